What follows belongs to an exercise in optimizing a design on an open flow for small area, a short achievable clock period and few clock cycles; a production flow would make more cautious choices.
At most, simulation tests tie the RTL to the original design; equivalence was not proved.
Runs are listed by start time; runs that overlapped did not see each other's results, and the first one shown may already differ from the original design.
Some runs may be left out. An edit can pass the tests and still lose a function that they never use.
The RTL of runs 3 to 18, 31 to 34 and 50 was laid out without a check of its function.
No activity file was given, so power comes from the tool's default toggle rates.

## flow/config.mk

```make
export PLATFORM = sky130hd
export DESIGN_NAME = ota_core
export DESIGN_NICKNAME = ota_core
export VERILOG_FILES = /design/flow/design.v
export SDC_FILE = /design/flow/constraint.sdc
export NUM_CORES = 4
export LEC_CHECK = 0
export CAP_MARGIN = 20
export CORE_MARGIN = 2
export CORE_UTILIZATION = 40
export SLEW_MARGIN = 20
```

## flow/run.sh

```bash
#!/bin/bash
# synth_recipe.tcl (not shown) runs the flow's synth.tcl, then flattens the netlist and writes it again
# the make line also repeats each setting of config.mk as NAME=value (left out here)
make -C /OpenROAD-flow-scripts/flow DESIGN_CONFIG=/design/flow/config.mk WORK_HOME=/design/flow/orfs CLKGATE_MAP_FILE= SYNTH_SCRIPT=/design/flow/synth_recipe.tcl finish
```

## flow/design.v

```verilog
module ota_core (
    input  wire        clk,
    input  wire        rst,
    input  wire        cmd_valid,
    output wire        cmd_ready,
    input  wire [2:0]  cmd_op,
    input  wire [31:0] cmd_arg,
    input  wire        in_valid,
    output wire        in_ready,
    input  wire [7:0]  in_data,
    output reg         rsp_valid,
    output reg  [31:0] rsp_data,
    output reg         out_valid,
    output reg  [7:0]  out_data,
    output reg         dict_we,
    output reg  [10:0] dict_waddr,
    output reg  [7:0]  dict_wdata,
    output reg  [10:0] dict_raddr,
    input  wire [7:0]  dict_rdata
);
    localparam [31:0] MAGIC_DEFAULT = 32'h45535033;
    localparam [2:0] OP_CFG_MAGIC = 3'd1;
    localparam [2:0] OP_START     = 3'd2;
    localparam [2:0] OP_POLL      = 3'd3;
    localparam [2:0] OP_PROGRESS  = 3'd4;
    localparam [2:0] OP_VERIFY    = 3'd5;
    localparam [2:0] OP_RELEASE   = 3'd6;
    localparam [31:0] RES_INPROGRESS = 32'd0;
    localparam [31:0] RES_DONE       = 32'd1;
    localparam [31:0] ERR_HDR_LENGTH = -32'sd8;
    localparam [31:0] ERR_HDR_MAGIC  = -32'sd9;
    localparam [31:0] ERR_CHECKSUM   = -32'sd10;
    localparam [31:0] ERR_DOWNLOAD   = -32'sd11;
    localparam [2:0] ST_IDLE      = 3'd0;
    localparam [2:0] ST_HEADER    = 3'd1;
    localparam [2:0] ST_FILE      = 3'd2;
    localparam [2:0] ST_COMPLETED = 3'd3;
    localparam [2:0] ST_MAGIC     = 3'd4;
    localparam [2:0] ST_ERROR     = 3'd5;
    reg [2:0]  st;
    reg        err_is_len;
    reg [31:0] magic_cfg;
    reg        busy;             
    reg [32:0] rem;              
    reg [31:0] written;          
    reg        wrapped;          
    reg [31:0] crc;
    reg [31:0] hdr_crc;
    reg [4:0]  hdr_fill;
    reg        len_ok, mag_ok, lborrow;
    reg [31:0] cl;               
    reg        more;             
    reg [7:0]  ib;               
    reg        ibv;
    reg [22:0] bitq;             
    reg [4:0]  bitcnt;
    reg        fresh;            
    reg        rd_act;           
    reg [4:0]  cnt;              
    reg        dv;               
    reg [10:0] dp;               
    reg [31:0] crc_next;
    integer i;
    always @* begin
        crc_next = crc ^ {24'd0, ib};
        for (i = 0; i < 8; i = i + 1)
            crc_next = crc_next[0] ? ((crc_next >> 1) ^ 32'hEDB88320) : (crc_next >> 1);
    end
    wire active = (st == ST_HEADER) || (st == ST_FILE) || (st == ST_COMPLETED);
    wire [31:0] err_code = (st == ST_MAGIC) ? ERR_HDR_MAGIC :
                           (err_is_len      ? ERR_HDR_LENGTH : ERR_DOWNLOAD);
    wire tok_lit = (bitcnt >= 5'd9)  &&  bitq[22];
    wire tok_ref = (bitcnt >= 5'd16) && !bitq[22];
    wire tp      = fresh && (tok_lit || tok_ref);
    wire take_lit = tp &&  bitq[22] && !rd_act && !dv;
    wire take_ref = tp && !bitq[22] && (!rd_act || cnt == 5'd0);
    wire take    = take_lit || take_ref;
    wire in_file = (st == ST_FILE);
    wire ib_go   = ibv && (!in_file || !tp || take);
    wire feed    = ibv && in_file && (!tp || take);
    assign cmd_ready = !busy;
    assign in_ready  = busy && more && (!ibv || ib_go);
    wire cmd_fire = cmd_valid && !busy;
    wire in_fire  = in_valid && in_ready;
    wire poll_end = busy && !more && !ibv && !tp && !rd_act && !dv;
    wire       fwd     = out_valid && (dp == written[10:0]);
    wire       wr_done = wrapped || (dp < written[10:0]);
    wire [7:0] dbyte   = fwd ? out_data :
                         wr_done ? dict_rdata :
                         ((dp >= 11'd17) ? 8'h20 : 8'h00);
    wire [4:0]  shamt = take ? (bitq[22] ? 5'd9 : 5'd16) : 5'd0;
    wire [22:0] q1    = bitq << shamt;
    wire [4:0]  c1    = bitcnt - shamt;
    wire [7:0] rbyte = rem[8*hdr_fill[1:0] +: 8];
    wire [8:0] ldiff = {1'b0, rbyte} - {1'b0, (hdr_fill[1:0] == 2'd0) ? 8'd8 : {7'd0, lborrow}};
    always @* begin
        dict_we    = out_valid;
        dict_wdata = out_data;
        dict_waddr = written[10:0];
    end
    always @(posedge clk) begin
        if (rst) begin
            st        <= ST_IDLE;
            busy      <= 1'b0;
            magic_cfg <= MAGIC_DEFAULT;
            rsp_valid <= 1'b0;
            out_valid <= 1'b0;
            ibv       <= 1'b0;
            fresh     <= 1'b0;
            rd_act    <= 1'b0;
            dv        <= 1'b0;
        end else begin
            rsp_valid <= 1'b0;
            if (cmd_fire) begin
                case (cmd_op)
                OP_CFG_MAGIC: begin
                    rsp_valid <= 1'b1;
                    if (active) begin
                        rsp_data <= ERR_DOWNLOAD;
                    end else begin
                        magic_cfg <= cmd_arg;
                        rsp_data  <= RES_DONE;
                    end
                end
                OP_START: begin
                    rsp_valid <= 1'b1;
                    if (active) begin
                        rsp_data <= ERR_DOWNLOAD;
                    end else begin
                        rsp_data <= cmd_arg;
                        rem      <= {1'b0, cmd_arg};
                        written  <= 32'd0;
                        wrapped  <= 1'b0;
                        crc      <= 32'hFFFFFFFF;
                        hdr_fill <= 5'd0;
                        len_ok   <= 1'b1;
                        mag_ok   <= 1'b1;
                        lborrow  <= 1'b0;
                        bitq     <= 23'd0;
                        bitcnt   <= 5'd0;
                        fresh    <= 1'b0;
                        st       <= ST_HEADER;
                    end
                end
                OP_POLL: begin
                    busy <= 1'b1;
                    cl   <= cmd_arg;
                    more <= (cmd_arg != 32'd0);
                end
                OP_PROGRESS: begin
                    rsp_valid <= 1'b1;
                    if (st == ST_IDLE)
                        rsp_data <= ERR_DOWNLOAD;
                    else if (active)
                        rsp_data <= written;
                    else
                        rsp_data <= err_code;
                end
                OP_VERIFY: begin
                    rsp_valid <= 1'b1;
                    if (st == ST_COMPLETED)
                        rsp_data <= (~crc == hdr_crc) ? RES_DONE : ERR_CHECKSUM;
                    else if (st == ST_MAGIC || st == ST_ERROR)
                        rsp_data <= err_code;
                    else
                        rsp_data <= ERR_DOWNLOAD;
                end
                OP_RELEASE: begin
                    st        <= ST_IDLE;
                    rsp_valid <= 1'b1;
                    rsp_data  <= RES_DONE;
                end
                default: begin
                    rsp_valid <= 1'b1;
                    rsp_data  <= ERR_DOWNLOAD;
                end
                endcase
            end
            if (in_fire) begin
                ib   <= in_data;
                ibv  <= 1'b1;
                cl   <= cl - 32'd1;
                more <= (cl != 32'd1);
            end else if (ib_go) begin
                ibv  <= 1'b0;
            end
            if (ib_go) begin
                if (st == ST_HEADER) begin
                    hdr_fill <= hdr_fill + 5'd1;
                    if (hdr_fill[4:2] == 3'd0) begin
                        len_ok  <= len_ok && (ib == ldiff[7:0]);
                        lborrow <= ldiff[8];
                    end
                    if (hdr_fill[4:2] == 3'd1)
                        hdr_crc <= {ib, hdr_crc[31:8]};
                    if (hdr_fill[4:2] == 3'd2)
                        mag_ok <= mag_ok && (ib == magic_cfg[8*hdr_fill[1:0] +: 8]);
                    if (hdr_fill >= 5'd8)
                        crc <= crc_next;
                    if (hdr_fill == 5'd19) begin
                        if (!len_ok || lborrow) begin
                            st         <= ST_ERROR;
                            err_is_len <= 1'b1;
                        end else if (!mag_ok) begin
                            st <= ST_MAGIC;
                        end else begin
                            st <= ST_FILE;
                        end
                    end
                end else if (in_file) begin
                    crc <= crc_next;
                    rem <= rem - 33'd1;
                end
            end
            if (feed) begin
                bitq   <= q1 | ({ib, 15'd0} >> c1);
                bitcnt <= c1 + 5'd8;
                fresh  <= 1'b1;
            end else if (take) begin
                bitq   <= q1;
                bitcnt <= c1;
                fresh  <= 1'b0;
            end
            if (take_ref) begin
                dict_raddr <= bitq[21:11] + 11'd17;
                cnt        <= {1'b0, bitq[10:7]} + 5'd1;
                rd_act     <= 1'b1;
            end else if (rd_act) begin
                dict_raddr <= dict_raddr + 11'd1;
                cnt        <= cnt - 5'd1;
                if (cnt == 5'd0)
                    rd_act <= 1'b0;
            end
            dv <= rd_act;
            dp <= dict_raddr;
            out_valid <= dv || take_lit;
            if (dv)
                out_data <= dbyte;
            else if (take_lit)
                out_data <= bitq[21:14];
            if (out_valid) begin
                written <= written + 32'd1;
                if (written[10:0] == 11'd2047)
                    wrapped <= 1'b1;
            end
            if (poll_end) begin
                busy      <= 1'b0;
                rsp_valid <= 1'b1;
                case (st)
                ST_IDLE:      rsp_data <= ERR_DOWNLOAD;
                ST_HEADER:    rsp_data <= RES_INPROGRESS;
                ST_COMPLETED: rsp_data <= RES_DONE;
                ST_FILE: begin
                    if (rem == 33'd20) begin
                        st       <= ST_COMPLETED;
                        rsp_data <= RES_DONE;
                    end else if (rem[32] || rem[31:0] < 32'd20) begin
                        st         <= ST_ERROR;
                        err_is_len <= 1'b0;
                        rsp_data   <= ERR_DOWNLOAD;
                    end else begin
                        rsp_data <= RES_INPROGRESS;
                    end
                end
                default:      rsp_data <= err_code;
                endcase
            end
        end
    end
endmodule
```

## flow/constraint.sdc

```tcl
create_clock -name core_clock -period 10.0 [get_ports {clk}]
set_input_delay 2.0000 -clock core_clock [delete_from_list [all_inputs] [get_ports {clk}]]
set_output_delay 2.0000 -clock core_clock [all_outputs]
set_load 0.01 [all_outputs]
```

==> results of run 1 <==
-- flip-flops by register name, indices dropped and copies added (netlist names), 5 cells and up --
| signal | count |
|---|---|
| bitcnt | 5 |
| dp | 11 |
| rem | 33 |
| ib | 8 |
| written | 32 |
| bitq | 23 |
| dict_raddr | 11 |
| magic_cfg | 32 |
| cnt | 5 |
| cl | 32 |
| hdr_fill | 5 |
| crc | 32 |
| rsp_data | 32 |
| hdr_crc | 32 |
| out_data | 8 |
-- worst paths after layout --
| kind | to | depth (start not counted) |
|---|---|---|
| worst max register to register | ib[1]$_DFFE_PP_ | 8 |
| worst min-delay path | magic_cfg[28]$_SDFFE_PP0P_ | 2 |
| worst max-delay path | in_ready | 6 |
| worst min register to register | magic_cfg[28]$_SDFFE_PP0P_ | 2 |
-- logic make-up (layout without fill, tap and decap cells) --
kind of cell    count (synthesis)  after routing  share of synthesized area [%]
simple gates                  677            677                           17.6
compound gates                452            452                           15.3
flops                         317            317                           47.6
xor+xnor                      201            201                           9.80
buf+inv                       179            268                           4.50
mux                            39             39                           3.58
fa+ha+maj                      25             25                           1.64
-- tightest hold or removal path, cell delays in order (launching register included) --
cell                      delay, ps
sky130_fd_sc_hd__dfxtp_1        300
sky130_fd_sc_hd__nand2_1         50
sky130_fd_sc_hd__a21oi_1         50
-- through the flow --
step	hold slack [ps]	area (um^2)
global placement	438	20700
finish	456	22000
floorplan	421	19100
global route	475	22000
detailed placement	450	20700
CTS	457	22000
-- power by group --
part,internal (mW),switching (mW)
combinational,0.145,0.184
sequential,1.48,0.0441
clock,0.830,0.568
-- per-layer routing --
layer | track usage, % | vias to the layer above | part of all wire, %
met5 | 0 | - | 0
met4 | 7.30 | 0 | 2.9
met3 | 3.33 | 106 | 7.0
met2 | 34.9 | 566 | 46
met1 | 31.2 | 7480 | 44
li1 | - | 7095 | -
-- cells in the final DEF (no fill, tap or decap), drive strengths merged, types with 39 or more instances in the layout --
cell / netlist / routed
a21oi: 142 / 142
inv: 45 / 45
edfxtp: 275 / 275
nor4: 39 / 39
clkbuf: 61 / 56
and2: 41 / 41
nor2: 146 / 146
clkdlybuf4s50: 0 / 128
dfxtp: 42 / 42
nand3: 60 / 60
nand2: 197 / 197
xnor2: 135 / 135
o21ai: 111 / 111
xor2: 66 / 66
nor3: 75 / 75
-- cell type report --
type / instances / area, um^2
multi-input cells: 1394 / 9240
well taps: 615 / 769
clock buffers: 56 / 1120
clock inverters: 14 / 120
flip-flops and latches: 317 / 9100
inverters: 45 / 171
fillers: 4428 / 25400
repair buffers: 153 / 1490
==> qor.tcl, run 1 <==
set qor(status) {complete, no violations}
set qor(wire_length_of_the_first_global_routing_pass_mm) 86.1
set qor(crit_buf_inv) 2
set qor(power.density_mw_per_mm2) 148
set qor(worst_pin_slew_ps) 1130
set qor(viasPerCell) 5.88
set qor(dieHeight_um) 223
set qor(r2r-start) {cnt[0]$_DFFE_PP_}
set qor(die_boundary_width_um) 223
set qor(highest_achievable_clock_rate_mhz) 188
set qor(route.final.wire_length_mm) 55.6
set qor(worst_ep_arrival_time_ps) 3320
set qor(route.vias.total) 15200
set qor(clock-sinks) 317
set qor(pin_count_of_the_biggest_net_entering_global_routing) 78
set qor(cts_repair_resizes) 0
set qor(ctsHoldBuffers) 0
set qor(ys_seq_elements) 317
set qor(cellLeakagePower_nw) 7.32
set qor(placedCellCount) 2523
set qor(synth_largest_area_cell) {sky130_fd_sc_hd__edfxtp_1}
set qor(worst-r2r-setup-slack_ps) 6240
set qor(die_area_mm2) 0.0495
set qor(post_layout_nonfiller_instances) 2594
set qor(cts.root.buffer_cell) {sky130_fd_sc_hd__clkbuf_16}
set qor(fin_tns_setup_ps) 0
set qor(synth_common_cells) {sky130_fd_sc_hd__edfxtp_1, sky130_fd_sc_hd__nand2_1, sky130_fd_sc_hd__nor2_1, sky130_fd_sc_hd__a21oi_1, sky130_fd_sc_hd__xnor2_1}
set qor(crit_path_start_kind) {flop}
set qor(synth.net_count) 1970
set qor(num-nets-final) 2029
set qor(insertedDiodeCount) 0
set qor(seq_area_frac_synth_pct) 47.6
set qor(synth_cell_area_mm2) 0.0191
set qor(async_flop_share_pct) 0
set qor(min_path_type) {reg -> reg}
set qor(synth.lib_cells_used.distinct) 95
set qor(clock_skew_ps) 23.4
set qor(numCtsBuffers) 38
set qor(grt-ovfl-total) 0
set qor(fin_total_pwr_mw) 3.25
set qor(synth_top_area_share_pct) 43.2
set qor(port_buffers) 129
set qor(delay_of_the_slowest_critical_path_stage_ps) 760
set qor(drt_first_iter_violations) 1400
set qor(gp_routability_congestion) 0.885
set qor(number_of_antenna_violations_at_the_first_check_in_global_routing) 0
set qor(timing.critical_path.to_type) {output port}
set qor(worstHoldStart) {magic_cfg[28]$_SDFFE_PP0P_}
set qor(io_pins) 130
set qor(highest_fanout_seen_on_the_critical_path) 4
set qor(clk_transition_reported_paths_ps) 60
set qor(first_pass_iters) 6
set qor(grt_pass1_vias) 14600
set qor(core_region_area_mm2) 0.0474
set qor(setup_viol) 0
set qor(floorplan.initialDensity_pct) 40.3
set qor(preCtsSetupSlack_ps) 4930
set qor(insertion_delay_ps) 570
set qor(cts.repair_timing.setup_buffer_count) 0
set qor(area_growth_syn_to_layout_pct) 15.2
set qor(timing_hold_violations_final) 0
set qor(synthTopCellsByArea) {sky130_fd_sc_hd__edfxtp_1, sky130_fd_sc_hd__xnor2_1, sky130_fd_sc_hd__dfxtp_1}
set qor(std_cell_rows) 80
set qor(yosysWarningCount) 1
set qor(tritoncts_clock_tree) {done}
set qor(grt_use_total_pct) 22.1
set qor(detail_route.wl_per_cell_um) 21.4
set qor(number_of_enable_type_register_cells_in_the_synthesized_netlist) 275
set qor(htree_levels) 2
set qor(layout-drive-gt1-share_pct) 8.54
set qor(report.final.slew_viol_count) 0
set qor(critPathLaunch) {cnt[0]$_DFFE_PP_}
set qor(core_util_final_pct) 46.4
set qor(max_cap_violations) 0
set qor(worstPathCellList) {inv_1 -> ha_1 -> nor4b_1 -> o21ai_0 -> a31oi_1 -> clkdlybuf4s50_1}
set qor(syn-instance-count) 1890
set qor(fin_crit_sh_pct) 53.2
set qor(place.detailed.hpwl_mm) 37.2
set qor(route.antenna.remaining_nets) 0
set qor(max-slew-margin-rel_pct) 24.6
set qor(rsz0062_at_grt) {false}
set qor(synthFlopType) {sky130_fd_sc_hd__edfxtp_1}
set qor(crit_type) {reg -> out}
set qor(worst_ir_drop_vdd_v) 0.0000932
set qor(avg_cell_area_syn_um2) 10.1
set qor(worstPathRequired_ps) 8000
set qor(synth_most_common_cell) {sky130_fd_sc_hd__edfxtp_1}
set qor(crit_slowest_cell) {sky130_fd_sc_hd__a31oi_1}
set qor(worst_case_setup_margin_in_the_final_layout_ps) 4680
set qor(cpLargestDelayFamily) {compound AO/OA/AOI/OAI gates}
set qor(period_needed_ps) 5320
set qor(ctsLongestPathBuffers) 3
set qor(drc_errors) 0
Testbench counts, summed over its fixed seeds: cycles 146,567.
==> run 2: changes to the inputs <==
--- a/flow/config.mk
+++ b/flow/config.mk
@@ -6,6 +6,8 @@
 export NUM_CORES = 4
 export LEC_CHECK = 0
+export ABC_CLOCK_PERIOD_IN_PS = 3000
 export CAP_MARGIN = 20
 export CORE_MARGIN = 2
 export CORE_UTILIZATION = 40
+export SETUP_SLACK_MARGIN = 5
 export SLEW_MARGIN = 20
==> qor.tcl, run 2 <==
set qor(grtUsageMet1_pct) 30.8
set qor(floorplan.initialDensity_pct) 40.3
set qor(avg_cell_area_syn_um2) 10.1
set qor(area_growth_syn_to_layout_pct) 15.7
set qor(number_of_antenna_violations_at_the_first_check_in_global_routing) 1
set qor(seq_area_frac_synth_pct) 47.6
set qor(insertion_delay_ps) 570
set qor(crit_slowest_cell) {sky130_fd_sc_hd__clkdlybuf4s50_1}
set qor(ctsLongestPathBuffers) 3
set qor(synth_common_cells) {sky130_fd_sc_hd__edfxtp_1, sky130_fd_sc_hd__nand2_1, sky130_fd_sc_hd__nor2_1, sky130_fd_sc_hd__a21oi_1, sky130_fd_sc_hd__xnor2_1}
set qor(crit_buf_inv) 2
set qor(p_sw_uw) 802
set qor(fillCellCount) 4439
set qor(cts.root.buffer_cell) {sky130_fd_sc_hd__clkbuf_16}
set qor(grt_pass1_vias) 14600
set qor(fin_total_pwr_mw) 3.29
set qor(dpl-instance-area_mm2) 0.0208
set qor(ys_seq_elements) 317
set qor(insertedDiodeCount) 0
set qor(gp_routability_congestion) 0.885
set qor(core_region_area_mm2) 0.0474
set qor(place.detailed.hpwl_mm) 37.6
set qor(async_flop_share_pct) 0
set qor(post_layout_nonfiller_instances) 2595
set qor(cellLeakagePower_nw) 7.37
set qor(worst-r2r-setup-slack_ps) 6570
set qor(worstPathCellList) {buf_4 -> o311ai_2 -> a21boi_2 -> a31oi_4 -> clkdlybuf4s50_1}
set qor(max_flop_register) {rem}
set qor(synth_largest_area_cell) {sky130_fd_sc_hd__edfxtp_1}
set qor(highest_fanout_seen_on_the_critical_path) 26
set qor(period_needed_ps) 4830
set qor(global_route.peak_usage_layer) {met2}
set qor(yosysWarningCount) 1
set qor(number_of_enable_type_register_cells_in_the_synthesized_netlist) 275
set qor(htree_levels) 2
set qor(final_cell_mix) {sky130_fd_sc_hd__edfxtp_1, sky130_fd_sc_hd__nand2_1, sky130_fd_sc_hd__nor2_1, sky130_fd_sc_hd__a21oi_1, sky130_fd_sc_hd__clkdlybuf4s50_1}
set qor(route.vias.total) 15300
set qor(viasPerCell) 5.91
set qor(synth_cell_area_mm2) 0.0191
set qor(worst_ep_arrival_time_ps) 2830
set qor(power.clock.fraction_pct) 43.6
set qor(combinationalPowerShare_pct) 10.0
set qor(status) {complete, no violations}
set qor(grt_util_met2_pct) 34.8
set qor(grt_use_total_pct) 22.3
set qor(max-slew-margin-rel_pct) 27.9
set qor(largest_register_ff_count) 33
set qor(num-nets-final) 2031
set qor(crit_path_start_kind) {flop}
set qor(clk_transition_reported_paths_ps) 60
set qor(highest_achievable_clock_rate_mhz) 207
set qor(synth.net_count) 1970
set qor(synthFlopType) {sky130_fd_sc_hd__edfxtp_1}
set qor(drt_first_iter_violations) 1584
set qor(fin_tns_setup_ps) 0
set qor(worst_case_setup_margin_in_the_final_layout_ps) 5170
set qor(delay_of_the_slowest_critical_path_stage_ps) 610
set qor(clock_skew_ps) 25.4
set qor(cpLargestDelayFamily) {compound AO/OA/AOI/OAI gates}
set qor(max_cap_violations) 0
set qor(synth_top_area_share_pct) 43.2
set qor(worst_pin_slew_ps) 1080
set qor(worstPathRequired_ps) 8000
set qor(ctsHoldBuffers) 0
set qor(pin_count_of_the_biggest_net_entering_global_routing) 69
set qor(layout.cells.most_common) {sky130_fd_sc_hd__edfxtp_1}
set qor(grt-ovfl-total) 0
set qor(core_util_final_pct) 46.6
set qor(fin_crit_sh_pct) 48.3
set qor(synth_most_common_cell) {sky130_fd_sc_hd__edfxtp_1}
set qor(synthTopCellsByArea) {sky130_fd_sc_hd__edfxtp_1, sky130_fd_sc_hd__xnor2_1, sky130_fd_sc_hd__dfxtp_1}
set qor(hold_slack_ps) 454
set qor(crit_type) {reg -> out}
set qor(numCtsBuffers) 38
set qor(route.final.wire_length_mm) 56.1
set qor(swShare_pct) 24.4
set qor(rsz0062_at_grt) {false}
set qor(tritoncts_clock_tree) {done}
set qor(first_pass_iters) 5
set qor(min_path_type) {reg -> reg}
set qor(die_boundary_width_um) 223
set qor(placedCellCount) 2524
set qor(worst_ir_drop_vdd_v) 0.0000943
set qor(cell_internal_pwr_mw) 2.48
set qor(drc_errors) 0
set qor(std_cell_rows) 80
set qor(synth.lib_cells_used.distinct) 95
set qor(wire_length_of_the_first_global_routing_pass_mm) 86.7
set qor(die_area_mm2) 0.0495
set qor(io_pins) 130
set qor(preCtsSetupSlack_ps) 5240
set qor(timing.critical_path.to_type) {output port}
set qor(route.antenna.remaining_nets) 0
set qor(met3_usage_pct) 4.81
set qor(final_area_mm2) 0.0221
set qor(sequentialPowerShare_pct) 46.3
set qor(timing_hold_violations_final) 0
set qor(clock-sinks) 317
set qor(detail_route.wl_per_cell_um) 21.6
set qor(syn-instance-count) 1890
set qor(power.density_mw_per_mm2) 149
set qor(layout-drive-gt1-share_pct) 8.99
set qor(port_buffers) 129
set qor(setup_viol) 0
set qor(report.final.slew_viol_count) 0
set qor(dieHeight_um) 223
-- run 2: cell counts after synthesis --
No cell type changed its count.
-- run 2: kinds of logic (layout without fill, tap and decap cells) --
logic type / Yosys count / after routing / share of synthesized area (%)
AOI/OAI and AO/OA: 452 / 452 / 15.3
xor gates and xnor gates: 201 / 201 / 9.80
adders and majority gates: 25 / 25 / 1.64
buffers and inverters: 179 / 269 / 4.50
DFF: 317 / 317 / 47.6
muxes: 39 / 39 / 3.58
and+or+nand+nor: 677 / 677 / 17.6
-- run 2: per-layer routing --
layer	vias to the layer above	wire, um
li1	7110	-
met1	7521	24400
met2	592	25500
met3	107	4370
met4	2	1820
met5	-	15
-- run 2: layout make-up --
cell class                      count  area [um^2]  area share, %
Clock buffer                       51         1110           5.04
Clock inverter                     18          164          0.741
Inverter                           45          171          0.775
Multi-Input combinational cell   1394         9270           41.9
Sequential cell                   317         9100           41.1
Tap cell                          615          769           3.48
Timing Repair Buffer              155         1530           6.94
-- run 2: what timing repair did --
item,4_1_cts,5_1_grt
resized for setup,3,1
setup buffers,0,1
endpoints found under the setup margin,1,1
pin swaps,0,1
-- run 2: worst reg2reg max path, stage by stage (launching register included) --
cell and delay (ps):
sky130_fd_sc_hd__edfxtp_1 360, sky130_fd_sc_hd__buf_4 240, sky130_fd_sc_hd__o311ai_2 480, sky130_fd_sc_hd__a21boi_2 240, sky130_fd_sc_hd__a31oi_4 350, sky130_fd_sc_hd__buf_4 180, sky130_fd_sc_hd__nand2_2 40, sky130_fd_sc_hd__buf_4 300
sky130_fd_sc_hd__nor2_1 870
-- run 2: final timing paths --
kind | from | endpoint | depth (start not counted)
max reg2reg | bitcnt[1]$_DFFE_PP_ | ib[5]$_DFFE_PP_ | 8
max | bitcnt[1]$_DFFE_PP_ | in_ready | 5
min | magic_cfg[13]$_SDFFE_PP0P_ | magic_cfg[13]$_SDFFE_PP0P_ | 2
min reg2reg | magic_cfg[13]$_SDFFE_PP0P_ | magic_cfg[13]$_SDFFE_PP0P_ | 2
-- run 2: power by group through the flow --
| stage | sequential (mW) | clock (mW) | combinational [mW] |
|---|---|---|---|
| 6_report | 1.52 | 1.43 | 0.330 |
| 5_1_grt | 1.53 | 1.50 | 0.360 |
| 4_1_cts | 1.52 | 1.45 | 0.329 |
| 3_5_place_dp | 1.55 | 0 | 0.327 |
| 3_3_place_gp | 1.55 | 0 | 0.321 |
| 2_1_floorplan | 1.54 | 0 | 0.214 |
==> run 3: changes to the inputs <==
==> flow/design.v (replaced) <==
module ota_core (
    input  wire        clk,
    input  wire        rst,
    input  wire        cmd_valid,
    output reg         cmd_ready,
    input  wire [2:0]  cmd_op,
    input  wire [31:0] cmd_arg,
    input  wire        in_valid,
    output reg         in_ready,
    input  wire [7:0]  in_data,
    output reg         rsp_valid,
    output reg  [31:0] rsp_data,
    output reg         out_valid,
    output reg  [7:0]  out_data,
    output reg         dict_we,
    output reg  [10:0] dict_waddr,
    output reg  [7:0]  dict_wdata,
    output reg  [10:0] dict_raddr,
    input  wire [7:0]  dict_rdata
);
    localparam [31:0] MAGIC_DEFAULT = 32'h45535033;
    localparam [2:0] OP_CFG_MAGIC = 3'd1;
    localparam [2:0] OP_START     = 3'd2;
    localparam [2:0] OP_POLL      = 3'd3;
    localparam [2:0] OP_PROGRESS  = 3'd4;
    localparam [2:0] OP_VERIFY    = 3'd5;
    localparam [2:0] OP_RELEASE   = 3'd6;
    localparam [31:0] RES_INPROGRESS = 32'd0;
    localparam [31:0] RES_DONE       = 32'd1;
    localparam [31:0] ERR_HDR_LENGTH = -32'sd8;
    localparam [31:0] ERR_HDR_MAGIC  = -32'sd9;
    localparam [31:0] ERR_CHECKSUM   = -32'sd10;
    localparam [31:0] ERR_DOWNLOAD   = -32'sd11;
    localparam [2:0] ST_IDLE      = 3'd0;
    localparam [2:0] ST_HEADER    = 3'd1;
    localparam [2:0] ST_FILE      = 3'd2;
    localparam [2:0] ST_COMPLETED = 3'd3;
    localparam [2:0] ST_MAGIC     = 3'd4;
    localparam [2:0] ST_ERROR     = 3'd5;
    reg [2:0]  st;
    reg        err_is_len;
    reg [31:0] magic_cfg;
    reg [32:0] rem;              
    reg [31:0] written;          
    reg        wrapped;          
    reg [31:0] crc;
    reg [31:0] hdr_crc;
    reg [4:0]  hdr_fill;
    reg        len_ok, mag_ok, lborrow;
    reg [31:0] cl;               
    reg        more;             
    reg [7:0]  b0, b1;           
    reg        v0, v1;
    reg [30:0] bitq;             
    reg [4:0]  bitcnt;
    reg [1:0]  nopp;             
    reg        rd_act;           
    reg        a_lit;            
    reg [4:0]  cnt;              
    reg        dv;               
    reg        d_lit;            
    reg [10:0] dp;               
    wire busy = !cmd_ready;      
    reg [31:0] crc_next;
    integer i;
    always @* begin
        crc_next = crc ^ {24'd0, b0};
        for (i = 0; i < 8; i = i + 1)
            crc_next = crc_next[0] ? ((crc_next >> 1) ^ 32'hEDB88320) : (crc_next >> 1);
    end
    wire active  = (st == ST_HEADER) || (st == ST_FILE) || (st == ST_COMPLETED);
    wire in_file = (st == ST_FILE);
    wire in_hdr  = (st == ST_HEADER);
    wire full_ok = bitq[30] ? (bitcnt >= 5'd9)  : (bitcnt >= 5'd16);
    wire part_ok = bitq[30] ? (bitcnt >= 5'd17) : (bitcnt >= 5'd24);
    wire tp      = (nopp != 2'd0) && full_ok;
    wire take    = tp && (!rd_act || cnt == 5'd0);
    wire [1:0] nopp_a = !full_ok ? 2'd0 :
                        take     ? {1'b0, nopp[1] && part_ok} :
                        (nopp[1] && !part_ok) ? 2'd1 : nopp;
    wire feed    = v0 && in_file && !nopp_a[1];
    wire ib_go   = v0 && (!in_file || !nopp_a[1]);
    wire cmd_fire = cmd_valid && cmd_ready;
    wire in_fire  = in_valid && in_ready;
    wire poll_end = busy && !more && !v0 && !tp && !rd_act && !dv;
    wire       fwd     = out_valid && (dp == written[10:0]);
    wire       wr_done = wrapped || (dp < written[10:0]);
    wire [7:0] dbyte   = d_lit ? dp[7:0] :
                         fwd ? out_data :
                         wr_done ? dict_rdata :
                         ((dp >= 11'd17) ? 8'h20 : 8'h00);
    wire [4:0]  shamt = take ? (bitq[30] ? 5'd9 : 5'd16) : 5'd0;
    wire [30:0] q1    = bitq << shamt;
    wire [4:0]  c1    = bitcnt - shamt;
    wire [7:0] rbyte = rem[8*hdr_fill[1:0] +: 8];
    wire [8:0] ldiff = {1'b0, rbyte} - {1'b0, (hdr_fill[1:0] == 2'd0) ? 8'd8 : {7'd0, lborrow}};
    wire v1_n   = (v1 && !ib_go) || (v0 && in_fire && !ib_go);
    wire more_n = in_fire ? (cl != 32'd1) : more;
    wire       r_arg = !busy && (cmd_op == OP_START) && !active;
    wire       r_wr  = !busy && (cmd_op == OP_PROGRESS) && active;
    reg  [4:0] r_code;
    always @* begin
        r_code = ERR_DOWNLOAD[4:0];
        if (busy) begin
            case (st)
            ST_HEADER:    r_code = RES_INPROGRESS[4:0];
            ST_COMPLETED: r_code = RES_DONE[4:0];
            ST_FILE:      r_code = (rem == 33'd20) ? RES_DONE[4:0] :
                                   (rem[32] || rem[31:0] < 32'd20) ? ERR_DOWNLOAD[4:0] :
                                   RES_INPROGRESS[4:0];
            ST_MAGIC:     r_code = ERR_HDR_MAGIC[4:0];
            ST_ERROR:     r_code = err_is_len ? ERR_HDR_LENGTH[4:0] : ERR_DOWNLOAD[4:0];
            default:      r_code = ERR_DOWNLOAD[4:0];
            endcase
        end else begin
            case (cmd_op)
            OP_CFG_MAGIC: r_code = active ? ERR_DOWNLOAD[4:0] : RES_DONE[4:0];
            OP_PROGRESS, OP_VERIFY: begin
                if (st == ST_MAGIC)
                    r_code = ERR_HDR_MAGIC[4:0];
                else if (st == ST_ERROR)
                    r_code = err_is_len ? ERR_HDR_LENGTH[4:0] : ERR_DOWNLOAD[4:0];
                else if (cmd_op == OP_VERIFY && st == ST_COMPLETED)
                    r_code = (~crc == hdr_crc) ? RES_DONE[4:0] : ERR_CHECKSUM[4:0];
                else
                    r_code = ERR_DOWNLOAD[4:0];
            end
            OP_RELEASE:   r_code = RES_DONE[4:0];
            default:      r_code = ERR_DOWNLOAD[4:0];
            endcase
        end
    end
    always @* begin
        dict_we    = out_valid;
        dict_wdata = out_data;
        dict_waddr = written[10:0];
    end
    always @(posedge clk) begin
        rsp_data <= r_arg ? cmd_arg : r_wr ? written : {{27{r_code[4]}}, r_code};
        if (rst) begin
            st        <= ST_IDLE;
            cmd_ready <= 1'b1;
            in_ready  <= 1'b0;
            more      <= 1'b0;
            magic_cfg <= MAGIC_DEFAULT;
            rsp_valid <= 1'b0;
            out_valid <= 1'b0;
            v0        <= 1'b0;
            v1        <= 1'b0;
            nopp      <= 2'd0;
            rd_act    <= 1'b0;
            dv        <= 1'b0;
        end else begin
            rsp_valid <= cmd_fire ? (cmd_op != OP_POLL) : poll_end;
            if (cmd_fire) begin
                case (cmd_op)
                OP_CFG_MAGIC: if (!active) magic_cfg <= cmd_arg;
                OP_START: if (!active) begin
                    rem      <= {1'b0, cmd_arg};
                    crc      <= 32'hFFFFFFFF;
                    hdr_fill <= 5'd0;
                    len_ok   <= 1'b1;
                    mag_ok   <= 1'b1;
                    lborrow  <= 1'b0;
                    bitq     <= 31'd0;
                    bitcnt   <= 5'd0;
                    nopp     <= 2'd0;
                    st       <= ST_HEADER;
                end
                OP_RELEASE: st <= ST_IDLE;
                default: ;
                endcase
            end
            if (cmd_fire && cmd_op == OP_POLL) begin
                cmd_ready <= 1'b0;
                cl        <= cmd_arg;
                more      <= (cmd_arg != 32'd0);
                in_ready  <= (cmd_arg != 32'd0);
            end else begin
                if (in_fire)
                    cl <= cl - 32'd1;
                more     <= more_n;
                in_ready <= more_n && !v1_n;
            end
            if (ib_go) begin
                b0 <= (v1 || !in_fire) ? b1 : in_data;
                v0 <= v1 || in_fire;
            end else if (in_fire && !v0) begin
                b0 <= in_data;
                v0 <= 1'b1;
            end
            if (in_fire && (v1 ? ib_go : (v0 && !ib_go)))
                b1 <= in_data;
            v1 <= v1_n;
            if (ib_go) begin
                if (in_hdr) begin
                    hdr_fill <= hdr_fill + 5'd1;
                    if (hdr_fill[4:2] == 3'd0) begin
                        len_ok  <= len_ok && (b0 == ldiff[7:0]);
                        lborrow <= ldiff[8];
                    end
                    if (hdr_fill[4:2] == 3'd1)
                        hdr_crc <= {b0, hdr_crc[31:8]};
                    if (hdr_fill[4:2] == 3'd2)
                        mag_ok <= mag_ok && (b0 == magic_cfg[8*hdr_fill[1:0] +: 8]);
                    if (hdr_fill >= 5'd8)
                        crc <= crc_next;
                    if (hdr_fill == 5'd19) begin
                        if (!len_ok || lborrow) begin
                            st         <= ST_ERROR;
                            err_is_len <= 1'b1;
                        end else if (!mag_ok) begin
                            st <= ST_MAGIC;
                        end else begin
                            st <= ST_FILE;
                        end
                    end
                end else if (in_file) begin
                    crc <= crc_next;
                    rem <= rem - 33'd1;
                end
            end
            if (feed) begin
                bitq   <= q1 | ({b0, 23'd0} >> c1);
                bitcnt <= c1 + 5'd8;
            end else if (take) begin
                bitq   <= q1;
                bitcnt <= c1;
            end
            if (in_file)
                nopp <= nopp_a + {1'b0, feed};
            if (take) begin
                rd_act <= 1'b1;
                a_lit  <= bitq[30];
                dict_raddr <= bitq[30] ? {3'd0, bitq[29:22]} : bitq[29:19] + 11'd17;
                cnt        <= bitq[30] ? 5'd0 : {1'b0, bitq[18:15]} + 5'd1;
            end else begin
                if (cnt == 5'd0)
                    rd_act <= 1'b0;
                a_lit      <= 1'b0;
                dict_raddr <= dict_raddr + 11'd1;
                cnt        <= cnt - 5'd1;
            end
            dv    <= rd_act;
            d_lit <= a_lit;
            dp    <= dict_raddr;
            out_valid <= dv;
            out_data  <= dbyte;
            if (out_valid) begin
                written <= written + 32'd1;
                if (written[10:0] == 11'd2047)
                    wrapped <= 1'b1;
            end
            if (poll_end) begin
                cmd_ready <= 1'b1;
                if (in_file) begin
                    if (rem == 33'd20) begin
                        st <= ST_COMPLETED;
                    end else if (rem[32] || rem[31:0] < 32'd20) begin
                        st         <= ST_ERROR;
                        err_is_len <= 1'b0;
                    end
                end
            end
            if (cmd_fire && cmd_op == OP_START && !active) begin
                written <= 32'd0;
                wrapped <= 1'b0;
            end
        end
    end
endmodule
--- a/flow/config.mk
+++ b/flow/config.mk
@@ -6,8 +6,6 @@
 export NUM_CORES = 4
 export LEC_CHECK = 0
-export ABC_CLOCK_PERIOD_IN_PS = 3000
 export CAP_MARGIN = 20
 export CORE_MARGIN = 2
 export CORE_UTILIZATION = 40
-export SETUP_SLACK_MARGIN = 5
 export SLEW_MARGIN = 20
==> qor.tcl, run 3 <==
set qor(detail_route.wirelength.met1_mm) 25.1
set qor(place.detailed.hpwl_mm) 39.9
set qor(die_boundary_width_um) 223
set qor(cellLeakagePower_nw) 7.44
set qor(clock_skew_ps) 19.7
set qor(dieHeight_um) 223
set qor(worstHoldStart) {a_lit$_SDFFCE_PN0N_}
set qor(area_growth_syn_to_layout_pct) 15.6
set qor(layout.cells.most_common) {sky130_fd_sc_hd__edfxtp_1}
set qor(synthTopCellsByArea) {sky130_fd_sc_hd__edfxtp_1, sky130_fd_sc_hd__dfxtp_1, sky130_fd_sc_hd__xnor2_1}
set qor(port_buffers) 129
set qor(ys_seq_elements) 338
set qor(insertedDiodeCount) 0
set qor(max-slew-margin-rel_pct) 24.9
set qor(timing_hold_violations_final) 0
set qor(grt-ovfl-total) 0
set qor(syn-instance-count) 1930
set qor(crit_path_start_kind) {input pin}
set qor(cts.repair_timing.setup_buffer_count) 0
set qor(synth_top_area_share_pct) 40.5
set qor(ctsLongestPathBuffers) 3
set qor(synth.lib_cells_used.distinct) 79
set qor(drt_first_iter_violations) 1618
set qor(worst_pin_slew_ps) 1130
set qor(report.final.slew_viol_count) 0
set qor(synth_largest_area_cell) {sky130_fd_sc_hd__edfxtp_1}
set qor(wl_met3_mm) 3.72
set qor(route.antenna.remaining_nets) 0
set qor(hold_end) {d_lit$_DFFE_PN_}
set qor(rsz0062_at_grt) {false}
set qor(setup_viol) 0
set qor(grt_pass1_vias) 15000
set qor(met2_wirelength_mm) 26.5
set qor(num-nets-final) 2079
set qor(drc_errors) 0
set qor(max_flop_register) {rem}
set qor(layout-drive-gt1-share_pct) 8.65
set qor(route.final.wire_length_mm) 56.7
set qor(number_of_enable_type_register_cells_in_the_synthesized_netlist) 260
set qor(worstRegToRegCells) 9
set qor(yosysWarningCount) 1
set qor(first_pass_iters) 6
set qor(delay_of_the_slowest_critical_path_stage_ps) 690
set qor(clk_transition_reported_paths_ps) 60
set qor(r2r-start) {bitcnt[0]$_DFFE_PP_}
set qor(synth_cell_area_mm2) 0.0193
set qor(core_region_area_mm2) 0.0476
set qor(avg_cell_area_syn_um2) 9.98
set qor(route.vias.total) 15500
set qor(io_pins) 130
set qor(synth.net_count) 2014
set qor(max_cap_violations) 0
set qor(floorplan.initialDensity_pct) 40.4
set qor(cpLargestDelayFamily) {simple AND/OR/NAND/NOR gates}
set qor(synth_most_common_cell) {sky130_fd_sc_hd__edfxtp_1}
set qor(synthFlopType) {sky130_fd_sc_hd__edfxtp_1}
set qor(die_area_mm2) 0.0499
set qor(worstPathCellList) {clkdlybuf4s50_1 -> nor2b_1 -> nand3_1 -> nor2_4 -> buf_4 -> inv_1 -> nand2_1 -> o21ai_0 -> a21boi_0}
set qor(viasPerCell) 5.88
set qor(insertion_delay_ps) 560
set qor(highest_fanout_seen_on_the_critical_path) 71
set qor(ctsHoldBuffers) 0
set qor(detail_route.wl_per_cell_um) 21.5
set qor(worstPathRequired_ps) 10380
set qor(htree_levels) 2
set qor(wire_length_of_the_first_global_routing_pass_mm) 88.4
set qor(seq_area_frac_synth_pct) 48.6
set qor(std_cell_rows) 80
set qor(numCtsBuffers) 38
set qor(largest_register_ff_count) 33
set qor(cts_repair_resizes) 0
set qor(timing.critical_path.to_type) {flop}
set qor(routed.top_layer) {met5}
set qor(async_flop_share_pct) 0
set qor(grt_use_total_pct) 22.6
set qor(synth_common_cells) {sky130_fd_sc_hd__edfxtp_1, sky130_fd_sc_hd__nand2_1, sky130_fd_sc_hd__nor2_1, sky130_fd_sc_hd__a21oi_1, sky130_fd_sc_hd__o21ai_0}
set qor(cts.root.buffer_cell) {sky130_fd_sc_hd__clkbuf_16}
set qor(gp_routability_congestion) 0.880
set qor(core_util_final_pct) 46.7
set qor(period_needed_ps) 4840
set qor(highest_achievable_clock_rate_mhz) 207
set qor(worst_ir_drop_vdd_v) 0.0000901
set qor(clock-sinks) 338
set qor(crit_type) {in -> reg}
set qor(fin_crit_sh_pct) 48.4
set qor(fin_tns_setup_ps) 0
set qor(pin_count_of_the_biggest_net_entering_global_routing) 74
set qor(min_path_cells) 0
set qor(number_of_antenna_violations_at_the_first_check_in_global_routing) 1
set qor(power.density_mw_per_mm2) 154
set qor(worst-r2r-setup-slack_ps) 5770
set qor(min_path_type) {reg -> reg}
set qor(final_cell_mix) {sky130_fd_sc_hd__edfxtp_1, sky130_fd_sc_hd__nand2_1, sky130_fd_sc_hd__nor2_1, sky130_fd_sc_hd__a21oi_1, sky130_fd_sc_hd__clkdlybuf4s50_1}
set qor(tritoncts_clock_tree) {done}
set qor(critical_path.reg2reg.endpoint) {bitq[13]$_DFFE_PP_}
set qor(worst_ep_arrival_time_ps) 5220
set qor(status) {complete, no violations}
set qor(crit_slowest_cell) {sky130_fd_sc_hd__nand2_1}
set qor(crit_buf_inv) 3
## run 3: how the worst max path moves through the flow
stage                     startpoint                   endpoint  slack [ps]  cells past startpoint
after global placement     cmd_op[1]  written[20]$_SDFFCE_PP0P_        4820                      8
after global routing       cmd_op[1]          rem[30]$_DFFE_PN_        4920                      9
after floorplan                  rst       hdr_crc[0]$_DFFE_PP_        3920                      2
final                      cmd_op[1]          rem[29]$_DFFE_PN_        5160                      9
after detailed placement   cmd_op[1]          rem[15]$_DFFE_PN_        4680                      9
after CTS                  cmd_op[1]          rem[29]$_DFFE_PN_        5260                      9
## run 3: final cells by class
| type | count | area [um^2] |
|---|---|---|
| clock buffer | 52 | 1100 |
| clock inverter | 16 | 134 |
| fill | 4461 | 25400 |
| inverter | 64 | 243 |
| multi-input combinational | 1400 | 9160 |
| sequential | 338 | 9370 |
| tap | 615 | 769 |
| timing repair buffer | 153 | 1490 |
## run 3: routing by layer
| layer | vias to the layer above | global-route usage, % |
|---|---|---|
| li1 | 7263 | - |
| met2 | 546 | 36.2 |
| met3 | 94 | 3.57 |
| met5 | - | 0 |
| met1 | 7610 | 31.3 |
| met4 | 2 | 7.05 |
## run 3: logic make-up after synthesis
group | Yosys count | share of synthesized area, %
DFF | 338 | 48.6
muxes | 56 | 4.20
and+or+nand+nor | 678 | 17.2
adders and majority gates | 29 | 1.88
AOI/OAI and AO/OA | 437 | 14.8
buffers and inverters | 192 | 4.18
xor gates and xnor gates | 200 | 9.09
## run 3: metrics by stage
| step | hold WS [ps] | cell area (um^2) | setup slack (ps) | instances | power (mW) |
|---|---|---|---|---|---|
| 3_5_place_dp | 419 | 21000 | 4680 | 2570 | 2.06 |
| 2_1_floorplan | 400 | 19300 | 3920 | 1930 | 1.89 |
| 4_1_cts | 433 | 22200 | 5260 | 2638 | 3.46 |
| 5_1_grt | 448 | 22300 | 4920 | 2638 | 3.55 |
| 6_report | 431 | 22300 | 5160 | 2638 | 3.43 |
| 3_3_place_gp | 405 | 21000 | 4820 | 2568 | 2.05 |
## run 3: power by group
part           leakage [nW]  switching [mW]  internal (mW)
Clock                 0.607           0.578          0.821
Combinational          3.75           0.206          0.186
Sequential             3.08          0.0628           1.57
==> run 4: changes to the inputs <==
--- a/flow/config.mk
+++ b/flow/config.mk
@@ -6,6 +6,8 @@
 export NUM_CORES = 4
 export LEC_CHECK = 0
+export ABC_CLOCK_PERIOD_IN_PS = 3000
 export CAP_MARGIN = 20
 export CORE_MARGIN = 2
 export CORE_UTILIZATION = 40
+export SETUP_SLACK_MARGIN = 5
 export SLEW_MARGIN = 20
==> qor.tcl, run 4 <==
set qor(status) {complete, no violations}
set qor(wire_length_of_the_first_global_routing_pass_mm) 87.7
set qor(critPathLaunch) {cmd_op[1]}
set qor(setup_viol) 0
set qor(ctsLongestPathBuffers) 3
set qor(period_needed_ps) 4600
set qor(floorplan.initialDensity_pct) 40.4
set qor(worst-r2r-setup-slack_ps) 5720
set qor(place.detailed.hpwl_mm) 39.6
set qor(core_region_area_mm2) 0.0476
set qor(synth_top_area_share_pct) 40.5
set qor(fin_crit_sh_pct) 46.0
set qor(number_of_antenna_violations_at_the_first_check_in_global_routing) 1
set qor(worst_ir_drop_vdd_v) 0.000111
set qor(grt-ovfl-total) 0
set qor(seq_area_frac_synth_pct) 48.6
set qor(viasPerCell) 5.88
set qor(max-slew-margin-rel_pct) 25.1
set qor(post_synth_xor_area_fraction_pct) 9.09
set qor(synth_comb_area_leader) {simple AND/OR/NAND/NOR gates}
set qor(port_buffers) 129
set qor(synthTopCellsByArea) {sky130_fd_sc_hd__edfxtp_1, sky130_fd_sc_hd__dfxtp_1, sky130_fd_sc_hd__xnor2_1}
set qor(cellLeakagePower_nw) 7.49
set qor(rsz0062_at_grt) {false}
set qor(clock-sinks) 338
set qor(timing_hold_violations_final) 0
set qor(crit_slowest_cell) {sky130_fd_sc_hd__buf_4}
set qor(async_flop_share_pct) 0
set qor(route.vias.total) 15500
set qor(route.antenna.remaining_nets) 0
set qor(cts.repair_timing.setup_buffer_count) 0
set qor(min_path_type) {reg -> reg}
set qor(layout-drive-gt1-share_pct) 8.98
set qor(layout.cells.most_common) {sky130_fd_sc_hd__edfxtp_1}
set qor(highest_fanout_seen_on_the_critical_path) 71
set qor(post_layout_nonfiller_instances) 2642
set qor(core_util_final_pct) 47.0
set qor(gp_routability_congestion) 0.888
set qor(highest_achievable_clock_rate_mhz) 217
set qor(power.density_mw_per_mm2) 157
set qor(delay_of_the_slowest_critical_path_stage_ps) 660
set qor(fillCellCount) 4368
set qor(cts.root.buffer_cell) {sky130_fd_sc_hd__clkbuf_16}
set qor(io_pins) 130
set qor(numCtsBuffers) 39
set qor(insertion_delay_ps) 560
set qor(syn-instance-count) 1930
set qor(synth_most_common_cell) {sky130_fd_sc_hd__edfxtp_1}
set qor(worst_pin_slew_ps) 1120
set qor(area_fraction_in_compound_gates_after_synthesis_pct) 14.8
set qor(synth_cell_area_mm2) 0.0193
set qor(worstHoldStart) {a_lit$_SDFFCE_PN0N_}
set qor(synth_largest_area_cell) {sky130_fd_sc_hd__edfxtp_1}
set qor(sequential_cell_area_mm2) 0.00937
set qor(yosysWarningCount) 1
set qor(clock_skew_ps) 17.7
set qor(htree_levels) 2
set qor(synth.net_count) 2014
set qor(tritoncts_clock_tree) {done}
set qor(synth_common_cells) {sky130_fd_sc_hd__edfxtp_1, sky130_fd_sc_hd__nand2_1, sky130_fd_sc_hd__nor2_1, sky130_fd_sc_hd__a21oi_1, sky130_fd_sc_hd__o21ai_0}
set qor(ctsHoldBuffers) 0
set qor(crit_type) {in -> reg}
set qor(largest_register_ff_count) 33
set qor(die_area_mm2) 0.0499
set qor(worst_ep_arrival_time_ps) 4880
set qor(num-nets-final) 2081
set qor(drc_errors) 0
set qor(worstPathRequired_ps) 10290
set qor(timing.critical_path.to_type) {flop}
set qor(die_boundary_width_um) 223
set qor(max_flop_register) {rem}
set qor(route.final.wire_length_mm) 56.7
set qor(detail_route.wl_per_cell_um) 21.5
set qor(fin_total_pwr_mw) 3.51
set qor(number_of_enable_type_register_cells_in_the_synthesized_netlist) 260
set qor(crit_path_start_kind) {input pin}
set qor(area_growth_syn_to_layout_pct) 16.1
set qor(synth_fa_ha_area_share_pct) 1.88
set qor(synth.lib_cells_used.distinct) 79
set qor(clk_transition_reported_paths_ps) 60
set qor(final_cell_mix) {sky130_fd_sc_hd__edfxtp_1, sky130_fd_sc_hd__nand2_1, sky130_fd_sc_hd__nor2_1, sky130_fd_sc_hd__a21oi_1, sky130_fd_sc_hd__clkdlybuf4s50_1}
set qor(multi_input_area_mm2) 0.00917
set qor(first_pass_iters) 6
set qor(grt_pass1_vias) 14800
set qor(worstPathCellList) {clkdlybuf4s50_1 -> nor2b_1 -> nand3_1 -> nor2_4 -> buf_4 -> inv_1 -> buf_4 -> and2_1 -> o21ai_0 -> o21ai_0}
set qor(avg_cell_area_syn_um2) 9.98
set qor(r2r-start) {bitcnt[0]$_DFFE_PP_}
set qor(dieHeight_um) 223
set qor(cts_repair_resizes) 0
set qor(pin_count_of_the_biggest_net_entering_global_routing) 72
set qor(ys_seq_elements) 338
set qor(max_cap_violations) 0
set qor(synthesized_area_fraction_occupied_by_and_or_nand_nor_cells_pct) 17.2
set qor(post_synth_mux_area_share_pct) 4.20
set qor(report.final.slew_viol_count) 0
set qor(std_cell_rows) 80
set qor(insertedDiodeCount) 0
set qor(placedCellCount) 2570
set qor(fin_tns_setup_ps) 0
set qor(drt_first_iter_violations) 1608
set qor(synthFlopType) {sky130_fd_sc_hd__edfxtp_1}
set qor(grt_use_total_pct) 22.5
-- run 4: changes by cell type in the layout (fill, tap and decap cells not counted), sizes merged --
cell,previous run,this run
inv,64,66
buf,25,26
bufinv,2,3
-- run 4: worst paths after layout --
path                                               to  cells past startpoint
worst max-delay path            hdr_fill[2]$_DFFE_PN_                     10
worst min-delay path                  d_lit$_DFFE_PN_                      0
worst max register to register     bitq[13]$_DFFE_PP_                      9
worst min register to register        d_lit$_DFFE_PN_                      0
-- run 4: worst max-delay path, delay by kind of cell --
| family | cells | cell delay [ps] |
|---|---|---|
| compound gates | 2 | 250 |
| buf+inv | 4 | 1650 |
| simple gates | 4 | 970 |
-- run 4: power by group --
| part | internal (mW) | switching (mW) | total (mW) |
|---|---|---|---|
| Clock | 0.873 | 0.604 | 1.48 |
| Sequential | 1.57 | 0.0611 | 1.64 |
| Combinational | 0.186 | 0.208 | 0.395 |
| Total | 2.63 | 0.873 | 3.51 |
-- run 4: cells by family after synthesis --
| logic type | Yosys count |
|---|---|
| xor gates and xnor gates | 200 |
| AOI/OAI and AO/OA | 437 |
| DFF | 338 |
| and+or+nand+nor | 678 |
| muxes | 56 |
| buffers and inverters | 192 |
| adders and majority gates | 29 |
-- run 4: per-layer routing --
layer / global-route usage [%] / wire length, um / vias to the layer above
li1: - / - / 7296
met1: 31.7 / 25200 / 7557
met2: 35.4 / 25900 / 588
met3: 4.12 / 4210 / 95
met4: 6.34 / 1360 / 2
met5: 0 / 16 / -
-- run 4: final cells by class --
cell class / instances / area share, %
clock buffers: 52 / 5.04
clock inverters: 19 / 0.794
inverters: 64 / 1.09
multi-input cells: 1400 / 41.0
flip-flops and latches: 338 / 41.9
well taps: 615 / 3.44
repair buffers: 154 / 6.77
-- run 4: per-stage QoR --
stage                     setup WS (ps)  hold slack (ps)  area (um^2)
after global placement             4850              403        21000
after global routing               5180              443        22400
after floorplan                    5110              400        19300
final                              5400              436        22400
after CTS                          5270              441        22300
after detailed placement           4700              427        21000
==> run 5: changes to the inputs <==
==> flow/flow/run.sh (new file) <==
#!/bin/bash
set -euo pipefail
bash standard.sh SETUP_SLACK_MARGIN=7 finish > standard_flow.log 2>&1
==> flow/standard.sh (new file) <==
#!/bin/bash
# synth_recipe.tcl (not shown) runs the flow's synth.tcl, then flattens the netlist and writes it again
# the make line also repeats each setting of config.mk as NAME=value (left out here)
make -C /OpenROAD-flow-scripts/flow DESIGN_CONFIG=/design/flow/config.mk WORK_HOME=/design/flow/orfs CLKGATE_MAP_FILE= SYNTH_SCRIPT=/design/flow/synth_recipe.tcl "${@:-finish}"
--- a/flow/config.mk
+++ b/flow/config.mk
@@ -10,4 +10,3 @@
 export CORE_MARGIN = 2
 export CORE_UTILIZATION = 40
-export SETUP_SLACK_MARGIN = 5
 export SLEW_MARGIN = 20
removed: flow/run.sh
==> qor.tcl, run 5 <==
set qor(worst-r2r-setup-slack_ps) 6960
set qor(grt_pass1_vias) 15500
set qor(avg_cell_area_syn_um2) 9.98
set qor(dieHeight_um) 223
set qor(timing.critical_path.to_type) {output port}
set qor(number_of_antenna_violations_at_the_first_check_in_global_routing) 0
set qor(wire_length_of_the_first_global_routing_pass_mm) 91.4
set qor(synth_most_common_cell) {sky130_fd_sc_hd__edfxtp_1}
set qor(synth.lib_cells_used.distinct) 79
set qor(synthTopCellsByArea) {sky130_fd_sc_hd__edfxtp_1, sky130_fd_sc_hd__dfxtp_1, sky130_fd_sc_hd__xnor2_1}
set qor(crit_path_start_kind) {flop}
set qor(numCtsBuffers) 39
set qor(max-slew-margin-rel_pct) 36.7
set qor(synth_largest_area_cell) {sky130_fd_sc_hd__edfxtp_1}
set qor(worst_pin_slew_ps) 941
set qor(synth.net_count) 2014
set qor(largest_register_ff_count) 33
set qor(timing_hold_violations_final) 0
set qor(htree_levels) 2
set qor(crit_slowest_cell) {sky130_fd_sc_hd__edfxtp_1}
set qor(crit_buf_inv) 1
set qor(port_buffers) 129
set qor(seq_area_frac_synth_pct) 48.6
set qor(viasPerCell) 5.89
set qor(synthFlopType) {sky130_fd_sc_hd__edfxtp_1}
set qor(drt_first_iter_violations) 1698
set qor(synth_top_area_share_pct) 40.5
set qor(detail_route.wl_per_cell_um) 21.9
set qor(pin_count_of_the_biggest_net_entering_global_routing) 74
set qor(worst_ep_arrival_time_ps) 1210
set qor(clock_skew_ps) 29.9
set qor(grt_use_total_pct) 23.4
set qor(ctsLongestPathBuffers) 3
set qor(drc_errors) 0
set qor(synth_common_cells) {sky130_fd_sc_hd__edfxtp_1, sky130_fd_sc_hd__nand2_1, sky130_fd_sc_hd__nor2_1, sky130_fd_sc_hd__a21oi_1, sky130_fd_sc_hd__o21ai_0}
set qor(synth_cell_area_mm2) 0.0193
set qor(gp_routability_congestion) 0.870
set qor(report.final.slew_viol_count) 0
set qor(delay_of_the_slowest_critical_path_stage_ps) 470
set qor(cellLeakagePower_nw) 8.64
set qor(power.density_mw_per_mm2) 147
set qor(insertion_delay_ps) 590
set qor(cpLargestDelayFamily) {flip-flops}
set qor(grt_util_met2_pct) 36.9
set qor(period_needed_ps) 3210
set qor(num-nets-final) 2211
set qor(ys_seq_elements) 338
set qor(met3_usage_pct) 4.31
set qor(status) {complete, no violations}
set qor(max_flop_register) {rem}
set qor(io_pins) 130
set qor(die_boundary_width_um) 223
set qor(std_cell_rows) 80
set qor(clock-sinks) 338
set qor(final_cell_mix) {sky130_fd_sc_hd__edfxtp_1, sky130_fd_sc_hd__nand2_1, sky130_fd_sc_hd__nor2_1, sky130_fd_sc_hd__a21oi_1, sky130_fd_sc_hd__buf_4}
set qor(min_path_type) {reg -> reg}
set qor(clk_transition_reported_paths_ps) 50
set qor(syn-instance-count) 1930
set qor(die_area_mm2) 0.0499
set qor(hold_slack_ps) 428
set qor(fin_tns_setup_ps) 0
set qor(setup_viol) 0
set qor(worstPathCellList) {buf_6}
set qor(number_of_enable_type_register_cells_in_the_synthesized_netlist) 260
set qor(yosysWarningCount) 1
set qor(route.vias.total) 16300
set qor(grt-ovfl-total) 0
set qor(place.detailed.hpwl_mm) 38.7
set qor(core_region_area_mm2) 0.0476
set qor(worst_ir_drop_vdd_v) 0.000121
set qor(first_pass_iters) 6
set qor(insertedDiodeCount) 0
set qor(async_flop_share_pct) 0
set qor(grtUsageMet1_pct) 32.4
set qor(area_growth_syn_to_layout_pct) 27.0
set qor(layout.cells.most_common) {sky130_fd_sc_hd__edfxtp_1}
set qor(route.antenna.remaining_nets) 0
set qor(global_route.peak_usage_layer) {met2}
set qor(rsz0062_at_grt) {true}
set qor(crit_type) {reg -> out}
set qor(ctsHoldBuffers) 0
set qor(max_cap_violations) 0
set qor(fin_crit_sh_pct) 32.1
set qor(layout-drive-gt1-share_pct) 23.2
set qor(tritoncts_clock_tree) {done}
set qor(route.final.wire_length_mm) 60.8
set qor(cts.root.buffer_cell) {sky130_fd_sc_hd__clkbuf_16}
set qor(worstPathRequired_ps) 8000
set qor(highest_achievable_clock_rate_mhz) 312
set qor(floorplan.initialDensity_pct) 40.4
set qor(highest_fanout_seen_on_the_critical_path) 4
-- run 5: cells by family after synthesis --
logic type / count (synthesis) / share of synthesized area, %
flops: 338 / 48.6
buf+inv: 192 / 4.18
mux: 56 / 4.20
xor+xnor: 200 / 9.09
compound gates: 437 / 14.8
fa+ha+maj: 29 / 1.88
simple gates: 678 / 17.2
-- run 5: path summary, 6_finish.rpt --
kind	from	endpoint	cells past startpoint
max	dict_raddr[5]$_DFFE_PN_	dict_raddr[5]	1
min	a_lit$_SDFFCE_PN0N_	d_lit$_DFFE_PN_	0
max reg2reg	rem[1]$_DFFE_PN_	rem[21]$_DFFE_PN_	8
min reg2reg	a_lit$_SDFFCE_PN0N_	d_lit$_DFFE_PN_	0
-- run 5: report_power, final --
part / internal [mW] / total [mW] / switching [mW]
clock network: 0.883 / 1.50 / 0.620
logic: 0.216 / 0.453 / 0.237
registers: 1.58 / 1.64 / 0.0603
total: 2.67 / 3.59 / 0.917
-- run 5: area by class of cell --
class	count	area, um^2
inverters	64	269
repair buffers	279	2620
well taps	615	769
clock buffers	52	1060
clock inverters	18	256
flip-flops and latches	338	9410
multi-input cells	1405	10100
fillers	4175	23200
-- run 5: metal layers --
layer,share of wire [%],vias to the layer above
met5,0,-
met4,3.6,0
met3,8.0,124
met2,46,726
met1,42,7926
li1,-,7547
-- run 5: timing repair --
item,4_1_cts,5_1_grt
gates cloned,9,3
gates resized for setup,482,88
endpoints found under the setup margin,514,313
pin swaps,14,32
setup buffers,69,50
-- run 5: through the flow --
stage | area [um^2] | setup slack (ps) | utilization (%) | power, mW | cells
2_1_floorplan | 19900 | 6260 | - | 1.91 | 1930
3_3_place_gp | 21400 | 5330 | 44.9 | 2.07 | 2570
3_5_place_dp | 21400 | 5260 | 44.9 | 2.07 | 2570
4_1_cts | 23600 | 6760 | 49.6 | 3.59 | 2718
5_1_grt | 24500 | 6760 | 51.3 | 3.70 | 2771
6_report | 24500 | 6790 | 51.3 | 3.59 | 2771
==> run 6: changes to the inputs <==
--- a/flow/design.v
+++ b/flow/design.v
@@ -83,4 +83,6 @@
     wire cmd_fire = cmd_valid && cmd_ready;
     wire in_fire  = in_valid && in_ready;
+    wire do_start = cmd_fire && (cmd_op == OP_START) && !active;
+    wire do_poll  = cmd_fire && (cmd_op == OP_POLL);
     wire poll_end = busy && !more && !v0 && !tp && !rd_act && !dv;
     wire       fwd     = out_valid && (dp == written[10:0]);
@@ -137,5 +139,4 @@
     end
     always @(posedge clk) begin
-        rsp_data <= r_arg ? cmd_arg : r_wr ? written : {{27{r_code[4]}}, r_code};
         if (rst) begin
             st        <= ST_IDLE;
@@ -153,119 +154,98 @@
         end else begin
             rsp_valid <= cmd_fire ? (cmd_op != OP_POLL) : poll_end;
-            if (cmd_fire) begin
-                case (cmd_op)
-                OP_CFG_MAGIC: if (!active) magic_cfg <= cmd_arg;
-                OP_START: if (!active) begin
-                    rem      <= {1'b0, cmd_arg};
-                    crc      <= 32'hFFFFFFFF;
-                    hdr_fill <= 5'd0;
-                    len_ok   <= 1'b1;
-                    mag_ok   <= 1'b1;
-                    lborrow  <= 1'b0;
-                    bitq     <= 31'd0;
-                    bitcnt   <= 5'd0;
-                    nopp     <= 2'd0;
-                    st       <= ST_HEADER;
-                end
-                OP_RELEASE: st <= ST_IDLE;
-                default: ;
-                endcase
-            end
-            if (cmd_fire && cmd_op == OP_POLL) begin
-                cmd_ready <= 1'b0;
-                cl        <= cmd_arg;
-                more      <= (cmd_arg != 32'd0);
-                in_ready  <= (cmd_arg != 32'd0);
+            cmd_ready <= cmd_ready ? !do_poll : poll_end;
+            if (cmd_fire && cmd_op == OP_CFG_MAGIC && !active)
+                magic_cfg <= cmd_arg;
+            if (do_start)
+                st <= ST_HEADER;
+            else if (cmd_fire && cmd_op == OP_RELEASE)
+                st <= ST_IDLE;
+            else if (ib_go && in_hdr && hdr_fill == 5'd19)
+                st <= (!len_ok || lborrow) ? ST_ERROR : (!mag_ok ? ST_MAGIC : ST_FILE);
+            else if (poll_end && in_file && (rem == 33'd20))
+                st <= ST_COMPLETED;
+            else if (poll_end && in_file && (rem[32] || rem[31:0] < 32'd20))
+                st <= ST_ERROR;
+            if (do_poll) begin
+                more     <= (cmd_arg != 32'd0);
+                in_ready <= (cmd_arg != 32'd0);
             end else begin
-                if (in_fire)
-                    cl <= cl - 32'd1;
                 more     <= more_n;
                 in_ready <= more_n && !v1_n;
             end
-            if (ib_go) begin
-                b0 <= (v1 || !in_fire) ? b1 : in_data;
-                v0 <= v1 || in_fire;
-            end else if (in_fire && !v0) begin
-                b0 <= in_data;
-                v0 <= 1'b1;
+            v0 <= ib_go ? (v1 || in_fire) : (v0 || in_fire);
+            v1 <= v1_n;
+            if (do_start)
+                nopp <= 2'd0;
+            else if (in_file)
+                nopp <= nopp_a + {1'b0, feed};
+            rd_act    <= take || (rd_act && cnt != 5'd0);
+            dv        <= rd_act;
+            out_valid <= dv;
+        end
+    end
+    always @(posedge clk) begin
+        rsp_data <= r_arg ? cmd_arg : r_wr ? written : {{27{r_code[4]}}, r_code};
+        if (cmd_fire && cmd_op == OP_POLL)
+            cl <= cmd_arg;
+        else if (in_fire)
+            cl <= cl - 32'd1;
+        if (ib_go || !v0)
+            b0 <= v1 ? b1 : in_data;
+        if (!v1)
+            b1 <= in_data;
+        if (poll_end && in_file)
+            err_is_len <= 1'b0;
+        if (do_start) begin
+            rem      <= {1'b0, cmd_arg};
+            crc      <= 32'hFFFFFFFF;
+            hdr_fill <= 5'd0;
+            len_ok   <= 1'b1;
+            mag_ok   <= 1'b1;
+            lborrow  <= 1'b0;
+        end else if (ib_go) begin
+            if (in_hdr) begin
+                hdr_fill <= hdr_fill + 5'd1;
+                if (hdr_fill[4:2] == 3'd0) begin
+                    len_ok  <= len_ok && (b0 == ldiff[7:0]);
+                    lborrow <= ldiff[8];
+                end
+                if (hdr_fill[4:2] == 3'd1)
+                    hdr_crc <= {b0, hdr_crc[31:8]};
+                if (hdr_fill[4:2] == 3'd2)
+                    mag_ok <= mag_ok && (b0 == magic_cfg[8*hdr_fill[1:0] +: 8]);
+                if (hdr_fill >= 5'd8)
+                    crc <= crc_next;
+                if (hdr_fill == 5'd19)
+                    err_is_len <= 1'b1;
+            end else if (in_file) begin
+                crc <= crc_next;
+                rem <= rem - 33'd1;
             end
-            if (in_fire && (v1 ? ib_go : (v0 && !ib_go)))
-                b1 <= in_data;
-            v1 <= v1_n;
-            if (ib_go) begin
-                if (in_hdr) begin
-                    hdr_fill <= hdr_fill + 5'd1;
-                    if (hdr_fill[4:2] == 3'd0) begin
-                        len_ok  <= len_ok && (b0 == ldiff[7:0]);
-                        lborrow <= ldiff[8];
-                    end
-                    if (hdr_fill[4:2] == 3'd1)
-                        hdr_crc <= {b0, hdr_crc[31:8]};
-                    if (hdr_fill[4:2] == 3'd2)
-                        mag_ok <= mag_ok && (b0 == magic_cfg[8*hdr_fill[1:0] +: 8]);
-                    if (hdr_fill >= 5'd8)
-                        crc <= crc_next;
-                    if (hdr_fill == 5'd19) begin
-                        if (!len_ok || lborrow) begin
-                            st         <= ST_ERROR;
-                            err_is_len <= 1'b1;
-                        end else if (!mag_ok) begin
-                            st <= ST_MAGIC;
-                        end else begin
-                            st <= ST_FILE;
-                        end
-                    end
-                end else if (in_file) begin
-                    crc <= crc_next;
-                    rem <= rem - 33'd1;
-                end
-            end
-            if (feed) begin
-                bitq   <= q1 | ({b0, 23'd0} >> c1);
-                bitcnt <= c1 + 5'd8;
-            end else if (take) begin
-                bitq   <= q1;
-                bitcnt <= c1;
-            end
-            if (in_file)
-                nopp <= nopp_a + {1'b0, feed};
-            if (take) begin
-                rd_act <= 1'b1;
-                a_lit  <= bitq[30];
-                dict_raddr <= bitq[30] ? {3'd0, bitq[29:22]} : bitq[29:19] + 11'd17;
-                cnt        <= bitq[30] ? 5'd0 : {1'b0, bitq[18:15]} + 5'd1;
-            end else begin
-                if (cnt == 5'd0)
-                    rd_act <= 1'b0;
-                a_lit      <= 1'b0;
-                dict_raddr <= dict_raddr + 11'd1;
-                cnt        <= cnt - 5'd1;
-            end
-            dv    <= rd_act;
-            d_lit <= a_lit;
-            dp    <= dict_raddr;
-            out_valid <= dv;
-            out_data  <= dbyte;
-            if (out_valid) begin
-                written <= written + 32'd1;
-                if (written[10:0] == 11'd2047)
-                    wrapped <= 1'b1;
-            end
-            if (poll_end) begin
-                cmd_ready <= 1'b1;
-                if (in_file) begin
-                    if (rem == 33'd20) begin
-                        st <= ST_COMPLETED;
-                    end else if (rem[32] || rem[31:0] < 32'd20) begin
-                        st         <= ST_ERROR;
-                        err_is_len <= 1'b0;
-                    end
-                end
-            end
-            if (cmd_fire && cmd_op == OP_START && !active) begin
-                written <= 32'd0;
-                wrapped <= 1'b0;
-            end
-        end
+        end
+        if (do_start) begin
+            bitq   <= 31'd0;
+            bitcnt <= 5'd0;
+        end else if (feed) begin
+            bitq   <= q1 | ({b0, 23'd0} >> c1);
+            bitcnt <= c1 + 5'd8;
+        end else if (take) begin
+            bitq   <= q1;
+            bitcnt <= c1;
+        end
+        if (take) begin
+            a_lit      <= bitq[30];
+            dict_raddr <= bitq[30] ? {3'd0, bitq[29:22]} : bitq[29:19] + 11'd17;
+            cnt        <= bitq[30] ? 5'd0 : {1'b0, bitq[18:15]} + 5'd1;
+        end else begin
+            a_lit      <= 1'b0;
+            dict_raddr <= dict_raddr + 11'd1;
+            cnt        <= cnt - 5'd1;
+        end
+        d_lit    <= a_lit;
+        dp       <= dict_raddr;
+        out_data <= dbyte;
+        written  <= do_start ? 32'd0 : written + {31'd0, out_valid};
+        wrapped  <= do_start ? 1'b0 : (wrapped || (out_valid && written[10:0] == 11'd2047));
     end
 endmodule
--- a/flow/config.mk
+++ b/flow/config.mk
@@ -9,4 +9,4 @@
 export CAP_MARGIN = 20
 export CORE_MARGIN = 2
-export CORE_UTILIZATION = 40
+export CORE_UTILIZATION = 60
 export SLEW_MARGIN = 20
==> qor.tcl, run 6 <==
set qor(htree_levels) 2
set qor(synth.net_count) 1920
set qor(synth_top_area_share_pct) 26.1
set qor(drc_errors) 0
set qor(max_cap_violations) 0
set qor(worst_ep_arrival_time_ps) 3600
set qor(grt-ovfl-total) 0
set qor(layout.cells.most_common) {sky130_fd_sc_hd__nand2_1}
set qor(place.detailed.hpwl_mm) 31.9
set qor(number_of_antenna_violations_at_the_first_check_in_global_routing) 0
set qor(detail_route.wl_per_cell_um) 21.4
set qor(core_region_area_mm2) 0.0285
set qor(num-nets-final) 2074
set qor(max_flop_register) {rem}
set qor(synthTopCellsByArea) {sky130_fd_sc_hd__dfxtp_1, sky130_fd_sc_hd__edfxtp_1, sky130_fd_sc_hd__xnor2_1}
set qor(clk_transition_reported_paths_ps) 60
set qor(async_flop_share_pct) 0
set qor(highest_achievable_clock_rate_mhz) 314
set qor(route.vias.total) 14800
set qor(ys_seq_elements) 338
set qor(synth_most_common_cell) {sky130_fd_sc_hd__dfxtp_1}
set qor(report.final.slew_viol_count) 0
set qor(timing_hold_violations_final) 0
set qor(first_pass_iters) 6
set qor(yosysWarningCount) 1
set qor(timing.critical_path.to_type) {flop}
set qor(std_cell_rows) 62
set qor(insertion_delay_ps) 530
set qor(highest_fanout_seen_on_the_critical_path) 6
set qor(period_needed_ps) 3190
set qor(wire_length_of_the_first_global_routing_pass_mm) 79.3
set qor(die_area_mm2) 0.0303
set qor(power.density_mw_per_mm2) 186
set qor(max-slew-margin-rel_pct) 27.3
set qor(setup.worst_path.end) {bitq[6]$_SDFFE_PP0P_}
set qor(cts.root.buffer_cell) {sky130_fd_sc_hd__clkbuf_16}
set qor(layout-drive-gt1-share_pct) 20.4
set qor(core_util_final_pct) 75.4
set qor(final_cell_mix) {sky130_fd_sc_hd__nand2_1, sky130_fd_sc_hd__dfxtp_1, sky130_fd_sc_hd__nor2_1, sky130_fd_sc_hd__xnor2_1, sky130_fd_sc_hd__edfxtp_1}
set qor(port_buffers) 129
set qor(ctsLongestPathBuffers) 3
set qor(critPathLaunch) {cnt[0]$_DFF_P_}
set qor(critical_path.reg2reg.endpoint) {bitq[6]$_SDFFE_PP0P_}
set qor(grt_use_total_pct) 33.0
set qor(fin_tns_setup_ps) 0
set qor(status) {complete, no violations}
set qor(synth_cell_area_mm2) 0.0173
set qor(route.antenna.remaining_nets) 0
set qor(synth_common_cells) {sky130_fd_sc_hd__dfxtp_1, sky130_fd_sc_hd__nand2_1, sky130_fd_sc_hd__nor2_1, sky130_fd_sc_hd__xnor2_1, sky130_fd_sc_hd__edfxtp_1}
set qor(synthFlopType) {sky130_fd_sc_hd__dfxtp_1}
set qor(pin_count_of_the_biggest_net_entering_global_routing) 67
set qor(numCtsBuffers) 38
set qor(gp_routability_congestion) 0.881
set qor(min_path_type) {reg -> reg}
set qor(grt_pass1_vias) 14400
set qor(drt_first_iter_violations) 1408
set qor(number_of_enable_type_register_cells_in_the_synthesized_netlist) 112
set qor(worst_pin_slew_ps) 1090
set qor(crit_path_start_kind) {flop}
set qor(die_boundary_width_um) 174
set qor(fin_crit_sh_pct) 31.9
set qor(cellLeakagePower_nw) 7.90
set qor(r2r-start) {cnt[0]$_DFF_P_}
set qor(dpl-instance-area_mm2) 0.0188
set qor(worst-r2r-setup-slack_ps) 6810
set qor(synth_largest_area_cell) {sky130_fd_sc_hd__dfxtp_1}
set qor(synth.lib_cells_used.distinct) 73
set qor(worst_ir_drop_vdd_v) 0.000246
set qor(worstRegToRegCells) 11
set qor(tritoncts_clock_tree) {done}
set qor(viasPerCell) 6.18
set qor(setup_viol) 0
set qor(io_pins) 130
set qor(largest_register_ff_count) 33
set qor(clock-sinks) 338
set qor(delay_of_the_slowest_critical_path_stage_ps) 600
set qor(worstPathCellList) {inv_2 -> ha_4 -> or4b_4 -> a221oi_4 -> buf_4 -> buf_8 -> xnor2_4 -> mux4_2 -> o2bb2ai_2 -> a31o_1 -> a32o_1}
set qor(syn-instance-count) 1835
set qor(ctsHoldBuffers) 0
set qor(area_growth_syn_to_layout_pct) 24.0
set qor(route.final.wire_length_mm) 51.4
set qor(seq_area_frac_synth_pct) 45.5
set qor(final_area_mm2) 0.0215
set qor(rsz0062_at_grt) {true}
set qor(worstPathRequired_ps) 10410
set qor(crit_slowest_cell) {sky130_fd_sc_hd__mux4_2}
set qor(clock_skew_ps) 11.4
set qor(dieHeight_um) 174
set qor(floorplan.initialDensity_pct) 60.8
set qor(insertedDiodeCount) 0
set qor(crit_type) {reg -> reg}
set qor(avg_cell_area_syn_um2) 9.45
[run 6: power by group]
part | total, mW | internal (mW) | switching [mW]
clock network | 1.44 | 0.878 | 0.558
registers | 1.71 | 1.57 | 0.135
logic | 0.855 | 0.409 | 0.446
[run 6: worst min-delay path by stage]
stage | startpoint | endpoint | slack [ps] | cells past startpoint
3_5_place_dp | a_lit$_SDFF_PP0_ | d_lit$_DFF_P_ | 320 | 0
4_1_cts | a_lit$_SDFF_PP0_ | d_lit$_DFF_P_ | 330 | 0
5_1_grt | a_lit$_SDFF_PP0_ | d_lit$_DFF_P_ | 330 | 0
6_report | a_lit$_SDFF_PP0_ | d_lit$_DFF_P_ | 330 | 0
3_3_place_gp | a_lit$_SDFF_PP0_ | d_lit$_DFF_P_ | 320 | 0
2_1_floorplan | a_lit$_SDFF_PP0_ | d_lit$_DFF_P_ | 310 | 0
[run 6: timing repair]
item                       in CTS  in global routing
gates cloned                   11                  1
resized for setup             499                 74
setup endpoints to repair     385                194
pin swaps                      25                 29
setup buffers                  61                 19
[run 6: metrics by stage]
stage | worst slack (ps) | total power [mW] | cells | hold slack [ps]
finish | 6810 | 4.00 | 2401 | 326
global route | 6760 | 4.15 | 2401 | 331
CTS | 6880 | 3.96 | 2381 | 327
detailed placement | 4730 | 2.48 | 2241 | 320
global placement | 4850 | 2.46 | 2241 | 318
floorplan | 6770 | 2.19 | 1835 | 310
[run 6: worst max-delay path, delay by kind of cell (launching register included)]
family                     cells  cell delay (ps)
and+or+nand+nor                1              520
buffers and inverters          3              370
AOI/OAI and AO/OA              4              980
muxes                          1              600
DFF                            1              320
xor gates and xnor gates       1              170
adders and majority gates      1              120
[run 6: kinds of logic (layout without fill, tap and decap cells)]
logic type               Yosys count  count (layout)  synth area share (%)
AND/OR/NAND/NOR                  670             678                  18.4
AO/OA/AOI/OAI                    350             351                  13.2
XOR/XNOR                         232             232                  11.8
adder cells (fa/ha/maj)           30              30                  2.16
buffers and inverters            153             326                  3.75
flip-flops                       338             338                  45.5
multiplexers                      62              62                  5.20
[run 6: layout make-up]
type,count,area [um^2]
Clock buffer,53,1110
Clock inverter,15,176
Fill cell,2120,7040
Inverter,37,140
Multi-Input combinational cell,1353,9600
Sequential cell,338,7980
Tap cell,384,480
Timing Repair Buffer,221,2030
[run 6: routing by layer]
| layer | vias up | wire (um) | global-route usage (%) |
|---|---|---|---|
| met4 | 0 | 2360 | 14.4 |
| met3 | 162 | 3920 | 5.14 |
| met1 | 7165 | 20700 | 42.9 |
| li1 | 6847 | - | - |
| met2 | 663 | 24500 | 54.9 |
| met5 | - | 0 | 0 |
==> run 7: changes to the inputs <==
--- a/flow/config.mk
+++ b/flow/config.mk
@@ -9,4 +9,4 @@
 export CAP_MARGIN = 20
 export CORE_MARGIN = 2
-export CORE_UTILIZATION = 60
+export CORE_UTILIZATION = 40
 export SLEW_MARGIN = 20
==> qor.tcl, run 7 <==
set qor(fillCellCount) 3932
set qor(core_region_area_mm2) 0.0430
set qor(synth_common_cells) {sky130_fd_sc_hd__dfxtp_1, sky130_fd_sc_hd__nand2_1, sky130_fd_sc_hd__nor2_1, sky130_fd_sc_hd__xnor2_1, sky130_fd_sc_hd__edfxtp_1}
set qor(post_layout_nonfiller_instances) 2611
set qor(num-nets-final) 2081
set qor(highest_fanout_seen_on_the_critical_path) 2
set qor(htree_levels) 2
set qor(drt_first_iter_violations) 1085
set qor(fin_crit_sh_pct) 31.0
set qor(crit_buf_inv) 1
set qor(period_needed_ps) 3100
set qor(crit_slowest_cell) {sky130_fd_sc_hd__edfxtp_1}
set qor(max_cap_violations) 0
set qor(number_of_antenna_violations_at_the_first_check_in_global_routing) 4
set qor(pin_count_of_the_biggest_net_entering_global_routing) 67
set qor(worstPathCellList) {buf_2}
set qor(crit_path_start_kind) {flop}
set qor(syn-instance-count) 1835
set qor(min_path_type) {reg -> reg}
set qor(cellLeakagePower_nw) 7.97
set qor(detail_route.wl_per_cell_um) 20.1
set qor(max_flop_register) {rem}
set qor(swShare_pct) 28.4
set qor(async_flop_share_pct) 0
set qor(avg_cell_area_syn_um2) 9.45
set qor(synth_most_common_cell) {sky130_fd_sc_hd__dfxtp_1}
set qor(cell_internal_pwr_mw) 2.99
set qor(timing_hold_violations_final) 0
set qor(delay_of_the_slowest_critical_path_stage_ps) 390
set qor(worst_ir_drop_vdd_v) 0.000180
set qor(rsz0062_at_grt) {true}
set qor(ctsHoldBuffers) 0
set qor(yosysWarningCount) 1
set qor(combinationalPowerShare_pct) 22.1
set qor(tritoncts_clock_tree) {done}
set qor(highest_achievable_clock_rate_mhz) 323
set qor(numCtsBuffers) 40
set qor(setup_viol) 0
set qor(synth.net_count) 1920
set qor(viasPerCell) 5.56
set qor(report.final.slew_viol_count) 0
set qor(timing.critical_path.to_type) {output port}
set qor(status) {complete, no violations}
set qor(clock-sinks) 338
set qor(synth_cell_area_mm2) 0.0173
set qor(place.detailed.hpwl_mm) 33.8
set qor(synth_largest_area_cell) {sky130_fd_sc_hd__dfxtp_1}
set qor(cpLargestDelayFamily) {flip-flops}
set qor(cts.root.buffer_cell) {sky130_fd_sc_hd__clkbuf_16}
set qor(die_area_mm2) 0.0450
set qor(synth.lib_cells_used.distinct) 73
set qor(sequentialPowerShare_pct) 41.1
set qor(ctsLongestPathBuffers) 3
set qor(crit_type) {reg -> out}
set qor(insertion_delay_ps) 550
set qor(route.final.wire_length_mm) 52.6
set qor(final_cell_mix) {sky130_fd_sc_hd__nand2_1, sky130_fd_sc_hd__dfxtp_1, sky130_fd_sc_hd__nor2_1, sky130_fd_sc_hd__xnor2_1, sky130_fd_sc_hd__edfxtp_1}
set qor(worst_ep_arrival_time_ps) 1100
set qor(port_buffers) 129
set qor(synthTopCellsByArea) {sky130_fd_sc_hd__dfxtp_1, sky130_fd_sc_hd__edfxtp_1, sky130_fd_sc_hd__xnor2_1}
set qor(floorplan.initialDensity_pct) 40.4
set qor(power.clock.fraction_pct) 36.9
set qor(power.density_mw_per_mm2) 190
set qor(clk_transition_reported_paths_ps) 60
set qor(drc_errors) 0
set qor(synthFlopType) {sky130_fd_sc_hd__dfxtp_1}
set qor(largest_register_ff_count) 33
set qor(p_sw_mw) 1.19
set qor(first_pass_iters) 8
set qor(number_of_enable_type_register_cells_in_the_synthesized_netlist) 112
set qor(route.antenna.remaining_nets) 0
set qor(wire_length_of_the_first_global_routing_pass_mm) 80.2
set qor(fin_tns_setup_ps) 0
set qor(max-slew-margin-rel_pct) 33.5
set qor(ys_seq_elements) 338
set qor(grt_use_total_pct) 23.0
set qor(placedCellCount) 2443
set qor(dieHeight_um) 212
set qor(std_cell_rows) 76
set qor(worstPathRequired_ps) 8000
set qor(synth_top_area_share_pct) 26.1
set qor(worst_pin_slew_ps) 989
set qor(clock_skew_ps) 12.1
set qor(layout.cells.most_common) {sky130_fd_sc_hd__nand2_1}
set qor(route.vias.total) 14500
set qor(area_growth_syn_to_layout_pct) 26.7
set qor(gp_routability_congestion) 0.871
set qor(die_boundary_width_um) 212
set qor(seq_area_frac_synth_pct) 45.5
set qor(layout-drive-gt1-share_pct) 22.4
set qor(grt_pass1_vias) 14200
set qor(grt-ovfl-total) 0
set qor(insertedDiodeCount) 0
set qor(io_pins) 130
set qor(fin_total_pwr_mw) 4.17
-- run 7: power by group through the flow --
stage | Sequential, mW | Combinational, mW | Clock, mW
floorplan | 1.70 | 0.489 | 0
global placement | 1.73 | 0.740 | 0
detailed placement | 1.73 | 0.752 | 0
CTS | 1.71 | 0.858 | 1.57
global route | 1.73 | 1.00 | 1.62
finish | 1.71 | 0.921 | 1.54
-- run 7: cell families after synthesis --
logic type | share of synthesized area, %
and+or+nand+nor | 18.4
AOI/OAI and AO/OA | 13.2
DFF | 45.5
xor gates and xnor gates | 11.8
buffers and inverters | 3.75
muxes | 5.20
adders and majority gates | 2.16
-- run 7: timing repair --
item	4_1_cts	5_1_grt
setup buffers	70	19
cloned	6	1
endpoints found under the setup margin	385	241
gates resized for setup	531	124
pin swaps	25	34
-- run 7: layout make-up --
type / count / area [um^2] / area share (%)
Clock buffer: 61 / 1270 / 5.76
Clock inverter: 11 / 129 / 0.587
Inverter: 37 / 143 / 0.649
Multi-Input combinational cell: 1348 / 9540 / 43.4
Sequential cell: 338 / 8010 / 36.4
Tap cell: 585 / 732 / 3.33
Timing Repair Buffer: 231 / 2150 / 9.80
-- run 7: final timing paths --
| check | startpoint | endpoint | depth (start not counted) | slack, ps |
|---|---|---|---|---|
| worst max-delay path | out_data[5]$_DFFE_PP_ | dict_wdata[5] | 1 | 6900 |
| worst min-delay path | a_lit$_SDFF_PP0_ | d_lit$_DFF_P_ | 0 | 330 |
| worst min register to register | a_lit$_SDFF_PP0_ | d_lit$_DFF_P_ | 0 | 330 |
| worst max register to register | cnt[0]$_DFF_P_ | bitq[6]$_SDFFE_PP0P_ | 10 | 6970 |
-- run 7: per-stage QoR --
stage               cell area (um^2)  setup WS (ps)  hold WS, ps  utilization (%)
detailed placement             19100           4800          319             44.3
finish                         22000           6900          333             51.1
CTS                            21400           6860          340             49.9
floorplan                      17700           6770          310                -
global route                   22000           6840          351             51.1
global placement               19100           4860          319             44.3
-- run 7: routing by layer --
layer  up-vias  GRT usage, %  part of all wire, %
li1       6873             -                    -
met1      7053          30.1                   44
met2       468          36.9                   46
met3       114          5.14                  6.4
met4         8          9.07                  3.5
met5         -             0                0.074
==> run 8: changes to the inputs <==
==> flow/flow/run.sh (replaced) <==
#!/bin/bash
set -euo pipefail
bash standard.sh SETUP_SLACK_MARGIN=7.3 finish > standard_flow.log 2>&1
==> qor.tcl, run 8 <==
set qor(status) {complete, no violations}
set qor(synth_top_area_share_pct) 26.1
set qor(placedCellCount) 2444
set qor(async_flop_share_pct) 0
set qor(final_cell_mix) {sky130_fd_sc_hd__dfxtp_1, sky130_fd_sc_hd__nand2_1, sky130_fd_sc_hd__nor2_1, sky130_fd_sc_hd__xnor2_1, sky130_fd_sc_hd__edfxtp_1}
set qor(htree_levels) 2
set qor(hold_slack_ps) 343
set qor(global_route.peak_usage_layer) {met2}
set qor(synthTopCellsByArea) {sky130_fd_sc_hd__dfxtp_1, sky130_fd_sc_hd__edfxtp_1, sky130_fd_sc_hd__xnor2_1}
set qor(insertion_delay_ps) 580
set qor(grt_pass1_vias) 14900
set qor(clock_skew_ps) 21.6
set qor(highest_achievable_clock_rate_mhz) 314
set qor(yosysWarningCount) 1
set qor(worst_case_setup_margin_in_the_final_layout_ps) 6820
set qor(layout.cells.most_common) {sky130_fd_sc_hd__dfxtp_1}
set qor(route.antenna.remaining_nets) 0
set qor(worst_pin_slew_ps) 1350
set qor(grt_util_met2_pct) 42.1
set qor(ctsLongestPathBuffers) 3
set qor(drc_errors) 0
set qor(insertedDiodeCount) 0
set qor(dpl-instance-area_mm2) 0.0192
set qor(crit_slowest_cell) {sky130_fd_sc_hd__or4b_4}
set qor(area_growth_syn_to_layout_pct) 39.1
set qor(crit_type) {reg -> reg}
set qor(synth.net_count) 1920
set qor(synth_common_cells) {sky130_fd_sc_hd__dfxtp_1, sky130_fd_sc_hd__nand2_1, sky130_fd_sc_hd__nor2_1, sky130_fd_sc_hd__xnor2_1, sky130_fd_sc_hd__edfxtp_1}
set qor(grt_use_total_pct) 25.5
set qor(cellLeakagePower_nw) 8.86
set qor(place.detailed.hpwl_mm) 34.1
set qor(viasPerCell) 5.75
set qor(clock-sinks) 338
set qor(route.vias.total) 15400
set qor(critical-path-top-cell-by-count) {sky130_fd_sc_hd__ha_4}
set qor(tritoncts_clock_tree) {done}
set qor(ctsHoldBuffers) 0
set qor(numCtsBuffers) 40
set qor(met3_usage_pct) 4.98
set qor(fin_tns_setup_ps) 0
set qor(synth_largest_area_cell) {sky130_fd_sc_hd__dfxtp_1}
set qor(syn-instance-count) 1835
set qor(post_layout_nonfiller_instances) 2678
set qor(seq_area_frac_synth_pct) 45.5
set qor(report.final.slew_viol_count) 0
set qor(avg_cell_area_syn_um2) 9.45
set qor(swShare_pct) 30.0
set qor(rsz0062_at_grt) {true}
set qor(timing_hold_violations_final) 0
set qor(synth_cell_area_mm2) 0.0173
set qor(gp_routability_congestion) 0.855
set qor(clk_transition_reported_paths_ps) 60
set qor(drt_first_iter_violations) 1385
set qor(period_needed_ps) 3180
set qor(worstPathRequired_ps) 10500
set qor(worst_ir_drop_vdd_v) 0.000113
set qor(max_cap_violations) 0
set qor(max_flop_register) {rem}
set qor(detail_route.wl_per_cell_um) 22.6
set qor(delay_of_the_slowest_critical_path_stage_ps) 510
set qor(timing.critical_path.to_type) {flop}
set qor(die_area_mm2) 0.0450
set qor(pin_count_of_the_biggest_net_entering_global_routing) 62
set qor(layout-drive-gt1-share_pct) 34.4
set qor(grtUsageMet1_pct) 33.0
set qor(number_of_antenna_violations_at_the_first_check_in_global_routing) 0
set qor(preCtsSetupSlack_ps) 4820
set qor(largest_register_ff_count) 33
set qor(worst_ep_arrival_time_ps) 3680
set qor(highest_fanout_seen_on_the_critical_path) 4
set qor(die_boundary_width_um) 212
set qor(power.clock.fraction_pct) 35.6
set qor(wire_length_of_the_first_global_routing_pass_mm) 87.7
set qor(dieHeight_um) 212
set qor(port_buffers) 129
set qor(worstPathCellList) {inv_2 -> ha_4 -> or4b_4 -> a221oi_4 -> nor2b_4 -> ha_4 -> nand2b_4 -> a221oi_2 -> o32a_1 -> nand2_4 -> buf_4 -> nor3_4 -> o21ai_1 -> a21oi_1}
set qor(grt-ovfl-total) 0
set qor(max-slew-margin-rel_pct) 9.86
set qor(crit_path_start_kind) {flop}
set qor(first_pass_iters) 5
set qor(floorplan.initialDensity_pct) 40.4
set qor(io_pins) 130
set qor(fin_crit_sh_pct) 31.8
set qor(p_sw_mw) 1.25
set qor(synth_most_common_cell) {sky130_fd_sc_hd__dfxtp_1}
set qor(core_util_final_pct) 56.1
set qor(sequentialPowerShare_pct) 41.2
set qor(fin_total_pwr_mw) 4.16
set qor(final_area_mm2) 0.0241
set qor(combinationalPowerShare_pct) 23.2
set qor(cts.root.buffer_cell) {sky130_fd_sc_hd__clkbuf_16}
set qor(synth.lib_cells_used.distinct) 73
set qor(cell_internal_pwr_mw) 2.91
set qor(setup_viol) 0
set qor(std_cell_rows) 76
set qor(min_path_type) {reg -> reg}
set qor(ys_seq_elements) 338
set qor(route.final.wire_length_mm) 60.5
set qor(num-nets-final) 2146
set qor(core_region_area_mm2) 0.0430
set qor(number_of_enable_type_register_cells_in_the_synthesized_netlist) 112
set qor(synthFlopType) {sky130_fd_sc_hd__dfxtp_1}
set qor(power.density_mw_per_mm2) 173
-- run 8: cell count changes in the layout (fill, tap and decap cells not counted), sizes merged, moves of 3 or more --
| cell | delta |
|---|---|
| clkbuf | -8 |
| or2 | +3 |
| clkinv | +5 |
| nand2 | +7 |
| buf | +76 |
| dlygate4sd2 | -19 |
-- run 8: final timing paths --
| path | start | endpoint | slack (ps) | cells after the start |
|---|---|---|---|---|
| max | cnt[1]$_DFF_P_ | bitq[14]$_SDFFE_PP0P_ | 6820 | 14 |
| min | a_lit$_SDFF_PP0_ | d_lit$_DFF_P_ | 340 | 0 |
| max reg2reg | cnt[1]$_DFF_P_ | bitq[14]$_SDFFE_PP0P_ | 6820 | 14 |
| min reg2reg | a_lit$_SDFF_PP0_ | d_lit$_DFF_P_ | 340 | 0 |
-- run 8: power groups by stage --
stage	Clock, mW	Sequential, mW	Combinational, mW
2_1_floorplan	0	1.70	0.497
3_3_place_gp	0	1.74	0.745
3_5_place_dp	0	1.74	0.755
4_1_cts	1.50	1.71	0.890
5_1_grt	1.56	1.73	1.04
6_report	1.48	1.72	0.966
-- run 8: cells by family (layout without fill, tap and decap cells) --
family	count (synthesis)	count (layout)	synth area share, %
xor gates and xnor gates	232	232	11.8
muxes	62	62	5.20
adders and majority gates	30	30	2.16
and+or+nand+nor	670	684	18.4
DFF	338	338	45.5
AOI/OAI and AO/OA	350	350	13.2
buffers and inverters	153	397	3.75
-- run 8: metal layers --
metal | wire length, um | share of wire, %
met1 | 24800 | 41
met2 | 29200 | 48
met3 | 4250 | 7.0
met4 | 2220 | 3.7
met5 | 0 | 0
-- run 8: layout make-up --
cell class                 count  area [um^2]
tap                          585          732
multi-input combinational   1358        10700
inverter                      37          140
fill                        3646        18900
sequential                   338         8010
timing repair buffer         286         3240
clock inverter                17          191
clock buffer                  57         1110
-- run 8: worst max-delay path, delay by kind of cell (launching register included) --
| kind | cells | cell delay, ps |
|---|---|---|
| AOI/OAI and AO/OA | 5 | 1180 |
| and+or+nand+nor | 5 | 1090 |
| buffers and inverters | 2 | 240 |
| DFF | 1 | 320 |
| adders and majority gates | 2 | 280 |
-- run 8: what timing repair did --
item,4_1_cts,5_1_grt
setup buffers,93,31
resized for setup,808,273
cloned,24,12
pin swaps,83,109
setup endpoints to repair,393,317
==> run 9: changes to the inputs <==
--- a/flow/design.v
+++ b/flow/design.v
@@ -58,4 +58,5 @@
     reg        a_lit;            
     reg [4:0]  cnt;              
+    reg        last;             
     reg        dv;               
     reg        d_lit;            
@@ -75,5 +76,5 @@
     wire part_ok = bitq[30] ? (bitcnt >= 5'd17) : (bitcnt >= 5'd24);
     wire tp      = (nopp != 2'd0) && full_ok;
-    wire take    = tp && (!rd_act || cnt == 5'd0);
+    wire take    = tp && (!rd_act || last);
     wire [1:0] nopp_a = !full_ok ? 2'd0 :
                         take     ? {1'b0, nopp[1] && part_ok} :
@@ -92,7 +93,10 @@
                          wr_done ? dict_rdata :
                          ((dp >= 11'd17) ? 8'h20 : 8'h00);
-    wire [4:0]  shamt = take ? (bitq[30] ? 5'd9 : 5'd16) : 5'd0;
-    wire [30:0] q1    = bitq << shamt;
-    wire [4:0]  c1    = bitcnt - shamt;
+    wire [38:0] ins   = {b0, 31'd0} >> bitcnt;
+    wire [38:0] qx    = {bitq, 8'd0} | (feed ? ins : 39'd0);
+    wire [30:0] q_n   = !take ? qx[38:8] : (bitq[30] ? qx[29:0] << 1 : qx[22:0] << 8);
+    wire [4:0]  c_n   = !take ? (feed ? bitcnt + 5'd8 : bitcnt) :
+                        bitq[30] ? (feed ? bitcnt - 5'd1 : bitcnt - 5'd9) :
+                                   (feed ? bitcnt - 5'd8 : bitcnt - 5'd16);
     wire [7:0] rbyte = rem[8*hdr_fill[1:0] +: 8];
     wire [8:0] ldiff = {1'b0, rbyte} - {1'b0, (hdr_fill[1:0] == 2'd0) ? 8'd8 : {7'd0, lborrow}};
@@ -180,5 +184,5 @@
             else if (in_file)
                 nopp <= nopp_a + {1'b0, feed};
-            rd_act    <= take || (rd_act && cnt != 5'd0);
+            rd_act    <= take || (rd_act && !last);
             dv        <= rd_act;
             out_valid <= dv;
@@ -227,10 +231,7 @@
             bitq   <= 31'd0;
             bitcnt <= 5'd0;
-        end else if (feed) begin
-            bitq   <= q1 | ({b0, 23'd0} >> c1);
-            bitcnt <= c1 + 5'd8;
-        end else if (take) begin
-            bitq   <= q1;
-            bitcnt <= c1;
+        end else begin
+            bitq   <= q_n;
+            bitcnt <= c_n;
         end
         if (take) begin
@@ -238,8 +239,10 @@
             dict_raddr <= bitq[30] ? {3'd0, bitq[29:22]} : bitq[29:19] + 11'd17;
             cnt        <= bitq[30] ? 5'd0 : {1'b0, bitq[18:15]} + 5'd1;
+            last       <= bitq[30];
         end else begin
             a_lit      <= 1'b0;
             dict_raddr <= dict_raddr + 11'd1;
             cnt        <= cnt - 5'd1;
+            last       <= (cnt == 5'd1);
         end
         d_lit    <= a_lit;
==> flow/flow/run.sh (replaced) <==
#!/bin/bash
set -euo pipefail
bash standard.sh SETUP_SLACK_MARGIN=6.8 finish > standard_flow.log 2>&1
==> qor.tcl, run 9 <==
set qor(synth.lib_cells_used.distinct) 80
set qor(tritoncts_clock_tree) {done}
set qor(std_cell_rows) 76
set qor(timing_hold_violations_final) 0
set qor(power.density_mw_per_mm2) 188
set qor(crit_type) {reg -> out}
set qor(first_pass_iters) 5
set qor(max_cap_violations) 0
set qor(highest_achievable_clock_rate_mhz) 315
set qor(final_area_mm2) 0.0209
set qor(insertedDiodeCount) 0
set qor(pin_count_of_the_biggest_net_entering_global_routing) 56
set qor(timing.critical_path.to_type) {output port}
set qor(largest_register_ff_count) 33
set qor(layout.cells.most_common) {sky130_fd_sc_hd__nand2_1}
set qor(async_flop_share_pct) 0
set qor(ctsLongestPathBuffers) 3
set qor(crit_path_start_kind) {flop}
set qor(floorplan.initialDensity_pct) 40.7
set qor(highest_fanout_seen_on_the_critical_path) 1
set qor(detail_route.wl_per_cell_um) 19.9
set qor(grt-ovfl-total) 0
set qor(num-nets-final) 2087
set qor(period_needed_ps) 3170
set qor(synth_largest_area_cell) {sky130_fd_sc_hd__dfxtp_1}
set qor(ctsHoldBuffers) 0
set qor(cts.root.buffer_cell) {sky130_fd_sc_hd__clkbuf_16}
set qor(synth.net_count) 1993
set qor(worst_ir_drop_vdd_v) 0.000103
set qor(syn-instance-count) 1903
set qor(worst_case_setup_margin_in_the_final_layout_ps) 6830
set qor(numCtsBuffers) 39
set qor(placedCellCount) 2512
set qor(max_flop_register) {rem}
set qor(number_of_enable_type_register_cells_in_the_synthesized_netlist) 112
set qor(route.antenna.remaining_nets) 0
set qor(dieHeight_um) 214
set qor(die_area_mm2) 0.0456
set qor(grt_pass1_vias) 14000
set qor(route.final.wire_length_mm) 52.1
set qor(rsz0062_at_grt) {false}
set qor(post_layout_nonfiller_instances) 2611
set qor(synth_most_common_cell) {sky130_fd_sc_hd__nand2_1}
set qor(ys_seq_elements) 339
set qor(dpl-instance-area_mm2) 0.0192
set qor(viasPerCell) 5.52
set qor(route.vias.total) 14400
set qor(clk_transition_reported_paths_ps) 60
set qor(core_region_area_mm2) 0.0432
set qor(clock_skew_ps) 18.2
set qor(post_synth_mux_area_share_pct) 4.15
set qor(worst_pin_slew_ps) 1070
set qor(die_boundary_width_um) 214
set qor(clock-sinks) 339
set qor(synth_cell_area_mm2) 0.0176
set qor(post_synth_xor_area_fraction_pct) 11.6
set qor(drc_errors) 0
set qor(worst_ep_arrival_time_ps) 1170
set qor(area_fraction_in_compound_gates_after_synthesis_pct) 12.9
set qor(crit_buf_inv) 1
set qor(cellLeakagePower_nw) 7.50
set qor(number_of_antenna_violations_at_the_first_check_in_global_routing) 1
set qor(synth_common_cells) {sky130_fd_sc_hd__nand2_1, sky130_fd_sc_hd__dfxtp_1, sky130_fd_sc_hd__nor2_1, sky130_fd_sc_hd__xnor2_1, sky130_fd_sc_hd__edfxtp_1}
set qor(fin_crit_sh_pct) 31.7
set qor(synth_comb_area_leader) {simple AND/OR/NAND/NOR gates}
set qor(fin_tns_setup_ps) 0
set qor(synthFlopType) {sky130_fd_sc_hd__dfxtp_1}
set qor(delay_of_the_slowest_critical_path_stage_ps) 370
set qor(avg_cell_area_syn_um2) 9.23
set qor(synth_fa_ha_area_share_pct) 2.49
set qor(grt_use_total_pct) 22.9
set qor(wire_length_of_the_first_global_routing_pass_mm) 80.5
set qor(seq_area_frac_synth_pct) 45.0
set qor(setup_viol) 0
set qor(io_pins) 130
set qor(place.detailed.hpwl_mm) 35.3
set qor(insertion_delay_ps) 550
set qor(area_growth_syn_to_layout_pct) 19.2
set qor(final_cell_mix) {sky130_fd_sc_hd__nand2_1, sky130_fd_sc_hd__dfxtp_1, sky130_fd_sc_hd__nor2_1, sky130_fd_sc_hd__xnor2_1, sky130_fd_sc_hd__edfxtp_1}
set qor(synthTopCellsByArea) {sky130_fd_sc_hd__dfxtp_1, sky130_fd_sc_hd__edfxtp_1, sky130_fd_sc_hd__xnor2_1}
set qor(worstPathRequired_ps) 8000
set qor(status) {complete, no violations}
set qor(min_path_type) {reg -> reg}
set qor(yosysWarningCount) 1
set qor(preCtsSetupSlack_ps) 5310
set qor(worstPathCellList) {clkdlybuf4s15_1}
set qor(crit_slowest_cell) {sky130_fd_sc_hd__dfxtp_1}
set qor(report.final.slew_viol_count) 0
set qor(drt_first_iter_violations) 1080
set qor(port_buffers) 129
set qor(layout-drive-gt1-share_pct) 14.4
set qor(synthesized_area_fraction_occupied_by_and_or_nand_nor_cells_pct) 19.8
set qor(synth_top_area_share_pct) 25.9
set qor(max-slew-margin-rel_pct) 28.2
set qor(cpLargestDelayFamily) {flip-flops}
set qor(htree_levels) 2
set qor(gp_routability_congestion) 0.924
[run 9: changes by cell type in the layout (fill, tap and decap cells not counted), moves of 29 or more]
cell and change:
sky130_fd_sc_hd__a21oi_1 +34, sky130_fd_sc_hd__buf_4 -51, sky130_fd_sc_hd__buf_6 -87, sky130_fd_sc_hd__dlygate4sd2_1 +42
sky130_fd_sc_hd__nand2_1 +124, sky130_fd_sc_hd__nand2_4 -31, sky130_fd_sc_hd__nor2_1 +32, sky130_fd_sc_hd__nor2_4 -29
sky130_fd_sc_hd__o21ai_0 +43, sky130_fd_sc_hd__o21ai_2 -29
[run 9: area by class of cell]
class / count / area, um^2
clock buffer: 59 / 1160
multi-input combinational: 1407 / 9200
sequential: 339 / 7980
tap: 585 / 732
clock inverter: 11 / 133
timing repair buffer: 171 / 1570
fill: 4117 / 22200
inverter: 39 / 154
[run 9: cells by family (layout without fill, tap and decap cells)]
family / count (synthesis) / in the layout
AO/OA/AOI/OAI: 360 / 360
AND/OR/NAND/NOR: 731 / 736
adder cells (fa/ha/maj): 35 / 35
buffers and inverters: 162 / 280
multiplexers: 45 / 45
XOR/XNOR: 231 / 231
flip-flops: 339 / 339
[run 9: final timing paths]
| check | startpoint | end | slack [ps] | cells past startpoint |
|---|---|---|---|---|
| setup / recovery | rsp_valid$_SDFF_PP0_ | rsp_valid | 6830 | 1 |
| hold / removal | a_lit$_SDFF_PP0_ | d_lit$_DFF_P_ | 330 | 0 |
| setup reg to reg | bitcnt[3]$_SDFFE_PP0P_ | bitq[18]$_SDFF_PP0_ | 6920 | 11 |
| hold reg to reg | a_lit$_SDFF_PP0_ | d_lit$_DFF_P_ | 330 | 0 |
[run 9: routing by layer]
metal  vias up  wire, um  track usage [%]
met5         -        13                0
met4         2      1350             6.82
met3        97      3700             4.32
met2       516     24000             36.8
met1      6901     23000             31.3
li1       6904         -                -
[run 9: power by group]
part / leakage, nW / total [mW] / internal [mW] / switching, mW
combinational: 3.93 / 0.750 / 0.346 / 0.404
clock: 0.641 / 1.46 / 0.880 / 0.577
sequential: 2.92 / 1.72 / 1.57 / 0.148
total: 7.50 / 3.93 / 2.80 / 1.13
[run 9: timing repair]
| action | CTS | global route |
|---|---|---|
| pin swaps | 3 | 2 |
| gates cloned | 6 | 0 |
| setup buffers | 15 | 8 |
| endpoints found under the setup margin | 388 | 241 |
| gates resized for setup | 264 | 55 |
[run 9: through the flow]
stage          util (%)  power, mW  hold slack [ps]
2_1_floorplan         -       2.22              310
3_3_place_gp       44.6       2.51              316
3_5_place_dp       44.6       2.52              323
4_1_cts            48.2       3.95              334
5_1_grt            48.5       4.11              350
6_report           48.5       3.93              334
==> run 10: changes to the inputs <==
==> flow/flow/run.sh (replaced) <==
#!/bin/bash
set -euo pipefail
bash standard.sh SETUP_SLACK_MARGIN=7 finish > standard_flow.log 2>&1
==> qor.tcl, run 10 <==
set qor(status) {complete, no violations}
set qor(ctsLongestPathBuffers) 3
set qor(sequentialPowerShare_pct) 43.1
set qor(route.vias.total) 14700
set qor(largest_register_ff_count) 33
set qor(wire_length_of_the_first_global_routing_pass_mm) 81.1
set qor(worstPathCellList) {buf_2}
set qor(wl_met3_mm) 3.64
set qor(die_boundary_width_um) 214
set qor(hold_end) {d_lit$_DFF_P_}
set qor(area_growth_syn_to_layout_pct) 22.5
set qor(core_region_area_mm2) 0.0432
set qor(pin_count_of_the_biggest_net_entering_global_routing) 56
set qor(timing.critical_path.to_type) {output port}
set qor(min_path_cells) 0
set qor(worstHoldStart) {a_lit$_SDFF_PP0_}
set qor(synthTopCellsByArea) {sky130_fd_sc_hd__dfxtp_1, sky130_fd_sc_hd__edfxtp_1, sky130_fd_sc_hd__xnor2_1}
set qor(port_buffers) 129
set qor(worst-r2r-setup-slack_ps) 7100
set qor(grt_pass1_vias) 14200
set qor(highest_fanout_seen_on_the_critical_path) 2
set qor(worstPathRequired_ps) 8000
set qor(first_pass_iters) 6
set qor(worst_ep_arrival_time_ps) 1110
set qor(period_needed_ps) 3110
set qor(layout-drive-gt1-share_pct) 20.5
set qor(max_flop_register) {rem}
set qor(crit_buf_inv) 1
set qor(route.antenna.remaining_nets) 0
set qor(grt-ovfl-total) 0
set qor(drc_errors) 0
set qor(syn-instance-count) 1903
set qor(r2r-start) {bitcnt[0]$_SDFFE_PP0P_}
set qor(detail_route.wl_per_cell_um) 20.2
set qor(met2_wirelength_mm) 25.2
set qor(clock_skew_ps) 17.3
set qor(crit_type) {reg -> out}
set qor(place.detailed.hpwl_mm) 35.1
set qor(fin_crit_sh_pct) 31.1
set qor(route.final.wire_length_mm) 53.5
set qor(crit_path_start_kind) {flop}
set qor(avg_cell_area_syn_um2) 9.23
set qor(preCtsSetupSlack_ps) 5170
set qor(power.density_mw_per_mm2) 185
set qor(htree_levels) 2
set qor(die_area_mm2) 0.0456
set qor(combinationalPowerShare_pct) 21.3
set qor(io_pins) 130
set qor(worst_ir_drop_vdd_v) 0.000109
set qor(grt_use_total_pct) 23.1
set qor(synth.net_count) 1993
set qor(min_path_type) {reg -> reg}
set qor(synth_cell_area_mm2) 0.0176
set qor(number_of_antenna_violations_at_the_first_check_in_global_routing) 1
set qor(cell_internal_pwr_mw) 2.80
set qor(critPathLaunch) {out_data[4]$_DFFE_PP_}
set qor(cts.root.buffer_cell) {sky130_fd_sc_hd__clkbuf_16}
set qor(rsz0062_at_grt) {true}
set qor(async_flop_share_pct) 0
set qor(max-slew-margin-rel_pct) 34.2
set qor(num-nets-final) 2120
set qor(crit_slowest_cell) {sky130_fd_sc_hd__edfxtp_1}
set qor(ys_seq_elements) 339
set qor(cellLeakagePower_nw) 7.68
set qor(worst_pin_slew_ps) 980
set qor(highest_achievable_clock_rate_mhz) 322
set qor(numCtsBuffers) 40
set qor(power.clock.fraction_pct) 35.6
set qor(fillCellCount) 4070
set qor(synth_common_cells) {sky130_fd_sc_hd__nand2_1, sky130_fd_sc_hd__dfxtp_1, sky130_fd_sc_hd__nor2_1, sky130_fd_sc_hd__xnor2_1, sky130_fd_sc_hd__edfxtp_1}
set qor(drt_first_iter_violations) 1368
set qor(critical_path.reg2reg.endpoint) {bitq[29]$_SDFF_PP0_}
set qor(setup_viol) 0
set qor(std_cell_rows) 76
set qor(timing_hold_violations_final) 0
set qor(synth_most_common_cell) {sky130_fd_sc_hd__nand2_1}
set qor(p_sw_mw) 1.18
set qor(ctsHoldBuffers) 0
set qor(viasPerCell) 5.54
set qor(synth_top_area_share_pct) 25.9
set qor(fin_tns_setup_ps) 0
set qor(cpLargestDelayFamily) {flip-flops}
set qor(synth.lib_cells_used.distinct) 80
set qor(clock-sinks) 339
set qor(final_cell_mix) {sky130_fd_sc_hd__nand2_1, sky130_fd_sc_hd__dfxtp_1, sky130_fd_sc_hd__nor2_1, sky130_fd_sc_hd__xnor2_1, sky130_fd_sc_hd__edfxtp_1}
set qor(worst_case_setup_margin_in_the_final_layout_ps) 6890
set qor(tritoncts_clock_tree) {done}
set qor(fin_total_pwr_mw) 3.98
set qor(synth_largest_area_cell) {sky130_fd_sc_hd__dfxtp_1}
set qor(dieHeight_um) 214
set qor(report.final.slew_viol_count) 0
set qor(layout.cells.most_common) {sky130_fd_sc_hd__nand2_1}
set qor(floorplan.initialDensity_pct) 40.7
set qor(max_cap_violations) 0
set qor(detail_route.wirelength.met1_mm) 22.9
set qor(worstRegToRegCells) 11
set qor(yosysWarningCount) 1
set qor(clk_transition_reported_paths_ps) 60
set qor(synthFlopType) {sky130_fd_sc_hd__dfxtp_1}
set qor(gp_routability_congestion) 0.911
set qor(delay_of_the_slowest_critical_path_stage_ps) 400
set qor(swShare_pct) 29.6
set qor(insertion_delay_ps) 560
set qor(seq_area_frac_synth_pct) 45.0
set qor(number_of_enable_type_register_cells_in_the_synthesized_netlist) 112
set qor(routed.top_layer) {met4}
run 10: kinds of logic after synthesis:
logic type,count (synthesis),share of synthesized area [%]
compound gates,360,12.9
fa+ha+maj,35,2.49
xor+xnor,231,11.6
buf+inv,162,4.10
mux,45,4.15
flops,339,45.0
simple gates,731,19.8
run 10: metal layers:
layer	up-vias	GRT usage, %
met5	-	0
met4	0	8.48
met3	109	4.23
met2	484	38.1
met1	7105	30.2
li1	6974	-
run 10: how the worst max path moves through the flow:
stage | to | slack (ps) | depth (start not counted)
floorplan | rem[0]$_DFFE_PP_ | 6670 | 7
detailed placement | rem[25]$_DFFE_PP_ | 5170 | 6
global placement | rem[21]$_DFFE_PP_ | 5260 | 6
global route | out_data[1] | 6850 | 1
CTS | dict_wdata[4] | 6860 | 1
finish | out_data[4] | 6890 | 1
run 10: area by class of cell:
| class | count | area [um^2] | area share [%] |
|---|---|---|---|
| multi-input combinational | 1405 | 9380 | 43.6 |
| sequential | 339 | 8040 | 37.4 |
| timing repair buffer | 205 | 1940 | 9.02 |
| clock buffer | 56 | 1120 | 5.22 |
| tap | 585 | 732 | 3.40 |
| inverter | 39 | 154 | 0.715 |
| clock inverter | 18 | 136 | 0.634 |
| antenna | 1 | 2.50 | 0.0116 |
run 10: per-stage QoR:
step	area, um^2	utilization (%)	instances	hold WS, ps
after floorplan	18000	-	1903	310
after global placement	19300	44.8	2508	317
after detailed placement	19300	44.8	2508	316
after CTS	21200	49.0	2633	331
after global routing	21500	49.8	2648	343
final	21500	49.8	2648	328
run 10: power groups by stage:
stage / Clock, mW / Sequential, mW / Combinational, mW
after CTS: 1.45 / 1.71 / 0.820
after global routing: 1.49 / 1.73 / 0.930
after detailed placement: 0 / 1.74 / 0.784
final: 1.42 / 1.72 / 0.846
after global placement: 0 / 1.74 / 0.772
after floorplan: 0 / 1.71 / 0.523
run 10: what timing repair did:
action | 4_1_cts | 5_1_grt
cloned | 4 | 2
gates resized for setup | 514 | 60
pin swaps | 8 | 4
setup endpoints to repair | 405 | 307
setup buffers | 47 | 12
==> run 11: changes to the inputs <==
--- a/flow/design.v
+++ b/flow/design.v
@@ -86,5 +86,5 @@
     wire do_start = cmd_fire && (cmd_op == OP_START) && !active;
     wire do_poll  = cmd_fire && (cmd_op == OP_POLL);
-    wire poll_end = busy && !more && !v0 && !tp && !rd_act && !dv;
+    wire poll_end = busy && !more && !v0 && !tp && !rd_act;
     wire       fwd     = out_valid && (dp == written[10:0]);
     wire       wr_done = wrapped || (dp < written[10:0]);
@@ -103,5 +103,6 @@
     wire v1_n   = (v1 && !ib_go) || (v0 && in_fire && !ib_go);
     wire more_n = in_fire ? (cl != 32'd1) : more;
-    wire       r_arg = !busy && (cmd_op == OP_START) && !active;
+    wire [31:0] written_n = written + {31'd0, out_valid};
+    wire       r_arg = !busy && ((cmd_op == OP_START && !active) || cmd_op == OP_POLL);
     wire       r_wr  = !busy && (cmd_op == OP_PROGRESS) && active;
     reg  [4:0] r_code;
@@ -138,4 +139,5 @@
     end
     always @* begin
+        rsp_data   = cl;
         dict_we    = out_valid;
         dict_wdata = out_data;
@@ -190,7 +192,6 @@
     end
     always @(posedge clk) begin
-        rsp_data <= r_arg ? cmd_arg : r_wr ? written : {{27{r_code[4]}}, r_code};
-        if (cmd_fire && cmd_op == OP_POLL)
-            cl <= cmd_arg;
+        if (!busy || poll_end)
+            cl <= r_arg ? cmd_arg : r_wr ? written_n : {{27{r_code[4]}}, r_code};
         else if (in_fire)
             cl <= cl - 32'd1;
@@ -249,5 +250,5 @@
         dp       <= dict_raddr;
         out_data <= dbyte;
-        written  <= do_start ? 32'd0 : written + {31'd0, out_valid};
+        written  <= do_start ? 32'd0 : written_n;
         wrapped  <= do_start ? 1'b0 : (wrapped || (out_valid && written[10:0] == 11'd2047));
     end
--- a/flow/config.mk
+++ b/flow/config.mk
@@ -6,5 +6,5 @@
 export NUM_CORES = 4
 export LEC_CHECK = 0
-export ABC_CLOCK_PERIOD_IN_PS = 3000
+export ABC_CLOCK_PERIOD_IN_PS = 2000
 export CAP_MARGIN = 20
 export CORE_MARGIN = 2
==> qor.tcl, run 11 <==
set qor(status) {complete, no violations}
set qor(dieHeight_um) 210
set qor(core_util_final_pct) 51.2
set qor(die_area_mm2) 0.0440
set qor(route.final.wire_length_mm) 53.8
set qor(worst_ep_arrival_time_ps) 1180
set qor(die_boundary_width_um) 210
set qor(number_of_enable_type_register_cells_in_the_synthesized_netlist) 112
set qor(max_cap_violations) 0
set qor(yosysWarningCount) 1
set qor(synth.lib_cells_used.distinct) 83
set qor(gp_routability_congestion) 0.878
set qor(synth_common_cells) {sky130_fd_sc_hd__nand2_1, sky130_fd_sc_hd__dfxtp_1, sky130_fd_sc_hd__xnor2_1, sky130_fd_sc_hd__nor2_1, sky130_fd_sc_hd__a21oi_1}
set qor(place.detailed.hpwl_mm) 35.5
set qor(route.vias.total) 14800
set qor(first_pass_iters) 7
set qor(ctsHoldBuffers) 0
set qor(fillCellCount) 3801
set qor(cpLargestDelayFamily) {flip-flops}
set qor(avg_cell_area_syn_um2) 9.15
set qor(insertedDiodeCount) 0
set qor(detail_route.wl_per_cell_um) 20.8
set qor(crit_slowest_cell) {sky130_fd_sc_hd__edfxtp_1}
set qor(pin_count_of_the_biggest_net_entering_global_routing) 53
set qor(ctsLongestPathBuffers) 3
set qor(rsz0062_at_grt) {true}
set qor(seq_area_frac_synth_pct) 42.9
set qor(clock-sinks) 307
set qor(synth_cell_area_mm2) 0.0169
set qor(viasPerCell) 5.70
set qor(drt_first_iter_violations) 1347
set qor(ys_seq_elements) 307
set qor(synth_most_common_cell) {sky130_fd_sc_hd__nand2_1}
set qor(route.antenna.remaining_nets) 0
set qor(max_flop_register) {rem}
set qor(grt-ovfl-total) 0
set qor(timing.critical_path.to_type) {output port}
set qor(syn-instance-count) 1849
set qor(std_cell_rows) 75
set qor(io_pins) 130
set qor(floorplan.initialDensity_pct) 40.4
set qor(drc_errors) 0
set qor(worst_pin_slew_ps) 920
set qor(crit_path_start_kind) {flop}
set qor(period_needed_ps) 3180
set qor(delay_of_the_slowest_critical_path_stage_ps) 470
set qor(grt_use_total_pct) 23.9
set qor(numCtsBuffers) 36
set qor(cellLeakagePower_nw) 7.91
set qor(clk_transition_reported_paths_ps) 60
set qor(highest_achievable_clock_rate_mhz) 314
set qor(crit_buf_inv) 1
set qor(worst_ir_drop_vdd_v) 0.000117
set qor(fin_crit_sh_pct) 31.8
set qor(layout-drive-gt1-share_pct) 22.2
set qor(area_growth_syn_to_layout_pct) 26.6
set qor(grt_pass1_vias) 14300
set qor(cts.root.buffer_cell) {sky130_fd_sc_hd__clkbuf_16}
set qor(htree_levels) 2
set qor(insertion_delay_ps) 530
set qor(wire_length_of_the_first_global_routing_pass_mm) 82.5
set qor(highest_fanout_seen_on_the_critical_path) 2
set qor(layout.cells.most_common) {sky130_fd_sc_hd__nand2_1}
set qor(report.final.slew_viol_count) 0
set qor(synth_top_area_share_pct) 23.1
set qor(min_path_type) {reg -> reg}
set qor(async_flop_share_pct) 0
set qor(worstPathCellList) {buf_2}
set qor(clock_skew_ps) 11.4
set qor(core_region_area_mm2) 0.0419
set qor(port_buffers) 129
set qor(number_of_antenna_violations_at_the_first_check_in_global_routing) 2
set qor(timing_hold_violations_final) 0
set qor(power.density_mw_per_mm2) 179
set qor(synthTopCellsByArea) {sky130_fd_sc_hd__dfxtp_1, sky130_fd_sc_hd__edfxtp_1, sky130_fd_sc_hd__xnor2_1}
set qor(tritoncts_clock_tree) {done}
set qor(setup_viol) 0
set qor(synthFlopType) {sky130_fd_sc_hd__dfxtp_1}
set qor(max-slew-margin-rel_pct) 38.2
set qor(synth_largest_area_cell) {sky130_fd_sc_hd__dfxtp_1}
set qor(crit_type) {reg -> out}
set qor(fin_tns_setup_ps) 0
set qor(num-nets-final) 2115
set qor(final_cell_mix) {sky130_fd_sc_hd__nand2_1, sky130_fd_sc_hd__dfxtp_1, sky130_fd_sc_hd__xnor2_1, sky130_fd_sc_hd__nor2_1, sky130_fd_sc_hd__edfxtp_1}
set qor(worstPathRequired_ps) 8000
set qor(largest_register_ff_count) 33
set qor(synth.net_count) 1939
run 11: cell types whose count changed after synthesis, sizes merged, moves of 14 or more:
cell / before / now
dfxtp: 227 / 195
nor2: 162 / 129
xor2: 97 / 78
o22ai: 12 / 38
nand2: 296 / 244
o21ai: 111 / 86
and2: 8 / 22
xnor2: 134 / 158
run 11: logic make-up (layout without fill, tap and decap cells):
kind of cell,after synthesis,in the layout,synth area share [%]
simple gates,673,675,19.6
compound gates,382,383,13.9
flops,307,307,42.9
xor+xnor,236,236,12.3
buf+inv,167,366,4.25
mux,49,49,4.44
fa+ha+maj,35,35,2.59
run 11: where the power goes:
part           switching (mW)  leakage, nW  internal, mW  total (mW)
sequential              0.124         2.68          1.43        1.55
clock                   0.545        0.646         0.922        1.47
combinational           0.423         4.59         0.398       0.822
run 11: area by class of cell:
type / instances / area (um^2) / area share, %
Inverter: 46 / 176 / 0.823
Clock inverter: 15 / 228 / 1.06
Tap cell: 539 / 674 / 3.15
Multi-Input combinational cell: 1378 / 9600 / 44.8
Clock buffer: 49 / 1090 / 5.11
Timing Repair Buffer: 256 / 2310 / 10.8
Sequential cell: 307 / 7340 / 34.3
run 11: path summary, 6_finish.rpt:
check / start / end / slack, ps / cells after the start
max: cl[9]$_DFFE_PP_ / rsp_data[9] / 6820 / 1
min: a_lit$_SDFF_PP0_ / d_lit$_DFF_P_ / 330 / 0
max reg2reg: bitcnt[3]$_SDFFE_PP0P_ / cl[31]$_DFFE_PP_ / 7030 / 11
min reg2reg: a_lit$_SDFF_PP0_ / d_lit$_DFF_P_ / 330 / 0
run 11: repair_timing:
item,in CTS,in global routing
endpoints found under the setup margin,354,127
pin swaps,16,13
cloned,6,2
setup buffers,76,29
gates resized for setup,466,55
run 11: routing by layer:
metal / part of all wire, % / vias up / GRT usage, %
met3: 6.6 / 109 / 3.95
met1: 43 / 7181 / 32.0
met5: 0 / - / 0
li1: - / 6950 / -
met4: 3.3 / 0 / 8.68
met2: 47 / 513 / 39.2
run 11: through the flow:
step / setup slack [ps] / cells / hold slack, ps / area, um^2 / power, mW
floorplan: 6670 / 1849 / 310 / 17400 / 2.03
global placement: 5000 / 2412 / 317 / 18800 / 2.31
detailed placement: 4890 / 2413 / 312 / 18800 / 2.32
CTS: 6810 / 2559 / 337 / 20900 / 3.84
global route: 6790 / 2590 / 342 / 21400 / 4.00
finish: 6820 / 2590 / 332 / 21400 / 3.84
==> run 12: changes to the inputs <==
--- a/flow/config.mk
+++ b/flow/config.mk
@@ -6,5 +6,5 @@
 export NUM_CORES = 4
 export LEC_CHECK = 0
-export ABC_CLOCK_PERIOD_IN_PS = 2000
+export ABC_CLOCK_PERIOD_IN_PS = 3000
 export CAP_MARGIN = 20
 export CORE_MARGIN = 2
==> qor.tcl, run 12 <==
set qor(timing_hold_violations_final) 0
set qor(ys_seq_elements) 307
set qor(placedCellCount) 2413
set qor(drt_first_iter_violations) 1347
set qor(insertedDiodeCount) 0
set qor(number_of_antenna_violations_at_the_first_check_in_global_routing) 2
set qor(clock_skew_ps) 11.4
set qor(post_synth_mux_area_share_pct) 4.44
set qor(layout-drive-gt1-share_pct) 22.2
set qor(grt_use_total_pct) 23.9
set qor(highest_achievable_clock_rate_mhz) 314
set qor(pin_count_of_the_biggest_net_entering_global_routing) 53
set qor(grt-ovfl-total) 0
set qor(max-slew-margin-rel_pct) 38.2
set qor(yosysWarningCount) 1
set qor(rsz0062_at_grt) {true}
set qor(layout.cells.most_common) {sky130_fd_sc_hd__nand2_1}
set qor(dieHeight_um) 210
set qor(synth.lib_cells_used.distinct) 83
set qor(seq_area_frac_synth_pct) 42.9
set qor(ctsHoldBuffers) 0
set qor(synth_comb_area_leader) {simple AND/OR/NAND/NOR gates}
set qor(place.detailed.hpwl_mm) 35.5
set qor(crit_buf_inv) 1
set qor(largest_register_ff_count) 33
set qor(max_flop_register) {rem}
set qor(viasPerCell) 5.70
set qor(crit_slowest_cell) {sky130_fd_sc_hd__edfxtp_1}
set qor(core_region_area_mm2) 0.0419
set qor(hold_slack_ps) 332
set qor(worstPathCellList) {buf_2}
set qor(area_fraction_in_compound_gates_after_synthesis_pct) 13.9
set qor(timing.critical_path.to_type) {output port}
set qor(post_layout_nonfiller_instances) 2590
set qor(number_of_enable_type_register_cells_in_the_synthesized_netlist) 112
set qor(status) {complete, no violations}
set qor(synth.net_count) 1939
set qor(preCtsSetupSlack_ps) 4890
set qor(crit_path_start_kind) {flop}
set qor(route.antenna.remaining_nets) 0
set qor(synthFlopType) {sky130_fd_sc_hd__dfxtp_1}
set qor(setup_viol) 0
set qor(gp_routability_congestion) 0.878
set qor(ctsLongestPathBuffers) 3
set qor(clock-sinks) 307
set qor(cpLargestDelayFamily) {flip-flops}
set qor(synthTopCellsByArea) {sky130_fd_sc_hd__dfxtp_1, sky130_fd_sc_hd__edfxtp_1, sky130_fd_sc_hd__xnor2_1}
set qor(worst_pin_slew_ps) 920
set qor(route.vias.total) 14800
set qor(avg_cell_area_syn_um2) 9.15
set qor(async_flop_share_pct) 0
set qor(min_path_type) {reg -> reg}
set qor(die_area_mm2) 0.0440
set qor(tritoncts_clock_tree) {done}
set qor(highest_fanout_seen_on_the_critical_path) 2
set qor(num-nets-final) 2115
set qor(synth_cell_area_mm2) 0.0169
set qor(std_cell_rows) 75
set qor(first_pass_iters) 7
set qor(worstPathRequired_ps) 8000
set qor(report.final.slew_viol_count) 0
set qor(delay_of_the_slowest_critical_path_stage_ps) 470
set qor(area_growth_syn_to_layout_pct) 26.6
set qor(floorplan.initialDensity_pct) 40.4
set qor(htree_levels) 2
set qor(synth_common_cells) {sky130_fd_sc_hd__nand2_1, sky130_fd_sc_hd__dfxtp_1, sky130_fd_sc_hd__xnor2_1, sky130_fd_sc_hd__nor2_1, sky130_fd_sc_hd__a21oi_1}
set qor(syn-instance-count) 1849
set qor(power.density_mw_per_mm2) 179
set qor(numCtsBuffers) 36
set qor(post_synth_xor_area_fraction_pct) 12.3
set qor(die_boundary_width_um) 210
set qor(detail_route.wl_per_cell_um) 20.8
set qor(cts.root.buffer_cell) {sky130_fd_sc_hd__clkbuf_16}
set qor(insertion_delay_ps) 530
set qor(worst_case_setup_margin_in_the_final_layout_ps) 6820
set qor(drc_errors) 0
set qor(io_pins) 130
set qor(crit_type) {reg -> out}
set qor(fin_tns_setup_ps) 0
set qor(period_needed_ps) 3180
set qor(clk_transition_reported_paths_ps) 60
set qor(wire_length_of_the_first_global_routing_pass_mm) 82.5
set qor(synth_fa_ha_area_share_pct) 2.59
set qor(route.final.wire_length_mm) 53.8
set qor(synthesized_area_fraction_occupied_by_and_or_nand_nor_cells_pct) 19.6
set qor(cellLeakagePower_nw) 7.91
set qor(port_buffers) 129
set qor(final_cell_mix) {sky130_fd_sc_hd__nand2_1, sky130_fd_sc_hd__dfxtp_1, sky130_fd_sc_hd__xnor2_1, sky130_fd_sc_hd__nor2_1, sky130_fd_sc_hd__edfxtp_1}
set qor(grt_pass1_vias) 14300
set qor(worst_ir_drop_vdd_v) 0.000117
set qor(synth_most_common_cell) {sky130_fd_sc_hd__nand2_1}
set qor(max_cap_violations) 0
set qor(synth_largest_area_cell) {sky130_fd_sc_hd__dfxtp_1}
set qor(worst_ep_arrival_time_ps) 1180
set qor(synth_top_area_share_pct) 23.1
set qor(fin_crit_sh_pct) 31.8
==> run 12: cell counts after synthesis <==
No cell type changed its count.
==> run 12: layer usage <==
layer / wire [um] / GRT usage [%]
met2: 25400 / 39.2
met3: 3550 / 3.95
met5: 0 / 0
met4: 1760 / 8.68
met1: 23100 / 32.0
==> run 12: worst paths after layout <==
path	start	to	slack (ps)	depth (start not counted)
hold / removal	a_lit$_SDFF_PP0_	d_lit$_DFF_P_	330	0
hold reg to reg	a_lit$_SDFF_PP0_	d_lit$_DFF_P_	330	0
setup / recovery	cl[9]$_DFFE_PP_	rsp_data[9]	6820	1
setup reg to reg	bitcnt[3]$_SDFFE_PP0P_	cl[31]$_DFFE_PP_	7030	11
==> run 12: repair_timing <==
action	CTS	global route
setup endpoints to repair	354	127
pin swaps	16	13
setup buffers	76	29
gates cloned	6	2
resized for setup	466	55
==> run 12: per-stage QoR <==
| stage | utilization, % | cell area [um^2] | power [mW] |
|---|---|---|---|
| 3_5_place_dp | 44.9 | 18800 | 2.32 |
| 2_1_floorplan | - | 17400 | 2.03 |
| 5_1_grt | 51.2 | 21400 | 4.00 |
| 3_3_place_gp | 44.9 | 18800 | 2.31 |
| 4_1_cts | 50.0 | 20900 | 3.84 |
| 6_report | 51.2 | 21400 | 3.84 |
==> run 12: power by group <==
group,switching (mW),internal [mW],leakage [nW],total (mW)
Clock,0.545,0.922,0.646,1.47
Combinational,0.423,0.398,4.59,0.822
Sequential,0.124,1.43,2.68,1.55
Total,1.09,2.75,7.91,3.84
==> run 12: kinds of logic (layout without fill, tap and decap cells) <==
group | after synthesis | after routing
AND/OR/NAND/NOR | 673 | 675
AO/OA/AOI/OAI | 382 | 383
flip-flops | 307 | 307
XOR/XNOR | 236 | 236
buffers and inverters | 167 | 366
multiplexers | 49 | 49
adder cells (fa/ha/maj) | 35 | 35
==> run 12: cell type report <==
cell class	instances	area, um^2
flip-flops and latches	307	7340
fillers	3801	20400
repair buffers	256	2310
multi-input cells	1378	9600
clock inverters	15	228
inverters	46	176
well taps	539	674
clock buffers	49	1090
==> run 13: changes to the inputs <==
--- a/flow/design.v
+++ b/flow/design.v
@@ -49,5 +49,4 @@
     reg        len_ok, mag_ok, lborrow;
     reg [31:0] cl;               
-    reg        more;             
     reg [7:0]  b0, b1;           
     reg        v0, v1;
@@ -86,4 +85,5 @@
     wire do_start = cmd_fire && (cmd_op == OP_START) && !active;
     wire do_poll  = cmd_fire && (cmd_op == OP_POLL);
+    wire more     = (cl != 32'd0);
     wire poll_end = busy && !more && !v0 && !tp && !rd_act;
     wire       fwd     = out_valid && (dp == written[10:0]);
@@ -149,5 +149,4 @@
             cmd_ready <= 1'b1;
             in_ready  <= 1'b0;
-            more      <= 1'b0;
             magic_cfg <= MAGIC_DEFAULT;
             rsp_valid <= 1'b0;
@@ -174,9 +173,7 @@
                 st <= ST_ERROR;
             if (do_poll) begin
-                more     <= (cmd_arg != 32'd0);
-                in_ready <= (cmd_arg != 32'd0);
+                in_ready <= 1'b1;
             end else begin
-                more     <= more_n;
-                in_ready <= more_n && !v1_n;
+                in_ready <= busy && more_n && !v1_n;
             end
             v0 <= ib_go ? (v1 || in_fire) : (v0 || in_fire);
--- a/flow/config.mk
+++ b/flow/config.mk
@@ -6,5 +6,4 @@
 export NUM_CORES = 4
 export LEC_CHECK = 0
-export ABC_CLOCK_PERIOD_IN_PS = 3000
 export CAP_MARGIN = 20
 export CORE_MARGIN = 2
==> qor.tcl, run 13 <==
set qor(num-nets-final) 2136
set qor(route.final.wire_length_mm) 58.8
set qor(clock_skew_ps) 22.7
set qor(floorplan.initialDensity_pct) 40.7
set qor(numCtsBuffers) 37
set qor(fillCellCount) 3753
set qor(grt_pass1_vias) 14700
set qor(wire_length_of_the_first_global_routing_pass_mm) 86.4
set qor(core_region_area_mm2) 0.0420
set qor(fin_tns_setup_ps) 0
set qor(gp_routability_congestion) 0.934
set qor(grt_use_total_pct) 24.9
set qor(area_growth_syn_to_layout_pct) 30.3
set qor(largest_register_ff_count) 33
set qor(worstRegToRegCells) 9
set qor(clk_transition_reported_paths_ps) 60
set qor(ctsHoldBuffers) 0
set qor(ctsLongestPathBuffers) 3
set qor(die_area_mm2) 0.0444
set qor(drt_first_iter_violations) 1563
set qor(route.vias.total) 15500
set qor(fin_total_pwr_mw) 3.86
set qor(highest_achievable_clock_rate_mhz) 308
set qor(synth.net_count) 1924
set qor(avg_cell_area_syn_um2) 9.33
set qor(layout-drive-gt1-share_pct) 23.1
set qor(synth_common_cells) {sky130_fd_sc_hd__nand2_1, sky130_fd_sc_hd__dfxtp_1, sky130_fd_sc_hd__xnor2_1, sky130_fd_sc_hd__nor2_1, sky130_fd_sc_hd__edfxtp_1}
set qor(critPathLaunch) {cmd_op[2]}
set qor(insertedDiodeCount) 0
set qor(status) {complete, no violations}
set qor(final_cell_mix) {sky130_fd_sc_hd__nand2_1, sky130_fd_sc_hd__dfxtp_1, sky130_fd_sc_hd__xnor2_1, sky130_fd_sc_hd__edfxtp_1, sky130_fd_sc_hd__buf_4}
set qor(dieHeight_um) 211
set qor(highest_fanout_seen_on_the_critical_path) 7
set qor(yosysWarningCount) 1
set qor(route.antenna.remaining_nets) 0
set qor(layout.cells.most_common) {sky130_fd_sc_hd__nand2_1}
set qor(cts.root.buffer_cell) {sky130_fd_sc_hd__clkbuf_16}
set qor(place.detailed.hpwl_mm) 36.4
set qor(max-slew-margin-rel_pct) 25.8
set qor(std_cell_rows) 75
set qor(synth_largest_area_cell) {sky130_fd_sc_hd__dfxtp_1}
set qor(htree_levels) 2
set qor(rsz0062_at_grt) {true}
set qor(synth.lib_cells_used.distinct) 86
set qor(drc_errors) 0
set qor(dpl-instance-area_mm2) 0.0189
set qor(syn-instance-count) 1833
set qor(synth_most_common_cell) {sky130_fd_sc_hd__nand2_1}
set qor(worst_ir_drop_vdd_v) 0.000111
set qor(port_buffers) 129
set qor(worstPathRequired_ps) 10270
set qor(setup.worst_path.end) {cl[16]$_DFFE_PP_}
set qor(first_pass_iters) 7
set qor(io_pins) 130
set qor(viasPerCell) 5.92
set qor(timing.critical_path.to_type) {flop}
set qor(max_cap_violations) 0
set qor(max_flop_register) {rem}
set qor(fin_crit_sh_pct) 32.5
set qor(crit_path_start_kind) {input pin}
set qor(power.density_mw_per_mm2) 173
set qor(min_path_type) {reg -> reg}
set qor(insertion_delay_ps) 530
set qor(seq_area_frac_synth_pct) 42.4
set qor(period_needed_ps) 3250
set qor(synthTopCellsByArea) {sky130_fd_sc_hd__dfxtp_1, sky130_fd_sc_hd__edfxtp_1, sky130_fd_sc_hd__xnor2_1}
set qor(number_of_enable_type_register_cells_in_the_synthesized_netlist) 112
set qor(tritoncts_clock_tree) {done}
set qor(worst-r2r-setup-slack_ps) 6810
set qor(final_area_mm2) 0.0223
set qor(setup_viol) 0
set qor(worst_pin_slew_ps) 1110
set qor(clock-sinks) 306
set qor(synth_top_area_share_pct) 22.7
set qor(pin_count_of_the_biggest_net_entering_global_routing) 57
set qor(worst_ep_arrival_time_ps) 3520
set qor(r2r-start) {rem[19]$_DFFE_PP_}
set qor(report.final.slew_viol_count) 0
set qor(critical_path.reg2reg.endpoint) {cl[16]$_DFFE_PP_}
set qor(die_boundary_width_um) 211
set qor(synth_cell_area_mm2) 0.0171
set qor(number_of_antenna_violations_at_the_first_check_in_global_routing) 2
set qor(grt-ovfl-total) 0
set qor(timing_hold_violations_final) 0
set qor(ys_seq_elements) 306
set qor(detail_route.wl_per_cell_um) 22.5
set qor(synthFlopType) {sky130_fd_sc_hd__dfxtp_1}
set qor(cellLeakagePower_nw) 7.97
set qor(async_flop_share_pct) 0
set qor(crit_type) {in -> reg}
[run 13: changes by cell type after synthesis, sizes merged, moves of 10 or more]
cell,previous run,this run
mux2i,12,23
nor2b,25,15
nand2,244,219
o21ai,86,76
nor2,129,114
xor2,78,98
a21oi,126,91
nor3,44,56
xnor2,158,132
a31oi,12,22
[run 13: how the worst min path moves through the flow]
stage,from,end,depth (start not counted)
3_5_place_dp,a_lit$_SDFF_PP0_,d_lit$_DFF_P_,0
4_1_cts,a_lit$_SDFF_PP0_,d_lit$_DFF_P_,0
2_1_floorplan,a_lit$_SDFF_PP0_,d_lit$_DFF_P_,0
5_1_grt,a_lit$_SDFF_PP0_,d_lit$_DFF_P_,0
3_3_place_gp,a_lit$_SDFF_PP0_,d_lit$_DFF_P_,0
6_report,a_lit$_SDFF_PP0_,d_lit$_DFF_P_,0
[run 13: cell families (layout without fill, tap and decap cells)]
kind of cell	count (synthesis)	count (layout)	synth area share, %
buffers and inverters	168	402	4.35
DFF	306	306	42.4
xor gates and xnor gates	230	230	11.8
adders and majority gates	36	36	2.63
and+or+nand+nor	662	669	19.4
muxes	56	56	4.97
AOI/OAI and AO/OA	375	375	14.5
[run 13: critical path: stages]
cell	delay, ps
sky130_fd_sc_hd__buf_12	110
sky130_fd_sc_hd__buf_12	120
sky130_fd_sc_hd__or4b_4	510
sky130_fd_sc_hd__a21oi_2	160
sky130_fd_sc_hd__a221o_2	160
sky130_fd_sc_hd__buf_6	100
sky130_fd_sc_hd__buf_6	120
sky130_fd_sc_hd__buf_12	150
sky130_fd_sc_hd__a31oi_4	90
[run 13: final cells by class]
class	count	area, um^2	area share [%]
sequential	306	7330	32.9
clock inverter	19	280	1.26
clock buffer	49	1040	4.69
timing repair buffer	288	2890	13.0
inverter	46	188	0.842
tap	539	674	3.03
multi-input combinational	1366	9880	44.3
[run 13: report_power, final]
group / total [mW] / internal, mW / switching, mW
clock network: 1.47 / 0.919 / 0.547
logic: 0.850 / 0.413 / 0.437
registers: 1.55 / 1.43 / 0.121
[run 13: repair_timing]
item,CTS,global route
endpoints found under the setup margin,372,264
gates cloned,11,14
pin swaps,12,21
setup buffers,88,35
gates resized for setup,474,110
[run 13: routing by layer]
metal  track usage [%]  share of wire [%]
met1              33.6                 42
met2              41.0                 47
met3              3.94                7.7
met4              8.16                3.7
met5                 0              0.044
[run 13: per-stage QoR]
stage                     utilization (%)  std cells  hold WS, ps  worst slack (ps)
after detailed placement             44.9       2397          318              4560
after global placement               44.9       2397          319              4640
final                                53.0       2613          329              6750
after global routing                 53.0       2613          338              6760
after floorplan                         -       1833          310              6570
after CTS                            50.8       2564          331              6790
==> run 14: changes to the inputs <==
--- a/flow/design.v
+++ b/flow/design.v
@@ -69,4 +69,30 @@
             crc_next = crc_next[0] ? ((crc_next >> 1) ^ 32'hEDB88320) : (crc_next >> 1);
     end
+    function [32:0] inc33;
+        input [32:0] a;
+        input        ci;
+        integer k;
+        reg c;
+        begin
+            c = ci;
+            for (k = 0; k < 33; k = k + 1) begin
+                inc33[k] = a[k] ^ c;
+                c = c & a[k];
+            end
+        end
+    endfunction
+    function [32:0] dec33;
+        input [32:0] a;
+        input        bi;
+        integer k;
+        reg b;
+        begin
+            b = bi;
+            for (k = 0; k < 33; k = k + 1) begin
+                dec33[k] = a[k] ^ b;
+                b = b & ~a[k];
+            end
+        end
+    endfunction
     wire active  = (st == ST_HEADER) || (st == ST_FILE) || (st == ST_COMPLETED);
     wire in_file = (st == ST_FILE);
@@ -103,5 +129,6 @@
     wire v1_n   = (v1 && !ib_go) || (v0 && in_fire && !ib_go);
     wire more_n = in_fire ? (cl != 32'd1) : more;
-    wire [31:0] written_n = written + {31'd0, out_valid};
+    wire [32:0] written_x = inc33({1'b0, written}, out_valid);
+    wire [31:0] written_n = written_x[31:0];
     wire       r_arg = !busy && ((cmd_op == OP_START && !active) || cmd_op == OP_POLL);
     wire       r_wr  = !busy && (cmd_op == OP_PROGRESS) && active;
@@ -192,5 +219,5 @@
             cl <= r_arg ? cmd_arg : r_wr ? written_n : {{27{r_code[4]}}, r_code};
         else if (in_fire)
-            cl <= cl - 32'd1;
+            cl <= dec33({1'b0, cl}, 1'b1);
         if (ib_go || !v0)
             b0 <= v1 ? b1 : in_data;
@@ -223,5 +250,5 @@
             end else if (in_file) begin
                 crc <= crc_next;
-                rem <= rem - 33'd1;
+                rem <= dec33(rem, 1'b1);
             end
         end
==> qor.tcl, run 14 <==
set qor(hold_slack_ps) 331
set qor(htree_levels) 2
set qor(drt_first_iter_violations) 962
set qor(synth_most_common_cell) {sky130_fd_sc_hd__dfxtp_1}
set qor(insertion_delay_ps) 550
set qor(first_pass_iters) 5
set qor(fin_total_pwr_mw) 3.33
set qor(viasPerCell) 5.56
set qor(largest_register_ff_count) 33
set qor(timing_hold_violations_final) 0
set qor(fillCellCount) 3615
set qor(port_buffers) 129
set qor(area_growth_syn_to_layout_pct) 35.8
set qor(grt_use_total_pct) 24.6
set qor(core_util_final_pct) 54.9
set qor(worst_pin_slew_ps) 817
set qor(numCtsBuffers) 36
set qor(place.detailed.hpwl_mm) 35.1
set qor(route.final.wire_length_mm) 52.3
set qor(critical-path-top-cell-by-count) {sky130_fd_sc_hd__ha_4}
set qor(async_flop_share_pct) 0
set qor(route.vias.total) 13700
set qor(final_area_mm2) 0.0223
set qor(avg_cell_area_syn_um2) 9.73
set qor(floorplan.initialDensity_pct) 40.4
set qor(synth_top_area_share_pct) 23.6
set qor(dieHeight_um) 207
set qor(layout.cells.most_common) {sky130_fd_sc_hd__nand2_1}
set qor(num-nets-final) 2076
set qor(crit_type) {reg -> reg}
set qor(die_area_mm2) 0.0428
set qor(worstPathRequired_ps) 10390
set qor(ctsLongestPathBuffers) 3
set qor(gp_routability_congestion) 0.865
set qor(cts.root.buffer_cell) {sky130_fd_sc_hd__clkbuf_16}
set qor(crit_path_start_kind) {flop}
set qor(route.antenna.remaining_nets) 0
set qor(synth_common_cells) {sky130_fd_sc_hd__dfxtp_1, sky130_fd_sc_hd__nand2_1, sky130_fd_sc_hd__nor2_1, sky130_fd_sc_hd__ha_1, sky130_fd_sc_hd__edfxtp_1}
set qor(clock-sinks) 306
set qor(critPathLaunch) {cl[0]$_DFFE_PP_}
set qor(max_flop_register) {rem}
set qor(std_cell_rows) 74
set qor(tritoncts_clock_tree) {done}
set qor(core_region_area_mm2) 0.0407
set qor(insertedDiodeCount) 0
set qor(met3_usage_pct) 4.36
set qor(yosysWarningCount) 1
set qor(synth.lib_cells_used.distinct) 82
set qor(final_cell_mix) {sky130_fd_sc_hd__nand2_1, sky130_fd_sc_hd__dfxtp_1, sky130_fd_sc_hd__nor2_1, sky130_fd_sc_hd__edfxtp_1, sky130_fd_sc_hd__xnor2_1}
set qor(dpl-instance-area_mm2) 0.0192
set qor(report.final.slew_viol_count) 0
set qor(layout-drive-gt1-share_pct) 28.9
set qor(worst_ep_arrival_time_ps) 6150
set qor(cellLeakagePower_nw) 8.55
set qor(synthTopCellsByArea) {sky130_fd_sc_hd__dfxtp_1, sky130_fd_sc_hd__edfxtp_1, sky130_fd_sc_hd__ha_1}
set qor(grtUsageMet1_pct) 32.1
set qor(io_pins) 130
set qor(min_path_type) {reg -> reg}
set qor(number_of_antenna_violations_at_the_first_check_in_global_routing) 1
set qor(seq_area_frac_synth_pct) 44.0
set qor(highest_fanout_seen_on_the_critical_path) 3
set qor(grt-ovfl-total) 0
set qor(status) {complete, no violations}
set qor(timing.critical_path.to_type) {flop}
set qor(highest_achievable_clock_rate_mhz) 174
set qor(synthFlopType) {sky130_fd_sc_hd__dfxtp_1}
set qor(pin_count_of_the_biggest_net_entering_global_routing) 51
set qor(syn-instance-count) 1691
set qor(setup_viol) 0
set qor(crit_slowest_cell) {sky130_fd_sc_hd__edfxtp_1}
set qor(worst_ir_drop_vdd_v) 0.000100
set qor(max_cap_violations) 0
set qor(period_needed_ps) 5760
set qor(grt_util_met2_pct) 40.6
set qor(power.density_mw_per_mm2) 149
set qor(fin_crit_sh_pct) 57.6
set qor(clk_transition_reported_paths_ps) 60
set qor(synth_cell_area_mm2) 0.0165
set qor(worst-r2r-setup-slack_ps) 4240
set qor(synth_largest_area_cell) {sky130_fd_sc_hd__dfxtp_1}
set qor(detail_route.wl_per_cell_um) 21.3
set qor(delay_of_the_slowest_critical_path_stage_ps) 360
set qor(wire_length_of_the_first_global_routing_pass_mm) 79.7
set qor(fin_tns_setup_ps) 0
set qor(synth.net_count) 1868
set qor(global_route.peak_usage_layer) {met2}
set qor(worstHoldStart) {a_lit$_SDFF_PN0_}
set qor(die_boundary_width_um) 207
set qor(ys_seq_elements) 306
set qor(grt_pass1_vias) 13700
set qor(clock_skew_ps) 18.2
set qor(drc_errors) 0
set qor(rsz0062_at_grt) {true}
set qor(max-slew-margin-rel_pct) 44.8
set qor(r2r-start) {cl[0]$_DFFE_PP_}
set qor(number_of_enable_type_register_cells_in_the_synthesized_netlist) 112
run 14: changes by cell type after synthesis, sizes merged, moves of 20 or more:
cell and change:
a221oi +26, ha +86, inv +53, nand2 -29, nor3 -38, o21ai -30, xnor2 -20, xor2 -57
run 14: final cells by class:
cell class | count | area [um^2] | area share [%]
clock inverter | 12 | 145 | 0.649
inverter | 101 | 394 | 1.76
timing repair buffer | 276 | 2650 | 11.9
tap | 532 | 666 | 2.98
multi-input combinational | 1178 | 10100 | 45.0
sequential | 306 | 7350 | 32.9
clock buffer | 54 | 1080 | 4.84
run 14: cells by family (layout without fill, tap and decap cells):
group,after synthesis,after routing,synth area share [%]
flip-flops,306,306,44.0
AND/OR/NAND/NOR,520,526,15.0
multiplexers,46,46,4.45
adder cells (fa/ha/maj),122,122,9.27
AO/OA/AOI/OAI,330,330,13.4
buffers and inverters,213,443,5.50
XOR/XNOR,154,154,8.32
run 14: path summary, 6_finish.rpt:
kind	depth (start not counted)	to
setup / recovery	33	cl[31]$_DFFE_PP_
hold / removal	0	d_lit$_DFF_P_
setup reg to reg	33	cl[31]$_DFFE_PP_
hold reg to reg	0	d_lit$_DFF_P_
run 14: layer usage:
metal / vias up / wire [um] / share of wire, %
li1: 6434 / - / -
met1: 6666 / 22700 / 43
met2: 471 / 24200 / 46
met3: 104 / 3630 / 6.9
met4: 2 / 1780 / 3.4
met5: - / 18 / 0.034
run 14: timing repair:
| item | 4_1_cts | 5_1_grt |
|---|---|---|
| pin swaps | 15 | 18 |
| setup buffers | 87 | 33 |
| hold buffers | 0 | 0 |
| gates cloned | 14 | 3 |
| endpoints found under the setup margin | 353 | 244 |
| gates resized for setup | 493 | 91 |
run 14: stage by stage:
stage,std cells,setup WS [ps]
3_5_place_dp,2256,4130
5_1_grt,2459,4070
3_3_place_gp,2256,4200
4_1_cts,2423,4220
2_1_floorplan,1691,4360
6_report,2459,4240
run 14: worst max-delay path: cells and delay by family (launching register included):
| kind | cells | cell delay (ps) |
|---|---|---|
| fa+ha+maj | 30 | 4810 |
| flops | 1 | 360 |
| compound gates | 1 | 230 |
| xor+xnor | 1 | 120 |
| buf+inv | 1 | 50 |
run 14: power breakdown:
group / internal (mW) / total (mW) / leakage (nW) / switching (mW)
Sequential: 1.34 / 1.40 / 2.67 / 0.0589
Clock: 0.830 / 1.37 / 0.602 / 0.545
Combinational: 0.273 / 0.555 / 5.27 / 0.282
==> run 15: changes to the inputs <==
--- a/flow/design.v
+++ b/flow/design.v
@@ -61,5 +61,7 @@
     reg        d_lit;            
     reg [10:0] dp;               
-    wire busy = !cmd_ready;      
+    reg        go;               
+    reg [2:0]  op_r;             
+    reg        busy;             
     reg [31:0] crc_next;
     integer i;
@@ -69,30 +71,4 @@
             crc_next = crc_next[0] ? ((crc_next >> 1) ^ 32'hEDB88320) : (crc_next >> 1);
     end
-    function [32:0] inc33;
-        input [32:0] a;
-        input        ci;
-        integer k;
-        reg c;
-        begin
-            c = ci;
-            for (k = 0; k < 33; k = k + 1) begin
-                inc33[k] = a[k] ^ c;
-                c = c & a[k];
-            end
-        end
-    endfunction
-    function [32:0] dec33;
-        input [32:0] a;
-        input        bi;
-        integer k;
-        reg b;
-        begin
-            b = bi;
-            for (k = 0; k < 33; k = k + 1) begin
-                dec33[k] = a[k] ^ b;
-                b = b & ~a[k];
-            end
-        end
-    endfunction
     wire active  = (st == ST_HEADER) || (st == ST_FILE) || (st == ST_COMPLETED);
     wire in_file = (st == ST_FILE);
@@ -109,6 +85,6 @@
     wire cmd_fire = cmd_valid && cmd_ready;
     wire in_fire  = in_valid && in_ready;
-    wire do_start = cmd_fire && (cmd_op == OP_START) && !active;
-    wire do_poll  = cmd_fire && (cmd_op == OP_POLL);
+    wire do_start = go && (op_r == OP_START) && !active;
+    wire do_poll  = go && (op_r == OP_POLL);
     wire more     = (cl != 32'd0);
     wire poll_end = busy && !more && !v0 && !tp && !rd_act;
@@ -129,8 +105,6 @@
     wire v1_n   = (v1 && !ib_go) || (v0 && in_fire && !ib_go);
     wire more_n = in_fire ? (cl != 32'd1) : more;
-    wire [32:0] written_x = inc33({1'b0, written}, out_valid);
-    wire [31:0] written_n = written_x[31:0];
-    wire       r_arg = !busy && ((cmd_op == OP_START && !active) || cmd_op == OP_POLL);
-    wire       r_wr  = !busy && (cmd_op == OP_PROGRESS) && active;
+    wire [31:0] written_n = written + {31'd0, out_valid};
+    wire       r_wr  = (op_r == OP_PROGRESS) && active;
     reg  [4:0] r_code;
     always @* begin
@@ -148,5 +122,5 @@
             endcase
         end else begin
-            case (cmd_op)
+            case (op_r)
             OP_CFG_MAGIC: r_code = active ? ERR_DOWNLOAD[4:0] : RES_DONE[4:0];
             OP_PROGRESS, OP_VERIFY: begin
@@ -155,5 +129,5 @@
                 else if (st == ST_ERROR)
                     r_code = err_is_len ? ERR_HDR_LENGTH[4:0] : ERR_DOWNLOAD[4:0];
-                else if (cmd_op == OP_VERIFY && st == ST_COMPLETED)
+                else if (op_r == OP_VERIFY && st == ST_COMPLETED)
                     r_code = (~crc == hdr_crc) ? RES_DONE[4:0] : ERR_CHECKSUM[4:0];
                 else
@@ -175,4 +149,6 @@
             st        <= ST_IDLE;
             cmd_ready <= 1'b1;
+            go        <= 1'b0;
+            busy      <= 1'b0;
             in_ready  <= 1'b0;
             magic_cfg <= MAGIC_DEFAULT;
@@ -185,11 +161,13 @@
             dv        <= 1'b0;
         end else begin
-            rsp_valid <= cmd_fire ? (cmd_op != OP_POLL) : poll_end;
-            cmd_ready <= cmd_ready ? !do_poll : poll_end;
-            if (cmd_fire && cmd_op == OP_CFG_MAGIC && !active)
-                magic_cfg <= cmd_arg;
+            go        <= cmd_fire;
+            rsp_valid <= go ? (op_r != OP_POLL) : poll_end;
+            cmd_ready <= cmd_ready ? !cmd_valid : (go ? (op_r != OP_POLL) : poll_end);
+            busy      <= busy ? !poll_end : do_poll;
+            if (go && op_r == OP_CFG_MAGIC && !active)
+                magic_cfg <= cl;
             if (do_start)
                 st <= ST_HEADER;
-            else if (cmd_fire && cmd_op == OP_RELEASE)
+            else if (go && op_r == OP_RELEASE)
                 st <= ST_IDLE;
             else if (ib_go && in_hdr && hdr_fill == 5'd19)
@@ -216,8 +194,15 @@
     end
     always @(posedge clk) begin
-        if (!busy || poll_end)
-            cl <= r_arg ? cmd_arg : r_wr ? written_n : {{27{r_code[4]}}, r_code};
-        else if (in_fire)
-            cl <= dec33({1'b0, cl}, 1'b1);
+        if (cmd_ready)
+            op_r <= cmd_op;
+        if (cmd_ready)
+            cl <= cmd_arg;
+        else if (go) begin
+            if (!(op_r == OP_POLL || (op_r == OP_START && !active)))
+                cl <= r_wr ? written_n : {{27{r_code[4]}}, r_code};
+        end else if (in_fire)
+            cl <= cl - 32'd1;
+        else if (poll_end)
+            cl <= {{27{r_code[4]}}, r_code};
         if (ib_go || !v0)
             b0 <= v1 ? b1 : in_data;
@@ -227,5 +212,5 @@
             err_is_len <= 1'b0;
         if (do_start) begin
-            rem      <= {1'b0, cmd_arg};
+            rem      <= {1'b0, cl};
             crc      <= 32'hFFFFFFFF;
             hdr_fill <= 5'd0;
@@ -250,5 +235,5 @@
             end else if (in_file) begin
                 crc <= crc_next;
-                rem <= dec33(rem, 1'b1);
+                rem <= rem - 33'd1;
             end
         end
==> qor.tcl, run 15 <==
set qor(status) {complete, no violations}
set qor(number_of_enable_type_register_cells_in_the_synthesized_netlist) 115
set qor(clk_transition_reported_paths_ps) 60
set qor(ctsLongestPathBuffers) 3
set qor(floorplan.initialDensity_pct) 40.4
set qor(die_boundary_width_um) 212
set qor(placedCellCount) 2459
set qor(synth_common_cells) {sky130_fd_sc_hd__nand2_1, sky130_fd_sc_hd__dfxtp_1, sky130_fd_sc_hd__xnor2_1, sky130_fd_sc_hd__nor2_1, sky130_fd_sc_hd__edfxtp_1}
set qor(pin_count_of_the_biggest_net_entering_global_routing) 68
set qor(min_path_type) {reg -> reg}
set qor(worst_ep_arrival_time_ps) 1270
set qor(report.final.slew_viol_count) 0
set qor(largest_register_ff_count) 33
set qor(timing_hold_violations_final) 0
set qor(detail_route.wl_per_cell_um) 20.8
set qor(worst-r2r-setup-slack_ps) 6880
set qor(worst_ir_drop_vdd_v) 0.000150
set qor(cts.root.buffer_cell) {sky130_fd_sc_hd__clkbuf_16}
set qor(place.detailed.hpwl_mm) 37.2
set qor(combinationalPowerShare_pct) 32.6
set qor(ctsHoldBuffers) 0
set qor(io_pins) 130
set qor(crit_slowest_cell) {sky130_fd_sc_hd__edfxtp_1}
set qor(highest_fanout_seen_on_the_critical_path) 2
set qor(crit_buf_inv) 1
set qor(swShare_pct) 34.6
set qor(core_util_final_pct) 49.5
set qor(synth_cell_area_mm2) 0.0173
set qor(p_sw_mw) 1.63
set qor(path_depth) 1
set qor(clock-sinks) 311
set qor(final_area_mm2) 0.0212
set qor(numCtsBuffers) 37
set qor(min_path_cells) 0
set qor(max_cap_violations) 0
set qor(synth_largest_area_cell) {sky130_fd_sc_hd__dfxtp_1}
set qor(power.clock.fraction_pct) 29.6
set qor(fin_total_pwr_mw) 4.70
set qor(yosysWarningCount) 1
set qor(grt-ovfl-total) 0
set qor(max-slew-margin-rel_pct) 28.7
set qor(period_needed_ps) 3270
set qor(worstHoldStart) {a_lit$_SDFF_PP0_}
set qor(crit_path_start_kind) {flop}
set qor(fillCellCount) 3953
set qor(area_growth_syn_to_layout_pct) 22.6
set qor(final_cell_mix) {sky130_fd_sc_hd__nand2_1, sky130_fd_sc_hd__dfxtp_1, sky130_fd_sc_hd__xnor2_1, sky130_fd_sc_hd__nor2_1, sky130_fd_sc_hd__buf_4}
set qor(critical_path.reg2reg.endpoint) {st[2]$_SDFFE_PP0P_}
set qor(clock_skew_ps) 33.3
set qor(std_cell_rows) 76
set qor(cell_internal_pwr_mw) 3.07
set qor(cellLeakagePower_nw) 7.68
set qor(fin_tns_setup_ps) 0
set qor(viasPerCell) 5.66
set qor(insertion_delay_ps) 560
set qor(power.density_mw_per_mm2) 221
set qor(worstPathCellList) {buf_2}
set qor(route.antenna.remaining_nets) 0
set qor(worstPathRequired_ps) 8000
set qor(tritoncts_clock_tree) {done}
set qor(drc_errors) 0
set qor(r2r-start) {cl[21]$_DFFE_PP_}
set qor(grt_pass1_vias) 14300
set qor(synth.net_count) 1948
set qor(delay_of_the_slowest_critical_path_stage_ps) 520
set qor(grt_use_total_pct) 24.2
set qor(num-nets-final) 2123
set qor(worst_pin_slew_ps) 1060
set qor(port_buffers) 129
set qor(ys_seq_elements) 311
set qor(dpl-instance-area_mm2) 0.0189
set qor(layout.cells.most_common) {sky130_fd_sc_hd__nand2_1}
set qor(rsz0062_at_grt) {true}
set qor(sequentialPowerShare_pct) 37.8
set qor(synth_top_area_share_pct) 22.6
set qor(preCtsSetupSlack_ps) 5560
set qor(synthTopCellsByArea) {sky130_fd_sc_hd__dfxtp_1, sky130_fd_sc_hd__edfxtp_1, sky130_fd_sc_hd__xnor2_1}
set qor(first_pass_iters) 6
set qor(worstRegToRegCells) 11
set qor(syn-instance-count) 1857
set qor(layout-drive-gt1-share_pct) 20.0
set qor(number_of_antenna_violations_at_the_first_check_in_global_routing) 0
set qor(route.final.wire_length_mm) 55.0
set qor(async_flop_share_pct) 0
set qor(synthFlopType) {sky130_fd_sc_hd__dfxtp_1}
set qor(crit_type) {reg -> out}
set qor(dieHeight_um) 212
set qor(synth.lib_cells_used.distinct) 93
set qor(setup_viol) 0
set qor(max_flop_register) {rem}
set qor(synth_most_common_cell) {sky130_fd_sc_hd__nand2_1}
set qor(die_area_mm2) 0.0450
set qor(wire_length_of_the_first_global_routing_pass_mm) 84.0
set qor(route.vias.total) 15000
set qor(avg_cell_area_syn_um2) 9.33
set qor(insertedDiodeCount) 0
set qor(cpLargestDelayFamily) {flip-flops}
set qor(htree_levels) 2
set qor(fin_crit_sh_pct) 32.7
set qor(post_layout_nonfiller_instances) 2645
set qor(hold_slack_ps) 339
set qor(hold_end) {d_lit$_DFF_P_}
set qor(highest_achievable_clock_rate_mhz) 306
set qor(seq_area_frac_synth_pct) 42.6
set qor(gp_routability_congestion) 0.902
set qor(core_region_area_mm2) 0.0429
set qor(timing.critical_path.to_type) {output port}
set qor(worst_case_setup_margin_in_the_final_layout_ps) 6730
set qor(drt_first_iter_violations) 1485
[run 15: cell types whose count changed after synthesis, sizes merged, moves of 41 or more]
| cell | change |
|---|---|
| o21ai | +54 |
| a21oi | -41 |
| inv | -54 |
| ha | -86 |
| xor2 | +41 |
| xnor2 | +44 |
[run 15: worst max path at each step]
stage	startpoint	end
floorplan	in_valid	cl[0]$_DFFE_PP_
CTS	cl[1]$_DFFE_PP_	rsp_data[1]
detailed placement	bitcnt[4]$_SDFFE_PP0P_	nopp[1]$_SDFFE_PP0N_
global route	cl[1]$_DFFE_PP_	rsp_data[1]
global placement	bitcnt[4]$_SDFFE_PP0P_	nopp[1]$_SDFFE_PP0N_
finish	cl[1]$_DFFE_PP_	rsp_data[1]
[run 15: logic make-up after synthesis]
group	synth area share [%]
AND/OR/NAND/NOR	19.4
AO/OA/AOI/OAI	14.3
flip-flops	42.6
XOR/XNOR	12.1
buffers and inverters	4.46
multiplexers	4.56
adder cells (fa/ha/maj)	2.60
[run 15: area by class of cell]
type                    instances  area [um^2]  share of cell area, %
clock buffers                  51         1040                   4.89
clock inverters                16          194                  0.913
inverters                      48          200                  0.942
multi-input cells            1375         9490                   44.7
flip-flops and latches        311         7480                   35.2
well taps                     585          732                   3.44
repair buffers                258         2110                   9.92
repair inverters                1         7.51                 0.0353
[run 15: routing by layer]
| metal | wire length [um] | vias up | global-route usage [%] |
|---|---|---|---|
| met4 | 2520 | 0 | 11.3 |
| met1 | 23600 | 7205 | 32.2 |
| li1 | - | 7025 | - |
| met3 | 3480 | 125 | 3.44 |
| met5 | 0 | - | 0 |
| met2 | 25400 | 627 | 39.1 |
[run 15: power by group through the flow]
stage	clock (mW)	sequential, mW	combinational, mW
2_1_floorplan	0	1.72	0.984
3_3_place_gp	0	1.83	1.32
3_5_place_dp	0	1.84	1.33
4_1_cts	1.41	1.77	1.46
5_1_grt	1.46	1.80	1.66
6_report	1.39	1.78	1.53
[run 15: timing repair]
action / in CTS / in global routing
gates cloned: 3 / 0
gates resized for setup: 407 / 47
setup buffers: 73 / 43
pin swaps: 11 / 26
setup endpoints to repair: 262 / 202
==> run 16: changes to the inputs <==
--- a/flow/config.mk
+++ b/flow/config.mk
@@ -9,3 +9,4 @@
 export CORE_MARGIN = 2
 export CORE_UTILIZATION = 40
+export CTS_BUF_LIST = sky130_fd_sc_hd__clkbuf_8
 export SLEW_MARGIN = 20
==> qor.tcl, run 16 <==
set qor(fillCellCount) 4026
set qor(synth_largest_area_cell) {sky130_fd_sc_hd__dfxtp_1}
set qor(worst-r2r-setup-slack_ps) 7030
set qor(max-slew-margin-rel_pct) 29.1
set qor(status) {complete, no violations}
set qor(crit_type) {reg -> out}
set qor(area_fraction_in_compound_gates_after_synthesis_pct) 14.3
set qor(final_cell_mix) {sky130_fd_sc_hd__nand2_1, sky130_fd_sc_hd__dfxtp_1, sky130_fd_sc_hd__xnor2_1, sky130_fd_sc_hd__nor2_1, sky130_fd_sc_hd__edfxtp_1}
set qor(insertion_delay_ps) 660
set qor(layout-drive-gt1-share_pct) 20.3
set qor(drc_errors) 0
set qor(clk_transition_reported_paths_ps) 60
set qor(grt_use_total_pct) 24.3
set qor(worst_pin_slew_ps) 1060
set qor(number_of_enable_type_register_cells_in_the_synthesized_netlist) 115
set qor(post_synth_xor_area_fraction_pct) 12.1
set qor(hold_end) {d_lit$_DFF_P_}
set qor(route.antenna.remaining_nets) 0
set qor(avg_cell_area_syn_um2) 9.33
set qor(crit_buf_inv) 1
set qor(timing_hold_violations_final) 0
set qor(ctsLongestPathBuffers) 3
set qor(fin_tns_setup_ps) 0
set qor(cts.root.buffer_cell) {sky130_fd_sc_hd__clkbuf_8}
set qor(largest_register_ff_count) 33
set qor(seq_area_frac_synth_pct) 42.6
set qor(synthFlopType) {sky130_fd_sc_hd__dfxtp_1}
set qor(core_region_area_mm2) 0.0429
set qor(viasPerCell) 5.65
set qor(die_area_mm2) 0.0450
set qor(route.final.wire_length_mm) 55.1
set qor(gp_routability_congestion) 0.902
set qor(report.final.slew_viol_count) 0
set qor(area_growth_syn_to_layout_pct) 21.6
set qor(clock-sinks) 311
set qor(tritoncts_clock_tree) {done}
set qor(num-nets-final) 2132
set qor(std_cell_rows) 76
set qor(grt-ovfl-total) 0
set qor(fin_crit_sh_pct) 33.6
set qor(worstPathRequired_ps) 8000
set qor(worst_ep_arrival_time_ps) 1360
set qor(crit_slowest_cell) {sky130_fd_sc_hd__edfxtp_1}
set qor(number_of_antenna_violations_at_the_first_check_in_global_routing) 0
set qor(crit_path_start_kind) {flop}
set qor(port_buffers) 129
set qor(synth.lib_cells_used.distinct) 93
set qor(worstRegToRegCells) 9
set qor(power.density_mw_per_mm2) 213
set qor(htree_levels) 2
set qor(pin_count_of_the_biggest_net_entering_global_routing) 68
set qor(first_pass_iters) 6
set qor(io_pins) 130
set qor(min_path_type) {reg -> reg}
set qor(floorplan.initialDensity_pct) 40.4
set qor(rsz0062_at_grt) {true}
set qor(numCtsBuffers) 56
set qor(synthesized_area_fraction_occupied_by_and_or_nand_nor_cells_pct) 19.4
set qor(syn-instance-count) 1857
set qor(worst_ir_drop_vdd_v) 0.000118
set qor(multi_input_area_mm2) 0.00949
set qor(yosysWarningCount) 1
set qor(drt_first_iter_violations) 1351
set qor(synth_top_area_share_pct) 22.6
set qor(critical_path.reg2reg.endpoint) {cl[27]$_DFFE_PP_}
set qor(die_boundary_width_um) 212
set qor(highest_achievable_clock_rate_mhz) 297
set qor(cellLeakagePower_nw) 7.70
set qor(max_flop_register) {rem}
set qor(synth_cell_area_mm2) 0.0173
set qor(min_path_cells) 0
set qor(synth.net_count) 1948
set qor(setup_viol) 0
set qor(post_synth_mux_area_share_pct) 4.56
set qor(insertedDiodeCount) 0
set qor(hold_slack_ps) 340
set qor(sequential_cell_area_mm2) 0.00747
set qor(r2r-start) {cl[5]$_DFFE_PP_}
set qor(synth_common_cells) {sky130_fd_sc_hd__nand2_1, sky130_fd_sc_hd__dfxtp_1, sky130_fd_sc_hd__xnor2_1, sky130_fd_sc_hd__nor2_1, sky130_fd_sc_hd__edfxtp_1}
set qor(synth_most_common_cell) {sky130_fd_sc_hd__nand2_1}
set qor(path_depth) 1
set qor(timing.critical_path.to_type) {output port}
set qor(max_cap_violations) 0
set qor(wire_length_of_the_first_global_routing_pass_mm) 84.3
set qor(highest_fanout_seen_on_the_critical_path) 2
set qor(route.vias.total) 15100
set qor(clock_skew_ps) 63.9
set qor(ctsHoldBuffers) 0
set qor(cpLargestDelayFamily) {flip-flops}
set qor(synth_comb_area_leader) {simple AND/OR/NAND/NOR gates}
set qor(place.detailed.hpwl_mm) 37.2
set qor(dieHeight_um) 212
set qor(detail_route.wl_per_cell_um) 20.6
set qor(core_util_final_pct) 49.1
set qor(ys_seq_elements) 311
set qor(synth_fa_ha_area_share_pct) 2.60
set qor(worstPathCellList) {buf_2}
set qor(critPathLaunch) {cl[4]$_DFFE_PP_}
set qor(layout.cells.most_common) {sky130_fd_sc_hd__nand2_1}
set qor(period_needed_ps) 3360
set qor(worstHoldStart) {a_lit$_SDFF_PP0_}
set qor(delay_of_the_slowest_critical_path_stage_ps) 510
set qor(synthTopCellsByArea) {sky130_fd_sc_hd__dfxtp_1, sky130_fd_sc_hd__edfxtp_1, sky130_fd_sc_hd__xnor2_1}
set qor(async_flop_share_pct) 0
set qor(grt_pass1_vias) 14500
==> run 16: cell counts after synthesis <==
Identical to the previous run, type by type.
==> run 16: layer usage <==
metal	GRT usage, %	vias to the layer above	share of wire, %
li1	-	7057	-
met1	32.1	7163	42
met2	38.7	717	45
met3	3.59	144	7.6
met4	12.5	0	5.1
met5	0	-	0
==> run 16: through the flow <==
| step | setup WS (ps) | power [mW] | instance area, um^2 | cells |
|---|---|---|---|---|
| detailed placement | 5560 | 3.17 | 18900 | 2459 |
| global route | 6620 | 4.72 | 21100 | 2670 |
| floorplan | 6900 | 2.70 | 17400 | 1857 |
| CTS | 6590 | 4.44 | 20600 | 2636 |
| finish | 6640 | 4.48 | 21100 | 2670 |
| global placement | 5620 | 3.16 | 18900 | 2459 |
==> run 16: worst max path at each step <==
stage / to / slack, ps
floorplan: cl[0]$_DFFE_PP_ / 6900
global placement: nopp[1]$_SDFFE_PP0N_ / 5620
global route: rsp_data[4] / 6620
CTS: rsp_data[4] / 6590
detailed placement: nopp[1]$_SDFFE_PP0N_ / 5560
finish: rsp_data[4] / 6640
==> run 16: layout make-up <==
type | instances | area share, %
repair buffers | 247 | 9.86
multi-input cells | 1376 | 45.0
well taps | 585 | 3.47
repair inverters | 1 | 0.0356
inverters | 48 | 0.915
clock buffers | 68 | 4.44
flip-flops and latches | 311 | 35.5
clock inverters | 34 | 0.772
==> run 16: cells by family (layout without fill, tap and decap cells) <==
group | after synthesis | after routing
xor gates and xnor gates | 238 | 238
AOI/OAI and AO/OA | 376 | 376
buffers and inverters | 173 | 398
DFF | 311 | 311
adders and majority gates | 36 | 36
muxes | 54 | 54
and+or+nand+nor | 669 | 672
==> run 16: repair_timing <==
action,CTS,global route
pin swaps,8,18
gates resized for setup,404,48
endpoints found under the setup margin,260,198
endpoints found under the hold margin,0,0
setup buffers,73,32
gates cloned,2,2
==> run 16: where the power goes <==
group          switching [mW]  internal, mW
clock                   0.562         0.617
combinational           0.819         0.704
sequential              0.248          1.53
total                    1.63          2.85
==> run 17: changes to the inputs <==
--- a/flow/design.v
+++ b/flow/design.v
@@ -88,11 +88,30 @@
     wire do_poll  = go && (op_r == OP_POLL);
     wire more     = (cl != 32'd0);
+    function [32:0] pfx_and;
+        input [32:0] x;
+        integer j, l;
+        begin
+            pfx_and = x;
+            for (l = 0; l < 6; l = l + 1)
+                for (j = 0; j < 33; j = j + 1)
+                    if (j & (1 << l))
+                        pfx_and[j] = pfx_and[j] & pfx_and[((j >> l) << l) - 1];
+        end
+    endfunction
+    wire [32:0] cl_p  = pfx_and({1'b1, ~cl});
+    wire [31:0] cl_z  = {cl_p[30:0], 1'b1};
+    wire [32:0] rem_p = pfx_and(~rem);
+    wire [32:0] rem_z = {rem_p[31:0], 1'b1};
+    wire [32:0] wr_p  = pfx_and({1'b1, written});
+    wire [31:0] wr_z  = {wr_p[30:0], 1'b1};
     wire poll_end = busy && !more && !v0 && !tp && !rd_act;
     wire       fwd     = out_valid && (dp == written[10:0]);
     wire       wr_done = wrapped || (dp < written[10:0]);
-    wire [7:0] dbyte   = d_lit ? dp[7:0] :
-                         fwd ? out_data :
-                         wr_done ? dict_rdata :
-                         ((dp >= 11'd17) ? 8'h20 : 8'h00);
+    wire       s_lit   = d_lit;
+    wire       s_fwd   = !d_lit && fwd;
+    wire       s_ram   = !d_lit && !fwd && wr_done;
+    wire       s_spc   = !d_lit && !fwd && !wr_done && (dp >= 11'd17);
+    wire [7:0] dbyte   = ({8{s_lit}} & dp[7:0]) | ({8{s_fwd}} & out_data) |
+                         ({8{s_ram}} & dict_rdata) | {2'b00, s_spc, 5'b00000};
     wire [38:0] ins   = {b0, 31'd0} >> bitcnt;
     wire [38:0] qx    = {bitq, 8'd0} | (feed ? ins : 39'd0);
@@ -105,5 +124,5 @@
     wire v1_n   = (v1 && !ib_go) || (v0 && in_fire && !ib_go);
     wire more_n = in_fire ? (cl != 32'd1) : more;
-    wire [31:0] written_n = written + {31'd0, out_valid};
+    wire [31:0] written_n = written ^ ({32{out_valid}} & wr_z);
     wire       r_wr  = (op_r == OP_PROGRESS) && active;
     reg  [4:0] r_code;
@@ -198,11 +217,8 @@
         if (cmd_ready)
             cl <= cmd_arg;
-        else if (go) begin
-            if (!(op_r == OP_POLL || (op_r == OP_START && !active)))
-                cl <= r_wr ? written_n : {{27{r_code[4]}}, r_code};
-        end else if (in_fire)
-            cl <= cl - 32'd1;
-        else if (poll_end)
-            cl <= {{27{r_code[4]}}, r_code};
+        else if ((go && !(op_r == OP_POLL || (op_r == OP_START && !active))) || poll_end)
+            cl <= (go && r_wr) ? written_n : {{27{r_code[4]}}, r_code};
+        else
+            cl <= cl ^ ({32{in_fire}} & cl_z);    
         if (ib_go || !v0)
             b0 <= v1 ? b1 : in_data;
@@ -218,6 +234,8 @@
             mag_ok   <= 1'b1;
             lborrow  <= 1'b0;
-        end else if (ib_go) begin
-            if (in_hdr) begin
+        end else begin
+            if (ib_go && in_file)
+                rem <= rem ^ rem_z;                              
+            if (ib_go && in_hdr) begin
                 hdr_fill <= hdr_fill + 5'd1;
                 if (hdr_fill[4:2] == 3'd0) begin
@@ -233,7 +251,6 @@
                 if (hdr_fill == 5'd19)
                     err_is_len <= 1'b1;
-            end else if (in_file) begin
+            end else if (ib_go && in_file) begin
                 crc <= crc_next;
-                rem <= rem - 33'd1;
             end
         end
--- a/flow/config.mk
+++ b/flow/config.mk
@@ -9,4 +9,3 @@
 export CORE_MARGIN = 2
 export CORE_UTILIZATION = 40
-export CTS_BUF_LIST = sky130_fd_sc_hd__clkbuf_8
 export SLEW_MARGIN = 20
==> qor.tcl, run 17 <==
set qor(post_synth_xor_area_fraction_pct) 12.4
set qor(grt_use_total_pct) 23.7
set qor(synth.lib_cells_used.distinct) 86
set qor(layout-drive-gt1-share_pct) 20.9
set qor(power.clock.fraction_pct) 32.2
set qor(highest_achievable_clock_rate_mhz) 327
set qor(synth_top_area_share_pct) 28.8
set qor(combinationalPowerShare_pct) 31.4
set qor(insertion_delay_ps) 580
set qor(cellLeakagePower_nw) 7.66
set qor(p_sw_mw) 1.54
set qor(rsz0062_at_grt) {true}
set qor(fillCellCount) 3696
set qor(die_area_mm2) 0.0427
set qor(htree_levels) 2
set qor(max-slew-margin-rel_pct) 38.4
set qor(tritoncts_clock_tree) {done}
set qor(route.vias.total) 14100
set qor(worst_ir_drop_vdd_v) 0.000163
set qor(synth.net_count) 1892
set qor(fin_tns_setup_ps) 0
set qor(cell_internal_pwr_mw) 3.17
set qor(highest_fanout_seen_on_the_critical_path) 2
set qor(cts.root.buffer_cell) {sky130_fd_sc_hd__clkbuf_16}
set qor(cpLargestDelayFamily) {flip-flops}
set qor(place.detailed.hpwl_mm) 34.3
set qor(timing.critical_path.to_type) {output port}
set qor(floorplan.initialDensity_pct) 40.4
set qor(seq_area_frac_synth_pct) 42.5
set qor(worstPathRequired_ps) 8000
set qor(synth_cell_area_mm2) 0.0164
set qor(clock_skew_ps) 34.3
set qor(drt_first_iter_violations) 968
set qor(route.antenna.remaining_nets) 0
set qor(syn-instance-count) 1801
set qor(worstPathCellList) {buf_6}
set qor(dieHeight_um) 207
set qor(fin_crit_sh_pct) 30.6
set qor(max_cap_violations) 0
set qor(io_pins) 130
set qor(synthFlopType) {sky130_fd_sc_hd__dfxtp_1}
set qor(area_growth_syn_to_layout_pct) 26.4
set qor(max_flop_register) {rem}
set qor(synthesized_area_fraction_occupied_by_and_or_nand_nor_cells_pct) 19.1
set qor(hold_slack_ps) 345
set qor(drc_errors) 0
set qor(number_of_enable_type_register_cells_in_the_synthesized_netlist) 75
set qor(clock-sinks) 311
set qor(report.final.slew_viol_count) 0
set qor(synthTopCellsByArea) {sky130_fd_sc_hd__dfxtp_1, sky130_fd_sc_hd__edfxtp_1, sky130_fd_sc_hd__xnor2_1}
set qor(min_path_type) {reg -> reg}
set qor(grt-ovfl-total) 0
set qor(period_needed_ps) 3060
set qor(post_synth_mux_area_share_pct) 4.19
set qor(route.final.wire_length_mm) 50.6
set qor(insertedDiodeCount) 0
set qor(synth_fa_ha_area_share_pct) 2.74
set qor(async_flop_share_pct) 0
set qor(crit_path_start_kind) {flop}
set qor(std_cell_rows) 74
set qor(swShare_pct) 32.7
set qor(sequential_cell_area_mm2) 0.00720
set qor(layout.cells.most_common) {sky130_fd_sc_hd__nand2_1}
set qor(timing_hold_violations_final) 0
set qor(synth_largest_area_cell) {sky130_fd_sc_hd__dfxtp_1}
set qor(avg_cell_area_syn_um2) 9.12
set qor(crit_buf_inv) 1
set qor(ctsLongestPathBuffers) 3
set qor(clk_transition_reported_paths_ps) 60
set qor(crit_type) {reg -> out}
set qor(status) {complete, no violations}
set qor(worst_ep_arrival_time_ps) 1060
set qor(detail_route.wl_per_cell_um) 20.1
set qor(wire_length_of_the_first_global_routing_pass_mm) 78.6
set qor(ys_seq_elements) 311
set qor(num-nets-final) 2044
set qor(viasPerCell) 5.60
set qor(synth_most_common_cell) {sky130_fd_sc_hd__dfxtp_1}
set qor(final_cell_mix) {sky130_fd_sc_hd__nand2_1, sky130_fd_sc_hd__xnor2_1, sky130_fd_sc_hd__dfxtp_1, sky130_fd_sc_hd__nor2_1, sky130_fd_sc_hd__buf_4}
set qor(synth_comb_area_leader) {simple AND/OR/NAND/NOR gates}
set qor(number_of_antenna_violations_at_the_first_check_in_global_routing) 0
set qor(area_fraction_in_compound_gates_after_synthesis_pct) 14.3
set qor(port_buffers) 129
set qor(delay_of_the_slowest_critical_path_stage_ps) 360
set qor(gp_routability_congestion) 0.897
set qor(synth_common_cells) {sky130_fd_sc_hd__dfxtp_1, sky130_fd_sc_hd__nand2_1, sky130_fd_sc_hd__xnor2_1, sky130_fd_sc_hd__nor2_1, sky130_fd_sc_hd__clkbuf_1}
set qor(first_pass_iters) 5
set qor(die_boundary_width_um) 207
set qor(pin_count_of_the_biggest_net_entering_global_routing) 79
set qor(largest_register_ff_count) 33
set qor(core_region_area_mm2) 0.0406
set qor(multi_input_area_mm2) 0.00904
set qor(worst_pin_slew_ps) 901
set qor(yosysWarningCount) 1
set qor(sequentialPowerShare_pct) 36.4
set qor(numCtsBuffers) 38
set qor(grt_pass1_vias) 13700
set qor(crit_slowest_cell) {sky130_fd_sc_hd__dfxtp_4}
set qor(power.density_mw_per_mm2) 227
set qor(setup_viol) 0
-- run 17: per-layer routing --
metal  GRT usage, %  up-vias  wire (um)
met5              0        -          0
met4           9.01        0       1650
met3           3.64       90       3170
met2           38.1      493      23400
met1           32.1     6806      22400
li1               -     6685          -
-- run 17: worst paths after layout --
path	from	end	slack, ps	cells after the start
worst max-delay path	cl[9]$_DFF_P_	rsp_data[9]	6940	1
worst min-delay path	a_lit$_SDFF_PP0_	d_lit$_DFF_P_	350	0
worst min register to register	a_lit$_SDFF_PP0_	d_lit$_DFF_P_	350	0
worst max register to register	rem[0]$_DFFE_PP_	rem[27]$_DFFE_PP_	7080	10
-- run 17: repair_timing --
item / in CTS / in global routing
resized for setup: 527 / 44
gates cloned: 0 / 1
setup buffers: 65 / 20
pin swaps: 9 / 15
setup endpoints to repair: 212 / 199
hold buffers: 0 / 0
-- run 17: area by class of cell --
type	instances	area share, %
clock buffers	50	4.99
clock inverters	18	1.62
inverters	64	1.22
multi-input cells	1305	43.6
flip-flops and latches	311	34.7
well taps	532	3.21
repair buffers	233	10.7
-- run 17: power groups by stage --
stage,clock [mW],sequential (mW),combinational [mW]
6_report,1.52,1.72,1.48
3_5_place_dp,0,1.75,1.30
5_1_grt,1.59,1.74,1.62
2_1_floorplan,0,1.66,0.950
3_3_place_gp,0,1.75,1.29
4_1_cts,1.54,1.71,1.46
-- run 17: cells by family after synthesis --
logic type,Yosys count
AO/OA/AOI/OAI,347
AND/OR/NAND/NOR,643
buffers and inverters,185
flip-flops,311
multiplexers,46
adder cells (fa/ha/maj),36
XOR/XNOR,233
-- run 17: stage by stage --
stage | instances | instance area (um^2) | util [%] | power, mW | setup WS (ps)
after floorplan | 1801 | 16500 | - | 2.61 | 6680
after global placement | 2359 | 18100 | 44.5 | 3.04 | 6000
after detailed placement | 2359 | 18100 | 44.5 | 3.05 | 5940
after CTS | 2492 | 20400 | 50.2 | 4.71 | 6910
after global routing | 2513 | 20800 | 51.1 | 4.95 | 6920
final | 2513 | 20800 | 51.1 | 4.71 | 6940
==> run 18: changes to the inputs <==
==> flow/flow/run.sh (replaced) <==
#!/bin/bash
set -euo pipefail
bash standard.sh SETUP_SLACK_MARGIN=6.9 finish > standard_flow.log 2>&1
--- a/flow/config.mk
+++ b/flow/config.mk
@@ -8,4 +8,4 @@
 export CAP_MARGIN = 20
 export CORE_MARGIN = 2
-export CORE_UTILIZATION = 40
+export CORE_UTILIZATION = 50
 export SLEW_MARGIN = 20
==> qor.tcl, run 18 <==
set qor(post_layout_nonfiller_instances) 2403
set qor(numCtsBuffers) 37
set qor(report.final.slew_viol_count) 0
set qor(synth_most_common_cell) {sky130_fd_sc_hd__dfxtp_1}
set qor(crit_buf_inv) 1
set qor(synth.lib_cells_used.distinct) 86
set qor(ctsLongestPathBuffers) 3
set qor(detail_route.wl_per_cell_um) 21.2
set qor(fin_crit_sh_pct) 30.9
set qor(max_cap_violations) 0
set qor(worst_ep_arrival_time_ps) 1090
set qor(crit_type) {reg -> out}
set qor(dieHeight_um) 185
set qor(synthesized_area_fraction_occupied_by_and_or_nand_nor_cells_pct) 19.1
set qor(die_area_mm2) 0.0343
set qor(floorplan.initialDensity_pct) 50.6
set qor(r2r-start) {cl[4]$_DFF_P_}
set qor(min_path_type) {reg -> reg}
set qor(placedCellCount) 2267
set qor(max-slew-margin-rel_pct) 35.6
set qor(grt-ovfl-total) 0
set qor(number_of_enable_type_register_cells_in_the_synthesized_netlist) 75
set qor(route.vias.total) 14200
set qor(yosysWarningCount) 1
set qor(swShare_pct) 33.7
set qor(htree_levels) 2
set qor(async_flop_share_pct) 0
set qor(drt_first_iter_violations) 1091
set qor(synth_fa_ha_area_share_pct) 2.74
set qor(p_sw_mw) 1.51
set qor(core_util_final_pct) 61.3
set qor(worstPathRequired_ps) 8000
set qor(pin_count_of_the_biggest_net_entering_global_routing) 72
set qor(synth.net_count) 1892
set qor(sequential_cell_area_mm2) 0.00717
set qor(ys_seq_elements) 311
set qor(synthTopCellsByArea) {sky130_fd_sc_hd__dfxtp_1, sky130_fd_sc_hd__edfxtp_1, sky130_fd_sc_hd__xnor2_1}
set qor(timing.critical_path.to_type) {output port}
set qor(port_buffers) 129
set qor(combinationalPowerShare_pct) 31.2
set qor(die_boundary_width_um) 185
set qor(largest_register_ff_count) 33
set qor(setup.worst_path.end) {rsp_data[14]}
set qor(clock_skew_ps) 24.2
set qor(core_region_area_mm2) 0.0325
set qor(tritoncts_clock_tree) {done}
set qor(post_synth_xor_area_fraction_pct) 12.4
set qor(synth_comb_area_leader) {simple AND/OR/NAND/NOR gates}
set qor(synthFlopType) {sky130_fd_sc_hd__dfxtp_1}
set qor(place.detailed.hpwl_mm) 33.3
set qor(crit_path_start_kind) {flop}
set qor(period_needed_ps) 3090
set qor(num-nets-final) 2025
set qor(critPathLaunch) {cl[14]$_DFF_P_}
set qor(number_of_antenna_violations_at_the_first_check_in_global_routing) 0
set qor(worst-r2r-setup-slack_ps) 6960
set qor(drc_errors) 0
set qor(gp_routability_congestion) 0.903
set qor(crit_slowest_cell) {sky130_fd_sc_hd__dfxtp_4}
set qor(synth_largest_area_cell) {sky130_fd_sc_hd__dfxtp_1}
set qor(min_path_cells) 0
set qor(grt_pass1_vias) 13600
set qor(avg_cell_area_syn_um2) 9.12
set qor(fillCellCount) 2827
set qor(delay_of_the_slowest_critical_path_stage_ps) 360
set qor(power.density_mw_per_mm2) 225
set qor(worstPathCellList) {clkdlybuf4s15_2}
set qor(sequentialPowerShare_pct) 38.3
set qor(hold_slack_ps) 372
set qor(final_cell_mix) {sky130_fd_sc_hd__nand2_1, sky130_fd_sc_hd__xnor2_1, sky130_fd_sc_hd__dfxtp_1, sky130_fd_sc_hd__nor2_1, sky130_fd_sc_hd__a21oi_1}
set qor(cellLeakagePower_nw) 7.37
set qor(std_cell_rows) 66
set qor(layout-drive-gt1-share_pct) 19.6
set qor(wire_length_of_the_first_global_routing_pass_mm) 78.4
set qor(post_synth_mux_area_share_pct) 4.19
set qor(viasPerCell) 5.89
set qor(multi_input_area_mm2) 0.00898
set qor(syn-instance-count) 1801
set qor(route.final.wire_length_mm) 50.9
set qor(highest_achievable_clock_rate_mhz) 324
set qor(area_growth_syn_to_layout_pct) 21.1
set qor(clock-sinks) 311
set qor(io_pins) 130
set qor(critical_path.reg2reg.endpoint) {cl[15]$_DFF_P_}
set qor(synth_common_cells) {sky130_fd_sc_hd__dfxtp_1, sky130_fd_sc_hd__nand2_1, sky130_fd_sc_hd__xnor2_1, sky130_fd_sc_hd__nor2_1, sky130_fd_sc_hd__clkbuf_1}
set qor(cpLargestDelayFamily) {flip-flops}
set qor(fin_tns_setup_ps) 0
set qor(max_flop_register) {rem}
set qor(cts.root.buffer_cell) {sky130_fd_sc_hd__clkbuf_16}
set qor(layout.cells.most_common) {sky130_fd_sc_hd__nand2_1}
set qor(first_pass_iters) 7
set qor(clk_transition_reported_paths_ps) 60
set qor(grt_use_total_pct) 29.4
set qor(path_depth) 1
set qor(cell_internal_pwr_mw) 2.96
set qor(synth_cell_area_mm2) 0.0164
set qor(insertion_delay_ps) 530
set qor(setup_viol) 0
set qor(highest_fanout_seen_on_the_critical_path) 2
set qor(worstRegToRegCells) 7
set qor(seq_area_frac_synth_pct) 42.5
set qor(insertedDiodeCount) 0
set qor(route.antenna.remaining_nets) 0
set qor(power.clock.fraction_pct) 30.5
set qor(rsz0062_at_grt) {true}
set qor(area_fraction_in_compound_gates_after_synthesis_pct) 14.3
set qor(worst_ir_drop_vdd_v) 0.000141
set qor(timing_hold_violations_final) 0
set qor(synth_top_area_share_pct) 28.8
set qor(status) {complete, no violations}
set qor(worst_pin_slew_ps) 959
run 18: cell type report:
class	instances	share of cell area, %
well taps	442	2.78
repair buffers	215	8.53
flip-flops and latches	311	36.1
clock buffers	49	5.35
inverters	64	1.26
multi-input cells	1305	45.2
clock inverters	17	0.849
run 18: worst min path at each step:
stage	startpoint	to	slack (ps)
finish	a_lit$_SDFF_PP0_	d_lit$_DFF_P_	370
global route	a_lit$_SDFF_PP0_	d_lit$_DFF_P_	390
floorplan	a_lit$_SDFF_PP0_	d_lit$_DFF_P_	310
detailed placement	a_lit$_SDFF_PP0_	d_lit$_DFF_P_	340
global placement	a_lit$_SDFF_PP0_	d_lit$_DFF_P_	360
CTS	a_lit$_SDFF_PP0_	d_lit$_DFF_P_	370
run 18: layer usage:
layer | GRT usage, % | wire length, um | vias to the layer above
met3 | 4.05 | 3190 | 130
met2 | 47.4 | 23200 | 563
met5 | 0 | 0 | -
met1 | 40.5 | 22700 | 6821
met4 | 10.3 | 1850 | 0
li1 | - | - | 6640
run 18: cells by family after synthesis:
logic type	after synthesis
and+or+nand+nor	643
xor gates and xnor gates	233
adders and majority gates	36
DFF	311
AOI/OAI and AO/OA	347
muxes	46
buffers and inverters	185
run 18: power groups by stage:
stage	sequential (mW)	combinational (mW)	clock (mW)
after floorplan	1.66	0.950	0
after global placement	1.77	1.29	0
after detailed placement	1.77	1.30	0
after CTS	1.70	1.39	1.38
after global routing	1.73	1.53	1.43
final	1.71	1.39	1.36
run 18: repair_timing:
item / CTS / global route
cloned: 0 / 0
setup buffers: 55 / 15
endpoints found under the setup margin: 210 / 184
endpoints found under the hold margin: 0 / 0
pin swaps: 6 / 7
hold buffers: 0 / 0
resized for setup: 387 / 54
run 18: stage by stage:
stage / cell area, um^2 / setup slack [ps] / total power [mW]
after global placement: 18000 / 6030 / 3.05
after floorplan: 16500 / 6680 / 2.61
final: 19900 / 6910 / 4.47
after global routing: 19900 / 6740 / 4.69
after detailed placement: 18000 / 5930 / 3.06
after CTS: 19800 / 6830 / 4.48
==> run 19: changes to the inputs <==
--- a/flow/design.v
+++ b/flow/design.v
@@ -196,9 +196,8 @@
             else if (poll_end && in_file && (rem[32] || rem[31:0] < 32'd20))
                 st <= ST_ERROR;
-            if (do_poll) begin
+            if (cmd_fire)
                 in_ready <= 1'b1;
-            end else begin
-                in_ready <= busy && more_n && !v1_n;
-            end
+            else
+                in_ready <= (busy || do_poll) && more_n && !v1_n;
             v0 <= ib_go ? (v1 || in_fire) : (v0 || in_fire);
             v1 <= v1_n;
==> qor.tcl, run 19 <==
set qor(status) {complete, no violations}
set qor(ctsHoldBuffers) 0
set qor(clk_transition_reported_paths_ps) 60
set qor(htree_levels) 2
set qor(port_buffers) 129
set qor(dieHeight_um) 187
set qor(yosysWarningCount) 1
set qor(seq-power_mw) 1.64
set qor(avg_cell_area_syn_um2) 9.08
set qor(cts.root.buffer_cell) {sky130_fd_sc_hd__clkbuf_16}
set qor(critical-path-top-cell-by-count) {sky130_fd_sc_hd__buf_6}
set qor(clock_skew_ps) 17.2
set qor(clock-sinks) 311
set qor(route.final.wire_length_mm) 52.0
set qor(crit_slowest_cell) {sky130_fd_sc_hd__or3_4}
set qor(pin_count_of_the_biggest_net_entering_global_routing) 92
set qor(insertion_delay_ps) 530
set qor(place.detailed.hpwl_mm) 34.0
set qor(async_flop_share_pct) 0
set qor(synth.net_count) 1925
set qor(final_cell_mix) {sky130_fd_sc_hd__nand2_1, sky130_fd_sc_hd__dfxtp_1, sky130_fd_sc_hd__nor2_1, sky130_fd_sc_hd__xnor2_1, sky130_fd_sc_hd__xor2_1}
set qor(comb-power_mw) 1.10
set qor(synth_largest_area_cell) {sky130_fd_sc_hd__dfxtp_1}
set qor(numCtsBuffers) 37
set qor(crit_path_start_kind) {input pin}
set qor(crit_type) {in -> reg}
set qor(synthTopCellsByArea) {sky130_fd_sc_hd__dfxtp_1, sky130_fd_sc_hd__edfxtp_1, sky130_fd_sc_hd__xnor2_1}
set qor(setup_viol) 0
set qor(synth_top_area_share_pct) 28.4
set qor(dpl-instance-area_mm2) 0.0181
set qor(gp_routability_congestion) 0.913
set qor(fin_tns_setup_ps) 0
set qor(core_region_area_mm2) 0.0327
set qor(swShare_pct) 32.9
set qor(max_cap_violations) 0
set qor(syn-instance-count) 1834
set qor(p_sw_mw) 1.31
set qor(highest_achievable_clock_rate_mhz) 291
set qor(std_cell_rows) 66
set qor(preCtsSetupSlack_ps) 5310
set qor(fin_total_pwr_mw) 3.97
set qor(viasPerCell) 5.92
set qor(synth_most_common_cell) {sky130_fd_sc_hd__dfxtp_1}
set qor(fin_crit_sh_pct) 34.4
set qor(insertedDiodeCount) 0
set qor(max_flop_register) {rem}
set qor(die_area_mm2) 0.0348
set qor(timing_hold_violations_final) 0
set qor(ys_seq_elements) 311
set qor(sequentialPowerShare_pct) 41.4
set qor(synth.lib_cells_used.distinct) 92
set qor(crit_buf_inv) 5
set qor(timing.critical_path.to_type) {flop}
set qor(worstPathCellList) {buf_6 -> nor4bb_4 -> nor3b_4 -> buf_6 -> buf_6 -> buf_6 -> nand4_1 -> or3_4 -> buf_4 -> a31oi_4 -> a21oi_1 -> a21oi_1}
set qor(die_boundary_width_um) 187
set qor(layout.cells.most_common) {sky130_fd_sc_hd__nand2_1}
set qor(grt_use_total_pct) 28.8
set qor(highest_fanout_seen_on_the_critical_path) 4
set qor(layout-drive-gt1-share_pct) 20.3
set qor(grt-ovfl-total) 0
set qor(first_pass_iters) 5
set qor(rsz0062_at_grt) {true}
set qor(worst_pin_slew_ps) 1030
set qor(worstPathRequired_ps) 10460
set qor(grt_pass1_vias) 13700
set qor(worst_ir_drop_vdd_v) 0.000126
set qor(worst_ep_arrival_time_ps) 3900
set qor(io_pins) 130
set qor(synthFlopType) {sky130_fd_sc_hd__dfxtp_1}
set qor(tritoncts_clock_tree) {done}
set qor(cell_internal_pwr_mw) 2.66
set qor(synth_cell_area_mm2) 0.0167
set qor(cpLargestDelayFamily) {simple AND/OR/NAND/NOR gates}
set qor(detail_route.wl_per_cell_um) 21.3
set qor(seq_area_frac_synth_pct) 41.9
set qor(min_path_type) {reg -> reg}
set qor(final_area_mm2) 0.0201
set qor(synth_common_cells) {sky130_fd_sc_hd__dfxtp_1, sky130_fd_sc_hd__nand2_1, sky130_fd_sc_hd__nor2_1, sky130_fd_sc_hd__xnor2_1, sky130_fd_sc_hd__xor2_1}
set qor(floorplan.initialDensity_pct) 50.9
set qor(route.antenna.remaining_nets) 0
set qor(power.clock.fraction_pct) 30.9
set qor(combinationalPowerShare_pct) 27.7
set qor(route.vias.total) 14500
set qor(delay_of_the_slowest_critical_path_stage_ps) 410
set qor(max-slew-margin-rel_pct) 31.5
set qor(cellLeakagePower_nw) 7.52
set qor(power.density_mw_per_mm2) 197
set qor(largest_register_ff_count) 33
set qor(num-nets-final) 2068
set qor(ctsLongestPathBuffers) 3
set qor(period_needed_ps) 3440
set qor(drt_first_iter_violations) 1329
set qor(clock_net_power_mw) 1.23
set qor(report.final.slew_viol_count) 0
set qor(number_of_antenna_violations_at_the_first_check_in_global_routing) 0
set qor(area_growth_syn_to_layout_pct) 21.0
set qor(worst_case_setup_margin_in_the_final_layout_ps) 6560
set qor(number_of_enable_type_register_cells_in_the_synthesized_netlist) 75
set qor(drc_errors) 0
set qor(wire_length_of_the_first_global_routing_pass_mm) 79.2
set qor(maxPowerGroup) {sequential cells}
-- run 19: cell count changes in the layout (fill, tap and decap cells not counted), moves of 6 or more --
cell | before | now
sky130_fd_sc_hd__xor2_1 | 63 | 90
sky130_fd_sc_hd__xnor2_1 | 170 | 132
sky130_fd_sc_hd__nor4_2 | 7 | 1
sky130_fd_sc_hd__clkdlybuf4s15_2 | 18 | 1
sky130_fd_sc_hd__nand2_1 | 230 | 213
sky130_fd_sc_hd__nand4_1 | 24 | 32
sky130_fd_sc_hd__clkbuf_2 | 6 | 0
sky130_fd_sc_hd__nor4_1 | 29 | 11
sky130_fd_sc_hd__nand3b_1 | 17 | 8
sky130_fd_sc_hd__clkbuf_1 | 5 | 11
sky130_fd_sc_hd__nand3_1 | 35 | 71
sky130_fd_sc_hd__buf_2 | 52 | 72
sky130_fd_sc_hd__nor2_1 | 135 | 153
sky130_fd_sc_hd__a2111oi_0 | 7 | 1
-- run 19: cell type report --
type	instances	area, um^2
fillers	2915	12600
multi-input cells	1343	9340
clock buffers	51	1010
inverters	63	246
clock inverters	11	53.8
flip-flops and latches	311	7180
well taps	442	553
repair buffers	221	1760
-- run 19: worst paths after layout --
path / start / end / slack [ps] / depth (start not counted)
max: in_valid / cl[20]$_DFF_P_ / 6560 / 12
min: a_lit$_SDFF_PP0_ / d_lit$_DFF_P_ / 320 / 0
max reg2reg: cl[9]$_DFF_P_ / cl[5]$_DFF_P_ / 6840 / 10
min reg2reg: a_lit$_SDFF_PP0_ / d_lit$_DFF_P_ / 320 / 0
-- run 19: cell families (layout without fill, tap and decap cells) --
logic type	after synthesis	in the layout	share of synthesized area, %
DFF	311	311	41.9
xor gates and xnor gates	226	226	11.9
AOI/OAI and AO/OA	354	355	14.3
adders and majority gates	36	36	2.70
and+or+nand+nor	671	673	19.8
buffers and inverters	183	346	4.78
muxes	53	53	4.65
-- run 19: layer usage --
layer / track usage [%] / part of all wire (%)
met1: 38.9 / 43
met2: 46.8 / 47
met3: 4.53 / 6.5
met4: 10.4 / 3.7
met5: 0 / 0
-- run 19: per-stage QoR --
step / hold slack (ps) / utilization, % / instances
6_report: 324 / 61.6 / 2442
5_1_grt: 329 / 61.6 / 2442
4_1_cts: 327 / 60.5 / 2415
3_5_place_dp: 314 / 55.4 / 2300
3_3_place_gp: 317 / 55.4 / 2300
2_1_floorplan: 310 / - / 1834
-- run 19: what timing repair did --
item	4_1_cts	5_1_grt
setup buffers	49	25
setup endpoints to repair	235	147
cloned	4	2
gates resized for setup	446	70
pin swaps	11	16
Testbench counts for the RTL of run 19, summed over its fixed seeds: cycles 130,440.
==> run 20: changes to the inputs <==
--- a/flow/config.mk
+++ b/flow/config.mk
@@ -8,4 +8,4 @@
 export CAP_MARGIN = 20
 export CORE_MARGIN = 2
-export CORE_UTILIZATION = 50
+export CORE_UTILIZATION = 60
 export SLEW_MARGIN = 20
==> qor.tcl, run 20 <==
set qor(status) {complete, no violations}
set qor(insertion_delay_ps) 510
set qor(drc_errors) 0
set qor(io_pins) 130
set qor(route.antenna.remaining_nets) 0
set qor(worstHoldStart) {a_lit$_SDFF_PP0_}
set qor(grt_use_total_pct) 34.2
set qor(synth_cell_area_mm2) 0.0167
set qor(crit_path_start_kind) {input pin}
set qor(syn-instance-count) 1834
set qor(ys_seq_elements) 311
set qor(ctsHoldBuffers) 0
set qor(synthFlopType) {sky130_fd_sc_hd__dfxtp_1}
set qor(synth_largest_area_cell) {sky130_fd_sc_hd__dfxtp_1}
set qor(rsz0062_at_grt) {true}
set qor(die_area_mm2) 0.0291
set qor(timing_hold_violations_final) 0
set qor(place.detailed.hpwl_mm) 33.1
set qor(clock_skew_ps) 15.4
set qor(largest_register_ff_count) 33
set qor(gp_routability_congestion) 0.939
set qor(critical_path.reg2reg.endpoint) {cl[14]$_DFF_P_}
set qor(pin_count_of_the_biggest_net_entering_global_routing) 92
set qor(worst_ir_drop_vdd_v) 0.000115
set qor(max_cap_violations) 0
set qor(highest_fanout_seen_on_the_critical_path) 2
set qor(synth_most_common_cell) {sky130_fd_sc_hd__dfxtp_1}
set qor(timing.critical_path.to_type) {flop}
set qor(worstRegToRegCells) 11
set qor(highest_achievable_clock_rate_mhz) 292
set qor(setup_viol) 0
set qor(synth.lib_cells_used.distinct) 92
set qor(crit_type) {in -> reg}
set qor(final_cell_mix) {sky130_fd_sc_hd__nand2_1, sky130_fd_sc_hd__dfxtp_1, sky130_fd_sc_hd__nor2_1, sky130_fd_sc_hd__xnor2_1, sky130_fd_sc_hd__xor2_1}
set qor(route.vias.total) 15000
set qor(period_needed_ps) 3420
set qor(ctsLongestPathBuffers) 3
set qor(grt_pass1_vias) 14100
set qor(fin_crit_sh_pct) 34.2
set qor(number_of_antenna_violations_at_the_first_check_in_global_routing) 2
set qor(grt-ovfl-total) 0
set qor(r2r-start) {cl[11]$_DFF_P_}
set qor(yosysWarningCount) 1
set qor(number_of_enable_type_register_cells_in_the_synthesized_netlist) 75
set qor(power.density_mw_per_mm2) 198
set qor(cellLeakagePower_nw) 7.55
set qor(layout-drive-gt1-share_pct) 21.1
set qor(async_flop_share_pct) 0
set qor(avg_cell_area_syn_um2) 9.08
set qor(area_growth_syn_to_layout_pct) 21.5
set qor(worst_ep_arrival_time_ps) 3810
set qor(min_path_type) {reg -> reg}
set qor(synth_top_area_share_pct) 28.4
set qor(viasPerCell) 6.30
set qor(synth_common_cells) {sky130_fd_sc_hd__dfxtp_1, sky130_fd_sc_hd__nand2_1, sky130_fd_sc_hd__nor2_1, sky130_fd_sc_hd__xnor2_1, sky130_fd_sc_hd__xor2_1}
set qor(clk_transition_reported_paths_ps) 60
set qor(hold_slack_ps) 350
set qor(drt_first_iter_violations) 1687
set qor(hold_end) {d_lit$_DFF_P_}
set qor(min_path_cells) 0
set qor(port_buffers) 129
set qor(max-slew-margin-rel_pct) 33.8
set qor(worst_pin_slew_ps) 993
set qor(final_area_mm2) 0.0202
set qor(worst-r2r-setup-slack_ps) 6720
set qor(first_pass_iters) 6
set qor(tritoncts_clock_tree) {done}
set qor(cts.root.buffer_cell) {sky130_fd_sc_hd__clkbuf_16}
set qor(std_cell_rows) 60
set qor(route.final.wire_length_mm) 52.6
set qor(detail_route.wl_per_cell_um) 22.1
set qor(clock-sinks) 311
set qor(floorplan.initialDensity_pct) 61.5
set qor(max_flop_register) {rem}
set qor(htree_levels) 2
set qor(dpl-instance-area_mm2) 0.0180
set qor(num-nets-final) 2076
set qor(worstPathRequired_ps) 10390
set qor(die_boundary_width_um) 171
set qor(report.final.slew_viol_count) 0
set qor(insertedDiodeCount) 0
set qor(fin_tns_setup_ps) 0
set qor(numCtsBuffers) 35
set qor(wire_length_of_the_first_global_routing_pass_mm) 78.0
set qor(synthTopCellsByArea) {sky130_fd_sc_hd__dfxtp_1, sky130_fd_sc_hd__edfxtp_1, sky130_fd_sc_hd__xnor2_1}
set qor(synth.net_count) 1925
set qor(seq_area_frac_synth_pct) 41.9
set qor(dieHeight_um) 171
set qor(fillCellCount) 1984
set qor(core_region_area_mm2) 0.0271
set qor(layout.cells.most_common) {sky130_fd_sc_hd__nand2_1}
set qor(fin_total_pwr_mw) 4.01
==> run 20: worst max path at each step <==
stage | from | depth (start not counted) | end | slack, ps
global route | in_valid | 12 | cl[20]$_DFF_P_ | 6540
finish | in_valid | 12 | cl[14]$_DFF_P_ | 6580
CTS | in_valid | 8 | cl[27]$_DFF_P_ | 6670
global placement | in_valid | 8 | cl[25]$_DFF_P_ | 5340
detailed placement | in_valid | 8 | cl[27]$_DFF_P_ | 5390
floorplan | in_valid | 7 | cl[25]$_DFF_P_ | 6220
==> run 20: cell families after synthesis <==
logic type | synth area share (%)
AO/OA/AOI/OAI | 14.3
multiplexers | 4.65
buffers and inverters | 4.78
AND/OR/NAND/NOR | 19.8
XOR/XNOR | 11.9
flip-flops | 41.9
adder cells (fa/ha/maj) | 2.70
==> run 20: metal layers <==
layer / wire length (um) / vias up / track usage [%]
met2: 24900 / 794 / 56.7
met5: 13 / - / 0
met3: 4350 / 187 / 5.64
li1: - / 6823 / -
met1: 20900 / 7199 / 44.9
met4: 2450 / 2 / 13.1
==> run 20: critical path, cell delays in order <==
cell	delay (ps)
sky130_fd_sc_hd__buf_6	70
sky130_fd_sc_hd__nor4bb_4	220
sky130_fd_sc_hd__nor3b_4	250
sky130_fd_sc_hd__buf_4	140
sky130_fd_sc_hd__buf_6	90
sky130_fd_sc_hd__buf_6	90
sky130_fd_sc_hd__buf_6	100
sky130_fd_sc_hd__nand4_1	200
sky130_fd_sc_hd__nor2_2	200
sky130_fd_sc_hd__xnor2_1	150
sky130_fd_sc_hd__nand3_1	110
sky130_fd_sc_hd__o221a_2	170
==> run 20: metrics by stage <==
step	setup WS, ps	utilization, %	instances
2_1_floorplan	6220	-	1834
3_3_place_gp	5340	66.6	2229
3_5_place_dp	5390	66.6	2229
4_1_cts	6670	73.0	2343
5_1_grt	6540	74.7	2381
6_report	6580	74.7	2381
==> run 20: timing repair <==
action / 4_1_cts / 5_1_grt
gates cloned: 2 / 4
setup buffers: 51 / 34
resized for setup: 378 / 110
endpoints found under the setup margin: 247 / 146
pin swaps: 19 / 31
==> run 20: cell type report <==
cell class	count	area (um^2)	share of cell area (%)
Inverter	63	246	1.22
Multi-Input combinational cell	1345	9400	46.4
Tap cell	372	465	2.30
Timing Repair Buffer	229	1900	9.38
Sequential cell	311	7180	35.5
Clock inverter	10	55.1	0.272
Clock buffer	51	1000	4.94
==> run 20: where the power goes <==
group | total, mW | internal [mW] | switching (mW)
clock | 1.21 | 0.695 | 0.517
sequential | 1.65 | 1.45 | 0.193
combinational | 1.15 | 0.539 | 0.609
==> run 21: changes to the inputs <==
==> flow/flow/run.sh (replaced) <==
#!/bin/bash
set -euo pipefail
bash standard.sh SETUP_SLACK_MARGIN=7 finish > standard_flow.log 2>&1
--- a/flow/config.mk
+++ b/flow/config.mk
@@ -8,4 +8,4 @@
 export CAP_MARGIN = 20
 export CORE_MARGIN = 2
-export CORE_UTILIZATION = 60
+export CORE_UTILIZATION = 50
 export SLEW_MARGIN = 20
==> qor.tcl, run 21 <==
set qor(worstRegToRegCells) 11
set qor(detail_route.wl_per_cell_um) 21.6
set qor(std_cell_rows) 66
set qor(combinationalPowerShare_pct) 28.8
set qor(report.final.slew_viol_count) 0
set qor(critical_path.reg2reg.endpoint) {cl[11]$_DFF_P_}
set qor(crit_type) {in -> reg}
set qor(pin_count_of_the_biggest_net_entering_global_routing) 92
set qor(post_layout_nonfiller_instances) 2452
set qor(numCtsBuffers) 36
set qor(met3_usage_pct) 5.49
set qor(hold_end) {d_lit$_DFF_P_}
set qor(multi_input_area_mm2) 0.00937
set qor(max_cap_violations) 0
set qor(fillCellCount) 2766
set qor(insertedDiodeCount) 0
set qor(synth_cell_area_mm2) 0.0167
set qor(die_area_mm2) 0.0348
set qor(insertion_delay_ps) 540
set qor(clock_skew_ps) 23.3
set qor(route.antenna.remaining_nets) 0
set qor(cell_internal_pwr_mw) 2.86
set qor(synthTopCellsByArea) {sky130_fd_sc_hd__dfxtp_1, sky130_fd_sc_hd__edfxtp_1, sky130_fd_sc_hd__xnor2_1}
set qor(worst_ir_drop_vdd_v) 0.000179
set qor(synth_largest_area_cell) {sky130_fd_sc_hd__dfxtp_1}
set qor(dieHeight_um) 187
set qor(power.density_mw_per_mm2) 203
set qor(grt-ovfl-total) 0
set qor(synth_common_cells) {sky130_fd_sc_hd__dfxtp_1, sky130_fd_sc_hd__nand2_1, sky130_fd_sc_hd__nor2_1, sky130_fd_sc_hd__xnor2_1, sky130_fd_sc_hd__xor2_1}
set qor(floorplan.initialDensity_pct) 50.9
set qor(min_path_cells) 0
set qor(grt_pass1_vias) 14000
set qor(max-slew-margin-rel_pct) 31.5
set qor(async_flop_share_pct) 0
set qor(htree_levels) 2
set qor(yosysWarningCount) 1
set qor(fin_crit_sh_pct) 34.4
set qor(synth_most_common_cell) {sky130_fd_sc_hd__dfxtp_1}
set qor(core_region_area_mm2) 0.0327
set qor(number_of_enable_type_register_cells_in_the_synthesized_netlist) 75
set qor(min_path_type) {reg -> reg}
set qor(ctsLongestPathBuffers) 3
set qor(grtUsageMet1_pct) 39.1
set qor(wire_length_of_the_first_global_routing_pass_mm) 81.4
set qor(gp_routability_congestion) 0.919
set qor(period_needed_ps) 3440
set qor(grt_use_total_pct) 29.8
set qor(worstPathRequired_ps) 10420
set qor(synth_top_area_share_pct) 28.4
set qor(io_pins) 130
set qor(power.clock.fraction_pct) 32.0
set qor(first_pass_iters) 6
set qor(grt_util_met2_pct) 47.8
set qor(worst-r2r-setup-slack_ps) 6930
set qor(highest_fanout_seen_on_the_critical_path) 8
set qor(status) {complete, no violations}
set qor(layout.cells.most_common) {sky130_fd_sc_hd__nand2_1}
set qor(layout-drive-gt1-share_pct) 21.1
set qor(seq_area_frac_synth_pct) 41.9
set qor(crit_path_start_kind) {input pin}
set qor(max_flop_register) {rem}
set qor(timing.critical_path.to_type) {flop}
set qor(place.detailed.hpwl_mm) 34.5
set qor(global_route.peak_usage_layer) {met2}
set qor(synthFlopType) {sky130_fd_sc_hd__dfxtp_1}
set qor(route.vias.total) 14600
set qor(worst_pin_slew_ps) 1010
set qor(viasPerCell) 5.93
set qor(synth.lib_cells_used.distinct) 92
set qor(ys_seq_elements) 311
set qor(tritoncts_clock_tree) {done}
set qor(worstPathCellList) {buf_8 -> nor4bb_4 -> nor3b_4 -> buf_4 -> buf_6 -> nand2_4 -> o21ai_1 -> or4b_2 -> o221a_1}
set qor(worst_ep_arrival_time_ps) 3870
set qor(cellLeakagePower_nw) 7.73
set qor(cts.root.buffer_cell) {sky130_fd_sc_hd__clkbuf_16}
set qor(largest_register_ff_count) 33
set qor(final_cell_mix) {sky130_fd_sc_hd__nand2_1, sky130_fd_sc_hd__dfxtp_1, sky130_fd_sc_hd__nor2_1, sky130_fd_sc_hd__xnor2_1, sky130_fd_sc_hd__xor2_1}
set qor(delay_of_the_slowest_critical_path_stage_ps) 610
set qor(placedCellCount) 2298
set qor(die_boundary_width_um) 187
set qor(p_sw_mw) 1.34
set qor(fin_tns_setup_ps) 0
set qor(synth.net_count) 1925
set qor(route.final.wire_length_mm) 53.0
set qor(drc_errors) 0
set qor(port_buffers) 129
set qor(r2r-start) {cl[9]$_DFF_P_}
set qor(swShare_pct) 31.9
set qor(worstHoldStart) {a_lit$_SDFF_PP0_}
set qor(highest_achievable_clock_rate_mhz) 290
set qor(setup_viol) 0
set qor(core_util_final_pct) 63.4
set qor(sequential_cell_area_mm2) 0.00719
set qor(area_growth_syn_to_layout_pct) 24.4
set qor(syn-instance-count) 1834
set qor(number_of_antenna_violations_at_the_first_check_in_global_routing) 0
set qor(num-nets-final) 2076
set qor(avg_cell_area_syn_um2) 9.08
set qor(clock-sinks) 311
set qor(sequentialPowerShare_pct) 39.2
set qor(rsz0062_at_grt) {true}
set qor(timing_hold_violations_final) 0
set qor(drt_first_iter_violations) 1278
set qor(clk_transition_reported_paths_ps) 60
set qor(crit_slowest_cell) {sky130_fd_sc_hd__or4b_2}
-- run 21: cell counts after synthesis --
No cell type changed its count.
-- run 21: power by group through the flow --
stage	logic [mW]	registers, mW	clock network, mW
after global placement	1.04	1.68	0
after floorplan	0.772	1.61	0
after global routing	1.32	1.67	1.41
final	1.21	1.65	1.34
after CTS	1.17	1.63	1.35
after detailed placement	1.05	1.68	0
-- run 21: critical path: cells and delay by family --
family / cells / cell delay [ps]
and+or+nand+nor: 4 / 1190
buffers and inverters: 3 / 330
AOI/OAI and AO/OA: 2 / 330
-- run 21: how the worst max path moves through the flow --
stage	from	endpoint	slack, ps	depth (start not counted)
finish	in_valid	cl[16]$_DFF_P_	6560	9
global route	in_valid	cl[16]$_DFF_P_	6510	9
CTS	in_valid	cl[16]$_DFF_P_	6690	9
detailed placement	in_valid	cl[25]$_DFF_P_	5370	8
global placement	in_valid	cl[25]$_DFF_P_	5380	8
floorplan	in_valid	cl[25]$_DFF_P_	6220	7
-- run 21: area by class of cell --
cell class | count | share of cell area (%)
well taps | 442 | 2.67
flip-flops and latches | 311 | 34.7
clock buffers | 48 | 4.81
clock inverters | 15 | 0.876
repair buffers | 227 | 10.5
multi-input cells | 1346 | 45.2
inverters | 63 | 1.19
-- run 21: layer usage --
metal	vias to the layer above	share of wire [%]	wire (um)
li1	6821	-	-
met1	7011	43	22600
met2	573	46	24400
met3	147	6.9	3680
met4	0	4.5	2380
met5	-	0	0
-- run 21: through the flow --
| step | total power, mW | worst slack, ps | area, um^2 | hold slack [ps] |
|---|---|---|---|---|
| after floorplan | 2.38 | 6220 | 16700 | 310 |
| after global placement | 2.73 | 5380 | 18100 | 322 |
| after detailed placement | 2.74 | 5370 | 18100 | 318 |
| after CTS | 4.15 | 6690 | 20300 | 335 |
| after global routing | 4.39 | 6510 | 20700 | 341 |
| final | 4.20 | 6560 | 20700 | 330 |
-- run 21: timing repair --
action	in CTS	in global routing
setup endpoints to repair	253	190
hold buffers	0	0
cloned	6	1
pin swaps	10	24
gates resized for setup	521	69
setup buffers	70	14
-- run 21: cell families (layout without fill, tap and decap cells) --
kind of cell / count (synthesis) / after routing / share of synthesized area (%)
AO/OA/AOI/OAI: 354 / 355 / 14.3
XOR/XNOR: 226 / 226 / 11.9
adder cells (fa/ha/maj): 36 / 36 / 2.70
buffers and inverters: 183 / 353 / 4.78
flip-flops: 311 / 311 / 41.9
multiplexers: 53 / 53 / 4.65
AND/OR/NAND/NOR: 671 / 676 / 19.8
==> run 22: changes to the inputs <==
--- a/flow/design.v
+++ b/flow/design.v
@@ -87,5 +87,9 @@
     wire do_start = go && (op_r == OP_START) && !active;
     wire do_poll  = go && (op_r == OP_POLL);
-    wire more     = (cl != 32'd0);
+    reg         took;
+    wire        cl_eq0 = (cl == 32'd0);
+    wire        cl_eq1 = (cl == 32'd1);
+    wire        cl_eq2 = (cl == 32'd2);
+    wire        more   = !(took ? cl_eq1 : cl_eq0);
     function [32:0] pfx_and;
         input [32:0] x;
@@ -123,5 +127,5 @@
     wire [8:0] ldiff = {1'b0, rbyte} - {1'b0, (hdr_fill[1:0] == 2'd0) ? 8'd8 : {7'd0, lborrow}};
     wire v1_n   = (v1 && !ib_go) || (v0 && in_fire && !ib_go);
-    wire more_n = in_fire ? (cl != 32'd1) : more;
+    wire more_n = in_fire ? !(took ? cl_eq2 : cl_eq1) : more;
     wire [31:0] written_n = written ^ ({32{out_valid}} & wr_z);
     wire       r_wr  = (op_r == OP_PROGRESS) && active;
@@ -219,5 +223,6 @@
             cl <= (go && r_wr) ? written_n : {{27{r_code[4]}}, r_code};
         else
-            cl <= cl ^ ({32{in_fire}} & cl_z);    
+            cl <= cl ^ ({32{took}} & cl_z);       
+        took <= in_fire;
         if (ib_go || !v0)
             b0 <= v1 ? b1 : in_data;
==> flow/flow/run.sh (replaced) <==
#!/bin/bash
set -euo pipefail
bash standard.sh SETUP_SLACK_MARGIN=6.9 finish > standard_flow.log 2>&1
==> qor.tcl, run 22 <==
set qor(pin_count_of_the_biggest_net_entering_global_routing) 61
set qor(synth_common_cells) {sky130_fd_sc_hd__dfxtp_1, sky130_fd_sc_hd__nand2_1, sky130_fd_sc_hd__xnor2_1, sky130_fd_sc_hd__nor2_1, sky130_fd_sc_hd__a21oi_1}
set qor(drt_first_iter_violations) 1112
set qor(synth_most_common_cell) {sky130_fd_sc_hd__dfxtp_1}
set qor(synthTopCellsByArea) {sky130_fd_sc_hd__dfxtp_1, sky130_fd_sc_hd__edfxtp_1, sky130_fd_sc_hd__xnor2_1}
set qor(htree_levels) 2
set qor(min_path_type) {reg -> reg}
set qor(setup_viol) 0
set qor(core_region_area_mm2) 0.0327
set qor(hold_slack_ps) 326
set qor(route.antenna.remaining_nets) 0
set qor(status) {complete, no violations}
set qor(met3_usage_pct) 3.33
set qor(cts.root.buffer_cell) {sky130_fd_sc_hd__clkbuf_16}
set qor(fillCellCount) 2900
set qor(async_flop_share_pct) 0
set qor(number_of_antenna_violations_at_the_first_check_in_global_routing) 0
set qor(delay_of_the_slowest_critical_path_stage_ps) 340
set qor(drc_errors) 0
set qor(highest_achievable_clock_rate_mhz) 321
set qor(worstPathRequired_ps) 8000
set qor(fin_crit_sh_pct) 31.1
set qor(fin_tns_setup_ps) 0
set qor(grt_pass1_vias) 13400
set qor(grtUsageMet1_pct) 38.1
set qor(cellLeakagePower_nw) 7.52
set qor(insertion_delay_ps) 520
set qor(final_cell_mix) {sky130_fd_sc_hd__nand2_1, sky130_fd_sc_hd__dfxtp_1, sky130_fd_sc_hd__xnor2_1, sky130_fd_sc_hd__nor2_1, sky130_fd_sc_hd__a21oi_1}
set qor(seq_area_frac_synth_pct) 42.0
set qor(clock-sinks) 312
set qor(number_of_enable_type_register_cells_in_the_synthesized_netlist) 75
set qor(num-nets-final) 2030
set qor(cpLargestDelayFamily) {flip-flops}
set qor(synthFlopType) {sky130_fd_sc_hd__dfxtp_1}
set qor(highest_fanout_seen_on_the_critical_path) 3
set qor(ctsHoldBuffers) 0
set qor(port_buffers) 129
set qor(crit_path_start_kind) {flop}
set qor(worstRegToRegCells) 8
set qor(wire_length_of_the_first_global_routing_pass_mm) 77.6
set qor(ys_seq_elements) 312
set qor(worst_ir_drop_vdd_v) 0.000130
set qor(path_depth) 1
set qor(report.final.slew_viol_count) 0
set qor(area_growth_syn_to_layout_pct) 19.3
set qor(route.vias.total) 14100
set qor(max_flop_register) {rem}
set qor(route.final.wire_length_mm) 49.8
set qor(largest_register_ff_count) 33
set qor(rsz0062_at_grt) {true}
set qor(worst-r2r-setup-slack_ps) 7080
set qor(viasPerCell) 5.86
set qor(insertedDiodeCount) 0
set qor(global_route.peak_usage_layer) {met2}
set qor(max-slew-margin-rel_pct) 33.6
set qor(grt-ovfl-total) 0
set qor(crit_buf_inv) 1
set qor(first_pass_iters) 7
set qor(io_pins) 130
set qor(grt_util_met2_pct) 47.1
set qor(crit_type) {reg -> out}
set qor(place.detailed.hpwl_mm) 33.7
set qor(timing_hold_violations_final) 0
set qor(gp_routability_congestion) 0.915
set qor(die_area_mm2) 0.0348
set qor(worstPathCellList) {dlygate4sd2_1}
set qor(crit_slowest_cell) {sky130_fd_sc_hd__dfxtp_1}
set qor(synth_top_area_share_pct) 28.5
set qor(period_needed_ps) 3110
set qor(layout.cells.most_common) {sky130_fd_sc_hd__nand2_1}
set qor(floorplan.initialDensity_pct) 51.0
set qor(avg_cell_area_syn_um2) 9.12
set qor(yosysWarningCount) 1
set qor(detail_route.wl_per_cell_um) 20.7
set qor(numCtsBuffers) 36
set qor(synth.lib_cells_used.distinct) 89
set qor(clock_skew_ps) 22.9
set qor(tritoncts_clock_tree) {done}
set qor(clk_transition_reported_paths_ps) 60
set qor(synth_cell_area_mm2) 0.0167
set qor(min_path_cells) 0
set qor(die_boundary_width_um) 187
set qor(std_cell_rows) 66
set qor(syn-instance-count) 1827
set qor(dieHeight_um) 187
set qor(worst_pin_slew_ps) 988
set qor(synth_largest_area_cell) {sky130_fd_sc_hd__dfxtp_1}
set qor(timing.critical_path.to_type) {output port}
set qor(ctsLongestPathBuffers) 3
set qor(synth.net_count) 1919
set qor(worst_ep_arrival_time_ps) 1110
set qor(layout-drive-gt1-share_pct) 18.3
set qor(max_cap_violations) 0
set qor(power.density_mw_per_mm2) 225
set qor(grt_use_total_pct) 28.0
-- run 22: cell families after synthesis --
group | share of synthesized area, %
xor gates and xnor gates | 11.8
DFF | 42.0
buffers and inverters | 4.92
adders and majority gates | 2.84
muxes | 4.70
and+or+nand+nor | 19.7
AOI/OAI and AO/OA | 14.0
-- run 22: report_power, final --
| part | leakage (nW) | switching (mW) | internal [mW] |
|---|---|---|---|
| Sequential | 2.67 | 0.232 | 1.50 |
| Clock | 0.645 | 0.550 | 0.884 |
| Combinational | 4.20 | 0.706 | 0.606 |
-- run 22: metal layers --
layer | part of all wire (%) | up-vias
met2 | 48 | 487
met5 | 0 | -
li1 | - | 6692
met4 | 2.7 | 0
met3 | 5.3 | 88
met1 | 44 | 6847
-- run 22: final timing paths --
kind / from / to
max: out_data[4]$_DFF_P_ / dict_wdata[4]
min reg2reg: a_lit$_SDFF_PP0_ / d_lit$_DFF_P_
max reg2reg: rem[12]$_DFFE_PP_ / cl[10]$_DFF_P_
min: a_lit$_SDFF_PP0_ / d_lit$_DFF_P_
-- run 22: what timing repair did --
action,4_1_cts,5_1_grt
setup buffers,46,8
pin swaps,3,4
endpoints found under the setup margin,218,136
gates resized for setup,365,53
gates cloned,2,0
-- run 22: stage by stage --
stage               cells  instance area [um^2]  setup slack, ps  utilization [%]  power (mW)
floorplan            1827                 16700             6940                -        2.61
global placement     2285                 18000             5860             55.2        3.01
detailed placement   2286                 18100             5760             55.2        3.02
CTS                  2400                 19900             6860             60.8        4.50
global route         2408                 19900             6820             60.8        4.70
finish               2408                 19900             6890             60.8        4.48
-- run 22: final cells by class --
type	count	area, um^2	area share [%]
Multi-Input combinational cell	1330	9010	45.3
Sequential cell	312	7200	36.2
Timing Repair Buffer	196	1580	7.92
Clock buffer	50	1110	5.57
Tap cell	442	553	2.78
Inverter	62	243	1.22
Clock inverter	16	198	0.994
Testbench counts for the RTL of run 22, summed over its fixed seeds: cycles 130,440.
==> run 23: changes to the inputs <==
==> flow/flow/run.sh (replaced) <==
#!/bin/bash
set -euo pipefail
bash standard.sh SETUP_SLACK_MARGIN=7 finish > standard_flow.log 2>&1
--- a/flow/config.mk
+++ b/flow/config.mk
@@ -8,4 +8,4 @@
 export CAP_MARGIN = 20
 export CORE_MARGIN = 2
-export CORE_UTILIZATION = 50
+export CORE_UTILIZATION = 40
 export SLEW_MARGIN = 20
==> qor.tcl, run 23 <==
set qor(status) {complete, no violations}
set qor(std_cell_rows) 74
set qor(syn-instance-count) 1827
set qor(synthesized_area_fraction_occupied_by_and_or_nand_nor_cells_pct) 19.7
set qor(insertedDiodeCount) 0
set qor(critical_path.reg2reg.endpoint) {bitq[16]$_SDFF_PP0_}
set qor(synth.net_count) 1919
set qor(viasPerCell) 5.62
set qor(area_fraction_in_compound_gates_after_synthesis_pct) 14.0
set qor(htree_levels) 2
set qor(grt_pass1_vias) 13800
set qor(met2_wirelength_mm) 24.8
set qor(port_buffers) 129
set qor(timing.critical_path.to_type) {output port}
set qor(fin_tns_setup_ps) 0
set qor(placedCellCount) 2375
set qor(worst_ep_arrival_time_ps) 1030
set qor(timing_hold_violations_final) 0
set qor(route.vias.total) 14100
set qor(largest_register_ff_count) 33
set qor(max_flop_register) {rem}
set qor(critPathLaunch) {cl[13]$_DFF_P_}
set qor(worst_ir_drop_vdd_v) 0.000116
set qor(delay_of_the_slowest_critical_path_stage_ps) 380
set qor(routed.top_layer) {met4}
set qor(crit_slowest_cell) {sky130_fd_sc_hd__dfxtp_4}
set qor(synth_fa_ha_area_share_pct) 2.84
set qor(crit_buf_inv) 1
set qor(post_layout_nonfiller_instances) 2517
set qor(synthTopCellsByArea) {sky130_fd_sc_hd__dfxtp_1, sky130_fd_sc_hd__edfxtp_1, sky130_fd_sc_hd__xnor2_1}
set qor(report.final.slew_viol_count) 0
set qor(insertion_delay_ps) 540
set qor(avg_cell_area_syn_um2) 9.12
set qor(floorplan.initialDensity_pct) 40.6
set qor(clk_transition_reported_paths_ps) 60
set qor(highest_achievable_clock_rate_mhz) 330
set qor(path_depth) 1
set qor(io_pins) 130
set qor(number_of_enable_type_register_cells_in_the_synthesized_netlist) 75
set qor(min_path_type) {reg -> reg}
set qor(setup_viol) 0
set qor(route.final.wire_length_mm) 51.7
set qor(cellLeakagePower_nw) 7.67
set qor(die_area_mm2) 0.0433
set qor(clock_skew_ps) 16.2
set qor(detail_route.wl_per_cell_um) 20.5
set qor(worst-r2r-setup-slack_ps) 7100
set qor(r2r-start) {bitcnt[1]$_SDFFE_PP0P_}
set qor(seq_area_frac_synth_pct) 42.0
set qor(first_pass_iters) 6
set qor(core_region_area_mm2) 0.0410
set qor(yosysWarningCount) 1
set qor(final_area_mm2) 0.0205
set qor(power.density_mw_per_mm2) 221
set qor(worst_pin_slew_ps) 1020
set qor(max_cap_violations) 0
set qor(num-nets-final) 2053
set qor(wire_length_of_the_first_global_routing_pass_mm) 79.9
set qor(dieHeight_um) 208
set qor(tritoncts_clock_tree) {done}
set qor(drc_errors) 0
set qor(rsz0062_at_grt) {true}
set qor(layout-drive-gt1-share_pct) 19.1
set qor(synth_comb_area_leader) {simple AND/OR/NAND/NOR gates}
set qor(period_needed_ps) 3030
set qor(gp_routability_congestion) 0.919
set qor(worstPathRequired_ps) 8000
set qor(fin_crit_sh_pct) 30.3
set qor(grt_use_total_pct) 23.3
set qor(layout.cells.most_common) {sky130_fd_sc_hd__nand2_1}
set qor(synthFlopType) {sky130_fd_sc_hd__dfxtp_1}
set qor(final_cell_mix) {sky130_fd_sc_hd__nand2_1, sky130_fd_sc_hd__dfxtp_1, sky130_fd_sc_hd__xnor2_1, sky130_fd_sc_hd__nor2_1, sky130_fd_sc_hd__a21oi_1}
set qor(place.detailed.hpwl_mm) 34.3
set qor(post_synth_mux_area_share_pct) 4.70
set qor(max-slew-margin-rel_pct) 31.8
set qor(synth_cell_area_mm2) 0.0167
set qor(async_flop_share_pct) 0
set qor(ys_seq_elements) 312
set qor(cpLargestDelayFamily) {flip-flops}
set qor(area_growth_syn_to_layout_pct) 22.7
set qor(detail_route.wirelength.met1_mm) 22.3
set qor(die_boundary_width_um) 208
set qor(crit_path_start_kind) {flop}
set qor(number_of_antenna_violations_at_the_first_check_in_global_routing) 0
set qor(synth_largest_area_cell) {sky130_fd_sc_hd__dfxtp_1}
set qor(pin_count_of_the_biggest_net_entering_global_routing) 81
set qor(core_util_final_pct) 49.9
set qor(grt-ovfl-total) 0
set qor(route.antenna.remaining_nets) 0
set qor(worstRegToRegCells) 9
set qor(clock-sinks) 312
set qor(ctsLongestPathBuffers) 3
set qor(numCtsBuffers) 37
set qor(dpl-instance-area_mm2) 0.0182
set qor(synth.lib_cells_used.distinct) 89
set qor(wl_met3_mm) 3.08
set qor(drt_first_iter_violations) 1288
set qor(synth_top_area_share_pct) 28.5
set qor(worstPathCellList) {buf_6}
set qor(highest_fanout_seen_on_the_critical_path) 2
set qor(cts.root.buffer_cell) {sky130_fd_sc_hd__clkbuf_16}
set qor(post_synth_xor_area_fraction_pct) 11.8
set qor(ctsHoldBuffers) 0
set qor(crit_type) {reg -> out}
set qor(setup.worst_path.end) {rsp_data[13]}
set qor(synth_common_cells) {sky130_fd_sc_hd__dfxtp_1, sky130_fd_sc_hd__nand2_1, sky130_fd_sc_hd__xnor2_1, sky130_fd_sc_hd__nor2_1, sky130_fd_sc_hd__a21oi_1}
set qor(synth_most_common_cell) {sky130_fd_sc_hd__dfxtp_1}
-- run 23: kinds of logic after synthesis --
kind of cell / count (synthesis)
adder cells (fa/ha/maj): 38
buffers and inverters: 187
multiplexers: 50
XOR/XNOR: 224
AND/OR/NAND/NOR: 660
AO/OA/AOI/OAI: 356
flip-flops: 312
-- run 23: cell type report --
class | instances | area [um^2]
well taps | 532 | 666
flip-flops and latches | 312 | 7210
repair buffers | 219 | 2110
fillers | 3776 | 20600
inverters | 62 | 243
clock buffers | 51 | 1030
multi-input cells | 1329 | 9040
clock inverters | 12 | 141
-- run 23: worst min-delay path by stage --
| stage | startpoint | endpoint | slack [ps] | cells past startpoint |
|---|---|---|---|---|
| after floorplan | a_lit$_SDFF_PP0_ | d_lit$_DFF_P_ | 310 | 0 |
| after global placement | a_lit$_SDFF_PP0_ | d_lit$_DFF_P_ | 340 | 0 |
| after detailed placement | a_lit$_SDFF_PP0_ | d_lit$_DFF_P_ | 350 | 0 |
| after CTS | a_lit$_SDFF_PP0_ | d_lit$_DFF_P_ | 350 | 0 |
| after global routing | a_lit$_SDFF_PP0_ | d_lit$_DFF_P_ | 360 | 0 |
| final | a_lit$_SDFF_PP0_ | d_lit$_DFF_P_ | 350 | 0 |
-- run 23: timing repair --
| item | in CTS | in global routing |
|---|---|---|
| setup buffers | 64 | 13 |
| hold endpoints to repair | 0 | 0 |
| pin swaps | 3 | 5 |
| gates resized for setup | 507 | 36 |
| setup endpoints to repair | 222 | 200 |
| cloned | 1 | 0 |
-- run 23: layer usage --
metal  vias to the layer above  track usage (%)
met2                       508             39.1
met1                      6809             30.3
met5                         -                0
li1                       6720                -
met4                         0             8.48
met3                       104             3.91
-- run 23: through the flow --
| step | total power, mW | hold slack, ps | worst slack, ps |
|---|---|---|---|
| final | 4.52 | 349 | 6970 |
| after global placement | 3.02 | 344 | 5950 |
| after detailed placement | 3.03 | 348 | 5830 |
| after floorplan | 2.61 | 310 | 6990 |
| after global routing | 4.75 | 363 | 6930 |
| after CTS | 4.51 | 354 | 6940 |
-- run 23: power by group --
part / internal (mW) / leakage, nW / switching, mW
sequential: 1.50 / 2.67 / 0.236
clock: 0.796 / 0.567 / 0.543
combinational: 0.712 / 4.43 / 0.734
==> run 24: changes to the inputs <==
--- a/flow/config.mk
+++ b/flow/config.mk
@@ -9,3 +9,5 @@
 export CORE_MARGIN = 2
 export CORE_UTILIZATION = 40
+export CTS_CLUSTER_DIAMETER = 50
+export CTS_CLUSTER_SIZE = 25
 export SLEW_MARGIN = 20
==> qor.tcl, run 24 <==
set qor(crit_slowest_cell) {sky130_fd_sc_hd__dfxtp_4}
set qor(die_boundary_width_um) 208
set qor(period_needed_ps) 3060
set qor(avg_cell_area_syn_um2) 9.12
set qor(largest_register_ff_count) 33
set qor(ctsHoldBuffers) 0
set qor(drc_errors) 0
set qor(dieHeight_um) 208
set qor(number_of_enable_type_register_cells_in_the_synthesized_netlist) 75
set qor(route.antenna.remaining_nets) 0
set qor(viasPerCell) 5.68
set qor(min_path_type) {reg -> reg}
set qor(preCtsSetupSlack_ps) 5830
set qor(async_flop_share_pct) 0
set qor(synth_most_common_cell) {sky130_fd_sc_hd__dfxtp_1}
set qor(area_growth_syn_to_layout_pct) 24.1
set qor(clock_skew_ps) 21.3
set qor(crit_type) {reg -> out}
set qor(max_flop_register) {rem}
set qor(place.detailed.hpwl_mm) 34.3
set qor(highest_fanout_seen_on_the_critical_path) 2
set qor(report.final.slew_viol_count) 0
set qor(synth.lib_cells_used.distinct) 89
set qor(fillCellCount) 3729
set qor(worst_ir_drop_vdd_v) 0.000108
set qor(grt_use_total_pct) 23.2
set qor(ctsLongestPathBuffers) 3
set qor(detail_route.wl_per_cell_um) 20.5
set qor(die_area_mm2) 0.0433
set qor(ys_seq_elements) 312
set qor(crit_path_start_kind) {flop}
set qor(htree_levels) 2
set qor(first_pass_iters) 9
set qor(synthFlopType) {sky130_fd_sc_hd__dfxtp_1}
set qor(highest_achievable_clock_rate_mhz) 326
set qor(wire_length_of_the_first_global_routing_pass_mm) 79.7
set qor(core_region_area_mm2) 0.0410
set qor(grt_pass1_vias) 13800
set qor(max_cap_violations) 0
set qor(cts.root.buffer_cell) {sky130_fd_sc_hd__clkbuf_16}
set qor(grt-ovfl-total) 0
set qor(gp_routability_congestion) 0.919
set qor(synth.net_count) 1919
set qor(status) {complete, no violations}
set qor(fin_crit_sh_pct) 30.6
set qor(synth_largest_area_cell) {sky130_fd_sc_hd__dfxtp_1}
set qor(tritoncts_clock_tree) {done}
set qor(worst_ep_arrival_time_ps) 1060
set qor(layout-drive-gt1-share_pct) 20.1
set qor(synthTopCellsByArea) {sky130_fd_sc_hd__dfxtp_1, sky130_fd_sc_hd__edfxtp_1, sky130_fd_sc_hd__xnor2_1}
set qor(insertion_delay_ps) 570
set qor(clk_transition_reported_paths_ps) 70
set qor(port_buffers) 129
set qor(clock-sinks) 312
set qor(delay_of_the_slowest_critical_path_stage_ps) 390
set qor(setup_viol) 0
set qor(num-nets-final) 2053
set qor(worstPathCellList) {buf_6}
set qor(number_of_antenna_violations_at_the_first_check_in_global_routing) 0
set qor(route.final.wire_length_mm) 51.7
set qor(rsz0062_at_grt) {true}
set qor(worst_case_setup_margin_in_the_final_layout_ps) 6940
set qor(insertedDiodeCount) 0
set qor(io_pins) 130
set qor(yosysWarningCount) 1
set qor(seq_area_frac_synth_pct) 42.0
set qor(pin_count_of_the_biggest_net_entering_global_routing) 81
set qor(synth_top_area_share_pct) 28.5
set qor(drt_first_iter_violations) 1429
set qor(power.density_mw_per_mm2) 227
set qor(fin_tns_setup_ps) 0
set qor(timing_hold_violations_final) 0
set qor(floorplan.initialDensity_pct) 40.6
set qor(synth_common_cells) {sky130_fd_sc_hd__dfxtp_1, sky130_fd_sc_hd__nand2_1, sky130_fd_sc_hd__xnor2_1, sky130_fd_sc_hd__nor2_1, sky130_fd_sc_hd__a21oi_1}
set qor(synth_cell_area_mm2) 0.0167
set qor(core_util_final_pct) 50.4
set qor(worst-r2r-setup-slack_ps) 7080
set qor(max-slew-margin-rel_pct) 32.1
set qor(timing.critical_path.to_type) {output port}
set qor(final_cell_mix) {sky130_fd_sc_hd__nand2_1, sky130_fd_sc_hd__dfxtp_1, sky130_fd_sc_hd__xnor2_1, sky130_fd_sc_hd__nor2_1, sky130_fd_sc_hd__a21oi_1}
set qor(cellLeakagePower_nw) 7.78
set qor(cpLargestDelayFamily) {flip-flops}
set qor(route.vias.total) 14300
set qor(syn-instance-count) 1827
set qor(std_cell_rows) 74
set qor(layout.cells.most_common) {sky130_fd_sc_hd__nand2_1}
set qor(crit_buf_inv) 1
set qor(worstPathRequired_ps) 8000
set qor(worst_pin_slew_ps) 1010
set qor(numCtsBuffers) 39
==> run 24: cell counts after synthesis <==
Identical to the previous run, type by type.
==> run 24: stage by stage <==
stage	std cells	power [mW]	cell area, um^2	hold slack, ps
finish	2524	4.69	20700	358
global route	2524	4.91	20700	374
CTS	2512	4.69	20400	365
detailed placement	2375	3.03	18200	348
global placement	2375	3.02	18200	344
floorplan	1827	2.61	16700	310
==> run 24: final timing paths <==
path                     start        endpoint  cells after the start
min reg2reg   a_lit$_SDFF_PP0_   d_lit$_DFF_P_                      0
min           a_lit$_SDFF_PP0_   d_lit$_DFF_P_                      0
max reg2reg  rem[12]$_DFFE_PP_  cl[30]$_DFF_P_                      8
max             cl[13]$_DFF_P_    rsp_data[13]                      1
==> run 24: logic make-up (layout without fill, tap and decap cells) <==
kind of cell / after synthesis / count (layout) / share of synthesized area, %
AO/OA/AOI/OAI: 356 / 357 / 14.0
XOR/XNOR: 224 / 224 / 11.8
adder cells (fa/ha/maj): 38 / 38 / 2.84
buffers and inverters: 187 / 351 / 4.92
flip-flops: 312 / 312 / 42.0
multiplexers: 50 / 50 / 4.70
AND/OR/NAND/NOR: 660 / 660 / 19.7
==> run 24: metal layers <==
metal  global-route usage, %  routed length (um)  vias to the layer above  share of wire [%]
li1                        -                   -                     6727                  -
met1                    30.1               22000                     6939                 43
met2                    39.0               24600                      560                 48
met3                    3.65                3260                      121                6.3
met4                    8.91                1810                        0                3.5
met5                       0                   0                        -                  0
==> run 24: area by class of cell <==
| type | count | area, um^2 | area share [%] |
|---|---|---|---|
| inverters | 62 | 243 | 1.17 |
| multi-input cells | 1329 | 9030 | 43.7 |
| flip-flops and latches | 312 | 7220 | 34.9 |
| well taps | 532 | 666 | 3.22 |
| clock inverters | 30 | 369 | 1.78 |
| clock buffers | 42 | 1030 | 4.97 |
| repair buffers | 217 | 2130 | 10.3 |
==> run 24: power by group <==
group	total, mW	internal [mW]	switching, mW
Clock	1.51	0.843	0.664
Combinational	1.44	0.714	0.730
Sequential	1.74	1.50	0.240
==> run 24: what timing repair did <==
item / CTS / global route
gates cloned: 1 / 1
endpoints found under the setup margin: 221 / 204
pin swaps: 3 / 4
resized for setup: 510 / 31
setup buffers: 64 / 10
==> run 25: changes to the inputs <==
--- a/flow/config.mk
+++ b/flow/config.mk
@@ -9,5 +9,4 @@
 export CORE_MARGIN = 2
 export CORE_UTILIZATION = 40
-export CTS_CLUSTER_DIAMETER = 50
-export CTS_CLUSTER_SIZE = 25
 export SLEW_MARGIN = 20
+export TNS_END_PERCENT = 20
==> qor.tcl, run 25 <==
set qor(max-slew-margin-rel_pct) 33.2
set qor(grt_pass1_vias) 13700
set qor(worst_ep_arrival_time_ps) 1080
set qor(setup_viol) 0
set qor(highest_achievable_clock_rate_mhz) 325
set qor(report.final.slew_viol_count) 0
set qor(io_pins) 130
set qor(post_layout_nonfiller_instances) 2515
set qor(floorplan.initialDensity_pct) 40.6
set qor(gp_routability_congestion) 0.870
set qor(first_pass_iters) 6
set qor(ys_seq_elements) 312
set qor(std_cell_rows) 74
set qor(worstRegToRegCells) 5
set qor(layout.cells.most_common) {sky130_fd_sc_hd__nand2_1}
set qor(yosysWarningCount) 1
set qor(r2r-start) {st[2]$_SDFFE_PP0P_}
set qor(fillCellCount) 3822
set qor(timing_hold_violations_final) 0
set qor(power.density_mw_per_mm2) 224
set qor(wire_length_of_the_first_global_routing_pass_mm) 79.9
set qor(synth_top_area_share_pct) 28.5
set qor(hold_slack_ps) 352
set qor(timing.critical_path.to_type) {output port}
set qor(status) {complete, no violations}
set qor(fin_crit_sh_pct) 30.8
set qor(route.final.wire_length_mm) 51.7
set qor(pin_count_of_the_biggest_net_entering_global_routing) 79
set qor(min_path_type) {reg -> reg}
set qor(ctsHoldBuffers) 0
set qor(synthFlopType) {sky130_fd_sc_hd__dfxtp_1}
set qor(port_buffers) 129
set qor(tritoncts_clock_tree) {done}
set qor(insertion_delay_ps) 570
set qor(placedCellCount) 2375
set qor(multi_input_area_mm2) 0.00901
set qor(worstPathCellList) {buf_6}
set qor(viasPerCell) 5.66
set qor(largest_register_ff_count) 33
set qor(detail_route.wirelength.met1_mm) 22.6
set qor(met2_wirelength_mm) 24.0
set qor(max_flop_register) {rem}
set qor(die_boundary_width_um) 208
set qor(syn-instance-count) 1827
set qor(detail_route.wl_per_cell_um) 20.6
set qor(worst_pin_slew_ps) 997
set qor(min_path_cells) 0
set qor(ctsLongestPathBuffers) 3
set qor(crit_path_start_kind) {flop}
set qor(synthTopCellsByArea) {sky130_fd_sc_hd__dfxtp_1, sky130_fd_sc_hd__edfxtp_1, sky130_fd_sc_hd__xnor2_1}
set qor(numCtsBuffers) 37
set qor(worst_case_setup_margin_in_the_final_layout_ps) 6920
set qor(seq_area_frac_synth_pct) 42.0
set qor(grt-ovfl-total) 0
set qor(num-nets-final) 2046
set qor(fin_tns_setup_ps) 0
set qor(rsz0062_at_grt) {true}
set qor(place.detailed.hpwl_mm) 34.6
set qor(area_growth_syn_to_layout_pct) 21.3
set qor(synth_largest_area_cell) {sky130_fd_sc_hd__dfxtp_1}
set qor(delay_of_the_slowest_critical_path_stage_ps) 400
set qor(insertedDiodeCount) 0
set qor(grt_use_total_pct) 23.4
set qor(routed.top_layer) {met4}
set qor(sequential_cell_area_mm2) 0.00722
set qor(number_of_enable_type_register_cells_in_the_synthesized_netlist) 75
set qor(wl_met3_mm) 3.29
set qor(fin_total_pwr_mw) 4.54
set qor(worst-r2r-setup-slack_ps) 6970
set qor(crit_buf_inv) 1
set qor(final_cell_mix) {sky130_fd_sc_hd__nand2_1, sky130_fd_sc_hd__dfxtp_1, sky130_fd_sc_hd__xnor2_1, sky130_fd_sc_hd__nor2_1, sky130_fd_sc_hd__a21oi_1}
set qor(synth_most_common_cell) {sky130_fd_sc_hd__dfxtp_1}
set qor(highest_fanout_seen_on_the_critical_path) 2
set qor(critical_path.reg2reg.endpoint) {rem[9]$_DFFE_PP_}
set qor(period_needed_ps) 3080
set qor(crit_type) {reg -> out}
set qor(route.vias.total) 14200
set qor(synth_common_cells) {sky130_fd_sc_hd__dfxtp_1, sky130_fd_sc_hd__nand2_1, sky130_fd_sc_hd__xnor2_1, sky130_fd_sc_hd__nor2_1, sky130_fd_sc_hd__a21oi_1}
set qor(cellLeakagePower_nw) 7.63
set qor(cts.root.buffer_cell) {sky130_fd_sc_hd__clkbuf_16}
set qor(synth_cell_area_mm2) 0.0167
set qor(clock_skew_ps) 31.5
set qor(layout-drive-gt1-share_pct) 19.1
set qor(drc_errors) 0
set qor(preCtsSetupSlack_ps) 5710
set qor(avg_cell_area_syn_um2) 9.12
set qor(clk_transition_reported_paths_ps) 60
set qor(hold_end) {d_lit$_DFF_P_}
set qor(worstHoldStart) {a_lit$_SDFF_PP0_}
set qor(drt_first_iter_violations) 1404
set qor(number_of_antenna_violations_at_the_first_check_in_global_routing) 0
set qor(synth.net_count) 1919
set qor(async_flop_share_pct) 0
set qor(cpLargestDelayFamily) {flip-flops}
set qor(clock-sinks) 312
set qor(synth.lib_cells_used.distinct) 89
set qor(dieHeight_um) 208
set qor(worst_ir_drop_vdd_v) 0.000182
set qor(max_cap_violations) 0
set qor(route.antenna.remaining_nets) 0
set qor(crit_slowest_cell) {sky130_fd_sc_hd__dfxtp_4}
set qor(core_region_area_mm2) 0.0410
set qor(htree_levels) 2
set qor(die_area_mm2) 0.0433
set qor(worstPathRequired_ps) 8000
[run 25: cell counts after synthesis]
No cell type changed its count.
[run 25: cell families after synthesis]
group / share of synthesized area [%]
DFF: 42.0
buffers and inverters: 4.92
and+or+nand+nor: 19.7
xor gates and xnor gates: 11.8
muxes: 4.70
AOI/OAI and AO/OA: 14.0
adders and majority gates: 2.84
[run 25: worst max-delay path by stage]
stage                                start                to  slack [ps]  depth (start not counted)
floorplan           bitcnt[1]$_SDFFE_PP0P_    cl[28]$_DFF_P_        6820                         12
global placement    bitcnt[3]$_SDFFE_PP0P_    cl[28]$_DFF_P_        5880                          9
detailed placement  bitcnt[3]$_SDFFE_PP0P_    cl[21]$_DFF_P_        5710                          9
CTS                   out_valid$_SDFF_PP0_           dict_we        6900                          1
global route            st[2]$_SDFFE_PP0P_  rem[9]$_DFFE_PP_        6840                          5
finish                      cl[10]$_DFF_P_      rsp_data[10]        6920                          1
[run 25: power breakdown]
part	leakage, nW	internal (mW)	switching (mW)	total (mW)
logic	4.31	0.622	0.736	1.36
clock network	0.641	0.887	0.573	1.46
registers	2.67	1.50	0.216	1.72
[run 25: routing by layer]
metal	up-vias	GRT usage [%]
met5	-	0
li1	6720	-
met3	114	3.40
met2	554	37.9
met4	0	9.35
met1	6841	31.4
[run 25: layout make-up]
class | instances | area share (%)
clock buffer | 51 | 5.30
multi-input combinational | 1329 | 44.6
sequential | 312 | 35.7
timing repair buffer | 212 | 8.75
clock inverter | 17 | 1.20
inverter | 62 | 1.20
tap | 532 | 3.29
[run 25: timing repair]
action | CTS | global route
endpoints found under the setup margin | 256 | 228
gates cloned | 1 | 0
pin swaps | 3 | 7
setup buffers | 54 | 17
gates resized for setup | 453 | 29
[run 25: metrics by stage]
stage | area, um^2 | util (%)
after floorplan | 16700 | -
after global placement | 18200 | 44.3
after detailed placement | 18200 | 44.3
after CTS | 20000 | 48.7
after global routing | 20200 | 49.3
final | 20200 | 49.3
==> run 26: changes to the inputs <==
==> flow/flow/run.sh (replaced) <==
#!/bin/bash
set -euo pipefail
bash standard.sh SETUP_SLACK_MARGIN=7 CTS_ARGS=-sink_clustering_enable\ -repair_clock_nets\ -sink_buffer_max_cap_derate\ 0.05 finish > standard_flow.log 2>&1
--- a/flow/config.mk
+++ b/flow/config.mk
@@ -10,3 +10,2 @@
 export CORE_UTILIZATION = 40
 export SLEW_MARGIN = 20
-export TNS_END_PERCENT = 20
==> qor.tcl, run 26 <==
set qor(clock_skew_ps) 52.0
set qor(worstPathRequired_ps) 8000
set qor(synth.lib_cells_used.distinct) 89
set qor(drt_first_iter_violations) 1442
set qor(area_growth_syn_to_layout_pct) 22.7
set qor(place.detailed.hpwl_mm) 34.3
set qor(power.density_mw_per_mm2) 214
set qor(fin_total_pwr_mw) 4.38
set qor(async_flop_share_pct) 0
set qor(worst_case_setup_margin_in_the_final_layout_ps) 6640
set qor(highest_achievable_clock_rate_mhz) 297
set qor(rsz0062_at_grt) {true}
set qor(worst_ir_drop_vdd_v) 0.000110
set qor(gp_routability_congestion) 0.919
set qor(ys_seq_elements) 312
set qor(cellLeakagePower_nw) 7.70
set qor(num-nets-final) 2076
set qor(seq_area_frac_synth_pct) 42.0
set qor(worstPathCellList) {buf_6}
set qor(min_path_type) {reg -> reg}
set qor(crit_path_start_kind) {flop}
set qor(std_cell_rows) 74
set qor(grt_use_total_pct) 23.4
set qor(ctsLongestPathBuffers) 3
set qor(floorplan.initialDensity_pct) 40.6
set qor(max_cap_violations) 0
set qor(combinationalPowerShare_pct) 33.0
set qor(clock-sinks) 312
set qor(report.final.slew_viol_count) 0
set qor(avg_cell_area_syn_um2) 9.12
set qor(io_pins) 130
set qor(layout.cells.most_common) {sky130_fd_sc_hd__nand2_1}
set qor(numCtsBuffers) 56
set qor(synth.net_count) 1919
set qor(tritoncts_clock_tree) {done}
set qor(htree_levels) 2
set qor(synthFlopType) {sky130_fd_sc_hd__dfxtp_1}
set qor(drc_errors) 0
set qor(route.antenna.remaining_nets) 0
set qor(worst_ep_arrival_time_ps) 1360
set qor(preCtsSetupSlack_ps) 5830
set qor(fin_tns_setup_ps) 0
set qor(port_buffers) 129
set qor(crit_slowest_cell) {sky130_fd_sc_hd__dfxtp_4}
set qor(synth_largest_area_cell) {sky130_fd_sc_hd__dfxtp_1}
set qor(route.final.wire_length_mm) 51.8
set qor(layout-drive-gt1-share_pct) 20.4
set qor(number_of_enable_type_register_cells_in_the_synthesized_netlist) 75
set qor(insertion_delay_ps) 860
set qor(detail_route.wl_per_cell_um) 20.3
set qor(sequentialPowerShare_pct) 39.8
set qor(final_cell_mix) {sky130_fd_sc_hd__nand2_1, sky130_fd_sc_hd__dfxtp_1, sky130_fd_sc_hd__xnor2_1, sky130_fd_sc_hd__nor2_1, sky130_fd_sc_hd__a21oi_1}
set qor(grt-ovfl-total) 0
set qor(synth_common_cells) {sky130_fd_sc_hd__dfxtp_1, sky130_fd_sc_hd__nand2_1, sky130_fd_sc_hd__xnor2_1, sky130_fd_sc_hd__nor2_1, sky130_fd_sc_hd__a21oi_1}
set qor(grt_pass1_vias) 13900
set qor(ctsHoldBuffers) 0
set qor(period_needed_ps) 3360
set qor(power.clock.fraction_pct) 27.2
set qor(fin_crit_sh_pct) 33.6
set qor(viasPerCell) 5.57
set qor(wire_length_of_the_first_global_routing_pass_mm) 79.9
set qor(synthTopCellsByArea) {sky130_fd_sc_hd__dfxtp_1, sky130_fd_sc_hd__edfxtp_1, sky130_fd_sc_hd__xnor2_1}
set qor(cpLargestDelayFamily) {flip-flops}
set qor(route.vias.total) 14300
set qor(largest_register_ff_count) 33
set qor(max_flop_register) {rem}
set qor(number_of_antenna_violations_at_the_first_check_in_global_routing) 1
set qor(max-slew-margin-rel_pct) 31.0
set qor(die_area_mm2) 0.0433
set qor(core_region_area_mm2) 0.0410
set qor(pin_count_of_the_biggest_net_entering_global_routing) 81
set qor(hold_slack_ps) 344
set qor(timing.critical_path.to_type) {output port}
set qor(worst_pin_slew_ps) 1030
set qor(synth_cell_area_mm2) 0.0167
set qor(syn-instance-count) 1827
set qor(highest_fanout_seen_on_the_critical_path) 2
set qor(synth_most_common_cell) {sky130_fd_sc_hd__dfxtp_1}
set qor(crit_type) {reg -> out}
set qor(timing_hold_violations_final) 0
set qor(dieHeight_um) 208
set qor(crit_buf_inv) 1
set qor(first_pass_iters) 6
set qor(synth_top_area_share_pct) 28.5
set qor(p_sw_mw) 1.51
set qor(clk_transition_reported_paths_ps) 70
set qor(yosysWarningCount) 1
set qor(core_util_final_pct) 49.9
set qor(delay_of_the_slowest_critical_path_stage_ps) 390
set qor(die_boundary_width_um) 208
set qor(setup_viol) 0
set qor(cell_internal_pwr_mw) 2.87
set qor(status) {complete, no violations}
set qor(swShare_pct) 34.5
set qor(cts.root.buffer_cell) {sky130_fd_sc_hd__clkbuf_4}
run 26: changes by cell type in the layout (fill, tap and decap cells not counted), sizes merged, moves of 2 or more:
cell	change
buf	+9
bufinv	-5
clkinv	-3
inv	-2
clkbuf	+45
run 26: per-layer routing:
metal / part of all wire, % / vias up / track usage (%) / wire, um
met5: 0 / - / 0 / 0
met4: 3.9 / 0 / 9.68 / 2010
met3: 7.5 / 130 / 5.46 / 3870
met2: 47 / 529 / 38.2 / 24200
met1: 42 / 6815 / 29.9 / 21800
li1: - / 6786 / - / -
run 26: cells by family (layout without fill, tap and decap cells):
logic type / Yosys count / in the layout / share of synthesized area (%)
compound gates: 356 / 357 / 14.0
xor+xnor: 224 / 224 / 11.8
fa+ha+maj: 38 / 38 / 2.84
buf+inv: 187 / 385 / 4.92
flops: 312 / 312 / 42.0
mux: 50 / 50 / 4.70
other cells: 0 / 1 / 0
simple gates: 660 / 661 / 19.7
run 26: worst paths after layout:
kind / from / to / slack, ps / depth (start not counted)
setup / recovery: cl[17]$_DFF_P_ / rsp_data[17] / 6640 / 1
hold / removal: a_lit$_SDFF_PP0_ / d_lit$_DFF_P_ / 340 / 0
setup reg to reg: written[6]$_SDFF_PP0_ / out_data[5]$_DFF_P_ / 7150 / 10
hold reg to reg: a_lit$_SDFF_PP0_ / d_lit$_DFF_P_ / 340 / 0
run 26: layout make-up:
class	count	area [um^2]
timing repair buffer	222	2190
sequential	312	7220
antenna	1	2.50
clock inverter	6	30.0
fill	3774	20600
clock buffer	95	1070
inverter	62	243
tap	532	666
multi-input combinational	1330	9040
run 26: power by group through the flow:
| stage | logic, mW | clock network [mW] | registers (mW) |
|---|---|---|---|
| after floorplan | 0.935 | 0 | 1.67 |
| after global placement | 1.24 | 0 | 1.78 |
| after detailed placement | 1.26 | 0 | 1.78 |
| after CTS | 1.42 | 1.22 | 1.74 |
| after global routing | 1.57 | 1.27 | 1.77 |
| final | 1.44 | 1.19 | 1.74 |
run 26: metrics by stage:
stage,std cells,area [um^2]
3_3_place_gp,2375,18200
2_1_floorplan,1827,16700
6_report,2560,20500
3_5_place_dp,2375,18200
4_1_cts,2547,20200
5_1_grt,2560,20500
run 26: timing repair:
item | CTS | global route
pin swaps | 4 | 3
resized for setup | 510 | 34
endpoints found under the setup margin | 219 | 187
setup buffers | 69 | 9
gates cloned | 2 | 1
==> run 27: changes to the inputs <==
==> flow/flow/run.sh (replaced) <==
#!/bin/bash
set -euo pipefail
bash standard.sh SETUP_SLACK_MARGIN=7 CTS_ARGS=-sink_clustering_enable\ -repair_clock_nets\ -sink_buffer_max_cap_derate\ 0.003 finish > standard_flow.log 2>&1
==> qor.tcl, run 27 <==
set qor(numCtsBuffers) 37
set qor(synth_top_area_share_pct) 28.5
set qor(timing_hold_violations_final) 0
set qor(worstHoldStart) {a_lit$_SDFF_PP0_}
set qor(die_boundary_width_um) 208
set qor(p_sw_mw) 1.51
set qor(htree_levels) 2
set qor(synthTopCellsByArea) {sky130_fd_sc_hd__dfxtp_1, sky130_fd_sc_hd__edfxtp_1, sky130_fd_sc_hd__xnor2_1}
set qor(synth_common_cells) {sky130_fd_sc_hd__dfxtp_1, sky130_fd_sc_hd__nand2_1, sky130_fd_sc_hd__xnor2_1, sky130_fd_sc_hd__nor2_1, sky130_fd_sc_hd__a21oi_1}
set qor(die_area_mm2) 0.0433
set qor(cell_internal_pwr_mw) 3.01
set qor(sequentialPowerShare_pct) 38.4
set qor(highest_fanout_seen_on_the_critical_path) 2
set qor(power.clock.fraction_pct) 29.6
set qor(seq_area_frac_synth_pct) 42.0
set qor(area_growth_syn_to_layout_pct) 22.7
set qor(final_area_mm2) 0.0205
set qor(number_of_antenna_violations_at_the_first_check_in_global_routing) 0
set qor(synth.lib_cells_used.distinct) 89
set qor(tritoncts_clock_tree) {done}
set qor(setup_viol) 0
set qor(crit_path_start_kind) {flop}
set qor(worst_ep_arrival_time_ps) 1030
set qor(detail_route.wl_per_cell_um) 20.5
set qor(max-slew-margin-rel_pct) 31.8
set qor(min_path_cells) 0
set qor(crit_buf_inv) 1
set qor(swShare_pct) 33.4
set qor(num-nets-final) 2053
set qor(fin_tns_setup_ps) 0
set qor(worstPathCellList) {buf_6}
set qor(rsz0062_at_grt) {true}
set qor(final_cell_mix) {sky130_fd_sc_hd__nand2_1, sky130_fd_sc_hd__dfxtp_1, sky130_fd_sc_hd__xnor2_1, sky130_fd_sc_hd__nor2_1, sky130_fd_sc_hd__a21oi_1}
set qor(worst_ir_drop_vdd_v) 0.000116
set qor(worstPathRequired_ps) 8000
set qor(period_needed_ps) 3030
set qor(synth_cell_area_mm2) 0.0167
set qor(dpl-instance-area_mm2) 0.0182
set qor(port_buffers) 129
set qor(wire_length_of_the_first_global_routing_pass_mm) 79.9
set qor(min_path_type) {reg -> reg}
set qor(max_cap_violations) 0
set qor(route.antenna.remaining_nets) 0
set qor(crit_slowest_cell) {sky130_fd_sc_hd__dfxtp_4}
set qor(worstRegToRegCells) 9
set qor(ctsLongestPathBuffers) 3
set qor(synth_most_common_cell) {sky130_fd_sc_hd__dfxtp_1}
set qor(largest_register_ff_count) 33
set qor(route.vias.total) 14100
set qor(viasPerCell) 5.62
set qor(timing.critical_path.to_type) {output port}
set qor(crit_type) {reg -> out}
set qor(drt_first_iter_violations) 1288
set qor(insertion_delay_ps) 540
set qor(worst_pin_slew_ps) 1020
set qor(clock-sinks) 312
set qor(cellLeakagePower_nw) 7.67
set qor(hold_end) {d_lit$_DFF_P_}
set qor(delay_of_the_slowest_critical_path_stage_ps) 380
set qor(r2r-start) {bitcnt[1]$_SDFFE_PP0P_}
set qor(fin_crit_sh_pct) 30.3
set qor(async_flop_share_pct) 0
set qor(route.final.wire_length_mm) 51.7
set qor(drc_errors) 0
set qor(ys_seq_elements) 312
set qor(core_region_area_mm2) 0.0410
set qor(std_cell_rows) 74
set qor(max_flop_register) {rem}
set qor(grt_pass1_vias) 13800
set qor(cts_repair_resizes) 507
set qor(io_pins) 130
set qor(dieHeight_um) 208
set qor(clk_transition_reported_paths_ps) 60
set qor(critical_path.reg2reg.endpoint) {bitq[16]$_SDFF_PP0_}
set qor(synthFlopType) {sky130_fd_sc_hd__dfxtp_1}
set qor(synth.net_count) 1919
set qor(first_pass_iters) 6
set qor(power.density_mw_per_mm2) 221
set qor(cpLargestDelayFamily) {flip-flops}
set qor(synth_largest_area_cell) {sky130_fd_sc_hd__dfxtp_1}
set qor(floorplan.initialDensity_pct) 40.6
set qor(worst-r2r-setup-slack_ps) 7100
set qor(cts.repair_timing.setup_buffer_count) 64
set qor(pin_count_of_the_biggest_net_entering_global_routing) 81
set qor(gp_routability_congestion) 0.919
set qor(ctsHoldBuffers) 0
set qor(layout-drive-gt1-share_pct) 19.1
set qor(yosysWarningCount) 1
set qor(status) {complete, no violations}
set qor(grt-ovfl-total) 0
set qor(number_of_enable_type_register_cells_in_the_synthesized_netlist) 75
set qor(highest_achievable_clock_rate_mhz) 330
set qor(syn-instance-count) 1827
set qor(insertedDiodeCount) 0
set qor(combinationalPowerShare_pct) 32.0
set qor(layout.cells.most_common) {sky130_fd_sc_hd__nand2_1}
set qor(grt_use_total_pct) 23.3
set qor(critPathLaunch) {cl[13]$_DFF_P_}
set qor(fillCellCount) 3776
set qor(avg_cell_area_syn_um2) 9.12
set qor(place.detailed.hpwl_mm) 34.3
set qor(report.final.slew_viol_count) 0
set qor(clock_skew_ps) 16.2
set qor(cts.root.buffer_cell) {sky130_fd_sc_hd__clkbuf_16}
[run 27: power groups by stage]
stage                     clock network [mW]  registers (mW)  logic [mW]
after floorplan                            0            1.67       0.935
after global placement                     0            1.78        1.24
after detailed placement                   0            1.78        1.26
after CTS                               1.36            1.74        1.41
after global routing                    1.41            1.77        1.57
final                                   1.34            1.74        1.45
[run 27: logic make-up after synthesis]
| family | Yosys count | synth area share (%) |
|---|---|---|
| AO/OA/AOI/OAI | 356 | 14.0 |
| XOR/XNOR | 224 | 11.8 |
| adder cells (fa/ha/maj) | 38 | 2.84 |
| buffers and inverters | 187 | 4.92 |
| flip-flops | 312 | 42.0 |
| multiplexers | 50 | 4.70 |
| AND/OR/NAND/NOR | 660 | 19.7 |
[run 27: final cells by class]
| type | instances | area [um^2] | share of cell area (%) |
|---|---|---|---|
| flip-flops and latches | 312 | 7210 | 35.3 |
| repair buffers | 219 | 2110 | 10.3 |
| clock buffers | 51 | 1030 | 5.03 |
| well taps | 532 | 666 | 3.25 |
| inverters | 62 | 243 | 1.19 |
| clock inverters | 12 | 141 | 0.691 |
| multi-input cells | 1329 | 9040 | 44.2 |
[run 27: worst max path at each step]
stage | endpoint | slack (ps) | cells after the start
after floorplan | in_ready$_SDFF_PP0_ | 6990 | 7
after global routing | bitq[16]$_SDFF_PP0_ | 6930 | 9
after CTS | rsp_data[13] | 6940 | 1
after detailed placement | cl[30]$_DFF_P_ | 5830 | 8
after global placement | cl[31]$_DFF_P_ | 5950 | 8
final | rsp_data[13] | 6970 | 1
[run 27: worst reg2reg max path: cells and delay by family (launching register included)]
| family | cells | cell delay [ps] |
|---|---|---|
| adder cells (fa/ha/maj) | 1 | 210 |
| buffers and inverters | 3 | 530 |
| AO/OA/AOI/OAI | 2 | 920 |
| AND/OR/NAND/NOR | 3 | 650 |
| flip-flops | 1 | 450 |
[run 27: through the flow]
stage / hold slack [ps] / setup slack [ps] / std cells / total power [mW] / utilization (%)
5_1_grt: 363 / 6930 / 2517 / 4.75 / 49.9
3_3_place_gp: 344 / 5950 / 2375 / 3.02 / 44.3
2_1_floorplan: 310 / 6990 / 1827 / 2.61 / -
3_5_place_dp: 348 / 5830 / 2375 / 3.03 / 44.3
4_1_cts: 354 / 6940 / 2503 / 4.51 / 49.2
6_report: 349 / 6970 / 2517 / 4.52 / 49.9
[run 27: per-layer routing]
metal  GRT usage (%)  vias to the layer above  wire length (um)
li1                -                     6720                 -
met1            30.3                     6809             22300
met2            39.1                      508             24800
met3            3.91                      104              3080
met4            8.48                        0              1540
met5               0                        -                 0
==> run 28: changes to the inputs <==
==> flow/flow/run.sh (replaced) <==
#!/bin/bash
set -euo pipefail
bash standard.sh SETUP_SLACK_MARGIN=6.95 finish > standard_flow.log 2>&1
==> qor.tcl, run 28 <==
set qor(min_path_type) {reg -> reg}
set qor(worstPathRequired_ps) 8000
set qor(final_cell_mix) {sky130_fd_sc_hd__nand2_1, sky130_fd_sc_hd__dfxtp_1, sky130_fd_sc_hd__xnor2_1, sky130_fd_sc_hd__nor2_1, sky130_fd_sc_hd__a21oi_1}
set qor(largest_register_ff_count) 33
set qor(fin_crit_sh_pct) 30.3
set qor(post_layout_nonfiller_instances) 2501
set qor(crit_buf_inv) 1
set qor(floorplan.initialDensity_pct) 40.6
set qor(drc_errors) 0
set qor(drt_first_iter_violations) 1297
set qor(number_of_enable_type_register_cells_in_the_synthesized_netlist) 75
set qor(numCtsBuffers) 37
set qor(worst_ep_arrival_time_ps) 1030
set qor(fillCellCount) 3856
set qor(num-nets-final) 2035
set qor(ys_seq_elements) 312
set qor(synth_top_area_share_pct) 28.5
set qor(synthFlopType) {sky130_fd_sc_hd__dfxtp_1}
set qor(layout-drive-gt1-share_pct) 18.8
set qor(synth_most_common_cell) {sky130_fd_sc_hd__dfxtp_1}
set qor(async_flop_share_pct) 0
set qor(route.antenna.remaining_nets) 0
set qor(setup_viol) 0
set qor(grt-ovfl-total) 0
set qor(route.final.wire_length_mm) 51.4
set qor(clock_skew_ps) 22.7
set qor(viasPerCell) 5.66
set qor(layout.cells.most_common) {sky130_fd_sc_hd__nand2_1}
set qor(avg_cell_area_syn_um2) 9.12
set qor(clk_transition_reported_paths_ps) 60
set qor(seq_area_frac_synth_pct) 42.0
set qor(area_growth_syn_to_layout_pct) 20.6
set qor(yosysWarningCount) 1
set qor(synth_largest_area_cell) {sky130_fd_sc_hd__dfxtp_1}
set qor(max_cap_violations) 0
set qor(std_cell_rows) 74
set qor(grt_use_total_pct) 23.1
set qor(multi_input_area_mm2) 0.00903
set qor(synthTopCellsByArea) {sky130_fd_sc_hd__dfxtp_1, sky130_fd_sc_hd__edfxtp_1, sky130_fd_sc_hd__xnor2_1}
set qor(cts.root.buffer_cell) {sky130_fd_sc_hd__clkbuf_16}
set qor(synth_cell_area_mm2) 0.0167
set qor(synth.net_count) 1919
set qor(grtUsageMet1_pct) 30.4
set qor(timing.critical_path.to_type) {output port}
set qor(core_util_final_pct) 49.0
set qor(number_of_antenna_violations_at_the_first_check_in_global_routing) 0
set qor(tritoncts_clock_tree) {done}
set qor(insertion_delay_ps) 530
set qor(sequential_cell_area_mm2) 0.00721
set qor(max_flop_register) {rem}
set qor(cellLeakagePower_nw) 7.55
set qor(insertedDiodeCount) 0
set qor(route.vias.total) 14200
set qor(grt_pass1_vias) 13700
set qor(worstPathCellList) {buf_6}
set qor(worst_pin_slew_ps) 1040
set qor(report.final.slew_viol_count) 0
set qor(max-slew-margin-rel_pct) 30.2
set qor(wire_length_of_the_first_global_routing_pass_mm) 79.7
set qor(crit_slowest_cell) {sky130_fd_sc_hd__dfxtp_4}
set qor(dpl-instance-area_mm2) 0.0182
set qor(first_pass_iters) 5
set qor(gp_routability_congestion) 0.902
set qor(met3_usage_pct) 3.64
set qor(ctsHoldBuffers) 0
set qor(highest_fanout_seen_on_the_critical_path) 2
set qor(timing_hold_violations_final) 0
set qor(syn-instance-count) 1827
set qor(die_area_mm2) 0.0433
set qor(delay_of_the_slowest_critical_path_stage_ps) 390
set qor(detail_route.wl_per_cell_um) 20.6
set qor(grt_util_met2_pct) 38.8
set qor(crit_type) {reg -> out}
set qor(place.detailed.hpwl_mm) 34.2
set qor(dieHeight_um) 208
set qor(final_area_mm2) 0.0201
set qor(worst_ir_drop_vdd_v) 0.000107
set qor(synth.lib_cells_used.distinct) 89
set qor(fin_tns_setup_ps) 0
set qor(htree_levels) 2
set qor(rsz0062_at_grt) {true}
set qor(status) {complete, no violations}
set qor(global_route.peak_usage_layer) {met2}
set qor(core_region_area_mm2) 0.0410
set qor(synth_common_cells) {sky130_fd_sc_hd__dfxtp_1, sky130_fd_sc_hd__nand2_1, sky130_fd_sc_hd__xnor2_1, sky130_fd_sc_hd__nor2_1, sky130_fd_sc_hd__a21oi_1}
set qor(period_needed_ps) 3030
set qor(io_pins) 130
set qor(placedCellCount) 2376
set qor(fin_total_pwr_mw) 4.50
set qor(cpLargestDelayFamily) {flip-flops}
set qor(crit_path_start_kind) {flop}
set qor(highest_achievable_clock_rate_mhz) 330
set qor(port_buffers) 129
set qor(clock-sinks) 312
set qor(pin_count_of_the_biggest_net_entering_global_routing) 82
set qor(die_boundary_width_um) 208
set qor(ctsLongestPathBuffers) 3
set qor(power.density_mw_per_mm2) 224
set qor(worst-r2r-setup-slack_ps) 7000
-- run 28: changes by cell type in the layout (fill, tap and decap cells not counted), sizes merged, moves of 2 or more --
cell,before,now
buf,165,145
bufinv,3,5
clkinvlp,4,6
clkinv,9,13
clkbuf,51,45
-- run 28: final timing paths --
path,startpoint,end,depth (start not counted)
setup / recovery,cl[17]$_DFF_P_,rsp_data[17],1
hold / removal,a_lit$_SDFF_PP0_,d_lit$_DFF_P_,0
setup reg to reg,rem[0]$_DFFE_PP_,rem[17]$_DFFE_PP_,12
hold reg to reg,a_lit$_SDFF_PP0_,d_lit$_DFF_P_,0
-- run 28: kinds of logic (layout without fill, tap and decap cells) --
family                   Yosys count  count (layout)  synth area share [%]
XOR/XNOR                         224             224                  11.8
flip-flops                       312             312                  42.0
multiplexers                      50              50                  4.70
AND/OR/NAND/NOR                  660             660                  19.7
adder cells (fa/ha/maj)           38              38                  2.84
AO/OA/AOI/OAI                    356             358                  14.0
buffers and inverters            187             327                  4.92
-- run 28: metal layers --
metal  part of all wire, %  vias to the layer above
li1                      -                     6694
met1                    44                     6884
met2                    47                      469
met3                   6.3                      106
met4                   3.0                        0
met5                     0                        -
-- run 28: power breakdown --
part           internal [mW]  switching (mW)  total, mW
registers               1.50           0.234       1.73
clock network          0.877           0.558       1.43
logic                  0.618           0.715       1.33
total                   3.00            1.51       4.50
-- run 28: repair_timing --
item,in CTS,in global routing
gates resized for setup,440,39
setup endpoints to repair,221,127
setup buffers,55,3
gates cloned,2,0
pin swaps,2,2
-- run 28: through the flow --
stage | setup WS, ps | hold slack, ps
2_1_floorplan | 6960 | 310
3_3_place_gp | 6120 | 345
3_5_place_dp | 5940 | 339
4_1_cts | 6820 | 353
5_1_grt | 6840 | 358
6_report | 6970 | 353
-- run 28: area by class of cell --
class	count	share of cell area, %
Clock buffer	44	5.21
Multi-Input combinational cell	1330	44.9
Clock inverter	21	1.19
Inverter	62	1.21
Timing Repair Buffer	200	8.30
Tap cell	532	3.31
Sequential cell	312	35.8
==> run 29: changes to the inputs <==
--- a/flow/config.mk
+++ b/flow/config.mk
@@ -9,3 +9,4 @@
 export CORE_MARGIN = 2
 export CORE_UTILIZATION = 40
+export GPL_TIMING_DRIVEN = 1
 export SLEW_MARGIN = 20
==> qor.tcl, run 29 <==
set qor(synthTopCellsByArea) {sky130_fd_sc_hd__dfxtp_1, sky130_fd_sc_hd__edfxtp_1, sky130_fd_sc_hd__xnor2_1}
set qor(max-slew-margin-rel_pct) 30.2
set qor(area_fraction_in_compound_gates_after_synthesis_pct) 14.0
set qor(detail_route.wl_per_cell_um) 20.6
set qor(max_flop_register) {rem}
set qor(synthFlopType) {sky130_fd_sc_hd__dfxtp_1}
set qor(synth_top_area_share_pct) 28.5
set qor(yosysWarningCount) 1
set qor(seq_area_frac_synth_pct) 42.0
set qor(synth.lib_cells_used.distinct) 89
set qor(crit_slowest_cell) {sky130_fd_sc_hd__dfxtp_4}
set qor(crit_type) {reg -> out}
set qor(numCtsBuffers) 37
set qor(worstPathRequired_ps) 8000
set qor(highest_achievable_clock_rate_mhz) 330
set qor(port_buffers) 129
set qor(ctsHoldBuffers) 0
set qor(floorplan.initialDensity_pct) 40.6
set qor(report.final.slew_viol_count) 0
set qor(layout-drive-gt1-share_pct) 18.8
set qor(drc_errors) 0
set qor(multi_input_area_mm2) 0.00903
set qor(core_region_area_mm2) 0.0410
set qor(grt_use_total_pct) 23.1
set qor(period_needed_ps) 3030
set qor(route.final.wire_length_mm) 51.4
set qor(sequential_cell_area_mm2) 0.00721
set qor(synth_most_common_cell) {sky130_fd_sc_hd__dfxtp_1}
set qor(wire_length_of_the_first_global_routing_pass_mm) 79.7
set qor(post_synth_xor_area_fraction_pct) 11.8
set qor(tritoncts_clock_tree) {done}
set qor(final_cell_mix) {sky130_fd_sc_hd__nand2_1, sky130_fd_sc_hd__dfxtp_1, sky130_fd_sc_hd__xnor2_1, sky130_fd_sc_hd__nor2_1, sky130_fd_sc_hd__a21oi_1}
set qor(clock-sinks) 312
set qor(io_pins) 130
set qor(first_pass_iters) 5
set qor(max_cap_violations) 0
set qor(cpLargestDelayFamily) {flip-flops}
set qor(grt-ovfl-total) 0
set qor(min_path_type) {reg -> reg}
set qor(syn-instance-count) 1827
set qor(synth_largest_area_cell) {sky130_fd_sc_hd__dfxtp_1}
set qor(grt_pass1_vias) 13700
set qor(rsz0062_at_grt) {true}
set qor(final_area_mm2) 0.0201
set qor(setup_viol) 0
set qor(viasPerCell) 5.66
set qor(die_boundary_width_um) 208
set qor(synth_fa_ha_area_share_pct) 2.84
set qor(fin_tns_setup_ps) 0
set qor(synthesized_area_fraction_occupied_by_and_or_nand_nor_cells_pct) 19.7
set qor(synth_common_cells) {sky130_fd_sc_hd__dfxtp_1, sky130_fd_sc_hd__nand2_1, sky130_fd_sc_hd__xnor2_1, sky130_fd_sc_hd__nor2_1, sky130_fd_sc_hd__a21oi_1}
set qor(fillCellCount) 3856
set qor(power.density_mw_per_mm2) 224
set qor(worst_ep_arrival_time_ps) 1030
set qor(route.vias.total) 14200
set qor(crit_path_start_kind) {flop}
set qor(area_growth_syn_to_layout_pct) 20.6
set qor(ys_seq_elements) 312
set qor(number_of_enable_type_register_cells_in_the_synthesized_netlist) 75
set qor(insertion_delay_ps) 530
set qor(fin_total_pwr_mw) 4.50
set qor(largest_register_ff_count) 33
set qor(avg_cell_area_syn_um2) 9.12
set qor(timing.critical_path.to_type) {output port}
set qor(worst_ir_drop_vdd_v) 0.000107
set qor(htree_levels) 2
set qor(clock_skew_ps) 22.7
set qor(dpl-instance-area_mm2) 0.0182
set qor(pin_count_of_the_biggest_net_entering_global_routing) 82
set qor(cellLeakagePower_nw) 7.55
set qor(clk_transition_reported_paths_ps) 60
set qor(crit_buf_inv) 1
set qor(worstPathCellList) {buf_6}
set qor(route.antenna.remaining_nets) 0
set qor(dieHeight_um) 208
set qor(insertedDiodeCount) 0
set qor(drt_first_iter_violations) 1297
set qor(async_flop_share_pct) 0
set qor(synth_comb_area_leader) {simple AND/OR/NAND/NOR gates}
set qor(num-nets-final) 2035
set qor(highest_fanout_seen_on_the_critical_path) 2
set qor(worst_pin_slew_ps) 1040
set qor(status) {complete, no violations}
set qor(ctsLongestPathBuffers) 3
set qor(delay_of_the_slowest_critical_path_stage_ps) 390
set qor(std_cell_rows) 74
set qor(gp_routability_congestion) 0.902
set qor(synth_cell_area_mm2) 0.0167
set qor(place.detailed.hpwl_mm) 34.2
set qor(layout.cells.most_common) {sky130_fd_sc_hd__nand2_1}
set qor(timing_hold_violations_final) 0
set qor(fin_crit_sh_pct) 30.3
set qor(number_of_antenna_violations_at_the_first_check_in_global_routing) 0
set qor(worst-r2r-setup-slack_ps) 7000
set qor(cts.root.buffer_cell) {sky130_fd_sc_hd__clkbuf_16}
set qor(post_synth_mux_area_share_pct) 4.70
set qor(die_area_mm2) 0.0433
set qor(synth.net_count) 1919
run 29: cell counts in the layout (fill, tap and decap cells not counted):
No cell type changed its count.
run 29: worst reg2reg max path: cells and delay by family, from the launching register on:
family / cells / cell delay, ps
simple gates: 6 / 1530
flops: 1 / 420
fa+ha+maj: 2 / 380
buf+inv: 2 / 200
xor+xnor: 1 / 110
compound gates: 1 / 80
run 29: path summary, 6_finish.rpt:
path,endpoint,depth (start not counted),startpoint
worst min register to register,d_lit$_DFF_P_,0,a_lit$_SDFF_PP0_
worst max register to register,rem[17]$_DFFE_PP_,12,rem[0]$_DFFE_PP_
worst min-delay path,d_lit$_DFF_P_,0,a_lit$_SDFF_PP0_
worst max-delay path,rsp_data[17],1,cl[17]$_DFF_P_
run 29: through the flow:
step                      util, %  instances  setup WS [ps]  hold WS, ps
after global routing         49.0       2501           6840          358
after floorplan                 -       1827           6960          310
final                        49.0       2501           6970          353
after global placement       44.3       2375           6120          345
after CTS                    48.5       2498           6820          353
after detailed placement     44.3       2376           5940          339
run 29: cells by family after synthesis:
group                    after synthesis
AND/OR/NAND/NOR                      660
AO/OA/AOI/OAI                        356
flip-flops                           312
XOR/XNOR                             224
buffers and inverters                187
multiplexers                          50
adder cells (fa/ha/maj)               38
run 29: layer usage:
layer  routed length (um)  up-vias  global-route usage [%]
met2                24200      469                    38.8
met5                    0        -                       0
met3                 3240      106                    3.64
met4                 1560        0                    7.84
li1                     -     6694                       -
met1                22400     6884                    30.4
run 29: power by group:
group	switching, mW	total [mW]	internal [mW]
Clock	0.558	1.43	0.877
Combinational	0.715	1.33	0.618
Sequential	0.234	1.73	1.50
run 29: final cells by class:
type / count / share of cell area [%]
Sequential cell: 312 / 35.8
Timing Repair Buffer: 200 / 8.30
Clock buffer: 44 / 5.21
Clock inverter: 21 / 1.19
Inverter: 62 / 1.21
Multi-Input combinational cell: 1330 / 44.9
Tap cell: 532 / 3.31
run 29: timing repair:
item / 4_1_cts / 5_1_grt
hold endpoints to repair: 0 / 0
cloned: 2 / 0
setup buffers: 55 / 3
resized for setup: 440 / 39
endpoints found under the setup margin: 221 / 127
pin swaps: 2 / 2
==> run 30: changes to the inputs <==
--- a/flow/config.mk
+++ b/flow/config.mk
@@ -8,5 +8,4 @@
 export CAP_MARGIN = 20
 export CORE_MARGIN = 2
-export CORE_UTILIZATION = 40
-export GPL_TIMING_DRIVEN = 1
+export CORE_UTILIZATION = 45
 export SLEW_MARGIN = 20
==> qor.tcl, run 30 <==
set qor(status) {complete, no violations}
set qor(crit_buf_inv) 1
set qor(viasPerCell) 5.78
set qor(num-nets-final) 2033
set qor(worstPathRequired_ps) 8000
set qor(gp_routability_congestion) 0.907
set qor(drc_errors) 0
set qor(htree_levels) 2
set qor(cell_internal_pwr_mw) 2.93
set qor(synth.lib_cells_used.distinct) 89
set qor(swShare_pct) 33.6
set qor(synth_cell_area_mm2) 0.0167
set qor(port_buffers) 129
set qor(sequential_cell_area_mm2) 0.00720
set qor(worst_pin_slew_ps) 932
set qor(power.density_mw_per_mm2) 223
set qor(detail_route.wl_per_cell_um) 20.7
set qor(grt_pass1_vias) 13700
set qor(p_sw_mw) 1.48
set qor(seq_area_frac_synth_pct) 42.0
set qor(worst_ir_drop_vdd_v) 0.000133
set qor(number_of_antenna_violations_at_the_first_check_in_global_routing) 0
set qor(highest_achievable_clock_rate_mhz) 331
set qor(crit_type) {reg -> out}
set qor(multi_input_area_mm2) 0.00904
set qor(drt_first_iter_violations) 1054
set qor(setup_viol) 0
set qor(delay_of_the_slowest_critical_path_stage_ps) 360
set qor(max_flop_register) {rem}
set qor(clock_skew_ps) 11.9
set qor(period_needed_ps) 3020
set qor(layout.cells.most_common) {sky130_fd_sc_hd__nand2_1}
set qor(dieHeight_um) 196
set qor(layout-drive-gt1-share_pct) 18.5
set qor(area_growth_syn_to_layout_pct) 18.8
set qor(fin_total_pwr_mw) 4.41
set qor(synth.net_count) 1919
set qor(combinationalPowerShare_pct) 29.9
set qor(synth_common_cells) {sky130_fd_sc_hd__dfxtp_1, sky130_fd_sc_hd__nand2_1, sky130_fd_sc_hd__xnor2_1, sky130_fd_sc_hd__nor2_1, sky130_fd_sc_hd__a21oi_1}
set qor(core_region_area_mm2) 0.0365
set qor(clock-sinks) 312
set qor(route.final.wire_length_mm) 50.3
set qor(sequentialPowerShare_pct) 39.2
set qor(min_path_type) {reg -> reg}
set qor(ctsLongestPathBuffers) 3
set qor(numCtsBuffers) 36
set qor(io_pins) 130
set qor(wire_length_of_the_first_global_routing_pass_mm) 78.3
set qor(cts.root.buffer_cell) {sky130_fd_sc_hd__clkbuf_16}
set qor(clk_transition_reported_paths_ps) 60
set qor(worst_case_setup_margin_in_the_final_layout_ps) 6980
set qor(pin_count_of_the_biggest_net_entering_global_routing) 61
set qor(timing_hold_violations_final) 0
set qor(synth_largest_area_cell) {sky130_fd_sc_hd__dfxtp_1}
set qor(worstRegToRegCells) 9
set qor(avg_cell_area_syn_um2) 9.12
set qor(post_layout_nonfiller_instances) 2435
set qor(synth_top_area_share_pct) 28.5
set qor(cellLeakagePower_nw) 7.45
set qor(worstPathCellList) {buf_4}
set qor(std_cell_rows) 70
set qor(ys_seq_elements) 312
set qor(path_depth) 1
set qor(min_path_cells) 0
set qor(fin_crit_sh_pct) 30.2
set qor(insertion_delay_ps) 520
set qor(async_flop_share_pct) 0
set qor(syn-instance-count) 1827
set qor(worst_ep_arrival_time_ps) 1020
set qor(die_boundary_width_um) 196
set qor(final_cell_mix) {sky130_fd_sc_hd__nand2_1, sky130_fd_sc_hd__dfxtp_1, sky130_fd_sc_hd__xnor2_1, sky130_fd_sc_hd__nor2_1, sky130_fd_sc_hd__a21oi_1}
set qor(route.vias.total) 14100
set qor(first_pass_iters) 6
set qor(tritoncts_clock_tree) {done}
set qor(timing.critical_path.to_type) {output port}
set qor(placedCellCount) 2311
set qor(max-slew-margin-rel_pct) 37.4
set qor(max_cap_violations) 0
set qor(grt_use_total_pct) 25.8
set qor(power.clock.fraction_pct) 30.9
set qor(route.antenna.remaining_nets) 0
set qor(synthTopCellsByArea) {sky130_fd_sc_hd__dfxtp_1, sky130_fd_sc_hd__edfxtp_1, sky130_fd_sc_hd__xnor2_1}
set qor(number_of_enable_type_register_cells_in_the_synthesized_netlist) 75
set qor(fillCellCount) 3351
set qor(crit_path_start_kind) {flop}
set qor(fin_tns_setup_ps) 0
set qor(insertedDiodeCount) 0
set qor(hold_slack_ps) 330
set qor(ctsHoldBuffers) 0
set qor(synth_most_common_cell) {sky130_fd_sc_hd__dfxtp_1}
set qor(yosysWarningCount) 1
set qor(grt-ovfl-total) 0
set qor(synthFlopType) {sky130_fd_sc_hd__dfxtp_1}
set qor(rsz0062_at_grt) {false}
set qor(floorplan.initialDensity_pct) 45.6
set qor(cpLargestDelayFamily) {flip-flops}
set qor(die_area_mm2) 0.0386
set qor(report.final.slew_viol_count) 0
set qor(highest_fanout_seen_on_the_critical_path) 5
set qor(preCtsSetupSlack_ps) 5980
set qor(largest_register_ff_count) 33
set qor(place.detailed.hpwl_mm) 34.4
set qor(crit_slowest_cell) {sky130_fd_sc_hd__dfxtp_4}
run 30: changes by cell type in the layout (fill, tap and decap cells not counted), sizes merged:
cell | before | now
clkbuf | 45 | 51
clkinv | 13 | 10
clkinvlp | 6 | 3
a21oi | 100 | 99
bufinv | 5 | 4
run 30: kinds of logic after synthesis:
family,after synthesis,synth area share (%)
AOI/OAI and AO/OA,356,14.0
xor gates and xnor gates,224,11.8
adders and majority gates,38,2.84
buffers and inverters,187,4.92
DFF,312,42.0
muxes,50,4.70
and+or+nand+nor,660,19.7
run 30: final cells by class:
type | instances | share of cell area [%]
flip-flops and latches | 312 | 36.4
well taps | 468 | 2.96
repair buffers | 200 | 7.66
inverters | 62 | 1.23
clock inverters | 14 | 0.872
multi-input cells | 1329 | 45.7
clock buffers | 50 | 5.23
run 30: per-stage QoR:
step,utilization (%),area (um^2)
2_1_floorplan,-,16700
3_3_place_gp,49.5,18100
3_5_place_dp,49.5,18100
4_1_cts,53.7,19600
5_1_grt,54.2,19800
6_report,54.2,19800
run 30: what timing repair did:
item                                    CTS  global route
setup buffers                            49            10
resized for setup                       427            30
endpoints found under the hold margin     0             0
cloned                                    1             0
pin swaps                                 2             5
endpoints found under the setup margin  222           134
run 30: routing by layer:
layer	vias up	part of all wire, %	GRT usage (%)
li1	6682	-	-
met1	6809	44	35.0
met2	481	47	42.8
met3	113	6.0	3.44
met4	0	3.1	8.11
met5	-	0	0
run 30: path summary, 6_finish.rpt:
check	from	endpoint	slack [ps]
worst max-delay path	dict_raddr[8]$_DFF_P_	dict_raddr[8]	6980
worst min register to register	a_lit$_SDFF_PP0_	d_lit$_DFF_P_	330
worst min-delay path	a_lit$_SDFF_PP0_	d_lit$_DFF_P_	330
worst max register to register	bitcnt[1]$_SDFFE_PP0P_	cl[14]$_DFF_P_	7090
run 30: power groups by stage:
stage          sequential (mW)  combinational, mW  clock [mW]
4_1_cts                   1.73               1.30        1.38
3_5_place_dp              1.78               1.26           0
3_3_place_gp              1.78               1.25           0
6_report                  1.73               1.32        1.36
5_1_grt                   1.76               1.44        1.43
2_1_floorplan             1.67              0.934           0
==> run 31: changes to the inputs <==
--- a/flow/design.v
+++ b/flow/design.v
@@ -126,4 +126,5 @@
     wire [7:0] rbyte = rem[8*hdr_fill[1:0] +: 8];
     wire [8:0] ldiff = {1'b0, rbyte} - {1'b0, (hdr_fill[1:0] == 2'd0) ? 8'd8 : {7'd0, lborrow}};
+    wire       hdr_eq = (b0 == (hdr_fill[3] ? magic_cfg[8*hdr_fill[1:0] +: 8] : ldiff[7:0]));
     wire v1_n   = (v1 && !ib_go) || (v0 && in_fire && !ib_go);
     wire more_n = in_fire ? !(took ? cl_eq2 : cl_eq1) : more;
@@ -244,5 +245,5 @@
                 hdr_fill <= hdr_fill + 5'd1;
                 if (hdr_fill[4:2] == 3'd0) begin
-                    len_ok  <= len_ok && (b0 == ldiff[7:0]);
+                    len_ok  <= len_ok && hdr_eq;
                     lborrow <= ldiff[8];
                 end
@@ -250,5 +251,5 @@
                     hdr_crc <= {b0, hdr_crc[31:8]};
                 if (hdr_fill[4:2] == 3'd2)
-                    mag_ok <= mag_ok && (b0 == magic_cfg[8*hdr_fill[1:0] +: 8]);
+                    mag_ok <= mag_ok && hdr_eq;
                 if (hdr_fill >= 5'd8)
                     crc <= crc_next;
--- a/flow/config.mk
+++ b/flow/config.mk
@@ -8,4 +8,4 @@
 export CAP_MARGIN = 20
 export CORE_MARGIN = 2
-export CORE_UTILIZATION = 45
+export CORE_UTILIZATION = 40
 export SLEW_MARGIN = 20
==> qor.tcl, run 31 <==
set qor(status) {complete, no violations}
set qor(clk_transition_reported_paths_ps) 60
set qor(htree_levels) 2
set qor(delay_of_the_slowest_critical_path_stage_ps) 350
set qor(ctsLongestPathBuffers) 3
set qor(pin_count_of_the_biggest_net_entering_global_routing) 81
set qor(critical_path.reg2reg.endpoint) {cl[7]$_DFF_P_}
set qor(min_path_cells) 0
set qor(highest_achievable_clock_rate_mhz) 319
set qor(number_of_antenna_violations_at_the_first_check_in_global_routing) 1
set qor(dieHeight_um) 206
set qor(synth_fa_ha_area_share_pct) 2.89
set qor(setup_viol) 0
set qor(worstPathRequired_ps) 8000
set qor(synth.net_count) 1900
set qor(hold_slack_ps) 347
set qor(cts.root.buffer_cell) {sky130_fd_sc_hd__clkbuf_16}
set qor(yosysWarningCount) 1
set qor(num-nets-final) 2057
set qor(final_cell_mix) {sky130_fd_sc_hd__nand2_1, sky130_fd_sc_hd__dfxtp_1, sky130_fd_sc_hd__nor2_1, sky130_fd_sc_hd__xnor2_1, sky130_fd_sc_hd__xor2_1}
set qor(floorplan.initialDensity_pct) 40.3
set qor(final_area_mm2) 0.0205
set qor(synth_most_common_cell) {sky130_fd_sc_hd__nand2_1}
set qor(report.final.slew_viol_count) 0
set qor(synth_common_cells) {sky130_fd_sc_hd__nand2_1, sky130_fd_sc_hd__dfxtp_1, sky130_fd_sc_hd__nor2_1, sky130_fd_sc_hd__xnor2_1, sky130_fd_sc_hd__xor2_1}
set qor(layout-drive-gt1-share_pct) 20.2
set qor(viasPerCell) 5.55
set qor(synthTopCellsByArea) {sky130_fd_sc_hd__dfxtp_1, sky130_fd_sc_hd__edfxtp_1, sky130_fd_sc_hd__xnor2_1}
set qor(first_pass_iters) 6
set qor(die_boundary_width_um) 206
set qor(worst_pin_slew_ps) 1090
set qor(synth.lib_cells_used.distinct) 85
set qor(max-slew-margin-rel_pct) 27.4
set qor(worstPathCellList) {buf_12 -> buf_6}
set qor(crit_path_start_kind) {flop}
set qor(route.final.wire_length_mm) 49.7
set qor(clock_skew_ps) 28.3
set qor(ys_seq_elements) 312
set qor(io_pins) 130
set qor(gp_routability_congestion) 0.892
set qor(max_cap_violations) 0
set qor(drc_errors) 0
set qor(power.density_mw_per_mm2) 185
set qor(std_cell_rows) 74
set qor(timing.critical_path.to_type) {output port}
set qor(crit_buf_inv) 2
set qor(tritoncts_clock_tree) {done}
set qor(drt_first_iter_violations) 964
set qor(worst-r2r-setup-slack_ps) 6930
set qor(synthesized_area_fraction_occupied_by_and_or_nand_nor_cells_pct) 18.7
set qor(core_region_area_mm2) 0.0406
set qor(synth_cell_area_mm2) 0.0164
set qor(route.vias.total) 14000
set qor(highest_fanout_seen_on_the_critical_path) 2
set qor(synth_top_area_share_pct) 29.0
set qor(worstHoldStart) {a_lit$_SDFF_PP0_}
set qor(worst_ep_arrival_time_ps) 1130
set qor(fin_tns_setup_ps) 0
set qor(rsz0062_at_grt) {true}
set qor(seq_area_frac_synth_pct) 42.7
set qor(cellLeakagePower_nw) 7.73
set qor(numCtsBuffers) 37
set qor(fin_crit_sh_pct) 31.3
set qor(clock-sinks) 312
set qor(synth_comb_area_leader) {simple AND/OR/NAND/NOR gates}
set qor(area_fraction_in_compound_gates_after_synthesis_pct) 14.3
set qor(place.detailed.hpwl_mm) 33.4
set qor(max_flop_register) {rem}
set qor(layout.cells.most_common) {sky130_fd_sc_hd__nand2_1}
set qor(post_synth_xor_area_fraction_pct) 12.0
set qor(period_needed_ps) 3130
set qor(wire_length_of_the_first_global_routing_pass_mm) 76.8
set qor(number_of_enable_type_register_cells_in_the_synthesized_netlist) 75
set qor(post_synth_mux_area_share_pct) 4.55
set qor(timing_hold_violations_final) 0
set qor(synthFlopType) {sky130_fd_sc_hd__dfxtp_1}
set qor(cpLargestDelayFamily) {flip-flops}
set qor(dpl-instance-area_mm2) 0.0179
set qor(largest_register_ff_count) 33
set qor(async_flop_share_pct) 0
set qor(worstRegToRegCells) 9
set qor(path_depth) 2
set qor(syn-instance-count) 1808
set qor(die_area_mm2) 0.0426
set qor(worst_ir_drop_vdd_v) 0.000120
set qor(synth_largest_area_cell) {sky130_fd_sc_hd__dfxtp_1}
set qor(port_buffers) 129
set qor(crit_type) {reg -> out}
set qor(insertion_delay_ps) 570
set qor(min_path_type) {reg -> reg}
set qor(area_growth_syn_to_layout_pct) 25.2
set qor(critPathLaunch) {cmd_ready$_SDFF_PP1_}
set qor(avg_cell_area_syn_um2) 9.05
set qor(route.antenna.remaining_nets) 0
set qor(crit_slowest_cell) {sky130_fd_sc_hd__dfxtp_4}
set qor(r2r-start) {cl[10]$_DFF_P_}
set qor(detail_route.wl_per_cell_um) 19.7
set qor(hold_end) {d_lit$_DFF_P_}
set qor(grt_use_total_pct) 23.2
set qor(grt-ovfl-total) 0
set qor(grt_pass1_vias) 13400
set qor(ctsHoldBuffers) 0
set qor(insertedDiodeCount) 0
run 31: stage by stage:
stage,utilization [%],setup WS [ps],cells,power (mW)
floorplan,-,7020,1808,2.07
global placement,44.1,6310,2366,2.31
detailed placement,44.1,6230,2366,2.32
CTS,49.7,6830,2502,3.80
global route,50.4,6830,2525,3.95
finish,50.4,6870,2525,3.79
run 31: worst reg2reg max path, cell delays in order, from the launching register on:
cell and delay [ps]:
sky130_fd_sc_hd__dfxtp_4 370, sky130_fd_sc_hd__buf_6 130, sky130_fd_sc_hd__or4_4 530, sky130_fd_sc_hd__and4bb_2 350
sky130_fd_sc_hd__nand4_1 220, sky130_fd_sc_hd__or4b_4 590, sky130_fd_sc_hd__and2_4 200, sky130_fd_sc_hd__nor2_4 190
sky130_fd_sc_hd__and2_4 240, sky130_fd_sc_hd__a222oi_1 100
run 31: worst max path at each step:
stage                                end  slack (ps)
floorplan           nopp[1]$_SDFFE_PP0P_        7020
global placement     bitq[13]$_SDFF_PP0_        6310
detailed placement   bitq[13]$_SDFF_PP0_        6230
CTS                            cmd_ready        6830
global route                   cmd_ready        6830
finish                         cmd_ready        6870
run 31: repair_timing:
item | 4_1_cts | 5_1_grt
pin swaps | 14 | 16
gates resized for setup | 523 | 37
setup endpoints to repair | 218 | 159
cloned | 5 | 0
setup buffers | 64 | 23
run 31: power by group:
| group | internal, mW | leakage, nW | switching [mW] | total (mW) |
|---|---|---|---|---|
| Clock | 0.850 | 0.621 | 0.559 | 1.41 |
| Sequential | 1.38 | 2.67 | 0.103 | 1.48 |
| Combinational | 0.419 | 4.44 | 0.481 | 0.899 |
run 31: cells by family after synthesis:
family / after synthesis
compound gates: 364
flops: 312
fa+ha+maj: 38
xor+xnor: 222
mux: 52
simple gates: 638
buf+inv: 182
run 31: layer usage:
metal	track usage [%]	routed length [um]	vias up
li1	-	-	6693
met1	31.2	22100	6723
met2	37.0	22800	501
met3	4.10	3090	92
met4	8.85	1660	0
met5	0	0	-
run 31: cell type report:
type / instances / area [um^2]
inverter: 65 / 250
clock buffer: 49 / 1010
timing repair buffer: 232 / 2230
clock inverter: 18 / 265
sequential: 312 / 7230
fill: 3716 / 20200
tap: 532 / 666
multi-input combinational: 1317 / 8840
==> run 32: changes to the inputs <==
--- a/flow/config.mk
+++ b/flow/config.mk
@@ -8,4 +8,4 @@
 export CAP_MARGIN = 20
 export CORE_MARGIN = 2
-export CORE_UTILIZATION = 40
+export CORE_UTILIZATION = 45
 export SLEW_MARGIN = 20
==> qor.tcl, run 32 <==
set qor(worstPathRequired_ps) 8000
set qor(synthesized_area_fraction_occupied_by_and_or_nand_nor_cells_pct) 18.7
set qor(numCtsBuffers) 37
set qor(syn-instance-count) 1808
set qor(clk_transition_reported_paths_ps) 60
set qor(synthTopCellsByArea) {sky130_fd_sc_hd__dfxtp_1, sky130_fd_sc_hd__edfxtp_1, sky130_fd_sc_hd__xnor2_1}
set qor(post_layout_nonfiller_instances) 2432
set qor(floorplan.initialDensity_pct) 45.9
set qor(max_cap_violations) 0
set qor(report.final.slew_viol_count) 0
set qor(setup_viol) 0
set qor(status) {complete, no violations}
set qor(post_synth_mux_area_share_pct) 4.55
set qor(route.vias.total) 14000
set qor(detail_route.wl_per_cell_um) 20.6
set qor(first_pass_iters) 5
set qor(yosysWarningCount) 1
set qor(ys_seq_elements) 312
set qor(core_region_area_mm2) 0.0357
set qor(worst_pin_slew_ps) 991
set qor(grt-ovfl-total) 0
set qor(grt_pass1_vias) 13700
set qor(fillCellCount) 3296
set qor(pin_count_of_the_biggest_net_entering_global_routing) 75
set qor(htree_levels) 2
set qor(power.density_mw_per_mm2) 190
set qor(synth_common_cells) {sky130_fd_sc_hd__nand2_1, sky130_fd_sc_hd__dfxtp_1, sky130_fd_sc_hd__nor2_1, sky130_fd_sc_hd__xnor2_1, sky130_fd_sc_hd__xor2_1}
set qor(synth.lib_cells_used.distinct) 85
set qor(crit_slowest_cell) {sky130_fd_sc_hd__dfxtp_4}
set qor(die_area_mm2) 0.0379
set qor(avg_cell_area_syn_um2) 9.05
set qor(seq_area_frac_synth_pct) 42.7
set qor(worst_ep_arrival_time_ps) 1120
set qor(highest_achievable_clock_rate_mhz) 321
set qor(number_of_enable_type_register_cells_in_the_synthesized_netlist) 75
set qor(dieHeight_um) 195
set qor(synth_fa_ha_area_share_pct) 2.89
set qor(timing_hold_violations_final) 0
set qor(synthFlopType) {sky130_fd_sc_hd__dfxtp_1}
set qor(route.final.wire_length_mm) 50.0
set qor(num-nets-final) 2033
set qor(delay_of_the_slowest_critical_path_stage_ps) 350
set qor(synth_largest_area_cell) {sky130_fd_sc_hd__dfxtp_1}
set qor(layout-drive-gt1-share_pct) 19.4
set qor(insertion_delay_ps) 530
set qor(synth_top_area_share_pct) 29.0
set qor(post_synth_xor_area_fraction_pct) 12.0
set qor(async_flop_share_pct) 0
set qor(crit_path_start_kind) {flop}
set qor(final_cell_mix) {sky130_fd_sc_hd__nand2_1, sky130_fd_sc_hd__dfxtp_1, sky130_fd_sc_hd__nor2_1, sky130_fd_sc_hd__xnor2_1, sky130_fd_sc_hd__xor2_1}
set qor(std_cell_rows) 69
set qor(synth.net_count) 1900
set qor(largest_register_ff_count) 33
set qor(crit_type) {reg -> out}
set qor(area_growth_syn_to_layout_pct) 21.4
set qor(max_flop_register) {rem}
set qor(cts.root.buffer_cell) {sky130_fd_sc_hd__clkbuf_16}
set qor(cellLeakagePower_nw) 7.53
set qor(drc_errors) 0
set qor(viasPerCell) 5.74
set qor(wire_length_of_the_first_global_routing_pass_mm) 78.8
set qor(drt_first_iter_violations) 1064
set qor(synth_cell_area_mm2) 0.0164
set qor(ctsHoldBuffers) 0
set qor(min_path_type) {reg -> reg}
set qor(fin_tns_setup_ps) 0
set qor(io_pins) 130
set qor(synth_most_common_cell) {sky130_fd_sc_hd__nand2_1}
set qor(clock_skew_ps) 22.0
set qor(port_buffers) 129
set qor(worstPathCellList) {buf_12 -> buf_8}
set qor(layout.cells.most_common) {sky130_fd_sc_hd__nand2_1}
set qor(fin_crit_sh_pct) 31.2
set qor(ctsLongestPathBuffers) 3
set qor(highest_fanout_seen_on_the_critical_path) 2
set qor(tritoncts_clock_tree) {done}
set qor(clock-sinks) 312
set qor(max-slew-margin-rel_pct) 33.5
set qor(placedCellCount) 2297
set qor(die_boundary_width_um) 195
set qor(place.detailed.hpwl_mm) 34.0
set qor(period_needed_ps) 3120
set qor(grt_use_total_pct) 26.2
set qor(synth_comb_area_leader) {simple AND/OR/NAND/NOR gates}
set qor(worst_ir_drop_vdd_v) 0.000113
set qor(timing.critical_path.to_type) {output port}
set qor(gp_routability_congestion) 0.933
set qor(area_fraction_in_compound_gates_after_synthesis_pct) 14.3
set qor(number_of_antenna_violations_at_the_first_check_in_global_routing) 2
set qor(rsz0062_at_grt) {true}
set qor(route.antenna.remaining_nets) 0
-- run 32: cell counts after synthesis --
Identical to the previous run, type by type.
-- run 32: metal layers --
| layer | share of wire, % | track usage (%) | up-vias |
|---|---|---|---|
| li1 | - | - | 6646 |
| met1 | 45 | 36.5 | 6719 |
| met2 | 45 | 41.2 | 492 |
| met3 | 6.8 | 4.25 | 99 |
| met4 | 3.3 | 9.12 | 2 |
| met5 | 0.022 | 0 | - |
-- run 32: worst paths after layout --
path                        start             end  slack (ps)  cells past startpoint
max          cmd_ready$_SDFF_PP1_       cmd_ready        6880                      2
min              a_lit$_SDFF_PP0_   d_lit$_DFF_P_         330                      0
max reg2reg        cl[10]$_DFF_P_  cl[14]$_DFF_P_        6980                      9
min reg2reg      a_lit$_SDFF_PP0_   d_lit$_DFF_P_         330                      0
-- run 32: repair_timing --
item,4_1_cts,5_1_grt
pin swaps,4,13
setup buffers,49,11
gates cloned,4,1
setup endpoints to repair,213,147
resized for setup,442,53
-- run 32: worst max-delay path: cells and delay by family (launching register included) --
kind	cells	cell delay (ps)
flip-flops	1	350
buffers and inverters	2	230
-- run 32: kinds of logic (layout without fill, tap and decap cells) --
logic type	after synthesis	count (layout)
compound gates	364	364
fa+ha+maj	38	38
mux	52	52
simple gates	638	641
flops	312	312
buf+inv	182	341
other cells	0	1
xor+xnor	222	222
-- run 32: final cells by class --
type | count | area (um^2) | share of cell area [%]
multi-input cells | 1317 | 8820 | 44.4
flip-flops and latches | 312 | 7220 | 36.3
repair buffers | 208 | 1670 | 8.40
clock buffers | 61 | 1240 | 6.25
well taps | 461 | 577 | 2.90
inverters | 65 | 253 | 1.27
clock inverters | 7 | 92.6 | 0.466
diodes | 1 | 2.50 | 0.0126
-- run 32: power breakdown --
part	total [mW]	internal, mW	switching [mW]
clock	1.44	0.901	0.539
combinational	0.859	0.386	0.473
sequential	1.48	1.38	0.104
-- run 32: through the flow --
stage          setup WS (ps)  utilization [%]  power [mW]  area [um^2]  hold slack (ps)
2_1_floorplan           7020                -        2.07        16400              310
3_3_place_gp            6410             50.1        2.31        17900              325
3_5_place_dp            6250             50.1        2.31        17900              322
4_1_cts                 6850             54.9        3.79        19600              335
5_1_grt                 6850             55.7        3.94        19900              346
6_report                6880             55.7        3.78        19900              333
==> run 33: changes to the inputs <==
--- a/flow/design.v
+++ b/flow/design.v
@@ -44,4 +44,5 @@
     reg [31:0] written;          
     reg        wrapped;          
+    reg        wr_inc;           
     reg [31:0] crc;
     reg [31:0] hdr_crc;
@@ -84,4 +85,5 @@
     wire ib_go   = v0 && (!in_file || !nopp_a[1]);
     wire cmd_fire = cmd_valid && cmd_ready;
+    wire idle     = !go && !busy;    
     wire in_fire  = in_valid && in_ready;
     wire do_start = go && (op_r == OP_START) && !active;
@@ -110,5 +112,5 @@
     wire [31:0] wr_z  = {wr_p[30:0], 1'b1};
     wire poll_end = busy && !more && !v0 && !tp && !rd_act;
-    wire       fwd     = out_valid && (dp == written[10:0]);
+    wire       fwd     = wr_inc && (dp == written[10:0]);
     wire       wr_done = wrapped || (dp < written[10:0]);
     wire       s_lit   = d_lit;
@@ -129,5 +131,5 @@
     wire v1_n   = (v1 && !ib_go) || (v0 && in_fire && !ib_go);
     wire more_n = in_fire ? !(took ? cl_eq2 : cl_eq1) : more;
-    wire [31:0] written_n = written ^ ({32{out_valid}} & wr_z);
+    wire [31:0] written_n = written ^ ({32{wr_inc}} & wr_z);
     wire       r_wr  = (op_r == OP_PROGRESS) && active;
     reg  [4:0] r_code;
@@ -217,7 +219,7 @@
     end
     always @(posedge clk) begin
-        if (cmd_ready)
+        if (idle)
             op_r <= cmd_op;
-        if (cmd_ready)
+        if (idle)
             cl <= cmd_arg;
         else if ((go && !(op_r == OP_POLL || (op_r == OP_START && !active))) || poll_end)
@@ -282,5 +284,6 @@
         out_data <= dbyte;
         written  <= do_start ? 32'd0 : written_n;
-        wrapped  <= do_start ? 1'b0 : (wrapped || (out_valid && written[10:0] == 11'd2047));
+        wrapped  <= do_start ? 1'b0 : (wrapped || (wr_inc && written[10:0] == 11'd2047));
+        wr_inc   <= dv;
     end
 endmodule
==> qor.tcl, run 33 <==
set qor(status) {complete, no violations}
set qor(crit_path_start_kind) {flop}
set qor(layout-drive-gt1-share_pct) 21.2
set qor(first_pass_iters) 5
set qor(io_pins) 130
set qor(route.vias.total) 14400
set qor(global_route.peak_usage_layer) {met2}
set qor(ys_seq_elements) 313
set qor(seq_area_frac_synth_pct) 42.7
set qor(preCtsSetupSlack_ps) 5590
set qor(die_boundary_width_um) 195
set qor(viasPerCell) 5.78
set qor(drc_errors) 0
set qor(rsz0062_at_grt) {true}
set qor(wl_met3_mm) 3.29
set qor(worst_case_setup_margin_in_the_final_layout_ps) 6890
set qor(worst_ir_drop_vdd_v) 0.000158
set qor(num-nets-final) 2093
set qor(max_cap_violations) 0
set qor(number_of_enable_type_register_cells_in_the_synthesized_netlist) 75
set qor(place.detailed.hpwl_mm) 33.9
set qor(met3_usage_pct) 4.08
set qor(fin_crit_sh_pct) 31.1
set qor(fin_tns_setup_ps) 0
set qor(final_cell_mix) {sky130_fd_sc_hd__nand2_1, sky130_fd_sc_hd__dfxtp_1, sky130_fd_sc_hd__xnor2_1, sky130_fd_sc_hd__nor2_1, sky130_fd_sc_hd__a21oi_1}
set qor(post_layout_nonfiller_instances) 2490
set qor(layout.cells.most_common) {sky130_fd_sc_hd__nand2_1}
set qor(worst_pin_slew_ps) 964
set qor(yosysWarningCount) 1
set qor(route.antenna.remaining_nets) 0
set qor(crit_type) {reg -> reg}
set qor(drt_first_iter_violations) 1139
set qor(clk_transition_reported_paths_ps) 60
set qor(worst_ep_arrival_time_ps) 3550
set qor(wire_length_of_the_first_global_routing_pass_mm) 79.3
set qor(std_cell_rows) 69
set qor(synthTopCellsByArea) {sky130_fd_sc_hd__dfxtp_1, sky130_fd_sc_hd__edfxtp_1, sky130_fd_sc_hd__xnor2_1}
set qor(gp_routability_congestion) 0.877
set qor(synth_most_common_cell) {sky130_fd_sc_hd__dfxtp_1}
set qor(max_flop_register) {rem}
set qor(insertion_delay_ps) 540
set qor(grt_pass1_vias) 13800
set qor(async_flop_share_pct) 0
set qor(grt_use_total_pct) 26.4
set qor(floorplan.initialDensity_pct) 46.0
set qor(min_path_type) {reg -> reg}
set qor(synth.lib_cells_used.distinct) 80
set qor(port_buffers) 129
set qor(insertedDiodeCount) 0
set qor(pin_count_of_the_biggest_net_entering_global_routing) 85
set qor(tritoncts_clock_tree) {done}
set qor(period_needed_ps) 3110
set qor(synth_cell_area_mm2) 0.0164
set qor(synth_top_area_share_pct) 29.0
set qor(ctsHoldBuffers) 0
set qor(syn-instance-count) 1836
set qor(clock-sinks) 313
set qor(largest_register_ff_count) 33
set qor(report.final.slew_viol_count) 0
set qor(grt_util_met2_pct) 42.6
set qor(htree_levels) 2
set qor(synth_largest_area_cell) {sky130_fd_sc_hd__dfxtp_1}
set qor(dieHeight_um) 195
set qor(power.density_mw_per_mm2) 210
set qor(met2_wirelength_mm) 23.6
set qor(core_region_area_mm2) 0.0357
set qor(route.final.wire_length_mm) 51.7
set qor(cts.root.buffer_cell) {sky130_fd_sc_hd__clkbuf_16}
set qor(routed.top_layer) {met4}
set qor(placedCellCount) 2320
set qor(hold_slack_ps) 353
set qor(timing.critical_path.to_type) {flop}
set qor(area_growth_syn_to_layout_pct) 24.2
set qor(clock_skew_ps) 21.0
set qor(synth_common_cells) {sky130_fd_sc_hd__dfxtp_1, sky130_fd_sc_hd__nand2_1, sky130_fd_sc_hd__xnor2_1, sky130_fd_sc_hd__nor2_1, sky130_fd_sc_hd__a21oi_1}
set qor(highest_achievable_clock_rate_mhz) 322
set qor(worstHoldStart) {a_lit$_SDFF_PP0_}
set qor(final_area_mm2) 0.0204
set qor(synth.net_count) 1928
set qor(cellLeakagePower_nw) 7.56
set qor(die_area_mm2) 0.0381
set qor(critPathLaunch) {rem[24]$_DFFE_PP_}
set qor(grt-ovfl-total) 0
set qor(synthFlopType) {sky130_fd_sc_hd__dfxtp_1}
set qor(numCtsBuffers) 37
set qor(setup_viol) 0
set qor(worstPathRequired_ps) 10440
set qor(detail_route.wl_per_cell_um) 20.8
set qor(dpl-instance-area_mm2) 0.0179
set qor(avg_cell_area_syn_um2) 8.95
set qor(timing_hold_violations_final) 0
set qor(detail_route.wirelength.met1_mm) 23.0
set qor(grtUsageMet1_pct) 36.0
set qor(r2r-start) {rem[24]$_DFFE_PP_}
set qor(max-slew-margin-rel_pct) 35.1
set qor(highest_fanout_seen_on_the_critical_path) 3
set qor(ctsLongestPathBuffers) 3
set qor(number_of_antenna_violations_at_the_first_check_in_global_routing) 0
run 33: changes by cell type after synthesis, moves of 12 or more:
cell,delta
sky130_fd_sc_hd__xnor2_1,+47
sky130_fd_sc_hd__nand3b_1,-14
sky130_fd_sc_hd__o31a_1,+12
sky130_fd_sc_hd__o22ai_1,+15
sky130_fd_sc_hd__nand2_1,-17
sky130_fd_sc_hd__a21oi_1,+24
sky130_fd_sc_hd__nand3_1,+31
sky130_fd_sc_hd__xor2_1,-41
run 33: cells by family after synthesis:
family                   share of synthesized area (%)
adder cells (fa/ha/maj)                           2.88
AO/OA/AOI/OAI                                     14.7
buffers and inverters                             4.80
flip-flops                                        42.7
AND/OR/NAND/NOR                                   18.7
multiplexers                                      4.15
XOR/XNOR                                          12.1
run 33: path summary, 6_finish.rpt:
path	depth (start not counted)	slack, ps	end
setup reg to reg	11	6890	mag_ok$_SDFFE_PP1P_
hold / removal	0	350	d_lit$_DFF_P_
setup / recovery	11	6890	mag_ok$_SDFFE_PP1P_
hold reg to reg	0	350	d_lit$_DFF_P_
run 33: cell type report:
type | count | area (um^2)
clock inverters | 8 | 98.8
inverters | 64 | 258
well taps | 461 | 577
multi-input cells | 1343 | 9000
fillers | 3247 | 15300
flip-flops and latches | 313 | 7250
clock buffers | 59 | 1210
repair inverters | 2 | 12.5
repair buffers | 240 | 2010
run 33: repair_timing:
item                       in CTS  in global routing
resized for setup             485                 47
setup buffers                  65                 31
setup endpoints to repair     232                138
pin swaps                      12                 16
cloned                          5                  2
run 33: critical path, stage by stage (launching register included):
cell and delay (ps):
sky130_fd_sc_hd__edfxtp_1 440, sky130_fd_sc_hd__mux4_2 520, sky130_fd_sc_hd__inv_2 90, sky130_fd_sc_hd__ha_4 140, sky130_fd_sc_hd__inv_1 50, sky130_fd_sc_hd__o31a_1 260
sky130_fd_sc_hd__o31a_1 330, sky130_fd_sc_hd__o31ai_4 260, sky130_fd_sc_hd__xnor2_1 150, sky130_fd_sc_hd__a2111o_1 150, sky130_fd_sc_hd__or4b_1 440, sky130_fd_sc_hd__a21o_1 190
run 33: through the flow:
stage / power, mW / utilization (%)
6_report: 4.29 / 57.1
5_1_grt: 4.48 / 57.1
4_1_cts: 4.25 / 55.7
3_5_place_dp: 2.76 / 50.2
3_3_place_gp: 2.76 / 50.1
2_1_floorplan: 2.41 / -
run 33: where the power goes:
| part | internal [mW] | switching [mW] | total [mW] |
|---|---|---|---|
| registers | 1.46 | 0.195 | 1.66 |
| clock network | 0.882 | 0.552 | 1.43 |
| logic | 0.569 | 0.627 | 1.20 |
| total | 2.91 | 1.37 | 4.29 |
==> run 34: changes to the inputs <==
==> flow/flow/run.sh (replaced) <==
#!/bin/bash
set -euo pipefail
bash standard.sh SETUP_SLACK_MARGIN=7 finish > standard_flow.log 2>&1
==> qor.tcl, run 34 <==
set qor(status) {complete, no violations}
set qor(insertion_delay_ps) 540
set qor(route.antenna.remaining_nets) 0
set qor(synth.net_count) 1928
set qor(synthTopCellsByArea) {sky130_fd_sc_hd__dfxtp_1, sky130_fd_sc_hd__edfxtp_1, sky130_fd_sc_hd__xnor2_1}
set qor(place.detailed.hpwl_mm) 34.4
set qor(core_region_area_mm2) 0.0357
set qor(pin_count_of_the_biggest_net_entering_global_routing) 62
set qor(synth_cell_area_mm2) 0.0164
set qor(synth.lib_cells_used.distinct) 80
set qor(avg_cell_area_syn_um2) 8.95
set qor(ys_seq_elements) 313
set qor(worstRegToRegCells) 12
set qor(yosysWarningCount) 1
set qor(crit_buf_inv) 2
set qor(crit_slowest_cell) {sky130_fd_sc_hd__mux4_2}
set qor(cellLeakagePower_nw) 7.68
set qor(synth_comb_area_leader) {simple AND/OR/NAND/NOR gates}
set qor(layout.cells.most_common) {sky130_fd_sc_hd__nand2_1}
set qor(number_of_antenna_violations_at_the_first_check_in_global_routing) 0
set qor(largest_register_ff_count) 33
set qor(r2r-start) {rem[24]$_DFFE_PP_}
set qor(max-slew-margin-rel_pct) 37.5
set qor(preCtsSetupSlack_ps) 5970
set qor(worst_ir_drop_vdd_v) 0.000131
set qor(io_pins) 130
set qor(grt-ovfl-total) 0
set qor(async_flop_share_pct) 0
set qor(timing_hold_violations_final) 0
set qor(min_path_type) {reg -> reg}
set qor(worstPathCellList) {mux4_2 -> inv_2 -> ha_4 -> ha_4 -> inv_2 -> o21a_4 -> or4_1 -> a31oi_1 -> a2111o_1 -> a2111o_1 -> or4b_4 -> a21o_1}
set qor(sequential_cell_area_mm2) 0.00725
set qor(detail_route.wl_per_cell_um) 20.9
set qor(area_fraction_in_compound_gates_after_synthesis_pct) 14.7
set qor(worstHoldStart) {dv$_SDFF_PP0_}
set qor(report.final.slew_viol_count) 0
set qor(fillCellCount) 3154
set qor(post_synth_mux_area_share_pct) 4.15
set qor(timing.critical_path.to_type) {flop}
set qor(seq_area_frac_synth_pct) 42.7
set qor(worst_pin_slew_ps) 937
set qor(final_cell_mix) {sky130_fd_sc_hd__nand2_1, sky130_fd_sc_hd__dfxtp_1, sky130_fd_sc_hd__xnor2_1, sky130_fd_sc_hd__nor2_1, sky130_fd_sc_hd__buf_4}
set qor(viasPerCell) 5.87
set qor(gp_routability_congestion) 0.929
set qor(route.final.wire_length_mm) 52.5
set qor(power.density_mw_per_mm2) 203
set qor(delay_of_the_slowest_critical_path_stage_ps) 510
set qor(synthesized_area_fraction_occupied_by_and_or_nand_nor_cells_pct) 18.7
set qor(fin_crit_sh_pct) 31.7
set qor(grt_pass1_vias) 14000
set qor(max_flop_register) {rem}
set qor(crit_path_start_kind) {flop}
set qor(insertedDiodeCount) 0
set qor(synth_top_area_share_pct) 29.0
set qor(rsz0062_at_grt) {true}
set qor(worstPathRequired_ps) 10430
set qor(number_of_enable_type_register_cells_in_the_synthesized_netlist) 75
set qor(ctsLongestPathBuffers) 3
set qor(floorplan.initialDensity_pct) 46.0
set qor(hold_end) {wr_inc$_DFF_P_}
set qor(synth_largest_area_cell) {sky130_fd_sc_hd__dfxtp_1}
set qor(dieHeight_um) 195
set qor(clk_transition_reported_paths_ps) 60
set qor(die_boundary_width_um) 195
set qor(area_growth_syn_to_layout_pct) 26.2
set qor(critical_path.reg2reg.endpoint) {mag_ok$_SDFFE_PP1P_}
set qor(std_cell_rows) 69
set qor(fin_total_pwr_mw) 4.22
set qor(num-nets-final) 2111
set qor(clock_skew_ps) 14.1
set qor(drt_first_iter_violations) 1395
set qor(route.vias.total) 14700
set qor(post_layout_nonfiller_instances) 2507
set qor(numCtsBuffers) 36
set qor(wire_length_of_the_first_global_routing_pass_mm) 80.5
set qor(min_path_cells) 0
set qor(placedCellCount) 2320
set qor(syn-instance-count) 1836
set qor(synth_fa_ha_area_share_pct) 2.88
set qor(die_area_mm2) 0.0381
set qor(worst_ep_arrival_time_ps) 3590
set qor(crit_type) {reg -> reg}
set qor(tritoncts_clock_tree) {done}
set qor(grt_use_total_pct) 26.6
set qor(synthFlopType) {sky130_fd_sc_hd__dfxtp_1}
set qor(drc_errors) 0
set qor(highest_achievable_clock_rate_mhz) 316
set qor(port_buffers) 129
set qor(fin_tns_setup_ps) 0
set qor(period_needed_ps) 3170
set qor(setup_viol) 0
set qor(post_synth_xor_area_fraction_pct) 12.1
set qor(worst_case_setup_margin_in_the_final_layout_ps) 6830
set qor(cpLargestDelayFamily) {compound AO/OA/AOI/OAI gates}
set qor(layout-drive-gt1-share_pct) 22.3
set qor(first_pass_iters) 6
set qor(synth_common_cells) {sky130_fd_sc_hd__dfxtp_1, sky130_fd_sc_hd__nand2_1, sky130_fd_sc_hd__xnor2_1, sky130_fd_sc_hd__nor2_1, sky130_fd_sc_hd__a21oi_1}
set qor(clock-sinks) 313
set qor(max_cap_violations) 0
set qor(htree_levels) 2
set qor(worst-r2r-setup-slack_ps) 6830
set qor(synth_most_common_cell) {sky130_fd_sc_hd__dfxtp_1}
set qor(multi_input_area_mm2) 0.00903
set qor(highest_fanout_seen_on_the_critical_path) 7
set qor(cts.root.buffer_cell) {sky130_fd_sc_hd__clkbuf_16}
==> run 34: area by class of cell <==
cell class,instances,area share (%)
clock buffer,54,5.33
clock inverter,11,0.350
inverter,64,1.27
multi-input combinational,1343,43.5
sequential,313,35.0
tap,461,2.78
timing repair buffer,260,11.8
timing repair inverter,1,0.0362
==> run 34: worst max path at each step <==
stage                             startpoint              endpoint  slack (ps)  cells after the start
floorplan           hdr_fill[0]$_SDFFE_PP0P_   mag_ok$_SDFFE_PP1P_        6830                     14
global placement      bitcnt[0]$_SDFFE_PP0P_  crc[12]$_SDFFE_PP1P_        6030                     10
finish                     rem[24]$_DFFE_PP_   mag_ok$_SDFFE_PP1P_        6830                     12
global route               rem[24]$_DFFE_PP_   mag_ok$_SDFFE_PP1P_        6760                     12
CTS                        rem[24]$_DFFE_PP_   mag_ok$_SDFFE_PP1P_        6810                     11
detailed placement    bitcnt[0]$_SDFFE_PP0P_  crc[25]$_SDFFE_PP1P_        5970                     11
==> run 34: repair_timing <==
item	4_1_cts	5_1_grt
pin swaps	8	17
gates resized for setup	551	54
setup buffers	85	31
setup endpoints to repair	232	222
cloned	4	2
hold buffers	0	0
==> run 34: metal layers <==
layer | wire length [um] | share of wire [%] | vias up | global-route usage [%]
met5 | 0 | 0 | - | 0
met4 | 1600 | 3.1 | 0 | 8.82
met3 | 3510 | 6.7 | 126 | 3.82
met2 | 24500 | 47 | 617 | 44.4
met1 | 22900 | 44 | 7106 | 35.5
li1 | - | - | 6860 | -
==> run 34: cells by family after synthesis <==
| group | after synthesis |
|---|---|
| and+or+nand+nor | 642 |
| AOI/OAI and AO/OA | 389 |
| DFF | 313 |
| xor gates and xnor gates | 227 |
| buffers and inverters | 184 |
| muxes | 43 |
| adders and majority gates | 38 |
==> run 34: where the power goes <==
group | total (mW) | internal (mW) | leakage, nW | switching (mW)
clock network | 1.31 | 0.770 | 0.585 | 0.540
logic | 1.26 | 0.617 | 4.41 | 0.639
registers | 1.65 | 1.46 | 2.68 | 0.189
total | 4.22 | 2.85 | 7.68 | 1.37
==> run 34: through the flow <==
step,hold slack [ps],util [%],area [um^2]
2_1_floorplan,310,-,16500
3_3_place_gp,350,50.1,17900
3_5_place_dp,336,50.1,17900
4_1_cts,360,56.6,20200
5_1_grt,371,58.0,20700
6_report,358,58.0,20700
==> run 35: changes to the inputs <==
--- a/flow/design.v
+++ b/flow/design.v
@@ -57,5 +57,5 @@
     reg        rd_act;           
     reg        a_lit;            
-    reg [4:0]  cnt;              
+    reg [3:0]  cnt;              
     reg        last;             
     reg        dv;               
@@ -128,5 +128,4 @@
     wire [7:0] rbyte = rem[8*hdr_fill[1:0] +: 8];
     wire [8:0] ldiff = {1'b0, rbyte} - {1'b0, (hdr_fill[1:0] == 2'd0) ? 8'd8 : {7'd0, lborrow}};
-    wire       hdr_eq = (b0 == (hdr_fill[3] ? magic_cfg[8*hdr_fill[1:0] +: 8] : ldiff[7:0]));
     wire v1_n   = (v1 && !ib_go) || (v0 && in_fire && !ib_go);
     wire more_n = in_fire ? !(took ? cl_eq2 : cl_eq1) : more;
@@ -247,5 +246,5 @@
                 hdr_fill <= hdr_fill + 5'd1;
                 if (hdr_fill[4:2] == 3'd0) begin
-                    len_ok  <= len_ok && hdr_eq;
+                    len_ok  <= len_ok && (b0 == ldiff[7:0]);
                     lborrow <= ldiff[8];
                 end
@@ -253,5 +252,5 @@
                     hdr_crc <= {b0, hdr_crc[31:8]};
                 if (hdr_fill[4:2] == 3'd2)
-                    mag_ok <= mag_ok && hdr_eq;
+                    mag_ok <= mag_ok && (b0 == magic_cfg[8*hdr_fill[1:0] +: 8]);
                 if (hdr_fill >= 5'd8)
                     crc <= crc_next;
@@ -272,11 +271,11 @@
             a_lit      <= bitq[30];
             dict_raddr <= bitq[30] ? {3'd0, bitq[29:22]} : bitq[29:19] + 11'd17;
-            cnt        <= bitq[30] ? 5'd0 : {1'b0, bitq[18:15]} + 5'd1;
+            cnt        <= bitq[18:15];
             last       <= bitq[30];
         end else begin
             a_lit      <= 1'b0;
             dict_raddr <= dict_raddr + 11'd1;
-            cnt        <= cnt - 5'd1;
-            last       <= (cnt == 5'd1);
+            cnt        <= cnt - 4'd1;
+            last       <= (cnt == 4'd0);
         end
         d_lit    <= a_lit;
==> flow/flow/run.sh (replaced) <==
#!/bin/bash
set -euo pipefail
bash standard.sh SETUP_SLACK_MARGIN=6.95 finish > standard_flow.log 2>&1
==> qor.tcl, run 35 <==
set qor(layout-drive-gt1-share_pct) 19.7
set qor(crit_path_start_kind) {flop}
set qor(crit_type) {reg -> out}
set qor(synth_largest_area_cell) {sky130_fd_sc_hd__dfxtp_1}
set qor(combinationalPowerShare_pct) 28.4
set qor(power.density_mw_per_mm2) 216
set qor(worstPathCellList) {buf_6}
set qor(fin_tns_setup_ps) 0
set qor(pin_count_of_the_biggest_net_entering_global_routing) 62
set qor(grt_pass1_vias) 13800
set qor(drt_first_iter_violations) 1180
set qor(critical_path.reg2reg.endpoint) {cl[24]$_DFF_P_}
set qor(sequentialPowerShare_pct) 38.7
set qor(synth_common_cells) {sky130_fd_sc_hd__dfxtp_1, sky130_fd_sc_hd__nand2_1, sky130_fd_sc_hd__nor2_1, sky130_fd_sc_hd__xnor2_1, sky130_fd_sc_hd__xor2_1}
set qor(r2r-start) {cl[4]$_DFF_P_}
set qor(route.antenna.remaining_nets) 0
set qor(floorplan.initialDensity_pct) 45.5
set qor(synth.lib_cells_used.distinct) 79
set qor(gp_routability_congestion) 0.915
set qor(crit_buf_inv) 1
set qor(async_flop_share_pct) 0
set qor(insertedDiodeCount) 0
set qor(highest_fanout_seen_on_the_critical_path) 2
set qor(viasPerCell) 5.75
set qor(cpLargestDelayFamily) {flip-flops}
set qor(timing.critical_path.to_type) {output port}
set qor(num-nets-final) 2042
set qor(highest_achievable_clock_rate_mhz) 330
set qor(worstPathRequired_ps) 8000
set qor(worst-r2r-setup-slack_ps) 7020
set qor(p_sw_mw) 1.40
set qor(synth.net_count) 1913
set qor(worst_ep_arrival_time_ps) 1030
set qor(place.detailed.hpwl_mm) 35.5
set qor(detail_route.wl_per_cell_um) 21.1
set qor(final_cell_mix) {sky130_fd_sc_hd__nand2_1, sky130_fd_sc_hd__dfxtp_1, sky130_fd_sc_hd__xnor2_1, sky130_fd_sc_hd__nor2_1, sky130_fd_sc_hd__xor2_1}
set qor(synth_cell_area_mm2) 0.0166
set qor(insertion_delay_ps) 540
set qor(cts.root.buffer_cell) {sky130_fd_sc_hd__clkbuf_16}
set qor(worst_ir_drop_vdd_v) 0.000120
set qor(ctsLongestPathBuffers) 3
set qor(drc_errors) 0
set qor(first_pass_iters) 6
set qor(report.final.slew_viol_count) 0
set qor(swShare_pct) 32.2
set qor(min_path_type) {reg -> reg}
set qor(syn-instance-count) 1823
set qor(worstHoldStart) {a_lit$_SDFF_PP0_}
set qor(route.vias.total) 14100
set qor(dieHeight_um) 196
set qor(core_region_area_mm2) 0.0364
set qor(rsz0062_at_grt) {true}
set qor(tritoncts_clock_tree) {done}
set qor(area_growth_syn_to_layout_pct) 21.4
set qor(hold_end) {d_lit$_DFF_P_}
set qor(route.final.wire_length_mm) 51.6
set qor(synthFlopType) {sky130_fd_sc_hd__dfxtp_1}
set qor(worst_pin_slew_ps) 1160
set qor(fin_crit_sh_pct) 30.3
set qor(crit_slowest_cell) {sky130_fd_sc_hd__dfxtp_4}
set qor(status) {complete, no violations}
set qor(synthTopCellsByArea) {sky130_fd_sc_hd__dfxtp_1, sky130_fd_sc_hd__edfxtp_1, sky130_fd_sc_hd__xnor2_1}
set qor(max-slew-margin-rel_pct) 22.2
set qor(synth_top_area_share_pct) 28.6
set qor(die_boundary_width_um) 196
set qor(std_cell_rows) 70
set qor(ctsHoldBuffers) 0
set qor(min_path_cells) 0
set qor(clock_skew_ps) 15.5
set qor(grt-ovfl-total) 0
set qor(cellLeakagePower_nw) 7.42
set qor(cell_internal_pwr_mw) 2.95
set qor(htree_levels) 2
set qor(max_flop_register) {rem}
set qor(ys_seq_elements) 312
set qor(seq_area_frac_synth_pct) 42.2
set qor(timing_hold_violations_final) 0
set qor(grt_use_total_pct) 26.6
set qor(io_pins) 130
set qor(yosysWarningCount) 1
set qor(number_of_antenna_violations_at_the_first_check_in_global_routing) 0
set qor(avg_cell_area_syn_um2) 9.09
set qor(die_area_mm2) 0.0384
set qor(power.clock.fraction_pct) 32.9
set qor(period_needed_ps) 3030
set qor(numCtsBuffers) 37
set qor(wire_length_of_the_first_global_routing_pass_mm) 79.4
set qor(synth_most_common_cell) {sky130_fd_sc_hd__dfxtp_1}
set qor(delay_of_the_slowest_critical_path_stage_ps) 360
set qor(clk_transition_reported_paths_ps) 60
set qor(port_buffers) 129
set qor(core_util_final_pct) 55.2
set qor(setup_viol) 0
set qor(number_of_enable_type_register_cells_in_the_synthesized_netlist) 75
set qor(worstRegToRegCells) 9
set qor(layout.cells.most_common) {sky130_fd_sc_hd__nand2_1}
set qor(largest_register_ff_count) 33
set qor(clock-sinks) 312
set qor(max_cap_violations) 0
[run 35: routing by layer]
layer  vias to the layer above  GRT usage [%]  part of all wire, %  wire (um)
met5                         -              0                    0          0
met4                         0           12.1                  4.6       2400
met3                       121           4.74                  5.7       2940
met2                       427           42.9                   46      23900
met1                      6799           34.9                   43      22300
li1                       6710              -                    -          -
[run 35: area by class of cell]
cell class	instances	area, um^2
Timing Repair Buffer	212	1800
Sequential cell	312	7200
Fill cell	3312	16300
Multi-Input combinational cell	1345	9050
Clock buffer	56	1140
Inverter	44	171
Clock inverter	9	150
Tap cell	468	586
[run 35: per-stage QoR]
stage / instances / setup slack [ps] / total power [mW] / cell area (um^2) / hold WS [ps]
2_1_floorplan: 1823 / 6950 / 2.46 / 16600 / 310
3_3_place_gp: 2307 / 5860 / 2.84 / 18000 / 321
3_5_place_dp: 2309 / 5680 / 2.86 / 18000 / 314
4_1_cts: 2422 / 6940 / 4.33 / 19700 / 328
5_1_grt: 2446 / 6940 / 4.56 / 20100 / 328
6_report: 2446 / 6970 / 4.35 / 20100 / 326
[run 35: power groups by stage]
stage / logic, mW / registers, mW / clock network (mW)
3_5_place_dp: 1.14 / 1.72 / 0
3_3_place_gp: 1.12 / 1.72 / 0
4_1_cts: 1.19 / 1.68 / 1.46
2_1_floorplan: 0.809 / 1.65 / 0
5_1_grt: 1.34 / 1.71 / 1.51
6_report: 1.23 / 1.68 / 1.43
[run 35: worst max-delay path by stage]
| stage | to | cells after the start | start |
|---|---|---|---|
| after floorplan | len_ok$_SDFFE_PP1P_ | 11 | hdr_fill[0]$_SDFFE_PP0P_ |
| after global placement | cl[14]$_DFF_P_ | 7 | bitcnt[3]$_SDFFE_PP0P_ |
| after detailed placement | cl[21]$_DFF_P_ | 7 | bitcnt[3]$_SDFFE_PP0P_ |
| after CTS | cl[15]$_DFF_P_ | 7 | cl[17]$_DFF_P_ |
| after global routing | len_ok$_SDFFE_PP1P_ | 10 | hdr_fill[0]$_SDFFE_PP0P_ |
| final | rsp_data[12] | 1 | cl[12]$_DFF_P_ |
[run 35: kinds of logic (layout without fill, tap and decap cells)]
family                     Yosys count  after routing  synth area share, %
AOI/OAI and AO/OA                  358            359                 13.7
buffers and inverters              170            321                 4.49
adders and majority gates           36             36                 2.70
and+or+nand+nor                    673            676                 20.3
muxes                               49             49                 4.67
xor gates and xnor gates           225            225                 11.9
DFF                                312            312                 42.2
[run 35: repair_timing]
action	CTS	global route
resized for setup	475	36
endpoints found under the setup margin	237	100
setup buffers	45	22
pin swaps	4	7
cloned	3	1
Testbench counts for the RTL of run 35, summed over its fixed seeds: cycles 130,440.
==> run 36: changes to the inputs <==
--- a/flow/config.mk
+++ b/flow/config.mk
@@ -8,4 +8,4 @@
 export CAP_MARGIN = 20
 export CORE_MARGIN = 2
-export CORE_UTILIZATION = 45
+export CORE_UTILIZATION = 40
 export SLEW_MARGIN = 20
==> qor.tcl, run 36 <==
set qor(status) {complete, no violations}
set qor(path_depth) 1
set qor(min_path_cells) 0
set qor(grtUsageMet1_pct) 29.6
set qor(crit_buf_inv) 1
set qor(ctsLongestPathBuffers) 3
set qor(first_pass_iters) 5
set qor(place.detailed.hpwl_mm) 35.3
set qor(tritoncts_clock_tree) {done}
set qor(fin_total_pwr_mw) 4.27
set qor(placedCellCount) 2376
set qor(synthTopCellsByArea) {sky130_fd_sc_hd__dfxtp_1, sky130_fd_sc_hd__edfxtp_1, sky130_fd_sc_hd__xnor2_1}
set qor(cell_internal_pwr_mw) 2.88
set qor(drc_errors) 0
set qor(rsz0062_at_grt) {true}
set qor(wire_length_of_the_first_global_routing_pass_mm) 79.1
set qor(timing_hold_violations_final) 0
set qor(fin_crit_sh_pct) 30.4
set qor(period_needed_ps) 3040
set qor(cellLeakagePower_nw) 7.37
set qor(async_flop_share_pct) 0
set qor(grt_pass1_vias) 13600
set qor(number_of_enable_type_register_cells_in_the_synthesized_netlist) 75
set qor(detail_route.wl_per_cell_um) 20.4
set qor(worstPathRequired_ps) 8000
set qor(gp_routability_congestion) 0.904
set qor(crit_path_start_kind) {flop}
set qor(number_of_antenna_violations_at_the_first_check_in_global_routing) 0
set qor(max_cap_violations) 0
set qor(layout-drive-gt1-share_pct) 19.5
set qor(synth_largest_area_cell) {sky130_fd_sc_hd__dfxtp_1}
set qor(crit_type) {reg -> out}
set qor(die_area_mm2) 0.0431
set qor(final_cell_mix) {sky130_fd_sc_hd__nand2_1, sky130_fd_sc_hd__dfxtp_1, sky130_fd_sc_hd__xnor2_1, sky130_fd_sc_hd__nor2_1, sky130_fd_sc_hd__xor2_1}
set qor(max-slew-margin-rel_pct) 42.1
set qor(swShare_pct) 32.7
set qor(worst_ep_arrival_time_ps) 1040
set qor(synth.lib_cells_used.distinct) 79
set qor(timing.critical_path.to_type) {output port}
set qor(dpl-instance-area_mm2) 0.0181
set qor(grt-ovfl-total) 0
set qor(floorplan.initialDensity_pct) 40.6
set qor(numCtsBuffers) 37
set qor(hold_slack_ps) 334
set qor(clock_skew_ps) 22.7
set qor(synth_top_area_share_pct) 28.6
set qor(core_util_final_pct) 49.2
set qor(synth.net_count) 1913
set qor(worstPathCellList) {buf_4}
set qor(final_area_mm2) 0.0201
set qor(power.density_mw_per_mm2) 213
set qor(htree_levels) 2
set qor(cpLargestDelayFamily) {flip-flops}
set qor(preCtsSetupSlack_ps) 5720
set qor(num-nets-final) 2045
set qor(std_cell_rows) 74
set qor(core_region_area_mm2) 0.0408
set qor(ys_seq_elements) 312
set qor(largest_register_ff_count) 33
set qor(route.vias.total) 14100
set qor(clk_transition_reported_paths_ps) 60
set qor(area_growth_syn_to_layout_pct) 21.2
set qor(synthFlopType) {sky130_fd_sc_hd__dfxtp_1}
set qor(global_route.peak_usage_layer) {met2}
set qor(p_sw_mw) 1.39
set qor(viasPerCell) 5.61
set qor(worst_ir_drop_vdd_v) 0.000137
set qor(insertion_delay_ps) 550
set qor(synth_most_common_cell) {sky130_fd_sc_hd__dfxtp_1}
set qor(highest_fanout_seen_on_the_critical_path) 2
set qor(worst_pin_slew_ps) 861
set qor(layout.cells.most_common) {sky130_fd_sc_hd__nand2_1}
set qor(report.final.slew_viol_count) 0
set qor(route.antenna.remaining_nets) 0
set qor(synth_common_cells) {sky130_fd_sc_hd__dfxtp_1, sky130_fd_sc_hd__nand2_1, sky130_fd_sc_hd__nor2_1, sky130_fd_sc_hd__xnor2_1, sky130_fd_sc_hd__xor2_1}
set qor(insertedDiodeCount) 0
set qor(route.final.wire_length_mm) 51.2
set qor(io_pins) 130
set qor(setup_viol) 0
set qor(max_flop_register) {rem}
set qor(sequentialPowerShare_pct) 39.5
set qor(fin_tns_setup_ps) 0
set qor(worst_case_setup_margin_in_the_final_layout_ps) 6960
set qor(die_boundary_width_um) 207
set qor(grt_use_total_pct) 23.2
set qor(min_path_type) {reg -> reg}
set qor(cts.root.buffer_cell) {sky130_fd_sc_hd__clkbuf_16}
set qor(synth_cell_area_mm2) 0.0166
set qor(met3_usage_pct) 3.99
set qor(clock-sinks) 312
set qor(combinationalPowerShare_pct) 28.2
set qor(power.clock.fraction_pct) 32.3
set qor(delay_of_the_slowest_critical_path_stage_ps) 350
set qor(pin_count_of_the_biggest_net_entering_global_routing) 51
set qor(port_buffers) 129
set qor(seq_area_frac_synth_pct) 42.2
set qor(worstRegToRegCells) 8
set qor(avg_cell_area_syn_um2) 9.09
set qor(post_layout_nonfiller_instances) 2514
set qor(drt_first_iter_violations) 1100
set qor(syn-instance-count) 1823
set qor(yosysWarningCount) 1
set qor(dieHeight_um) 207
set qor(crit_slowest_cell) {sky130_fd_sc_hd__dfxtp_1}
set qor(grt_util_met2_pct) 38.3
set qor(highest_achievable_clock_rate_mhz) 329
set qor(ctsHoldBuffers) 0
-- run 36: cell counts after synthesis --
Identical to the previous run, type by type.
-- run 36: what timing repair did --
item	4_1_cts	5_1_grt
endpoints found under the setup margin	231	141
pin swaps	3	6
resized for setup	475	31
setup buffers	47	21
gates cloned	2	1
-- run 36: area by class of cell --
cell class / instances / area (um^2)
sequential: 312 / 7200
fill: 3813 / 20800
timing repair buffer: 216 / 1790
inverter: 44 / 171
clock inverter: 16 / 159
tap: 532 / 666
clock buffer: 50 / 1070
multi-input combinational: 1344 / 9030
-- run 36: cells by family (layout without fill, tap and decap cells) --
kind of cell    after synthesis  in the layout  synth area share, %
simple gates                673            676                 20.3
compound gates              358            358                 13.7
flops                       312            312                 42.2
xor+xnor                    225            225                 11.9
buf+inv                     170            326                 4.49
mux                          49             49                 4.67
fa+ha+maj                    36             36                 2.70
-- run 36: power by group through the flow --
| stage | Combinational (mW) | Sequential [mW] | Clock (mW) |
|---|---|---|---|
| after detailed placement | 1.13 | 1.72 | 0 |
| after floorplan | 0.809 | 1.65 | 0 |
| final | 1.21 | 1.69 | 1.38 |
| after global placement | 1.12 | 1.71 | 0 |
| after global routing | 1.33 | 1.71 | 1.45 |
| after CTS | 1.19 | 1.68 | 1.40 |
-- run 36: final timing paths --
| path | slack [ps] | startpoint | end |
|---|---|---|---|
| max reg2reg | 7040 | rem[8]$_DFFE_PP_ | cl[11]$_DFF_P_ |
| min reg2reg | 330 | a_lit$_SDFF_PP0_ | d_lit$_DFF_P_ |
| min | 330 | a_lit$_SDFF_PP0_ | d_lit$_DFF_P_ |
| max | 6960 | in_ready$_SDFF_PP0_ | in_ready |
-- run 36: metal layers --
layer | part of all wire (%) | vias to the layer above
met1 | 43 | 6813
met2 | 46 | 462
li1 | - | 6730
met4 | 4.8 | 0
met5 | 0 | -
met3 | 6.1 | 105
==> run 37: changes to the inputs <==
==> flow/flow/run.sh (replaced) <==
#!/bin/bash
set -euo pipefail
bash standard.sh SETUP_SLACK_MARGIN=6.95 CTS_ARGS=-sink_clustering_enable\ -repair_clock_nets\ -sink_clustering_size\ 24\ -sink_clustering_max_diameter\ 100 finish > standard_flow.log 2>&1
--- a/flow/config.mk
+++ b/flow/config.mk
@@ -8,4 +8,4 @@
 export CAP_MARGIN = 20
 export CORE_MARGIN = 2
-export CORE_UTILIZATION = 40
+export CORE_UTILIZATION = 45
 export SLEW_MARGIN = 20
==> qor.tcl, run 37 <==
set qor(grt-ovfl-total) 0
set qor(min_path_type) {reg -> reg}
set qor(synth.net_count) 1913
set qor(min_path_cells) 0
set qor(grt_pass1_vias) 13500
set qor(port_buffers) 129
set qor(crit_buf_inv) 1
set qor(clk_transition_reported_paths_ps) 100
set qor(detail_route.wl_per_cell_um) 20.9
set qor(worst_case_setup_margin_in_the_final_layout_ps) 6960
set qor(die_area_mm2) 0.0384
set qor(crit_type) {reg -> out}
set qor(route.antenna.remaining_nets) 0
set qor(route.final.wire_length_mm) 50.4
set qor(core_util_final_pct) 52.9
set qor(clock_skew_ps) 22.4
set qor(async_flop_share_pct) 0
set qor(synth.lib_cells_used.distinct) 79
set qor(synth_cell_area_mm2) 0.0166
set qor(pin_count_of_the_biggest_net_entering_global_routing) 62
set qor(grt_use_total_pct) 25.8
set qor(largest_register_ff_count) 33
set qor(synthTopCellsByArea) {sky130_fd_sc_hd__dfxtp_1, sky130_fd_sc_hd__edfxtp_1, sky130_fd_sc_hd__xnor2_1}
set qor(clock-sinks) 312
set qor(worstPathCellList) {buf_6}
set qor(die_boundary_width_um) 196
set qor(io_pins) 130
set qor(period_needed_ps) 3040
set qor(worst_pin_slew_ps) 1050
set qor(cellLeakagePower_nw) 7.04
set qor(wire_length_of_the_first_global_routing_pass_mm) 77.9
set qor(first_pass_iters) 5
set qor(fin_crit_sh_pct) 30.4
set qor(crit_path_start_kind) {flop}
set qor(delay_of_the_slowest_critical_path_stage_ps) 390
set qor(dpl-instance-area_mm2) 0.0180
set qor(floorplan.initialDensity_pct) 45.5
set qor(insertion_delay_ps) 530
set qor(num-nets-final) 2030
set qor(fin_total_pwr_mw) 3.67
set qor(worst_ep_arrival_time_ps) 1040
set qor(insertedDiodeCount) 0
set qor(rsz0062_at_grt) {true}
set qor(core_region_area_mm2) 0.0364
set qor(highest_fanout_seen_on_the_critical_path) 2
set qor(seq_area_frac_synth_pct) 42.2
set qor(timing.critical_path.to_type) {output port}
set qor(synth_most_common_cell) {sky130_fd_sc_hd__dfxtp_1}
set qor(synth_top_area_share_pct) 28.6
set qor(avg_cell_area_syn_um2) 9.09
set qor(worstPathRequired_ps) 8000
set qor(max_flop_register) {rem}
set qor(numCtsBuffers) 17
set qor(synth_largest_area_cell) {sky130_fd_sc_hd__dfxtp_1}
set qor(crit_slowest_cell) {sky130_fd_sc_hd__dfxtp_4}
set qor(gp_routability_congestion) 0.915
set qor(number_of_enable_type_register_cells_in_the_synthesized_netlist) 75
set qor(ys_seq_elements) 312
set qor(route.vias.total) 13800
set qor(ctsHoldBuffers) 0
set qor(fin_tns_setup_ps) 0
set qor(max_cap_violations) 0
set qor(cts.root.buffer_cell) {sky130_fd_sc_hd__clkbuf_16}
set qor(place.detailed.hpwl_mm) 35.5
set qor(synthFlopType) {sky130_fd_sc_hd__dfxtp_1}
set qor(highest_achievable_clock_rate_mhz) 329
set qor(area_growth_syn_to_layout_pct) 16.4
set qor(synth_common_cells) {sky130_fd_sc_hd__dfxtp_1, sky130_fd_sc_hd__nand2_1, sky130_fd_sc_hd__nor2_1, sky130_fd_sc_hd__xnor2_1, sky130_fd_sc_hd__xor2_1}
set qor(layout.cells.most_common) {sky130_fd_sc_hd__nand2_1}
set qor(timing_hold_violations_final) 0
set qor(setup_viol) 0
set qor(cpLargestDelayFamily) {flip-flops}
set qor(drc_errors) 0
set qor(worst_ir_drop_vdd_v) 0.000122
set qor(power.density_mw_per_mm2) 190
set qor(final_cell_mix) {sky130_fd_sc_hd__nand2_1, sky130_fd_sc_hd__dfxtp_1, sky130_fd_sc_hd__xnor2_1, sky130_fd_sc_hd__nor2_1, sky130_fd_sc_hd__xor2_1}
set qor(preCtsSetupSlack_ps) 5680
set qor(number_of_antenna_violations_at_the_first_check_in_global_routing) 0
set qor(placedCellCount) 2309
set qor(post_layout_nonfiller_instances) 2416
set qor(ctsLongestPathBuffers) 3
set qor(htree_levels) 1
set qor(max-slew-margin-rel_pct) 29.6
set qor(worstRegToRegCells) 8
set qor(report.final.slew_viol_count) 0
set qor(fillCellCount) 3395
set qor(final_area_mm2) 0.0193
set qor(hold_slack_ps) 336
set qor(dieHeight_um) 196
set qor(drt_first_iter_violations) 1036
set qor(yosysWarningCount) 1
set qor(std_cell_rows) 70
set qor(syn-instance-count) 1823
set qor(layout-drive-gt1-share_pct) 18.5
set qor(viasPerCell) 5.72
set qor(path_depth) 1
set qor(tritoncts_clock_tree) {done}
set qor(status) {complete, no violations}
==> run 37: cell counts after synthesis <==
Identical to the previous run, type by type.
==> run 37: cell type report <==
cell class | count | area (um^2) | share of cell area, %
clock buffer | 25 | 477 | 2.47
clock inverter | 2 | 25.0 | 0.130
inverter | 44 | 171 | 0.889
multi-input combinational | 1343 | 9020 | 46.8
sequential | 312 | 7200 | 37.4
tap | 468 | 586 | 3.04
timing repair buffer | 222 | 1800 | 9.35
==> run 37: power breakdown <==
| part | leakage [nW] | switching, mW | internal, mW |
|---|---|---|---|
| registers | 2.67 | 0.195 | 1.48 |
| logic | 4.13 | 0.653 | 0.565 |
| clock network | 0.242 | 0.439 | 0.339 |
==> run 37: worst paths after layout <==
path | startpoint | end | slack [ps]
worst min register to register | a_lit$_SDFF_PP0_ | d_lit$_DFF_P_ | 340
worst max-delay path | cl[12]$_DFF_P_ | rsp_data[12] | 6960
worst max register to register | cl[16]$_DFF_P_ | cl[30]$_DFF_P_ | 7000
worst min-delay path | a_lit$_SDFF_PP0_ | d_lit$_DFF_P_ | 340
==> run 37: what timing repair did <==
item                                    CTS  global route
endpoints found under the setup margin  237            98
gates cloned                              1             1
hold endpoints to repair                  0             0
pin swaps                                 3            10
resized for setup                       447            46
setup buffers                            53            23
==> run 37: cells by family (layout without fill, tap and decap cells) <==
kind of cell | Yosys count | after routing | share of synthesized area, %
AO/OA/AOI/OAI | 358 | 358 | 13.7
XOR/XNOR | 225 | 225 | 11.9
adder cells (fa/ha/maj) | 36 | 36 | 2.70
buffers and inverters | 170 | 293 | 4.49
flip-flops | 312 | 312 | 42.2
multiplexers | 49 | 49 | 4.67
AND/OR/NAND/NOR | 673 | 675 | 20.3
==> run 37: layer usage <==
| layer | GRT usage [%] | part of all wire, % | routed length, um | vias to the layer above |
|---|---|---|---|---|
| met5 | 0 | 0 | 0 | - |
| met4 | 8.95 | 3.7 | 1850 | 0 |
| met1 | 34.6 | 44 | 22200 | 6752 |
| met2 | 43.2 | 47 | 23900 | 342 |
| met3 | 3.09 | 5.0 | 2530 | 74 |
| li1 | - | - | - | 6653 |
==> run 37: worst register-to-register path, stage by stage (launching register included) <==
cell,delay [ps]
sky130_fd_sc_hd__dfxtp_4,360
sky130_fd_sc_hd__buf_4,150
sky130_fd_sc_hd__or4_1,570
sky130_fd_sc_hd__or4_4,570
sky130_fd_sc_hd__nor4_4,230
sky130_fd_sc_hd__buf_4,190
sky130_fd_sc_hd__a32o_4,350
sky130_fd_sc_hd__and2_2,350
sky130_fd_sc_hd__a21oi_1,110
==> run 38: changes to the inputs <==
==> flow/flow/run.sh (replaced) <==
#!/bin/bash
set -euo pipefail
bash standard.sh SETUP_SLACK_MARGIN=6.95 CTS_ARGS=-sink_clustering_enable\ -repair_clock_nets\ -sink_clustering_size\ 20\ -sink_clustering_max_diameter\ 80 finish > standard_flow.log 2>&1
==> qor.tcl, run 38 <==
set qor(status) {complete, no violations}
set qor(pin_count_of_the_biggest_net_entering_global_routing) 62
set qor(post_layout_nonfiller_instances) 2418
set qor(core_util_final_pct) 53.4
set qor(synth_most_common_cell) {sky130_fd_sc_hd__dfxtp_1}
set qor(route.antenna.remaining_nets) 0
set qor(timing.critical_path.to_type) {output port}
set qor(final_cell_mix) {sky130_fd_sc_hd__nand2_1, sky130_fd_sc_hd__dfxtp_1, sky130_fd_sc_hd__xnor2_1, sky130_fd_sc_hd__nor2_1, sky130_fd_sc_hd__xor2_1}
set qor(grt_use_total_pct) 26.0
set qor(fin_tns_setup_ps) 0
set qor(wire_length_of_the_first_global_routing_pass_mm) 78.5
set qor(power.clock.fraction_pct) 23.2
set qor(fin_crit_sh_pct) 30.4
set qor(crit_buf_inv) 1
set qor(synth.lib_cells_used.distinct) 79
set qor(io_pins) 130
set qor(drt_first_iter_violations) 998
set qor(route.vias.total) 13800
set qor(layout.cells.most_common) {sky130_fd_sc_hd__nand2_1}
set qor(gp_routability_congestion) 0.915
set qor(worst_case_setup_margin_in_the_final_layout_ps) 6960
set qor(htree_levels) 1
set qor(placedCellCount) 2309
set qor(final_area_mm2) 0.0194
set qor(swShare_pct) 35.1
set qor(detail_route.wl_per_cell_um) 21.0
set qor(worstPathRequired_ps) 8000
set qor(p_sw_mw) 1.33
set qor(worstPathCellList) {buf_6}
set qor(grt-ovfl-total) 0
set qor(core_region_area_mm2) 0.0364
set qor(cpLargestDelayFamily) {flip-flops}
set qor(report.final.slew_viol_count) 0
set qor(sequential_cell_area_mm2) 0.00720
set qor(first_pass_iters) 5
set qor(clock-sinks) 312
set qor(multi_input_area_mm2) 0.00903
set qor(critPathLaunch) {cl[12]$_DFF_P_}
set qor(period_needed_ps) 3040
set qor(r2r-start) {rem[20]$_DFFE_PP_}
set qor(fin_total_pwr_mw) 3.79
set qor(cts.root.buffer_cell) {sky130_fd_sc_hd__clkbuf_16}
set qor(hold_slack_ps) 334
set qor(clock_skew_ps) 17.0
set qor(synth.net_count) 1913
set qor(crit_slowest_cell) {sky130_fd_sc_hd__dfxtp_4}
set qor(worst-r2r-setup-slack_ps) 7030
set qor(synth_largest_area_cell) {sky130_fd_sc_hd__dfxtp_1}
set qor(synthTopCellsByArea) {sky130_fd_sc_hd__dfxtp_1, sky130_fd_sc_hd__edfxtp_1, sky130_fd_sc_hd__xnor2_1}
set qor(grt_pass1_vias) 13700
set qor(ctsLongestPathBuffers) 3
set qor(dpl-instance-area_mm2) 0.0180
set qor(max-slew-margin-rel_pct) 26.4
set qor(cell_internal_pwr_mw) 2.46
set qor(setup_viol) 0
set qor(ys_seq_elements) 312
set qor(async_flop_share_pct) 0
set qor(crit_type) {reg -> out}
set qor(timing_hold_violations_final) 0
set qor(worst_ep_arrival_time_ps) 1040
set qor(place.detailed.hpwl_mm) 35.5
set qor(sequentialPowerShare_pct) 44.2
set qor(worst_pin_slew_ps) 1090
set qor(tritoncts_clock_tree) {done}
set qor(avg_cell_area_syn_um2) 9.09
set qor(max_flop_register) {rem}
set qor(crit_path_start_kind) {flop}
set qor(drc_errors) 0
set qor(rsz0062_at_grt) {true}
set qor(min_path_type) {reg -> reg}
set qor(seq_area_frac_synth_pct) 42.2
set qor(synth_cell_area_mm2) 0.0166
set qor(cellLeakagePower_nw) 7.09
set qor(route.final.wire_length_mm) 50.8
set qor(worstHoldStart) {a_lit$_SDFF_PP0_}
set qor(synth_common_cells) {sky130_fd_sc_hd__dfxtp_1, sky130_fd_sc_hd__nand2_1, sky130_fd_sc_hd__nor2_1, sky130_fd_sc_hd__xnor2_1, sky130_fd_sc_hd__xor2_1}
set qor(port_buffers) 129
set qor(syn-instance-count) 1823
set qor(floorplan.initialDensity_pct) 45.5
set qor(clk_transition_reported_paths_ps) 90
set qor(fillCellCount) 3388
set qor(ctsHoldBuffers) 0
set qor(yosysWarningCount) 1
set qor(dieHeight_um) 196
set qor(insertedDiodeCount) 0
set qor(die_boundary_width_um) 196
set qor(viasPerCell) 5.72
set qor(number_of_antenna_violations_at_the_first_check_in_global_routing) 0
set qor(synth_top_area_share_pct) 28.6
set qor(layout-drive-gt1-share_pct) 18.6
set qor(delay_of_the_slowest_critical_path_stage_ps) 370
set qor(die_area_mm2) 0.0384
set qor(synthFlopType) {sky130_fd_sc_hd__dfxtp_1}
set qor(std_cell_rows) 70
set qor(largest_register_ff_count) 33
set qor(num-nets-final) 2027
set qor(preCtsSetupSlack_ps) 5680
set qor(numCtsBuffers) 21
set qor(area_growth_syn_to_layout_pct) 17.4
set qor(highest_fanout_seen_on_the_critical_path) 2
set qor(worst_ir_drop_vdd_v) 0.000134
set qor(insertion_delay_ps) 550
set qor(number_of_enable_type_register_cells_in_the_synthesized_netlist) 75
set qor(highest_achievable_clock_rate_mhz) 329
set qor(combinationalPowerShare_pct) 32.6
set qor(max_cap_violations) 0
set qor(power.density_mw_per_mm2) 195
run 38: cells by family after synthesis:
group,share of synthesized area [%]
AOI/OAI and AO/OA,13.7
and+or+nand+nor,20.3
buffers and inverters,4.49
muxes,4.67
DFF,42.2
xor gates and xnor gates,11.9
adders and majority gates,2.70
run 38: worst paths after layout:
path / cells past startpoint / end
worst max-delay path: 1 / rsp_data[12]
worst max register to register: 8 / cl[14]$_DFF_P_
worst min register to register: 0 / d_lit$_DFF_P_
worst min-delay path: 0 / d_lit$_DFF_P_
run 38: cell type report:
type	count	area share (%)
Sequential cell	312	37.0
Clock inverter	8	0.341
Tap cell	468	3.01
Inverter	44	0.881
Multi-Input combinational cell	1343	46.4
Clock buffer	28	2.84
Timing Repair Buffer	215	9.48
run 38: metal layers:
layer | GRT usage [%] | part of all wire, % | vias up
met5 | 0 | 0 | -
met4 | 9.29 | 3.9 | 0
met3 | 3.52 | 4.7 | 86
met2 | 43.5 | 47 | 371
met1 | 34.5 | 44 | 6729
li1 | - | - | 6649
run 38: power by group through the flow:
stage	clock, mW	sequential (mW)	combinational (mW)
finish	0.878	1.68	1.24
global route	0.936	1.70	1.35
CTS	0.895	1.68	1.20
detailed placement	0	1.72	1.14
global placement	0	1.72	1.12
floorplan	0	1.65	0.809
run 38: repair_timing:
action                                  CTS  global route
gates resized for setup                 478            41
gates cloned                              1             1
endpoints found under the setup margin  237           100
pin swaps                                 3             9
setup buffers                            54            16
==> run 39: changes to the inputs <==
==> flow/flow/run.sh (replaced) <==
#!/bin/bash
set -euo pipefail
bash standard.sh SETUP_SLACK_MARGIN=7 finish > standard_flow.log 2>&1
--- a/flow/config.mk
+++ b/flow/config.mk
@@ -9,3 +9,5 @@
 export CORE_MARGIN = 2
 export CORE_UTILIZATION = 45
+export CTS_CLUSTER_DIAMETER = 100
+export CTS_CLUSTER_SIZE = 24
 export SLEW_MARGIN = 20
==> qor.tcl, run 39 <==
set qor(timing_hold_violations_final) 0
set qor(layout.cells.most_common) {sky130_fd_sc_hd__nand2_1}
set qor(core_region_area_mm2) 0.0364
set qor(synth_fa_ha_area_share_pct) 2.70
set qor(grt_util_met2_pct) 43.2
set qor(pin_count_of_the_biggest_net_entering_global_routing) 62
set qor(cpLargestDelayFamily) {flip-flops}
set qor(clk_transition_reported_paths_ps) 110
set qor(max_cap_violations) 0
set qor(route.antenna.remaining_nets) 0
set qor(worstHoldStart) {a_lit$_SDFF_PP0_}
set qor(crit_slowest_cell) {sky130_fd_sc_hd__dfxtp_4}
set qor(synth.net_count) 1913
set qor(rsz0062_at_grt) {true}
set qor(period_needed_ps) 3040
set qor(grt-ovfl-total) 0
set qor(largest_register_ff_count) 33
set qor(htree_levels) 1
set qor(dieHeight_um) 196
set qor(sequentialPowerShare_pct) 44.8
set qor(std_cell_rows) 70
set qor(insertedDiodeCount) 0
set qor(setup_viol) 0
set qor(die_boundary_width_um) 196
set qor(power.clock.fraction_pct) 20.7
set qor(ys_seq_elements) 312
set qor(synthFlopType) {sky130_fd_sc_hd__dfxtp_1}
set qor(swShare_pct) 34.9
set qor(power.density_mw_per_mm2) 191
set qor(post_synth_xor_area_fraction_pct) 11.9
set qor(highest_fanout_seen_on_the_critical_path) 2
set qor(avg_cell_area_syn_um2) 9.09
set qor(yosysWarningCount) 1
set qor(highest_achievable_clock_rate_mhz) 329
set qor(clock_skew_ps) 24.0
set qor(route.final.wire_length_mm) 51.2
set qor(worstPathRequired_ps) 8000
set qor(report.final.slew_viol_count) 0
set qor(crit_buf_inv) 1
set qor(ctsLongestPathBuffers) 3
set qor(core_util_final_pct) 54.2
set qor(synth.lib_cells_used.distinct) 79
set qor(place.detailed.hpwl_mm) 35.5
set qor(r2r-start) {rem[8]$_DFFE_PP_}
set qor(synth_comb_area_leader) {simple AND/OR/NAND/NOR gates}
set qor(final_cell_mix) {sky130_fd_sc_hd__nand2_1, sky130_fd_sc_hd__dfxtp_1, sky130_fd_sc_hd__xnor2_1, sky130_fd_sc_hd__nor2_1, sky130_fd_sc_hd__xor2_1}
set qor(area_fraction_in_compound_gates_after_synthesis_pct) 13.7
set qor(worst_ir_drop_vdd_v) 0.000123
set qor(gp_routability_congestion) 0.915
set qor(crit_type) {reg -> out}
set qor(cell_internal_pwr_mw) 2.46
set qor(synth_top_area_share_pct) 28.6
set qor(numCtsBuffers) 17
set qor(crit_path_start_kind) {flop}
set qor(min_path_type) {reg -> reg}
set qor(syn-instance-count) 1823
set qor(area_growth_syn_to_layout_pct) 19.2
set qor(clock-sinks) 312
set qor(detail_route.wl_per_cell_um) 21.2
set qor(ctsHoldBuffers) 0
set qor(synth_cell_area_mm2) 0.0166
set qor(worst-r2r-setup-slack_ps) 7020
set qor(io_pins) 130
set qor(grt_pass1_vias) 13700
set qor(max-slew-margin-rel_pct) 23.2
set qor(number_of_enable_type_register_cells_in_the_synthesized_netlist) 75
set qor(number_of_antenna_violations_at_the_first_check_in_global_routing) 0
set qor(status) {complete, no violations}
set qor(first_pass_iters) 9
set qor(worst_pin_slew_ps) 1140
set qor(max_flop_register) {rem}
set qor(viasPerCell) 5.73
set qor(synthesized_area_fraction_occupied_by_and_or_nand_nor_cells_pct) 20.3
set qor(synthTopCellsByArea) {sky130_fd_sc_hd__dfxtp_1, sky130_fd_sc_hd__edfxtp_1, sky130_fd_sc_hd__xnor2_1}
set qor(synth_largest_area_cell) {sky130_fd_sc_hd__dfxtp_1}
set qor(global_route.peak_usage_layer) {met2}
set qor(critPathLaunch) {in_ready$_SDFF_PP0_}
set qor(grt_use_total_pct) 26.2
set qor(route.vias.total) 13800
set qor(fin_crit_sh_pct) 30.4
set qor(cts.root.buffer_cell) {sky130_fd_sc_hd__clkbuf_16}
set qor(async_flop_share_pct) 0
set qor(wire_length_of_the_first_global_routing_pass_mm) 79.0
set qor(post_synth_mux_area_share_pct) 4.67
set qor(synth_common_cells) {sky130_fd_sc_hd__dfxtp_1, sky130_fd_sc_hd__nand2_1, sky130_fd_sc_hd__nor2_1, sky130_fd_sc_hd__xnor2_1, sky130_fd_sc_hd__xor2_1}
set qor(cellLeakagePower_nw) 7.15
set qor(p_sw_mw) 1.32
set qor(drc_errors) 0
set qor(port_buffers) 129
set qor(tritoncts_clock_tree) {done}
set qor(num-nets-final) 2028
set qor(seq_area_frac_synth_pct) 42.2
set qor(layout-drive-gt1-share_pct) 19.2
set qor(floorplan.initialDensity_pct) 45.5
set qor(worstPathCellList) {buf_6}
set qor(delay_of_the_slowest_critical_path_stage_ps) 380
set qor(combinationalPowerShare_pct) 34.5
set qor(synth_most_common_cell) {sky130_fd_sc_hd__dfxtp_1}
set qor(worst_ep_arrival_time_ps) 1040
set qor(drt_first_iter_violations) 990
set qor(insertion_delay_ps) 530
set qor(timing.critical_path.to_type) {output port}
set qor(grtUsageMet1_pct) 34.7
set qor(fin_tns_setup_ps) 0
set qor(die_area_mm2) 0.0384
set qor(met3_usage_pct) 3.78
==> run 39: cell counts after synthesis <==
No cell type changed its count.
==> run 39: path summary, 6_finish.rpt <==
check | depth (start not counted) | endpoint
max reg2reg | 7 | rem[31]$_DFFE_PP_
max | 1 | in_ready
min | 0 | d_lit$_DFF_P_
min reg2reg | 0 | d_lit$_DFF_P_
==> run 39: power by group through the flow <==
stage / registers, mW / clock network [mW] / logic, mW
3_5_place_dp: 1.72 / 0 / 1.14
5_1_grt: 1.71 / 0.837 / 1.41
3_3_place_gp: 1.72 / 0 / 1.12
2_1_floorplan: 1.65 / 0 / 0.809
6_report: 1.69 / 0.783 / 1.30
4_1_cts: 1.69 / 0.793 / 1.27
==> run 39: cell type report <==
cell class	instances	area (um^2)
clock buffer	25	477
multi-input combinational	1345	9150
tap	468	586
fill	3328	16700
timing repair buffer	218	2130
clock inverter	2	25.0
inverter	44	171
sequential	312	7210
==> run 39: layer usage <==
metal | share of wire, % | wire (um)
met5 | 0 | 0
met4 | 4.4 | 2240
met2 | 47 | 24000
met1 | 43 | 22300
met3 | 5.3 | 2720
==> run 39: through the flow <==
stage          area (um^2)  total power [mW]  hold WS, ps  worst slack (ps)  std cells
3_3_place_gp         18000              2.84          321              5860       2307
5_1_grt              19700              3.97          340              6930       2414
6_report             19700              3.77          336              6960       2414
3_5_place_dp         18000              2.86          314              5680       2309
4_1_cts              19400              3.75          338              6790       2396
2_1_floorplan        16600              2.46          310              6950       1823
==> run 39: what timing repair did <==
| item | CTS | global route |
|---|---|---|
| setup buffers | 56 | 15 |
| gates cloned | 4 | 1 |
| pin swaps | 8 | 6 |
| setup endpoints to repair | 243 | 166 |
| gates resized for setup | 527 | 57 |
==> run 39: logic make-up (layout without fill, tap and decap cells) <==
group / after synthesis / in the layout
AND/OR/NAND/NOR: 673 / 676
AO/OA/AOI/OAI: 358 / 359
flip-flops: 312 / 312
XOR/XNOR: 225 / 225
buffers and inverters: 170 / 289
multiplexers: 49 / 49
adder cells (fa/ha/maj): 36 / 36
==> run 40: changes to the inputs <==
==> flow/flow/run.sh (replaced) <==
#!/bin/bash
set -euo pipefail
bash standard.sh SETUP_SLACK_MARGIN=6.95 finish > standard_flow.log 2>&1
--- a/flow/config.mk
+++ b/flow/config.mk
@@ -8,5 +8,5 @@
 export CAP_MARGIN = 20
 export CORE_MARGIN = 2
-export CORE_UTILIZATION = 45
+export CORE_UTILIZATION = 40
 export CTS_CLUSTER_DIAMETER = 100
 export CTS_CLUSTER_SIZE = 24
==> qor.tcl, run 40 <==
set qor(clock_skew_ps) 27.4
set qor(std_cell_rows) 74
set qor(route.antenna.remaining_nets) 0
set qor(layout-drive-gt1-share_pct) 18.4
set qor(grt-ovfl-total) 0
set qor(route.final.wire_length_mm) 50.9
set qor(die_boundary_width_um) 207
set qor(cell_internal_pwr_mw) 2.39
set qor(preCtsSetupSlack_ps) 5720
set qor(fin_crit_sh_pct) 30.4
set qor(final_cell_mix) {sky130_fd_sc_hd__nand2_1, sky130_fd_sc_hd__dfxtp_1, sky130_fd_sc_hd__xnor2_1, sky130_fd_sc_hd__nor2_1, sky130_fd_sc_hd__xor2_1}
set qor(synthTopCellsByArea) {sky130_fd_sc_hd__dfxtp_1, sky130_fd_sc_hd__edfxtp_1, sky130_fd_sc_hd__xnor2_1}
set qor(synth_top_area_share_pct) 28.6
set qor(synthFlopType) {sky130_fd_sc_hd__dfxtp_1}
set qor(gp_routability_congestion) 0.904
set qor(ctsLongestPathBuffers) 3
set qor(critical_path.reg2reg.endpoint) {st[2]$_SDFFE_PP0P_}
set qor(worstRegToRegCells) 10
set qor(power.density_mw_per_mm2) 190
set qor(worst_ep_arrival_time_ps) 1040
set qor(insertion_delay_ps) 530
set qor(worst_ir_drop_vdd_v) 0.000129
set qor(route.vias.total) 14000
set qor(seq_area_frac_synth_pct) 42.2
set qor(avg_cell_area_syn_um2) 9.09
set qor(core_region_area_mm2) 0.0408
set qor(ys_seq_elements) 312
set qor(crit_buf_inv) 1
set qor(fillCellCount) 3868
set qor(setup_viol) 0
set qor(place.detailed.hpwl_mm) 35.3
set qor(swShare_pct) 35.0
set qor(setup.worst_path.end) {in_ready}
set qor(layout.cells.most_common) {sky130_fd_sc_hd__nand2_1}
set qor(grt_use_total_pct) 22.8
set qor(delay_of_the_slowest_critical_path_stage_ps) 360
set qor(status) {complete, no violations}
set qor(critPathLaunch) {in_ready$_SDFF_PP0_}
set qor(sequentialPowerShare_pct) 45.7
set qor(r2r-start) {cl[16]$_DFF_P_}
set qor(highest_fanout_seen_on_the_critical_path) 2
set qor(worstPathCellList) {buf_4}
set qor(path_depth) 1
set qor(drc_errors) 0
set qor(drt_first_iter_violations) 1080
set qor(placedCellCount) 2376
set qor(htree_levels) 1
set qor(number_of_enable_type_register_cells_in_the_synthesized_netlist) 75
set qor(area_growth_syn_to_layout_pct) 16.9
set qor(worst_pin_slew_ps) 834
set qor(synth_cell_area_mm2) 0.0166
set qor(crit_path_start_kind) {flop}
set qor(cpLargestDelayFamily) {flip-flops}
set qor(crit_type) {reg -> out}
set qor(floorplan.initialDensity_pct) 40.6
set qor(grt_pass1_vias) 13400
set qor(viasPerCell) 5.64
set qor(power.clock.fraction_pct) 20.8
set qor(worst_case_setup_margin_in_the_final_layout_ps) 6960
set qor(timing.critical_path.to_type) {output port}
set qor(fin_total_pwr_mw) 3.67
set qor(worstHoldStart) {a_lit$_SDFF_PP0_}
set qor(die_area_mm2) 0.0431
set qor(post_layout_nonfiller_instances) 2474
set qor(cellLeakagePower_nw) 7.00
set qor(p_sw_mw) 1.28
set qor(yosysWarningCount) 1
set qor(synth_largest_area_cell) {sky130_fd_sc_hd__dfxtp_1}
set qor(port_buffers) 129
set qor(clock-sinks) 312
set qor(number_of_antenna_violations_at_the_first_check_in_global_routing) 0
set qor(async_flop_share_pct) 0
set qor(syn-instance-count) 1823
set qor(core_util_final_pct) 47.4
set qor(first_pass_iters) 6
set qor(hold_slack_ps) 335
set qor(synth.net_count) 1913
set qor(ctsHoldBuffers) 0
set qor(synth.lib_cells_used.distinct) 79
set qor(report.final.slew_viol_count) 0
set qor(fin_tns_setup_ps) 0
set qor(period_needed_ps) 3040
set qor(max_flop_register) {rem}
set qor(largest_register_ff_count) 33
set qor(rsz0062_at_grt) {true}
set qor(detail_route.wl_per_cell_um) 20.6
set qor(combinationalPowerShare_pct) 33.5
set qor(timing_hold_violations_final) 0
set qor(crit_slowest_cell) {sky130_fd_sc_hd__dfxtp_1}
set qor(insertedDiodeCount) 0
set qor(cts.root.buffer_cell) {sky130_fd_sc_hd__clkbuf_16}
set qor(worst-r2r-setup-slack_ps) 7000
set qor(dpl-instance-area_mm2) 0.0181
set qor(highest_achievable_clock_rate_mhz) 329
set qor(max-slew-margin-rel_pct) 44.0
set qor(min_path_type) {reg -> reg}
set qor(synth_most_common_cell) {sky130_fd_sc_hd__dfxtp_1}
set qor(dieHeight_um) 207
set qor(max_cap_violations) 0
set qor(io_pins) 130
set qor(synth_common_cells) {sky130_fd_sc_hd__dfxtp_1, sky130_fd_sc_hd__nand2_1, sky130_fd_sc_hd__nor2_1, sky130_fd_sc_hd__xnor2_1, sky130_fd_sc_hd__xor2_1}
set qor(pin_count_of_the_biggest_net_entering_global_routing) 51
set qor(wire_length_of_the_first_global_routing_pass_mm) 78.5
set qor(worstPathRequired_ps) 8000
set qor(tritoncts_clock_tree) {done}
set qor(clk_transition_reported_paths_ps) 100
set qor(numCtsBuffers) 17
set qor(num-nets-final) 2024
set qor(final_area_mm2) 0.0194
[run 40: cell counts after synthesis]
Identical to the previous run, type by type.
[run 40: cell type report]
| class | instances | area [um^2] | share of cell area, % |
|---|---|---|---|
| clock buffers | 23 | 458 | 2.37 |
| clock inverters | 4 | 28.8 | 0.149 |
| inverters | 44 | 174 | 0.898 |
| multi-input cells | 1344 | 9050 | 46.7 |
| flip-flops and latches | 312 | 7190 | 37.2 |
| well taps | 532 | 666 | 3.44 |
| repair buffers | 215 | 1790 | 9.25 |
[run 40: timing repair]
item	in CTS	in global routing
resized for setup	455	58
pin swaps	4	4
setup buffers	54	13
cloned	2	1
setup endpoints to repair	231	156
endpoints found under the hold margin	0	0
[run 40: metal layers]
| metal | track usage [%] | wire (um) | vias up | part of all wire (%) |
|---|---|---|---|---|
| li1 | - | - | 6651 | - |
| met1 | 29.8 | 22000 | 6802 | 43 |
| met2 | 38.6 | 24400 | 423 | 48 |
| met3 | 2.62 | 2610 | 75 | 5.1 |
| met4 | 8.57 | 1900 | 0 | 3.7 |
| met5 | 0 | 0 | - | 0 |
[run 40: cells by family after synthesis]
family / count (synthesis) / share of synthesized area [%]
flip-flops: 312 / 42.2
AND/OR/NAND/NOR: 673 / 20.3
XOR/XNOR: 225 / 11.9
AO/OA/AOI/OAI: 358 / 13.7
multiplexers: 49 / 4.67
adder cells (fa/ha/maj): 36 / 2.70
buffers and inverters: 170 / 4.49
[run 40: how the worst min path moves through the flow]
stage                                to  cells after the start
after detailed placement  d_lit$_DFF_P_                      0
final                     d_lit$_DFF_P_                      0
after CTS                 d_lit$_DFF_P_                      0
after global routing      d_lit$_DFF_P_                      0
after global placement    d_lit$_DFF_P_                      0
after floorplan           d_lit$_DFF_P_                      0
[run 40: power by group through the flow]
stage               registers (mW)  clock network [mW]  logic (mW)
floorplan                     1.65                   0       0.809
global placement              1.71                   0        1.12
detailed placement            1.72                   0        1.13
CTS                           1.67               0.783        1.19
global route                  1.70               0.828        1.35
finish                        1.68               0.765        1.23
==> run 41: changes to the inputs <==
--- a/flow/config.mk
+++ b/flow/config.mk
@@ -11,3 +11,4 @@
 export CTS_CLUSTER_DIAMETER = 100
 export CTS_CLUSTER_SIZE = 24
+export PLACE_DENSITY = 0.7
 export SLEW_MARGIN = 20
==> qor.tcl, run 41 <==
set qor(worst_ir_drop_vdd_v) 0.000109
set qor(crit_buf_inv) 1
set qor(syn-instance-count) 1823
set qor(crit_slowest_cell) {sky130_fd_sc_hd__dfxtp_4}
set qor(synth_common_cells) {sky130_fd_sc_hd__dfxtp_1, sky130_fd_sc_hd__nand2_1, sky130_fd_sc_hd__nor2_1, sky130_fd_sc_hd__xnor2_1, sky130_fd_sc_hd__xor2_1}
set qor(ys_seq_elements) 312
set qor(highest_achievable_clock_rate_mhz) 328
set qor(worst_pin_slew_ps) 900
set qor(avg_cell_area_syn_um2) 9.09
set qor(synth_top_area_share_pct) 28.6
set qor(sequential_cell_area_mm2) 0.00720
set qor(numCtsBuffers) 17
set qor(grt_pass1_vias) 13700
set qor(dieHeight_um) 207
set qor(grt_use_total_pct) 22.0
set qor(viasPerCell) 5.70
set qor(timing.critical_path.to_type) {output port}
set qor(synth_cell_area_mm2) 0.0166
set qor(number_of_antenna_violations_at_the_first_check_in_global_routing) 0
set qor(clock-sinks) 312
set qor(pin_count_of_the_biggest_net_entering_global_routing) 77
set qor(highest_fanout_seen_on_the_critical_path) 2
set qor(route.final.wire_length_mm) 49.2
set qor(fin_total_pwr_mw) 3.65
set qor(cellLeakagePower_nw) 6.98
set qor(yosysWarningCount) 1
set qor(insertedDiodeCount) 0
set qor(synth.net_count) 1913
set qor(drt_first_iter_violations) 1127
set qor(synth.lib_cells_used.distinct) 79
set qor(insertion_delay_ps) 530
set qor(crit_path_start_kind) {flop}
set qor(synth_most_common_cell) {sky130_fd_sc_hd__dfxtp_1}
set qor(rsz0062_at_grt) {true}
set qor(async_flop_share_pct) 0
set qor(tritoncts_clock_tree) {done}
set qor(status) {complete, no violations}
set qor(cts.root.buffer_cell) {sky130_fd_sc_hd__clkbuf_16}
set qor(core_region_area_mm2) 0.0408
set qor(fillCellCount) 3852
set qor(route.vias.total) 14100
set qor(placedCellCount) 2372
set qor(first_pass_iters) 6
set qor(report.final.slew_viol_count) 0
set qor(grt-ovfl-total) 0
set qor(route.antenna.remaining_nets) 0
set qor(worstPathRequired_ps) 8000
set qor(seq_area_frac_synth_pct) 42.2
set qor(max_cap_violations) 0
set qor(dpl-instance-area_mm2) 0.0181
set qor(clk_transition_reported_paths_ps) 110
set qor(cpLargestDelayFamily) {flip-flops}
set qor(std_cell_rows) 74
set qor(min_path_type) {reg -> reg}
set qor(die_area_mm2) 0.0431
set qor(post_layout_nonfiller_instances) 2470
set qor(htree_levels) 1
set qor(timing_hold_violations_final) 0
set qor(drc_errors) 0
set qor(layout.cells.most_common) {sky130_fd_sc_hd__nand2_1}
set qor(area_growth_syn_to_layout_pct) 16.6
set qor(gp_routability_congestion) 0.917
set qor(number_of_enable_type_register_cells_in_the_synthesized_netlist) 75
set qor(detail_route.wl_per_cell_um) 19.9
set qor(power.density_mw_per_mm2) 189
set qor(multi_input_area_mm2) 0.00904
set qor(synthTopCellsByArea) {sky130_fd_sc_hd__dfxtp_1, sky130_fd_sc_hd__edfxtp_1, sky130_fd_sc_hd__xnor2_1}
set qor(port_buffers) 129
set qor(place.detailed.hpwl_mm) 34.2
set qor(fin_crit_sh_pct) 30.4
set qor(layout-drive-gt1-share_pct) 18.2
set qor(delay_of_the_slowest_critical_path_stage_ps) 410
set qor(max-slew-margin-rel_pct) 39.4
set qor(synthFlopType) {sky130_fd_sc_hd__dfxtp_1}
set qor(fin_tns_setup_ps) 0
set qor(synth_largest_area_cell) {sky130_fd_sc_hd__dfxtp_1}
set qor(num-nets-final) 2021
set qor(die_boundary_width_um) 207
set qor(final_cell_mix) {sky130_fd_sc_hd__nand2_1, sky130_fd_sc_hd__dfxtp_1, sky130_fd_sc_hd__xnor2_1, sky130_fd_sc_hd__nor2_1, sky130_fd_sc_hd__xor2_1}
set qor(worstPathCellList) {buf_6}
set qor(final_area_mm2) 0.0193
set qor(crit_type) {reg -> out}
set qor(wire_length_of_the_first_global_routing_pass_mm) 76.9
set qor(clock_skew_ps) 28.9
set qor(io_pins) 130
set qor(period_needed_ps) 3040
set qor(setup_viol) 0
set qor(max_flop_register) {rem}
set qor(floorplan.initialDensity_pct) 40.6
set qor(ctsLongestPathBuffers) 3
set qor(largest_register_ff_count) 33
set qor(worst_ep_arrival_time_ps) 1040
[run 41: worst paths after layout]
kind	start	end	slack, ps	cells after the start
min reg2reg	a_lit$_SDFF_PP0_	d_lit$_DFF_P_	350	0
min	a_lit$_SDFF_PP0_	d_lit$_DFF_P_	350	0
max reg2reg	rem[21]$_DFFE_PP_	cl[10]$_DFF_P_	6980	8
max	cl[0]$_DFF_P_	rsp_data[0]	6960	1
[run 41: power by group]
part,switching [mW],internal (mW)
Sequential,0.203,1.48
Clock,0.425,0.323
Combinational,0.647,0.573
[run 41: layer usage]
| layer | global-route usage (%) | up-vias | wire length (um) |
|---|---|---|---|
| li1 | - | 6634 | - |
| met1 | 28.7 | 6809 | 20400 |
| met2 | 36.6 | 540 | 23200 |
| met3 | 3.31 | 94 | 3620 |
| met4 | 8.67 | 0 | 2040 |
| met5 | 0 | - | 0 |
[run 41: kinds of logic after synthesis]
logic type | share of synthesized area [%]
compound gates | 13.7
xor+xnor | 11.9
fa+ha+maj | 2.70
buf+inv | 4.49
flops | 42.2
mux | 4.67
simple gates | 20.3
[run 41: area by class of cell]
class                      instances  share of cell area (%)
clock inverter                     3                   0.155
tap                              532                    3.45
clock buffer                      23                    2.32
sequential                       312                    37.3
inverter                          44                   0.868
multi-input combinational       1343                    46.8
timing repair buffer             213                    9.13
[run 41: metrics by stage]
stage / setup slack [ps] / util [%] / hold WS [ps]
final: 6960 / 47.3 / 347
after global routing: 6940 / 47.3 / 360
after CTS: 6920 / 46.5 / 343
after detailed placement: 5820 / 44.3 / 319
after global placement: 5930 / 44.3 / 318
after floorplan: 6950 / - / 310
[run 41: timing repair]
item	4_1_cts	5_1_grt
gates cloned	0	2
pin swaps	1	8
hold buffers	0	0
gates resized for setup	465	45
setup buffers	57	11
setup endpoints to repair	231	112
==> run 42: changes to the inputs <==
==> flow/flow/run.sh (replaced) <==
#!/bin/bash
set -euo pipefail
bash standard.sh SETUP_SLACK_MARGIN=6.95 BUFFER_PORTS_ARGS=-buffer_cell\ sky130_fd_sc_hd__buf_1 finish > standard_flow.log 2>&1
--- a/flow/config.mk
+++ b/flow/config.mk
@@ -11,4 +11,3 @@
 export CTS_CLUSTER_DIAMETER = 100
 export CTS_CLUSTER_SIZE = 24
-export PLACE_DENSITY = 0.7
 export SLEW_MARGIN = 20
==> qor.tcl, run 42 <==
set qor(status) {complete, no violations}
set qor(gp_routability_congestion) 0.901
set qor(worstPathRequired_ps) 8000
set qor(final_area_mm2) 0.0191
set qor(grt_pass1_vias) 13600
set qor(synthTopCellsByArea) {sky130_fd_sc_hd__dfxtp_1, sky130_fd_sc_hd__edfxtp_1, sky130_fd_sc_hd__xnor2_1}
set qor(delay_of_the_slowest_critical_path_stage_ps) 400
set qor(port_buffers) 129
set qor(clock_skew_ps) 22.4
set qor(async_flop_share_pct) 0
set qor(hold_slack_ps) 336
set qor(grt_util_met2_pct) 37.6
set qor(crit_buf_inv) 1
set qor(cts.root.buffer_cell) {sky130_fd_sc_hd__clkbuf_16}
set qor(fin_total_pwr_mw) 3.66
set qor(die_boundary_width_um) 207
set qor(synth_most_common_cell) {sky130_fd_sc_hd__dfxtp_1}
set qor(ys_seq_elements) 312
set qor(path_depth) 1
set qor(yosysWarningCount) 1
set qor(synth.lib_cells_used.distinct) 79
set qor(syn-instance-count) 1823
set qor(global_route.peak_usage_layer) {met2}
set qor(highest_fanout_seen_on_the_critical_path) 7
set qor(drt_first_iter_violations) 986
set qor(pin_count_of_the_biggest_net_entering_global_routing) 62
set qor(layout.cells.most_common) {sky130_fd_sc_hd__nand2_1}
set qor(dpl-instance-area_mm2) 0.0173
set qor(io_pins) 130
set qor(hold_end) {d_lit$_DFF_P_}
set qor(timing.critical_path.to_type) {output port}
set qor(cpLargestDelayFamily) {flip-flops}
set qor(max_cap_violations) 0
set qor(first_pass_iters) 6
set qor(min_path_type) {reg -> reg}
set qor(num-nets-final) 2032
set qor(tritoncts_clock_tree) {done}
set qor(fin_tns_setup_ps) 0
set qor(multi_input_area_mm2) 0.00902
set qor(fin_crit_sh_pct) 30.7
set qor(synth_top_area_share_pct) 28.6
set qor(fillCellCount) 3942
set qor(worst_case_setup_margin_in_the_final_layout_ps) 6930
set qor(worst_ep_arrival_time_ps) 1070
set qor(grtUsageMet1_pct) 28.9
set qor(critical_path.reg2reg.endpoint) {cl[23]$_DFF_P_}
set qor(highest_achievable_clock_rate_mhz) 325
set qor(sequential_cell_area_mm2) 0.00719
set qor(clock-sinks) 312
set qor(cellLeakagePower_nw) 6.91
set qor(report.final.slew_viol_count) 0
set qor(grt_use_total_pct) 22.0
set qor(place.detailed.hpwl_mm) 34.4
set qor(route.antenna.remaining_nets) 0
set qor(route.vias.total) 14000
set qor(crit_path_start_kind) {flop}
set qor(insertedDiodeCount) 0
set qor(met3_usage_pct) 2.51
set qor(synth_common_cells) {sky130_fd_sc_hd__dfxtp_1, sky130_fd_sc_hd__nand2_1, sky130_fd_sc_hd__nor2_1, sky130_fd_sc_hd__xnor2_1, sky130_fd_sc_hd__xor2_1}
set qor(dieHeight_um) 207
set qor(worstRegToRegCells) 8
set qor(worstHoldStart) {a_lit$_SDFF_PP0_}
set qor(r2r-start) {rem[21]$_DFFE_PP_}
set qor(worst_pin_slew_ps) 919
set qor(ctsHoldBuffers) 0
set qor(post_layout_nonfiller_instances) 2481
set qor(floorplan.initialDensity_pct) 40.6
set qor(synth_largest_area_cell) {sky130_fd_sc_hd__dfxtp_1}
set qor(synth.net_count) 1913
set qor(period_needed_ps) 3070
set qor(ctsLongestPathBuffers) 3
set qor(setup_viol) 0
set qor(layout-drive-gt1-share_pct) 18.7
set qor(worst-r2r-setup-slack_ps) 6960
set qor(placedCellCount) 2373
set qor(drc_errors) 0
set qor(std_cell_rows) 74
set qor(largest_register_ff_count) 33
set qor(wire_length_of_the_first_global_routing_pass_mm) 76.6
set qor(min_path_cells) 0
set qor(numCtsBuffers) 17
set qor(detail_route.wl_per_cell_um) 20.1
set qor(max_flop_register) {rem}
set qor(number_of_enable_type_register_cells_in_the_synthesized_netlist) 75
set qor(crit_type) {reg -> out}
set qor(crit_slowest_cell) {sky130_fd_sc_hd__dfxtp_4}
set qor(synthFlopType) {sky130_fd_sc_hd__dfxtp_1}
set qor(number_of_antenna_violations_at_the_first_check_in_global_routing) 0
set qor(timing_hold_violations_final) 0
set qor(synth_cell_area_mm2) 0.0166
set qor(seq_area_frac_synth_pct) 42.2
set qor(core_region_area_mm2) 0.0408
set qor(power.density_mw_per_mm2) 192
set qor(die_area_mm2) 0.0431
set qor(core_util_final_pct) 46.7
set qor(area_growth_syn_to_layout_pct) 15.1
set qor(worst_ir_drop_vdd_v) 0.000115
set qor(worstPathCellList) {buf_6}
set qor(max-slew-margin-rel_pct) 38.3
set qor(viasPerCell) 5.64
set qor(rsz0062_at_grt) {true}
set qor(avg_cell_area_syn_um2) 9.09
set qor(insertion_delay_ps) 530
set qor(final_cell_mix) {sky130_fd_sc_hd__nand2_1, sky130_fd_sc_hd__dfxtp_1, sky130_fd_sc_hd__xnor2_1, sky130_fd_sc_hd__nor2_1, sky130_fd_sc_hd__xor2_1}
set qor(htree_levels) 1
set qor(grt-ovfl-total) 0
set qor(clk_transition_reported_paths_ps) 100
set qor(preCtsSetupSlack_ps) 5810
set qor(route.final.wire_length_mm) 49.8
run 42: cell types whose count changed in the layout (fill, tap and decap cells not counted), moves of 3 or more:
cell,before,now
sky130_fd_sc_hd__buf_2,44,49
sky130_fd_sc_hd__clkdlybuf4s50_1,54,0
sky130_fd_sc_hd__buf_4,83,87
sky130_fd_sc_hd__dfxtp_4,47,43
sky130_fd_sc_hd__dfxtp_2,24,28
sky130_fd_sc_hd__nor3b_2,1,4
sky130_fd_sc_hd__buf_1,0,53
run 42: final cells by class:
class	instances	share of cell area [%]
multi-input cells	1344	47.3
clock inverters	2	0.131
clock buffers	24	2.48
repair buffers	223	7.95
well taps	532	3.49
inverters	44	0.899
flip-flops and latches	312	37.7
run 42: worst max path at each step:
| stage | start | end | slack [ps] |
|---|---|---|---|
| 3_5_place_dp | bitcnt[3]$_SDFFE_PP0P_ | cl[27]$_DFF_P_ | 5810 |
| 5_1_grt | bitcnt[3]$_SDFFE_PP0P_ | nopp[1]$_SDFFE_PP0P_ | 6870 |
| 6_report | cl[9]$_DFF_P_ | rsp_data[9] | 6930 |
| 4_1_cts | cl[9]$_DFF_P_ | rsp_data[9] | 6910 |
| 3_3_place_gp | bitcnt[3]$_SDFFE_PP0P_ | cl[18]$_DFF_P_ | 5950 |
| 2_1_floorplan | hdr_fill[0]$_SDFFE_PP0P_ | len_ok$_SDFFE_PP1P_ | 6950 |
run 42: kinds of logic after synthesis:
kind of cell               synth area share (%)
xor gates and xnor gates                   11.9
AOI/OAI and AO/OA                          13.7
DFF                                        42.2
muxes                                      4.67
adders and majority gates                  2.70
and+or+nand+nor                            20.3
buffers and inverters                      4.49
run 42: where the power goes:
part | internal (mW) | total [mW] | leakage (nW) | switching [mW]
registers | 1.48 | 1.68 | 2.67 | 0.200
logic | 0.561 | 1.21 | 3.99 | 0.651
clock network | 0.336 | 0.771 | 0.241 | 0.435
total | 2.37 | 3.66 | 6.91 | 1.29
run 42: per-layer routing:
layer | vias up | wire length [um]
met5 | - | 0
met4 | 0 | 1800
met3 | 88 | 2650
met2 | 414 | 24000
met1 | 6825 | 21400
li1 | 6655 | -
run 42: what timing repair did:
action,CTS,global route
gates cloned,0,4
setup buffers,50,27
pin swaps,2,11
endpoints found under the setup margin,234,159
resized for setup,223,49
==> run 43: changes to the inputs <==
==> flow/flow/run.sh (replaced) <==
#!/bin/bash
set -euo pipefail
bash standard.sh SETUP_SLACK_MARGIN=6.95 BUFFER_PORTS_ARGS=-buffer_cell\ sky130_fd_sc_hd__buf_2 finish > standard_flow.log 2>&1
==> qor.tcl, run 43 <==
set qor(htree_levels) 1
set qor(syn-instance-count) 1823
set qor(fin_tns_setup_ps) 0
set qor(post_layout_nonfiller_instances) 2487
set qor(crit_type) {reg -> out}
set qor(cellLeakagePower_nw) 7.05
set qor(detail_route.wl_per_cell_um) 20.4
set qor(viasPerCell) 5.64
set qor(worstRegToRegCells) 8
set qor(gp_routability_congestion) 0.892
set qor(cts_repair_resizes) 144
set qor(floorplan.initialDensity_pct) 40.6
set qor(worst_pin_slew_ps) 911
set qor(first_pass_iters) 5
set qor(dieHeight_um) 207
set qor(combinationalPowerShare_pct) 33.1
set qor(cpLargestDelayFamily) {flip-flops}
set qor(worstPathRequired_ps) 8000
set qor(place.detailed.hpwl_mm) 34.6
set qor(seq_area_frac_synth_pct) 42.2
set qor(highest_achievable_clock_rate_mhz) 328
set qor(max_flop_register) {rem}
set qor(crit_slowest_cell) {sky130_fd_sc_hd__dfxtp_4}
set qor(power.clock.fraction_pct) 20.9
set qor(number_of_antenna_violations_at_the_first_check_in_global_routing) 0
set qor(die_boundary_width_um) 207
set qor(rsz0062_at_grt) {true}
set qor(fillCellCount) 3873
set qor(cts.root.buffer_cell) {sky130_fd_sc_hd__clkbuf_16}
set qor(wire_length_of_the_first_global_routing_pass_mm) 77.9
set qor(placedCellCount) 2372
set qor(swShare_pct) 35.3
set qor(final_cell_mix) {sky130_fd_sc_hd__nand2_1, sky130_fd_sc_hd__dfxtp_1, sky130_fd_sc_hd__xnor2_1, sky130_fd_sc_hd__nor2_1, sky130_fd_sc_hd__buf_2}
set qor(synth.net_count) 1913
set qor(crit_buf_inv) 1
set qor(synth_common_cells) {sky130_fd_sc_hd__dfxtp_1, sky130_fd_sc_hd__nand2_1, sky130_fd_sc_hd__nor2_1, sky130_fd_sc_hd__xnor2_1, sky130_fd_sc_hd__xor2_1}
set qor(max_cap_violations) 0
set qor(area_growth_syn_to_layout_pct) 15.4
set qor(layout.cells.most_common) {sky130_fd_sc_hd__nand2_1}
set qor(clock_skew_ps) 30.7
set qor(worst-r2r-setup-slack_ps) 7000
set qor(grt-ovfl-total) 0
set qor(synth_top_area_share_pct) 28.6
set qor(min_path_cells) 0
set qor(drc_errors) 0
set qor(route.antenna.remaining_nets) 0
set qor(min_path_type) {reg -> reg}
set qor(pin_count_of_the_biggest_net_entering_global_routing) 62
set qor(drt_first_iter_violations) 1116
set qor(ctsLongestPathBuffers) 3
set qor(ctsHoldBuffers) 0
set qor(delay_of_the_slowest_critical_path_stage_ps) 390
set qor(insertion_delay_ps) 530
set qor(insertedDiodeCount) 0
set qor(num-nets-final) 2039
set qor(tritoncts_clock_tree) {done}
set qor(numCtsBuffers) 17
set qor(async_flop_share_pct) 0
set qor(power.density_mw_per_mm2) 191
set qor(highest_fanout_seen_on_the_critical_path) 4
set qor(route.vias.total) 14000
set qor(core_util_final_pct) 46.8
set qor(setup_viol) 0
set qor(synth_most_common_cell) {sky130_fd_sc_hd__dfxtp_1}
set qor(avg_cell_area_syn_um2) 9.09
set qor(grt_use_total_pct) 22.4
set qor(number_of_enable_type_register_cells_in_the_synthesized_netlist) 75
set qor(status) {complete, no violations}
set qor(grt_pass1_vias) 13500
set qor(layout-drive-gt1-share_pct) 21.2
set qor(period_needed_ps) 3050
set qor(clk_transition_reported_paths_ps) 110
set qor(worst_ir_drop_vdd_v) 0.000141
set qor(route.final.wire_length_mm) 50.7
set qor(synth_cell_area_mm2) 0.0166
set qor(timing_hold_violations_final) 0
set qor(fin_crit_sh_pct) 30.5
set qor(crit_path_start_kind) {flop}
set qor(synth_largest_area_cell) {sky130_fd_sc_hd__dfxtp_1}
set qor(worstPathCellList) {buf_6}
set qor(io_pins) 130
set qor(timing.critical_path.to_type) {output port}
set qor(max-slew-margin-rel_pct) 38.8
set qor(worst_ep_arrival_time_ps) 1050
set qor(yosysWarningCount) 1
set qor(sequentialPowerShare_pct) 46.0
set qor(cell_internal_pwr_mw) 2.36
set qor(report.final.slew_viol_count) 0
set qor(port_buffers) 129
set qor(cts.repair_timing.setup_buffer_count) 59
set qor(core_region_area_mm2) 0.0408
set qor(clock-sinks) 312
set qor(path_depth) 1
set qor(synthFlopType) {sky130_fd_sc_hd__dfxtp_1}
set qor(die_area_mm2) 0.0431
set qor(p_sw_mw) 1.29
set qor(largest_register_ff_count) 33
set qor(synth.lib_cells_used.distinct) 79
set qor(std_cell_rows) 74
set qor(synthTopCellsByArea) {sky130_fd_sc_hd__dfxtp_1, sky130_fd_sc_hd__edfxtp_1, sky130_fd_sc_hd__xnor2_1}
set qor(ys_seq_elements) 312
[run 43: routing by layer]
metal	wire length (um)	global-route usage, %	up-vias	share of wire (%)
li1	-	-	6672	-
met1	22200	29.9	6881	44
met2	24400	38.0	418	48
met3	2620	2.57	61	5.2
met4	1440	7.09	0	2.8
met5	0	0	-	0
[run 43: per-stage QoR]
| step | hold WS, ps | cell area [um^2] | setup WS (ps) | total power [mW] |
|---|---|---|---|---|
| after floorplan | 310 | 16600 | 6950 | 2.46 |
| after global placement | 315 | 17400 | 5920 | 2.75 |
| after detailed placement | 316 | 17400 | 5820 | 2.76 |
| after CTS | 340 | 18700 | 6810 | 3.62 |
| after global routing | 356 | 19100 | 6910 | 3.85 |
| final | 345 | 19100 | 6950 | 3.65 |
[run 43: final timing paths]
| check | end | from |
|---|---|---|
| worst max register to register | cl[10]$_DFF_P_ | rem[21]$_DFFE_PP_ |
| worst max-delay path | rsp_data[11] | cl[11]$_DFF_P_ |
| worst min-delay path | d_lit$_DFF_P_ | a_lit$_SDFF_PP0_ |
| worst min register to register | d_lit$_DFF_P_ | a_lit$_SDFF_PP0_ |
[run 43: worst reg2reg max path, cell delays in order, from the launching register on]
cell	delay [ps]
sky130_fd_sc_hd__edfxtp_1	490
sky130_fd_sc_hd__or4_1	580
sky130_fd_sc_hd__or3_4	380
sky130_fd_sc_hd__o41a_1	450
sky130_fd_sc_hd__a211oi_2	320
sky130_fd_sc_hd__o211ai_1	120
sky130_fd_sc_hd__buf_4	170
sky130_fd_sc_hd__and2_4	180
sky130_fd_sc_hd__a211oi_1	240
[run 43: final cells by class]
| class | count | area [um^2] | area share (%) |
|---|---|---|---|
| well taps | 532 | 666 | 3.48 |
| repair buffers | 228 | 1600 | 8.39 |
| flip-flops and latches | 312 | 7190 | 37.7 |
| inverters | 44 | 170 | 0.891 |
| multi-input cells | 1346 | 9000 | 47.1 |
| clock inverters | 3 | 28.8 | 0.151 |
| clock buffers | 22 | 444 | 2.32 |
[run 43: cell families after synthesis]
logic type	share of synthesized area (%)
and+or+nand+nor	20.3
buffers and inverters	4.49
DFF	42.2
adders and majority gates	2.70
muxes	4.67
xor gates and xnor gates	11.9
AOI/OAI and AO/OA	13.7
[run 43: power by group through the flow]
| stage | clock [mW] | combinational, mW | sequential, mW |
|---|---|---|---|
| 2_1_floorplan | 0 | 0.809 | 1.65 |
| 3_3_place_gp | 0 | 1.03 | 1.71 |
| 3_5_place_dp | 0 | 1.05 | 1.71 |
| 4_1_cts | 0.779 | 1.16 | 1.67 |
| 5_1_grt | 0.822 | 1.33 | 1.70 |
| 6_report | 0.763 | 1.21 | 1.68 |
==> run 44: changes to the inputs <==
==> flow/flow/run.sh (replaced) <==
#!/bin/bash
set -euo pipefail
bash standard.sh SETUP_SLACK_MARGIN=6.9 BUFFER_PORTS_ARGS=-buffer_cell\ sky130_fd_sc_hd__buf_2 finish > standard_flow.log 2>&1
==> qor.tcl, run 44 <==
set qor(worst_ep_arrival_time_ps) 1090
set qor(max-slew-margin-rel_pct) 38.7
set qor(crit_slowest_cell) {sky130_fd_sc_hd__dfxtp_4}
set qor(min_path_type) {reg -> reg}
set qor(crit_path_start_kind) {flop}
set qor(syn-instance-count) 1823
set qor(avg_cell_area_syn_um2) 9.09
set qor(timing_hold_violations_final) 0
set qor(detail_route.wl_per_cell_um) 20.2
set qor(worst_pin_slew_ps) 913
set qor(route.antenna.remaining_nets) 0
set qor(tritoncts_clock_tree) {done}
set qor(first_pass_iters) 5
set qor(synth_most_common_cell) {sky130_fd_sc_hd__dfxtp_1}
set qor(seq_area_frac_synth_pct) 42.2
set qor(synthesized_area_fraction_occupied_by_and_or_nand_nor_cells_pct) 20.3
set qor(synthFlopType) {sky130_fd_sc_hd__dfxtp_1}
set qor(floorplan.initialDensity_pct) 40.6
set qor(synth_largest_area_cell) {sky130_fd_sc_hd__dfxtp_1}
set qor(drc_errors) 0
set qor(synth_common_cells) {sky130_fd_sc_hd__dfxtp_1, sky130_fd_sc_hd__nand2_1, sky130_fd_sc_hd__nor2_1, sky130_fd_sc_hd__xnor2_1, sky130_fd_sc_hd__xor2_1}
set qor(core_region_area_mm2) 0.0408
set qor(crit_buf_inv) 1
set qor(synth.lib_cells_used.distinct) 79
set qor(worstPathCellList) {buf_2}
set qor(post_synth_xor_area_fraction_pct) 11.9
set qor(grt_use_total_pct) 22.1
set qor(timing.critical_path.to_type) {output port}
set qor(worst_ir_drop_vdd_v) 0.000138
set qor(layout.cells.most_common) {sky130_fd_sc_hd__nand2_1}
set qor(place.detailed.hpwl_mm) 34.6
set qor(grt-ovfl-total) 0
set qor(insertion_delay_ps) 530
set qor(yosysWarningCount) 1
set qor(final_area_mm2) 0.0186
set qor(highest_achievable_clock_rate_mhz) 324
set qor(cpLargestDelayFamily) {flip-flops}
set qor(wire_length_of_the_first_global_routing_pass_mm) 76.9
set qor(synthTopCellsByArea) {sky130_fd_sc_hd__dfxtp_1, sky130_fd_sc_hd__edfxtp_1, sky130_fd_sc_hd__xnor2_1}
set qor(post_synth_mux_area_share_pct) 4.67
set qor(grt_pass1_vias) 13300
set qor(ys_seq_elements) 312
set qor(viasPerCell) 5.63
set qor(synth_comb_area_leader) {simple AND/OR/NAND/NOR gates}
set qor(cts.root.buffer_cell) {sky130_fd_sc_hd__clkbuf_16}
set qor(io_pins) 130
set qor(async_flop_share_pct) 0
set qor(hold_slack_ps) 339
set qor(power.density_mw_per_mm2) 192
set qor(port_buffers) 129
set qor(route.final.wire_length_mm) 49.4
set qor(rsz0062_at_grt) {true}
set qor(highest_fanout_seen_on_the_critical_path) 5
set qor(htree_levels) 1
set qor(pin_count_of_the_biggest_net_entering_global_routing) 62
set qor(period_needed_ps) 3090
set qor(max_cap_violations) 0
set qor(route.vias.total) 13700
set qor(die_boundary_width_um) 207
set qor(ctsHoldBuffers) 0
set qor(area_fraction_in_compound_gates_after_synthesis_pct) 13.7
set qor(insertedDiodeCount) 0
set qor(area_growth_syn_to_layout_pct) 12.2
set qor(numCtsBuffers) 17
set qor(gp_routability_congestion) 0.892
set qor(largest_register_ff_count) 33
set qor(worstPathRequired_ps) 8000
set qor(dieHeight_um) 207
set qor(synth_fa_ha_area_share_pct) 2.70
set qor(fillCellCount) 3912
set qor(synth_top_area_share_pct) 28.6
set qor(num-nets-final) 1993
set qor(drt_first_iter_violations) 1181
set qor(die_area_mm2) 0.0431
set qor(final_cell_mix) {sky130_fd_sc_hd__nand2_1, sky130_fd_sc_hd__dfxtp_1, sky130_fd_sc_hd__xnor2_1, sky130_fd_sc_hd__nor2_1, sky130_fd_sc_hd__buf_2}
set qor(number_of_antenna_violations_at_the_first_check_in_global_routing) 0
set qor(max_flop_register) {rem}
set qor(dpl-instance-area_mm2) 0.0174
set qor(std_cell_rows) 74
set qor(synth.net_count) 1913
set qor(number_of_enable_type_register_cells_in_the_synthesized_netlist) 75
set qor(fin_crit_sh_pct) 30.9
set qor(clock_skew_ps) 27.6
set qor(crit_type) {reg -> out}
set qor(status) {complete, no violations}
set qor(cellLeakagePower_nw) 6.79
set qor(clk_transition_reported_paths_ps) 100
set qor(fin_tns_setup_ps) 0
set qor(setup_viol) 0
set qor(report.final.slew_viol_count) 0
set qor(synth_cell_area_mm2) 0.0166
set qor(clock-sinks) 312
set qor(layout-drive-gt1-share_pct) 18.8
set qor(delay_of_the_slowest_critical_path_stage_ps) 410
set qor(ctsLongestPathBuffers) 3
==> run 44: cell types whose count changed in the layout (fill, tap and decap cells not counted), sizes merged <==
cell,previous run,this run
buf,227,184
a21oi,97,96
and2,46,45
clkbuf,23,22
==> run 44: layer usage <==
metal  up-vias  part of all wire [%]  track usage (%)
met5         -                     0                0
met4         0                   2.6             6.28
met3        59                   5.5             2.31
met2       434                    49             37.7
met1      6672                    43             29.7
li1       6566                     -                -
==> run 44: cell type report <==
type                       count  area, um^2  area share, %
tap                          532         666           3.58
clock buffer                  22         444           2.39
timing repair buffer         184        1120           6.05
inverter                      44         170          0.916
clock inverter                 3        28.8          0.155
multi-input combinational   1344        8990           48.4
sequential                   312        7160           38.5
==> run 44: power breakdown <==
part           leakage, nW  switching, mW  internal, mW
registers             2.67          0.224          1.47
clock network        0.232          0.437         0.322
logic                 3.89          0.602         0.505
==> run 44: stage by stage <==
step | power (mW) | utilization, % | instances | setup WS (ps)
floorplan | 2.46 | - | 1823 | 6950
global placement | 2.75 | 42.7 | 2371 | 5920
detailed placement | 2.76 | 42.7 | 2372 | 5820
CTS | 3.55 | 44.8 | 2419 | 6900
global route | 3.76 | 45.5 | 2441 | 6790
finish | 3.56 | 45.5 | 2441 | 6910
==> run 44: final timing paths <==
| check | from | end | slack (ps) | cells after the start |
|---|---|---|---|---|
| max | cl[23]$_DFF_P_ | rsp_data[23] | 6910 | 1 |
| min | a_lit$_SDFF_PP0_ | d_lit$_DFF_P_ | 340 | 0 |
| max reg2reg | rem[11]$_DFFE_PP_ | cl[10]$_DFF_P_ | 6940 | 7 |
| min reg2reg | a_lit$_SDFF_PP0_ | d_lit$_DFF_P_ | 340 | 0 |
==> run 44: timing repair <==
item	in CTS	in global routing
gates resized for setup	103	31
setup buffers	21	19
setup endpoints to repair	199	133
gates cloned	1	2
pin swaps	2	6
==> run 44: cells by family (layout without fill, tap and decap cells) <==
| kind of cell | after synthesis | count (layout) |
|---|---|---|
| adders and majority gates | 36 | 36 |
| buffers and inverters | 170 | 253 |
| muxes | 49 | 49 |
| xor gates and xnor gates | 225 | 225 |
| AOI/OAI and AO/OA | 358 | 358 |
| DFF | 312 | 312 |
| and+or+nand+nor | 673 | 676 |
==> run 45: changes to the inputs <==
==> flow/flow/run.sh (replaced) <==
#!/bin/bash
set -euo pipefail
bash standard.sh SETUP_SLACK_MARGIN=6.8 BUFFER_PORTS_ARGS=-buffer_cell\ sky130_fd_sc_hd__buf_2 finish > standard_flow.log 2>&1
==> qor.tcl, run 45 <==
set qor(status) {complete, no violations}
set qor(met2_wirelength_mm) 23.0
set qor(setup_viol) 0
set qor(cpLargestDelayFamily) {flip-flops}
set qor(hold_end) {d_lit$_DFF_P_}
set qor(crit_buf_inv) 1
set qor(worstPathRequired_ps) 8000
set qor(r2r-start) {rem[8]$_DFFE_PP_}
set qor(worst_ep_arrival_time_ps) 1170
set qor(drt_first_iter_violations) 1133
set qor(max_cap_violations) 0
set qor(clock_skew_ps) 25.8
set qor(htree_levels) 1
set qor(yosysWarningCount) 1
set qor(seq_area_frac_synth_pct) 42.2
set qor(min_path_cells) 0
set qor(grt_use_total_pct) 22.1
set qor(worstHoldStart) {a_lit$_SDFF_PP0_}
set qor(power.density_mw_per_mm2) 196
set qor(area_growth_syn_to_layout_pct) 9.78
set qor(synthTopCellsByArea) {sky130_fd_sc_hd__dfxtp_1, sky130_fd_sc_hd__edfxtp_1, sky130_fd_sc_hd__xnor2_1}
set qor(detail_route.wirelength.met1_mm) 21.7
set qor(wire_length_of_the_first_global_routing_pass_mm) 76.7
set qor(final_cell_mix) {sky130_fd_sc_hd__nand2_1, sky130_fd_sc_hd__dfxtp_1, sky130_fd_sc_hd__xnor2_1, sky130_fd_sc_hd__buf_2, sky130_fd_sc_hd__nor2_1}
set qor(first_pass_iters) 5
set qor(cellLeakagePower_nw) 6.59
set qor(sequentialPowerShare_pct) 47.9
set qor(number_of_antenna_violations_at_the_first_check_in_global_routing) 0
set qor(period_needed_ps) 3170
set qor(avg_cell_area_syn_um2) 9.09
set qor(insertedDiodeCount) 0
set qor(fillCellCount) 3945
set qor(synth_cell_area_mm2) 0.0166
set qor(synth_top_area_share_pct) 28.6
set qor(max_flop_register) {rem}
set qor(power.clock.fraction_pct) 22.3
set qor(drc_errors) 0
set qor(crit_type) {reg -> out}
set qor(largest_register_ff_count) 33
set qor(preCtsSetupSlack_ps) 5790
set qor(max-slew-margin-rel_pct) 21.6
set qor(synth.lib_cells_used.distinct) 79
set qor(route.vias.total) 13500
set qor(core_util_final_pct) 44.5
set qor(routed.top_layer) {met4}
set qor(synthFlopType) {sky130_fd_sc_hd__dfxtp_1}
set qor(grt-ovfl-total) 0
set qor(highest_fanout_seen_on_the_critical_path) 5
set qor(synth.net_count) 1913
set qor(grt_pass1_vias) 13300
set qor(placedCellCount) 2372
set qor(place.detailed.hpwl_mm) 35.0
set qor(async_flop_share_pct) 0
set qor(highest_achievable_clock_rate_mhz) 315
set qor(synth_largest_area_cell) {sky130_fd_sc_hd__dfxtp_1}
set qor(fin_crit_sh_pct) 31.7
set qor(cts.root.buffer_cell) {sky130_fd_sc_hd__clkbuf_16}
set qor(core_region_area_mm2) 0.0408
set qor(numCtsBuffers) 17
set qor(synth_common_cells) {sky130_fd_sc_hd__dfxtp_1, sky130_fd_sc_hd__nand2_1, sky130_fd_sc_hd__nor2_1, sky130_fd_sc_hd__xnor2_1, sky130_fd_sc_hd__xor2_1}
set qor(viasPerCell) 5.61
set qor(std_cell_rows) 74
set qor(worst_pin_slew_ps) 1180
set qor(ctsHoldBuffers) 0
set qor(critical_path.reg2reg.endpoint) {cl[11]$_DFF_P_}
set qor(tritoncts_clock_tree) {done}
set qor(die_area_mm2) 0.0431
set qor(dieHeight_um) 207
set qor(timing_hold_violations_final) 0
set qor(delay_of_the_slowest_critical_path_stage_ps) 450
set qor(hold_slack_ps) 341
set qor(gp_routability_congestion) 0.911
set qor(worstRegToRegCells) 8
set qor(worstPathCellList) {buf_2}
set qor(combinationalPowerShare_pct) 29.8
set qor(num-nets-final) 1954
set qor(route.final.wire_length_mm) 48.7
set qor(route.antenna.remaining_nets) 0
set qor(number_of_enable_type_register_cells_in_the_synthesized_netlist) 75
set qor(io_pins) 130
set qor(synth_most_common_cell) {sky130_fd_sc_hd__dfxtp_1}
set qor(swShare_pct) 35.5
set qor(pin_count_of_the_biggest_net_entering_global_routing) 63
set qor(min_path_type) {reg -> reg}
set qor(worst-r2r-setup-slack_ps) 6930
set qor(fin_tns_setup_ps) 0
set qor(report.final.slew_viol_count) 0
set qor(insertion_delay_ps) 540
set qor(die_boundary_width_um) 207
set qor(ys_seq_elements) 312
set qor(rsz0062_at_grt) {true}
set qor(layout.cells.most_common) {sky130_fd_sc_hd__nand2_1}
set qor(crit_path_start_kind) {flop}
set qor(worst_case_setup_margin_in_the_final_layout_ps) 6830
set qor(floorplan.initialDensity_pct) 40.6
set qor(p_sw_mw) 1.26
set qor(post_layout_nonfiller_instances) 2405
set qor(clk_transition_reported_paths_ps) 110
set qor(timing.critical_path.to_type) {output port}
set qor(layout-drive-gt1-share_pct) 15.6
set qor(clock-sinks) 312
set qor(ctsLongestPathBuffers) 3
set qor(worst_ir_drop_vdd_v) 0.000132
set qor(detail_route.wl_per_cell_um) 20.2
set qor(syn-instance-count) 1823
set qor(port_buffers) 129
set qor(crit_slowest_cell) {sky130_fd_sc_hd__dfxtp_1}
set qor(cell_internal_pwr_mw) 2.29
set qor(wl_met3_mm) 2.30
[run 45: cell counts after synthesis]
No cell type changed its count.
[run 45: how the worst max path moves through the flow]
stage / startpoint / end / slack [ps] / cells after the start
2_1_floorplan: hdr_fill[0]$_SDFFE_PP0P_ / len_ok$_SDFFE_PP1P_ / 6870 / 11
3_3_place_gp: bitcnt[3]$_SDFFE_PP0P_ / cl[18]$_DFF_P_ / 5910 / 7
3_5_place_dp: bitcnt[3]$_SDFFE_PP0P_ / cl[15]$_DFF_P_ / 5790 / 7
4_1_cts: bitcnt[3]$_SDFFE_PP0P_ / bitq[24]$_SDFF_PP0_ / 6790 / 10
5_1_grt: bitcnt[3]$_SDFFE_PP0P_ / bitq[24]$_SDFF_PP0_ / 6720 / 10
6_report: cl[7]$_DFF_P_ / rsp_data[7] / 6830 / 1
[run 45: cells by family after synthesis]
logic type / share of synthesized area, %
flops: 42.2
mux: 4.67
xor+xnor: 11.9
compound gates: 13.7
buf+inv: 4.49
simple gates: 20.3
fa+ha+maj: 2.70
[run 45: per-stage QoR]
| stage | total power, mW | instance area, um^2 |
|---|---|---|
| 4_1_cts | 3.57 | 18100 |
| 3_3_place_gp | 2.75 | 17400 |
| 2_1_floorplan | 2.46 | 16600 |
| 5_1_grt | 3.76 | 18200 |
| 6_report | 3.56 | 18200 |
| 3_5_place_dp | 2.76 | 17400 |
[run 45: layer usage]
metal | vias to the layer above | global-route usage [%]
met5 | - | 0
met4 | 0 | 7.44
met3 | 78 | 2.62
met2 | 370 | 36.8
met1 | 6537 | 29.9
li1 | 6511 | -
[run 45: final cells by class]
cell class / instances / area [um^2] / area share, %
multi-input combinational: 1343 / 8960 / 49.3
sequential: 312 / 7050 / 38.8
timing repair buffer: 146 / 812 / 4.47
tap: 532 / 666 / 3.66
clock buffer: 24 / 483 / 2.66
inverter: 44 / 170 / 0.936
clock inverter: 4 / 37.5 / 0.206
[run 45: timing repair]
action,CTS,global route
resized for setup,43,24
setup buffers,1,2
cloned,1,1
pin swaps,2,2
endpoints found under the setup margin,167,119
endpoints found under the hold margin,0,0
[run 45: power groups by stage]
stage	Clock (mW)	Combinational, mW	Sequential [mW]
after global placement	0	1.04	1.71
after CTS	0.813	1.06	1.70
final	0.793	1.06	1.70
after global routing	0.854	1.18	1.73
after floorplan	0	0.808	1.65
after detailed placement	0	1.05	1.72
==> run 46: changes to the inputs <==
==> flow/flow/run.sh (replaced) <==
#!/bin/bash
set -euo pipefail
bash standard.sh SETUP_SLACK_MARGIN=6.7 BUFFER_PORTS_ARGS=-buffer_cell\ sky130_fd_sc_hd__buf_2 finish > standard_flow.log 2>&1
==> qor.tcl, run 46 <==
set qor(placedCellCount) 2372
set qor(worstPathRequired_ps) 8000
set qor(max-slew-margin-rel_pct) 22.3
set qor(timing.critical_path.to_type) {output port}
set qor(max_cap_violations) 0
set qor(highest_fanout_seen_on_the_critical_path) 7
set qor(route.vias.total) 13500
set qor(swShare_pct) 35.5
set qor(drc_errors) 0
set qor(period_needed_ps) 3260
set qor(floorplan.initialDensity_pct) 40.6
set qor(viasPerCell) 5.61
set qor(synth_cell_area_mm2) 0.0166
set qor(pin_count_of_the_biggest_net_entering_global_routing) 63
set qor(ys_seq_elements) 312
set qor(post_layout_nonfiller_instances) 2403
set qor(power.density_mw_per_mm2) 196
set qor(route.final.wire_length_mm) 48.6
set qor(htree_levels) 1
set qor(combinationalPowerShare_pct) 29.8
set qor(p_sw_mw) 1.26
set qor(ctsLongestPathBuffers) 3
set qor(layout-drive-gt1-share_pct) 14.3
set qor(rsz0062_at_grt) {true}
set qor(status) {complete, no violations}
set qor(fin_tns_setup_ps) 0
set qor(gp_routability_congestion) 0.911
set qor(highest_achievable_clock_rate_mhz) 307
set qor(number_of_enable_type_register_cells_in_the_synthesized_netlist) 75
set qor(synth.net_count) 1913
set qor(grt_pass1_vias) 13300
set qor(clk_transition_reported_paths_ps) 110
set qor(dieHeight_um) 207
set qor(worst_pin_slew_ps) 1170
set qor(detail_route.wl_per_cell_um) 20.2
set qor(crit_type) {reg -> out}
set qor(max_flop_register) {rem}
set qor(synthFlopType) {sky130_fd_sc_hd__dfxtp_1}
set qor(insertedDiodeCount) 0
set qor(first_pass_iters) 5
set qor(synth_common_cells) {sky130_fd_sc_hd__dfxtp_1, sky130_fd_sc_hd__nand2_1, sky130_fd_sc_hd__nor2_1, sky130_fd_sc_hd__xnor2_1, sky130_fd_sc_hd__xor2_1}
set qor(io_pins) 130
set qor(async_flop_share_pct) 0
set qor(synth_largest_area_cell) {sky130_fd_sc_hd__dfxtp_1}
set qor(cts.root.buffer_cell) {sky130_fd_sc_hd__clkbuf_16}
set qor(synth_top_area_share_pct) 28.6
set qor(core_region_area_mm2) 0.0408
set qor(tritoncts_clock_tree) {done}
set qor(wire_length_of_the_first_global_routing_pass_mm) 76.7
set qor(yosysWarningCount) 1
set qor(crit_buf_inv) 1
set qor(std_cell_rows) 74
set qor(worst_ep_arrival_time_ps) 1260
set qor(die_boundary_width_um) 207
set qor(power.clock.fraction_pct) 22.3
set qor(number_of_antenna_violations_at_the_first_check_in_global_routing) 0
set qor(synthTopCellsByArea) {sky130_fd_sc_hd__dfxtp_1, sky130_fd_sc_hd__edfxtp_1, sky130_fd_sc_hd__xnor2_1}
set qor(ctsHoldBuffers) 0
set qor(synth_most_common_cell) {sky130_fd_sc_hd__dfxtp_1}
set qor(port_buffers) 129
set qor(largest_register_ff_count) 33
set qor(min_path_type) {reg -> reg}
set qor(place.detailed.hpwl_mm) 35.0
set qor(cpLargestDelayFamily) {flip-flops}
set qor(area_growth_syn_to_layout_pct) 9.32
set qor(num-nets-final) 1952
set qor(sequentialPowerShare_pct) 47.9
set qor(syn-instance-count) 1823
set qor(setup_viol) 0
set qor(synth.lib_cells_used.distinct) 79
set qor(grt-ovfl-total) 0
set qor(worst_ir_drop_vdd_v) 0.000130
set qor(cell_internal_pwr_mw) 2.29
set qor(clock-sinks) 312
set qor(report.final.slew_viol_count) 0
set qor(crit_slowest_cell) {sky130_fd_sc_hd__dfxtp_1}
set qor(timing_hold_violations_final) 0
set qor(grt_use_total_pct) 22.1
set qor(core_util_final_pct) 44.3
set qor(crit_path_start_kind) {flop}
set qor(cellLeakagePower_nw) 6.57
set qor(insertion_delay_ps) 540
set qor(seq_area_frac_synth_pct) 42.2
set qor(avg_cell_area_syn_um2) 9.09
set qor(die_area_mm2) 0.0431
set qor(final_cell_mix) {sky130_fd_sc_hd__nand2_1, sky130_fd_sc_hd__dfxtp_1, sky130_fd_sc_hd__buf_2, sky130_fd_sc_hd__xnor2_1, sky130_fd_sc_hd__nor2_1}
set qor(clock_skew_ps) 26.4
set qor(route.antenna.remaining_nets) 0
set qor(delay_of_the_slowest_critical_path_stage_ps) 520
set qor(layout.cells.most_common) {sky130_fd_sc_hd__nand2_1}
set qor(worstPathCellList) {buf_2}
set qor(drt_first_iter_violations) 1118
set qor(fin_crit_sh_pct) 32.6
set qor(numCtsBuffers) 17
## run 46: cell counts after synthesis
Identical to the previous run, type by type.
## run 46: worst paths after layout
kind                                       start       endpoint  slack [ps]  cells after the start
worst max-delay path               cl[3]$_DFF_P_    rsp_data[3]        6740                      1
worst min-delay path            a_lit$_SDFF_PP0_  d_lit$_DFF_P_         340                      0
worst max register to register  rem[8]$_DFFE_PP_  cl[6]$_DFF_P_        6820                      7
worst min register to register  a_lit$_SDFF_PP0_  d_lit$_DFF_P_         340                      0
## run 46: layer usage
| layer | routed length [um] | up-vias | share of wire [%] | track usage [%] |
|---|---|---|---|---|
| li1 | - | 6503 | - | - |
| met2 | 22800 | 364 | 47 | 36.9 |
| met1 | 21700 | 6527 | 45 | 29.9 |
| met4 | 1740 | 0 | 3.6 | 7.39 |
| met5 | 0 | - | 0 | 0 |
| met3 | 2360 | 81 | 4.9 | 2.62 |
## run 46: cell type report
class	instances	area, um^2
fillers	3957	22700
inverters	44	170
multi-input cells	1343	8940
well taps	532	666
clock buffers	24	483
repair buffers	144	786
clock inverters	4	37.5
flip-flops and latches	312	7020
## run 46: power by group through the flow
stage               registers [mW]  clock network [mW]  logic (mW)
detailed placement            1.72                   0        1.05
global route                  1.72               0.854        1.17
finish                        1.70               0.790        1.06
floorplan                     1.65                   0       0.808
CTS                           1.69               0.813        1.06
global placement              1.71                   0        1.04
## run 46: cell families (layout without fill, tap and decap cells)
family	after synthesis	count (layout)	share of synthesized area (%)
flops	312	312	42.2
simple gates	673	675	20.3
mux	49	49	4.67
compound gates	358	358	13.7
buf+inv	170	216	4.49
xor+xnor	225	225	11.9
fa+ha+maj	36	36	2.70
## run 46: repair_timing
action | CTS | global route
setup buffers | 1 | 0
pin swaps | 2 | 1
gates cloned | 1 | 1
resized for setup | 18 | 20
endpoints found under the setup margin | 134 | 100
## run 46: metrics by stage
stage	area [um^2]	setup WS [ps]	power (mW)	hold slack [ps]
2_1_floorplan	16600	6870	2.46	310
3_3_place_gp	17400	5910	2.75	314
3_5_place_dp	17400	5790	2.76	319
4_1_cts	18000	6710	3.56	345
5_1_grt	18100	6660	3.75	351
6_report	18100	6740	3.54	340
==> run 47: changes to the inputs <==
==> flow/flow/run.sh (replaced) <==
#!/bin/bash
set -euo pipefail
bash standard.sh SETUP_SLACK_MARGIN=6.6 BUFFER_PORTS_ARGS=-buffer_cell\ sky130_fd_sc_hd__buf_2 finish > standard_flow.log 2>&1
==> qor.tcl, run 47 <==
set qor(status) {complete, no violations}
set qor(synth_common_cells) {sky130_fd_sc_hd__dfxtp_1, sky130_fd_sc_hd__nand2_1, sky130_fd_sc_hd__nor2_1, sky130_fd_sc_hd__xnor2_1, sky130_fd_sc_hd__xor2_1}
set qor(route.antenna.remaining_nets) 0
set qor(final_cell_mix) {sky130_fd_sc_hd__dfxtp_1, sky130_fd_sc_hd__nand2_1, sky130_fd_sc_hd__buf_2, sky130_fd_sc_hd__xnor2_1, sky130_fd_sc_hd__nor2_1}
set qor(grt-ovfl-total) 0
set qor(synthTopCellsByArea) {sky130_fd_sc_hd__dfxtp_1, sky130_fd_sc_hd__edfxtp_1, sky130_fd_sc_hd__xnor2_1}
set qor(wire_length_of_the_first_global_routing_pass_mm) 74.6
set qor(cts.root.buffer_cell) {sky130_fd_sc_hd__clkbuf_16}
set qor(delay_of_the_slowest_critical_path_stage_ps) 590
set qor(syn-instance-count) 1823
set qor(io_pins) 130
set qor(synth_most_common_cell) {sky130_fd_sc_hd__dfxtp_1}
set qor(power.density_mw_per_mm2) 195
set qor(ctsLongestPathBuffers) 3
set qor(insertion_delay_ps) 530
set qor(report.final.slew_viol_count) 0
set qor(rsz0062_at_grt) {true}
set qor(htree_levels) 1
set qor(ys_seq_elements) 312
set qor(setup_viol) 0
set qor(min_path_type) {reg -> reg}
set qor(route.final.wire_length_mm) 47.4
set qor(synth.lib_cells_used.distinct) 79
set qor(fin_total_pwr_mw) 3.52
set qor(grt_use_total_pct) 21.4
set qor(synth_cell_area_mm2) 0.0166
set qor(largest_register_ff_count) 33
set qor(r2r-start) {rem[8]$_DFFE_PP_}
set qor(layout-drive-gt1-share_pct) 13.5
set qor(pin_count_of_the_biggest_net_entering_global_routing) 59
set qor(drc_errors) 0
set qor(avg_cell_area_syn_um2) 9.09
set qor(clock_skew_ps) 41.1
set qor(synth_largest_area_cell) {sky130_fd_sc_hd__dfxtp_1}
set qor(crit_path_start_kind) {flop}
set qor(crit_slowest_cell) {sky130_fd_sc_hd__dfxtp_1}
set qor(route.vias.total) 13500
set qor(critPathLaunch) {cl[8]$_DFF_P_}
set qor(yosysWarningCount) 1
set qor(detail_route.wirelength.met1_mm) 20.7
set qor(period_needed_ps) 3350
set qor(wl_met3_mm) 2.76
set qor(std_cell_rows) 74
set qor(floorplan.initialDensity_pct) 40.6
set qor(viasPerCell) 5.60
set qor(final_area_mm2) 0.0180
set qor(worst_case_setup_margin_in_the_final_layout_ps) 6650
set qor(worstPathRequired_ps) 8000
set qor(cellLeakagePower_nw) 6.55
set qor(number_of_enable_type_register_cells_in_the_synthesized_netlist) 75
set qor(max_flop_register) {rem}
set qor(async_flop_share_pct) 0
set qor(synth.net_count) 1913
set qor(max_cap_violations) 0
set qor(worst_ir_drop_vdd_v) 0.000106
set qor(numCtsBuffers) 17
set qor(die_area_mm2) 0.0431
set qor(worstHoldStart) {a_lit$_SDFF_PP0_}
set qor(gp_routability_congestion) 0.890
set qor(dieHeight_um) 207
set qor(place.detailed.hpwl_mm) 34.6
set qor(insertedDiodeCount) 0
set qor(tritoncts_clock_tree) {done}
set qor(fin_crit_sh_pct) 33.5
set qor(preCtsSetupSlack_ps) 5840
set qor(worst_ep_arrival_time_ps) 1350
set qor(grt_pass1_vias) 13100
set qor(port_buffers) 129
set qor(crit_type) {reg -> out}
set qor(layout.cells.most_common) {sky130_fd_sc_hd__dfxtp_1}
set qor(drt_first_iter_violations) 1125
set qor(ctsHoldBuffers) 0
set qor(dpl-instance-area_mm2) 0.0175
set qor(core_region_area_mm2) 0.0408
set qor(cpLargestDelayFamily) {flip-flops}
set qor(fin_tns_setup_ps) 0
set qor(synthFlopType) {sky130_fd_sc_hd__dfxtp_1}
set qor(core_util_final_pct) 44.2
set qor(clock-sinks) 312
set qor(area_growth_syn_to_layout_pct) 8.93
set qor(number_of_antenna_violations_at_the_first_check_in_global_routing) 0
set qor(timing_hold_violations_final) 0
set qor(routed.top_layer) {met4}
set qor(crit_buf_inv) 1
set qor(max-slew-margin-rel_pct) 19.8
set qor(clk_transition_reported_paths_ps) 100
set qor(highest_fanout_seen_on_the_critical_path) 7
set qor(timing.critical_path.to_type) {output port}
set qor(worst_pin_slew_ps) 1200
set qor(seq_area_frac_synth_pct) 42.2
set qor(die_boundary_width_um) 207
set qor(worstPathCellList) {buf_2}
set qor(first_pass_iters) 6
set qor(worst-r2r-setup-slack_ps) 6770
set qor(highest_achievable_clock_rate_mhz) 299
set qor(num-nets-final) 1953
set qor(synth_top_area_share_pct) 28.6
set qor(detail_route.wl_per_cell_um) 19.7
set qor(met2_wirelength_mm) 22.6
-- run 47: changes by cell type in the layout (fill, tap and decap cells not counted), sizes merged --
| cell | previous run | this run |
|---|---|---|
| and2 | 44 | 43 |
| buf | 144 | 147 |
| clkinvlp | 1 | 0 |
| inv | 42 | 41 |
| nand4 | 33 | 32 |
-- run 47: worst reg2reg max path: stages, from the launching register on --
cell,delay (ps)
sky130_fd_sc_hd__edfxtp_1,460
sky130_fd_sc_hd__or4_4,580
sky130_fd_sc_hd__or3_1,450
sky130_fd_sc_hd__nor4_2,600
sky130_fd_sc_hd__a211oi_2,190
sky130_fd_sc_hd__o211ai_1,290
sky130_fd_sc_hd__and2_4,410
sky130_fd_sc_hd__a211oi_1,140
-- run 47: logic make-up (layout without fill, tap and decap cells) --
family	Yosys count	after routing	synth area share, %
buffers and inverters	170	217	4.49
multiplexers	49	49	4.67
flip-flops	312	312	42.2
AO/OA/AOI/OAI	358	358	13.7
AND/OR/NAND/NOR	673	673	20.3
XOR/XNOR	225	225	11.9
adder cells (fa/ha/maj)	36	36	2.70
-- run 47: per-layer routing --
layer | up-vias | GRT usage, %
met5 | - | 0
met4 | 0 | 5.34
met3 | 77 | 3.04
met2 | 376 | 36.3
met1 | 6504 | 28.8
li1 | 6500 | -
-- run 47: path summary, 6_finish.rpt --
kind                                       end  cells after the start
worst max-delay path               rsp_data[8]                      1
worst min-delay path             d_lit$_DFF_P_                      0
worst max register to register  cl[15]$_DFF_P_                      7
worst min register to register   d_lit$_DFF_P_                      0
-- run 47: report_power, final --
group / switching [mW] / internal [mW]
sequential: 0.233 / 1.46
clock: 0.430 / 0.344
combinational: 0.576 / 0.479
-- run 47: final cells by class --
class | count | area [um^2]
Fill cell | 3980 | 22800
Multi-Input combinational cell | 1341 | 8890
Sequential cell | 312 | 7010
Timing Repair Buffer | 147 | 812
Tap cell | 532 | 666
Clock buffer | 24 | 483
Inverter | 44 | 166
Clock inverter | 2 | 20.0
-- run 47: per-stage QoR --
stage	hold slack [ps]	std cells
5_1_grt	352	2402
4_1_cts	345	2400
2_1_floorplan	310	1823
3_3_place_gp	323	2372
3_5_place_dp	322	2374
6_report	339	2402
-- run 47: repair_timing --
action,CTS,global route
pin swaps,1,1
gates resized for setup,10,6
setup endpoints to repair,113,26
setup buffers,0,1
==> run 48: changes to the inputs <==
==> flow/flow/run.sh (replaced) <==
#!/bin/bash
set -euo pipefail
bash standard.sh SETUP_SLACK_MARGIN=6.85 BUFFER_PORTS_ARGS=-buffer_cell\ sky130_fd_sc_hd__buf_2 finish > standard_flow.log 2>&1
==> qor.tcl, run 48 <==
set qor(route.vias.total) 13600
set qor(min_path_type) {reg -> reg}
set qor(synth.lib_cells_used.distinct) 79
set qor(synth_common_cells) {sky130_fd_sc_hd__dfxtp_1, sky130_fd_sc_hd__nand2_1, sky130_fd_sc_hd__nor2_1, sky130_fd_sc_hd__xnor2_1, sky130_fd_sc_hd__xor2_1}
set qor(period_needed_ps) 3130
set qor(worstPathCellList) {buf_2}
set qor(sequentialPowerShare_pct) 47.6
set qor(dieHeight_um) 207
set qor(clock-sinks) 312
set qor(power.clock.fraction_pct) 22.3
set qor(floorplan.initialDensity_pct) 40.6
set qor(max-slew-margin-rel_pct) 21.7
set qor(seq_area_frac_synth_pct) 42.2
set qor(status) {complete, no violations}
set qor(synth_top_area_share_pct) 28.6
set qor(crit_type) {reg -> out}
set qor(synth_cell_area_mm2) 0.0166
set qor(p_sw_mw) 1.27
set qor(setup_viol) 0
set qor(fin_tns_setup_ps) 0
set qor(die_area_mm2) 0.0431
set qor(cellLeakagePower_nw) 6.67
set qor(largest_register_ff_count) 33
set qor(avg_cell_area_syn_um2) 9.09
set qor(ctsHoldBuffers) 0
set qor(delay_of_the_slowest_critical_path_stage_ps) 430
set qor(detail_route.wl_per_cell_um) 20.2
set qor(route.final.wire_length_mm) 49.0
set qor(gp_routability_congestion) 0.911
set qor(syn-instance-count) 1823
set qor(drc_errors) 0
set qor(insertedDiodeCount) 0
set qor(crit_path_start_kind) {flop}
set qor(clock_skew_ps) 23.6
set qor(final_cell_mix) {sky130_fd_sc_hd__nand2_1, sky130_fd_sc_hd__dfxtp_1, sky130_fd_sc_hd__xnor2_1, sky130_fd_sc_hd__nor2_1, sky130_fd_sc_hd__buf_2}
set qor(highest_fanout_seen_on_the_critical_path) 5
set qor(synth.net_count) 1913
set qor(viasPerCell) 5.63
set qor(hold_slack_ps) 342
set qor(worst_ir_drop_vdd_v) 0.000135
set qor(worstPathRequired_ps) 8000
set qor(timing_hold_violations_final) 0
set qor(crit_buf_inv) 1
set qor(max_flop_register) {rem}
set qor(rsz0062_at_grt) {true}
set qor(numCtsBuffers) 17
set qor(die_boundary_width_um) 207
set qor(number_of_antenna_violations_at_the_first_check_in_global_routing) 0
set qor(area_growth_syn_to_layout_pct) 10.9
set qor(port_buffers) 129
set qor(synth_most_common_cell) {sky130_fd_sc_hd__dfxtp_1}
set qor(fin_total_pwr_mw) 3.57
set qor(max_cap_violations) 0
set qor(io_pins) 130
set qor(yosysWarningCount) 1
set qor(fin_crit_sh_pct) 31.3
set qor(tritoncts_clock_tree) {done}
set qor(wire_length_of_the_first_global_routing_pass_mm) 76.9
set qor(route.antenna.remaining_nets) 0
set qor(clk_transition_reported_paths_ps) 110
set qor(first_pass_iters) 5
set qor(worst_pin_slew_ps) 1180
set qor(dpl-instance-area_mm2) 0.0174
set qor(synthTopCellsByArea) {sky130_fd_sc_hd__dfxtp_1, sky130_fd_sc_hd__edfxtp_1, sky130_fd_sc_hd__xnor2_1}
set qor(cts.root.buffer_cell) {sky130_fd_sc_hd__clkbuf_16}
set qor(insertion_delay_ps) 540
set qor(ys_seq_elements) 312
set qor(combinationalPowerShare_pct) 30.2
set qor(synthFlopType) {sky130_fd_sc_hd__dfxtp_1}
set qor(crit_slowest_cell) {sky130_fd_sc_hd__dfxtp_2}
set qor(final_area_mm2) 0.0184
set qor(pin_count_of_the_biggest_net_entering_global_routing) 63
set qor(report.final.slew_viol_count) 0
set qor(grt_use_total_pct) 22.2
set qor(drt_first_iter_violations) 1077
set qor(power.density_mw_per_mm2) 194
set qor(layout.cells.most_common) {sky130_fd_sc_hd__nand2_1}
set qor(cpLargestDelayFamily) {flip-flops}
set qor(std_cell_rows) 74
set qor(place.detailed.hpwl_mm) 35.0
set qor(cell_internal_pwr_mw) 2.30
set qor(ctsLongestPathBuffers) 3
set qor(num-nets-final) 1967
set qor(synth_largest_area_cell) {sky130_fd_sc_hd__dfxtp_1}
set qor(worst_ep_arrival_time_ps) 1130
set qor(post_layout_nonfiller_instances) 2418
set qor(grt-ovfl-total) 0
set qor(grt_pass1_vias) 13300
set qor(highest_achievable_clock_rate_mhz) 319
set qor(timing.critical_path.to_type) {output port}
set qor(async_flop_share_pct) 0
set qor(number_of_enable_type_register_cells_in_the_synthesized_netlist) 75
set qor(core_region_area_mm2) 0.0408
set qor(swShare_pct) 35.5
set qor(placedCellCount) 2372
set qor(layout-drive-gt1-share_pct) 17.1
set qor(htree_levels) 1
## run 48: layout make-up
class                   instances  area (um^2)
fillers                      3939        22500
multi-input cells            1344         8980
flip-flops and latches        312         7120
repair buffers                158          921
well taps                     532          666
clock buffers                  24          483
inverters                      44          170
clock inverters                 4         37.5
## run 48: path summary, 6_finish.rpt
path / from / to / slack [ps] / cells past startpoint
worst max register to register: rem[21]$_DFFE_PP_ / cl[10]$_DFF_P_ / 6970 / 8
worst min-delay path: a_lit$_SDFF_PP0_ / d_lit$_DFF_P_ / 340 / 0
worst max-delay path: cl[29]$_DFF_P_ / rsp_data[29] / 6870 / 1
worst min register to register: a_lit$_SDFF_PP0_ / d_lit$_DFF_P_ / 340 / 0
## run 48: logic make-up (layout without fill, tap and decap cells)
group | count (synthesis) | in the layout | share of synthesized area, %
buffers and inverters | 170 | 230 | 4.49
multiplexers | 49 | 49 | 4.67
adder cells (fa/ha/maj) | 36 | 36 | 2.70
flip-flops | 312 | 312 | 42.2
AO/OA/AOI/OAI | 358 | 358 | 13.7
AND/OR/NAND/NOR | 673 | 676 | 20.3
XOR/XNOR | 225 | 225 | 11.9
## run 48: power by group through the flow
stage / clock, mW / combinational [mW] / sequential (mW)
floorplan: 0 / 0.808 / 1.65
global placement: 0 / 1.04 / 1.71
global route: 0.854 / 1.19 / 1.73
detailed placement: 0 / 1.05 / 1.72
finish: 0.795 / 1.08 / 1.70
CTS: 0.813 / 1.06 / 1.70
## run 48: per-layer routing
| layer | track usage, % | routed length, um | vias to the layer above |
|---|---|---|---|
| li1 | - | - | 6530 |
| met5 | 0 | 0 | - |
| met1 | 29.9 | 21700 | 6617 |
| met4 | 7.19 | 1730 | 0 |
| met2 | 37.1 | 23200 | 394 |
| met3 | 2.62 | 2430 | 75 |
## run 48: stage by stage
stage	worst slack (ps)	util (%)
floorplan	6870	-
global placement	5910	42.7
detailed placement	5790	42.7
CTS	6850	44.5
global route	6760	45.0
finish	6870	45.0
## run 48: repair_timing
item / in CTS / in global routing
pin swaps: 3 / 4
setup endpoints to repair: 183 / 116
gates resized for setup: 72 / 33
setup buffers: 5 / 10
gates cloned: 1 / 2
==> run 49: changes to the inputs <==
--- a/flow/config.mk
+++ b/flow/config.mk
@@ -8,5 +8,5 @@
 export CAP_MARGIN = 20
 export CORE_MARGIN = 2
-export CORE_UTILIZATION = 40
+export CORE_UTILIZATION = 45
 export CTS_CLUSTER_DIAMETER = 100
 export CTS_CLUSTER_SIZE = 24
==> qor.tcl, run 49 <==
set qor(largest_register_ff_count) 33
set qor(route.vias.total) 13400
set qor(r2r-start) {rem[8]$_DFFE_PP_}
set qor(power.density_mw_per_mm2) 194
set qor(max-slew-margin-rel_pct) 25.8
set qor(gp_routability_congestion) 0.886
set qor(status) {complete, no violations}
set qor(layout-drive-gt1-share_pct) 16.6
set qor(io_pins) 130
set qor(dieHeight_um) 196
set qor(p_sw_mw) 1.25
set qor(highest_achievable_clock_rate_mhz) 320
set qor(htree_levels) 1
set qor(sequential_cell_area_mm2) 0.00711
set qor(report.final.slew_viol_count) 0
set qor(cpLargestDelayFamily) {flip-flops}
set qor(avg_cell_area_syn_um2) 9.09
set qor(grt_use_total_pct) 24.1
set qor(fillCellCount) 3440
set qor(min_path_cells) 0
set qor(number_of_enable_type_register_cells_in_the_synthesized_netlist) 75
set qor(detail_route.wl_per_cell_um) 20.1
set qor(worst_ep_arrival_time_ps) 1120
set qor(cts.root.buffer_cell) {sky130_fd_sc_hd__clkbuf_16}
set qor(swShare_pct) 35.4
set qor(combinationalPowerShare_pct) 30.1
set qor(async_flop_share_pct) 0
set qor(insertedDiodeCount) 0
set qor(sequentialPowerShare_pct) 48.2
set qor(die_boundary_width_um) 196
set qor(ys_seq_elements) 312
set qor(drt_first_iter_violations) 1241
set qor(rsz0062_at_grt) {true}
set qor(syn-instance-count) 1823
set qor(synth_top_area_share_pct) 28.6
set qor(worst-r2r-setup-slack_ps) 6940
set qor(route.final.wire_length_mm) 47.0
set qor(crit_slowest_cell) {sky130_fd_sc_hd__dfxtp_1}
set qor(max_cap_violations) 0
set qor(floorplan.initialDensity_pct) 45.5
set qor(hold_end) {d_lit$_DFF_P_}
set qor(numCtsBuffers) 17
set qor(delay_of_the_slowest_critical_path_stage_ps) 430
set qor(worstPathCellList) {buf_2}
set qor(setup_viol) 0
set qor(port_buffers) 129
set qor(first_pass_iters) 6
set qor(fin_tns_setup_ps) 0
set qor(multi_input_area_mm2) 0.00897
set qor(seq_area_frac_synth_pct) 42.2
set qor(critical_path.reg2reg.endpoint) {cl[6]$_DFF_P_}
set qor(pin_count_of_the_biggest_net_entering_global_routing) 82
set qor(worst_ir_drop_vdd_v) 0.000110
set qor(grt_pass1_vias) 13000
set qor(synthFlopType) {sky130_fd_sc_hd__dfxtp_1}
set qor(layout.cells.most_common) {sky130_fd_sc_hd__nand2_1}
set qor(number_of_antenna_violations_at_the_first_check_in_global_routing) 0
set qor(worstRegToRegCells) 8
set qor(place.detailed.hpwl_mm) 33.8
set qor(synth_common_cells) {sky130_fd_sc_hd__dfxtp_1, sky130_fd_sc_hd__nand2_1, sky130_fd_sc_hd__nor2_1, sky130_fd_sc_hd__xnor2_1, sky130_fd_sc_hd__xor2_1}
set qor(route.antenna.remaining_nets) 0
set qor(insertion_delay_ps) 540
set qor(fin_total_pwr_mw) 3.53
set qor(synth.net_count) 1913
set qor(yosysWarningCount) 1
set qor(power.clock.fraction_pct) 21.7
set qor(clock_skew_ps) 30.6
set qor(area_growth_syn_to_layout_pct) 9.63
set qor(die_area_mm2) 0.0384
set qor(timing_hold_violations_final) 0
set qor(fin_crit_sh_pct) 31.2
set qor(crit_buf_inv) 1
set qor(num-nets-final) 1956
set qor(period_needed_ps) 3120
set qor(crit_type) {reg -> out}
set qor(clock-sinks) 312
set qor(synth.lib_cells_used.distinct) 79
set qor(synth_cell_area_mm2) 0.0166
set qor(ctsLongestPathBuffers) 3
set qor(crit_path_start_kind) {flop}
set qor(std_cell_rows) 70
set qor(worstHoldStart) {a_lit$_SDFF_PP0_}
set qor(synth_most_common_cell) {sky130_fd_sc_hd__dfxtp_1}
set qor(viasPerCell) 5.74
set qor(worst_pin_slew_ps) 1100
set qor(max_flop_register) {rem}
set qor(drc_errors) 0
set qor(timing.critical_path.to_type) {output port}
set qor(cellLeakagePower_nw) 6.59
set qor(clk_transition_reported_paths_ps) 100
set qor(min_path_type) {reg -> reg}
set qor(wire_length_of_the_first_global_routing_pass_mm) 73.4
set qor(core_region_area_mm2) 0.0364
set qor(final_cell_mix) {sky130_fd_sc_hd__nand2_1, sky130_fd_sc_hd__dfxtp_1, sky130_fd_sc_hd__xnor2_1, sky130_fd_sc_hd__buf_2, sky130_fd_sc_hd__nor2_1}
set qor(cell_internal_pwr_mw) 2.28
set qor(worstPathRequired_ps) 8000
set qor(synthTopCellsByArea) {sky130_fd_sc_hd__dfxtp_1, sky130_fd_sc_hd__edfxtp_1, sky130_fd_sc_hd__xnor2_1}
set qor(highest_fanout_seen_on_the_critical_path) 4
set qor(grt-ovfl-total) 0
set qor(tritoncts_clock_tree) {done}
set qor(synth_largest_area_cell) {sky130_fd_sc_hd__dfxtp_1}
==> run 49: cell counts after synthesis <==
Identical to the previous run, type by type.
==> run 49: routing by layer <==
metal	GRT usage, %	part of all wire [%]	routed length [um]
met2	40.5	47	22100
met1	32.1	44	20700
met5	0	0	0
met3	3.04	5.1	2400
met4	8.70	3.8	1770
==> run 49: per-stage QoR <==
step / cell area, um^2 / util, % / hold WS [ps] / setup WS, ps / cells
after floorplan: 16600 / - / 310 / 6870 / 1823
after global placement: 17300 / 47.6 / 317 / 5980 / 2306
after detailed placement: 17400 / 47.6 / 314 / 5850 / 2307
after CTS: 18000 / 49.3 / 338 / 6780 / 2333
after global routing: 18200 / 49.8 / 356 / 6820 / 2340
final: 18200 / 49.8 / 335 / 6880 / 2340
==> run 49: how the worst max path moves through the flow <==
stage                                to  slack, ps                startpoint  cells past startpoint
floorplan           len_ok$_SDFFE_PP1P_       6870  hdr_fill[0]$_SDFFE_PP0P_                     11
global placement         cl[18]$_DFF_P_       5980    bitcnt[3]$_SDFFE_PP0P_                      7
detailed placement       cl[10]$_DFF_P_       5850    bitcnt[3]$_SDFFE_PP0P_                      7
CTS                 bitq[28]$_SDFF_PP0_       6780    bitcnt[3]$_SDFFE_PP0P_                      8
global route        bitq[22]$_SDFF_PP0_       6820    bitcnt[3]$_SDFFE_PP0P_                      8
finish                    dict_waddr[2]       6880     written[2]$_SDFF_PP0_                      1
==> run 49: final cells by class <==
cell class              count  area share, %
clock buffers              22           2.45
clock inverters             3          0.207
inverters                  44          0.958
multi-input cells        1342           49.4
flip-flops and latches    312           39.1
well taps                 468           3.22
repair buffers            149           4.61
==> run 49: logic make-up (layout without fill, tap and decap cells) <==
kind of cell / count (synthesis) / after routing / synth area share [%]
buf+inv: 170 / 218 / 4.49
fa+ha+maj: 36 / 36 / 2.70
mux: 49 / 49 / 4.67
flops: 312 / 312 / 42.2
xor+xnor: 225 / 225 / 11.9
compound gates: 358 / 358 / 13.7
simple gates: 673 / 674 / 20.3
==> run 49: power groups by stage <==
stage | logic (mW) | clock network (mW) | registers, mW
final | 1.06 | 0.766 | 1.70
after global routing | 1.19 | 0.822 | 1.73
after CTS | 1.05 | 0.780 | 1.70
after detailed placement | 1.04 | 0 | 1.71
after global placement | 1.03 | 0 | 1.71
after floorplan | 0.808 | 0 | 1.65
==> run 49: what timing repair did <==
item / in CTS / in global routing
hold buffers: 0 / 0
resized for setup: 58 / 45
cloned: 0 / 1
setup buffers: 1 / 5
setup endpoints to repair: 170 / 152
endpoints found under the hold margin: 0 / 0
pin swaps: 1 / 4
==> run 50: changes to the inputs <==
--- a/flow/design.v
+++ b/flow/design.v
@@ -65,10 +65,39 @@
     reg [2:0]  op_r;             
     reg        busy;             
-    reg [31:0] crc_next;
-    integer i;
+    reg  [31:0] crc_next;
+    wire [7:0]  x = crc[7:0] ^ b0;
     always @* begin
-        crc_next = crc ^ {24'd0, b0};
-        for (i = 0; i < 8; i = i + 1)
-            crc_next = crc_next[0] ? ((crc_next >> 1) ^ 32'hEDB88320) : (crc_next >> 1);
+        crc_next[0] = x[2] ^ crc[8];
+        crc_next[1] = x[0] ^ x[3] ^ crc[9];
+        crc_next[2] = x[0] ^ x[1] ^ x[4] ^ crc[10];
+        crc_next[3] = x[1] ^ x[2] ^ x[5] ^ crc[11];
+        crc_next[4] = x[0] ^ x[2] ^ x[3] ^ x[6] ^ crc[12];
+        crc_next[5] = x[1] ^ x[3] ^ x[4] ^ x[7] ^ crc[13];
+        crc_next[6] = x[4] ^ x[5] ^ crc[14];
+        crc_next[7] = x[0] ^ x[5] ^ x[6] ^ crc[15];
+        crc_next[8] = x[1] ^ x[6] ^ x[7] ^ crc[16];
+        crc_next[9] = x[7] ^ crc[17];
+        crc_next[10] = x[2] ^ crc[18];
+        crc_next[11] = x[3] ^ crc[19];
+        crc_next[12] = x[0] ^ x[4] ^ crc[20];
+        crc_next[13] = x[0] ^ x[1] ^ x[5] ^ crc[21];
+        crc_next[14] = x[1] ^ x[2] ^ x[6] ^ crc[22];
+        crc_next[15] = x[2] ^ x[3] ^ x[7] ^ crc[23];
+        crc_next[16] = x[0] ^ x[2] ^ x[3] ^ x[4] ^ crc[24];
+        crc_next[17] = x[0] ^ x[1] ^ x[3] ^ x[4] ^ x[5] ^ crc[25];
+        crc_next[18] = x[0] ^ x[1] ^ x[2] ^ x[4] ^ x[5] ^ x[6] ^ crc[26];
+        crc_next[19] = x[1] ^ x[2] ^ x[3] ^ x[5] ^ x[6] ^ x[7] ^ crc[27];
+        crc_next[20] = x[3] ^ x[4] ^ x[6] ^ x[7] ^ crc[28];
+        crc_next[21] = x[2] ^ x[4] ^ x[5] ^ x[7] ^ crc[29];
+        crc_next[22] = x[2] ^ x[3] ^ x[5] ^ x[6] ^ crc[30];
+        crc_next[23] = x[3] ^ x[4] ^ x[6] ^ x[7] ^ crc[31];
+        crc_next[24] = x[0] ^ x[2] ^ x[4] ^ x[5] ^ x[7];
+        crc_next[25] = x[0] ^ x[1] ^ x[2] ^ x[3] ^ x[5] ^ x[6];
+        crc_next[26] = x[0] ^ x[1] ^ x[2] ^ x[3] ^ x[4] ^ x[6] ^ x[7];
+        crc_next[27] = x[1] ^ x[3] ^ x[4] ^ x[5] ^ x[7];
+        crc_next[28] = x[0] ^ x[4] ^ x[5] ^ x[6];
+        crc_next[29] = x[0] ^ x[1] ^ x[5] ^ x[6] ^ x[7];
+        crc_next[30] = x[0] ^ x[1] ^ x[6] ^ x[7];
+        crc_next[31] = x[1] ^ x[7];
     end
     wire active  = (st == ST_HEADER) || (st == ST_FILE) || (st == ST_COMPLETED);
==> qor.tcl, run 50 <==
set qor(status) {complete, no violations}
set qor(met2_wirelength_mm) 22.1
set qor(max_cap_violations) 0
set qor(io_pins) 130
set qor(highest_fanout_seen_on_the_critical_path) 6
set qor(avg_cell_area_syn_um2) 9.03
set qor(crit_buf_inv) 1
set qor(insertion_delay_ps) 540
set qor(detail_route.wl_per_cell_um) 20.6
set qor(yosysWarningCount) 1
set qor(worstPathCellList) {buf_2}
set qor(synth_cell_area_mm2) 0.0166
set qor(cell_internal_pwr_mw) 2.34
set qor(crit_path_start_kind) {flop}
set qor(routed.top_layer) {met5}
set qor(period_needed_ps) 3130
set qor(die_area_mm2) 0.0384
set qor(combinationalPowerShare_pct) 30.5
set qor(synthFlopType) {sky130_fd_sc_hd__dfxtp_1}
set qor(core_util_final_pct) 49.9
set qor(synth.lib_cells_used.distinct) 86
set qor(gp_routability_congestion) 0.920
set qor(synthTopCellsByArea) {sky130_fd_sc_hd__dfxtp_1, sky130_fd_sc_hd__edfxtp_1, sky130_fd_sc_hd__xnor2_1}
set qor(route.antenna.remaining_nets) 0
set qor(die_boundary_width_um) 196
set qor(highest_achievable_clock_rate_mhz) 320
set qor(post_synth_xor_area_fraction_pct) 11.9
set qor(preCtsSetupSlack_ps) 6070
set qor(synth_fa_ha_area_share_pct) 2.57
set qor(ctsLongestPathBuffers) 3
set qor(layout-drive-gt1-share_pct) 16.4
set qor(first_pass_iters) 6
set qor(worstPathRequired_ps) 8000
set qor(crit_type) {reg -> out}
set qor(max_flop_register) {rem}
set qor(clk_transition_reported_paths_ps) 100
set qor(seq_area_frac_synth_pct) 42.2
set qor(synth_most_common_cell) {sky130_fd_sc_hd__dfxtp_1}
set qor(synth_top_area_share_pct) 28.6
set qor(synth_largest_area_cell) {sky130_fd_sc_hd__dfxtp_1}
set qor(sequentialPowerShare_pct) 47.9
set qor(worst_pin_slew_ps) 973
set qor(route.vias.total) 13600
set qor(port_buffers) 129
set qor(insertedDiodeCount) 0
set qor(worst_case_setup_margin_in_the_final_layout_ps) 6870
set qor(worst_ir_drop_vdd_v) 0.000101
set qor(swShare_pct) 35.4
set qor(worstHoldStart) {dv$_SDFF_PP0_}
set qor(power.density_mw_per_mm2) 199
set qor(syn-instance-count) 1836
set qor(post_synth_mux_area_share_pct) 4.70
set qor(ys_seq_elements) 312
set qor(detail_route.wirelength.met1_mm) 22.0
set qor(cpLargestDelayFamily) {flip-flops}
set qor(async_flop_share_pct) 0
set qor(layout.cells.most_common) {sky130_fd_sc_hd__nand2_1}
set qor(final_cell_mix) {sky130_fd_sc_hd__nand2_1, sky130_fd_sc_hd__dfxtp_1, sky130_fd_sc_hd__xnor2_1, sky130_fd_sc_hd__nor2_1, sky130_fd_sc_hd__buf_2}
set qor(grt-ovfl-total) 0
set qor(num-nets-final) 1975
set qor(largest_register_ff_count) 33
set qor(crit_slowest_cell) {sky130_fd_sc_hd__dfxtp_2}
set qor(std_cell_rows) 70
set qor(synth_comb_area_leader) {simple AND/OR/NAND/NOR gates}
set qor(floorplan.initialDensity_pct) 45.5
set qor(route.final.wire_length_mm) 48.8
set qor(fin_tns_setup_ps) 0
set qor(numCtsBuffers) 17
set qor(drc_errors) 0
set qor(ctsHoldBuffers) 0
set qor(wl_met3_mm) 2.92
set qor(clock-sinks) 312
set qor(wire_length_of_the_first_global_routing_pass_mm) 76.5
set qor(synth_common_cells) {sky130_fd_sc_hd__dfxtp_1, sky130_fd_sc_hd__nand2_1, sky130_fd_sc_hd__xnor2_1, sky130_fd_sc_hd__nor2_1, sky130_fd_sc_hd__a21oi_1}
set qor(delay_of_the_slowest_critical_path_stage_ps) 420
set qor(power.clock.fraction_pct) 21.6
set qor(min_path_type) {reg -> reg}
set qor(critPathLaunch) {cl[26]$_DFF_P_}
set qor(number_of_enable_type_register_cells_in_the_synthesized_netlist) 75
set qor(htree_levels) 1
set qor(setup_viol) 0
set qor(report.final.slew_viol_count) 0
set qor(clock_skew_ps) 27.0
set qor(rsz0062_at_grt) {true}
set qor(fin_crit_sh_pct) 31.3
set qor(post_layout_nonfiller_instances) 2364
set qor(dpl-instance-area_mm2) 0.0174
set qor(viasPerCell) 5.77
set qor(synth.net_count) 1925
set qor(timing.critical_path.to_type) {output port}
set qor(r2r-start) {wr_inc$_DFF_P_}
set qor(p_sw_mw) 1.28
set qor(area_growth_syn_to_layout_pct) 9.82
set qor(final_area_mm2) 0.0182
set qor(synthesized_area_fraction_occupied_by_and_or_nand_nor_cells_pct) 19.5
set qor(cts.root.buffer_cell) {sky130_fd_sc_hd__clkbuf_16}
set qor(cellLeakagePower_nw) 6.71
set qor(pin_count_of_the_biggest_net_entering_global_routing) 84
set qor(grt_use_total_pct) 25.2
set qor(dieHeight_um) 196
set qor(placedCellCount) 2321
set qor(area_fraction_in_compound_gates_after_synthesis_pct) 14.4
set qor(timing_hold_violations_final) 0
set qor(place.detailed.hpwl_mm) 34.6
set qor(grt_pass1_vias) 13200
set qor(drt_first_iter_violations) 1103
set qor(worst_ep_arrival_time_ps) 1130
set qor(tritoncts_clock_tree) {done}
set qor(max-slew-margin-rel_pct) 34.7
set qor(core_region_area_mm2) 0.0364
set qor(number_of_antenna_violations_at_the_first_check_in_global_routing) 1
run 50: worst paths after layout:
path / slack [ps] / cells after the start / end
max: 6870 / 1 / rsp_data[26]
min: 400 / 0 / wr_inc$_DFF_P_
max reg2reg: 6960 / 7 / cl[22]$_DFF_P_
min reg2reg: 400 / 0 / wr_inc$_DFF_P_
run 50: repair_timing:
action                     in CTS  in global routing
resized for setup              61                 26
setup buffers                   6                  6
gates cloned                    2                  0
pin swaps                       3                  0
setup endpoints to repair     180                 93
run 50: through the flow:
| step | hold slack, ps | power, mW |
|---|---|---|
| after detailed placement | 377 | 2.83 |
| final | 399 | 3.62 |
| after global routing | 397 | 3.83 |
| after floorplan | 310 | 2.53 |
| after global placement | 387 | 2.82 |
| after CTS | 393 | 3.63 |
run 50: area by class of cell:
| type | instances | area (um^2) |
|---|---|---|
| Sequential cell | 312 | 7110 |
| Tap cell | 468 | 586 |
| Fill cell | 3501 | 18200 |
| Clock inverter | 4 | 51.3 |
| Clock buffer | 25 | 455 |
| Timing Repair Buffer | 155 | 867 |
| Inverter | 53 | 206 |
| Multi-Input combinational cell | 1347 | 8930 |
run 50: logic make-up (layout without fill, tap and decap cells):
family | count (synthesis) | after routing
and+or+nand+nor | 661 | 662
adders and majority gates | 34 | 34
AOI/OAI and AO/OA | 373 | 374
buffers and inverters | 179 | 237
DFF | 312 | 312
muxes | 52 | 52
xor gates and xnor gates | 225 | 225
run 50: power groups by stage:
stage          clock network [mW]  logic, mW  registers, mW
2_1_floorplan                   0      0.856           1.67
3_5_place_dp                    0       1.08           1.74
3_3_place_gp                    0       1.08           1.74
6_report                    0.782       1.11           1.74
5_1_grt                     0.842       1.23           1.76
4_1_cts                     0.802       1.10           1.73
run 50: layer usage:
| metal | global-route usage, % | up-vias |
|---|---|---|
| met5 | 0 | - |
| met4 | 8.67 | 2 |
| met3 | 3.58 | 88 |
| met2 | 40.3 | 426 |
| met1 | 34.9 | 6569 |
| li1 | - | 6549 |

==> separate check: timing with driven ports <==
Ports are ideal in the flow. The routed layouts listed here were re-timed in OpenROAD.
Step 1 assumes that a clkbuf_16 drives the clock port and a buf_2 every other input.
Step 2 moves the port delays by t, midway between the first and last clock arrival at a register: inputs arrive t later, outputs are due t later. That takes back most of the time a late clock gives input paths.
a / b / c = ideal / step 1 / step 2; a / b = the first two.
run	t, ns	setup slack, ns	worst hold slack (ns)	worst data-port slew with drivers (ns)	pins driven straight from the clock port
run 1	0.615	4.677 / 4.618 / 4.865	0.456 / 0.456 / 0.456	0.05	1
run 2	0.615	5.174 / 5.115 / 5.123	0.454 / 0.454 / 0.454	0.04	1
run 3	0.605	5.159 / 5.114 / 4.508	0.431 / 0.431 / 0.431	0.11	1
run 4	0.612	5.402 / 5.371 / 4.759	0.436 / 0.436 / 0.436	0.10	1
run 5	0.634	6.791 / 6.733 / 6.243	0.428 / 0.428 / 0.428	0.06	1
run 6	0.571	6.813 / 6.813 / 6.412	0.326 / 0.326 / 0.326	0.09	1
run 7	0.603	6.902 / 6.848 / 6.404	0.333 / 0.333 / 0.333	0.08	1
run 8	0.623	6.819 / 6.819 / 6.406	0.343 / 0.343 / 0.343	0.10	1
run 9	0.599	6.827 / 6.773 / 6.277	0.334 / 0.334 / 0.334	0.09	1
run 10	0.612	6.892 / 6.835 / 6.400	0.328 / 0.328 / 0.328	0.09	1
run 11	0.575	6.816 / 6.762 / 6.414	0.332 / 0.332 / 0.332	0.08	1
run 12	0.575	6.816 / 6.762 / 6.414	0.332 / 0.332 / 0.332	0.08	1
run 13	0.579	6.748 / 6.735 / 6.160	0.329 / 0.329 / 0.329	0.11	1
run 14	0.601	4.238 / 4.238 / 4.238	0.331 / 0.331 / 0.331	0.10	1
run 15	0.609	6.733 / 6.670 / 6.516	0.339 / 0.339 / 0.339	0.05	1
run 16	0.686	6.637 / 6.583 / 6.502	0.340 / 0.340 / 0.340	0.05	1
run 17	0.619	6.937 / 6.878 / 6.420	0.345 / 0.345 / 0.345	0.06	1
run 18	0.570	6.914 / 6.860 / 6.407	0.372 / 0.372 / 0.372	0.06	1
run 19	0.582	6.562 / 6.575 / 5.993	0.324 / 0.324 / 0.324	0.04	1
run 20	0.556	6.580 / 6.592 / 6.035	0.350 / 0.350 / 0.350	0.06	1
run 21	0.577	6.555 / 6.555 / 5.978	0.330 / 0.330 / 0.330	0.06	1
run 22	0.566	6.886 / 6.831 / 6.599	0.326 / 0.326 / 0.326	0.06	1
run 23	0.593	6.968 / 6.911 / 6.584	0.349 / 0.349 / 0.349	0.06	1
run 24	0.611	6.937 / 6.883 / 6.570	0.358 / 0.358 / 0.358	0.06	1
run 25	0.607	6.923 / 6.867 / 6.617	0.352 / 0.352 / 0.352	0.04	1
run 26	0.885	6.639 / 6.587 / 6.335	0.344 / 0.344 / 0.344	0.06	1
run 27	0.593	6.968 / 6.911 / 6.584	0.349 / 0.349 / 0.349	0.06	1
run 28	0.571	6.970 / 6.917 / 6.584	0.353 / 0.353 / 0.353	0.06	1
run 29	0.571	6.970 / 6.917 / 6.584	0.353 / 0.353 / 0.353	0.06	1
run 30	0.565	6.977 / 6.925 / 6.591	0.330 / 0.330 / 0.330	0.05	1
run 31	0.613	6.866 / 6.808 / 6.544	0.347 / 0.347 / 0.347	0.05	1
run 32	0.566	6.883 / 6.832 / 6.529	0.333 / 0.333 / 0.333	0.09	1
run 33	0.586	6.893 / 6.893 / 6.456	0.353 / 0.353 / 0.353	0.07	1
run 34	0.581	6.834 / 6.834 / 6.485	0.358 / 0.358 / 0.358	0.05	1
run 35	0.591	6.968 / 6.914 / 6.472	0.326 / 0.326 / 0.326	0.05	1
run 36	0.599	6.965 / 6.910 / 6.490	0.334 / 0.334 / 0.334	0.07	1
run 37	0.574	6.959 / 6.903 / 6.483	0.336 / 0.336 / 0.336	0.06	1
run 38	0.591	6.958 / 6.903 / 6.475	0.334 / 0.334 / 0.334	0.05	1
run 39	0.575	6.962 / 6.907 / 6.604	0.336 / 0.336 / 0.336	0.06	1
run 40	0.572	6.959 / 6.906 / 6.502	0.335 / 0.335 / 0.335	0.07	1
run 41	0.567	6.955 / 6.900 / 6.485	0.347 / 0.347 / 0.347	0.07	1
run 42	0.571	6.927 / 6.873 / 6.562	0.336 / 0.336 / 0.336	0.05	1
run 43	0.576	6.949 / 6.893 / 6.552	0.345 / 0.345 / 0.345	0.05	1
run 44	0.578	6.914 / 6.857 / 6.530	0.339 / 0.339 / 0.339	0.05	1
run 45	0.587	6.828 / 6.768 / 6.663	0.341 / 0.341 / 0.341	0.05	1
run 46	0.588	6.742 / 6.683 / 6.651	0.340 / 0.340 / 0.340	0.06	1
run 47	0.570	6.654 / 6.597 / 6.539	0.339 / 0.339 / 0.339	0.05	1
run 48	0.586	6.870 / 6.812 / 6.649	0.342 / 0.342 / 0.342	0.05	1
run 49	0.575	6.878 / 6.826 / 6.566	0.335 / 0.335 / 0.335	0.05	1
run 50	0.575	6.874 / 6.823 / 6.761	0.399 / 0.399 / 0.399	0.04	1
After both steps every run listed still meets setup and hold. The setup slack of run 3, which loses most, moves by -0.045 ns with the drivers and by -0.651 ns with both steps.
